Context: an optimization exercise on an open-source flow, tuned for small area and a short achievable clock period. The choices shown serve that exercise and are no tape-out recipe. At most, simulation tests tie the RTL to the original design; equivalence was not proved. Order is by start time. A run may have started before the one above it ended, and the first run may already hold edits. The series may have gaps, and a smaller design here may also do less where the tests do not look. Only the layout flow was run in runs 1, 3, 4, 10, 11, 13 and 17; the RTL was not checked for function there.

==> flow/design.v <==
module fm_demod (
    input  wire        clk,
    input  wire        rst,         
    input  wire        in_valid,
    input  wire [7:0]  in_i,
    input  wire [7:0]  in_q,
    output wire        out_valid,
    output wire [15:0] out_ph
);
    localparam NITER = 14;
    localparam W     = 22;    
    localparam ZW    = 16;    
    localparam signed [ZW-1:0] PI = 16'sd16384;
    function automatic signed [ZW-1:0] atan_lut(input integer i);
        case (i)
            0:  atan_lut = 16'sd4096;
            1:  atan_lut = 16'sd2418;
            2:  atan_lut = 16'sd1278;
            3:  atan_lut = 16'sd649;
            4:  atan_lut = 16'sd326;
            5:  atan_lut = 16'sd163;
            6:  atan_lut = 16'sd81;
            7:  atan_lut = 16'sd41;
            8:  atan_lut = 16'sd20;
            9:  atan_lut = 16'sd10;
            10: atan_lut = 16'sd5;
            11: atan_lut = 16'sd3;
            12: atan_lut = 16'sd1;
            13: atan_lut = 16'sd1;
            default: atan_lut = 16'sd0;
        endcase
    endfunction
    wire signed [8:0] a_in = $signed({1'b0, in_i}) - 9'sd127;
    wire signed [8:0] b_in = $signed({1'b0, in_q}) - 9'sd127;
    reg signed [8:0] prev_re, prev_im;
    reg signed [8:0] s0_a, s0_b, s0_c, s0_d;
    reg              s0_v;
    always @(posedge clk) begin
        if (rst) begin
            prev_re <= 9'sd0;
            prev_im <= 9'sd0;
            s0_v    <= 1'b0;
        end else begin
            s0_v <= in_valid;
            if (in_valid) begin
                s0_a    <= a_in;
                s0_b    <= b_in;
                s0_c    <= prev_re;
                s0_d    <= prev_im;
                prev_re <= a_in;
                prev_im <= b_in;
            end
        end
    end
    wire signed [17:0] ac = s0_a * s0_c;
    wire signed [17:0] bd = s0_b * s0_d;
    wire signed [17:0] bc = s0_b * s0_c;
    wire signed [17:0] ad = s0_a * s0_d;
    reg signed [17:0] s1_re, s1_im;
    reg               s1_v;
    always @(posedge clk) begin
        if (rst) begin
            s1_v <= 1'b0;
        end else begin
            s1_v  <= s0_v;
            s1_re <= ac + bd;
            s1_im <= bc - ad;
        end
    end
    wire signed [W-1:0] re_ext = {{(W-18){s1_re[17]}}, s1_re} <<< 4;
    wire signed [W-1:0] im_ext = {{(W-18){s1_im[17]}}, s1_im} <<< 4;
    wire signed [W-1:0]  x  [0:NITER];
    wire signed [W-1:0]  y  [0:NITER];
    wire signed [ZW-1:0] z  [0:NITER];
    wire                 zr [0:NITER];
    wire                 v  [0:NITER];
    reg signed [W-1:0]  p_x, p_y;
    reg signed [ZW-1:0] p_z;
    reg                 p_zr, p_v;
    always @(posedge clk) begin
        if (rst) begin
            p_v <= 1'b0;
        end else begin
            p_v  <= s1_v;
            p_zr <= (s1_re == 18'sd0) && (s1_im == 18'sd0);
            if (s1_re < 0) begin
                p_x <= -re_ext;
                p_y <= -im_ext;
                p_z <= (s1_im >= 0) ? PI : -PI;
            end else begin
                p_x <= re_ext;
                p_y <= im_ext;
                p_z <= {ZW{1'b0}};
            end
        end
    end
    assign x[0]  = p_x;
    assign y[0]  = p_y;
    assign z[0]  = p_z;
    assign zr[0] = p_zr;
    assign v[0]  = p_v;
    genvar k;
    generate
        for (k = 0; k < NITER; k = k + 1) begin : g_iter
            wire signed [W-1:0] xs = x[k] >>> k;
            wire signed [W-1:0] ys = y[k] >>> k;
            reg signed [W-1:0]  xr, yr;
            reg signed [ZW-1:0] zq;
            reg                 zrr, vr;
            always @(posedge clk) begin
                if (rst) begin
                    vr <= 1'b0;
                end else begin
                    vr  <= v[k];
                    zrr <= zr[k];
                    if (y[k] >= 0) begin
                        xr <= x[k] + ys;
                        yr <= y[k] - xs;
                        zq <= z[k] + atan_lut(k);
                    end else begin
                        xr <= x[k] - ys;
                        yr <= y[k] + xs;
                        zq <= z[k] - atan_lut(k);
                    end
                end
            end
            assign x[k+1]  = xr;
            assign y[k+1]  = yr;
            assign z[k+1]  = zq;
            assign zr[k+1] = zrr;
            assign v[k+1]  = vr;
        end
    endgenerate
    assign out_valid = v[NITER];
    assign out_ph    = zr[NITER] ? 16'd0 : z[NITER];
endmodule
==> flow/run.sh <==
#!/bin/bash
# synth_recipe.tcl (not shown) runs the flow's synth.tcl, then flattens the netlist and writes it again
# the make line also repeats each setting of config.mk as NAME=value (left out here)
make -C /OpenROAD-flow-scripts/flow DESIGN_CONFIG=/design/flow/config.mk WORK_HOME=/design/flow/orfs CLKGATE_MAP_FILE= SYNTH_SCRIPT=/design/flow/synth_recipe.tcl finish
==> flow/config.mk <==
export PLATFORM = sky130hd
export DESIGN_NAME = fm_demod
export DESIGN_NICKNAME = fm_demod
export VERILOG_FILES = /design/flow/design.v
export SDC_FILE = /design/flow/constraint.sdc
export NUM_CORES = 4
export LEC_CHECK = 0
export CAP_MARGIN = 20
export CORE_MARGIN = 2
export CORE_UTILIZATION = 45
export SLEW_MARGIN = 20
==> flow/constraint.sdc <==
create_clock -name core_clock -period 7.0 [get_ports {clk}]
set_input_delay 1.4000 -clock core_clock [delete_from_list [all_inputs] [get_ports {clk}]]
set_output_delay 1.4000 -clock core_clock [all_outputs]
set_load 0.01 [all_outputs]
==> results of run 1 <==
## worst min-delay path by stage
stage,endpoint,slack (ns),startpoint
global placement,g_iter[1].zrr,0.40,g_iter[0].zrr
finish,g_iter[10].zrr,0.39,g_iter[9].zrr
global route,g_iter[10].zrr,0.41,g_iter[9].zrr
detailed placement,g_iter[12].zrr,0.41,g_iter[11].zrr
floorplan,g_iter[0].zrr,0.40,p_zr
CTS,g_iter[10].zrr,0.39,g_iter[9].zrr
## state kept, by name, indices dropped and copies added (netlist names)
register	count
g_iter.vr	14
g_iter.xr	241
g_iter.yr	257
g_iter.zq	187
g_iter.zrr	14
p_v	1
p_x	18
p_y	18
p_z	2
p_zr	1
prev_im	9
prev_re	9
s0_a	9
s0_b	9
s0_c	9
s0_d	9
s0_v	1
s1_im	18
s1_re	18
s1_v	1
## cell families (layout without fill, tap and decap cells)
logic type	count (synthesis)	after routing	synth area share
xor+xnor	923	923	0.107
compound gates	1615	1615	0.138
buf+inv	784	938	0.0389
simple gates	2198	2198	0.141
other cells	1	59	0.0000496
flops	845	845	0.331
mux	40	40	0.00531
fa+ha+maj	1228	1228	0.239
## routing by layer
layer  vias to the layer above  track usage  wire (um)
met1                     26500        0.277      81600
met2                       974        0.337      81800
met5                         -            0          0
li1                      27300            -          -
met4                         0       0.0551       4060
met3                       231       0.0281       8120
## final cells by class
class	count	area (um2)	share of cell area
Tap cell	2204	2760	0.0334
Sequential cell	845	25000	0.303
Inverter	644	2420	0.0293
Clock buffer	117	2670	0.0323
Clock inverter	75	905	0.0109
Antenna cell	3	7.51	0.0000908
Timing Repair Buffer	102	958	0.0116
Multi-Input combinational cell	6060	47900	0.580
## through the flow
stage          setup TNS (ns)  std cells  hold slack, ns  utilization
2_1_floorplan        -5188.00       7689           0.400            -
3_3_place_gp                0       9841           0.401        0.472
3_5_place_dp                0       9841           0.405        0.472
4_1_cts                     0      10000           0.389        0.494
5_1_grt                     0      10000           0.408        0.495
6_report                    0      10100           0.395        0.495
## synthesized netlist by cell type (all sizes together) (12+ instances only)
| master | number | area share |
|---|---|---|
| a2111oi | 12 | 0.0017 |
| a211o | 16 | 0.0019 |
| a211oi | 44 | 0.0044 |
| a21boi | 29 | 0.0029 |
| a21o | 143 | 0.014 |
| a21oi | 449 | 0.030 |
| a221oi | 12 | 0.0016 |
| a31o | 14 | 0.0017 |
| a31oi | 41 | 0.0034 |
| and2 | 174 | 0.014 |
| and3 | 61 | 0.0050 |
| buf | 12 | 0.00065 |
| clkbuf | 128 | 0.0064 |
| dfxtp | 35 | 0.0093 |
| edfxtp | 810 | 0.32 |
| fa | 365 | 0.097 |
| ha | 863 | 0.14 |
| inv | 642 | 0.032 |
| mux2i | 39 | 0.0052 |
| nand2 | 562 | 0.028 |
| nand2b | 102 | 0.0084 |
| nand3 | 134 | 0.0089 |
| nand4 | 17 | 0.0014 |
| nor2 | 583 | 0.029 |
| nor2b | 126 | 0.010 |
| nor3 | 186 | 0.012 |
| nor4 | 39 | 0.0035 |
| o2111ai | 19 | 0.0022 |
| o211a | 12 | 0.0016 |
| o211ai | 14 | 0.0014 |
| o21a | 105 | 0.010 |
| o21ai | 369 | 0.024 |
| o21bai | 77 | 0.0076 |
| o22ai | 15 | 0.0012 |
| o311ai | 15 | 0.0017 |
| o31ai | 102 | 0.010 |
| o41a | 12 | 0.0018 |
| o41ai | 54 | 0.0064 |
| or2 | 36 | 0.0030 |
| or3 | 107 | 0.0088 |
| or4 | 43 | 0.0043 |
| xnor2 | 669 | 0.077 |
| xor2 | 254 | 0.029 |
## what timing repair did
item,4_1_cts,5_1_grt
setup endpoints to repair,0,2
hold endpoints to repair,0,0
setup buffers,0,13
==> results.sh, run 1 <==
export IMPL_outcome="finished clean"
export IMPL_final_nets=9002
export IMPL_clkSlewWorstSetupHoldPaths_ns=0.06
export IMPL_cts_sinks=845
export IMPL_r2r_slack_ns=0.36
export IMPL_crit_path_end="s1_im[17]"
export IMPL_worst_r2r_startpoint="s0_c[2]"
export IMPL_critPathKind="reg2reg"
export IMPL_drt_first_pass_iters=6
export IMPL_area_delta_synth_final_pct=9.23
export IMPL_reg2regPathDepth=19
export IMPL_die_area_um2=171000
export IMPL_final_common_cell="ha_1"
export IMPL_rr_endpoint="s1_im[17]"
export IMPL_dp_slack_ns=0.224
export IMPL_path_cells="nand2_1 -> fa_1 -> inv_1 -> fa_1 -> inv_1 -> fa_1 -> inv_1 -> fa_1 -> fa_1 -> fa_1 -> ha_1 -> ha_1 -> and3_1 -> o311ai_0 -> nand3_1 -> o41ai_1 -> o2111ai_1 -> a21oi_1 -> xnor2_1"
export IMPL_core_rowCount=150
export IMPL_drcViolationCount=0
export IMPL_ys_seq_area_frac=0.331
export IMPL_critPathBufInv=3
export IMPL_hold_violations=0
export IMPL_fillerInstances=15300
export IMPL_cpPeakStageDelay_ns=0.76
export IMPL_post_cts_resize_count=0
export IMPL_worst_slew_pin_slew_ns=1.07
export IMPL_core_region_area_um2=167000
export IMPL_die_h_um=414
export IMPL_crit_path_frequent_cell="fa_1"
export IMPL_max_cap_viol_count=0
export IMPL_grt_max_degree=169
export IMPL_placed_area_um2=78900
export IMPL_hold_buffers=0
export IMPL_avgSynthCellArea_um2=9.91
export IMPL_ant_nets=0
export IMPL_crit_path_start_kind="flop"
export IMPL_arrival_ns=7.11
export IMPL_cts_tree="done"
export IMPL_drive_gt1_frac=0.0384
export IMPL_antenna_found_initial=4
export IMPL_crit_required_ns=7.46
export IMPL_clock_latency_ns=0.73
export IMPL_track_usage=0.203
export IMPL_root_buffer="clkbuf_16"
export IMPL_ys_warn_count=1
export IMPL_wl_per_cell_um=17.5
export IMPL_drt_total_wl_um=176000
export IMPL_dp_hpwl_um=138000
export IMPL_slowest_stage="edfxtp_1"
export IMPL_synthCells=7634
export IMPL_io_pins=36
export IMPL_grt_pass1_wl_um=284000
export IMPL_grt_pass1_vias=53800
export IMPL_syn_area_um2=75700
export IMPL_setup_viol=0
export IMPL_cts_inserted_buffers=102
export IMPL_ys_types=87
export IMPL_cp_startpoint="s0_c[2]"
export IMPL_synth_seq_cells=845
export IMPL_end_kind="flop"
export IMPL_start_util=0.453
export IMPL_cts_max_path_buffers=3
export IMPL_synth_edf_count=810
export IMPL_mostFrequentLayoutCells="ha_1 (863), edfxtp_1 (810), xnor2_1 (669), inv_1 (641), nor2_1 (583)"
export IMPL_min_path_cells=0
export IMPL_skew_ns=0.0491
export IMPL_die_width_um=414
export IMPL_io_buffers=34
export IMPL_globalplace_congestion=0.882
export IMPL_cp_num_cells=19
export IMPL_hp_class="reg2reg"
export IMPL_cp_max_fo=18
export IMPL_fmax_ghz=0.151
export IMPL_setup_ws_ns=0.357
export IMPL_drv_slew=0
export IMPL_vias=55000
export IMPL_htree_num_levels=3
export IMPL_synth_main_ff_cell="edfxtp_1"
export IMPL_ys_async_sr_fraction=0
export IMPL_rsz0062_at_grt="false"
export IMPL_gr_total_overflow=0
export IMPL_cpLargestDelayFamily="adder cells"
export IMPL_fin_crit_sh=0.949
export IMPL_drtIter0Drc=3581
export IMPL_period_minus_slack_ns=6.64
export IMPL_via_per_inst=5.47
export IMPL_max_slew_margin=0.289
export IMPL_final_area_um2=82600
Power of run 1 is not shown: default switching activity piles up to over one toggle a cycle in this logic, so the estimate is an artifact.
==> run 2, diff against run 1 <==
==> flow/design.v (replaced) <==
module fm_demod (
    input  wire        clk,
    input  wire        rst,         
    input  wire        in_valid,
    input  wire [7:0]  in_i,
    input  wire [7:0]  in_q,
    output wire        out_valid,
    output wire [15:0] out_ph
);
    wire signed [8:0] a_in = $signed({1'b0, in_i}) - 9'sd127;
    wire signed [8:0] b_in = $signed({1'b0, in_q}) - 9'sd127;
    reg  signed [8:0] cur_a, cur_b, prv_a, prv_b;
    reg               v0;
    always @(posedge clk) begin
        if (rst) begin
            cur_a <= 9'sd0;
            cur_b <= 9'sd0;
            v0    <= 1'b0;
        end else begin
            v0 <= in_valid;
            if (in_valid) begin
                cur_a <= a_in;
                cur_b <= b_in;
                prv_a <= cur_a;
                prv_b <= cur_b;
            end
        end
    end
    wire signed [16:0] re_w = cur_a * prv_a + cur_b * prv_b;
    wire signed [16:0] im_w = cur_b * prv_a - cur_a * prv_b;
    reg signed [16:0] re_r1;
    always @(posedge clk) re_r1 <= re_w;
    reg signed [16:0] im_r1;
    always @(posedge clk) im_r1 <= im_w;
    reg v1;
    always @(posedge clk) v1 <= rst ? 1'b0 : v0;
    wire sr = re_r1[16];
    wire si = im_r1[16];
    wire imz = (im_r1 == 17'sd0);
    wire g0 = sr ? (si | imz) : ~si;    
    wire e1 = sr;
    wire e2 = sr ^ ~g0;
    wire e4 = sr ^ g0;
    wire signed [17:0] re_x = {re_r1[16], re_r1};
    wire signed [17:0] im_x = {im_r1[16], im_r1};
    wire [15:0] x_w = (re_x ^ {18{e1}}) + (im_x ^ {18{e2}}) + {e1 & e2, e1 ^ e2};
    wire signed [15:0] y_w = (im_x ^ {18{e1}}) + (re_x ^ {18{e4}}) + {e1 & e4, e1 ^ e4};
    wire [0:0] qs_w = sr;
    wire [0:0] qn_w = si;
    wire [0:0] b0_w = g0;
    reg [15:0] x_r2;
    always @(posedge clk) x_r2 <= x_w;
    reg signed [15:0] y_r2;
    always @(posedge clk) y_r2 <= y_w;
    reg [0:0] qs_r2;
    always @(posedge clk) qs_r2 <= qs_w;
    reg [0:0] qn_r2;
    always @(posedge clk) qn_r2 <= qn_w;
    reg [0:0] b0_r2;
    always @(posedge clk) b0_r2 <= b0_w;
    reg v2;
    always @(posedge clk) v2 <= rst ? 1'b0 : v1;
    wire g1 = ~y_r2[15];    
    wire ng1 = y_r2[15];
    wire signed [15:0] ysh1 = y_r2;
    wire [16:0] xsh1 = x_r2;
    wire [16:0] x_w96 = {x_r2, 1'b0} + ({{1{ysh1[15]}}, ysh1} ^ {17{ng1}}) + ng1;
    wire signed [15:0] y_w97 = {y_r2, 1'b0} + ({1'b0, xsh1} ^ {18{g1}}) + g1;
    wire [0:0] b1_w = g1;
    reg [16:0] x_r3;
    always @(posedge clk) x_r3 <= x_w96;
    reg signed [15:0] y_r3;
    always @(posedge clk) y_r3 <= y_w97;
    reg [0:0] qs_r3;
    always @(posedge clk) qs_r3 <= qs_r2;
    reg [0:0] qn_r3;
    always @(posedge clk) qn_r3 <= qn_r2;
    reg [0:0] b0_r3;
    always @(posedge clk) b0_r3 <= b0_r2;
    reg [0:0] b1_r3;
    always @(posedge clk) b1_r3 <= b1_w;
    reg v3;
    always @(posedge clk) v3 <= rst ? 1'b0 : v2;
    wire g2 = ~y_r3[15];    
    wire ng2 = y_r3[15];
    wire signed [15:0] ysh2 = y_r3;
    wire [18:0] xsh2 = x_r3;
    wire [18:0] x_w121 = {x_r3, 2'b0} + ({{3{ysh2[15]}}, ysh2} ^ {19{ng2}}) + ng2;
    wire signed [17:0] y_w122 = {y_r3, 2'b0} + ({1'b0, xsh2} ^ {20{g2}}) + g2;
    wire [0:0] b2_w = g2;
    reg [18:0] x_r4;
    always @(posedge clk) x_r4 <= x_w121;
    reg signed [17:0] y_r4;
    always @(posedge clk) y_r4 <= y_w122;
    reg [0:0] qs_r4;
    always @(posedge clk) qs_r4 <= qs_r3;
    reg [0:0] qn_r4;
    always @(posedge clk) qn_r4 <= qn_r3;
    reg [0:0] b0_r4;
    always @(posedge clk) b0_r4 <= b0_r3;
    reg [0:0] b1_r4;
    always @(posedge clk) b1_r4 <= b1_r3;
    reg [0:0] b2_r4;
    always @(posedge clk) b2_r4 <= b2_w;
    reg v4;
    always @(posedge clk) v4 <= rst ? 1'b0 : v3;
    wire g3 = ~y_r4[17];    
    wire ng3 = y_r4[17];
    wire signed [17:0] ysh3 = (y_r4 >>> 2);
    wire [19:0] xsh3 = (x_r4 >> 2);
    wire [19:0] x_w148 = {x_r4, 1'b0} + ({{2{ysh3[17]}}, ysh3} ^ {20{ng3}}) + ng3;
    wire signed [17:0] y_w149 = {y_r4, 1'b0} + ({1'b0, xsh3} ^ {21{g3}}) + g3;
    wire [0:0] b3_w = g3;
    reg [19:0] x_r5;
    always @(posedge clk) x_r5 <= x_w148;
    reg signed [17:0] y_r5;
    always @(posedge clk) y_r5 <= y_w149;
    reg [0:0] qs_r5;
    always @(posedge clk) qs_r5 <= qs_r4;
    reg [0:0] qn_r5;
    always @(posedge clk) qn_r5 <= qn_r4;
    reg [0:0] b0_r5;
    always @(posedge clk) b0_r5 <= b0_r4;
    reg [0:0] b1_r5;
    always @(posedge clk) b1_r5 <= b1_r4;
    reg [0:0] b2_r5;
    always @(posedge clk) b2_r5 <= b2_r4;
    reg [0:0] b3_r5;
    always @(posedge clk) b3_r5 <= b3_w;
    reg v5;
    always @(posedge clk) v5 <= rst ? 1'b0 : v4;
    wire g4 = ~y_r5[17];    
    wire ng4 = y_r5[17];
    wire signed [17:0] ysh4 = (y_r5 >>> 4);
    wire [19:0] xsh4 = (x_r5 >> 4);
    wire [19:0] x_w177 = x_r5 + ({{2{ysh4[17]}}, ysh4} ^ {20{ng4}}) + ng4;
    wire signed [16:0] y_w178 = y_r5 + ({1'b0, xsh4} ^ {21{g4}}) + g4;
    wire [0:0] b4_w = g4;
    reg [19:0] x_r6;
    always @(posedge clk) x_r6 <= x_w177;
    reg signed [16:0] y_r6;
    always @(posedge clk) y_r6 <= y_w178;
    reg [0:0] qs_r6;
    always @(posedge clk) qs_r6 <= qs_r5;
    reg [0:0] qn_r6;
    always @(posedge clk) qn_r6 <= qn_r5;
    reg [0:0] b0_r6;
    always @(posedge clk) b0_r6 <= b0_r5;
    reg [0:0] b1_r6;
    always @(posedge clk) b1_r6 <= b1_r5;
    reg [0:0] b2_r6;
    always @(posedge clk) b2_r6 <= b2_r5;
    reg [0:0] b3_r6;
    always @(posedge clk) b3_r6 <= b3_r5;
    reg [0:0] b4_r6;
    always @(posedge clk) b4_r6 <= b4_w;
    reg v6;
    always @(posedge clk) v6 <= rst ? 1'b0 : v5;
    wire g5 = ~y_r6[16];    
    wire ng5 = y_r6[16];
    wire signed [16:0] ysh5 = (y_r6 >>> 5);
    wire [19:0] xsh5 = (x_r6 >> 5);
    wire [19:0] x_w208 = x_r6 + ({{3{ysh5[16]}}, ysh5} ^ {20{ng5}}) + ng5;
    wire signed [15:0] y_w209 = y_r6 + ({1'b0, xsh5} ^ {21{g5}}) + g5;
    wire [0:0] b5_w = g5;
    reg [19:0] x_r7;
    always @(posedge clk) x_r7 <= x_w208;
    reg signed [15:0] y_r7;
    always @(posedge clk) y_r7 <= y_w209;
    reg [0:0] qs_r7;
    always @(posedge clk) qs_r7 <= qs_r6;
    reg [0:0] qn_r7;
    always @(posedge clk) qn_r7 <= qn_r6;
    reg [0:0] b0_r7;
    always @(posedge clk) b0_r7 <= b0_r6;
    reg [0:0] b1_r7;
    always @(posedge clk) b1_r7 <= b1_r6;
    reg [0:0] b2_r7;
    always @(posedge clk) b2_r7 <= b2_r6;
    reg [0:0] b3_r7;
    always @(posedge clk) b3_r7 <= b3_r6;
    reg [0:0] b4_r7;
    always @(posedge clk) b4_r7 <= b4_r6;
    reg [0:0] b5_r7;
    always @(posedge clk) b5_r7 <= b5_w;
    reg v7;
    always @(posedge clk) v7 <= rst ? 1'b0 : v6;
    wire g6 = ~y_r7[15];    
    wire ng6 = y_r7[15];
    wire signed [15:0] ysh6 = (y_r7 >>> 6);
    wire [19:0] xsh6 = (x_r7 >> 6);
    wire [19:0] x_w241 = x_r7 + ({{4{ysh6[15]}}, ysh6} ^ {20{ng6}}) + ng6;
    wire signed [14:0] y_w242 = y_r7 + ({1'b0, xsh6} ^ {21{g6}}) + g6;
    wire [0:0] b6_w = g6;
    reg [19:0] x_r8;
    always @(posedge clk) x_r8 <= x_w241;
    reg signed [14:0] y_r8;
    always @(posedge clk) y_r8 <= y_w242;
    reg [0:0] qs_r8;
    always @(posedge clk) qs_r8 <= qs_r7;
    reg [0:0] qn_r8;
    always @(posedge clk) qn_r8 <= qn_r7;
    reg [0:0] b0_r8;
    always @(posedge clk) b0_r8 <= b0_r7;
    reg [0:0] b1_r8;
    always @(posedge clk) b1_r8 <= b1_r7;
    reg [0:0] b2_r8;
    always @(posedge clk) b2_r8 <= b2_r7;
    reg [0:0] b3_r8;
    always @(posedge clk) b3_r8 <= b3_r7;
    reg [0:0] b4_r8;
    always @(posedge clk) b4_r8 <= b4_r7;
    reg [0:0] b5_r8;
    always @(posedge clk) b5_r8 <= b5_r7;
    reg [0:0] b6_r8;
    always @(posedge clk) b6_r8 <= b6_w;
    reg v8;
    always @(posedge clk) v8 <= rst ? 1'b0 : v7;
    wire g7 = ~y_r8[14];    
    wire ng7 = y_r8[14];
    wire signed [14:0] ysh7 = (y_r8 >>> 7);
    wire [19:0] xsh7 = (x_r8 >> 7);
    wire [19:0] x_w276 = x_r8 + ({{5{ysh7[14]}}, ysh7} ^ {20{ng7}}) + ng7;
    wire signed [13:0] y_w277 = y_r8 + ({1'b0, xsh7} ^ {21{g7}}) + g7;
    wire [0:0] b7_w = g7;
    reg [19:0] x_r9;
    always @(posedge clk) x_r9 <= x_w276;
    reg signed [13:0] y_r9;
    always @(posedge clk) y_r9 <= y_w277;
    reg [0:0] qs_r9;
    always @(posedge clk) qs_r9 <= qs_r8;
    reg [0:0] qn_r9;
    always @(posedge clk) qn_r9 <= qn_r8;
    reg [0:0] b0_r9;
    always @(posedge clk) b0_r9 <= b0_r8;
    reg [0:0] b1_r9;
    always @(posedge clk) b1_r9 <= b1_r8;
    reg [0:0] b2_r9;
    always @(posedge clk) b2_r9 <= b2_r8;
    reg [0:0] b3_r9;
    always @(posedge clk) b3_r9 <= b3_r8;
    reg [0:0] b4_r9;
    always @(posedge clk) b4_r9 <= b4_r8;
    reg [0:0] b5_r9;
    always @(posedge clk) b5_r9 <= b5_r8;
    reg [0:0] b6_r9;
    always @(posedge clk) b6_r9 <= b6_r8;
    reg [0:0] b7_r9;
    always @(posedge clk) b7_r9 <= b7_w;
    reg v9;
    always @(posedge clk) v9 <= rst ? 1'b0 : v8;
    wire g8 = ~y_r9[13];    
    wire ng8 = y_r9[13];
    wire signed [13:0] ysh8 = (y_r9 >>> 8);
    wire [19:0] xsh8 = (x_r9 >> 8);
    wire [19:0] x_w313 = x_r9 + ({{6{ysh8[13]}}, ysh8} ^ {20{ng8}}) + ng8;
    wire signed [12:0] y_w314 = y_r9 + ({1'b0, xsh8} ^ {21{g8}}) + g8;
    wire [0:0] b8_w = g8;
    reg [19:0] x_r10;
    always @(posedge clk) x_r10 <= x_w313;
    reg signed [12:0] y_r10;
    always @(posedge clk) y_r10 <= y_w314;
    reg [0:0] qs_r10;
    always @(posedge clk) qs_r10 <= qs_r9;
    reg [0:0] qn_r10;
    always @(posedge clk) qn_r10 <= qn_r9;
    reg [0:0] b0_r10;
    always @(posedge clk) b0_r10 <= b0_r9;
    reg [0:0] b1_r10;
    always @(posedge clk) b1_r10 <= b1_r9;
    reg [0:0] b2_r10;
    always @(posedge clk) b2_r10 <= b2_r9;
    reg [0:0] b3_r10;
    always @(posedge clk) b3_r10 <= b3_r9;
    reg [0:0] b4_r10;
    always @(posedge clk) b4_r10 <= b4_r9;
    reg [0:0] b5_r10;
    always @(posedge clk) b5_r10 <= b5_r9;
    reg [0:0] b6_r10;
    always @(posedge clk) b6_r10 <= b6_r9;
    reg [0:0] b7_r10;
    always @(posedge clk) b7_r10 <= b7_r9;
    reg [0:0] b8_r10;
    always @(posedge clk) b8_r10 <= b8_w;
    reg v10;
    always @(posedge clk) v10 <= rst ? 1'b0 : v9;
    wire g9 = ~y_r10[12];    
    wire ng9 = y_r10[12];
    wire signed [12:0] ysh9 = (y_r10 >>> 9);
    wire [19:0] xsh9 = (x_r10 >> 9);
    wire [19:0] x_w352 = x_r10 + ({{7{ysh9[12]}}, ysh9} ^ {20{ng9}}) + ng9;
    wire signed [11:0] y_w353 = y_r10 + ({1'b0, xsh9} ^ {21{g9}}) + g9;
    wire [0:0] b9_w = g9;
    reg [19:0] x_r11;
    always @(posedge clk) x_r11 <= x_w352;
    reg signed [11:0] y_r11;
    always @(posedge clk) y_r11 <= y_w353;
    reg [0:0] qs_r11;
    always @(posedge clk) qs_r11 <= qs_r10;
    reg [0:0] qn_r11;
    always @(posedge clk) qn_r11 <= qn_r10;
    reg [0:0] b0_r11;
    always @(posedge clk) b0_r11 <= b0_r10;
    reg [0:0] b1_r11;
    always @(posedge clk) b1_r11 <= b1_r10;
    reg [0:0] b2_r11;
    always @(posedge clk) b2_r11 <= b2_r10;
    reg [0:0] b3_r11;
    always @(posedge clk) b3_r11 <= b3_r10;
    reg [0:0] b4_r11;
    always @(posedge clk) b4_r11 <= b4_r10;
    reg [0:0] b5_r11;
    always @(posedge clk) b5_r11 <= b5_r10;
    reg [0:0] b6_r11;
    always @(posedge clk) b6_r11 <= b6_r10;
    reg [0:0] b7_r11;
    always @(posedge clk) b7_r11 <= b7_r10;
    reg [0:0] b8_r11;
    always @(posedge clk) b8_r11 <= b8_r10;
    reg [0:0] b9_r11;
    always @(posedge clk) b9_r11 <= b9_w;
    reg v11;
    always @(posedge clk) v11 <= rst ? 1'b0 : v10;
    wire g10 = ~y_r11[11];    
    wire ng10 = y_r11[11];
    wire signed [11:0] ysh10 = (y_r11 >>> 10);
    wire [19:0] xsh10 = (x_r11 >> 10);
    wire [19:0] x_w393 = x_r11 + ({{8{ysh10[11]}}, ysh10} ^ {20{ng10}}) + ng10;
    wire signed [10:0] y_w394 = y_r11 + ({1'b0, xsh10} ^ {21{g10}}) + g10;
    wire [0:0] b10_w = g10;
    reg [19:0] x_r12;
    always @(posedge clk) x_r12 <= x_w393;
    reg signed [10:0] y_r12;
    always @(posedge clk) y_r12 <= y_w394;
    reg [0:0] qs_r12;
    always @(posedge clk) qs_r12 <= qs_r11;
    reg [0:0] qn_r12;
    always @(posedge clk) qn_r12 <= qn_r11;
    reg [0:0] b0_r12;
    always @(posedge clk) b0_r12 <= b0_r11;
    reg [0:0] b1_r12;
    always @(posedge clk) b1_r12 <= b1_r11;
    reg [0:0] b2_r12;
    always @(posedge clk) b2_r12 <= b2_r11;
    reg [0:0] b3_r12;
    always @(posedge clk) b3_r12 <= b3_r11;
    reg [0:0] b4_r12;
    always @(posedge clk) b4_r12 <= b4_r11;
    reg [0:0] b5_r12;
    always @(posedge clk) b5_r12 <= b5_r11;
    reg [0:0] b6_r12;
    always @(posedge clk) b6_r12 <= b6_r11;
    reg [0:0] b7_r12;
    always @(posedge clk) b7_r12 <= b7_r11;
    reg [0:0] b8_r12;
    always @(posedge clk) b8_r12 <= b8_r11;
    reg [0:0] b9_r12;
    always @(posedge clk) b9_r12 <= b9_r11;
    reg [0:0] b10_r12;
    always @(posedge clk) b10_r12 <= b10_w;
    reg v12;
    always @(posedge clk) v12 <= rst ? 1'b0 : v11;
    wire g11 = ~y_r12[10];    
    wire ng11 = y_r12[10];
    wire signed [10:0] ysh11 = (y_r12 >>> 11);
    wire [19:0] xsh11 = (x_r12 >> 11);
    wire [19:0] x_w436 = x_r12 + ({{9{ysh11[10]}}, ysh11} ^ {20{ng11}}) + ng11;
    wire signed [9:0] y_w437 = y_r12 + ({1'b0, xsh11} ^ {21{g11}}) + g11;
    wire [0:0] b11_w = g11;
    reg [19:0] x_r13;
    always @(posedge clk) x_r13 <= x_w436;
    reg signed [9:0] y_r13;
    always @(posedge clk) y_r13 <= y_w437;
    reg [0:0] qs_r13;
    always @(posedge clk) qs_r13 <= qs_r12;
    reg [0:0] qn_r13;
    always @(posedge clk) qn_r13 <= qn_r12;
    reg [0:0] b0_r13;
    always @(posedge clk) b0_r13 <= b0_r12;
    reg [0:0] b1_r13;
    always @(posedge clk) b1_r13 <= b1_r12;
    reg [0:0] b2_r13;
    always @(posedge clk) b2_r13 <= b2_r12;
    reg [0:0] b3_r13;
    always @(posedge clk) b3_r13 <= b3_r12;
    reg [0:0] b4_r13;
    always @(posedge clk) b4_r13 <= b4_r12;
    reg [0:0] b5_r13;
    always @(posedge clk) b5_r13 <= b5_r12;
    reg [0:0] b6_r13;
    always @(posedge clk) b6_r13 <= b6_r12;
    reg [0:0] b7_r13;
    always @(posedge clk) b7_r13 <= b7_r12;
    reg [0:0] b8_r13;
    always @(posedge clk) b8_r13 <= b8_r12;
    reg [0:0] b9_r13;
    always @(posedge clk) b9_r13 <= b9_r12;
    reg [0:0] b10_r13;
    always @(posedge clk) b10_r13 <= b10_r12;
    reg [0:0] b11_r13;
    always @(posedge clk) b11_r13 <= b11_w;
    reg v13;
    always @(posedge clk) v13 <= rst ? 1'b0 : v12;
    wire g12 = ~y_r13[9];    
    wire ng12 = y_r13[9];
    wire signed [9:0] ysh12 = (y_r13 >>> 12);
    wire [19:0] xsh12 = (x_r13 >> 12);
    wire signed [8:0] y_w481 = y_r13 + ({1'b0, xsh12} ^ {21{g12}}) + g12;
    wire [0:0] b12_w = g12;
    reg signed [8:0] y_r14;
    always @(posedge clk) y_r14 <= y_w481;
    reg [0:0] qs_r14;
    always @(posedge clk) qs_r14 <= qs_r13;
    reg [0:0] qn_r14;
    always @(posedge clk) qn_r14 <= qn_r13;
    reg [0:0] b0_r14;
    always @(posedge clk) b0_r14 <= b0_r13;
    reg [0:0] b1_r14;
    always @(posedge clk) b1_r14 <= b1_r13;
    reg [0:0] b2_r14;
    always @(posedge clk) b2_r14 <= b2_r13;
    reg [0:0] b3_r14;
    always @(posedge clk) b3_r14 <= b3_r13;
    reg [0:0] b4_r14;
    always @(posedge clk) b4_r14 <= b4_r13;
    reg [0:0] b5_r14;
    always @(posedge clk) b5_r14 <= b5_r13;
    reg [0:0] b6_r14;
    always @(posedge clk) b6_r14 <= b6_r13;
    reg [0:0] b7_r14;
    always @(posedge clk) b7_r14 <= b7_r13;
    reg [0:0] b8_r14;
    always @(posedge clk) b8_r14 <= b8_r13;
    reg [0:0] b9_r14;
    always @(posedge clk) b9_r14 <= b9_r13;
    reg [0:0] b10_r14;
    always @(posedge clk) b10_r14 <= b10_r13;
    reg [0:0] b11_r14;
    always @(posedge clk) b11_r14 <= b11_r13;
    reg [0:0] b12_r14;
    always @(posedge clk) b12_r14 <= b12_w;
    reg v14;
    always @(posedge clk) v14 <= rst ? 1'b0 : v13;
    wire [0:0] b13_w = ~y_r14[8];
    reg [0:0] qs_r15;
    always @(posedge clk) qs_r15 <= qs_r14;
    reg [0:0] qn_r15;
    always @(posedge clk) qn_r15 <= qn_r14;
    reg [0:0] b0_r15;
    always @(posedge clk) b0_r15 <= b0_r14;
    reg [0:0] b1_r15;
    always @(posedge clk) b1_r15 <= b1_r14;
    reg [0:0] b2_r15;
    always @(posedge clk) b2_r15 <= b2_r14;
    reg [0:0] b3_r15;
    always @(posedge clk) b3_r15 <= b3_r14;
    reg [0:0] b4_r15;
    always @(posedge clk) b4_r15 <= b4_r14;
    reg [0:0] b5_r15;
    always @(posedge clk) b5_r15 <= b5_r14;
    reg [0:0] b6_r15;
    always @(posedge clk) b6_r15 <= b6_r14;
    reg [0:0] b7_r15;
    always @(posedge clk) b7_r15 <= b7_r14;
    reg [0:0] b8_r15;
    always @(posedge clk) b8_r15 <= b8_r14;
    reg [0:0] b9_r15;
    always @(posedge clk) b9_r15 <= b9_r14;
    reg [0:0] b10_r15;
    always @(posedge clk) b10_r15 <= b10_r14;
    reg [0:0] b11_r15;
    always @(posedge clk) b11_r15 <= b11_r14;
    reg [0:0] b12_r15;
    always @(posedge clk) b12_r15 <= b12_r14;
    reg [0:0] b13_r15;
    always @(posedge clk) b13_r15 <= b13_w;
    reg v15;
    always @(posedge clk) v15 <= rst ? 1'b0 : v14;
    wire [14:0] bsum = (b0_r15 ? 15'd4096 : 15'd0) + (b1_r15 ? 15'd2418 : 15'd0) + (b2_r15 ? 15'd1278 : 15'd0) + (b3_r15 ? 15'd649 : 15'd0) + (b4_r15 ? 15'd326 : 15'd0) + (b5_r15 ? 15'd163 : 15'd0) + (b6_r15 ? 15'd81 : 15'd0) + (b7_r15 ? 15'd41 : 15'd0) + (b8_r15 ? 15'd20 : 15'd0) + (b9_r15 ? 15'd10 : 15'd0) + (b10_r15 ? 15'd5 : 15'd0) + (b11_r15 ? 15'd3 : 15'd0) + (b12_r15 ? 15'd1 : 15'd0) + (b13_r15 ? 15'd1 : 15'd0);
    wire [15:0] z0 = {qs_r15 & qn_r15, qs_r15, 14'd0};
    wire [15:0] zsum = z0 + {bsum, 1'b0} - 16'd9092;
    wire zero = ~qs_r15 & b0_r15 & b1_r15 & b2_r15 & b3_r15 & b4_r15 & b5_r15 & b6_r15 & b7_r15 & b8_r15 & b9_r15 & b10_r15 & b11_r15 & b12_r15 & b13_r15;
    reg [15:0] ph_r;
    reg        vo;
    always @(posedge clk) ph_r <= zero ? 16'd0 : zsum;
    always @(posedge clk) vo <= rst ? 1'b0 : v15;
    assign out_valid = vo;
    assign out_ph    = ph_r;
endmodule
==> run 2 against run 1 <==
Final cell count is 42% lower; largest cell class unchanged; synthesized cell count is 42% lower; worst setup slack better by 0.23 ns; hold slack worse by 0.086 ns; critical path depth is 2 lower; fmax is 3.6% higher; core utilization is 0.67 points higher; first-iteration DRC count is 61% lower; area after synthesis is 42% lower.
==> results.sh, run 2 <==
export IMPL_outcome="finished clean"
export IMPL_synth_main_ff_cell="dfxtp_1"
export IMPL_start_util=0.454
export IMPL_max_cap_viol_count=0
export IMPL_post_cts_buffers=0
export IMPL_cp_max_fo=9
export IMPL_drtIter0Drc=1399
export IMPL_mostFrequentLayoutCells="dfxtp_1 (610), xnor2_1 (495), inv_1 (480), ha_1 (468), fa_1 (363)"
export IMPL_fmax_ghz=0.156
export IMPL_final_nets=5350
export IMPL_hp_class="reg2reg"
export IMPL_rr_endpoint="re_r1[16]"
export IMPL_track_usage=0.191
export IMPL_setup_ws_ns=0.588
export IMPL_grt_pass1_vias=29400
export IMPL_worst_r2r_startpoint="cur_b[2]"
export IMPL_vias=29000
export IMPL_ys_types=80
export IMPL_cts_max_path_buffers=3
export IMPL_dp_hpwl_um=74000
export IMPL_r2r_slack_ns=0.59
export IMPL_placedCellCount=5699
export IMPL_io_pins=36
export IMPL_yosys_top_cells_area="dfxtp_1 (28%), fa_1 (17%), ha_1 (13%), xnor2_1 (9.9%), xor2_1 (4.9%)"
export IMPL_ys_async_sr_fraction=0
export IMPL_met1_usage=0.255
export IMPL_die_h_um=317
export IMPL_met2_usage=0.320
export IMPL_min_path_cells=0
export IMPL_max_slew_margin=0.349
export IMPL_final_common_cell="dfxtp_1"
export IMPL_ant_nets=0
export IMPL_via_per_inst=4.97
export IMPL_die_area_um2=100000
export IMPL_clkSlewWorstSetupHoldPaths_ns=0.06
export IMPL_hold_start="b0_r9"
export IMPL_grt_max_degree=37
export IMPL_synthCells=4444
export IMPL_final_cell_count_no_fill=5835
export IMPL_gr_total_overflow=0
export IMPL_top_usage_layer="met2"
export IMPL_area_delta_synth_final_pct=10.4
export IMPL_drcViolationCount=0
export IMPL_crit_required_ns=7.53
export IMPL_end_kind="flop"
export IMPL_setup_tns_ns=0
export IMPL_ys_seq_area_frac=0.292
export IMPL_globalplace_congestion=0.862
export IMPL_ys_warn_count=1
export IMPL_critPathKind="reg2reg"
export IMPL_worst_slew_pin_slew_ns=0.976
export IMPL_core_rowCount=114
export IMPL_hold_violations=0
export IMPL_core_region_area_um2=96900
export IMPL_die_width_um=317
export IMPL_yosysTopAreaCell="dfxtp_1"
export IMPL_skew_ns=0.0305
export IMPL_hold_buffers=0
export IMPL_avgSynthCellArea_um2=9.90
export IMPL_wl_per_cell_um=15.8
export IMPL_holdPathEnd="b0_r10"
export IMPL_cts_sinks=632
export IMPL_grt_use_met3=0.0267
export IMPL_fin_crit_sh=0.916
export IMPL_synth_edf_count=18
export IMPL_arrival_ns=6.94
export IMPL_period_minus_slack_ns=6.41
export IMPL_dp_slack_ns=0.649
export IMPL_clock_latency_ns=0.65
export IMPL_cts_tree="done"
export IMPL_io_buffers=34
export IMPL_syn_area_um2=44000
export IMPL_root_buffer="clkbuf_16"
export IMPL_post_cts_resize_count=0
export IMPL_yosysTopAreaCellShare=0.279
export IMPL_drt_first_pass_iters=7
export IMPL_antenna_found_initial=2
export IMPL_grt_pass1_wl_um=153000
export IMPL_yosysMostFrequentCell="dfxtp_1"
export IMPL_cts_inserted_buffers=75
export IMPL_fillerInstances=8979
export IMPL_drv_slew=0
export IMPL_reg2regPathDepth=17
export IMPL_htree_num_levels=3
export IMPL_drive_gt1_frac=0.0511
export IMPL_drt_total_wl_um=92400
export IMPL_whs_ns=0.308
export IMPL_synth_common_cells="dfxtp_1 (614), xnor2_1 (495), inv_1 (480)"
export IMPL_synth_seq_cells=632
export IMPL_n_antenna_cell=0
export IMPL_crit_path_start_kind="flop"
export IMPL_rsz0062_at_grt="false"
export IMPL_setup_viol=0
==> run 2: cell count changes after synthesis, moves of 95 or more <==
cell	change
o21ai_0	-281
o31ai_1	-95
dfxtp_1	+579
inv_1	-162
nor2_1	-392
a21oi_1	-274
nand2_1	-304
edfxtp_1	-792
xnor2_1	-174
ha_1	-395
==> run 2: area by class of cell <==
cell class	count	area, um2	area share
clock inverters	46	613	0.0126
flip-flops and latches	632	12800	0.264
repair buffers	87	738	0.0152
well taps	1276	1600	0.0329
inverters	481	1810	0.0372
clock buffers	90	2020	0.0417
multi-input cells	3223	29000	0.596
==> run 2: per-stage QoR <==
step	util	area (um2)
after CTS	0.501	48600
final	0.501	48600
after global routing	0.501	48600
after floorplan	-	44000
after detailed placement	0.474	45900
after global placement	0.474	45900
==> run 2: layer usage <==
metal	vias up	wire length, um
met5	-	0
met4	0	2200
met3	140	3270
met2	406	43500
met1	13700	43400
li1	14700	-
==> run 2: cells by family (layout without fill, tap and decap cells) <==
logic type / after synthesis / after routing / share of synthesized area
other: 1 / 1 / 0.0000852
muxes: 10 / 10 / 0.00239
and+or+nand+nor: 1061 / 1061 / 0.122
xor gates and xnor gates: 740 / 740 / 0.147
buffers and inverters: 589 / 704 / 0.0504
DFF: 632 / 632 / 0.292
adders and majority gates: 831 / 831 / 0.298
AOI/OAI and AO/OA: 580 / 580 / 0.0880
==> run 2: worst max-delay path by stage <==
stage | slack, ns | to | from
after global routing | 0.25 | re_r1[16] | cur_b[2]
after detailed placement | 0.65 | re_r1[16] | cur_b[2]
after floorplan | 0.73 | re_r1[16] | cur_b[8]
after global placement | 0.61 | re_r1[16] | cur_b[2]
after CTS | 0.58 | re_r1[16] | cur_b[2]
final | 0.59 | re_r1[16] | cur_b[2]
==> run 2: critical path: stages (launching register included) <==
cell and delay [ns]:
dfxtp_1 0.55, nand2_1 0.12, fa_1 0.49, fa_1 0.56, inv_1 0.07, fa_1 0.53
fa_1 0.54, fa_1 0.57, fa_1 0.59, fa_1 0.42, ha_1 0.26, nor3_1 0.16
o21ai_0 0.11, a31oi_1 0.28, o21ai_0 0.15, a2111oi_0 0.54, o41ai_1 0.19, xnor2_1 0.14
Power of run 2 is left out for the same reason.
==> run 3, diff against run 2 <==
==> flow/design.v (replaced) <==
module fm_demod (
    input  wire        clk,
    input  wire        rst,         
    input  wire        in_valid,
    input  wire [7:0]  in_i,
    input  wire [7:0]  in_q,
    output wire        out_valid,
    output wire [15:0] out_ph
);
    wire signed [8:0] a_in = $signed({1'b0, in_i}) - 9'sd127;
    wire signed [8:0] b_in = $signed({1'b0, in_q}) - 9'sd127;
    reg  signed [8:0] cur_a, cur_b, prv_a, prv_b;
    reg               v0;
    always @(posedge clk) begin
        if (rst) begin
            cur_a <= 9'sd0;
            cur_b <= 9'sd0;
            v0    <= 1'b0;
        end else begin
            v0 <= in_valid;
            if (in_valid) begin
                cur_a <= a_in;
                cur_b <= b_in;
                prv_a <= cur_a;
                prv_b <= cur_b;
            end
        end
    end
    wire pr_t1 = (cur_a[0] & prv_a[6]) ^ (cur_a[1] & prv_a[5]);
    wire pr_t2 = (cur_a[0] & prv_a[6]) & (cur_a[1] & prv_a[5]);
    wire pr_t3 = (cur_a[0] & prv_a[7]) ^ (cur_a[1] & prv_a[6]) ^ (cur_a[2] & prv_a[5]);
    wire pr_t4 = ((cur_a[0] & prv_a[7]) & (cur_a[1] & prv_a[6])) | ((cur_a[0] & prv_a[7]) & (cur_a[2] & prv_a[5])) | ((cur_a[1] & prv_a[6]) & (cur_a[2] & prv_a[5]));
    wire pr_t5 = (cur_a[3] & prv_a[4]) ^ (cur_a[4] & prv_a[3]) ^ (cur_a[5] & prv_a[2]);
    wire pr_t6 = ((cur_a[3] & prv_a[4]) & (cur_a[4] & prv_a[3])) | ((cur_a[3] & prv_a[4]) & (cur_a[5] & prv_a[2])) | ((cur_a[4] & prv_a[3]) & (cur_a[5] & prv_a[2]));
    wire pr_t7 = ~(cur_a[0] & prv_a[8]) ^ (cur_a[1] & prv_a[7]) ^ (cur_a[2] & prv_a[6]);
    wire pr_t8 = (~(cur_a[0] & prv_a[8]) & (cur_a[1] & prv_a[7])) | (~(cur_a[0] & prv_a[8]) & (cur_a[2] & prv_a[6])) | ((cur_a[1] & prv_a[7]) & (cur_a[2] & prv_a[6]));
    wire pr_t9 = (cur_a[3] & prv_a[5]) ^ (cur_a[4] & prv_a[4]) ^ (cur_a[5] & prv_a[3]);
    wire pr_t10 = ((cur_a[3] & prv_a[5]) & (cur_a[4] & prv_a[4])) | ((cur_a[3] & prv_a[5]) & (cur_a[5] & prv_a[3])) | ((cur_a[4] & prv_a[4]) & (cur_a[5] & prv_a[3]));
    wire pr_t11 = (cur_a[6] & prv_a[2]) ^ (cur_a[7] & prv_a[1]) ^ ~(cur_a[8] & prv_a[0]);
    wire pr_t12 = ((cur_a[6] & prv_a[2]) & (cur_a[7] & prv_a[1])) | ((cur_a[6] & prv_a[2]) & ~(cur_a[8] & prv_a[0])) | ((cur_a[7] & prv_a[1]) & ~(cur_a[8] & prv_a[0]));
    wire pr_t13 = ~(cur_b[0] & prv_b[8]) ^ (cur_b[1] & prv_b[7]);
    wire pr_t14 = ~(cur_b[0] & prv_b[8]) & (cur_b[1] & prv_b[7]);
    wire pr_t15 = ~(cur_a[1] & prv_a[8]) ^ (cur_a[2] & prv_a[7]) ^ (cur_a[3] & prv_a[6]);
    wire pr_t16 = (~(cur_a[1] & prv_a[8]) & (cur_a[2] & prv_a[7])) | (~(cur_a[1] & prv_a[8]) & (cur_a[3] & prv_a[6])) | ((cur_a[2] & prv_a[7]) & (cur_a[3] & prv_a[6]));
    wire pr_t17 = (cur_a[4] & prv_a[5]) ^ (cur_a[5] & prv_a[4]) ^ (cur_a[6] & prv_a[3]);
    wire pr_t18 = ((cur_a[4] & prv_a[5]) & (cur_a[5] & prv_a[4])) | ((cur_a[4] & prv_a[5]) & (cur_a[6] & prv_a[3])) | ((cur_a[5] & prv_a[4]) & (cur_a[6] & prv_a[3]));
    wire pr_t19 = (cur_a[7] & prv_a[2]) ^ ~(cur_a[8] & prv_a[1]) ^ ~(cur_b[1] & prv_b[8]);
    wire pr_t20 = ((cur_a[7] & prv_a[2]) & ~(cur_a[8] & prv_a[1])) | ((cur_a[7] & prv_a[2]) & ~(cur_b[1] & prv_b[8])) | (~(cur_a[8] & prv_a[1]) & ~(cur_b[1] & prv_b[8]));
    wire pr_t21 = (cur_b[2] & prv_b[7]) ^ (cur_b[3] & prv_b[6]);
    wire pr_t22 = (cur_b[2] & prv_b[7]) & (cur_b[3] & prv_b[6]);
    wire pr_t23 = ~(cur_a[2] & prv_a[8]) ^ (cur_a[3] & prv_a[7]) ^ (cur_a[4] & prv_a[6]);
    wire pr_t24 = (~(cur_a[2] & prv_a[8]) & (cur_a[3] & prv_a[7])) | (~(cur_a[2] & prv_a[8]) & (cur_a[4] & prv_a[6])) | ((cur_a[3] & prv_a[7]) & (cur_a[4] & prv_a[6]));
    wire pr_t25 = (cur_a[5] & prv_a[5]) ^ (cur_a[6] & prv_a[4]) ^ (cur_a[7] & prv_a[3]);
    wire pr_t26 = ((cur_a[5] & prv_a[5]) & (cur_a[6] & prv_a[4])) | ((cur_a[5] & prv_a[5]) & (cur_a[7] & prv_a[3])) | ((cur_a[6] & prv_a[4]) & (cur_a[7] & prv_a[3]));
    wire pr_t27 = ~(cur_a[8] & prv_a[2]) ^ ~(cur_b[2] & prv_b[8]) ^ (cur_b[3] & prv_b[7]);
    wire pr_t28 = (~(cur_a[8] & prv_a[2]) & ~(cur_b[2] & prv_b[8])) | (~(cur_a[8] & prv_a[2]) & (cur_b[3] & prv_b[7])) | (~(cur_b[2] & prv_b[8]) & (cur_b[3] & prv_b[7]));
    wire pr_t29 = ~(cur_a[3] & prv_a[8]) ^ (cur_a[4] & prv_a[7]) ^ (cur_a[5] & prv_a[6]);
    wire pr_t30 = (~(cur_a[3] & prv_a[8]) & (cur_a[4] & prv_a[7])) | (~(cur_a[3] & prv_a[8]) & (cur_a[5] & prv_a[6])) | ((cur_a[4] & prv_a[7]) & (cur_a[5] & prv_a[6]));
    wire pr_t31 = (cur_a[0] & prv_a[4]) ^ (cur_a[1] & prv_a[3]);
    wire pr_t32 = (cur_a[0] & prv_a[4]) & (cur_a[1] & prv_a[3]);
    wire pr_t33 = (cur_a[0] & prv_a[5]) ^ (cur_a[1] & prv_a[4]) ^ (cur_a[2] & prv_a[3]);
    wire pr_t34 = ((cur_a[0] & prv_a[5]) & (cur_a[1] & prv_a[4])) | ((cur_a[0] & prv_a[5]) & (cur_a[2] & prv_a[3])) | ((cur_a[1] & prv_a[4]) & (cur_a[2] & prv_a[3]));
    wire pr_t35 = (cur_a[3] & prv_a[2]) ^ (cur_a[4] & prv_a[1]) ^ (cur_a[5] & prv_a[0]);
    wire pr_t36 = ((cur_a[3] & prv_a[2]) & (cur_a[4] & prv_a[1])) | ((cur_a[3] & prv_a[2]) & (cur_a[5] & prv_a[0])) | ((cur_a[4] & prv_a[1]) & (cur_a[5] & prv_a[0]));
    wire pr_t37 = pr_t1 ^ (cur_a[2] & prv_a[4]) ^ (cur_a[3] & prv_a[3]);
    wire pr_t38 = (pr_t1 & (cur_a[2] & prv_a[4])) | (pr_t1 & (cur_a[3] & prv_a[3])) | ((cur_a[2] & prv_a[4]) & (cur_a[3] & prv_a[3]));
    wire pr_t39 = (cur_a[4] & prv_a[2]) ^ (cur_a[5] & prv_a[1]) ^ (cur_a[6] & prv_a[0]);
    wire pr_t40 = ((cur_a[4] & prv_a[2]) & (cur_a[5] & prv_a[1])) | ((cur_a[4] & prv_a[2]) & (cur_a[6] & prv_a[0])) | ((cur_a[5] & prv_a[1]) & (cur_a[6] & prv_a[0]));
    wire pr_t41 = (cur_b[0] & prv_b[6]) ^ (cur_b[1] & prv_b[5]) ^ (cur_b[2] & prv_b[4]);
    wire pr_t42 = ((cur_b[0] & prv_b[6]) & (cur_b[1] & prv_b[5])) | ((cur_b[0] & prv_b[6]) & (cur_b[2] & prv_b[4])) | ((cur_b[1] & prv_b[5]) & (cur_b[2] & prv_b[4]));
    wire pr_t43 = pr_t3 ^ pr_t5 ^ (cur_a[6] & prv_a[1]);
    wire pr_t44 = (pr_t3 & pr_t5) | (pr_t3 & (cur_a[6] & prv_a[1])) | (pr_t5 & (cur_a[6] & prv_a[1]));
    wire pr_t45 = (cur_a[7] & prv_a[0]) ^ (cur_b[0] & prv_b[7]) ^ (cur_b[1] & prv_b[6]);
    wire pr_t46 = ((cur_a[7] & prv_a[0]) & (cur_b[0] & prv_b[7])) | ((cur_a[7] & prv_a[0]) & (cur_b[1] & prv_b[6])) | ((cur_b[0] & prv_b[7]) & (cur_b[1] & prv_b[6]));
    wire pr_t47 = (cur_b[2] & prv_b[5]) ^ (cur_b[3] & prv_b[4]) ^ (cur_b[4] & prv_b[3]);
    wire pr_t48 = ((cur_b[2] & prv_b[5]) & (cur_b[3] & prv_b[4])) | ((cur_b[2] & prv_b[5]) & (cur_b[4] & prv_b[3])) | ((cur_b[3] & prv_b[4]) & (cur_b[4] & prv_b[3]));
    wire pr_t49 = (cur_b[5] & prv_b[2]) ^ (cur_b[6] & prv_b[1]);
    wire pr_t50 = (cur_b[5] & prv_b[2]) & (cur_b[6] & prv_b[1]);
    wire pr_t51 = pr_t7 ^ pr_t9 ^ pr_t11;
    wire pr_t52 = (pr_t7 & pr_t9) | (pr_t7 & pr_t11) | (pr_t9 & pr_t11);
    wire pr_t53 = pr_t13 ^ (cur_b[2] & prv_b[6]) ^ (cur_b[3] & prv_b[5]);
    wire pr_t54 = (pr_t13 & (cur_b[2] & prv_b[6])) | (pr_t13 & (cur_b[3] & prv_b[5])) | ((cur_b[2] & prv_b[6]) & (cur_b[3] & prv_b[5]));
    wire pr_t55 = (cur_b[4] & prv_b[4]) ^ (cur_b[5] & prv_b[3]) ^ (cur_b[6] & prv_b[2]);
    wire pr_t56 = ((cur_b[4] & prv_b[4]) & (cur_b[5] & prv_b[3])) | ((cur_b[4] & prv_b[4]) & (cur_b[6] & prv_b[2])) | ((cur_b[5] & prv_b[3]) & (cur_b[6] & prv_b[2]));
    wire pr_t57 = (cur_b[7] & prv_b[1]) ^ ~(cur_b[8] & prv_b[0]) ^ pr_t4;
    wire pr_t58 = ((cur_b[7] & prv_b[1]) & ~(cur_b[8] & prv_b[0])) | ((cur_b[7] & prv_b[1]) & pr_t4) | (~(cur_b[8] & prv_b[0]) & pr_t4);
    wire pr_t59 = pr_t15 ^ pr_t17 ^ pr_t19;
    wire pr_t60 = (pr_t15 & pr_t17) | (pr_t15 & pr_t19) | (pr_t17 & pr_t19);
    wire pr_t61 = pr_t21 ^ (cur_b[4] & prv_b[5]) ^ (cur_b[5] & prv_b[4]);
    wire pr_t62 = (pr_t21 & (cur_b[4] & prv_b[5])) | (pr_t21 & (cur_b[5] & prv_b[4])) | ((cur_b[4] & prv_b[5]) & (cur_b[5] & prv_b[4]));
    wire pr_t63 = (cur_b[6] & prv_b[3]) ^ (cur_b[7] & prv_b[2]) ^ ~(cur_b[8] & prv_b[1]);
    wire pr_t64 = ((cur_b[6] & prv_b[3]) & (cur_b[7] & prv_b[2])) | ((cur_b[6] & prv_b[3]) & ~(cur_b[8] & prv_b[1])) | ((cur_b[7] & prv_b[2]) & ~(cur_b[8] & prv_b[1]));
    wire pr_t65 = pr_t8 ^ pr_t10 ^ pr_t12;
    wire pr_t66 = (pr_t8 & pr_t10) | (pr_t8 & pr_t12) | (pr_t10 & pr_t12);
    wire pr_t67 = pr_t23 ^ pr_t25 ^ pr_t27;
    wire pr_t68 = (pr_t23 & pr_t25) | (pr_t23 & pr_t27) | (pr_t25 & pr_t27);
    wire pr_t69 = (cur_b[4] & prv_b[6]) ^ (cur_b[5] & prv_b[5]) ^ (cur_b[6] & prv_b[4]);
    wire pr_t70 = ((cur_b[4] & prv_b[6]) & (cur_b[5] & prv_b[5])) | ((cur_b[4] & prv_b[6]) & (cur_b[6] & prv_b[4])) | ((cur_b[5] & prv_b[5]) & (cur_b[6] & prv_b[4]));
    wire pr_t71 = (cur_b[7] & prv_b[3]) ^ ~(cur_b[8] & prv_b[2]) ^ 1'b1;
    wire pr_t72 = ((cur_b[7] & prv_b[3]) & ~(cur_b[8] & prv_b[2])) | ((cur_b[7] & prv_b[3]) & 1'b1) | (~(cur_b[8] & prv_b[2]) & 1'b1);
    wire pr_t73 = pr_t16 ^ pr_t18 ^ pr_t20;
    wire pr_t74 = (pr_t16 & pr_t18) | (pr_t16 & pr_t20) | (pr_t18 & pr_t20);
    wire pr_t75 = pr_t29 ^ (cur_a[6] & prv_a[5]) ^ (cur_a[7] & prv_a[4]);
    wire pr_t76 = (pr_t29 & (cur_a[6] & prv_a[5])) | (pr_t29 & (cur_a[7] & prv_a[4])) | ((cur_a[6] & prv_a[5]) & (cur_a[7] & prv_a[4]));
    wire pr_t77 = ~(cur_a[8] & prv_a[3]) ^ ~(cur_b[3] & prv_b[8]) ^ (cur_b[4] & prv_b[7]);
    wire pr_t78 = (~(cur_a[8] & prv_a[3]) & ~(cur_b[3] & prv_b[8])) | (~(cur_a[8] & prv_a[3]) & (cur_b[4] & prv_b[7])) | (~(cur_b[3] & prv_b[8]) & (cur_b[4] & prv_b[7]));
    wire pr_t79 = (cur_b[5] & prv_b[6]) ^ (cur_b[6] & prv_b[5]) ^ (cur_b[7] & prv_b[4]);
    wire pr_t80 = ((cur_b[5] & prv_b[6]) & (cur_b[6] & prv_b[5])) | ((cur_b[5] & prv_b[6]) & (cur_b[7] & prv_b[4])) | ((cur_b[6] & prv_b[5]) & (cur_b[7] & prv_b[4]));
    wire pr_t81 = ~(cur_b[8] & prv_b[3]) ^ pr_t24 ^ pr_t26;
    wire pr_t82 = (~(cur_b[8] & prv_b[3]) & pr_t24) | (~(cur_b[8] & prv_b[3]) & pr_t26) | (pr_t24 & pr_t26);
    wire pr_t83 = ~(cur_a[4] & prv_a[8]) ^ (cur_a[5] & prv_a[7]) ^ (cur_a[6] & prv_a[6]);
    wire pr_t84 = (~(cur_a[4] & prv_a[8]) & (cur_a[5] & prv_a[7])) | (~(cur_a[4] & prv_a[8]) & (cur_a[6] & prv_a[6])) | ((cur_a[5] & prv_a[7]) & (cur_a[6] & prv_a[6]));
    wire pr_t85 = (cur_a[7] & prv_a[5]) ^ ~(cur_a[8] & prv_a[4]) ^ ~(cur_b[4] & prv_b[8]);
    wire pr_t86 = ((cur_a[7] & prv_a[5]) & ~(cur_a[8] & prv_a[4])) | ((cur_a[7] & prv_a[5]) & ~(cur_b[4] & prv_b[8])) | (~(cur_a[8] & prv_a[4]) & ~(cur_b[4] & prv_b[8]));
    wire pr_t87 = (cur_b[5] & prv_b[7]) ^ (cur_b[6] & prv_b[6]) ^ (cur_b[7] & prv_b[5]);
    wire pr_t88 = ((cur_b[5] & prv_b[7]) & (cur_b[6] & prv_b[6])) | ((cur_b[5] & prv_b[7]) & (cur_b[7] & prv_b[5])) | ((cur_b[6] & prv_b[6]) & (cur_b[7] & prv_b[5]));
    wire pr_t89 = ~(cur_a[5] & prv_a[8]) ^ (cur_a[6] & prv_a[7]) ^ (cur_a[7] & prv_a[6]);
    wire pr_t90 = (~(cur_a[5] & prv_a[8]) & (cur_a[6] & prv_a[7])) | (~(cur_a[5] & prv_a[8]) & (cur_a[7] & prv_a[6])) | ((cur_a[6] & prv_a[7]) & (cur_a[7] & prv_a[6]));
    wire pr_t91 = (cur_a[0] & prv_a[3]) ^ (cur_a[1] & prv_a[2]) ^ (cur_a[2] & prv_a[1]);
    wire pr_t92 = ((cur_a[0] & prv_a[3]) & (cur_a[1] & prv_a[2])) | ((cur_a[0] & prv_a[3]) & (cur_a[2] & prv_a[1])) | ((cur_a[1] & prv_a[2]) & (cur_a[2] & prv_a[1]));
    wire pr_t93 = pr_t31 ^ (cur_a[2] & prv_a[2]) ^ (cur_a[3] & prv_a[1]);
    wire pr_t94 = (pr_t31 & (cur_a[2] & prv_a[2])) | (pr_t31 & (cur_a[3] & prv_a[1])) | ((cur_a[2] & prv_a[2]) & (cur_a[3] & prv_a[1]));
    wire pr_t95 = (cur_a[4] & prv_a[0]) ^ (cur_b[0] & prv_b[4]) ^ (cur_b[1] & prv_b[3]);
    wire pr_t96 = ((cur_a[4] & prv_a[0]) & (cur_b[0] & prv_b[4])) | ((cur_a[4] & prv_a[0]) & (cur_b[1] & prv_b[3])) | ((cur_b[0] & prv_b[4]) & (cur_b[1] & prv_b[3]));
    wire pr_t97 = pr_t33 ^ pr_t35 ^ (cur_b[0] & prv_b[5]);
    wire pr_t98 = (pr_t33 & pr_t35) | (pr_t33 & (cur_b[0] & prv_b[5])) | (pr_t35 & (cur_b[0] & prv_b[5]));
    wire pr_t99 = (cur_b[1] & prv_b[4]) ^ (cur_b[2] & prv_b[3]) ^ (cur_b[3] & prv_b[2]);
    wire pr_t100 = ((cur_b[1] & prv_b[4]) & (cur_b[2] & prv_b[3])) | ((cur_b[1] & prv_b[4]) & (cur_b[3] & prv_b[2])) | ((cur_b[2] & prv_b[3]) & (cur_b[3] & prv_b[2]));
    wire pr_t101 = (cur_b[4] & prv_b[1]) ^ (cur_b[5] & prv_b[0]);
    wire pr_t102 = (cur_b[4] & prv_b[1]) & (cur_b[5] & prv_b[0]);
    wire pr_t103 = pr_t37 ^ pr_t39 ^ pr_t41;
    wire pr_t104 = (pr_t37 & pr_t39) | (pr_t37 & pr_t41) | (pr_t39 & pr_t41);
    wire pr_t105 = (cur_b[3] & prv_b[3]) ^ (cur_b[4] & prv_b[2]) ^ (cur_b[5] & prv_b[1]);
    wire pr_t106 = ((cur_b[3] & prv_b[3]) & (cur_b[4] & prv_b[2])) | ((cur_b[3] & prv_b[3]) & (cur_b[5] & prv_b[1])) | ((cur_b[4] & prv_b[2]) & (cur_b[5] & prv_b[1]));
    wire pr_t107 = (cur_b[6] & prv_b[0]) ^ pr_t34 ^ pr_t36;
    wire pr_t108 = ((cur_b[6] & prv_b[0]) & pr_t34) | ((cur_b[6] & prv_b[0]) & pr_t36) | (pr_t34 & pr_t36);
    wire pr_t109 = pr_t43 ^ pr_t45 ^ pr_t47;
    wire pr_t110 = (pr_t43 & pr_t45) | (pr_t43 & pr_t47) | (pr_t45 & pr_t47);
    wire pr_t111 = pr_t49 ^ (cur_b[7] & prv_b[0]) ^ pr_t2;
    wire pr_t112 = (pr_t49 & (cur_b[7] & prv_b[0])) | (pr_t49 & pr_t2) | ((cur_b[7] & prv_b[0]) & pr_t2);
    wire pr_t113 = pr_t38 ^ pr_t40 ^ pr_t42;
    wire pr_t114 = (pr_t38 & pr_t40) | (pr_t38 & pr_t42) | (pr_t40 & pr_t42);
    wire pr_t115 = pr_t51 ^ pr_t53 ^ pr_t55;
    wire pr_t116 = (pr_t51 & pr_t53) | (pr_t51 & pr_t55) | (pr_t53 & pr_t55);
    wire pr_t117 = pr_t57 ^ pr_t6 ^ pr_t44;
    wire pr_t118 = (pr_t57 & pr_t6) | (pr_t57 & pr_t44) | (pr_t6 & pr_t44);
    wire pr_t119 = pr_t46 ^ pr_t48 ^ pr_t50;
    wire pr_t120 = (pr_t46 & pr_t48) | (pr_t46 & pr_t50) | (pr_t48 & pr_t50);
    wire pr_t121 = pr_t59 ^ pr_t61 ^ pr_t63;
    wire pr_t122 = (pr_t59 & pr_t61) | (pr_t59 & pr_t63) | (pr_t61 & pr_t63);
    wire pr_t123 = pr_t65 ^ pr_t14 ^ pr_t52;
    wire pr_t124 = (pr_t65 & pr_t14) | (pr_t65 & pr_t52) | (pr_t14 & pr_t52);
    wire pr_t125 = pr_t54 ^ pr_t56 ^ pr_t58;
    wire pr_t126 = (pr_t54 & pr_t56) | (pr_t54 & pr_t58) | (pr_t56 & pr_t58);
    wire pr_t127 = pr_t67 ^ pr_t69 ^ pr_t71;
    wire pr_t128 = (pr_t67 & pr_t69) | (pr_t67 & pr_t71) | (pr_t69 & pr_t71);
    wire pr_t129 = pr_t73 ^ pr_t22 ^ pr_t60;
    wire pr_t130 = (pr_t73 & pr_t22) | (pr_t73 & pr_t60) | (pr_t22 & pr_t60);
    wire pr_t131 = pr_t62 ^ pr_t64 ^ pr_t66;
    wire pr_t132 = (pr_t62 & pr_t64) | (pr_t62 & pr_t66) | (pr_t64 & pr_t66);
    wire pr_t133 = pr_t75 ^ pr_t77 ^ pr_t79;
    wire pr_t134 = (pr_t75 & pr_t77) | (pr_t75 & pr_t79) | (pr_t77 & pr_t79);
    wire pr_t135 = pr_t81 ^ pr_t28 ^ pr_t68;
    wire pr_t136 = (pr_t81 & pr_t28) | (pr_t81 & pr_t68) | (pr_t28 & pr_t68);
    wire pr_t137 = pr_t70 ^ pr_t72 ^ pr_t74;
    wire pr_t138 = (pr_t70 & pr_t72) | (pr_t70 & pr_t74) | (pr_t72 & pr_t74);
    wire pr_t139 = pr_t83 ^ pr_t85 ^ pr_t87;
    wire pr_t140 = (pr_t83 & pr_t85) | (pr_t83 & pr_t87) | (pr_t85 & pr_t87);
    wire pr_t141 = ~(cur_b[8] & prv_b[4]) ^ pr_t30 ^ pr_t76;
    wire pr_t142 = (~(cur_b[8] & prv_b[4]) & pr_t30) | (~(cur_b[8] & prv_b[4]) & pr_t76) | (pr_t30 & pr_t76);
    wire pr_t143 = pr_t78 ^ pr_t80 ^ pr_t82;
    wire pr_t144 = (pr_t78 & pr_t80) | (pr_t78 & pr_t82) | (pr_t80 & pr_t82);
    wire pr_t145 = pr_t89 ^ ~(cur_a[8] & prv_a[5]) ^ ~(cur_b[5] & prv_b[8]);
    wire pr_t146 = (pr_t89 & ~(cur_a[8] & prv_a[5])) | (pr_t89 & ~(cur_b[5] & prv_b[8])) | (~(cur_a[8] & prv_a[5]) & ~(cur_b[5] & prv_b[8]));
    wire pr_t147 = (cur_b[6] & prv_b[7]) ^ (cur_b[7] & prv_b[6]) ^ ~(cur_b[8] & prv_b[5]);
    wire pr_t148 = ((cur_b[6] & prv_b[7]) & (cur_b[7] & prv_b[6])) | ((cur_b[6] & prv_b[7]) & ~(cur_b[8] & prv_b[5])) | ((cur_b[7] & prv_b[6]) & ~(cur_b[8] & prv_b[5]));
    wire pr_t149 = pr_t84 ^ pr_t86 ^ pr_t88;
    wire pr_t150 = (pr_t84 & pr_t86) | (pr_t84 & pr_t88) | (pr_t86 & pr_t88);
    wire pr_t151 = ~(cur_a[6] & prv_a[8]) ^ (cur_a[7] & prv_a[7]) ^ ~(cur_a[8] & prv_a[6]);
    wire pr_t152 = (~(cur_a[6] & prv_a[8]) & (cur_a[7] & prv_a[7])) | (~(cur_a[6] & prv_a[8]) & ~(cur_a[8] & prv_a[6])) | ((cur_a[7] & prv_a[7]) & ~(cur_a[8] & prv_a[6]));
    wire pr_t153 = ~(cur_b[6] & prv_b[8]) ^ (cur_b[7] & prv_b[7]) ^ ~(cur_b[8] & prv_b[6]);
    wire pr_t154 = (~(cur_b[6] & prv_b[8]) & (cur_b[7] & prv_b[7])) | (~(cur_b[6] & prv_b[8]) & ~(cur_b[8] & prv_b[6])) | ((cur_b[7] & prv_b[7]) & ~(cur_b[8] & prv_b[6]));
    wire pr_t155 = (cur_a[0] & prv_a[2]) ^ (cur_a[1] & prv_a[1]) ^ (cur_a[2] & prv_a[0]);
    wire pr_t156 = ((cur_a[0] & prv_a[2]) & (cur_a[1] & prv_a[1])) | ((cur_a[0] & prv_a[2]) & (cur_a[2] & prv_a[0])) | ((cur_a[1] & prv_a[1]) & (cur_a[2] & prv_a[0]));
    wire pr_t157 = pr_t91 ^ (cur_a[3] & prv_a[0]) ^ (cur_b[0] & prv_b[3]);
    wire pr_t158 = (pr_t91 & (cur_a[3] & prv_a[0])) | (pr_t91 & (cur_b[0] & prv_b[3])) | ((cur_a[3] & prv_a[0]) & (cur_b[0] & prv_b[3]));
    wire pr_t159 = (cur_b[1] & prv_b[2]) ^ (cur_b[2] & prv_b[1]);
    wire pr_t160 = (cur_b[1] & prv_b[2]) & (cur_b[2] & prv_b[1]);
    wire pr_t161 = pr_t93 ^ pr_t95 ^ (cur_b[2] & prv_b[2]);
    wire pr_t162 = (pr_t93 & pr_t95) | (pr_t93 & (cur_b[2] & prv_b[2])) | (pr_t95 & (cur_b[2] & prv_b[2]));
    wire pr_t163 = (cur_b[3] & prv_b[1]) ^ (cur_b[4] & prv_b[0]) ^ pr_t92;
    wire pr_t164 = ((cur_b[3] & prv_b[1]) & (cur_b[4] & prv_b[0])) | ((cur_b[3] & prv_b[1]) & pr_t92) | ((cur_b[4] & prv_b[0]) & pr_t92);
    wire pr_t165 = pr_t97 ^ pr_t99 ^ pr_t101;
    wire pr_t166 = (pr_t97 & pr_t99) | (pr_t97 & pr_t101) | (pr_t99 & pr_t101);
    wire pr_t167 = pr_t32 ^ pr_t94 ^ pr_t96;
    wire pr_t168 = (pr_t32 & pr_t94) | (pr_t32 & pr_t96) | (pr_t94 & pr_t96);
    wire pr_t169 = pr_t103 ^ pr_t105 ^ pr_t107;
    wire pr_t170 = (pr_t103 & pr_t105) | (pr_t103 & pr_t107) | (pr_t105 & pr_t107);
    wire pr_t171 = pr_t98 ^ pr_t100 ^ pr_t102;
    wire pr_t172 = (pr_t98 & pr_t100) | (pr_t98 & pr_t102) | (pr_t100 & pr_t102);
    wire pr_t173 = pr_t109 ^ pr_t111 ^ pr_t113;
    wire pr_t174 = (pr_t109 & pr_t111) | (pr_t109 & pr_t113) | (pr_t111 & pr_t113);
    wire pr_t175 = pr_t104 ^ pr_t106 ^ pr_t108;
    wire pr_t176 = (pr_t104 & pr_t106) | (pr_t104 & pr_t108) | (pr_t106 & pr_t108);
    wire pr_t177 = pr_t115 ^ pr_t117 ^ pr_t119;
    wire pr_t178 = (pr_t115 & pr_t117) | (pr_t115 & pr_t119) | (pr_t117 & pr_t119);
    wire pr_t179 = pr_t110 ^ pr_t112 ^ pr_t114;
    wire pr_t180 = (pr_t110 & pr_t112) | (pr_t110 & pr_t114) | (pr_t112 & pr_t114);
    wire pr_t181 = pr_t121 ^ pr_t123 ^ pr_t125;
    wire pr_t182 = (pr_t121 & pr_t123) | (pr_t121 & pr_t125) | (pr_t123 & pr_t125);
    wire pr_t183 = pr_t116 ^ pr_t118 ^ pr_t120;
    wire pr_t184 = (pr_t116 & pr_t118) | (pr_t116 & pr_t120) | (pr_t118 & pr_t120);
    wire pr_t185 = pr_t127 ^ pr_t129 ^ pr_t131;
    wire pr_t186 = (pr_t127 & pr_t129) | (pr_t127 & pr_t131) | (pr_t129 & pr_t131);
    wire pr_t187 = pr_t122 ^ pr_t124 ^ pr_t126;
    wire pr_t188 = (pr_t122 & pr_t124) | (pr_t122 & pr_t126) | (pr_t124 & pr_t126);
    wire pr_t189 = pr_t133 ^ pr_t135 ^ pr_t137;
    wire pr_t190 = (pr_t133 & pr_t135) | (pr_t133 & pr_t137) | (pr_t135 & pr_t137);
    wire pr_t191 = pr_t128 ^ pr_t130 ^ pr_t132;
    wire pr_t192 = (pr_t128 & pr_t130) | (pr_t128 & pr_t132) | (pr_t130 & pr_t132);
    wire pr_t193 = pr_t139 ^ pr_t141 ^ pr_t143;
    wire pr_t194 = (pr_t139 & pr_t141) | (pr_t139 & pr_t143) | (pr_t141 & pr_t143);
    wire pr_t195 = pr_t134 ^ pr_t136 ^ pr_t138;
    wire pr_t196 = (pr_t134 & pr_t136) | (pr_t134 & pr_t138) | (pr_t136 & pr_t138);
    wire pr_t197 = pr_t145 ^ pr_t147 ^ pr_t149;
    wire pr_t198 = (pr_t145 & pr_t147) | (pr_t145 & pr_t149) | (pr_t147 & pr_t149);
    wire pr_t199 = pr_t140 ^ pr_t142 ^ pr_t144;
    wire pr_t200 = (pr_t140 & pr_t142) | (pr_t140 & pr_t144) | (pr_t142 & pr_t144);
    wire pr_t201 = pr_t151 ^ pr_t153 ^ pr_t90;
    wire pr_t202 = (pr_t151 & pr_t153) | (pr_t151 & pr_t90) | (pr_t153 & pr_t90);
    wire pr_t203 = pr_t146 ^ pr_t148 ^ pr_t150;
    wire pr_t204 = (pr_t146 & pr_t148) | (pr_t146 & pr_t150) | (pr_t148 & pr_t150);
    wire pr_t205 = ~(cur_a[7] & prv_a[8]) ^ ~(cur_a[8] & prv_a[7]) ^ ~(cur_b[7] & prv_b[8]);
    wire pr_t206 = (~(cur_a[7] & prv_a[8]) & ~(cur_a[8] & prv_a[7])) | (~(cur_a[7] & prv_a[8]) & ~(cur_b[7] & prv_b[8])) | (~(cur_a[8] & prv_a[7]) & ~(cur_b[7] & prv_b[8]));
    wire pr_t207 = ~(cur_b[8] & prv_b[7]) ^ pr_t152 ^ pr_t154;
    wire pr_t208 = (~(cur_b[8] & prv_b[7]) & pr_t152) | (~(cur_b[8] & prv_b[7]) & pr_t154) | (pr_t152 & pr_t154);
    wire pr_t209 = (cur_a[0] & prv_a[1]) ^ (cur_a[1] & prv_a[0]);
    wire pr_t210 = (cur_a[0] & prv_a[1]) & (cur_a[1] & prv_a[0]);
    wire pr_t211 = pr_t155 ^ (cur_b[0] & prv_b[2]) ^ (cur_b[1] & prv_b[1]);
    wire pr_t212 = (pr_t155 & (cur_b[0] & prv_b[2])) | (pr_t155 & (cur_b[1] & prv_b[1])) | ((cur_b[0] & prv_b[2]) & (cur_b[1] & prv_b[1]));
    wire pr_t213 = pr_t157 ^ pr_t159 ^ (cur_b[3] & prv_b[0]);
    wire pr_t214 = (pr_t157 & pr_t159) | (pr_t157 & (cur_b[3] & prv_b[0])) | (pr_t159 & (cur_b[3] & prv_b[0]));
    wire pr_t215 = pr_t161 ^ pr_t163 ^ pr_t158;
    wire pr_t216 = (pr_t161 & pr_t163) | (pr_t161 & pr_t158) | (pr_t163 & pr_t158);
    wire pr_t217 = pr_t165 ^ pr_t167 ^ pr_t162;
    wire pr_t218 = (pr_t165 & pr_t167) | (pr_t165 & pr_t162) | (pr_t167 & pr_t162);
    wire pr_t219 = pr_t169 ^ pr_t171 ^ pr_t166;
    wire pr_t220 = (pr_t169 & pr_t171) | (pr_t169 & pr_t166) | (pr_t171 & pr_t166);
    wire pr_t221 = pr_t173 ^ pr_t175 ^ pr_t170;
    wire pr_t222 = (pr_t173 & pr_t175) | (pr_t173 & pr_t170) | (pr_t175 & pr_t170);
    wire pr_t223 = pr_t177 ^ pr_t179 ^ pr_t174;
    wire pr_t224 = (pr_t177 & pr_t179) | (pr_t177 & pr_t174) | (pr_t179 & pr_t174);
    wire pr_t225 = pr_t181 ^ pr_t183 ^ pr_t178;
    wire pr_t226 = (pr_t181 & pr_t183) | (pr_t181 & pr_t178) | (pr_t183 & pr_t178);
    wire pr_t227 = pr_t185 ^ pr_t187 ^ pr_t182;
    wire pr_t228 = (pr_t185 & pr_t187) | (pr_t185 & pr_t182) | (pr_t187 & pr_t182);
    wire pr_t229 = pr_t189 ^ pr_t191 ^ pr_t186;
    wire pr_t230 = (pr_t189 & pr_t191) | (pr_t189 & pr_t186) | (pr_t191 & pr_t186);
    wire pr_t231 = pr_t193 ^ pr_t195 ^ pr_t190;
    wire pr_t232 = (pr_t193 & pr_t195) | (pr_t193 & pr_t190) | (pr_t195 & pr_t190);
    wire pr_t233 = pr_t197 ^ pr_t199 ^ pr_t194;
    wire pr_t234 = (pr_t197 & pr_t199) | (pr_t197 & pr_t194) | (pr_t199 & pr_t194);
    wire pr_t235 = pr_t201 ^ pr_t203 ^ pr_t198;
    wire pr_t236 = (pr_t201 & pr_t203) | (pr_t201 & pr_t198) | (pr_t203 & pr_t198);
    wire pr_t237 = pr_t205 ^ pr_t207 ^ pr_t202;
    wire pr_t238 = (pr_t205 & pr_t207) | (pr_t205 & pr_t202) | (pr_t207 & pr_t202);
    wire pr_t239 = (cur_a[8] & prv_a[8]) ^ (cur_b[8] & prv_b[8]) ^ pr_t206;
    wire pr_t240 = ((cur_a[8] & prv_a[8]) & (cur_b[8] & prv_b[8])) | ((cur_a[8] & prv_a[8]) & pr_t206) | ((cur_b[8] & prv_b[8]) & pr_t206);
    wire pr_t241 = pr_t209 ^ (cur_b[0] & prv_b[1]);
    wire pr_t242 = pr_t209 & (cur_b[0] & prv_b[1]);
    wire pr_t243 = pr_t211 ^ (cur_b[2] & prv_b[0]) ^ pr_t210;
    wire pr_t244 = (pr_t211 & (cur_b[2] & prv_b[0])) | (pr_t211 & pr_t210) | ((cur_b[2] & prv_b[0]) & pr_t210);
    wire pr_t245 = pr_t213 ^ pr_t156 ^ pr_t212;
    wire pr_t246 = (pr_t213 & pr_t156) | (pr_t213 & pr_t212) | (pr_t156 & pr_t212);
    wire pr_t247 = pr_t215 ^ pr_t160 ^ pr_t214;
    wire pr_t248 = (pr_t215 & pr_t160) | (pr_t215 & pr_t214) | (pr_t160 & pr_t214);
    wire pr_t249 = pr_t217 ^ pr_t164 ^ pr_t216;
    wire pr_t250 = (pr_t217 & pr_t164) | (pr_t217 & pr_t216) | (pr_t164 & pr_t216);
    wire pr_t251 = pr_t219 ^ pr_t168 ^ pr_t218;
    wire pr_t252 = (pr_t219 & pr_t168) | (pr_t219 & pr_t218) | (pr_t168 & pr_t218);
    wire pr_t253 = pr_t221 ^ pr_t172 ^ pr_t220;
    wire pr_t254 = (pr_t221 & pr_t172) | (pr_t221 & pr_t220) | (pr_t172 & pr_t220);
    wire pr_t255 = pr_t223 ^ pr_t176 ^ pr_t222;
    wire pr_t256 = (pr_t223 & pr_t176) | (pr_t223 & pr_t222) | (pr_t176 & pr_t222);
    wire pr_t257 = pr_t225 ^ pr_t180 ^ pr_t224;
    wire pr_t258 = (pr_t225 & pr_t180) | (pr_t225 & pr_t224) | (pr_t180 & pr_t224);
    wire pr_t259 = pr_t227 ^ pr_t184 ^ pr_t226;
    wire pr_t260 = (pr_t227 & pr_t184) | (pr_t227 & pr_t226) | (pr_t184 & pr_t226);
    wire pr_t261 = pr_t229 ^ pr_t188 ^ pr_t228;
    wire pr_t262 = (pr_t229 & pr_t188) | (pr_t229 & pr_t228) | (pr_t188 & pr_t228);
    wire pr_t263 = pr_t231 ^ pr_t192 ^ pr_t230;
    wire pr_t264 = (pr_t231 & pr_t192) | (pr_t231 & pr_t230) | (pr_t192 & pr_t230);
    wire pr_t265 = pr_t233 ^ pr_t196 ^ pr_t232;
    wire pr_t266 = (pr_t233 & pr_t196) | (pr_t233 & pr_t232) | (pr_t196 & pr_t232);
    wire pr_t267 = pr_t235 ^ pr_t200 ^ pr_t234;
    wire pr_t268 = (pr_t235 & pr_t200) | (pr_t235 & pr_t234) | (pr_t200 & pr_t234);
    wire pr_t269 = pr_t237 ^ pr_t204 ^ pr_t236;
    wire pr_t270 = (pr_t237 & pr_t204) | (pr_t237 & pr_t236) | (pr_t204 & pr_t236);
    wire pr_t271 = pr_t239 ^ pr_t208 ^ pr_t238;
    wire pr_t272 = (pr_t239 & pr_t208) | (pr_t239 & pr_t238) | (pr_t208 & pr_t238);
    wire [16:0] res_w = {pr_t271 , pr_t269 , pr_t267 , pr_t265 , pr_t263 , pr_t261 , pr_t259 , pr_t257 , pr_t255 , pr_t253 , pr_t251 , pr_t249 , pr_t247 , pr_t245 , pr_t243 , pr_t241 , (cur_a[0] & prv_a[0])};
    wire [16:0] rec_w = {pr_t270 , pr_t268 , pr_t266 , pr_t264 , pr_t262 , pr_t260 , pr_t258 , pr_t256 , pr_t254 , pr_t252 , pr_t250 , pr_t248 , pr_t246 , pr_t244 , pr_t242 , (cur_b[1] & prv_b[0]) , (cur_b[0] & prv_b[0])};
    wire pi_t1 = (cur_b[0] & prv_a[6]) ^ (cur_b[1] & prv_a[5]) ^ (cur_b[2] & prv_a[4]);
    wire pi_t2 = ((cur_b[0] & prv_a[6]) & (cur_b[1] & prv_a[5])) | ((cur_b[0] & prv_a[6]) & (cur_b[2] & prv_a[4])) | ((cur_b[1] & prv_a[5]) & (cur_b[2] & prv_a[4]));
    wire pi_t3 = (cur_b[0] & prv_a[7]) ^ (cur_b[1] & prv_a[6]) ^ (cur_b[2] & prv_a[5]);
    wire pi_t4 = ((cur_b[0] & prv_a[7]) & (cur_b[1] & prv_a[6])) | ((cur_b[0] & prv_a[7]) & (cur_b[2] & prv_a[5])) | ((cur_b[1] & prv_a[6]) & (cur_b[2] & prv_a[5]));
    wire pi_t5 = (cur_b[3] & prv_a[4]) ^ (cur_b[4] & prv_a[3]) ^ (cur_b[5] & prv_a[2]);
    wire pi_t6 = ((cur_b[3] & prv_a[4]) & (cur_b[4] & prv_a[3])) | ((cur_b[3] & prv_a[4]) & (cur_b[5] & prv_a[2])) | ((cur_b[4] & prv_a[3]) & (cur_b[5] & prv_a[2]));
    wire pi_t7 = (cur_b[6] & prv_a[1]) ^ (cur_b[7] & prv_a[0]);
    wire pi_t8 = (cur_b[6] & prv_a[1]) & (cur_b[7] & prv_a[0]);
    wire pi_t9 = ~(cur_b[0] & prv_a[8]) ^ (cur_b[1] & prv_a[7]) ^ (cur_b[2] & prv_a[6]);
    wire pi_t10 = (~(cur_b[0] & prv_a[8]) & (cur_b[1] & prv_a[7])) | (~(cur_b[0] & prv_a[8]) & (cur_b[2] & prv_a[6])) | ((cur_b[1] & prv_a[7]) & (cur_b[2] & prv_a[6]));
    wire pi_t11 = (cur_b[3] & prv_a[5]) ^ (cur_b[4] & prv_a[4]) ^ (cur_b[5] & prv_a[3]);
    wire pi_t12 = ((cur_b[3] & prv_a[5]) & (cur_b[4] & prv_a[4])) | ((cur_b[3] & prv_a[5]) & (cur_b[5] & prv_a[3])) | ((cur_b[4] & prv_a[4]) & (cur_b[5] & prv_a[3]));
    wire pi_t13 = (cur_b[6] & prv_a[2]) ^ (cur_b[7] & prv_a[1]) ^ ~(cur_b[8] & prv_a[0]);
    wire pi_t14 = ((cur_b[6] & prv_a[2]) & (cur_b[7] & prv_a[1])) | ((cur_b[6] & prv_a[2]) & ~(cur_b[8] & prv_a[0])) | ((cur_b[7] & prv_a[1]) & ~(cur_b[8] & prv_a[0]));
    wire pi_t15 = (cur_a[0] & prv_b[8]) ^ ~(cur_a[1] & prv_b[7]) ^ ~(cur_a[2] & prv_b[6]);
    wire pi_t16 = ((cur_a[0] & prv_b[8]) & ~(cur_a[1] & prv_b[7])) | ((cur_a[0] & prv_b[8]) & ~(cur_a[2] & prv_b[6])) | (~(cur_a[1] & prv_b[7]) & ~(cur_a[2] & prv_b[6]));
    wire pi_t17 = ~(cur_a[3] & prv_b[5]) ^ ~(cur_a[4] & prv_b[4]);
    wire pi_t18 = ~(cur_a[3] & prv_b[5]) & ~(cur_a[4] & prv_b[4]);
    wire pi_t19 = ~(cur_b[1] & prv_a[8]) ^ (cur_b[2] & prv_a[7]) ^ (cur_b[3] & prv_a[6]);
    wire pi_t20 = (~(cur_b[1] & prv_a[8]) & (cur_b[2] & prv_a[7])) | (~(cur_b[1] & prv_a[8]) & (cur_b[3] & prv_a[6])) | ((cur_b[2] & prv_a[7]) & (cur_b[3] & prv_a[6]));
    wire pi_t21 = (cur_b[4] & prv_a[5]) ^ (cur_b[5] & prv_a[4]) ^ (cur_b[6] & prv_a[3]);
    wire pi_t22 = ((cur_b[4] & prv_a[5]) & (cur_b[5] & prv_a[4])) | ((cur_b[4] & prv_a[5]) & (cur_b[6] & prv_a[3])) | ((cur_b[5] & prv_a[4]) & (cur_b[6] & prv_a[3]));
    wire pi_t23 = (cur_b[7] & prv_a[2]) ^ ~(cur_b[8] & prv_a[1]) ^ (cur_a[1] & prv_b[8]);
    wire pi_t24 = ((cur_b[7] & prv_a[2]) & ~(cur_b[8] & prv_a[1])) | ((cur_b[7] & prv_a[2]) & (cur_a[1] & prv_b[8])) | (~(cur_b[8] & prv_a[1]) & (cur_a[1] & prv_b[8]));
    wire pi_t25 = ~(cur_a[2] & prv_b[7]) ^ ~(cur_a[3] & prv_b[6]) ^ ~(cur_a[4] & prv_b[5]);
    wire pi_t26 = (~(cur_a[2] & prv_b[7]) & ~(cur_a[3] & prv_b[6])) | (~(cur_a[2] & prv_b[7]) & ~(cur_a[4] & prv_b[5])) | (~(cur_a[3] & prv_b[6]) & ~(cur_a[4] & prv_b[5]));
    wire pi_t27 = ~(cur_a[5] & prv_b[4]) ^ ~(cur_a[6] & prv_b[3]);
    wire pi_t28 = ~(cur_a[5] & prv_b[4]) & ~(cur_a[6] & prv_b[3]);
    wire pi_t29 = ~(cur_b[2] & prv_a[8]) ^ (cur_b[3] & prv_a[7]) ^ (cur_b[4] & prv_a[6]);
    wire pi_t30 = (~(cur_b[2] & prv_a[8]) & (cur_b[3] & prv_a[7])) | (~(cur_b[2] & prv_a[8]) & (cur_b[4] & prv_a[6])) | ((cur_b[3] & prv_a[7]) & (cur_b[4] & prv_a[6]));
    wire pi_t31 = (cur_b[5] & prv_a[5]) ^ (cur_b[6] & prv_a[4]) ^ (cur_b[7] & prv_a[3]);
    wire pi_t32 = ((cur_b[5] & prv_a[5]) & (cur_b[6] & prv_a[4])) | ((cur_b[5] & prv_a[5]) & (cur_b[7] & prv_a[3])) | ((cur_b[6] & prv_a[4]) & (cur_b[7] & prv_a[3]));
    wire pi_t33 = ~(cur_b[8] & prv_a[2]) ^ (cur_a[2] & prv_b[8]) ^ ~(cur_a[3] & prv_b[7]);
    wire pi_t34 = (~(cur_b[8] & prv_a[2]) & (cur_a[2] & prv_b[8])) | (~(cur_b[8] & prv_a[2]) & ~(cur_a[3] & prv_b[7])) | ((cur_a[2] & prv_b[8]) & ~(cur_a[3] & prv_b[7]));
    wire pi_t35 = ~(cur_b[3] & prv_a[8]) ^ (cur_b[4] & prv_a[7]) ^ (cur_b[5] & prv_a[6]);
    wire pi_t36 = (~(cur_b[3] & prv_a[8]) & (cur_b[4] & prv_a[7])) | (~(cur_b[3] & prv_a[8]) & (cur_b[5] & prv_a[6])) | ((cur_b[4] & prv_a[7]) & (cur_b[5] & prv_a[6]));
    wire pi_t37 = (cur_b[0] & prv_a[4]) ^ (cur_b[1] & prv_a[3]) ^ (cur_b[2] & prv_a[2]);
    wire pi_t38 = ((cur_b[0] & prv_a[4]) & (cur_b[1] & prv_a[3])) | ((cur_b[0] & prv_a[4]) & (cur_b[2] & prv_a[2])) | ((cur_b[1] & prv_a[3]) & (cur_b[2] & prv_a[2]));
    wire pi_t39 = (cur_b[0] & prv_a[5]) ^ (cur_b[1] & prv_a[4]) ^ (cur_b[2] & prv_a[3]);
    wire pi_t40 = ((cur_b[0] & prv_a[5]) & (cur_b[1] & prv_a[4])) | ((cur_b[0] & prv_a[5]) & (cur_b[2] & prv_a[3])) | ((cur_b[1] & prv_a[4]) & (cur_b[2] & prv_a[3]));
    wire pi_t41 = (cur_b[3] & prv_a[2]) ^ (cur_b[4] & prv_a[1]) ^ (cur_b[5] & prv_a[0]);
    wire pi_t42 = ((cur_b[3] & prv_a[2]) & (cur_b[4] & prv_a[1])) | ((cur_b[3] & prv_a[2]) & (cur_b[5] & prv_a[0])) | ((cur_b[4] & prv_a[1]) & (cur_b[5] & prv_a[0]));
    wire pi_t43 = ~(cur_a[0] & prv_b[5]) ^ ~(cur_a[1] & prv_b[4]);
    wire pi_t44 = ~(cur_a[0] & prv_b[5]) & ~(cur_a[1] & prv_b[4]);
    wire pi_t45 = pi_t1 ^ (cur_b[3] & prv_a[3]) ^ (cur_b[4] & prv_a[2]);
    wire pi_t46 = (pi_t1 & (cur_b[3] & prv_a[3])) | (pi_t1 & (cur_b[4] & prv_a[2])) | ((cur_b[3] & prv_a[3]) & (cur_b[4] & prv_a[2]));
    wire pi_t47 = (cur_b[5] & prv_a[1]) ^ (cur_b[6] & prv_a[0]) ^ ~(cur_a[0] & prv_b[6]);
    wire pi_t48 = ((cur_b[5] & prv_a[1]) & (cur_b[6] & prv_a[0])) | ((cur_b[5] & prv_a[1]) & ~(cur_a[0] & prv_b[6])) | ((cur_b[6] & prv_a[0]) & ~(cur_a[0] & prv_b[6]));
    wire pi_t49 = ~(cur_a[1] & prv_b[5]) ^ ~(cur_a[2] & prv_b[4]) ^ ~(cur_a[3] & prv_b[3]);
    wire pi_t50 = (~(cur_a[1] & prv_b[5]) & ~(cur_a[2] & prv_b[4])) | (~(cur_a[1] & prv_b[5]) & ~(cur_a[3] & prv_b[3])) | (~(cur_a[2] & prv_b[4]) & ~(cur_a[3] & prv_b[3]));
    wire pi_t51 = ~(cur_a[4] & prv_b[2]) ^ ~(cur_a[5] & prv_b[1]);
    wire pi_t52 = ~(cur_a[4] & prv_b[2]) & ~(cur_a[5] & prv_b[1]);
    wire pi_t53 = pi_t3 ^ pi_t5 ^ pi_t7;
    wire pi_t54 = (pi_t3 & pi_t5) | (pi_t3 & pi_t7) | (pi_t5 & pi_t7);
    wire pi_t55 = ~(cur_a[0] & prv_b[7]) ^ ~(cur_a[1] & prv_b[6]) ^ ~(cur_a[2] & prv_b[5]);
    wire pi_t56 = (~(cur_a[0] & prv_b[7]) & ~(cur_a[1] & prv_b[6])) | (~(cur_a[0] & prv_b[7]) & ~(cur_a[2] & prv_b[5])) | (~(cur_a[1] & prv_b[6]) & ~(cur_a[2] & prv_b[5]));
    wire pi_t57 = ~(cur_a[3] & prv_b[4]) ^ ~(cur_a[4] & prv_b[3]) ^ ~(cur_a[5] & prv_b[2]);
    wire pi_t58 = (~(cur_a[3] & prv_b[4]) & ~(cur_a[4] & prv_b[3])) | (~(cur_a[3] & prv_b[4]) & ~(cur_a[5] & prv_b[2])) | (~(cur_a[4] & prv_b[3]) & ~(cur_a[5] & prv_b[2]));
    wire pi_t59 = ~(cur_a[6] & prv_b[1]) ^ ~(cur_a[7] & prv_b[0]) ^ 1'b1;
    wire pi_t60 = (~(cur_a[6] & prv_b[1]) & ~(cur_a[7] & prv_b[0])) | (~(cur_a[6] & prv_b[1]) & 1'b1) | (~(cur_a[7] & prv_b[0]) & 1'b1);
    wire pi_t61 = pi_t9 ^ pi_t11 ^ pi_t13;
    wire pi_t62 = (pi_t9 & pi_t11) | (pi_t9 & pi_t13) | (pi_t11 & pi_t13);
    wire pi_t63 = pi_t15 ^ pi_t17 ^ ~(cur_a[5] & prv_b[3]);
    wire pi_t64 = (pi_t15 & pi_t17) | (pi_t15 & ~(cur_a[5] & prv_b[3])) | (pi_t17 & ~(cur_a[5] & prv_b[3]));
    wire pi_t65 = ~(cur_a[6] & prv_b[2]) ^ ~(cur_a[7] & prv_b[1]) ^ (cur_a[8] & prv_b[0]);
    wire pi_t66 = (~(cur_a[6] & prv_b[2]) & ~(cur_a[7] & prv_b[1])) | (~(cur_a[6] & prv_b[2]) & (cur_a[8] & prv_b[0])) | (~(cur_a[7] & prv_b[1]) & (cur_a[8] & prv_b[0]));
    wire pi_t67 = 1'b1 ^ pi_t4 ^ pi_t6;
    wire pi_t68 = (1'b1 & pi_t4) | (1'b1 & pi_t6) | (pi_t4 & pi_t6);
    wire pi_t69 = pi_t19 ^ pi_t21 ^ pi_t23;
    wire pi_t70 = (pi_t19 & pi_t21) | (pi_t19 & pi_t23) | (pi_t21 & pi_t23);
    wire pi_t71 = pi_t25 ^ pi_t27 ^ ~(cur_a[7] & prv_b[2]);
    wire pi_t72 = (pi_t25 & pi_t27) | (pi_t25 & ~(cur_a[7] & prv_b[2])) | (pi_t27 & ~(cur_a[7] & prv_b[2]));
    wire pi_t73 = (cur_a[8] & prv_b[1]) ^ 1'b1 ^ pi_t10;
    wire pi_t74 = ((cur_a[8] & prv_b[1]) & 1'b1) | ((cur_a[8] & prv_b[1]) & pi_t10) | (1'b1 & pi_t10);
    wire pi_t75 = pi_t12 ^ pi_t14 ^ pi_t16;
    wire pi_t76 = (pi_t12 & pi_t14) | (pi_t12 & pi_t16) | (pi_t14 & pi_t16);
    wire pi_t77 = pi_t29 ^ pi_t31 ^ pi_t33;
    wire pi_t78 = (pi_t29 & pi_t31) | (pi_t29 & pi_t33) | (pi_t31 & pi_t33);
    wire pi_t79 = ~(cur_a[4] & prv_b[6]) ^ ~(cur_a[5] & prv_b[5]) ^ ~(cur_a[6] & prv_b[4]);
    wire pi_t80 = (~(cur_a[4] & prv_b[6]) & ~(cur_a[5] & prv_b[5])) | (~(cur_a[4] & prv_b[6]) & ~(cur_a[6] & prv_b[4])) | (~(cur_a[5] & prv_b[5]) & ~(cur_a[6] & prv_b[4]));
    wire pi_t81 = ~(cur_a[7] & prv_b[3]) ^ (cur_a[8] & prv_b[2]) ^ pi_t20;
    wire pi_t82 = (~(cur_a[7] & prv_b[3]) & (cur_a[8] & prv_b[2])) | (~(cur_a[7] & prv_b[3]) & pi_t20) | ((cur_a[8] & prv_b[2]) & pi_t20);
    wire pi_t83 = pi_t22 ^ pi_t24 ^ pi_t26;
    wire pi_t84 = (pi_t22 & pi_t24) | (pi_t22 & pi_t26) | (pi_t24 & pi_t26);
    wire pi_t85 = pi_t35 ^ (cur_b[6] & prv_a[5]) ^ (cur_b[7] & prv_a[4]);
    wire pi_t86 = (pi_t35 & (cur_b[6] & prv_a[5])) | (pi_t35 & (cur_b[7] & prv_a[4])) | ((cur_b[6] & prv_a[5]) & (cur_b[7] & prv_a[4]));
    wire pi_t87 = ~(cur_b[8] & prv_a[3]) ^ (cur_a[3] & prv_b[8]) ^ ~(cur_a[4] & prv_b[7]);
    wire pi_t88 = (~(cur_b[8] & prv_a[3]) & (cur_a[3] & prv_b[8])) | (~(cur_b[8] & prv_a[3]) & ~(cur_a[4] & prv_b[7])) | ((cur_a[3] & prv_b[8]) & ~(cur_a[4] & prv_b[7]));
    wire pi_t89 = ~(cur_a[5] & prv_b[6]) ^ ~(cur_a[6] & prv_b[5]) ^ ~(cur_a[7] & prv_b[4]);
    wire pi_t90 = (~(cur_a[5] & prv_b[6]) & ~(cur_a[6] & prv_b[5])) | (~(cur_a[5] & prv_b[6]) & ~(cur_a[7] & prv_b[4])) | (~(cur_a[6] & prv_b[5]) & ~(cur_a[7] & prv_b[4]));
    wire pi_t91 = (cur_a[8] & prv_b[3]) ^ pi_t30 ^ pi_t32;
    wire pi_t92 = ((cur_a[8] & prv_b[3]) & pi_t30) | ((cur_a[8] & prv_b[3]) & pi_t32) | (pi_t30 & pi_t32);
    wire pi_t93 = ~(cur_b[4] & prv_a[8]) ^ (cur_b[5] & prv_a[7]) ^ (cur_b[6] & prv_a[6]);
    wire pi_t94 = (~(cur_b[4] & prv_a[8]) & (cur_b[5] & prv_a[7])) | (~(cur_b[4] & prv_a[8]) & (cur_b[6] & prv_a[6])) | ((cur_b[5] & prv_a[7]) & (cur_b[6] & prv_a[6]));
    wire pi_t95 = (cur_b[7] & prv_a[5]) ^ ~(cur_b[8] & prv_a[4]) ^ (cur_a[4] & prv_b[8]);
    wire pi_t96 = ((cur_b[7] & prv_a[5]) & ~(cur_b[8] & prv_a[4])) | ((cur_b[7] & prv_a[5]) & (cur_a[4] & prv_b[8])) | (~(cur_b[8] & prv_a[4]) & (cur_a[4] & prv_b[8]));
    wire pi_t97 = ~(cur_a[5] & prv_b[7]) ^ ~(cur_a[6] & prv_b[6]) ^ ~(cur_a[7] & prv_b[5]);
    wire pi_t98 = (~(cur_a[5] & prv_b[7]) & ~(cur_a[6] & prv_b[6])) | (~(cur_a[5] & prv_b[7]) & ~(cur_a[7] & prv_b[5])) | (~(cur_a[6] & prv_b[6]) & ~(cur_a[7] & prv_b[5]));
    wire pi_t99 = ~(cur_b[5] & prv_a[8]) ^ (cur_b[6] & prv_a[7]) ^ (cur_b[7] & prv_a[6]);
    wire pi_t100 = (~(cur_b[5] & prv_a[8]) & (cur_b[6] & prv_a[7])) | (~(cur_b[5] & prv_a[8]) & (cur_b[7] & prv_a[6])) | ((cur_b[6] & prv_a[7]) & (cur_b[7] & prv_a[6]));
    wire pi_t101 = (cur_b[0] & prv_a[2]) ^ (cur_b[1] & prv_a[1]);
    wire pi_t102 = (cur_b[0] & prv_a[2]) & (cur_b[1] & prv_a[1]);
    wire pi_t103 = (cur_b[0] & prv_a[3]) ^ (cur_b[1] & prv_a[2]) ^ (cur_b[2] & prv_a[1]);
    wire pi_t104 = ((cur_b[0] & prv_a[3]) & (cur_b[1] & prv_a[2])) | ((cur_b[0] & prv_a[3]) & (cur_b[2] & prv_a[1])) | ((cur_b[1] & prv_a[2]) & (cur_b[2] & prv_a[1]));
    wire pi_t105 = (cur_b[3] & prv_a[0]) ^ ~(cur_a[0] & prv_b[3]) ^ ~(cur_a[1] & prv_b[2]);
    wire pi_t106 = ((cur_b[3] & prv_a[0]) & ~(cur_a[0] & prv_b[3])) | ((cur_b[3] & prv_a[0]) & ~(cur_a[1] & prv_b[2])) | (~(cur_a[0] & prv_b[3]) & ~(cur_a[1] & prv_b[2]));
    wire pi_t107 = pi_t37 ^ (cur_b[3] & prv_a[1]) ^ (cur_b[4] & prv_a[0]);
    wire pi_t108 = (pi_t37 & (cur_b[3] & prv_a[1])) | (pi_t37 & (cur_b[4] & prv_a[0])) | ((cur_b[3] & prv_a[1]) & (cur_b[4] & prv_a[0]));
    wire pi_t109 = ~(cur_a[0] & prv_b[4]) ^ ~(cur_a[1] & prv_b[3]) ^ ~(cur_a[2] & prv_b[2]);
    wire pi_t110 = (~(cur_a[0] & prv_b[4]) & ~(cur_a[1] & prv_b[3])) | (~(cur_a[0] & prv_b[4]) & ~(cur_a[2] & prv_b[2])) | (~(cur_a[1] & prv_b[3]) & ~(cur_a[2] & prv_b[2]));
    wire pi_t111 = ~(cur_a[3] & prv_b[1]) ^ ~(cur_a[4] & prv_b[0]);
    wire pi_t112 = ~(cur_a[3] & prv_b[1]) & ~(cur_a[4] & prv_b[0]);
    wire pi_t113 = pi_t39 ^ pi_t41 ^ pi_t43;
    wire pi_t114 = (pi_t39 & pi_t41) | (pi_t39 & pi_t43) | (pi_t41 & pi_t43);
    wire pi_t115 = ~(cur_a[2] & prv_b[3]) ^ ~(cur_a[3] & prv_b[2]) ^ ~(cur_a[4] & prv_b[1]);
    wire pi_t116 = (~(cur_a[2] & prv_b[3]) & ~(cur_a[3] & prv_b[2])) | (~(cur_a[2] & prv_b[3]) & ~(cur_a[4] & prv_b[1])) | (~(cur_a[3] & prv_b[2]) & ~(cur_a[4] & prv_b[1]));
    wire pi_t117 = ~(cur_a[5] & prv_b[0]) ^ 1'b1 ^ pi_t38;
    wire pi_t118 = (~(cur_a[5] & prv_b[0]) & 1'b1) | (~(cur_a[5] & prv_b[0]) & pi_t38) | (1'b1 & pi_t38);
    wire pi_t119 = pi_t45 ^ pi_t47 ^ pi_t49;
    wire pi_t120 = (pi_t45 & pi_t47) | (pi_t45 & pi_t49) | (pi_t47 & pi_t49);
    wire pi_t121 = pi_t51 ^ ~(cur_a[6] & prv_b[0]) ^ 1'b1;
    wire pi_t122 = (pi_t51 & ~(cur_a[6] & prv_b[0])) | (pi_t51 & 1'b1) | (~(cur_a[6] & prv_b[0]) & 1'b1);
    wire pi_t123 = pi_t40 ^ pi_t42 ^ pi_t44;
    wire pi_t124 = (pi_t40 & pi_t42) | (pi_t40 & pi_t44) | (pi_t42 & pi_t44);
    wire pi_t125 = pi_t53 ^ pi_t55 ^ pi_t57;
    wire pi_t126 = (pi_t53 & pi_t55) | (pi_t53 & pi_t57) | (pi_t55 & pi_t57);
    wire pi_t127 = pi_t59 ^ pi_t2 ^ pi_t46;
    wire pi_t128 = (pi_t59 & pi_t2) | (pi_t59 & pi_t46) | (pi_t2 & pi_t46);
    wire pi_t129 = pi_t48 ^ pi_t50 ^ pi_t52;
    wire pi_t130 = (pi_t48 & pi_t50) | (pi_t48 & pi_t52) | (pi_t50 & pi_t52);
    wire pi_t131 = pi_t61 ^ pi_t63 ^ pi_t65;
    wire pi_t132 = (pi_t61 & pi_t63) | (pi_t61 & pi_t65) | (pi_t63 & pi_t65);
    wire pi_t133 = pi_t67 ^ pi_t8 ^ pi_t54;
    wire pi_t134 = (pi_t67 & pi_t8) | (pi_t67 & pi_t54) | (pi_t8 & pi_t54);
    wire pi_t135 = pi_t56 ^ pi_t58 ^ pi_t60;
    wire pi_t136 = (pi_t56 & pi_t58) | (pi_t56 & pi_t60) | (pi_t58 & pi_t60);
    wire pi_t137 = pi_t69 ^ pi_t71 ^ pi_t73;
    wire pi_t138 = (pi_t69 & pi_t71) | (pi_t69 & pi_t73) | (pi_t71 & pi_t73);
    wire pi_t139 = pi_t75 ^ pi_t18 ^ pi_t62;
    wire pi_t140 = (pi_t75 & pi_t18) | (pi_t75 & pi_t62) | (pi_t18 & pi_t62);
    wire pi_t141 = pi_t64 ^ pi_t66 ^ pi_t68;
    wire pi_t142 = (pi_t64 & pi_t66) | (pi_t64 & pi_t68) | (pi_t66 & pi_t68);
    wire pi_t143 = pi_t77 ^ pi_t79 ^ pi_t81;
    wire pi_t144 = (pi_t77 & pi_t79) | (pi_t77 & pi_t81) | (pi_t79 & pi_t81);
    wire pi_t145 = pi_t83 ^ pi_t28 ^ pi_t70;
    wire pi_t146 = (pi_t83 & pi_t28) | (pi_t83 & pi_t70) | (pi_t28 & pi_t70);
    wire pi_t147 = pi_t72 ^ pi_t74 ^ pi_t76;
    wire pi_t148 = (pi_t72 & pi_t74) | (pi_t72 & pi_t76) | (pi_t74 & pi_t76);
    wire pi_t149 = pi_t85 ^ pi_t87 ^ pi_t89;
    wire pi_t150 = (pi_t85 & pi_t87) | (pi_t85 & pi_t89) | (pi_t87 & pi_t89);
    wire pi_t151 = pi_t91 ^ pi_t34 ^ pi_t78;
    wire pi_t152 = (pi_t91 & pi_t34) | (pi_t91 & pi_t78) | (pi_t34 & pi_t78);
    wire pi_t153 = pi_t80 ^ pi_t82 ^ pi_t84;
    wire pi_t154 = (pi_t80 & pi_t82) | (pi_t80 & pi_t84) | (pi_t82 & pi_t84);
    wire pi_t155 = pi_t93 ^ pi_t95 ^ pi_t97;
    wire pi_t156 = (pi_t93 & pi_t95) | (pi_t93 & pi_t97) | (pi_t95 & pi_t97);
    wire pi_t157 = (cur_a[8] & prv_b[4]) ^ pi_t36 ^ pi_t86;
    wire pi_t158 = ((cur_a[8] & prv_b[4]) & pi_t36) | ((cur_a[8] & prv_b[4]) & pi_t86) | (pi_t36 & pi_t86);
    wire pi_t159 = pi_t88 ^ pi_t90 ^ pi_t92;
    wire pi_t160 = (pi_t88 & pi_t90) | (pi_t88 & pi_t92) | (pi_t90 & pi_t92);
    wire pi_t161 = pi_t99 ^ ~(cur_b[8] & prv_a[5]) ^ (cur_a[5] & prv_b[8]);
    wire pi_t162 = (pi_t99 & ~(cur_b[8] & prv_a[5])) | (pi_t99 & (cur_a[5] & prv_b[8])) | (~(cur_b[8] & prv_a[5]) & (cur_a[5] & prv_b[8]));
    wire pi_t163 = ~(cur_a[6] & prv_b[7]) ^ ~(cur_a[7] & prv_b[6]) ^ (cur_a[8] & prv_b[5]);
    wire pi_t164 = (~(cur_a[6] & prv_b[7]) & ~(cur_a[7] & prv_b[6])) | (~(cur_a[6] & prv_b[7]) & (cur_a[8] & prv_b[5])) | (~(cur_a[7] & prv_b[6]) & (cur_a[8] & prv_b[5]));
    wire pi_t165 = pi_t94 ^ pi_t96 ^ pi_t98;
    wire pi_t166 = (pi_t94 & pi_t96) | (pi_t94 & pi_t98) | (pi_t96 & pi_t98);
    wire pi_t167 = ~(cur_b[6] & prv_a[8]) ^ (cur_b[7] & prv_a[7]) ^ ~(cur_b[8] & prv_a[6]);
    wire pi_t168 = (~(cur_b[6] & prv_a[8]) & (cur_b[7] & prv_a[7])) | (~(cur_b[6] & prv_a[8]) & ~(cur_b[8] & prv_a[6])) | ((cur_b[7] & prv_a[7]) & ~(cur_b[8] & prv_a[6]));
    wire pi_t169 = (cur_a[6] & prv_b[8]) ^ ~(cur_a[7] & prv_b[7]) ^ (cur_a[8] & prv_b[6]);
    wire pi_t170 = ((cur_a[6] & prv_b[8]) & ~(cur_a[7] & prv_b[7])) | ((cur_a[6] & prv_b[8]) & (cur_a[8] & prv_b[6])) | (~(cur_a[7] & prv_b[7]) & (cur_a[8] & prv_b[6]));
    wire pi_t171 = (cur_b[0] & prv_a[1]) ^ (cur_b[1] & prv_a[0]);
    wire pi_t172 = (cur_b[0] & prv_a[1]) & (cur_b[1] & prv_a[0]);
    wire pi_t173 = pi_t101 ^ (cur_b[2] & prv_a[0]) ^ ~(cur_a[0] & prv_b[2]);
    wire pi_t174 = (pi_t101 & (cur_b[2] & prv_a[0])) | (pi_t101 & ~(cur_a[0] & prv_b[2])) | ((cur_b[2] & prv_a[0]) & ~(cur_a[0] & prv_b[2]));
    wire pi_t175 = ~(cur_a[1] & prv_b[1]) ^ ~(cur_a[2] & prv_b[0]);
    wire pi_t176 = ~(cur_a[1] & prv_b[1]) & ~(cur_a[2] & prv_b[0]);
    wire pi_t177 = pi_t103 ^ pi_t105 ^ ~(cur_a[2] & prv_b[1]);
    wire pi_t178 = (pi_t103 & pi_t105) | (pi_t103 & ~(cur_a[2] & prv_b[1])) | (pi_t105 & ~(cur_a[2] & prv_b[1]));
    wire pi_t179 = ~(cur_a[3] & prv_b[0]) ^ 1'b1 ^ pi_t102;
    wire pi_t180 = (~(cur_a[3] & prv_b[0]) & 1'b1) | (~(cur_a[3] & prv_b[0]) & pi_t102) | (1'b1 & pi_t102);
    wire pi_t181 = pi_t107 ^ pi_t109 ^ pi_t111;
    wire pi_t182 = (pi_t107 & pi_t109) | (pi_t107 & pi_t111) | (pi_t109 & pi_t111);
    wire pi_t183 = 1'b1 ^ pi_t104 ^ pi_t106;
    wire pi_t184 = (1'b1 & pi_t104) | (1'b1 & pi_t106) | (pi_t104 & pi_t106);
    wire pi_t185 = pi_t113 ^ pi_t115 ^ pi_t117;
    wire pi_t186 = (pi_t113 & pi_t115) | (pi_t113 & pi_t117) | (pi_t115 & pi_t117);
    wire pi_t187 = pi_t108 ^ pi_t110 ^ pi_t112;
    wire pi_t188 = (pi_t108 & pi_t110) | (pi_t108 & pi_t112) | (pi_t110 & pi_t112);
    wire pi_t189 = pi_t119 ^ pi_t121 ^ pi_t123;
    wire pi_t190 = (pi_t119 & pi_t121) | (pi_t119 & pi_t123) | (pi_t121 & pi_t123);
    wire pi_t191 = pi_t114 ^ pi_t116 ^ pi_t118;
    wire pi_t192 = (pi_t114 & pi_t116) | (pi_t114 & pi_t118) | (pi_t116 & pi_t118);
    wire pi_t193 = pi_t125 ^ pi_t127 ^ pi_t129;
    wire pi_t194 = (pi_t125 & pi_t127) | (pi_t125 & pi_t129) | (pi_t127 & pi_t129);
    wire pi_t195 = pi_t120 ^ pi_t122 ^ pi_t124;
    wire pi_t196 = (pi_t120 & pi_t122) | (pi_t120 & pi_t124) | (pi_t122 & pi_t124);
    wire pi_t197 = pi_t131 ^ pi_t133 ^ pi_t135;
    wire pi_t198 = (pi_t131 & pi_t133) | (pi_t131 & pi_t135) | (pi_t133 & pi_t135);
    wire pi_t199 = pi_t126 ^ pi_t128 ^ pi_t130;
    wire pi_t200 = (pi_t126 & pi_t128) | (pi_t126 & pi_t130) | (pi_t128 & pi_t130);
    wire pi_t201 = pi_t137 ^ pi_t139 ^ pi_t141;
    wire pi_t202 = (pi_t137 & pi_t139) | (pi_t137 & pi_t141) | (pi_t139 & pi_t141);
    wire pi_t203 = pi_t132 ^ pi_t134 ^ pi_t136;
    wire pi_t204 = (pi_t132 & pi_t134) | (pi_t132 & pi_t136) | (pi_t134 & pi_t136);
    wire pi_t205 = pi_t143 ^ pi_t145 ^ pi_t147;
    wire pi_t206 = (pi_t143 & pi_t145) | (pi_t143 & pi_t147) | (pi_t145 & pi_t147);
    wire pi_t207 = pi_t138 ^ pi_t140 ^ pi_t142;
    wire pi_t208 = (pi_t138 & pi_t140) | (pi_t138 & pi_t142) | (pi_t140 & pi_t142);
    wire pi_t209 = pi_t149 ^ pi_t151 ^ pi_t153;
    wire pi_t210 = (pi_t149 & pi_t151) | (pi_t149 & pi_t153) | (pi_t151 & pi_t153);
    wire pi_t211 = pi_t144 ^ pi_t146 ^ pi_t148;
    wire pi_t212 = (pi_t144 & pi_t146) | (pi_t144 & pi_t148) | (pi_t146 & pi_t148);
    wire pi_t213 = pi_t155 ^ pi_t157 ^ pi_t159;
    wire pi_t214 = (pi_t155 & pi_t157) | (pi_t155 & pi_t159) | (pi_t157 & pi_t159);
    wire pi_t215 = pi_t150 ^ pi_t152 ^ pi_t154;
    wire pi_t216 = (pi_t150 & pi_t152) | (pi_t150 & pi_t154) | (pi_t152 & pi_t154);
    wire pi_t217 = pi_t161 ^ pi_t163 ^ pi_t165;
    wire pi_t218 = (pi_t161 & pi_t163) | (pi_t161 & pi_t165) | (pi_t163 & pi_t165);
    wire pi_t219 = pi_t156 ^ pi_t158 ^ pi_t160;
    wire pi_t220 = (pi_t156 & pi_t158) | (pi_t156 & pi_t160) | (pi_t158 & pi_t160);
    wire pi_t221 = pi_t167 ^ pi_t169 ^ pi_t100;
    wire pi_t222 = (pi_t167 & pi_t169) | (pi_t167 & pi_t100) | (pi_t169 & pi_t100);
    wire pi_t223 = pi_t162 ^ pi_t164 ^ pi_t166;
    wire pi_t224 = (pi_t162 & pi_t164) | (pi_t162 & pi_t166) | (pi_t164 & pi_t166);
    wire pi_t225 = ~(cur_b[7] & prv_a[8]) ^ ~(cur_b[8] & prv_a[7]) ^ (cur_a[7] & prv_b[8]);
    wire pi_t226 = (~(cur_b[7] & prv_a[8]) & ~(cur_b[8] & prv_a[7])) | (~(cur_b[7] & prv_a[8]) & (cur_a[7] & prv_b[8])) | (~(cur_b[8] & prv_a[7]) & (cur_a[7] & prv_b[8]));
    wire pi_t227 = (cur_a[8] & prv_b[7]) ^ pi_t168 ^ pi_t170;
    wire pi_t228 = ((cur_a[8] & prv_b[7]) & pi_t168) | ((cur_a[8] & prv_b[7]) & pi_t170) | (pi_t168 & pi_t170);
    wire pi_t229 = pi_t171 ^ ~(cur_a[0] & prv_b[1]);
    wire pi_t230 = pi_t171 & ~(cur_a[0] & prv_b[1]);
    wire pi_t231 = pi_t173 ^ pi_t175 ^ 1'b1;
    wire pi_t232 = (pi_t173 & pi_t175) | (pi_t173 & 1'b1) | (pi_t175 & 1'b1);
    wire pi_t233 = pi_t177 ^ pi_t179 ^ pi_t174;
    wire pi_t234 = (pi_t177 & pi_t179) | (pi_t177 & pi_t174) | (pi_t179 & pi_t174);
    wire pi_t235 = pi_t181 ^ pi_t183 ^ pi_t178;
    wire pi_t236 = (pi_t181 & pi_t183) | (pi_t181 & pi_t178) | (pi_t183 & pi_t178);
    wire pi_t237 = pi_t185 ^ pi_t187 ^ pi_t182;
    wire pi_t238 = (pi_t185 & pi_t187) | (pi_t185 & pi_t182) | (pi_t187 & pi_t182);
    wire pi_t239 = pi_t189 ^ pi_t191 ^ pi_t186;
    wire pi_t240 = (pi_t189 & pi_t191) | (pi_t189 & pi_t186) | (pi_t191 & pi_t186);
    wire pi_t241 = pi_t193 ^ pi_t195 ^ pi_t190;
    wire pi_t242 = (pi_t193 & pi_t195) | (pi_t193 & pi_t190) | (pi_t195 & pi_t190);
    wire pi_t243 = pi_t197 ^ pi_t199 ^ pi_t194;
    wire pi_t244 = (pi_t197 & pi_t199) | (pi_t197 & pi_t194) | (pi_t199 & pi_t194);
    wire pi_t245 = pi_t201 ^ pi_t203 ^ pi_t198;
    wire pi_t246 = (pi_t201 & pi_t203) | (pi_t201 & pi_t198) | (pi_t203 & pi_t198);
    wire pi_t247 = pi_t205 ^ pi_t207 ^ pi_t202;
    wire pi_t248 = (pi_t205 & pi_t207) | (pi_t205 & pi_t202) | (pi_t207 & pi_t202);
    wire pi_t249 = pi_t209 ^ pi_t211 ^ pi_t206;
    wire pi_t250 = (pi_t209 & pi_t211) | (pi_t209 & pi_t206) | (pi_t211 & pi_t206);
    wire pi_t251 = pi_t213 ^ pi_t215 ^ pi_t210;
    wire pi_t252 = (pi_t213 & pi_t215) | (pi_t213 & pi_t210) | (pi_t215 & pi_t210);
    wire pi_t253 = pi_t217 ^ pi_t219 ^ pi_t214;
    wire pi_t254 = (pi_t217 & pi_t219) | (pi_t217 & pi_t214) | (pi_t219 & pi_t214);
    wire pi_t255 = pi_t221 ^ pi_t223 ^ pi_t218;
    wire pi_t256 = (pi_t221 & pi_t223) | (pi_t221 & pi_t218) | (pi_t223 & pi_t218);
    wire pi_t257 = pi_t225 ^ pi_t227 ^ pi_t222;
    wire pi_t258 = (pi_t225 & pi_t227) | (pi_t225 & pi_t222) | (pi_t227 & pi_t222);
    wire pi_t259 = (cur_b[8] & prv_a[8]) ^ ~(cur_a[8] & prv_b[8]) ^ pi_t226;
    wire pi_t260 = ((cur_b[8] & prv_a[8]) & ~(cur_a[8] & prv_b[8])) | ((cur_b[8] & prv_a[8]) & pi_t226) | (~(cur_a[8] & prv_b[8]) & pi_t226);
    wire pi_t261 = (cur_b[0] & prv_a[0]) ^ ~(cur_a[0] & prv_b[0]);
    wire pi_t262 = (cur_b[0] & prv_a[0]) & ~(cur_a[0] & prv_b[0]);
    wire pi_t263 = pi_t229 ^ ~(cur_a[1] & prv_b[0]) ^ 1'b1;
    wire pi_t264 = (pi_t229 & ~(cur_a[1] & prv_b[0])) | (pi_t229 & 1'b1) | (~(cur_a[1] & prv_b[0]) & 1'b1);
    wire pi_t265 = pi_t231 ^ pi_t172 ^ pi_t230;
    wire pi_t266 = (pi_t231 & pi_t172) | (pi_t231 & pi_t230) | (pi_t172 & pi_t230);
    wire pi_t267 = pi_t233 ^ pi_t176 ^ pi_t232;
    wire pi_t268 = (pi_t233 & pi_t176) | (pi_t233 & pi_t232) | (pi_t176 & pi_t232);
    wire pi_t269 = pi_t235 ^ pi_t180 ^ pi_t234;
    wire pi_t270 = (pi_t235 & pi_t180) | (pi_t235 & pi_t234) | (pi_t180 & pi_t234);
    wire pi_t271 = pi_t237 ^ pi_t184 ^ pi_t236;
    wire pi_t272 = (pi_t237 & pi_t184) | (pi_t237 & pi_t236) | (pi_t184 & pi_t236);
    wire pi_t273 = pi_t239 ^ pi_t188 ^ pi_t238;
    wire pi_t274 = (pi_t239 & pi_t188) | (pi_t239 & pi_t238) | (pi_t188 & pi_t238);
    wire pi_t275 = pi_t241 ^ pi_t192 ^ pi_t240;
    wire pi_t276 = (pi_t241 & pi_t192) | (pi_t241 & pi_t240) | (pi_t192 & pi_t240);
    wire pi_t277 = pi_t243 ^ pi_t196 ^ pi_t242;
    wire pi_t278 = (pi_t243 & pi_t196) | (pi_t243 & pi_t242) | (pi_t196 & pi_t242);
    wire pi_t279 = pi_t245 ^ pi_t200 ^ pi_t244;
    wire pi_t280 = (pi_t245 & pi_t200) | (pi_t245 & pi_t244) | (pi_t200 & pi_t244);
    wire pi_t281 = pi_t247 ^ pi_t204 ^ pi_t246;
    wire pi_t282 = (pi_t247 & pi_t204) | (pi_t247 & pi_t246) | (pi_t204 & pi_t246);
    wire pi_t283 = pi_t249 ^ pi_t208 ^ pi_t248;
    wire pi_t284 = (pi_t249 & pi_t208) | (pi_t249 & pi_t248) | (pi_t208 & pi_t248);
    wire pi_t285 = pi_t251 ^ pi_t212 ^ pi_t250;
    wire pi_t286 = (pi_t251 & pi_t212) | (pi_t251 & pi_t250) | (pi_t212 & pi_t250);
    wire pi_t287 = pi_t253 ^ pi_t216 ^ pi_t252;
    wire pi_t288 = (pi_t253 & pi_t216) | (pi_t253 & pi_t252) | (pi_t216 & pi_t252);
    wire pi_t289 = pi_t255 ^ pi_t220 ^ pi_t254;
    wire pi_t290 = (pi_t255 & pi_t220) | (pi_t255 & pi_t254) | (pi_t220 & pi_t254);
    wire pi_t291 = pi_t257 ^ pi_t224 ^ pi_t256;
    wire pi_t292 = (pi_t257 & pi_t224) | (pi_t257 & pi_t256) | (pi_t224 & pi_t256);
    wire pi_t293 = pi_t259 ^ pi_t228 ^ pi_t258;
    wire pi_t294 = (pi_t259 & pi_t228) | (pi_t259 & pi_t258) | (pi_t228 & pi_t258);
    wire [16:0] ims_w = {pi_t293 , pi_t291 , pi_t289 , pi_t287 , pi_t285 , pi_t283 , pi_t281 , pi_t279 , pi_t277 , pi_t275 , pi_t273 , pi_t271 , pi_t269 , pi_t267 , pi_t265 , pi_t263 , pi_t261};
    wire [16:0] imc_w = {pi_t292 , pi_t290 , pi_t288 , pi_t286 , pi_t284 , pi_t282 , pi_t280 , pi_t278 , pi_t276 , pi_t274 , pi_t272 , pi_t270 , pi_t268 , pi_t266 , pi_t264 , pi_t262 , 1'b1};
    reg [16:0] res_r1;
    always @(posedge clk) res_r1 <= res_w;
    reg [16:0] rec_r1;
    always @(posedge clk) rec_r1 <= rec_w;
    reg [16:0] ims_r1;
    always @(posedge clk) ims_r1 <= ims_w;
    reg [16:0] imc_r1;
    always @(posedge clk) imc_r1 <= imc_w;
    reg v1;
    always @(posedge clk) v1 <= rst ? 1'b0 : v0;
    wire signed [16:0] re_w = res_r1 + rec_r1;
    wire signed [16:0] im_w = ims_r1 + imc_r1;
    wire sr = re_w[16];
    wire si = im_w[16];
    wire imz = (im_w == 17'sd0);
    wire g0 = sr ? (si | imz) : ~si;    
    wire [0:0] e1_w = sr;
    wire [0:0] e2_w = sr ^ ~g0;
    wire [0:0] e4_w = sr ^ g0;
    reg signed [16:0] re_r2;
    always @(posedge clk) re_r2 <= re_w;
    reg signed [16:0] im_r2;
    always @(posedge clk) im_r2 <= im_w;
    reg [0:0] e1_r2;
    always @(posedge clk) e1_r2 <= e1_w;
    reg [0:0] e2_r2;
    always @(posedge clk) e2_r2 <= e2_w;
    reg [0:0] e4_r2;
    always @(posedge clk) e4_r2 <= e4_w;
    reg v2;
    always @(posedge clk) v2 <= rst ? 1'b0 : v1;
    wire [0:0] qn_w = im_r2[16];
    wire signed [17:0] re_x = {re_r2[16], re_r2};
    wire signed [17:0] im_x = {im_r2[16], im_r2};
    wire [15:0] x_w = (re_x ^ {18{e1_r2}}) + (im_x ^ {18{e2_r2}}) + {e1_r2 & e2_r2, e1_r2 ^ e2_r2};
    wire signed [15:0] y_w = (im_x ^ {18{e1_r2}}) + (re_x ^ {18{e4_r2}}) + {e1_r2 & e4_r2, e1_r2 ^ e4_r2};
    wire b0_from_e = e1_r2 ^ e4_r2;    
    reg [0:0] qn_r3;
    always @(posedge clk) qn_r3 <= qn_w;
    reg [15:0] x_r3;
    always @(posedge clk) x_r3 <= x_w;
    reg signed [15:0] y_r3;
    always @(posedge clk) y_r3 <= y_w;
    reg [0:0] qs_r3;
    always @(posedge clk) qs_r3 <= e1_r2;
    reg [0:0] b0_r3;
    always @(posedge clk) b0_r3 <= b0_from_e;
    reg v3;
    always @(posedge clk) v3 <= rst ? 1'b0 : v2;
    wire g1 = ~y_r3[15];    
    wire ng1 = y_r3[15];
    wire signed [15:0] ysh1 = y_r3;
    wire [16:0] xsh1 = x_r3;
    wire [16:0] x_w685 = {x_r3, 1'b0} + ({{1{ysh1[15]}}, ysh1} ^ {17{ng1}}) + ng1;
    wire signed [15:0] y_w686 = {y_r3, 1'b0} + ({1'b0, xsh1} ^ {18{g1}}) + g1;
    wire [0:0] b1_w = g1;
    reg [0:0] qn_r4;
    always @(posedge clk) qn_r4 <= qn_r3;
    reg [16:0] x_r4;
    always @(posedge clk) x_r4 <= x_w685;
    reg signed [15:0] y_r4;
    always @(posedge clk) y_r4 <= y_w686;
    reg [0:0] qs_r4;
    always @(posedge clk) qs_r4 <= qs_r3;
    reg [0:0] b0_r4;
    always @(posedge clk) b0_r4 <= b0_r3;
    reg [0:0] b1_r4;
    always @(posedge clk) b1_r4 <= b1_w;
    reg v4;
    always @(posedge clk) v4 <= rst ? 1'b0 : v3;
    wire g2 = ~y_r4[15];    
    wire ng2 = y_r4[15];
    wire signed [15:0] ysh2 = y_r4;
    wire [18:0] xsh2 = x_r4;
    wire [18:0] x_w710 = {x_r4, 2'b0} + ({{3{ysh2[15]}}, ysh2} ^ {19{ng2}}) + ng2;
    wire signed [17:0] y_w711 = {y_r4, 2'b0} + ({1'b0, xsh2} ^ {20{g2}}) + g2;
    wire [0:0] b2_w = g2;
    reg [0:0] qn_r5;
    always @(posedge clk) qn_r5 <= qn_r4;
    reg [18:0] x_r5;
    always @(posedge clk) x_r5 <= x_w710;
    reg signed [17:0] y_r5;
    always @(posedge clk) y_r5 <= y_w711;
    reg [0:0] qs_r5;
    always @(posedge clk) qs_r5 <= qs_r4;
    reg [0:0] b0_r5;
    always @(posedge clk) b0_r5 <= b0_r4;
    reg [0:0] b1_r5;
    always @(posedge clk) b1_r5 <= b1_r4;
    reg [0:0] b2_r5;
    always @(posedge clk) b2_r5 <= b2_w;
    reg v5;
    always @(posedge clk) v5 <= rst ? 1'b0 : v4;
    wire g3 = ~y_r5[17];    
    wire ng3 = y_r5[17];
    wire signed [17:0] ysh3 = (y_r5 >>> 2);
    wire [19:0] xsh3 = (x_r5 >> 2);
    wire [19:0] x_w737 = {x_r5, 1'b0} + ({{2{ysh3[17]}}, ysh3} ^ {20{ng3}}) + ng3;
    wire signed [17:0] y_w738 = {y_r5, 1'b0} + ({1'b0, xsh3} ^ {21{g3}}) + g3;
    wire [0:0] b3_w = g3;
    reg [0:0] qn_r6;
    always @(posedge clk) qn_r6 <= qn_r5;
    reg [19:0] x_r6;
    always @(posedge clk) x_r6 <= x_w737;
    reg signed [17:0] y_r6;
    always @(posedge clk) y_r6 <= y_w738;
    reg [0:0] qs_r6;
    always @(posedge clk) qs_r6 <= qs_r5;
    reg [0:0] b0_r6;
    always @(posedge clk) b0_r6 <= b0_r5;
    reg [0:0] b1_r6;
    always @(posedge clk) b1_r6 <= b1_r5;
    reg [0:0] b2_r6;
    always @(posedge clk) b2_r6 <= b2_r5;
    reg [0:0] b3_r6;
    always @(posedge clk) b3_r6 <= b3_w;
    reg v6;
    always @(posedge clk) v6 <= rst ? 1'b0 : v5;
    wire g4 = ~y_r6[17];    
    wire ng4 = y_r6[17];
    wire signed [17:0] ysh4 = (y_r6 >>> 4);
    wire [19:0] xsh4 = (x_r6 >> 4);
    wire [19:0] x_w766 = x_r6 + ({{2{ysh4[17]}}, ysh4} ^ {20{ng4}}) + ng4;
    wire signed [16:0] y_w767 = y_r6 + ({1'b0, xsh4} ^ {21{g4}}) + g4;
    wire [0:0] b4_w = g4;
    reg [0:0] qn_r7;
    always @(posedge clk) qn_r7 <= qn_r6;
    reg [19:0] x_r7;
    always @(posedge clk) x_r7 <= x_w766;
    reg signed [16:0] y_r7;
    always @(posedge clk) y_r7 <= y_w767;
    reg [0:0] qs_r7;
    always @(posedge clk) qs_r7 <= qs_r6;
    reg [0:0] b0_r7;
    always @(posedge clk) b0_r7 <= b0_r6;
    reg [0:0] b1_r7;
    always @(posedge clk) b1_r7 <= b1_r6;
    reg [0:0] b2_r7;
    always @(posedge clk) b2_r7 <= b2_r6;
    reg [0:0] b3_r7;
    always @(posedge clk) b3_r7 <= b3_r6;
    reg [0:0] b4_r7;
    always @(posedge clk) b4_r7 <= b4_w;
    reg v7;
    always @(posedge clk) v7 <= rst ? 1'b0 : v6;
    wire g5 = ~y_r7[16];    
    wire ng5 = y_r7[16];
    wire signed [16:0] ysh5 = (y_r7 >>> 5);
    wire [19:0] xsh5 = (x_r7 >> 5);
    wire [19:0] x_w797 = x_r7 + ({{3{ysh5[16]}}, ysh5} ^ {20{ng5}}) + ng5;
    wire signed [15:0] y_w798 = y_r7 + ({1'b0, xsh5} ^ {21{g5}}) + g5;
    wire [0:0] b5_w = g5;
    reg [0:0] qn_r8;
    always @(posedge clk) qn_r8 <= qn_r7;
    reg [19:0] x_r8;
    always @(posedge clk) x_r8 <= x_w797;
    reg signed [15:0] y_r8;
    always @(posedge clk) y_r8 <= y_w798;
    reg [0:0] qs_r8;
    always @(posedge clk) qs_r8 <= qs_r7;
    reg [0:0] b0_r8;
    always @(posedge clk) b0_r8 <= b0_r7;
    reg [0:0] b1_r8;
    always @(posedge clk) b1_r8 <= b1_r7;
    reg [0:0] b2_r8;
    always @(posedge clk) b2_r8 <= b2_r7;
    reg [0:0] b3_r8;
    always @(posedge clk) b3_r8 <= b3_r7;
    reg [0:0] b4_r8;
    always @(posedge clk) b4_r8 <= b4_r7;
    reg [0:0] b5_r8;
    always @(posedge clk) b5_r8 <= b5_w;
    reg v8;
    always @(posedge clk) v8 <= rst ? 1'b0 : v7;
    wire g6 = ~y_r8[15];    
    wire ng6 = y_r8[15];
    wire signed [15:0] ysh6 = (y_r8 >>> 6);
    wire [19:0] xsh6 = (x_r8 >> 6);
    wire [19:0] x_w830 = x_r8 + ({{4{ysh6[15]}}, ysh6} ^ {20{ng6}}) + ng6;
    wire signed [14:0] y_w831 = y_r8 + ({1'b0, xsh6} ^ {21{g6}}) + g6;
    wire [0:0] b6_w = g6;
    reg [0:0] qn_r9;
    always @(posedge clk) qn_r9 <= qn_r8;
    reg [19:0] x_r9;
    always @(posedge clk) x_r9 <= x_w830;
    reg signed [14:0] y_r9;
    always @(posedge clk) y_r9 <= y_w831;
    reg [0:0] qs_r9;
    always @(posedge clk) qs_r9 <= qs_r8;
    reg [0:0] b0_r9;
    always @(posedge clk) b0_r9 <= b0_r8;
    reg [0:0] b1_r9;
    always @(posedge clk) b1_r9 <= b1_r8;
    reg [0:0] b2_r9;
    always @(posedge clk) b2_r9 <= b2_r8;
    reg [0:0] b3_r9;
    always @(posedge clk) b3_r9 <= b3_r8;
    reg [0:0] b4_r9;
    always @(posedge clk) b4_r9 <= b4_r8;
    reg [0:0] b5_r9;
    always @(posedge clk) b5_r9 <= b5_r8;
    reg [0:0] b6_r9;
    always @(posedge clk) b6_r9 <= b6_w;
    reg v9;
    always @(posedge clk) v9 <= rst ? 1'b0 : v8;
    wire g7 = ~y_r9[14];    
    wire ng7 = y_r9[14];
    wire signed [14:0] ysh7 = (y_r9 >>> 7);
    wire [19:0] xsh7 = (x_r9 >> 7);
    wire [19:0] x_w865 = x_r9 + ({{5{ysh7[14]}}, ysh7} ^ {20{ng7}}) + ng7;
    wire signed [13:0] y_w866 = y_r9 + ({1'b0, xsh7} ^ {21{g7}}) + g7;
    wire [0:0] b7_w = g7;
    reg [0:0] qn_r10;
    always @(posedge clk) qn_r10 <= qn_r9;
    reg [19:0] x_r10;
    always @(posedge clk) x_r10 <= x_w865;
    reg signed [13:0] y_r10;
    always @(posedge clk) y_r10 <= y_w866;
    reg [0:0] qs_r10;
    always @(posedge clk) qs_r10 <= qs_r9;
    reg [0:0] b0_r10;
    always @(posedge clk) b0_r10 <= b0_r9;
    reg [0:0] b1_r10;
    always @(posedge clk) b1_r10 <= b1_r9;
    reg [0:0] b2_r10;
    always @(posedge clk) b2_r10 <= b2_r9;
    reg [0:0] b3_r10;
    always @(posedge clk) b3_r10 <= b3_r9;
    reg [0:0] b4_r10;
    always @(posedge clk) b4_r10 <= b4_r9;
    reg [0:0] b5_r10;
    always @(posedge clk) b5_r10 <= b5_r9;
    reg [0:0] b6_r10;
    always @(posedge clk) b6_r10 <= b6_r9;
    reg [0:0] b7_r10;
    always @(posedge clk) b7_r10 <= b7_w;
    reg v10;
    always @(posedge clk) v10 <= rst ? 1'b0 : v9;
    wire g8 = ~y_r10[13];    
    wire ng8 = y_r10[13];
    wire signed [13:0] ysh8 = (y_r10 >>> 8);
    wire [19:0] xsh8 = (x_r10 >> 8);
    wire [19:0] x_w902 = x_r10 + ({{6{ysh8[13]}}, ysh8} ^ {20{ng8}}) + ng8;
    wire signed [12:0] y_w903 = y_r10 + ({1'b0, xsh8} ^ {21{g8}}) + g8;
    wire [0:0] b8_w = g8;
    reg [0:0] qn_r11;
    always @(posedge clk) qn_r11 <= qn_r10;
    reg [19:0] x_r11;
    always @(posedge clk) x_r11 <= x_w902;
    reg signed [12:0] y_r11;
    always @(posedge clk) y_r11 <= y_w903;
    reg [0:0] qs_r11;
    always @(posedge clk) qs_r11 <= qs_r10;
    reg [0:0] b0_r11;
    always @(posedge clk) b0_r11 <= b0_r10;
    reg [0:0] b1_r11;
    always @(posedge clk) b1_r11 <= b1_r10;
    reg [0:0] b2_r11;
    always @(posedge clk) b2_r11 <= b2_r10;
    reg [0:0] b3_r11;
    always @(posedge clk) b3_r11 <= b3_r10;
    reg [0:0] b4_r11;
    always @(posedge clk) b4_r11 <= b4_r10;
    reg [0:0] b5_r11;
    always @(posedge clk) b5_r11 <= b5_r10;
    reg [0:0] b6_r11;
    always @(posedge clk) b6_r11 <= b6_r10;
    reg [0:0] b7_r11;
    always @(posedge clk) b7_r11 <= b7_r10;
    reg [0:0] b8_r11;
    always @(posedge clk) b8_r11 <= b8_w;
    reg v11;
    always @(posedge clk) v11 <= rst ? 1'b0 : v10;
    wire g9 = ~y_r11[12];    
    wire ng9 = y_r11[12];
    wire signed [12:0] ysh9 = (y_r11 >>> 9);
    wire [19:0] xsh9 = (x_r11 >> 9);
    wire [19:0] x_w941 = x_r11 + ({{7{ysh9[12]}}, ysh9} ^ {20{ng9}}) + ng9;
    wire signed [11:0] y_w942 = y_r11 + ({1'b0, xsh9} ^ {21{g9}}) + g9;
    wire [0:0] b9_w = g9;
    reg [0:0] qn_r12;
    always @(posedge clk) qn_r12 <= qn_r11;
    reg [19:0] x_r12;
    always @(posedge clk) x_r12 <= x_w941;
    reg signed [11:0] y_r12;
    always @(posedge clk) y_r12 <= y_w942;
    reg [0:0] qs_r12;
    always @(posedge clk) qs_r12 <= qs_r11;
    reg [0:0] b0_r12;
    always @(posedge clk) b0_r12 <= b0_r11;
    reg [0:0] b1_r12;
    always @(posedge clk) b1_r12 <= b1_r11;
    reg [0:0] b2_r12;
    always @(posedge clk) b2_r12 <= b2_r11;
    reg [0:0] b3_r12;
    always @(posedge clk) b3_r12 <= b3_r11;
    reg [0:0] b4_r12;
    always @(posedge clk) b4_r12 <= b4_r11;
    reg [0:0] b5_r12;
    always @(posedge clk) b5_r12 <= b5_r11;
    reg [0:0] b6_r12;
    always @(posedge clk) b6_r12 <= b6_r11;
    reg [0:0] b7_r12;
    always @(posedge clk) b7_r12 <= b7_r11;
    reg [0:0] b8_r12;
    always @(posedge clk) b8_r12 <= b8_r11;
    reg [0:0] b9_r12;
    always @(posedge clk) b9_r12 <= b9_w;
    reg v12;
    always @(posedge clk) v12 <= rst ? 1'b0 : v11;
    wire g10 = ~y_r12[11];    
    wire ng10 = y_r12[11];
    wire signed [11:0] ysh10 = (y_r12 >>> 10);
    wire [19:0] xsh10 = (x_r12 >> 10);
    wire [19:0] x_w982 = x_r12 + ({{8{ysh10[11]}}, ysh10} ^ {20{ng10}}) + ng10;
    wire signed [10:0] y_w983 = y_r12 + ({1'b0, xsh10} ^ {21{g10}}) + g10;
    wire [0:0] b10_w = g10;
    reg [0:0] qn_r13;
    always @(posedge clk) qn_r13 <= qn_r12;
    reg [19:0] x_r13;
    always @(posedge clk) x_r13 <= x_w982;
    reg signed [10:0] y_r13;
    always @(posedge clk) y_r13 <= y_w983;
    reg [0:0] qs_r13;
    always @(posedge clk) qs_r13 <= qs_r12;
    reg [0:0] b0_r13;
    always @(posedge clk) b0_r13 <= b0_r12;
    reg [0:0] b1_r13;
    always @(posedge clk) b1_r13 <= b1_r12;
    reg [0:0] b2_r13;
    always @(posedge clk) b2_r13 <= b2_r12;
    reg [0:0] b3_r13;
    always @(posedge clk) b3_r13 <= b3_r12;
    reg [0:0] b4_r13;
    always @(posedge clk) b4_r13 <= b4_r12;
    reg [0:0] b5_r13;
    always @(posedge clk) b5_r13 <= b5_r12;
    reg [0:0] b6_r13;
    always @(posedge clk) b6_r13 <= b6_r12;
    reg [0:0] b7_r13;
    always @(posedge clk) b7_r13 <= b7_r12;
    reg [0:0] b8_r13;
    always @(posedge clk) b8_r13 <= b8_r12;
    reg [0:0] b9_r13;
    always @(posedge clk) b9_r13 <= b9_r12;
    reg [0:0] b10_r13;
    always @(posedge clk) b10_r13 <= b10_w;
    reg v13;
    always @(posedge clk) v13 <= rst ? 1'b0 : v12;
    wire [15:0] zp_w = {qs_r13 & qn_r13, qs_r13, 14'd0} + 16'd56444 + (b0_r13 ? 16'd8192 : 16'd0) + (b1_r13 ? 16'd4836 : 16'd0) + (b2_r13 ? 16'd2556 : 16'd0) + (b3_r13 ? 16'd1298 : 16'd0) + (b4_r13 ? 16'd652 : 16'd0) + (b5_r13 ? 16'd326 : 16'd0) + (b6_r13 ? 16'd162 : 16'd0) + (b7_r13 ? 16'd82 : 16'd0) + (b8_r13 ? 16'd40 : 16'd0) + (b9_r13 ? 16'd20 : 16'd0) + (b10_r13 ? 16'd10 : 16'd0);
    wire [0:0] za_w = ~qs_r13 & b0_r13 & b1_r13 & b2_r13 & b3_r13 & b4_r13 & b5_r13 & b6_r13 & b7_r13 & b8_r13 & b9_r13 & b10_r13;
    wire g11 = ~y_r13[10];    
    wire ng11 = y_r13[10];
    wire signed [10:0] ysh11 = (y_r13 >>> 11);
    wire [19:0] xsh11 = (x_r13 >> 11);
    wire [19:0] x_w1029 = x_r13 + ({{9{ysh11[10]}}, ysh11} ^ {20{ng11}}) + ng11;
    wire signed [9:0] y_w1030 = y_r13 + ({1'b0, xsh11} ^ {21{g11}}) + g11;
    wire [0:0] b11_w = g11;
    reg [19:0] x_r14;
    always @(posedge clk) x_r14 <= x_w1029;
    reg signed [9:0] y_r14;
    always @(posedge clk) y_r14 <= y_w1030;
    reg [15:0] zp_r14;
    always @(posedge clk) zp_r14 <= zp_w;
    reg [0:0] za_r14;
    always @(posedge clk) za_r14 <= za_w;
    reg [0:0] b11_r14;
    always @(posedge clk) b11_r14 <= b11_w;
    reg v14;
    always @(posedge clk) v14 <= rst ? 1'b0 : v13;
    wire g12 = ~y_r14[9];    
    wire ng12 = y_r14[9];
    wire signed [9:0] ysh12 = (y_r14 >>> 12);
    wire [19:0] xsh12 = (x_r14 >> 12);
    wire signed [8:0] y_w1052 = y_r14 + ({1'b0, xsh12} ^ {21{g12}}) + g12;
    wire [0:0] b12_w = g12;
    reg signed [8:0] y_r15;
    always @(posedge clk) y_r15 <= y_w1052;
    reg [15:0] zp_r15;
    always @(posedge clk) zp_r15 <= zp_r14;
    reg [0:0] za_r15;
    always @(posedge clk) za_r15 <= za_r14;
    reg [0:0] b11_r15;
    always @(posedge clk) b11_r15 <= b11_r14;
    reg [0:0] b12_r15;
    always @(posedge clk) b12_r15 <= b12_w;
    reg v15;
    always @(posedge clk) v15 <= rst ? 1'b0 : v14;
    wire [0:0] b13_w = ~y_r15[8];
    reg [15:0] zp_r16;
    always @(posedge clk) zp_r16 <= zp_r15;
    reg [0:0] za_r16;
    always @(posedge clk) za_r16 <= za_r15;
    reg [0:0] b11_r16;
    always @(posedge clk) b11_r16 <= b11_r15;
    reg [0:0] b12_r16;
    always @(posedge clk) b12_r16 <= b12_r15;
    reg [0:0] b13_r16;
    always @(posedge clk) b13_r16 <= b13_w;
    reg v16;
    always @(posedge clk) v16 <= rst ? 1'b0 : v15;
    wire [15:0] zsum = zp_r16 + (b11_r16 ? 16'd6 : 16'd0) + (b12_r16 ? 16'd2 : 16'd0) + (b13_r16 ? 16'd2 : 16'd0);
    wire zero = za_r16 & b11_r16 & b12_r16 & b13_r16;
    reg [15:0] ph_r;
    reg        vo;
    always @(posedge clk) ph_r <= zero ? 16'd0 : zsum;
    always @(posedge clk) vo <= rst ? 1'b0 : v16;
    assign out_valid = vo;
    assign out_ph    = ph_r;
endmodule
==> run 3 against run 2 <==
Fmax is 40% higher; global-route usage is 0.66 points lower; sequential share of layout area is 3.8 points higher; die area is 1.3% lower; final area is 1.8% lower; critical path depth is 5 lower.
==> results.sh, run 3 <==
export IMPL_hold_buffers=0
export IMPL_io_pins=36
export IMPL_crit_path_frequent_cell="fa_1"
export IMPL_synth_common_cells="dfxtp_1 (693), xnor2_1 (416), inv_1 (408)"
export IMPL_grt_pass1_vias=28900
export IMPL_placedCellCount=5592
export IMPL_clkSlewWorstSetupHoldPaths_ns=0.06
export IMPL_drt_first_pass_iters=5
export IMPL_mostFrequentLayoutCells="dfxtp_1 (690), xnor2_1 (416), inv_1 (408), ha_1 (397), xor2_1 (294)"
export IMPL_core_rowCount=113
export IMPL_drcViolationCount=0
export IMPL_antenna_found_initial=1
export IMPL_grt_max_degree=38
export IMPL_hp_class="reg2reg"
export IMPL_end_kind="flop"
export IMPL_yosysMostFrequentCell="dfxtp_1"
export IMPL_track_usage=0.184
export IMPL_ys_types=84
export IMPL_met1_usage=0.236
export IMPL_slowest_stage="dfxtp_1"
export IMPL_cp_max_fo=20
export IMPL_dp_hpwl_um=69600
export IMPL_outcome="finished clean"
export IMPL_synth_seq_cells=711
export IMPL_arrival_ns=5.11
export IMPL_drv_slew=0
export IMPL_synth_edf_count=18
export IMPL_die_width_um=315
export IMPL_yosys_top_cells_area="dfxtp_1 (32%), fa_1 (13%), ha_1 (11%), xnor2_1 (8.4%), xor2_1 (5.9%)"
export IMPL_final_common_cell="dfxtp_1"
export IMPL_synth_main_ff_cell="dfxtp_1"
export IMPL_path_cells="nand2_1 -> fa_1 -> inv_1 -> fa_1 -> inv_1 -> fa_1 -> inv_1 -> fa_1 -> inv_1 -> fa_1 -> inv_1 -> fa_1"
export IMPL_ys_seq_area_frac=0.332
export IMPL_drt_total_wl_um=89300
export IMPL_period_minus_slack_ns=4.59
export IMPL_globalplace_congestion=0.833
export IMPL_max_slew_margin=0.334
export IMPL_final_area_um2=47700
export IMPL_fin_crit_sh=0.656
export IMPL_ant_nets=0
export IMPL_root_buffer="clkbuf_16"
export IMPL_crit_path_start_kind="flop"
export IMPL_post_cts_buffers=0
export IMPL_cts_max_path_buffers=3
export IMPL_core_region_area_um2=95300
export IMPL_met2_usage=0.322
export IMPL_start_util=0.456
export IMPL_setup_tns_ns=0
export IMPL_setup_ws_ns=2.41
export IMPL_setup_viol=0
export IMPL_synthCells=4388
export IMPL_worst_slew_pin_slew_ns=0.997
export IMPL_ys_async_sr_fraction=0
export IMPL_top_usage_layer="met2"
export IMPL_crit_required_ns=7.52
export IMPL_dp_slack_ns=2.44
export IMPL_cts_sinks=711
export IMPL_cts_tree="done"
export IMPL_io_buffers=34
export IMPL_drive_gt1_frac=0.0446
export IMPL_yosysTopAreaCell="dfxtp_1"
export IMPL_vias=28600
export IMPL_grt_pass1_wl_um=147000
export IMPL_cpPeakStageDelay_ns=0.77
export IMPL_via_per_inst=4.99
export IMPL_grt_use_met3=0.0240
export IMPL_fillerInstances=8844
export IMPL_fmax_ghz=0.218
export IMPL_yosysTopAreaCellShare=0.319
export IMPL_area_delta_synth_final_pct=9.85
export IMPL_skew_ns=0.0224
export IMPL_max_cap_viol_count=0
export IMPL_hold_violations=0
export IMPL_gr_total_overflow=0
export IMPL_drtIter0Drc=1430
export IMPL_cpLargestDelayFamily="adder cells"
export IMPL_critPathKind="reg2reg"
export IMPL_final_nets=5113
export IMPL_ys_warn_count=1
export IMPL_wl_per_cell_um=15.6
export IMPL_htree_num_levels=3
export IMPL_die_area_um2=99000
export IMPL_die_h_um=315
export IMPL_final_cell_count_no_fill=5732
export IMPL_rsz0062_at_grt="false"
export IMPL_placed_area_um2=45100
export IMPL_clock_latency_ns=0.64
export IMPL_critPathBufInv=5
export IMPL_syn_area_um2=43400
export IMPL_post_cts_resize_count=0
export IMPL_cts_inserted_buffers=79
export IMPL_avgSynthCellArea_um2=9.90
## run 3: cell type report
type | count | area (um2) | area share
Antenna cell | 2 | 5.00 | 0.000105
Clock buffer | 109 | 2330 | 0.0488
Tap cell | 1265 | 1580 | 0.0332
Multi-Input combinational cell | 3155 | 27000 | 0.567
Clock inverter | 29 | 318 | 0.00666
Sequential cell | 711 | 14400 | 0.302
Timing Repair Buffer | 53 | 483 | 0.0101
Inverter | 408 | 1530 | 0.0321
## run 3: kinds of logic (layout without fill, tap and decap cells)
logic type / count (synthesis) / in the layout / share of synthesized area
AO/OA/AOI/OAI: 588 / 588 / 0.0919
buffers and inverters: 522 / 599 / 0.0454
XOR/XNOR: 710 / 710 / 0.143
other: 1 / 3 / 0.0000864
flip-flops: 711 / 711 / 0.332
adder cells (fa/ha/maj): 686 / 686 / 0.248
multiplexers: 12 / 12 / 0.00291
AND/OR/NAND/NOR: 1158 / 1158 / 0.137
## run 3: metrics by stage
stage,util,hold WS (ns)
5_1_grt,0.501,0.321
3_5_place_dp,0.473,0.312
3_3_place_gp,0.473,0.310
6_report,0.501,0.323
2_1_floorplan,-,0.310
4_1_cts,0.501,0.320
## run 3: final timing paths
path	startpoint	endpoint	slack, ns	cells past startpoint
setup / recovery	cur_a[0]	res_r1[7]	2.41	12
hold / removal	zp_r15[1]	zp_r16[1]	0.32	0
setup reg to reg	cur_a[0]	res_r1[7]	2.41	12
hold reg to reg	zp_r15[1]	zp_r16[1]	0.32	0
## run 3: metal layers
metal	part of all wire	vias to the layer above	routed length [um]
met2	0.49	383	43300
met3	0.035	122	3120
met1	0.46	13500	40800
li1	-	14600	-
met5	0	-	0
met4	0.023	0	2020
## run 3: worst reg2reg max path: stages (launching register included)
cell     delay [ns]
dfxtp_1        0.77
nand2_1        0.19
fa_1           0.58
inv_1          0.06
fa_1           0.56
inv_1          0.06
fa_1           0.54
inv_1          0.06
fa_1           0.54
inv_1          0.06
fa_1           0.54
inv_1          0.06
fa_1           0.46
Power of run 3 is left out for the same reason.
==> run 4, diff against run 3 <==
--- a/flow/config.mk
+++ b/flow/config.mk
@@ -10,2 +10,3 @@
 export CORE_UTILIZATION = 45
+export SETUP_SLACK_MARGIN = 3.2
 export SLEW_MARGIN = 20
==> run 4 against run 3 <==
Still clean on timing, DRC and antenna; clock skew is 0.0059 ns higher; core utilization rose by 1.5 points; worst setup slack better by 0.53 ns; die area unchanged; hold slack got worse by 0.018 ns; global-route usage rose by 0.48 points; critical endpoint is now ims_r1[7]; highest routed layer unchanged.
==> results.sh, run 4 <==
export IMPL_outcome="finished clean"
export IMPL_drcViolationCount=0
export IMPL_final_nets=5205
export IMPL_io_buffers=34
export IMPL_dp_hpwl_um=69200
export IMPL_crit_required_ns=7.57
export IMPL_critPathBufInv=5
export IMPL_skew_ns=0.0282
export IMPL_cp_max_fo=9
export IMPL_grt_pass1_vias=29400
export IMPL_clock_latency_ns=0.64
export IMPL_cpLargestDelayFamily="adder cells"
export IMPL_yosysTopAreaCell="dfxtp_1"
export IMPL_drive_gt1_frac=0.0931
export IMPL_start_util=0.456
export IMPL_gr_total_overflow=0
export IMPL_core_rowCount=113
export IMPL_end_kind="flop"
export IMPL_synth_common_cells="dfxtp_1 (693), xnor2_1 (416), inv_1 (408)"
export IMPL_slowest_stage="fa_1"
export IMPL_setup_tns_ns=0
export IMPL_dp_slack_ns=2.67
export IMPL_whs_ns=0.305
export IMPL_wl_per_cell_um=15.7
export IMPL_cts_tree="done"
export IMPL_die_width_um=315
export IMPL_syn_area_um2=43400
export IMPL_period_minus_slack_ns=4.06
export IMPL_synth_main_ff_cell="dfxtp_1"
export IMPL_hp_class="reg2reg"
export IMPL_ys_warn_count=1
export IMPL_drt_first_pass_iters=5
export IMPL_die_h_um=315
export IMPL_final_common_cell="dfxtp_1"
export IMPL_fmax_ghz=0.246
export IMPL_clkSlewWorstSetupHoldPaths_ns=0.06
export IMPL_drv_slew=0
export IMPL_setup_ws_ns=2.94
export IMPL_worst_slew_pin_slew_ns=0.867
export IMPL_max_cap_viol_count=0
export IMPL_yosys_top_cells_area="dfxtp_1 (32%), fa_1 (13%), ha_1 (11%), xnor2_1 (8.4%), xor2_1 (5.9%)"
export IMPL_area_delta_synth_final_pct=13.2
export IMPL_ant_nets=0
export IMPL_vias=29100
export IMPL_root_buffer="clkbuf_16"
export IMPL_htree_num_levels=3
export IMPL_path_cells="buf_6 -> and2_1 -> fa_1 -> fa_1 -> inv_2 -> fa_2 -> inv_2 -> fa_2 -> inv_2 -> fa_1 -> inv_1 -> fa_2"
export IMPL_rsz0062_at_grt="true"
export IMPL_cts_inserted_buffers=80
export IMPL_grt_pass1_wl_um=151000
export IMPL_max_slew_margin=0.421
export IMPL_ys_types=84
export IMPL_track_usage=0.189
export IMPL_via_per_inst=4.99
export IMPL_cpPeakStageDelay_ns=0.55
export IMPL_fin_crit_sh=0.580
export IMPL_arrival_ns=4.63
export IMPL_hold_violations=0
export IMPL_ys_seq_area_frac=0.332
export IMPL_synth_edf_count=18
export IMPL_drt_total_wl_um=91400
export IMPL_antenna_found_initial=0
export IMPL_crit_path_start_kind="flop"
export IMPL_yosysTopAreaCellShare=0.319
export IMPL_hold_buffers=0
export IMPL_n_antenna_cell=0
export IMPL_setup_viol=0
export IMPL_avgSynthCellArea_um2=9.90
export IMPL_synth_seq_cells=711
export IMPL_globalplace_congestion=0.833
export IMPL_synthCells=4388
export IMPL_drtIter0Drc=1428
export IMPL_critPathKind="reg2reg"
export IMPL_grt_max_degree=38
export IMPL_core_region_area_um2=95300
export IMPL_mostFrequentLayoutCells="dfxtp_1 (671), xnor2_1 (416), ha_1 (394), inv_1 (387), xor2_1 (294)"
export IMPL_io_pins=36
export IMPL_cts_max_path_buffers=3
export IMPL_die_area_um2=99000
export IMPL_yosysMostFrequentCell="dfxtp_1"
export IMPL_cts_sinks=711
export IMPL_ys_async_sr_fraction=0
## run 4: cell counts after synthesis
Identical to the previous run, type by type.
## run 4: cells by family (layout without fill, tap and decap cells)
family	after synthesis	in the layout	share of synthesized area
buffers and inverters	522	701	0.0454
other	1	1	0.0000864
xor gates and xnor gates	710	710	0.143
DFF	711	711	0.332
muxes	12	12	0.00291
AOI/OAI and AO/OA	588	588	0.0919
adders and majority gates	686	686	0.248
and+or+nand+nor	1158	1158	0.137
## run 4: stage by stage
step	instance area [um2]	util	cells
floorplan	43800	-	4388
global placement	45100	0.474	5594
detailed placement	45100	0.474	5594
CTS	48800	0.513	5807
global route	49200	0.516	5832
finish	49200	0.516	5832
## run 4: final timing paths
check / slack [ns] / start / depth (start not counted) / to
max: 2.94 / prv_a[4] / 12 / ims_r1[7]
max reg2reg: 2.94 / prv_a[4] / 12 / ims_r1[7]
min reg2reg: 0.30 / b5_r11 / 0 / b5_r12
min: 0.30 / b5_r11 / 0 / b5_r12
## run 4: metal layers
| metal | track usage | wire, um | vias up |
|---|---|---|---|
| met4 | 0.0515 | 1800 | 0 |
| li1 | - | - | 14800 |
| met3 | 0.0259 | 3300 | 126 |
| met2 | 0.330 | 44900 | 397 |
| met1 | 0.244 | 41500 | 13800 |
| met5 | 0 | 0 | - |
## run 4: repair_timing
action,4_1_cts,5_1_grt
cloned,1,0
pin swaps,47,33
gates resized for setup,87,57
setup buffers,63,25
setup endpoints to repair,48,42
## run 4: final cells by class
class | instances | area [um2]
sequential | 711 | 14500
multi-input combinational | 3155 | 27300
timing repair buffer | 144 | 1300
clock inverter | 51 | 728
fill | 8629 | 46100
tap | 1265 | 1580
inverter | 408 | 1540
clock buffer | 98 | 2230
Power of run 4 is left out for the same reason.
==> run 5: too many edits to list; what changed since run 4 <==
flow/design.v: 1008 -> 1026 lines; modules unchanged: 0
  fm_demod: edited, 1008 -> 1026 lines, shown in part
==> module fm_demod as of run 5, first 36 of 1026 lines <==
module fm_demod (
    input  wire        clk,
    input  wire        rst,         
    input  wire        in_valid,
    input  wire [7:0]  in_i,
    input  wire [7:0]  in_q,
    output wire        out_valid,
    output wire [15:0] out_ph
);
    wire signed [8:0] a_in = $signed({1'b0, in_i}) - 9'sd127;
    wire signed [8:0] b_in = $signed({1'b0, in_q}) - 9'sd127;
    reg  signed [8:0] cur_a, cur_b, prv_a, prv_b;
    reg               v0;
    always @(posedge clk) begin
        if (rst) begin
            cur_a <= 9'sd0;
            cur_b <= 9'sd0;
            v0    <= 1'b0;
        end else begin
            v0 <= in_valid;
            if (in_valid) begin
                cur_a <= a_in;
                cur_b <= b_in;
                prv_a <= cur_a;
                prv_b <= cur_b;
            end
        end
    end
    wire pr_t1 = (cur_a[0] & prv_a[6]) ^ (cur_a[1] & prv_a[5]);
    wire pr_t2 = (cur_a[0] & prv_a[6]) & (cur_a[1] & prv_a[5]);
    wire pr_t3 = (cur_a[0] & prv_a[7]) ^ (cur_a[1] & prv_a[6]) ^ (cur_a[2] & prv_a[5]);
    wire pr_t4 = ((cur_a[0] & prv_a[7]) & (cur_a[1] & prv_a[6])) | ((cur_a[0] & prv_a[7]) & (cur_a[2] & prv_a[5])) | ((cur_a[1] & prv_a[6]) & (cur_a[2] & prv_a[5]));
    wire pr_t5 = (cur_a[3] & prv_a[4]) ^ (cur_a[4] & prv_a[3]) ^ (cur_a[5] & prv_a[2]);
    wire pr_t6 = ((cur_a[3] & prv_a[4]) & (cur_a[4] & prv_a[3])) | ((cur_a[3] & prv_a[4]) & (cur_a[5] & prv_a[2])) | ((cur_a[4] & prv_a[3]) & (cur_a[5] & prv_a[2]));
    wire pr_t7 = ~(cur_a[0] & prv_a[8]) ^ (cur_a[1] & prv_a[7]) ^ (cur_a[2] & prv_a[6]);
    wire pr_t8 = (~(cur_a[0] & prv_a[8]) & (cur_a[1] & prv_a[7])) | (~(cur_a[0] & prv_a[8]) & (cur_a[2] & prv_a[6])) | ((cur_a[1] & prv_a[7]) & (cur_a[2] & prv_a[6]));
--- a/flow/config.mk
+++ b/flow/config.mk
@@ -7,2 +7,3 @@
 export LEC_CHECK = 0
+export ABC_AREA = 1
 export CAP_MARGIN = 20
@@ -10,3 +11,3 @@
 export CORE_UTILIZATION = 45
-export SETUP_SLACK_MARGIN = 3.2
+export SETUP_SLACK_MARGIN = 3.5
 export SLEW_MARGIN = 20
==> run 5 against run 4 <==
Critical path depth decreased by 6; first-iteration DRC count increased by 11%; clock skew increased by 0.033 ns; die area increased by 5.0%; core utilization decreased by 1.3 points; critical path type unchanged; highest routed layer unchanged.
==> results.sh, run 5 <==
export IMPL_crit_required_ns=7.53
export IMPL_vias=31700
export IMPL_globalplace_congestion=0.878
export IMPL_synth_common_cells="nand2_1 (981), inv_1 (770), dfxtp_1 (756)"
export IMPL_yosysMostFrequentCell="nand2_1"
export IMPL_drive_gt1_frac=0.0454
export IMPL_die_width_um=322
export IMPL_wl_per_cell_um=15.1
export IMPL_avgSynthCellArea_um2=8.84
export IMPL_cts_tree="done"
export IMPL_hp_class="reg2reg"
export IMPL_io_buffers=34
export IMPL_via_per_inst=4.80
export IMPL_final_common_cell="nand2_1"
export IMPL_yosysTopAreaCellShare=0.332
export IMPL_area_delta_synth_final_pct=10.5
export IMPL_critPathKind="reg2reg"
export IMPL_synthCells=5163
export IMPL_max_slew_margin=0.248
export IMPL_synth_seq_cells=774
export IMPL_track_usage=0.198
export IMPL_yosysTopAreaCell="dfxtp_1"
export IMPL_skew_ns=0.0608
export IMPL_antenna_found_initial=0
export IMPL_max_cap_viol_count=0
export IMPL_critPathBufInv=1
export IMPL_drv_slew=0
export IMPL_root_buffer="clkbuf_16"
export IMPL_fmax_ghz=0.298
export IMPL_ant_nets=0
export IMPL_gr_total_overflow=0
export IMPL_fin_crit_sh=0.480
export IMPL_crit_path_frequent_cell="fa_1"
export IMPL_worst_slew_pin_slew_ns=1.13
export IMPL_hold_violations=0
export IMPL_synth_edf_count=18
export IMPL_yosys_top_cells_area="dfxtp_1 (33%), fa_1 (13%), ha_1 (11%), xor2_1 (8.5%), nand2_1 (8.1%)"
export IMPL_mostFrequentLayoutCells="nand2_1 (980), inv_1 (770), dfxtp_1 (738), xor2_1 (442), ha_1 (393)"
export IMPL_setup_viol=0
export IMPL_setup_ws_ns=3.64
export IMPL_htree_num_levels=3
export IMPL_grt_pass1_wl_um=165000
export IMPL_start_util=0.455
export IMPL_cts_max_path_buffers=3
export IMPL_crit_path_start_kind="flop"
export IMPL_syn_area_um2=45600
export IMPL_synth_main_ff_cell="dfxtp_1"
export IMPL_setup_tns_ns=0
export IMPL_cpLargestDelayFamily="adder cells"
export IMPL_period_minus_slack_ns=3.36
export IMPL_ys_warn_count=1
export IMPL_ys_async_sr_fraction=0
export IMPL_end_kind="flop"
export IMPL_n_antenna_cell=0
export IMPL_dp_hpwl_um=78300
export IMPL_drtIter0Drc=1579
export IMPL_cpPeakStageDelay_ns=0.98
export IMPL_cts_inserted_buffers=86
export IMPL_clkSlewWorstSetupHoldPaths_ns=0.06
export IMPL_slowest_stage="dfxtp_1"
export IMPL_rsz0062_at_grt="false"
export IMPL_drt_total_wl_um=100000
export IMPL_core_rowCount=116
export IMPL_ys_seq_area_frac=0.344
export IMPL_grt_max_degree=36
export IMPL_outcome="finished clean"
export IMPL_path_cells="nand2_1 -> fa_1 -> inv_1 -> fa_1 -> fa_1 -> fa_1"
export IMPL_clock_latency_ns=0.69
export IMPL_cp_max_fo=20
export IMPL_grt_pass1_vias=32000
export IMPL_arrival_ns=3.89
export IMPL_drcViolationCount=0
export IMPL_dp_slack_ns=3.25
export IMPL_die_area_um2=104000
export IMPL_drt_first_pass_iters=6
export IMPL_final_nets=5892
export IMPL_ys_types=55
export IMPL_die_h_um=322
export IMPL_io_pins=36
export IMPL_core_region_area_um2=100000
export IMPL_cts_sinks=774
[run 5: changes by cell type in the layout (fill, tap and decap cells not counted), moves of 59 or more]
cell	previous run	this run
a21oi_1	164	300
and2_1	193	3
buf_4	86	22
dfxtp_1	671	738
inv_1	387	770
nand2_1	260	980
nand3_1	112	171
xnor2_1	416	257
xor2_1	294	442
[run 5: timing repair]
action / in CTS / in global routing
gates resized for setup: 7 / 17
setup buffers: 0 / 7
setup endpoints to repair: 10 / 25
hold buffers: 0 / 0
pin swaps: 0 / 1
[run 5: final timing paths]
check / start / to / slack, ns / cells past startpoint
min: qs_r11 / qs_r12 / 0.30 / 0
min reg2reg: qs_r11 / qs_r12 / 0.30 / 0
max reg2reg: cur_b[5] / imr0_r1[11] / 3.64 / 6
max: cur_b[5] / imr0_r1[11] / 3.64 / 6
[run 5: area by class of cell]
type | instances | area, um2
Multi-Input combinational cell | 3495 | 26500
Timing Repair Buffer | 57 | 533
Clock inverter | 44 | 597
Tap cell | 1357 | 1700
Clock buffer | 115 | 2460
Fill cell | 9438 | 49900
Sequential cell | 774 | 15700
Inverter | 774 | 2910
[run 5: stage by stage]
step           utilization  cells  area (um2)  hold slack (ns)
6_report             0.503   6616       50400            0.299
5_1_grt              0.503   6616       50400            0.296
4_1_cts              0.502   6609       50300            0.284
3_5_place_dp         0.471   6450       47300            0.312
3_3_place_gp         0.471   6450       47300            0.310
2_1_floorplan            -   5163       45600            0.310
[run 5: cells by family after synthesis]
| kind of cell | Yosys count | share of synthesized area |
|---|---|---|
| adder cells (fa/ha/maj) | 685 | 0.236 |
| AND/OR/NAND/NOR | 1513 | 0.137 |
| AO/OA/AOI/OAI | 594 | 0.0727 |
| buffers and inverters | 894 | 0.0753 |
| XOR/XNOR | 702 | 0.135 |
| flip-flops | 774 | 0.344 |
| other | 1 | 0.0000822 |
[run 5: worst reg2reg max path: stages (launching register included)]
cell and delay (ns):
dfxtp_1 0.98, nand2_1 0.15, fa_1 0.53, inv_1 0.06
fa_1 0.51, fa_1 0.52, fa_1 0.49
[run 5: routing by layer]
metal  GRT usage  wire length [um]  vias to the layer above
li1            -                 -                    16300
met1       0.265             47100                    14700
met2       0.335             46800                      576
met3      0.0270              3880                      161
met4      0.0520              2380                        0
met5           0                 0                        -
Power of run 5 is left out for the same reason.
==> run 6, diff against run 5 <==
--- a/flow/config.mk
+++ b/flow/config.mk
@@ -11,3 +11,3 @@
 export CORE_UTILIZATION = 45
-export SETUP_SLACK_MARGIN = 3.5
+export SETUP_SLACK_MARGIN = 4.0
 export SLEW_MARGIN = 20
==> run 6 against run 5 <==
Via count up 2.3%; fmax up 13%; final area up 2.7%; final cell count up 1.2%; clock-buffer cell count up 1; clock skew down 0.013 ns.
==> results.sh, run 6 <==
export IMPL_outcome="finished clean"
export IMPL_setup_viol=0
export IMPL_clock_latency_ns=0.67
export IMPL_htree_num_levels=3
export IMPL_vias=32500
export IMPL_fillerInstances=9231
export IMPL_arrival_ns=3.51
export IMPL_fin_crit_sh=0.425
export IMPL_synth_edf_count=18
export IMPL_hold_violations=0
export IMPL_synth_seq_cells=774
export IMPL_hp_class="reg2reg"
export IMPL_mostFrequentLayoutCells="nand2_1 (956), inv_1 (759), dfxtp_1 (722), xor2_1 (442), ha_1 (372)"
export IMPL_ys_seq_area_frac=0.344
export IMPL_yosysMostFrequentCell="nand2_1"
export IMPL_start_util=0.455
export IMPL_seq_area_um2=15800
export IMPL_io_pins=36
export IMPL_cts_max_path_buffers=3
export IMPL_rsz0062_at_grt="true"
export IMPL_grt_pass1_wl_um=168000
export IMPL_grt_use_met3=0.0267
export IMPL_drtIter0Drc=1687
export IMPL_avgSynthCellArea_um2=8.84
export IMPL_wl_per_cell_um=15.4
export IMPL_met2_usage=0.340
export IMPL_final_common_cell="nand2_1"
export IMPL_core_region_area_um2=100000
export IMPL_reg2regPathDepth=15
export IMPL_path_cells="inv_4 -> ha_4 -> inv_4 -> fa_1 -> inv_1 -> fa_1 -> inv_2 -> ha_4 -> a21oi_4 -> nand2_2 -> a21boi_4 -> o21ai_4 -> nand3_2 -> nand2_2 -> xnor2_1"
export IMPL_area_delta_synth_final_pct=13.6
export IMPL_gr_total_overflow=0
export IMPL_die_width_um=322
export IMPL_top_usage_layer="met2"
export IMPL_end_kind="flop"
export IMPL_yosysTopAreaCellShare=0.332
export IMPL_antenna_found_initial=0
export IMPL_n_antenna_cell=0
export IMPL_grt_max_degree=35
export IMPL_cp_num_cells=15
export IMPL_crit_required_ns=7.54
export IMPL_cp_max_fo=4
export IMPL_syn_area_um2=45600
export IMPL_ant_nets=0
export IMPL_cpPeakStageDelay_ns=0.49
export IMPL_drive_gt1_frac=0.0832
export IMPL_critPathKind="reg2reg"
export IMPL_drt_first_pass_iters=5
export IMPL_fmax_ghz=0.336
export IMPL_root_buffer="clkbuf_16"
export IMPL_ys_warn_count=1
export IMPL_setup_tns_ns=0
export IMPL_period_minus_slack_ns=2.97
export IMPL_critPathBufInv=4
export IMPL_cts_inserted_buffers=85
export IMPL_max_cap_viol_count=0
export IMPL_die_area_um2=104000
export IMPL_globalplace_congestion=0.888
export IMPL_ys_async_sr_fraction=0
export IMPL_slowest_stage="fa_1"
export IMPL_multi_input_area_um2=27100
export IMPL_grt_pass1_vias=32800
export IMPL_crit_path_start_kind="flop"
export IMPL_dp_hpwl_um=78100
export IMPL_met1_usage=0.267
export IMPL_cts_sinks=774
export IMPL_drv_slew=0
export IMPL_clkSlewWorstSetupHoldPaths_ns=0.06
export IMPL_ys_types=55
export IMPL_yosys_top_cells_area="dfxtp_1 (33%), fa_1 (13%), ha_1 (11%), xor2_1 (8.5%), nand2_1 (8.1%)"
export IMPL_io_buffers=34
export IMPL_cpLargestDelayFamily="adder cells"
export IMPL_yosysTopAreaCell="dfxtp_1"
export IMPL_worst_slew_pin_slew_ns=0.947
export IMPL_synthCells=5163
export IMPL_die_h_um=322
export IMPL_core_rowCount=116
export IMPL_max_slew_margin=0.369
export IMPL_drt_total_wl_um=103000
export IMPL_hold_buffers=0
export IMPL_skew_ns=0.0482
export IMPL_synth_common_cells="nand2_1 (981), inv_1 (770), dfxtp_1 (756)"
export IMPL_track_usage=0.201
export IMPL_drcViolationCount=0
export IMPL_final_nets=5969
export IMPL_via_per_inst=4.85
export IMPL_cts_tree="done"
export IMPL_synth_main_ff_cell="dfxtp_1"
export IMPL_min_path_cells=0
## run 6: per-layer routing
layer,wire [um],up-vias
li1,-,16400
met1,47300,15200
met2,48300,647
met3,4040,213
met4,3360,0
met5,0,-
## run 6: stage by stage
step	instances	instance area, um2	utilization	hold slack (ns)	setup WS (ns)
after CTS	6666	51200	0.510	0.306	3.89
after global routing	6694	51800	0.517	0.325	3.87
final	6694	51800	0.517	0.315	4.03
after detailed placement	6453	47300	0.472	0.312	3.18
after floorplan	5163	45700	-	0.309	4.00
after global placement	6453	47300	0.472	0.310	3.24
## run 6: worst register-to-register path, delay by kind of cell (launching register included)
kind | cells | cell delay, ns
adder cells (fa/ha/maj) | 4 | 1.48
XOR/XNOR | 1 | 0.12
AO/OA/AOI/OAI | 3 | 0.47
buffers and inverters | 4 | 0.18
flip-flops | 1 | 0.37
AND/OR/NAND/NOR | 3 | 0.21
## run 6: layout make-up
class | count | area share
inverter | 774 | 0.0563
multi-input combinational | 3495 | 0.523
clock inverter | 43 | 0.0111
tap | 1357 | 0.0328
sequential | 774 | 0.305
clock buffer | 116 | 0.0486
timing repair buffer | 135 | 0.0242
## run 6: final timing paths
path,slack (ns),start,endpoint
min,0.32,zp_r14[12],zp_r15[12]
max,4.03,b2_r13,zp_r14[15]
max reg2reg,4.03,b2_r13,zp_r14[15]
min reg2reg,0.32,zp_r14[12],zp_r15[12]
## run 6: kinds of logic after synthesis
logic type	synth area share
other	0.0000822
adders and majority gates	0.236
DFF	0.344
AOI/OAI and AO/OA	0.0727
and+or+nand+nor	0.137
xor gates and xnor gates	0.135
buffers and inverters	0.0753
## run 6: timing repair
item	4_1_cts	5_1_grt
pin swaps	19	73
endpoints found under the setup margin	101	76
cloned	0	1
setup buffers	54	27
hold endpoints to repair	0	0
gates resized for setup	89	112
Power of run 6 is left out for the same reason.
==> run 7, diff against run 6 <==
==> flow/flow/run.sh (new file) <==
#!/bin/bash
# The standard layout (standard.sh, unchanged synthesis), except that the
# port buffers are sky130_fd_sc_hd__buf_2 cells instead of the delay buffer
# buffer_ports picks by default.  Each tool's output goes to its own log here.
set -euo pipefail
bash standard.sh synth > synth.log 2>&1
bash standard.sh "BUFFER_PORTS_ARGS=-buffer_cell sky130_fd_sc_hd__buf_2" finish > layout.log 2>&1
cp -r orfs/logs layout_logs 2>/dev/null || true
==> flow/standard.sh (new file) <==
#!/bin/bash
# synth_recipe.tcl (not shown) runs the flow's synth.tcl, then flattens the netlist and writes it again
# the make line also repeats each setting of config.mk as NAME=value (left out here)
make -C /OpenROAD-flow-scripts/flow DESIGN_CONFIG=/design/flow/config.mk WORK_HOME=/design/flow/orfs CLKGATE_MAP_FILE= SYNTH_SCRIPT=/design/flow/synth_recipe.tcl "${@:-finish}"
--- a/flow/config.mk
+++ b/flow/config.mk
@@ -11,3 +11,3 @@
 export CORE_UTILIZATION = 45
-export SETUP_SLACK_MARGIN = 4.0
+export SETUP_SLACK_MARGIN = 4.3
 export SLEW_MARGIN = 20
removed: flow/run.sh
==> run 7 against run 6 <==
First-iteration DRC count increased by 2.4%; global-route usage increased by 0.12 points; clock skew decreased by 0.021 ns; synthesized cell count unchanged.
==> results.sh, run 7 <==
export IMPL_io_pins=36
export IMPL_mostFrequentLayoutCells="nand2_1 (908), inv_1 (727), dfxtp_1 (719), xor2_1 (436), ha_1 (359)"
export IMPL_critPathKind="reg2reg"
export IMPL_htree_num_levels=3
export IMPL_seq_area_um2=15800
export IMPL_rr_endpoint="zp_r14[14]"
export IMPL_cts_tree="done"
export IMPL_synth_seq_cells=774
export IMPL_placed_area_um2=47300
export IMPL_grt_max_degree=35
export IMPL_core_region_area_um2=100000
export IMPL_n_antenna_cell=0
export IMPL_final_common_cell="nand2_1"
export IMPL_path_cells="fa_2 -> fa_1 -> inv_1 -> fa_1 -> inv_2 -> ha_4 -> nand2_2 -> o21ai_4 -> nand3_2 -> nand2_4 -> buf_4 -> a31oi_4 -> xor2_1"
export IMPL_ant_nets=0
export IMPL_end_kind="flop"
export IMPL_whs_ns=0.316
export IMPL_synthCells=5163
export IMPL_rsz0062_at_grt="true"
export IMPL_avgSynthCellArea_um2=8.84
export IMPL_via_per_inst=4.80
export IMPL_clkSlewWorstSetupHoldPaths_ns=0.07
export IMPL_drcViolationCount=0
export IMPL_cts_inserted_buffers=85
export IMPL_multi_input_area_um2=27700
export IMPL_synth_main_ff_cell="dfxtp_1"
export IMPL_crit_path_end="zp_r14[14]"
export IMPL_crit_required_ns=7.56
export IMPL_drv_slew=0
export IMPL_final_nets=6004
export IMPL_ys_warn_count=1
export IMPL_hp_class="reg2reg"
export IMPL_max_cap_viol_count=0
export IMPL_yosysTopAreaCellShare=0.332
export IMPL_setup_tns_ns=0
export IMPL_arrival_ns=3.58
export IMPL_grt_pass1_vias=32800
export IMPL_reg2regPathDepth=13
export IMPL_die_width_um=322
export IMPL_crit_path_frequent_cell="fa_1"
export IMPL_yosysTopAreaCell="dfxtp_1"
export IMPL_vias=32300
export IMPL_cp_num_cells=13
export IMPL_cts_sinks=774
export IMPL_r2r_slack_ns=3.98
export IMPL_setup_viol=0
export IMPL_wl_per_cell_um=15.4
export IMPL_drive_gt1_frac=0.127
export IMPL_track_usage=0.202
export IMPL_period_minus_slack_ns=3.02
export IMPL_critPathBufInv=3
export IMPL_cts_max_path_buffers=3
export IMPL_cp_startpoint="b5_r13"
export IMPL_cpPeakStageDelay_ns=0.49
export IMPL_cpLargestDelayFamily="adder cells"
export IMPL_grt_pass1_wl_um=169000
export IMPL_drt_total_wl_um=104000
export IMPL_core_rowCount=116
export IMPL_final_area_um2=52500
export IMPL_drtIter0Drc=1727
export IMPL_antenna_found_initial=0
export IMPL_syn_area_um2=45600
export IMPL_globalplace_congestion=0.874
export IMPL_worst_slew_pin_slew_ns=0.890
export IMPL_crit_path_start_kind="flop"
export IMPL_fillerInstances=9215
export IMPL_ys_seq_area_frac=0.344
export IMPL_ys_types=55
export IMPL_slowest_stage="fa_1"
export IMPL_drt_first_pass_iters=5
export IMPL_synth_edf_count=18
export IMPL_die_h_um=322
export IMPL_fmax_ghz=0.331
export IMPL_skew_ns=0.0276
export IMPL_yosys_top_cells_area="dfxtp_1 (33%), fa_1 (13%), ha_1 (11%), xor2_1 (8.5%), nand2_1 (8.1%)"
export IMPL_io_buffers=34
export IMPL_root_buffer="clkbuf_16"
export IMPL_gr_total_overflow=0
export IMPL_fin_crit_sh=0.431
export IMPL_start_util=0.455
export IMPL_hold_buffers=0
export IMPL_cp_max_fo=4
export IMPL_max_slew_margin=0.407
export IMPL_worst_r2r_startpoint="b5_r13"
export IMPL_hold_violations=0
export IMPL_area_delta_synth_final_pct=15.2
export IMPL_yosysMostFrequentCell="nand2_1"
export IMPL_ys_async_sr_fraction=0
export IMPL_clock_latency_ns=0.67
export IMPL_outcome="finished clean"
export IMPL_synth_common_cells="nand2_1 (981), inv_1 (770), dfxtp_1 (756)"
export IMPL_dp_hpwl_um=78500
export IMPL_die_area_um2=104000
==> run 7: what timing repair did <==
action | CTS | global route
gates resized for setup | 201 | 161
setup endpoints to repair | 149 | 139
gates cloned | 1 | 0
setup buffers | 84 | 36
endpoints found under the hold margin | 0 | 0
pin swaps | 91 | 95
==> run 7: area by class of cell <==
class	count	share of cell area
Clock buffer	116	0.0462
Clock inverter	40	0.0111
Inverter	774	0.0555
Multi-Input combinational cell	3495	0.527
Sequential cell	774	0.300
Tap cell	1357	0.0323
Timing Repair Buffer	170	0.0273
==> run 7: kinds of logic (layout without fill, tap and decap cells) <==
kind of cell,count (synthesis),count (layout),synth area share
simple gates,1513,1513,0.137
buf+inv,894,1100,0.0753
flops,774,774,0.344
xor+xnor,702,702,0.135
fa+ha+maj,685,685,0.236
compound gates,594,594,0.0727
other cells,1,1,0.0000822
==> run 7: how the worst min path moves through the flow <==
stage / from / endpoint / slack [ns] / cells past startpoint
after CTS: b0_r3 / b0_r4 / 0.32 / 0
after global placement: b8_r12 / b8_r13 / 0.31 / 0
after floorplan: b1_r12 / b1_r13 / 0.31 / 0
after global routing: b5_r8 / b5_r9 / 0.33 / 0
final: b0_r11 / b0_r12 / 0.32 / 0
after detailed placement: b0_r6 / b0_r7 / 0.31 / 0
==> run 7: worst reg2reg max path, stage by stage, from the launching register on <==
cell and delay (ns):
dfxtp_4 0.36, fa_2 0.38, fa_1 0.48, inv_1 0.05
fa_1 0.49, inv_2 0.05, ha_4 0.29, nand2_2 0.07
o21ai_4 0.16, nand3_2 0.11, nand2_4 0.09, buf_4 0.12
a31oi_4 0.09, xor2_1 0.16
==> run 7: stage by stage <==
step,instances,util,worst slack (ns)
after global placement,6449,0.472,3.72
after floorplan,5163,-,4.08
after global routing,6726,0.524,3.88
after detailed placement,6449,0.472,3.68
final,6726,0.524,3.98
after CTS,6690,0.516,4.00
==> run 7: routing by layer <==
metal  part of all wire  wire (um)  GRT usage  vias to the layer above
met5                  0          0          0                        -
met4              0.026       2690     0.0587                        0
met3              0.037       3810     0.0259                      150
met2               0.47      48700      0.342                      529
met1               0.47      48500      0.271                    15100
li1                   -          -          -                    16500
Power of run 7 is left out for the same reason.
--- run 8: outline of the changes from run 7 ---
flow/design.v: 1026 -> 808 lines; modules unchanged: 0
  fm_demod: edited, 1026 -> 808 lines, shown in part
==> module fm_demod, changes in run 8, first 23 of 1211 lines <==
@@ -12,2 +12,10 @@
     reg  signed [8:0] cur_a, cur_b, prv_a, prv_b;
+    wire [4:0] an = {cur_a[8], cur_a[7], cur_a[5], cur_a[3], cur_a[1]};
+    wire [4:0] ao = {cur_a[8] ^ cur_a[7], cur_a[6] ^ cur_a[5], cur_a[4] ^ cur_a[3], cur_a[2] ^ cur_a[1], cur_a[0] ^ 1'b0};
+    wire [3:0] at = {(cur_a[7] & ~cur_a[6] & ~cur_a[5]) | (~cur_a[7] & cur_a[6] & cur_a[5]), (cur_a[5] & ~cur_a[4] & ~cur_a[3]) | (~cur_a[5] & cur_a[4] & cur_a[3]), (cur_a[3] & ~cur_a[2] & ~cur_a[1]) | (~cur_a[3] & cur_a[2] & cur_a[1]), (cur_a[1] & ~cur_a[0] & ~1'b0) | (~cur_a[1] & cur_a[0] & 1'b0)};
+    wire [4:0] bn = {cur_b[8], cur_b[7], cur_b[5], cur_b[3], cur_b[1]};
+    wire [4:0] bo = {cur_b[8] ^ cur_b[7], cur_b[6] ^ cur_b[5], cur_b[4] ^ cur_b[3], cur_b[2] ^ cur_b[1], cur_b[0] ^ 1'b0};
+    wire [3:0] bt = {(cur_b[7] & ~cur_b[6] & ~cur_b[5]) | (~cur_b[7] & cur_b[6] & cur_b[5]), (cur_b[5] & ~cur_b[4] & ~cur_b[3]) | (~cur_b[5] & cur_b[4] & cur_b[3]), (cur_b[3] & ~cur_b[2] & ~cur_b[1]) | (~cur_b[3] & cur_b[2] & cur_b[1]), (cur_b[1] & ~cur_b[0] & ~1'b0) | (~cur_b[1] & cur_b[0] & 1'b0)};
+    reg [4:0] prv_an, prv_ao, prv_bn, prv_bo;
+    reg [3:0] prv_at, prv_bt;
     reg               v0;
@@ -23,4 +31,4 @@
                 cur_b <= b_in;
-                prv_a <= cur_a;
-                prv_b <= cur_b;
+                prv_an <= an; prv_ao <= ao; prv_at <= at;
+                prv_bn <= bn; prv_bo <= bo; prv_bt <= bt;
             end
@@ -28,446 +36,234 @@
     end
-    wire pr_t1 = (cur_a[0] & prv_a[6]) ^ (cur_a[1] & prv_a[5]);
-    wire pr_t2 = (cur_a[0] & prv_a[6]) & (cur_a[1] & prv_a[5]);
-    wire pr_t3 = (cur_a[0] & prv_a[7]) ^ (cur_a[1] & prv_a[6]) ^ (cur_a[2] & prv_a[5]);
==> run 8 against run 7 <==
Critical endpoint is now zp_r13[11]; core utilization is 0.35 points higher; synthesized cell count is 5.2% lower; hold slack better by 0.0015 ns; flip-flop and latch count grew 18; fmax is 3.0% higher; wire length grew 3.4%; largest cell class unchanged; worst setup slack better by 0.087 ns.
==> results.sh, run 8 <==
export IMPL_synth_main_ff_cell="dfxtp_1"
export IMPL_cts_inserted_buffers=88
export IMPL_yosys_top_cells_area="dfxtp_1 (34%), xor2_1 (13%), ha_1 (11%), fa_1 (7.8%), nand2_1 (6.1%)"
export IMPL_final_common_cell="dfxtp_1"
export IMPL_cts_tree="done"
export IMPL_fin_crit_sh=0.419
export IMPL_globalplace_congestion=0.919
export IMPL_vias=32500
export IMPL_drt_total_wl_um=107000
export IMPL_cts_max_path_buffers=3
export IMPL_yosysMostFrequentCell="dfxtp_1"
export IMPL_core_region_area_um2=98400
export IMPL_cts_sinks=792
export IMPL_path_cells="inv_4 -> ha_4 -> inv_4 -> fa_1 -> fa_1 -> ha_4 -> nand2_4 -> o21ai_4 -> a21oi_4 -> o21ai_2 -> nand2_1 -> nand2_1 -> xor2_1"
export IMPL_outcome="finished clean"
export IMPL_grt_pass1_wl_um=171000
export IMPL_drv_slew=0
export IMPL_final_core_util=0.527
export IMPL_htree_num_levels=3
export IMPL_seq_area_um2=16200
export IMPL_worst_slew_pin_slew_ns=0.885
export IMPL_ys_async_sr_fraction=0
export IMPL_ys_types=68
export IMPL_n_antenna_cell=0
export IMPL_die_width_um=319
export IMPL_cpPeakStageDelay_ns=0.49
export IMPL_setup_tns_ns=0
export IMPL_clock_latency_ns=0.67
export IMPL_antenna_found_initial=0
export IMPL_max_slew_margin=0.408
export IMPL_min_path_cells=0
export IMPL_drive_gt1_frac=0.128
export IMPL_final_nets=5649
export IMPL_end_kind="flop"
export IMPL_crit_required_ns=7.61
export IMPL_area_delta_synth_final_pct=16.2
export IMPL_period_minus_slack_ns=2.93
export IMPL_cpLargestDelayFamily="adder cells"
export IMPL_gr_total_overflow=0
export IMPL_die_h_um=319
export IMPL_slowest_stage="fa_1"
export IMPL_synth_comb_area_leader="adder cells"
export IMPL_drtIter0Drc=2158
export IMPL_synthSimpleGateAreaFrac=0.123
export IMPL_mostFrequentLayoutCells="dfxtp_1 (732), nand2_1 (697), xor2_1 (640), inv_1 (452), ha_1 (361)"
export IMPL_io_pins=36
export IMPL_wl_met1_um=48100
export IMPL_cp_max_fo=5
export IMPL_clkSlewWorstSetupHoldPaths_ns=0.06
export IMPL_met3WireLength_um=5520
export IMPL_arrival_ns=3.54
export IMPL_hold_violations=0
export IMPL_cp_num_cells=13
export IMPL_drt_first_pass_iters=7
export IMPL_synth_common_cells="dfxtp_1 (764), nand2_1 (728), xor2_1 (644)"
export IMPL_max_cap_viol_count=0
export IMPL_synthCells=4892
export IMPL_fmax_ghz=0.341
export IMPL_track_usage=0.208
export IMPL_wl_met2_um=49100
export IMPL_io_buffers=34
export IMPL_root_buffer="clkbuf_16"
export IMPL_critPathKind="reg2reg"
export IMPL_yosysTopAreaCell="dfxtp_1"
export IMPL_reg2regPathDepth=13
export IMPL_synth_fa_ha_area_frac=0.192
export IMPL_ys_seq_area_frac=0.361
export IMPL_avgSynthCellArea_um2=9.13
export IMPL_synth_compound_area_frac=0.0927
export IMPL_skew_ns=0.0457
export IMPL_synth_mux_area_frac=0.000504
export IMPL_wl_per_cell_um=16.7
export IMPL_synthXorXnorAreaFrac=0.177
export IMPL_synth_seq_cells=792
export IMPL_start_util=0.454
export IMPL_setup_viol=0
export IMPL_multi_input_area_um2=27300
export IMPL_via_per_inst=5.07
export IMPL_syn_area_um2=44700
export IMPL_grt_pass1_vias=32400
export IMPL_yosysTopAreaCellShare=0.342
export IMPL_hp_class="reg2reg"
export IMPL_synth_edf_count=28
export IMPL_top_layer_used="met4"
export IMPL_die_area_um2=102000
export IMPL_core_rowCount=115
export IMPL_rsz0062_at_grt="true"
export IMPL_critPathBufInv=2
export IMPL_drcViolationCount=0
export IMPL_crit_path_start_kind="flop"
export IMPL_ant_nets=0
export IMPL_dp_hpwl_um=79800
export IMPL_grt_max_degree=36
export IMPL_fillerInstances=8990
export IMPL_ys_warn_count=1
==> run 8: changes by cell type in the layout (fill, tap and decap cells not counted), sizes merged, moves of 13 or more <==
cell / delta
a21oi: -17
clkinv: +13
clkinvlp: +21
fa: -117
inv: -285
nand2: -252
nand3: +24
o22ai: +129
xor2: +202
==> run 8: final timing paths <==
kind	startpoint	to	slack, ns
max	b3_r12	zp_r13[11]	4.07
min	qs_r4	qs_r5	0.32
max reg2reg	b3_r12	zp_r13[11]	4.07
min reg2reg	qs_r4	qs_r5	0.32
==> run 8: metrics by stage <==
stage | setup WS [ns] | cell area, um2 | hold WS, ns | std cells
final | 4.07 | 51900 | 0.318 | 6411
after global routing | 3.94 | 51900 | 0.322 | 6411
after CTS | 4.08 | 51000 | 0.313 | 6367
after detailed placement | 3.59 | 46200 | 0.312 | 6119
after global placement | 3.54 | 46200 | 0.310 | 6119
after floorplan | 4.21 | 44900 | 0.309 | 4892
==> run 8: final cells by class <==
class                      instances  area share
clock buffer                     104      0.0464
tap                             1287      0.0310
inverter                         509      0.0396
timing repair buffer             174      0.0265
clock inverter                    60      0.0176
sequential                       792       0.312
multi-input combinational       3483       0.526
timing repair inverter             2    0.000289
==> run 8: cell families after synthesis <==
logic type                 Yosys count
other                                1
buffers and inverters              617
DFF                                792
xor gates and xnor gates           900
adders and majority gates          580
and+or+nand+nor                   1286
muxes                                2
AOI/OAI and AO/OA                  714
==> run 8: what timing repair did <==
item,CTS,global route
cloned,2,0
resized for setup,170,135
hold buffers,0,0
pin swaps,63,74
setup buffers,82,44
setup endpoints to repair,143,94
==> run 8: routing by layer <==
metal / global-route usage / vias to the layer above
met1: 0.272 / 15100
met5: 0 / -
met2: 0.342 / 861
met4: 0.0836 / 0
li1: - / 16300
met3: 0.0358 / 248
Power of run 8 is left out for the same reason.
==> run 9, diff against run 8 <==
==> flow/run.sh (new file) <==
#!/bin/bash
# synth_recipe.tcl (not shown) runs the flow's synth.tcl, then flattens the netlist and writes it again
# the make line also repeats each setting of config.mk as NAME=value (left out here)
make -C /OpenROAD-flow-scripts/flow DESIGN_CONFIG=/design/flow/config.mk WORK_HOME=/design/flow/orfs CLKGATE_MAP_FILE= SYNTH_SCRIPT=/design/flow/synth_recipe.tcl finish
--- a/flow/config.mk
+++ b/flow/config.mk
@@ -11,3 +11,3 @@
 export CORE_UTILIZATION = 45
-export SETUP_SLACK_MARGIN = 4.3
+export SETUP_SLACK_MARGIN = 4.0
 export SLEW_MARGIN = 20
removed: flow/flow/run.sh
removed: flow/standard.sh
==> run 9 against run 8 <==
Worst setup slack worse by 0.023 ns; synthesized cell count unchanged; global-route usage fell by 0.27 points; clock-buffer cell count up 13; final area is 2.6% lower; flip-flop and latch count unchanged; core utilization is 1.4 points lower; critical path depth down 2; hold slack worse by 0.031 ns; critical path type unchanged; critical endpoint is now e2_r2; largest cell class unchanged.
==> results.sh, run 9 <==
export IMPL_yosysTopAreaCell="dfxtp_1"
export IMPL_core_rowCount=115
export IMPL_die_width_um=319
export IMPL_cts_sinks=792
export IMPL_final_nets=5592
export IMPL_cp_max_fo=4
export IMPL_holdPathEnd="qn_r7"
export IMPL_drive_gt1_frac=0.0844
export IMPL_grt_pass1_vias=32000
export IMPL_antenna_found_initial=0
export IMPL_crit_path_start_kind="flop"
export IMPL_drcViolationCount=0
export IMPL_max_cap_viol_count=0
export IMPL_vias=32100
export IMPL_yosys_top_cells_area="dfxtp_1 (34%), xor2_1 (13%), ha_1 (11%), fa_1 (7.8%), nand2_1 (6.1%)"
export IMPL_via_per_inst=5.05
export IMPL_grt_max_degree=36
export IMPL_clock_latency_ns=0.69
export IMPL_gr_total_overflow=0
export IMPL_ys_warn_count=1
export IMPL_drt_total_wl_um=105000
export IMPL_globalplace_congestion=0.933
export IMPL_max_slew_margin=0.387
export IMPL_mostFrequentLayoutCells="dfxtp_1 (744), nand2_1 (714), xor2_1 (643), inv_1 (462), ha_1 (381)"
export IMPL_crit_path_frequent_cell="nand2_1"
export IMPL_avgSynthCellArea_um2=9.13
export IMPL_hold_violations=0
export IMPL_rr_endpoint="e2_r2"
export IMPL_cts_max_path_buffers=3
export IMPL_die_area_um2=102000
export IMPL_drv_slew=0
export IMPL_hold_buffers=0
export IMPL_synth_common_cells="dfxtp_1 (764), nand2_1 (728), xor2_1 (644)"
export IMPL_outcome="finished clean"
export IMPL_synth_main_ff_cell="dfxtp_1"
export IMPL_dp_hpwl_um=79400
export IMPL_ant_nets=0
export IMPL_drt_first_pass_iters=5
export IMPL_synth_edf_count=28
export IMPL_hold_start="qn_r6"
export IMPL_fin_crit_sh=0.422
export IMPL_ys_async_sr_fraction=0
export IMPL_critPathKind="reg2reg"
export IMPL_setup_viol=0
export IMPL_reg2regPathDepth=11
export IMPL_ys_seq_area_frac=0.361
export IMPL_cts_tree="done"
export IMPL_cts_inserted_buffers=86
export IMPL_synthCells=4892
export IMPL_start_util=0.454
export IMPL_ys_types=68
export IMPL_area_delta_synth_final_pct=13.1
export IMPL_drtIter0Drc=2105
export IMPL_grt_pass1_wl_um=169000
export IMPL_final_common_cell="dfxtp_1"
export IMPL_syn_area_um2=44700
export IMPL_core_region_area_um2=98400
export IMPL_setup_tns_ns=0
export IMPL_skew_ns=0.0487
export IMPL_path_cells="fa_1 -> fa_1 -> ha_1 -> a21o_1 -> nand3_1 -> nand2_1 -> a21oi_1 -> nand2_2 -> xor2_4 -> nand2_1 -> nand2_1"
export IMPL_critPathBufInv=0
export IMPL_cpLargestDelayFamily="adder cells"
export IMPL_slowest_stage="fa_1"
export IMPL_yosysTopAreaCellShare=0.342
export IMPL_yosysMostFrequentCell="dfxtp_1"
export IMPL_crit_required_ns=7.54
export IMPL_end_kind="flop"
export IMPL_worst_r2r_startpoint="rer0_r1[13]"
export IMPL_io_pins=36
export IMPL_htree_num_levels=3
export IMPL_fillerInstances=9169
export IMPL_worst_slew_pin_slew_ns=0.916
export IMPL_synth_seq_cells=792
export IMPL_root_buffer="clkbuf_16"
export IMPL_hp_class="reg2reg"
export IMPL_io_buffers=34
export IMPL_rsz0062_at_grt="true"
export IMPL_fmax_ghz=0.339
export IMPL_arrival_ns=3.49
export IMPL_wl_per_cell_um=16.6
export IMPL_track_usage=0.205
export IMPL_r2r_slack_ns=4.05
export IMPL_clkSlewWorstSetupHoldPaths_ns=0.06
export IMPL_cpPeakStageDelay_ns=0.66
export IMPL_n_antenna_cell=0
export IMPL_period_minus_slack_ns=2.95
export IMPL_min_path_cells=0
export IMPL_die_h_um=319
## run 9: cell types whose count changed in the layout (fill, tap and decap cells not counted), sizes merged
cell,delta
clkdlybuf4s50,+34
inv,-3
buf,-88
clkbuf,+13
clkinv,-5
bufinv,-5
clkinvlp,-9
nor2,+1
## run 9: logic make-up (layout without fill, tap and decap cells)
logic type,after synthesis,count (layout),share of synthesized area
and+or+nand+nor,1286,1287,0.123
adders and majority gates,580,580,0.192
other,1,1,0.0000839
muxes,2,2,0.000504
DFF,792,792,0.361
AOI/OAI and AO/OA,714,714,0.0927
buffers and inverters,617,786,0.0540
xor gates and xnor gates,900,900,0.177
## run 9: layout make-up
class	count	area [um2]	area share
multi-input combinational	3484	26600	0.527
sequential	792	16200	0.320
clock buffer	117	2450	0.0485
inverter	509	2000	0.0396
tap	1287	1610	0.0319
timing repair buffer	120	1010	0.0199
clock inverter	40	648	0.0128
## run 9: worst max path at each step
stage                start         end  slack (ns)  cells after the start
2_1_floorplan        e1_r2    x_r3[13]        4.00                     14
3_3_place_gp      in_valid   prv_bt[0]        3.14                      3
3_5_place_dp      in_valid   prv_ao[0]        3.07                      3
4_1_cts             b2_r12  zp_r13[12]        4.00                     15
5_1_grt         rer0_r1[2]   re_r2[14]        3.88                     16
6_report       rer0_r1[13]       e2_r2        4.05                     11
## run 9: per-stage QoR
stage	util	cell area, um2	worst slack, ns	hold slack, ns	std cells
after floorplan	-	44700	4.00	0.310	4892
after global placement	0.470	46300	3.14	0.310	6123
after detailed placement	0.470	46300	3.07	0.312	6123
after CTS	0.507	49900	4.00	0.285	6312
after global routing	0.514	50500	3.88	0.301	6349
final	0.514	50500	4.05	0.287	6349
## run 9: repair_timing
| item | CTS | global route |
|---|---|---|
| resized for setup | 63 | 97 |
| pin swaps | 11 | 33 |
| setup buffers | 31 | 37 |
| setup endpoints to repair | 92 | 66 |
| cloned | 1 | 0 |
## run 9: layer usage
metal | GRT usage | share of wire | vias up
li1 | - | - | 16200
met1 | 0.266 | 0.45 | 14900
met2 | 0.346 | 0.47 | 759
met3 | 0.0303 | 0.048 | 226
met4 | 0.0782 | 0.036 | 0
met5 | 0 | 0 | -
Power of run 9 is left out for the same reason.
--- run 10: outline of the changes from run 9 ---
flow/design.v: 808 -> 763 lines; modules unchanged: 0
  fm_demod: edited, 808 -> 763 lines, shown in part
==> module fm_demod, changes in run 10, first 9 of 757 lines <==
@@ -54,6 +54,6 @@
     wire pr_t18 = (((prv_ao[0] & cur_a[5]) | (prv_at[0] & cur_a[4])) ^ prv_an[0]) & (((prv_ao[1] & cur_a[3]) | (prv_at[1] & cur_a[2])) ^ prv_an[1]);
-    wire pr_t19 = pr_t1 ^ (((prv_ao[2] & cur_a[2]) | (prv_at[2] & cur_a[1])) ^ prv_an[2]) ^ (((prv_ao[3] & cur_a[0])) ^ prv_an[3]);
-    wire pr_t20 = (pr_t1 & (((prv_ao[2] & cur_a[2]) | (prv_at[2] & cur_a[1])) ^ prv_an[2])) | (pr_t1 & (((prv_ao[3] & cur_a[0])) ^ prv_an[3])) | ((((prv_ao[2] & cur_a[2]) | (prv_at[2] & cur_a[1])) ^ prv_an[2]) & (((prv_ao[3] & cur_a[0])) ^ prv_an[3]));
-    wire pr_t21 = prv_an[3] ^ (((prv_bo[0] & cur_b[6]) | (prv_bt[0] & cur_b[5])) ^ prv_bn[0]) ^ (((prv_bo[1] & cur_b[4]) | (prv_bt[1] & cur_b[3])) ^ prv_bn[1]);
-    wire pr_t22 = (prv_an[3] & (((prv_bo[0] & cur_b[6]) | (prv_bt[0] & cur_b[5])) ^ prv_bn[0])) | (prv_an[3] & (((prv_bo[1] & cur_b[4]) | (prv_bt[1] & cur_b[3])) ^ prv_bn[1])) | ((((prv_bo[0] & cur_b[6]) | (prv_bt[0] & cur_b[5])) ^ prv_bn[0]) & (((prv_bo[1] & cur_b[4]) | (prv_bt[1] & cur_b[3])) ^ prv_bn[1]));
+    wire pr_t19 = (((prv_ao[2] & cur_a[2]) | (prv_at[2] & cur_a[1])) ^ prv_an[2]) ^ (((prv_ao[3] & cur_a[0])) ^ prv_an[3]) ^ prv_an[3];
+    wire pr_t20 = ((((prv_ao[2] & cur_a[2]) | (prv_at[2] & cur_a[1])) ^ prv_an[2]) & (((prv_ao[3] & cur_a[0])) ^ prv_an[3])) | ((((prv_ao[2] & cur_a[2]) | (prv_at[2] & cur_a[1])) ^ prv_an[2]) & prv_an[3]) | ((((prv_ao[3] & cur_a[0])) ^ prv_an[3]) & prv_an[3]);
+    wire pr_t21 = (((prv_bo[0] & cur_b[6]) | (prv_bt[0] & cur_b[5])) ^ prv_bn[0]) ^ (((prv_bo[1] & cur_b[4]) | (prv_bt[1] & cur_b[3])) ^ prv_bn[1]) ^ (((prv_bo[2] & cur_b[2]) | (prv_bt[2] & cur_b[1])) ^ prv_bn[2]);
==> run 10 against run 9 <==
Clock-buffer cell count grew 2; synthesized cell count grew 26%; flip-flop and latch count grew 19; core utilization shrank 1.2 points; clock skew shrank 0.014 ns; fmax grew 0.22%; sequential share of layout area shrank 1.7 points.
==> results.sh, run 10 <==
export IMPL_outcome="finished clean"
export IMPL_path_cells="inv_1 -> fa_1 -> inv_1 -> fa_1 -> ha_1 -> ha_4 -> a21oi_1 -> inv_1 -> o21ai_0 -> nand3_1 -> xor2_1"
export IMPL_max_slew_margin=0.336
export IMPL_synth_seq_cells=811
export IMPL_grt_pass1_wl_um=198000
export IMPL_start_util=0.454
export IMPL_slowest_stage="fa_1"
export IMPL_drt_first_pass_iters=5
export IMPL_fin_crit_sh=0.421
export IMPL_mostFrequentLayoutCells="nand2_1 (1343), inv_1 (799), dfxtp_1 (768), xor2_1 (555), ha_1 (404)"
export IMPL_skew_ns=0.0346
export IMPL_cts_max_path_buffers=3
export IMPL_ys_seq_area_frac=0.335
export IMPL_ant_nets=0
export IMPL_die_width_um=335
export IMPL_yosysTopAreaCell="dfxtp_1"
export IMPL_final_nets=6807
export IMPL_setup_tns_ns=0
export IMPL_dp_hpwl_um=96400
export IMPL_fmax_ghz=0.339
export IMPL_grt_pass1_vias=37500
export IMPL_synthCells=6146
export IMPL_root_buffer="clkbuf_16"
export IMPL_htree_num_levels=3
export IMPL_n_antenna_cell=0
export IMPL_cts_sinks=811
export IMPL_io_pins=36
export IMPL_core_rowCount=121
export IMPL_synth_mux_area_frac=0
export IMPL_core_region_area_um2=109000
export IMPL_yosysTopAreaCellShare=0.318
export IMPL_drive_gt1_frac=0.0484
export IMPL_area_delta_synth_final_pct=10.5
export IMPL_clock_latency_ns=0.67
export IMPL_synth_compound_area_frac=0.0766
export IMPL_critPathKind="reg2reg"
export IMPL_crit_required_ns=7.54
export IMPL_ys_types=50
export IMPL_period_minus_slack_ns=2.95
export IMPL_setup_viol=0
export IMPL_drt_total_wl_um=123000
export IMPL_die_area_um2=112000
export IMPL_drv_slew=0
export IMPL_cts_inserted_buffers=89
export IMPL_hold_violations=0
export IMPL_cts_tree="done"
export IMPL_wl_per_cell_um=16.0
export IMPL_synthSimpleGateAreaFrac=0.197
export IMPL_ys_warn_count=1
export IMPL_arrival_ns=3.49
export IMPL_final_common_cell="nand2_1"
export IMPL_syn_area_um2=49400
export IMPL_hp_class="reg2reg"
export IMPL_synthXorXnorAreaFrac=0.142
export IMPL_yosysMostFrequentCell="nand2_1"
export IMPL_clkSlewWorstSetupHoldPaths_ns=0.06
export IMPL_crit_path_frequent_cell="inv_1"
export IMPL_grt_max_degree=35
export IMPL_synth_common_cells="nand2_1 (1343), inv_1 (809), dfxtp_1 (783)"
export IMPL_synth_fa_ha_area_frac=0.174
export IMPL_crit_path_start_kind="flop"
export IMPL_critPathBufInv=3
export IMPL_gr_total_overflow=0
export IMPL_antenna_found_initial=1
export IMPL_io_buffers=34
export IMPL_rsz0062_at_grt="true"
export IMPL_cpLargestDelayFamily="adder cells"
export IMPL_vias=38600
export IMPL_synth_comb_area_leader="simple AND/OR/NAND/NOR gates"
export IMPL_worst_slew_pin_slew_ns=0.995
export IMPL_synth_main_ff_cell="dfxtp_1"
export IMPL_synth_edf_count=28
export IMPL_avgSynthCellArea_um2=8.03
export IMPL_cp_max_fo=6
export IMPL_yosys_top_cells_area="dfxtp_1 (32%), ha_1 (10%), nand2_1 (10%), xor2_1 (9.8%), fa_1 (7.1%)"
export IMPL_end_kind="flop"
export IMPL_max_cap_viol_count=0
export IMPL_ys_async_sr_fraction=0
export IMPL_drcViolationCount=0
export IMPL_die_h_um=335
export IMPL_via_per_inst=5.02
export IMPL_cpPeakStageDelay_ns=0.48
export IMPL_drtIter0Drc=2793
export IMPL_track_usage=0.218
export IMPL_globalplace_congestion=0.914
-- run 10: changes by cell type after synthesis, sizes merged, moves of 19 or more --
cell / delta
nand2: +611
inv: +334
nor2: +178
nand3: +169
xor2: -90
nand4: +33
nor3: +20
buf: +19
dfxtp: +19
-- run 10: logic make-up (layout without fill, tap and decap cells) --
family / Yosys count / count (layout)
and+or+nand+nor: 2334 / 2335
buffers and inverters: 954 / 1088
DFF: 811 / 811
xor gates and xnor gates: 803 / 803
AOI/OAI and AO/OA: 661 / 661
adders and majority gates: 582 / 582
other: 1 / 1
-- run 10: path summary, 6_finish.rpt --
check | start | end | slack (ns) | cells after the start
max | b4_r9 | zp_r10[12] | 4.05 | 11
min | b0_r4 | b0_r5 | 0.32 | 0
max reg2reg | b4_r9 | zp_r10[12] | 4.05 | 11
min reg2reg | b0_r4 | b0_r5 | 0.32 | 0
-- run 10: stage by stage --
step / util / std cells / setup slack (ns) / hold WS, ns / cell area (um2)
finish: 0.501 / 7695 / 4.05 / 0.318 / 54500
global route: 0.501 / 7695 / 3.88 / 0.326 / 54500
CTS: 0.498 / 7663 / 4.00 / 0.315 / 54200
detailed placement: 0.469 / 7489 / 3.05 / 0.312 / 51000
global placement: 0.469 / 7489 / 3.13 / 0.310 / 51000
floorplan: - / 6146 / 4.06 / 0.310 / 49400
-- run 10: layout make-up --
cell class,instances,area (um2)
clock buffer,119,2510
inverter,837,3200
multi-input combinational,4382,29200
sequential,811,16600
clock inverter,47,554
tap,1414,1770
timing repair inverter,1,5.00
timing repair buffer,84,734
fill,10600,54300
-- run 10: metal layers --
layer,vias to the layer above,share of wire,global-route usage
li1,19700,-,-
met3,205,0.056,0.0307
met2,1000,0.45,0.355
met4,0,0.023,0.0618
met5,-,0,0
met1,17700,0.47,0.302
-- run 10: what timing repair did --
action | CTS | global route
gates cloned | 1 | 1
pin swaps | 1 | 0
setup buffers | 7 | 31
gates resized for setup | 27 | 30
hold buffers | 0 | 0
setup endpoints to repair | 65 | 28
Power of run 10 is left out for the same reason.
==> run 11, diff against run 10 <==
==> flow/flow/run.sh (new file) <==
#!/bin/bash
# The standard layout (standard.sh, unchanged synthesis), except that the
# port buffers are sky130_fd_sc_hd__buf_2 cells instead of the delay buffer
# buffer_ports picks by default.  Each tool's output goes to its own log here.
set -euo pipefail
bash standard.sh synth > synth.log 2>&1
bash standard.sh "BUFFER_PORTS_ARGS=-buffer_cell sky130_fd_sc_hd__buf_2" finish > layout.log 2>&1
cp -r orfs/logs layout_logs 2>/dev/null || true
==> flow/standard.sh (new file) <==
#!/bin/bash
# synth_recipe.tcl (not shown) runs the flow's synth.tcl, then flattens the netlist and writes it again
# the make line also repeats each setting of config.mk as NAME=value (left out here)
make -C /OpenROAD-flow-scripts/flow DESIGN_CONFIG=/design/flow/config.mk WORK_HOME=/design/flow/orfs CLKGATE_MAP_FILE= SYNTH_SCRIPT=/design/flow/synth_recipe.tcl "${@:-finish}"
--- a/flow/config.mk
+++ b/flow/config.mk
@@ -11,3 +11,3 @@
 export CORE_UTILIZATION = 45
-export SETUP_SLACK_MARGIN = 4.0
+export SETUP_SLACK_MARGIN = 4.3
 export SLEW_MARGIN = 20
removed: flow/run.sh
==> run 11 against run 10 <==
Global-route usage up 0.27 points; worst setup slack better by 0.074 ns; wire length up 2.0%; critical endpoint is now imr1_r1[9]; largest cell class unchanged.
==> results.sh, run 11 <==
export IMPL_outcome="finished clean"
export IMPL_max_cap_viol_count=0
export IMPL_root_buffer="clkbuf_16"
export IMPL_htree_num_levels=3
export IMPL_drcViolationCount=0
export IMPL_drtIter0Drc=2819
export IMPL_ant_nets=0
export IMPL_fillerInstances=10300
export IMPL_cp_num_cells=9
export IMPL_vias=39100
export IMPL_clkSlewWorstSetupHoldPaths_ns=0.06
export IMPL_gr_total_overflow=0
export IMPL_cts_max_path_buffers=3
export IMPL_io_pins=36
export IMPL_mostFrequentLayoutCells="nand2_1 (1326), inv_1 (782), dfxtp_1 (761), xor2_1 (549), nor2_1 (393)"
export IMPL_grt_pass1_wl_um=200000
export IMPL_max_slew_margin=0.446
export IMPL_track_usage=0.221
export IMPL_setup_tns_ns=0
export IMPL_wl_per_cell_um=16.2
export IMPL_ys_warn_count=1
export IMPL_yosysTopAreaCell="dfxtp_1"
export IMPL_crit_required_ns=7.54
export IMPL_area_delta_synth_final_pct=13.3
export IMPL_synth_comb_area_leader="simple AND/OR/NAND/NOR gates"
export IMPL_n_antenna_cell=0
export IMPL_grt_max_degree=35
export IMPL_dp_hpwl_um=96700
export IMPL_path_cells="clkinvlp_4 -> buf_6 -> buf_6 -> o22ai_4 -> xor2_2 -> fa_2 -> inv_2 -> fa_2 -> fa_1"
export IMPL_yosys_top_cells_area="dfxtp_1 (32%), ha_1 (10%), nand2_1 (10%), xor2_1 (9.8%), fa_1 (7.1%)"
export IMPL_via_per_inst=5.04
export IMPL_synth_mux_area_frac=0
export IMPL_drv_slew=0
export IMPL_hold_violations=0
export IMPL_synthSimpleGateAreaFrac=0.197
export IMPL_clock_latency_ns=0.68
export IMPL_reg2regPathDepth=9
export IMPL_ys_seq_area_frac=0.335
export IMPL_synthXorXnorAreaFrac=0.142
export IMPL_crit_path_start_kind="flop"
export IMPL_drive_gt1_frac=0.0851
export IMPL_grt_pass1_vias=37500
export IMPL_ys_async_sr_fraction=0
export IMPL_worst_slew_pin_slew_ns=0.831
export IMPL_cpPeakStageDelay_ns=0.55
export IMPL_hp_class="reg2reg"
export IMPL_hold_buffers=0
export IMPL_skew_ns=0.0370
export IMPL_synth_compound_area_frac=0.0766
export IMPL_yosysMostFrequentCell="nand2_1"
export IMPL_core_region_area_um2=109000
export IMPL_cts_tree="done"
export IMPL_core_rowCount=121
export IMPL_die_area_um2=112000
export IMPL_rsz0062_at_grt="true"
export IMPL_critPathKind="reg2reg"
export IMPL_avgSynthCellArea_um2=8.03
export IMPL_critPathBufInv=4
export IMPL_period_minus_slack_ns=2.87
export IMPL_setup_viol=0
export IMPL_drt_total_wl_um=126000
export IMPL_start_util=0.454
export IMPL_yosysTopAreaCellShare=0.318
export IMPL_fin_crit_sh=0.410
export IMPL_cts_sinks=811
export IMPL_ys_types=50
export IMPL_final_nets=6874
export IMPL_synth_edf_count=28
export IMPL_synthCells=6146
export IMPL_cpLargestDelayFamily="adder cells"
export IMPL_fmax_ghz=0.348
export IMPL_synth_fa_ha_area_frac=0.174
export IMPL_final_common_cell="nand2_1"
export IMPL_min_path_cells=0
export IMPL_synth_main_ff_cell="dfxtp_1"
export IMPL_drt_first_pass_iters=7
export IMPL_syn_area_um2=49400
export IMPL_end_kind="flop"
export IMPL_arrival_ns=3.41
export IMPL_globalplace_congestion=0.918
export IMPL_die_h_um=335
export IMPL_antenna_found_initial=3
export IMPL_cp_max_fo=5
export IMPL_slowest_stage="fa_2"
export IMPL_cts_inserted_buffers=91
export IMPL_synth_seq_cells=811
export IMPL_synth_common_cells="nand2_1 (1343), inv_1 (809), dfxtp_1 (783)"
export IMPL_die_width_um=335
export IMPL_io_buffers=34
-- run 11: final timing paths --
check,from,to,slack (ns)
worst max-delay path,prv_ao[2],imr1_r1[9],4.13
worst min-delay path,b0_r3,b0_r4,0.31
worst max register to register,prv_ao[2],imr1_r1[9],4.13
worst min register to register,b0_r3,b0_r4,0.31
-- run 11: worst reg2reg max path: cells and delay by family, from the launching register on --
family                   cells  cell delay, ns
adder cells (fa/ha/maj)      3            1.47
buffers and inverters        4            0.54
flip-flops                   1            0.50
AO/OA/AOI/OAI                1            0.12
XOR/XNOR                     1            0.10
-- run 11: per-stage QoR --
step	cells	utilization	worst slack, ns	cell area [um2]	hold slack, ns
2_1_floorplan	6146	-	4.30	49400	0.310
3_3_place_gp	7488	0.467	3.59	50900	0.310
3_5_place_dp	7488	0.467	3.54	50900	0.312
6_report	7760	0.514	4.13	55900	0.309
4_1_cts	7729	0.505	4.21	55000	0.304
5_1_grt	7760	0.514	4.10	55900	0.312
-- run 11: logic make-up (layout without fill, tap and decap cells) --
logic type,after synthesis,in the layout
compound gates,661,661
fa+ha+maj,582,582
buf+inv,954,1154
xor+xnor,803,803
simple gates,2334,2334
other cells,1,1
flops,811,811
-- run 11: final cells by class --
| cell class | instances | area (um2) | share of cell area |
|---|---|---|---|
| multi-input cells | 4381 | 30000 | 0.536 |
| flip-flops and latches | 811 | 16600 | 0.296 |
| inverters | 837 | 3270 | 0.0584 |
| clock buffers | 123 | 2620 | 0.0469 |
| well taps | 1414 | 1770 | 0.0316 |
| repair buffers | 150 | 1150 | 0.0205 |
| clock inverters | 43 | 548 | 0.00980 |
| repair inverters | 1 | 7.51 | 0.000134 |
-- run 11: what timing repair did --
item | CTS | global route
resized for setup | 94 | 144
cloned | 1 | 0
pin swaps | 23 | 47
endpoints found under the hold margin | 0 | 0
setup buffers | 74 | 31
setup endpoints to repair | 78 | 99
-- run 11: routing by layer --
metal  vias to the layer above  GRT usage  part of all wire
met4                         0     0.0654             0.026
li1                      19900          -                 -
met1                     18000      0.309              0.47
met2                      1036      0.353              0.45
met5                         -          0                 0
met3                       221     0.0315             0.058
Power of run 11 is left out for the same reason.
==> run 12, diff against run 11 <==
==> flow/design.v: back to that of run 8 <==
==> flow/run.sh (new file) <==
#!/bin/bash
# synth_recipe.tcl (not shown) runs the flow's synth.tcl, then flattens the netlist and writes it again
# the make line also repeats each setting of config.mk as NAME=value (left out here)
make -C /OpenROAD-flow-scripts/flow DESIGN_CONFIG=/design/flow/config.mk WORK_HOME=/design/flow/orfs CLKGATE_MAP_FILE= SYNTH_SCRIPT=/design/flow/synth_recipe.tcl finish
--- a/flow/config.mk
+++ b/flow/config.mk
@@ -7,3 +7,3 @@
 export LEC_CHECK = 0
-export ABC_AREA = 1
+export ABC_AREA = 0
 export CAP_MARGIN = 20
@@ -11,3 +11,3 @@
 export CORE_UTILIZATION = 45
-export SETUP_SLACK_MARGIN = 4.3
+export SETUP_SLACK_MARGIN = 4.0
 export SLEW_MARGIN = 20
removed: flow/flow/run.sh
removed: flow/standard.sh
==> run 12 against run 11 <==
Die area shrank 11%; sequential share of layout area rose by 2.6 points; non-clock buffer count up 1; clock skew increased by 0.0047 ns; critical path depth grew 3; clock-buffer cell count down 13; hold slack improved by 0.0085 ns; via count is 24% lower; worst setup slack lost 0.74 ns; wire length down 23%; core utilization grew 0.73 points; first-iteration DRC count is 46% lower.
==> results.sh, run 12 <==
export IMPL_synth_comb_area_leader="adder cells"
export IMPL_antenna_found_initial=0
export IMPL_vias=29800
export IMPL_seq_area_um2=16200
export IMPL_core_rowCount=114
export IMPL_area_delta_synth_final_pct=15.1
export IMPL_top_usage_layer="met2"
export IMPL_drtIter0Drc=1529
export IMPL_grt_pass1_wl_um=155000
export IMPL_synth_compound_area_frac=0.115
export IMPL_track_usage=0.194
export IMPL_cts_max_path_buffers=3
export IMPL_die_h_um=315
export IMPL_hold_buffers=0
export IMPL_ys_seq_area_frac=0.370
export IMPL_die_area_um2=99500
export IMPL_globalplace_congestion=0.853
export IMPL_root_buffer="clkbuf_16"
export IMPL_synth_fa_ha_area_frac=0.196
export IMPL_end_kind="flop"
export IMPL_setup_viol=0
export IMPL_drt_total_wl_um=97100
export IMPL_fillerInstances=8706
export IMPL_synth_main_ff_cell="dfxtp_1"
export IMPL_wl_per_cell_um=16.9
export IMPL_synthCells=4299
export IMPL_start_util=0.453
export IMPL_grt_max_degree=38
export IMPL_rsz0062_at_grt="true"
export IMPL_hold_violations=0
export IMPL_yosys_top_cells_area="dfxtp_1 (35%), xnor2_1 (12%), ha_1 (12%), fa_1 (8.0%), xor2_1 (6.7%)"
export IMPL_avgSynthCellArea_um2=10.2
export IMPL_drv_slew=0
export IMPL_period_minus_slack_ns=3.62
export IMPL_ant_nets=0
export IMPL_met1_usage=0.249
export IMPL_cp_max_fo=4
export IMPL_io_pins=36
export IMPL_worst_slew_pin_slew_ns=1.20
export IMPL_ys_types=73
export IMPL_final_common_cell="dfxtp_1"
export IMPL_ys_async_sr_fraction=0
export IMPL_yosysTopAreaCell="dfxtp_1"
export IMPL_cts_sinks=792
export IMPL_final_nets=4984
export IMPL_clock_latency_ns=0.68
export IMPL_htree_num_levels=3
export IMPL_drive_gt1_frac=0.105
export IMPL_fin_crit_sh=0.517
export IMPL_r2r_slack_ns=3.38
export IMPL_synthXorXnorAreaFrac=0.184
export IMPL_die_width_um=315
export IMPL_hp_class="reg2reg"
export IMPL_yosysTopAreaCellShare=0.350
export IMPL_skew_ns=0.0417
export IMPL_ys_warn_count=1
export IMPL_synth_seq_cells=792
export IMPL_io_buffers=34
export IMPL_yosysMostFrequentCell="dfxtp_1"
export IMPL_slowest_stage="fa_1"
export IMPL_fmax_ghz=0.277
export IMPL_grt_pass1_vias=29500
export IMPL_grt_use_met3=0.0297
export IMPL_drcViolationCount=0
export IMPL_crit_path_start_kind="flop"
export IMPL_crit_required_ns=7.54
export IMPL_cts_tree="done"
export IMPL_path_cells="inv_2 -> fa_1 -> fa_1 -> inv_2 -> ha_4 -> a21oi_2 -> xnor2_1 -> or4_1 -> or4_1 -> or4_4 -> nor4_4 -> a41oi_1"
export IMPL_via_per_inst=5.19
export IMPL_drt_first_pass_iters=5
export IMPL_dp_hpwl_um=69600
export IMPL_clkSlewWorstSetupHoldPaths_ns=0.06
export IMPL_cpPeakStageDelay_ns=0.50
export IMPL_cpLargestDelayFamily="simple AND/OR/NAND/NOR gates"
export IMPL_critPathBufInv=2
export IMPL_synth_mux_area_frac=0.00484
export IMPL_core_region_area_um2=96400
export IMPL_multi_input_area_um2=27000
export IMPL_arrival_ns=4.16
export IMPL_cts_inserted_buffers=88
export IMPL_met2_usage=0.332
export IMPL_synth_edf_count=28
export IMPL_critPathKind="reg2reg"
export IMPL_synthSimpleGateAreaFrac=0.0987
export IMPL_syn_area_um2=43700
export IMPL_outcome="finished clean"
export IMPL_gr_total_overflow=0
export IMPL_synth_common_cells="dfxtp_1 (764), xnor2_1 (581), ha_1 (405)"
export IMPL_mostFrequentLayoutCells="dfxtp_1 (744), xnor2_1 (576), ha_1 (383), xor2_1 (334), nor2_1 (224)"
export IMPL_max_slew_margin=0.200
export IMPL_final_core_util=0.521
export IMPL_setup_tns_ns=0
export IMPL_max_cap_viol_count=0
[run 12: changes by cell type after synthesis, moves of 65 or more]
cell      change
nor2_1      -180
clkbuf_1     +65
o22ai_1     -128
xor2_1      -219
a22oi_1     +129
nand2_1    -1146
a21oi_1     -100
inv_1       -605
xnor2_1     +333
nand3_1     -288
[run 12: metal layers]
| metal | up-vias | part of all wire |
|---|---|---|
| met5 | - | 0 |
| met4 | 0 | 0.035 |
| met3 | 217 | 0.045 |
| met2 | 652 | 0.47 |
| met1 | 14000 | 0.45 |
| li1 | 14900 | - |
[run 12: worst paths after layout]
check / start / end / depth (start not counted)
worst max-delay path: imr0_r1[2] / e4_r2 / 12
worst min-delay path: b2_r8 / b2_r9 / 0
worst max register to register: imr0_r1[2] / e4_r2 / 12
worst min register to register: b2_r8 / b2_r9 / 0
[run 12: cell families (layout without fill, tap and decap cells)]
group,Yosys count,after routing
xor+xnor,917,917
simple gates,877,877
flops,792,792
compound gates,753,753
fa+ha+maj,580,580
buf+inv,359,520
mux,20,20
other cells,1,2
[run 12: timing repair]
| item | CTS | global route |
|---|---|---|
| gates cloned | 2 | 3 |
| endpoints found under the setup margin | 108 | 73 |
| gates resized for setup | 114 | 81 |
| pin swaps | 53 | 37 |
| setup buffers | 38 | 29 |
[run 12: area by class of cell]
cell class | count | share of cell area
well taps | 1276 | 0.0318
flip-flops and latches | 792 | 0.322
inverters | 204 | 0.0154
repair buffers | 151 | 0.0299
multi-input cells | 3148 | 0.538
clock inverters | 55 | 0.0148
diodes | 1 | 0.0000498
clock buffers | 110 | 0.0483
[run 12: through the flow]
stage	cell area, um2	setup WS [ns]	hold slack [ns]	std cells
after detailed placement	45500	3.21	0.312	5499
after floorplan	43900	3.49	0.309	4299
after global routing	50200	3.23	0.323	5736
after CTS	49600	3.35	0.316	5704
after global placement	45500	3.23	0.309	5499
final	50200	3.38	0.317	5737
Power of run 12 is left out for the same reason.
==> run 13, diff against run 12 <==
==> flow/design.v: back to that of run 10 <==
==> run 13 against run 12 <==
Hold slack gained 0.0058 ns; clock-buffer cell count is 7 higher; flip-flop and latch count increased by 19; critical path depth grew 1; sequential share of layout area fell by 0.089 points; worst setup slack gained 0.30 ns; area after synthesis is 3.3% higher; final cell count up 4.8%; non-clock buffer count grew 18; die area is 3.3% higher; register-to-register slack improved by 0.30 ns; via count increased by 4.8%.
==> results.sh, run 13 <==
export IMPL_outcome="finished clean"
export IMPL_synth_common_cells="dfxtp_1 (783), xnor2_1 (554), ha_1 (408)"
export IMPL_setup_viol=0
export IMPL_synth_comb_area_leader="adder cells"
export IMPL_worst_slew_pin_slew_ns=1.13
export IMPL_io_pins=36
export IMPL_gr_total_overflow=0
export IMPL_yosysTopAreaCell="dfxtp_1"
export IMPL_fmax_ghz=0.301
export IMPL_synthSimpleGateAreaFrac=0.0949
export IMPL_track_usage=0.195
export IMPL_clkSlewWorstSetupHoldPaths_ns=0.06
export IMPL_cts_max_path_buffers=3
export IMPL_root_buffer="clkbuf_16"
export IMPL_grt_pass1_vias=31300
export IMPL_period_minus_slack_ns=3.32
export IMPL_grt_max_degree=38
export IMPL_synth_mux_area_frac=0.00646
export IMPL_die_area_um2=103000
export IMPL_synth_fa_ha_area_frac=0.190
export IMPL_drt_first_pass_iters=6
export IMPL_drt_total_wl_um=101000
export IMPL_io_buffers=34
export IMPL_die_width_um=321
export IMPL_slowest_stage="fa_1"
export IMPL_end_kind="flop"
export IMPL_synthXorXnorAreaFrac=0.177
export IMPL_core_rowCount=116
export IMPL_mostFrequentLayoutCells="dfxtp_1 (758), xnor2_1 (552), ha_1 (390), xor2_1 (358), inv_1 (312)"
export IMPL_die_h_um=321
export IMPL_fin_crit_sh=0.474
export IMPL_final_nets=5239
export IMPL_final_core_util=0.517
export IMPL_via_per_inst=5.19
export IMPL_drcViolationCount=0
export IMPL_antenna_found_initial=1
export IMPL_cts_sinks=811
export IMPL_yosys_top_cells_area="dfxtp_1 (35%), ha_1 (11%), xnor2_1 (11%), fa_1 (7.7%), xor2_1 (7.0%)"
export IMPL_max_cap_viol_count=0
export IMPL_avgSynthCellArea_um2=9.93
export IMPL_cts_tree="done"
export IMPL_skew_ns=0.0453
export IMPL_cts_inserted_buffers=88
export IMPL_synthCells=4542
export IMPL_syn_area_um2=45100
export IMPL_critPathKind="reg2reg"
export IMPL_ys_warn_count=1
export IMPL_wl_per_cell_um=16.8
export IMPL_rsz0062_at_grt="true"
export IMPL_setup_tns_ns=0
export IMPL_htree_num_levels=3
export IMPL_n_antenna_cell=0
export IMPL_vias=31200
export IMPL_globalplace_congestion=0.850
export IMPL_hp_class="reg2reg"
export IMPL_area_delta_synth_final_pct=14.4
export IMPL_cpPeakStageDelay_ns=0.55
export IMPL_ys_async_sr_fraction=0
export IMPL_max_slew_margin=0.246
export IMPL_drv_slew=0
export IMPL_ys_types=80
export IMPL_dp_hpwl_um=72300
export IMPL_drtIter0Drc=1757
export IMPL_synth_compound_area_frac=0.124
export IMPL_final_common_cell="dfxtp_1"
export IMPL_arrival_ns=3.88
export IMPL_grt_pass1_wl_um=162000
export IMPL_cp_max_fo=4
export IMPL_drive_gt1_frac=0.0978
export IMPL_hold_buffers=0
export IMPL_yosysMostFrequentCell="dfxtp_1"
export IMPL_core_region_area_um2=99700
export IMPL_hold_violations=0
export IMPL_crit_required_ns=7.55
export IMPL_ys_seq_area_frac=0.366
export IMPL_synth_seq_cells=811
export IMPL_ant_nets=0
export IMPL_start_util=0.452
export IMPL_path_cells="buf_6 -> xnor2_4 -> fa_1 -> inv_2 -> ha_4 -> fa_2 -> a21o_1 -> a21oi_2 -> o21bai_1 -> a2111o_1 -> and3_4 -> a41o_1 -> a211oi_2"
export IMPL_crit_path_start_kind="flop"
export IMPL_synth_edf_count=28
export IMPL_synth_main_ff_cell="dfxtp_1"
export IMPL_yosysTopAreaCellShare=0.348
export IMPL_clock_latency_ns=0.68
## run 13: cell type report
class	instances	area [um2]
multi-input combinational	3238	27500
clock inverter	48	624
fill	9038	48100
inverter	330	1250
sequential	811	16600
tap	1298	1620
timing repair buffer	169	1570
clock buffer	117	2470
## run 13: per-layer routing
layer / global-route usage / part of all wire
met1: 0.236 / 0.43
met4: 0.0626 / 0.026
met3: 0.0260 / 0.040
met2: 0.355 / 0.50
met5: 0 / 0
## run 13: final timing paths
path | to | depth (start not counted) | slack (ns) | startpoint
max | x_r3[13] | 13 | 3.68 | im_r2[16]
min reg2reg | zp_r12[3] | 0 | 0.32 | zp_r11[3]
min | zp_r12[3] | 0 | 0.32 | zp_r11[3]
max reg2reg | x_r3[13] | 13 | 3.68 | im_r2[16]
## run 13: cell families after synthesis
family / count (synthesis)
other: 1
AO/OA/AOI/OAI: 852
flip-flops: 811
AND/OR/NAND/NOR: 864
XOR/XNOR: 913
buffers and inverters: 493
multiplexers: 26
adder cells (fa/ha/maj): 582
## run 13: worst max-delay path, delay by kind of cell (launching register included)
| kind | cells | cell delay (ns) |
|---|---|---|
| AO/OA/AOI/OAI | 6 | 1.29 |
| adder cells (fa/ha/maj) | 3 | 1.06 |
| flip-flops | 1 | 0.37 |
| buffers and inverters | 2 | 0.18 |
| AND/OR/NAND/NOR | 1 | 0.18 |
| XOR/XNOR | 1 | 0.13 |
## run 13: timing repair
action,in CTS,in global routing
endpoints found under the hold margin,0,0
setup buffers,46,44
setup endpoints to repair,114,81
gates cloned,1,2
pin swaps,46,60
resized for setup,86,89
## run 13: through the flow
step                hold WS, ns  area [um2]  worst slack (ns)  instances
finish                    0.323       51600              3.68       6011
global route              0.327       51600              3.56       6011
CTS                       0.325       50800              3.71       5965
detailed placement        0.312       46900              3.04       5753
global placement          0.310       46900              3.01       5753
floorplan                 0.309       45300              3.82       4542
Power of run 13 is left out for the same reason.
==> run 14, diff against run 13 <==
==> flow/design.v: back to that of run 8 <==
--- a/flow/config.mk
+++ b/flow/config.mk
@@ -7,3 +7,3 @@
 export LEC_CHECK = 0
-export ABC_AREA = 0
+export ABC_AREA = 1
 export CAP_MARGIN = 20
@@ -11,2 +11,4 @@
 export CORE_UTILIZATION = 45
+export CTS_BUF_LIST = sky130_fd_sc_hd__clkbuf_4 sky130_fd_sc_hd__clkbuf_8
+export CTS_CLUSTER_SIZE = 20
 export SETUP_SLACK_MARGIN = 4.0
==> run 14 against run 13 <==
Register-to-register slack improved by 0.37 ns; core utilization decreased by 0.62 points; largest cell class unchanged; non-clock buffer count decreased by 57.
==> results.sh, run 14 <==
export IMPL_vias=32300
export IMPL_cts_tree="done"
export IMPL_arrival_ns=3.64
export IMPL_die_area_um2=102000
export IMPL_yosysTopAreaCellShare=0.342
export IMPL_clock_latency_ns=0.84
export IMPL_drtIter0Drc=1876
export IMPL_via_per_inst=5.02
export IMPL_grt_max_degree=36
export IMPL_outcome="finished clean"
export IMPL_worst_slew_pin_slew_ns=0.820
export IMPL_setup_viol=0
export IMPL_synth_common_cells="dfxtp_1 (764), nand2_1 (728), xor2_1 (644)"
export IMPL_core_rowCount=115
export IMPL_rsz0062_at_grt="true"
export IMPL_mostFrequentLayoutCells="dfxtp_1 (744), nand2_1 (723), xor2_1 (643), inv_1 (462), ha_1 (382)"
export IMPL_crit_required_ns=7.68
export IMPL_critPathKind="reg2reg"
export IMPL_period_minus_slack_ns=2.95
export IMPL_cts_sinks=792
export IMPL_ant_nets=0
export IMPL_globalplace_congestion=0.933
export IMPL_cp_max_fo=5
export IMPL_cts_inserted_buffers=141
export IMPL_ys_types=68
export IMPL_die_h_um=319
export IMPL_hold_buffers=0
export IMPL_synth_main_ff_cell="dfxtp_1"
export IMPL_yosys_top_cells_area="dfxtp_1 (34%), xor2_1 (13%), ha_1 (11%), fa_1 (7.8%), nand2_1 (6.1%)"
export IMPL_syn_area_um2=44700
export IMPL_htree_num_levels=4
export IMPL_synth_seq_cells=792
export IMPL_end_kind="flop"
export IMPL_clkSlewWorstSetupHoldPaths_ns=0.06
export IMPL_gr_total_overflow=0
export IMPL_io_pins=36
export IMPL_setup_tns_ns=0
export IMPL_synthCells=4892
export IMPL_grt_pass1_vias=32500
export IMPL_ys_async_sr_fraction=0
export IMPL_hp_class="reg2reg"
export IMPL_yosysMostFrequentCell="dfxtp_1"
export IMPL_track_usage=0.207
export IMPL_avgSynthCellArea_um2=9.13
export IMPL_final_common_cell="dfxtp_1"
export IMPL_drv_slew=0
export IMPL_drive_gt1_frac=0.0970
export IMPL_yosysTopAreaCell="dfxtp_1"
export IMPL_synth_edf_count=28
export IMPL_fin_crit_sh=0.422
export IMPL_dp_hpwl_um=79400
export IMPL_cts_max_path_buffers=3
export IMPL_io_buffers=34
export IMPL_root_buffer="clkbuf_8"
export IMPL_drcViolationCount=0
export IMPL_fillerInstances=9234
export IMPL_ys_warn_count=1
export IMPL_fmax_ghz=0.339
export IMPL_final_nets=5639
export IMPL_max_slew_margin=0.453
export IMPL_ys_seq_area_frac=0.361
export IMPL_area_delta_synth_final_pct=12.6
export IMPL_crit_path_start_kind="flop"
export IMPL_wl_per_cell_um=16.4
export IMPL_start_util=0.454
export IMPL_grt_pass1_wl_um=169000
export IMPL_skew_ns=0.0364
export IMPL_antenna_found_initial=1
export IMPL_hold_violations=0
export IMPL_max_cap_viol_count=0
export IMPL_drt_total_wl_um=105000
export IMPL_core_region_area_um2=98400
export IMPL_drt_first_pass_iters=6
export IMPL_die_width_um=319
-- run 14: changes by cell type after synthesis, moves of 126 or more --
cell     before  now
nand2_1     224  728
inv_1       329  483
xor2_1      359  644
xnor2_1     554  255
a22oi_1     128    2
o22ai_1       3  129
-- run 14: cell families (layout without fill, tap and decap cells) --
family / count (synthesis) / after routing / share of synthesized area
multiplexers: 2 / 2 / 0.000504
buffers and inverters: 617 / 867 / 0.0540
flip-flops: 792 / 792 / 0.361
XOR/XNOR: 900 / 900 / 0.177
other: 1 / 4 / 0.0000839
AO/OA/AOI/OAI: 714 / 714 / 0.0927
adder cells (fa/ha/maj): 580 / 580 / 0.192
AND/OR/NAND/NOR: 1286 / 1287 / 0.123
-- run 14: final cells by class --
| cell class | count | area (um2) | share of cell area |
|---|---|---|---|
| well taps | 1287 | 1610 | 0.0320 |
| flip-flops and latches | 792 | 16200 | 0.322 |
| repair buffers | 112 | 926 | 0.0184 |
| diodes | 3 | 7.51 | 0.000149 |
| clock inverters | 41 | 415 | 0.00826 |
| clock buffers | 205 | 2600 | 0.0517 |
| inverters | 509 | 2000 | 0.0398 |
| multi-input cells | 3484 | 26600 | 0.528 |
-- run 14: timing repair --
| action | CTS | global route |
|---|---|---|
| pin swaps | 8 | 29 |
| setup endpoints to repair | 90 | 93 |
| gates resized for setup | 70 | 82 |
| endpoints found under the hold margin | 0 | 0 |
| setup buffers | 30 | 30 |
| cloned | 0 | 1 |
-- run 14: metal layers --
layer | vias to the layer above | share of wire | global-route usage
met4 | 0 | 0.038 | 0.0888
met3 | 259 | 0.047 | 0.0363
met2 | 756 | 0.47 | 0.344
met5 | - | 0 | 0
li1 | 16300 | - | -
met1 | 14900 | 0.45 | 0.264
-- run 14: metrics by stage --
| step | cells | util | worst slack (ns) | hold WS, ns | cell area (um2) |
|---|---|---|---|---|---|
| detailed placement | 6123 | 0.470 | 3.07 | 0.312 | 46300 |
| global placement | 6123 | 0.470 | 3.14 | 0.310 | 46300 |
| finish | 6433 | 0.511 | 4.05 | 0.305 | 50300 |
| floorplan | 4892 | - | 4.00 | 0.310 | 44700 |
| CTS | 6399 | 0.505 | 3.97 | 0.303 | 49700 |
| global route | 6433 | 0.511 | 3.86 | 0.315 | 50300 |
-- run 14: critical path, stage by stage, from the launching register on --
cell        delay (ns)
edfxtp_1          0.64
clkinvlp_4        0.29
o22ai_1           0.19
xor2_1            0.21
fa_1              0.48
fa_1              0.52
fa_1              0.49
-- run 14: path summary, 6_finish.rpt --
kind	start	endpoint	slack (ns)	depth (start not counted)
max	prv_ao[3]	imr0_r1[10]	4.05	6
min	qs_r6	qs_r7	0.31	0
max reg2reg	prv_ao[3]	imr0_r1[10]	4.05	6
min reg2reg	qs_r6	qs_r7	0.31	0
Power of run 14 is left out for the same reason.
==> run 15, diff against run 14 <==
--- a/flow/config.mk
+++ b/flow/config.mk
@@ -10,5 +10,3 @@
 export CORE_MARGIN = 2
-export CORE_UTILIZATION = 45
-export CTS_BUF_LIST = sky130_fd_sc_hd__clkbuf_4 sky130_fd_sc_hd__clkbuf_8
-export CTS_CLUSTER_SIZE = 20
+export CORE_UTILIZATION = 60
 export SETUP_SLACK_MARGIN = 4.0
==> run 15 against run 14 <==
Clock-buffer cell count shrank 87; area after synthesis is the same; wire length shrank 2.3%; worst setup slack lost 0.090 ns; fmax shrank 3.0%; global-route usage grew 6.2 points; critical path depth grew 1; critical path type unchanged; critical endpoint is now imr0_r1[8]; largest cell class unchanged.
==> results.sh, run 15 <==
export IMPL_synth_common_cells="dfxtp_1 (764), nand2_1 (728), xor2_1 (644)"
export IMPL_root_buffer="clkbuf_16"
export IMPL_globalplace_congestion=0.903
export IMPL_worst_slew_pin_slew_ns=0.839
export IMPL_syn_area_um2=44700
export IMPL_die_width_um=277
export IMPL_dp_slack_ns=3.07
export IMPL_drtIter0Drc=2100
export IMPL_synthCells=4892
export IMPL_placed_area_um2=45900
export IMPL_crit_required_ns=7.50
export IMPL_final_core_util=0.673
export IMPL_fillerInstances=6137
export IMPL_synth_edf_count=28
export IMPL_ys_warn_count=1
export IMPL_rsz0062_at_grt="true"
export IMPL_clkSlewWorstSetupHoldPaths_ns=0.06
export IMPL_yosysTopAreaCell="dfxtp_1"
export IMPL_gr_total_overflow=0
export IMPL_yosys_top_cells_area="dfxtp_1 (34%), xor2_1 (13%), ha_1 (11%), fa_1 (7.8%), nand2_1 (6.1%)"
export IMPL_synth_seq_cells=792
export IMPL_yosysTopAreaCellShare=0.342
export IMPL_via_per_inst=5.30
export IMPL_io_buffers=34
export IMPL_area_delta_synth_final_pct=11.7
export IMPL_drive_gt1_frac=0.0816
export IMPL_drcViolationCount=0
export IMPL_arrival_ns=3.55
export IMPL_drt_first_pass_iters=6
export IMPL_grt_pass1_wl_um=166000
export IMPL_cts_inserted_buffers=84
export IMPL_end_kind="flop"
export IMPL_wl_per_cell_um=17.1
export IMPL_final_area_um2=49900
export IMPL_die_area_um2=76700
export IMPL_io_pins=36
export IMPL_clock_latency_ns=0.64
export IMPL_fmax_ghz=0.329
export IMPL_start_util=0.603
export IMPL_track_usage=0.269
export IMPL_antenna_found_initial=0
export IMPL_setup_tns_ns=0
export IMPL_htree_num_levels=3
export IMPL_yosysMostFrequentCell="dfxtp_1"
export IMPL_ys_types=68
export IMPL_core_rowCount=100
export IMPL_outcome="finished clean"
export IMPL_max_cap_viol_count=0
export IMPL_mostFrequentLayoutCells="dfxtp_1 (742), nand2_1 (713), xor2_1 (643), inv_1 (463), ha_1 (382)"
export IMPL_grt_pass1_vias=31700
export IMPL_hold_violations=0
export IMPL_setup_ws_ns=3.96
export IMPL_avgSynthCellArea_um2=9.13
export IMPL_setup_viol=0
export IMPL_ys_async_sr_fraction=0
export IMPL_core_region_area_um2=74100
export IMPL_hp_class="reg2reg"
export IMPL_drv_slew=0
export IMPL_ys_seq_area_frac=0.361
export IMPL_cts_tree="done"
export IMPL_max_slew_margin=0.441
export IMPL_period_minus_slack_ns=3.04
export IMPL_cp_max_fo=10
export IMPL_drt_total_wl_um=103000
export IMPL_synth_main_ff_cell="dfxtp_1"
export IMPL_crit_path_start_kind="flop"
export IMPL_grt_max_degree=36
export IMPL_final_common_cell="dfxtp_1"
export IMPL_vias=31900
export IMPL_cts_max_path_buffers=3
export IMPL_ant_nets=0
export IMPL_fin_crit_sh=0.435
export IMPL_final_nets=5580
export IMPL_critPathKind="reg2reg"
export IMPL_dp_hpwl_um=78200
export IMPL_skew_ns=0.0233
export IMPL_cts_sinks=792
export IMPL_n_antenna_cell=0
export IMPL_die_h_um=277
[run 15: cell count changes in the layout (fill, tap and decap cells not counted), sizes merged]
cell | before | now
bufinv | 3 | 8
inv | 496 | 493
clkinvlp | 21 | 15
clkbuf | 205 | 118
buf | 78 | 75
dlygate4sd2 | 16 | 0
clkdlybuf4s50 | 18 | 34
diode | 3 | 0
[run 15: stage by stage]
stage	instances	hold WS (ns)
after global placement	5801	0.310
after detailed placement	5801	0.312
after floorplan	4892	0.310
after global routing	6018	0.322
final	6018	0.323
after CTS	5978	0.325
[run 15: final cells by class]
| type | instances | area [um2] | share of cell area |
|---|---|---|---|
| repair buffers | 109 | 923 | 0.0185 |
| well taps | 969 | 1210 | 0.0243 |
| clock inverters | 36 | 468 | 0.00938 |
| repair inverters | 1 | 5.00 | 0.000100 |
| multi-input cells | 3484 | 26700 | 0.534 |
| inverters | 509 | 1980 | 0.0396 |
| clock buffers | 118 | 2440 | 0.0490 |
| flip-flops and latches | 792 | 16200 | 0.325 |
[run 15: what timing repair did]
action	4_1_cts	5_1_grt
pin swaps	9	38
endpoints found under the setup margin	94	64
setup buffers	22	39
gates cloned	1	1
resized for setup	60	99
hold buffers	0	0
[run 15: critical path, cell delays in order (launching register included)]
cell and delay [ns]:
edfxtp_1 0.52, clkinvlp_4 0.32, o22ai_1 0.32, xor2_1 0.24, fa_1 0.47, inv_1 0.10, fa_1 0.45, fa_1 0.49
[run 15: metal layers]
layer	GRT usage	vias up	part of all wire	wire length [um]
met5	0	-	0	0
met4	0.0713	0	0.027	2780
met3	0.0362	208	0.049	5010
met2	0.442	708	0.46	47200
met1	0.374	14800	0.47	48000
li1	-	16200	-	-
[run 15: path summary, 6_finish.rpt]
kind | from | to | slack, ns | cells past startpoint
hold / removal | zp_r13[5] | zp_r14[5] | 0.32 | 0
setup / recovery | prv_ao[2] | imr0_r1[8] | 3.96 | 7
hold reg to reg | zp_r13[5] | zp_r14[5] | 0.32 | 0
setup reg to reg | prv_ao[2] | imr0_r1[8] | 3.96 | 7
[run 15: cells by family after synthesis]
family          count (synthesis)  share of synthesized area
simple gates                 1286                      0.123
xor+xnor                      900                      0.177
flops                         792                      0.361
compound gates                714                     0.0927
buf+inv                       617                     0.0540
fa+ha+maj                     580                      0.192
mux                             2                   0.000504
other cells                     1                  0.0000839
Power of run 15 is left out for the same reason.
==> run 16, diff against run 15 <==
--- a/flow/config.mk
+++ b/flow/config.mk
@@ -10,4 +10,4 @@
 export CORE_MARGIN = 2
-export CORE_UTILIZATION = 60
-export SETUP_SLACK_MARGIN = 4.0
+export CORE_UTILIZATION = 45
+export SETUP_SLACK_MARGIN = 4.1
 export SLEW_MARGIN = 20
==> run 16 against run 15 <==
Worst setup slack better by 0.088 ns; register-to-register slack better by 0.09 ns; fmax up 3.0%; sequential share of layout area down 0.63 points; largest cell class unchanged; highest routed layer unchanged.
==> results.sh, run 16 <==
export IMPL_outcome="finished clean"
export IMPL_ys_async_sr_fraction=0
export IMPL_io_pins=36
export IMPL_slowest_stage="fa_1"
export IMPL_yosysTopAreaCell="dfxtp_1"
export IMPL_end_kind="flop"
export IMPL_cp_max_fo=5
export IMPL_hold_violations=0
export IMPL_fmax_ghz=0.338
export IMPL_final_area_um2=50900
export IMPL_drt_first_pass_iters=5
export IMPL_synthXorXnorAreaFrac=0.177
export IMPL_n_antenna_cell=0
export IMPL_worst_slew_pin_slew_ns=0.973
export IMPL_grt_pass1_vias=32400
export IMPL_root_buffer="clkbuf_16"
export IMPL_synth_common_cells="dfxtp_1 (764), nand2_1 (728), xor2_1 (644)"
export IMPL_via_per_inst=5.03
export IMPL_io_buffers=34
export IMPL_drt_total_wl_um=105000
export IMPL_ant_nets=0
export IMPL_crit_path_frequent_cell="fa_1"
export IMPL_crit_path_start_kind="flop"
export IMPL_drtIter0Drc=1959
export IMPL_syn_area_um2=44700
export IMPL_cts_inserted_buffers=88
export IMPL_die_area_um2=102000
export IMPL_grt_max_degree=36
export IMPL_cts_max_path_buffers=3
export IMPL_synthCells=4892
export IMPL_globalplace_congestion=0.946
export IMPL_core_rowCount=115
export IMPL_drive_gt1_frac=0.0942
export IMPL_fin_crit_sh=0.422
export IMPL_yosysTopAreaCellShare=0.342
export IMPL_synth_comb_area_leader="adder cells"
export IMPL_arrival_ns=3.49
export IMPL_max_cap_viol_count=0
export IMPL_ys_warn_count=1
export IMPL_mostFrequentLayoutCells="dfxtp_1 (741), nand2_1 (695), xor2_1 (642), inv_1 (457), ha_1 (373)"
export IMPL_path_cells="fa_1 -> fa_1 -> ha_2 -> nand2_1 -> o21ai_0 -> a21oi_1 -> nand2_2 -> xor2_4 -> a21oi_2"
export IMPL_synthSimpleGateAreaFrac=0.123
export IMPL_crit_required_ns=7.54
export IMPL_ys_seq_area_frac=0.361
export IMPL_avgSynthCellArea_um2=9.13
export IMPL_drcViolationCount=0
export IMPL_critPathKind="reg2reg"
export IMPL_vias=32000
export IMPL_fillerInstances=9131
export IMPL_synth_main_ff_cell="dfxtp_1"
export IMPL_htree_num_levels=3
export IMPL_final_common_cell="dfxtp_1"
export IMPL_die_h_um=319
export IMPL_track_usage=0.206
export IMPL_clkSlewWorstSetupHoldPaths_ns=0.06
export IMPL_core_region_area_um2=98400
export IMPL_cpLargestDelayFamily="adder cells"
export IMPL_setup_tns_ns=0
export IMPL_antenna_found_initial=0
export IMPL_dp_slack_ns=3.06
export IMPL_skew_ns=0.0315
export IMPL_setup_viol=0
export IMPL_cts_sinks=792
export IMPL_placed_area_um2=46300
export IMPL_wl_per_cell_um=16.6
export IMPL_synth_compound_area_frac=0.0927
export IMPL_hold_buffers=0
export IMPL_clock_latency_ns=0.68
export IMPL_yosys_top_cells_area="dfxtp_1 (34%), xor2_1 (13%), ha_1 (11%), fa_1 (7.8%), nand2_1 (6.1%)"
export IMPL_dp_hpwl_um=79300
export IMPL_setup_ws_ns=4.04
export IMPL_synth_edf_count=28
export IMPL_rsz0062_at_grt="true"
export IMPL_synth_fa_ha_area_frac=0.192
export IMPL_grt_pass1_wl_um=169000
export IMPL_max_slew_margin=0.349
export IMPL_start_util=0.454
export IMPL_synth_seq_cells=792
export IMPL_final_cell_count_no_fill=6362
export IMPL_hp_class="reg2reg"
export IMPL_yosysMostFrequentCell="dfxtp_1"
export IMPL_synth_mux_area_frac=0.000504
export IMPL_gr_total_overflow=0
export IMPL_cts_tree="done"
export IMPL_cpPeakStageDelay_ns=0.63
export IMPL_critPathBufInv=0
export IMPL_drv_slew=0
export IMPL_die_width_um=319
export IMPL_period_minus_slack_ns=2.96
export IMPL_area_delta_synth_final_pct=13.9
export IMPL_final_nets=5601
export IMPL_ys_types=68
export IMPL_placedCellCount=6120
## run 16: area by class of cell
class | instances | area, um2 | share of cell area
multi-input combinational | 3484 | 26900 | 0.529
clock buffer | 125 | 2500 | 0.0492
inverter | 509 | 2000 | 0.0393
clock inverter | 38 | 627 | 0.0123
timing repair inverter | 1 | 7.51 | 0.000148
tap | 1287 | 1610 | 0.0317
timing repair buffer | 126 | 1040 | 0.0204
sequential | 792 | 16200 | 0.318
## run 16: kinds of logic after synthesis
| family | Yosys count |
|---|---|
| AO/OA/AOI/OAI | 714 |
| XOR/XNOR | 900 |
| adder cells (fa/ha/maj) | 580 |
| buffers and inverters | 617 |
| flip-flops | 792 |
| multiplexers | 2 |
| other | 1 |
| AND/OR/NAND/NOR | 1286 |
## run 16: per-stage QoR
stage           util  hold WS [ns]
3_5_place_dp   0.470         0.312
6_report       0.517         0.304
3_3_place_gp   0.470         0.310
4_1_cts        0.510         0.297
5_1_grt        0.517         0.311
2_1_floorplan      -         0.309
## run 16: layer usage
metal / up-vias / track usage / wire length (um)
li1: 16200 / - / -
met1: 14800 / 0.265 / 48000
met2: 742 / 0.345 / 48500
met3: 215 / 0.0347 / 5040
met4: 0 / 0.0770 / 3780
met5: - / 0 / 0
## run 16: what timing repair did
item / CTS / global route
cloned: 1 / 1
pin swaps: 30 / 51
setup buffers: 40 / 37
resized for setup: 130 / 108
endpoints found under the setup margin: 122 / 76
## run 16: worst reg2reg max path, delay by kind of cell (launching register included)
kind	cells	cell delay, ns
fa+ha+maj	3	1.53
compound gates	3	0.48
flops	1	0.33
simple gates	2	0.28
xor+xnor	1	0.21
## run 16: path summary, 6_finish.rpt
check,start,endpoint,slack (ns),cells after the start
setup / recovery,rer0_r1[11],e4_r2,4.04,9
hold / removal,b1_r10,b1_r11,0.30,0
setup reg to reg,rer0_r1[11],e4_r2,4.04,9
hold reg to reg,b1_r10,b1_r11,0.30,0
Power of run 16 is left out for the same reason.
==> run 17, diff against run 16 <==
--- a/flow/design.v
+++ b/flow/design.v
@@ -54,6 +54,6 @@
     wire pr_t18 = (((prv_ao[0] & cur_a[5]) | (prv_at[0] & cur_a[4])) ^ prv_an[0]) & (((prv_ao[1] & cur_a[3]) | (prv_at[1] & cur_a[2])) ^ prv_an[1]);
-    wire pr_t19 = pr_t1 ^ (((prv_ao[2] & cur_a[2]) | (prv_at[2] & cur_a[1])) ^ prv_an[2]) ^ (((prv_ao[3] & cur_a[0])) ^ prv_an[3]);
-    wire pr_t20 = (pr_t1 & (((prv_ao[2] & cur_a[2]) | (prv_at[2] & cur_a[1])) ^ prv_an[2])) | (pr_t1 & (((prv_ao[3] & cur_a[0])) ^ prv_an[3])) | ((((prv_ao[2] & cur_a[2]) | (prv_at[2] & cur_a[1])) ^ prv_an[2]) & (((prv_ao[3] & cur_a[0])) ^ prv_an[3]));
-    wire pr_t21 = prv_an[3] ^ (((prv_bo[0] & cur_b[6]) | (prv_bt[0] & cur_b[5])) ^ prv_bn[0]) ^ (((prv_bo[1] & cur_b[4]) | (prv_bt[1] & cur_b[3])) ^ prv_bn[1]);
-    wire pr_t22 = (prv_an[3] & (((prv_bo[0] & cur_b[6]) | (prv_bt[0] & cur_b[5])) ^ prv_bn[0])) | (prv_an[3] & (((prv_bo[1] & cur_b[4]) | (prv_bt[1] & cur_b[3])) ^ prv_bn[1])) | ((((prv_bo[0] & cur_b[6]) | (prv_bt[0] & cur_b[5])) ^ prv_bn[0]) & (((prv_bo[1] & cur_b[4]) | (prv_bt[1] & cur_b[3])) ^ prv_bn[1]));
+    wire pr_t19 = (((prv_ao[2] & cur_a[2]) | (prv_at[2] & cur_a[1])) ^ prv_an[2]) ^ (((prv_ao[3] & cur_a[0])) ^ prv_an[3]) ^ prv_an[3];
+    wire pr_t20 = ((((prv_ao[2] & cur_a[2]) | (prv_at[2] & cur_a[1])) ^ prv_an[2]) & (((prv_ao[3] & cur_a[0])) ^ prv_an[3])) | ((((prv_ao[2] & cur_a[2]) | (prv_at[2] & cur_a[1])) ^ prv_an[2]) & prv_an[3]) | ((((prv_ao[3] & cur_a[0])) ^ prv_an[3]) & prv_an[3]);
+    wire pr_t21 = (((prv_bo[0] & cur_b[6]) | (prv_bt[0] & cur_b[5])) ^ prv_bn[0]) ^ (((prv_bo[1] & cur_b[4]) | (prv_bt[1] & cur_b[3])) ^ prv_bn[1]) ^ (((prv_bo[2] & cur_b[2]) | (prv_bt[2] & cur_b[1])) ^ prv_bn[2]);
+    wire pr_t22 = ((((prv_bo[0] & cur_b[6]) | (prv_bt[0] & cur_b[5])) ^ prv_bn[0]) & (((prv_bo[1] & cur_b[4]) | (prv_bt[1] & cur_b[3])) ^ prv_bn[1])) | ((((prv_bo[0] & cur_b[6]) | (prv_bt[0] & cur_b[5])) ^ prv_bn[0]) & (((prv_bo[2] & cur_b[2]) | (prv_bt[2] & cur_b[1])) ^ prv_bn[2])) | ((((prv_bo[1] & cur_b[4]) | (prv_bt[1] & cur_b[3])) ^ prv_bn[1]) & (((prv_bo[2] & cur_b[2]) | (prv_bt[2] & cur_b[1])) ^ prv_bn[2]));
     wire pr_t23 = (((prv_ao[0] & cur_a[7]) | (prv_at[0] & cur_a[6])) ^ prv_an[0]) ^ (((prv_ao[1] & cur_a[5]) | (prv_at[1] & cur_a[4])) ^ prv_an[1]) ^ (((prv_ao[2] & cur_a[3]) | (prv_at[2] & cur_a[2])) ^ prv_an[2]);
@@ -64,26 +64,26 @@
     wire pr_t28 = (((prv_bo[2] & cur_b[3]) | (prv_bt[2] & cur_b[2])) ^ prv_bn[2]) & (((prv_bo[3] & cur_b[1]) | (prv_bt[3] & cur_b[0])) ^ prv_bn[3]);
-    wire pr_t29 = pr_t3 ^ pr_t5 ^ prv_an[4];
-    wire pr_t30 = (pr_t3 & pr_t5) | (pr_t3 & prv_an[4]) | (pr_t5 & prv_an[4]);
-    wire pr_t31 = (((prv_bo[0] & cur_b[8]) | (prv_bt[0] & cur_b[7])) ^ prv_bn[0]) ^ (((prv_bo[1] & cur_b[6]) | (prv_bt[1] & cur_b[5])) ^ prv_bn[1]) ^ (((prv_bo[2] & cur_b[4]) | (prv_bt[2] & cur_b[3])) ^ prv_bn[2]);
-    wire pr_t32 = ((((prv_bo[0] & cur_b[8]) | (prv_bt[0] & cur_b[7])) ^ prv_bn[0]) & (((prv_bo[1] & cur_b[6]) | (prv_bt[1] & cur_b[5])) ^ prv_bn[1])) | ((((prv_bo[0] & cur_b[8]) | (prv_bt[0] & cur_b[7])) ^ prv_bn[0]) & (((prv_bo[2] & cur_b[4]) | (prv_bt[2] & cur_b[3])) ^ prv_bn[2])) | ((((prv_bo[1] & cur_b[6]) | (prv_bt[1] & cur_b[5])) ^ prv_bn[1]) & (((prv_bo[2] & cur_b[4]) | (prv_bt[2] & cur_b[3])) ^ prv_bn[2]));
-    wire pr_t33 = (((prv_bo[3] & cur_b[2]) | (prv_bt[3] & cur_b[1])) ^ prv_bn[3]) ^ (((prv_bo[4] & cur_b[0])) ^ prv_bn[4]) ^ prv_bn[4];
-    wire pr_t34 = ((((prv_bo[3] & cur_b[2]) | (prv_bt[3] & cur_b[1])) ^ prv_bn[3]) & (((prv_bo[4] & cur_b[0])) ^ prv_bn[4])) | ((((prv_bo[3] & cur_b[2]) | (prv_bt[3] & cur_b[1])) ^ prv_bn[3]) & prv_bn[4]) | ((((prv_bo[4] & cur_b[0])) ^ prv_bn[4]) & prv_bn[4]);
-    wire pr_t35 = pr_t7 ^ pr_t9 ^ ~(((prv_bo[0] & cur_b[8]) | (prv_bt[0] & cur_b[8])) ^ prv_bn[0]);
-    wire pr_t36 = (pr_t7 & pr_t9) | (pr_t7 & ~(((prv_bo[0] & cur_b[8]) | (prv_bt[0] & cur_b[8])) ^ prv_bn[0])) | (pr_t9 & ~(((prv_bo[0] & cur_b[8]) | (prv_bt[0] & cur_b[8])) ^ prv_bn[0]));
-    wire pr_t37 = (((prv_bo[1] & cur_b[7]) | (prv_bt[1] & cur_b[6])) ^ prv_bn[1]) ^ (((prv_bo[2] & cur_b[5]) | (prv_bt[2] & cur_b[4])) ^ prv_bn[2]) ^ (((prv_bo[3] & cur_b[3]) | (prv_bt[3] & cur_b[2])) ^ prv_bn[3]);
-    wire pr_t38 = ((((prv_bo[1] & cur_b[7]) | (prv_bt[1] & cur_b[6])) ^ prv_bn[1]) & (((prv_bo[2] & cur_b[5]) | (prv_bt[2] & cur_b[4])) ^ prv_bn[2])) | ((((prv_bo[1] & cur_b[7]) | (prv_bt[1] & cur_b[6])) ^ prv_bn[1]) & (((prv_bo[3] & cur_b[3]) | (prv_bt[3] & cur_b[2])) ^ prv_bn[3])) | ((((prv_bo[2] & cur_b[5]) | (prv_bt[2] & cur_b[4])) ^ prv_bn[2]) & (((prv_bo[3] & cur_b[3]) | (prv_bt[3] & cur_b[2])) ^ prv_bn[3]));
-    wire pr_t39 = (((prv_bo[4] & cur_b[1])) ^ prv_bn[4]) ^ pr_t4 ^ pr_t6;
-    wire pr_t40 = ((((prv_bo[4] & cur_b[1])) ^ prv_bn[4]) & pr_t4) | ((((prv_bo[4] & cur_b[1])) ^ prv_bn[4]) & pr_t6) | (pr_t4 & pr_t6);
-    wire pr_t41 = pr_t11 ^ (((prv_ao[4] & cur_a[2])) ^ prv_an[4]) ^ (((prv_bo[1] & cur_b[8]) | (prv_bt[1] & cur_b[7])) ^ prv_bn[1]);
-    wire pr_t42 = (pr_t11 & (((prv_ao[4] & cur_a[2])) ^ prv_an[4])) | (pr_t11 & (((prv_bo[1] & cur_b[8]) | (prv_bt[1] & cur_b[7])) ^ prv_bn[1])) | ((((prv_ao[4] & cur_a[2])) ^ prv_an[4]) & (((prv_bo[1] & cur_b[8]) | (prv_bt[1] & cur_b[7])) ^ prv_bn[1]));
-    wire pr_t43 = (((prv_bo[2] & cur_b[6]) | (prv_bt[2] & cur_b[5])) ^ prv_bn[2]) ^ (((prv_bo[3] & cur_b[4]) | (prv_bt[3] & cur_b[3])) ^ prv_bn[3]) ^ (((prv_bo[4] & cur_b[2])) ^ prv_bn[4]);
-    wire pr_t44 = ((((prv_bo[2] & cur_b[6]) | (prv_bt[2] & cur_b[5])) ^ prv_bn[2]) & (((prv_bo[3] & cur_b[4]) | (prv_bt[3] & cur_b[3])) ^ prv_bn[3])) | ((((prv_bo[2] & cur_b[6]) | (prv_bt[2] & cur_b[5])) ^ prv_bn[2]) & (((prv_bo[4] & cur_b[2])) ^ prv_bn[4])) | ((((prv_bo[3] & cur_b[4]) | (prv_bt[3] & cur_b[3])) ^ prv_bn[3]) & (((prv_bo[4] & cur_b[2])) ^ prv_bn[4]));
-    wire pr_t45 = 1'b1 ^ pr_t8 ^ pr_t10;
-    wire pr_t46 = (1'b1 & pr_t8) | (1'b1 & pr_t10) | (pr_t8 & pr_t10);
-    wire pr_t47 = pr_t13 ^ (((prv_ao[3] & cur_a[5]) | (prv_at[3] & cur_a[4])) ^ prv_an[3]) ^ (((prv_ao[4] & cur_a[3])) ^ prv_an[4]);
-    wire pr_t48 = (pr_t13 & (((prv_ao[3] & cur_a[5]) | (prv_at[3] & cur_a[4])) ^ prv_an[3])) | (pr_t13 & (((prv_ao[4] & cur_a[3])) ^ prv_an[4])) | ((((prv_ao[3] & cur_a[5]) | (prv_at[3] & cur_a[4])) ^ prv_an[3]) & (((prv_ao[4] & cur_a[3])) ^ prv_an[4]));
-    wire pr_t49 = ~(((prv_bo[1] & cur_b[8]) | (prv_bt[1] & cur_b[8])) ^ prv_bn[1]) ^ (((prv_bo[2] & cur_b[7]) | (prv_bt[2] & cur_b[6])) ^ prv_bn[2]) ^ (((prv_bo[3] & cur_b[5]) | (prv_bt[3] & cur_b[4])) ^ prv_bn[3]);
-    wire pr_t50 = (~(((prv_bo[1] & cur_b[8]) | (prv_bt[1] & cur_b[8])) ^ prv_bn[1]) & (((prv_bo[2] & cur_b[7]) | (prv_bt[2] & cur_b[6])) ^ prv_bn[2])) | (~(((prv_bo[1] & cur_b[8]) | (prv_bt[1] & cur_b[8])) ^ prv_bn[1]) & (((prv_bo[3] & cur_b[5]) | (prv_bt[3] & cur_b[4])) ^ prv_bn[3])) | ((((prv_bo[2] & cur_b[7]) | (prv_bt[2] & cur_b[6])) ^ prv_bn[2]) & (((prv_bo[3] & cur_b[5]) | (prv_bt[3] & cur_b[4])) ^ prv_bn[3]));
-    wire pr_t51 = (((prv_bo[4] & cur_b[3])) ^ prv_bn[4]) ^ 1'b1 ^ pr_t12;
-    wire pr_t52 = ((((prv_bo[4] & cur_b[3])) ^ prv_bn[4]) & 1'b1) | ((((prv_bo[4] & cur_b[3])) ^ prv_bn[4]) & pr_t12) | (1'b1 & pr_t12);
+    wire pr_t29 = prv_an[4] ^ (((prv_bo[0] & cur_b[8]) | (prv_bt[0] & cur_b[7])) ^ prv_bn[0]) ^ (((prv_bo[1] & cur_b[6]) | (prv_bt[1] & cur_b[5])) ^ prv_bn[1]);
+    wire pr_t30 = (prv_an[4] & (((prv_bo[0] & cur_b[8]) | (prv_bt[0] & cur_b[7])) ^ prv_bn[0])) | (prv_an[4] & (((prv_bo[1] & cur_b[6]) | (prv_bt[1] & cur_b[5])) ^ prv_bn[1])) | ((((prv_bo[0] & cur_b[8]) | (prv_bt[0] & cur_b[7])) ^ prv_bn[0]) & (((prv_bo[1] & cur_b[6]) | (prv_bt[1] & cur_b[5])) ^ prv_bn[1]));
+    wire pr_t31 = (((prv_bo[2] & cur_b[4]) | (prv_bt[2] & cur_b[3])) ^ prv_bn[2]) ^ (((prv_bo[3] & cur_b[2]) | (prv_bt[3] & cur_b[1])) ^ prv_bn[3]) ^ (((prv_bo[4] & cur_b[0])) ^ prv_bn[4]);
+    wire pr_t32 = ((((prv_bo[2] & cur_b[4]) | (prv_bt[2] & cur_b[3])) ^ prv_bn[2]) & (((prv_bo[3] & cur_b[2]) | (prv_bt[3] & cur_b[1])) ^ prv_bn[3])) | ((((prv_bo[2] & cur_b[4]) | (prv_bt[2] & cur_b[3])) ^ prv_bn[2]) & (((prv_bo[4] & cur_b[0])) ^ prv_bn[4])) | ((((prv_bo[3] & cur_b[2]) | (prv_bt[3] & cur_b[1])) ^ prv_bn[3]) & (((prv_bo[4] & cur_b[0])) ^ prv_bn[4]));
+    wire pr_t33 = prv_bn[4] ^ pr_t3 ^ pr_t5;
+    wire pr_t34 = (prv_bn[4] & pr_t3) | (prv_bn[4] & pr_t5) | (pr_t3 & pr_t5);
+    wire pr_t35 = ~(((prv_bo[0] & cur_b[8]) | (prv_bt[0] & cur_b[8])) ^ prv_bn[0]) ^ (((prv_bo[1] & cur_b[7]) | (prv_bt[1] & cur_b[6])) ^ prv_bn[1]) ^ (((prv_bo[2] & cur_b[5]) | (prv_bt[2] & cur_b[4])) ^ prv_bn[2]);
+    wire pr_t36 = (~(((prv_bo[0] & cur_b[8]) | (prv_bt[0] & cur_b[8])) ^ prv_bn[0]) & (((prv_bo[1] & cur_b[7]) | (prv_bt[1] & cur_b[6])) ^ prv_bn[1])) | (~(((prv_bo[0] & cur_b[8]) | (prv_bt[0] & cur_b[8])) ^ prv_bn[0]) & (((prv_bo[2] & cur_b[5]) | (prv_bt[2] & cur_b[4])) ^ prv_bn[2])) | ((((prv_bo[1] & cur_b[7]) | (prv_bt[1] & cur_b[6])) ^ prv_bn[1]) & (((prv_bo[2] & cur_b[5]) | (prv_bt[2] & cur_b[4])) ^ prv_bn[2]));
+    wire pr_t37 = (((prv_bo[3] & cur_b[3]) | (prv_bt[3] & cur_b[2])) ^ prv_bn[3]) ^ (((prv_bo[4] & cur_b[1])) ^ prv_bn[4]) ^ pr_t7;
+    wire pr_t38 = ((((prv_bo[3] & cur_b[3]) | (prv_bt[3] & cur_b[2])) ^ prv_bn[3]) & (((prv_bo[4] & cur_b[1])) ^ prv_bn[4])) | ((((prv_bo[3] & cur_b[3]) | (prv_bt[3] & cur_b[2])) ^ prv_bn[3]) & pr_t7) | ((((prv_bo[4] & cur_b[1])) ^ prv_bn[4]) & pr_t7);
+    wire pr_t39 = pr_t9 ^ pr_t4 ^ pr_t6;
+    wire pr_t40 = (pr_t9 & pr_t4) | (pr_t9 & pr_t6) | (pr_t4 & pr_t6);
+    wire pr_t41 = (((prv_ao[4] & cur_a[2])) ^ prv_an[4]) ^ (((prv_bo[1] & cur_b[8]) | (prv_bt[1] & cur_b[7])) ^ prv_bn[1]) ^ (((prv_bo[2] & cur_b[6]) | (prv_bt[2] & cur_b[5])) ^ prv_bn[2]);
+    wire pr_t42 = ((((prv_ao[4] & cur_a[2])) ^ prv_an[4]) & (((prv_bo[1] & cur_b[8]) | (prv_bt[1] & cur_b[7])) ^ prv_bn[1])) | ((((prv_ao[4] & cur_a[2])) ^ prv_an[4]) & (((prv_bo[2] & cur_b[6]) | (prv_bt[2] & cur_b[5])) ^ prv_bn[2])) | ((((prv_bo[1] & cur_b[8]) | (prv_bt[1] & cur_b[7])) ^ prv_bn[1]) & (((prv_bo[2] & cur_b[6]) | (prv_bt[2] & cur_b[5])) ^ prv_bn[2]));
+    wire pr_t43 = (((prv_bo[3] & cur_b[4]) | (prv_bt[3] & cur_b[3])) ^ prv_bn[3]) ^ (((prv_bo[4] & cur_b[2])) ^ prv_bn[4]) ^ 1'b1;
+    wire pr_t44 = ((((prv_bo[3] & cur_b[4]) | (prv_bt[3] & cur_b[3])) ^ prv_bn[3]) & (((prv_bo[4] & cur_b[2])) ^ prv_bn[4])) | ((((prv_bo[3] & cur_b[4]) | (prv_bt[3] & cur_b[3])) ^ prv_bn[3]) & 1'b1) | ((((prv_bo[4] & cur_b[2])) ^ prv_bn[4]) & 1'b1);
+    wire pr_t45 = pr_t11 ^ pr_t8 ^ pr_t10;
+    wire pr_t46 = (pr_t11 & pr_t8) | (pr_t11 & pr_t10) | (pr_t8 & pr_t10);
+    wire pr_t47 = (((prv_ao[3] & cur_a[5]) | (prv_at[3] & cur_a[4])) ^ prv_an[3]) ^ (((prv_ao[4] & cur_a[3])) ^ prv_an[4]) ^ ~(((prv_bo[1] & cur_b[8]) | (prv_bt[1] & cur_b[8])) ^ prv_bn[1]);
+    wire pr_t48 = ((((prv_ao[3] & cur_a[5]) | (prv_at[3] & cur_a[4])) ^ prv_an[3]) & (((prv_ao[4] & cur_a[3])) ^ prv_an[4])) | ((((prv_ao[3] & cur_a[5]) | (prv_at[3] & cur_a[4])) ^ prv_an[3]) & ~(((prv_bo[1] & cur_b[8]) | (prv_bt[1] & cur_b[8])) ^ prv_bn[1])) | ((((prv_ao[4] & cur_a[3])) ^ prv_an[4]) & ~(((prv_bo[1] & cur_b[8]) | (prv_bt[1] & cur_b[8])) ^ prv_bn[1]));
+    wire pr_t49 = (((prv_bo[2] & cur_b[7]) | (prv_bt[2] & cur_b[6])) ^ prv_bn[2]) ^ (((prv_bo[3] & cur_b[5]) | (prv_bt[3] & cur_b[4])) ^ prv_bn[3]) ^ (((prv_bo[4] & cur_b[3])) ^ prv_bn[4]);
+    wire pr_t50 = ((((prv_bo[2] & cur_b[7]) | (prv_bt[2] & cur_b[6])) ^ prv_bn[2]) & (((prv_bo[3] & cur_b[5]) | (prv_bt[3] & cur_b[4])) ^ prv_bn[3])) | ((((prv_bo[2] & cur_b[7]) | (prv_bt[2] & cur_b[6])) ^ prv_bn[2]) & (((prv_bo[4] & cur_b[3])) ^ prv_bn[4])) | ((((prv_bo[3] & cur_b[5]) | (prv_bt[3] & cur_b[4])) ^ prv_bn[3]) & (((prv_bo[4] & cur_b[3])) ^ prv_bn[4]));
+    wire pr_t51 = 1'b1 ^ pr_t13 ^ pr_t12;
+    wire pr_t52 = (1'b1 & pr_t13) | (1'b1 & pr_t12) | (pr_t13 & pr_t12);
     wire pr_t53 = (((prv_ao[2] & cur_a[8]) | (prv_at[2] & cur_a[7])) ^ prv_an[2]) ^ (((prv_ao[3] & cur_a[6]) | (prv_at[3] & cur_a[5])) ^ prv_an[3]) ^ (((prv_ao[4] & cur_a[4])) ^ prv_an[4]);
@@ -100,14 +100,14 @@
     wire pr_t64 = (((prv_ao[0] & cur_a[3]) | (prv_at[0] & cur_a[2])) ^ prv_an[0]) & (((prv_ao[1] & cur_a[1]) | (prv_at[1] & cur_a[0])) ^ prv_an[1]);
-    wire pr_t65 = pr_t15 ^ prv_an[2] ^ (((prv_bo[0] & cur_b[4]) | (prv_bt[0] & cur_b[3])) ^ prv_bn[0]);
-    wire pr_t66 = (pr_t15 & prv_an[2]) | (pr_t15 & (((prv_bo[0] & cur_b[4]) | (prv_bt[0] & cur_b[3])) ^ prv_bn[0])) | (prv_an[2] & (((prv_bo[0] & cur_b[4]) | (prv_bt[0] & cur_b[3])) ^ prv_bn[0]));
-    wire pr_t67 = (((prv_bo[1] & cur_b[2]) | (prv_bt[1] & cur_b[1])) ^ prv_bn[1]) ^ (((prv_bo[2] & cur_b[0])) ^ prv_bn[2]);
-    wire pr_t68 = (((prv_bo[1] & cur_b[2]) | (prv_bt[1] & cur_b[1])) ^ prv_bn[1]) & (((prv_bo[2] & cur_b[0])) ^ prv_bn[2]);
-    wire pr_t69 = pr_t17 ^ (((prv_ao[2] & cur_a[1]) | (prv_at[2] & cur_a[0])) ^ prv_an[2]) ^ (((prv_bo[0] & cur_b[5]) | (prv_bt[0] & cur_b[4])) ^ prv_bn[0]);
-    wire pr_t70 = (pr_t17 & (((prv_ao[2] & cur_a[1]) | (prv_at[2] & cur_a[0])) ^ prv_an[2])) | (pr_t17 & (((prv_bo[0] & cur_b[5]) | (prv_bt[0] & cur_b[4])) ^ prv_bn[0])) | ((((prv_ao[2] & cur_a[1]) | (prv_at[2] & cur_a[0])) ^ prv_an[2]) & (((prv_bo[0] & cur_b[5]) | (prv_bt[0] & cur_b[4])) ^ prv_bn[0]));
-    wire pr_t71 = (((prv_bo[1] & cur_b[3]) | (prv_bt[1] & cur_b[2])) ^ prv_bn[1]) ^ (((prv_bo[2] & cur_b[1]) | (prv_bt[2] & cur_b[0])) ^ prv_bn[2]) ^ pr_t16;
-    wire pr_t72 = ((((prv_bo[1] & cur_b[3]) | (prv_bt[1] & cur_b[2])) ^ prv_bn[1]) & (((prv_bo[2] & cur_b[1]) | (prv_bt[2] & cur_b[0])) ^ prv_bn[2])) | ((((prv_bo[1] & cur_b[3]) | (prv_bt[1] & cur_b[2])) ^ prv_bn[1]) & pr_t16) | ((((prv_bo[2] & cur_b[1]) | (prv_bt[2] & cur_b[0])) ^ prv_bn[2]) & pr_t16);
-    wire pr_t73 = pr_t19 ^ pr_t21 ^ (((prv_bo[2] & cur_b[2]) | (prv_bt[2] & cur_b[1])) ^ prv_bn[2]);
-    wire pr_t74 = (pr_t19 & pr_t21) | (pr_t19 & (((prv_bo[2] & cur_b[2]) | (prv_bt[2] & cur_b[1])) ^ prv_bn[2])) | (pr_t21 & (((prv_bo[2] & cur_b[2]) | (prv_bt[2] & cur_b[1])) ^ prv_bn[2]));
-    wire pr_t75 = (((prv_bo[3] & cur_b[0])) ^ prv_bn[3]) ^ prv_bn[3] ^ pr_t18;
-    wire pr_t76 = ((((prv_bo[3] & cur_b[0])) ^ prv_bn[3]) & prv_bn[3]) | ((((prv_bo[3] & cur_b[0])) ^ prv_bn[3]) & pr_t18) | (prv_bn[3] & pr_t18);
+    wire pr_t65 = prv_an[2] ^ (((prv_bo[0] & cur_b[4]) | (prv_bt[0] & cur_b[3])) ^ prv_bn[0]) ^ (((prv_bo[1] & cur_b[2]) | (prv_bt[1] & cur_b[1])) ^ prv_bn[1]);
+    wire pr_t66 = (prv_an[2] & (((prv_bo[0] & cur_b[4]) | (prv_bt[0] & cur_b[3])) ^ prv_bn[0])) | (prv_an[2] & (((prv_bo[1] & cur_b[2]) | (prv_bt[1] & cur_b[1])) ^ prv_bn[1])) | ((((prv_bo[0] & cur_b[4]) | (prv_bt[0] & cur_b[3])) ^ prv_bn[0]) & (((prv_bo[1] & cur_b[2]) | (prv_bt[1] & cur_b[1])) ^ prv_bn[1]));
+    wire pr_t67 = (((prv_bo[2] & cur_b[0])) ^ prv_bn[2]) ^ prv_bn[2];
+    wire pr_t68 = (((prv_bo[2] & cur_b[0])) ^ prv_bn[2]) & prv_bn[2];
+    wire pr_t69 = (((prv_ao[2] & cur_a[1]) | (prv_at[2] & cur_a[0])) ^ prv_an[2]) ^ (((prv_bo[0] & cur_b[5]) | (prv_bt[0] & cur_b[4])) ^ prv_bn[0]) ^ (((prv_bo[1] & cur_b[3]) | (prv_bt[1] & cur_b[2])) ^ prv_bn[1]);
+    wire pr_t70 = ((((prv_ao[2] & cur_a[1]) | (prv_at[2] & cur_a[0])) ^ prv_an[2]) & (((prv_bo[0] & cur_b[5]) | (prv_bt[0] & cur_b[4])) ^ prv_bn[0])) | ((((prv_ao[2] & cur_a[1]) | (prv_at[2] & cur_a[0])) ^ prv_an[2]) & (((prv_bo[1] & cur_b[3]) | (prv_bt[1] & cur_b[2])) ^ prv_bn[1])) | ((((prv_bo[0] & cur_b[5]) | (prv_bt[0] & cur_b[4])) ^ prv_bn[0]) & (((prv_bo[1] & cur_b[3]) | (prv_bt[1] & cur_b[2])) ^ prv_bn[1]));
+    wire pr_t71 = (((prv_bo[2] & cur_b[1]) | (prv_bt[2] & cur_b[0])) ^ prv_bn[2]) ^ pr_t17 ^ pr_t16;
+    wire pr_t72 = ((((prv_bo[2] & cur_b[1]) | (prv_bt[2] & cur_b[0])) ^ prv_bn[2]) & pr_t17) | ((((prv_bo[2] & cur_b[1]) | (prv_bt[2] & cur_b[0])) ^ prv_bn[2]) & pr_t16) | (pr_t17 & pr_t16);
+    wire pr_t73 = (((prv_bo[3] & cur_b[0])) ^ prv_bn[3]) ^ prv_bn[3] ^ pr_t19;
+    wire pr_t74 = ((((prv_bo[3] & cur_b[0])) ^ prv_bn[3]) & prv_bn[3]) | ((((prv_bo[3] & cur_b[0])) ^ prv_bn[3]) & pr_t19) | (prv_bn[3] & pr_t19);
+    wire pr_t75 = pr_t21 ^ pr_t1 ^ pr_t18;
+    wire pr_t76 = (pr_t21 & pr_t1) | (pr_t21 & pr_t18) | (pr_t1 & pr_t18);
     wire pr_t77 = pr_t23 ^ pr_t25 ^ pr_t27;
@@ -116,18 +116,18 @@
     wire pr_t80 = (pr_t2 & pr_t20) | (pr_t2 & pr_t22) | (pr_t20 & pr_t22);
-    wire pr_t81 = pr_t29 ^ pr_t31 ^ pr_t33;
-    wire pr_t82 = (pr_t29 & pr_t31) | (pr_t29 & pr_t33) | (pr_t31 & pr_t33);
-    wire pr_t83 = pr_t24 ^ pr_t26 ^ pr_t28;
-    wire pr_t84 = (pr_t24 & pr_t26) | (pr_t24 & pr_t28) | (pr_t26 & pr_t28);
-    wire pr_t85 = pr_t35 ^ pr_t37 ^ pr_t39;
-    wire pr_t86 = (pr_t35 & pr_t37) | (pr_t35 & pr_t39) | (pr_t37 & pr_t39);
-    wire pr_t87 = pr_t30 ^ pr_t32 ^ pr_t34;
-    wire pr_t88 = (pr_t30 & pr_t32) | (pr_t30 & pr_t34) | (pr_t32 & pr_t34);
-    wire pr_t89 = pr_t41 ^ pr_t43 ^ pr_t45;
-    wire pr_t90 = (pr_t41 & pr_t43) | (pr_t41 & pr_t45) | (pr_t43 & pr_t45);
-    wire pr_t91 = pr_t36 ^ pr_t38 ^ pr_t40;
-    wire pr_t92 = (pr_t36 & pr_t38) | (pr_t36 & pr_t40) | (pr_t38 & pr_t40);
-    wire pr_t93 = pr_t47 ^ pr_t49 ^ pr_t51;
-    wire pr_t94 = (pr_t47 & pr_t49) | (pr_t47 & pr_t51) | (pr_t49 & pr_t51);
-    wire pr_t95 = pr_t42 ^ pr_t44 ^ pr_t46;
-    wire pr_t96 = (pr_t42 & pr_t44) | (pr_t42 & pr_t46) | (pr_t44 & pr_t46);
+    wire pr_t81 = pr_t29 ^ pr_t31 ^ pr_t24;
+    wire pr_t82 = (pr_t29 & pr_t31) | (pr_t29 & pr_t24) | (pr_t31 & pr_t24);
+    wire pr_t83 = pr_t26 ^ pr_t28 ^ pr_t33;
+    wire pr_t84 = (pr_t26 & pr_t28) | (pr_t26 & pr_t33) | (pr_t28 & pr_t33);
+    wire pr_t85 = pr_t35 ^ pr_t30 ^ pr_t32;
+    wire pr_t86 = (pr_t35 & pr_t30) | (pr_t35 & pr_t32) | (pr_t30 & pr_t32);
+    wire pr_t87 = pr_t37 ^ pr_t39 ^ pr_t34;
+    wire pr_t88 = (pr_t37 & pr_t39) | (pr_t37 & pr_t34) | (pr_t39 & pr_t34);
+    wire pr_t89 = pr_t41 ^ pr_t43 ^ pr_t36;
+    wire pr_t90 = (pr_t41 & pr_t43) | (pr_t41 & pr_t36) | (pr_t43 & pr_t36);
+    wire pr_t91 = pr_t45 ^ pr_t38 ^ pr_t40;
+    wire pr_t92 = (pr_t45 & pr_t38) | (pr_t45 & pr_t40) | (pr_t38 & pr_t40);
+    wire pr_t93 = pr_t47 ^ pr_t49 ^ pr_t42;
+    wire pr_t94 = (pr_t47 & pr_t49) | (pr_t47 & pr_t42) | (pr_t49 & pr_t42);
+    wire pr_t95 = pr_t44 ^ pr_t51 ^ pr_t46;
+    wire pr_t96 = (pr_t44 & pr_t51) | (pr_t44 & pr_t46) | (pr_t51 & pr_t46);
     wire pr_t97 = pr_t53 ^ pr_t55 ^ pr_t14;
@@ -136,6 +136,6 @@
     wire pr_t100 = (pr_t48 & pr_t50) | (pr_t48 & pr_t52) | (pr_t50 & pr_t52);
-    wire pr_t101 = pr_t57 ^ pr_t59 ^ (((prv_bo[4] & cur_b[5])) ^ prv_bn[4]);
-    wire pr_t102 = (pr_t57 & pr_t59) | (pr_t57 & (((prv_bo[4] & cur_b[5])) ^ prv_bn[4])) | (pr_t59 & (((prv_bo[4] & cur_b[5])) ^ prv_bn[4]));
-    wire pr_t103 = 1'b1 ^ pr_t54 ^ pr_t56;
-    wire pr_t104 = (1'b1 & pr_t54) | (1'b1 & pr_t56) | (pr_t54 & pr_t56);
+    wire pr_t101 = (((prv_bo[4] & cur_b[5])) ^ prv_bn[4]) ^ 1'b1 ^ pr_t57;
+    wire pr_t102 = ((((prv_bo[4] & cur_b[5])) ^ prv_bn[4]) & 1'b1) | ((((prv_bo[4] & cur_b[5])) ^ prv_bn[4]) & pr_t57) | (1'b1 & pr_t57);
+    wire pr_t103 = pr_t59 ^ pr_t54 ^ pr_t56;
+    wire pr_t104 = (pr_t59 & pr_t54) | (pr_t59 & pr_t56) | (pr_t54 & pr_t56);
     wire pr_t105 = (((prv_ao[3] & cur_a[8]) | (prv_at[3] & cur_a[7])) ^ prv_an[3]) ^ (((prv_ao[4] & cur_a[6])) ^ prv_an[4]) ^ (((prv_bo[3] & cur_b[8]) | (prv_bt[3] & cur_b[7])) ^ prv_bn[3]);
@@ -166,6 +166,6 @@
     wire pi_t130 = (((prv_ao[0] & cur_b[5]) | (prv_at[0] & cur_b[4])) ^ prv_an[0]) & (((prv_ao[1] & cur_b[3]) | (prv_at[1] & cur_b[2])) ^ prv_an[1]);
-    wire pi_t131 = pi_t113 ^ (((prv_ao[2] & cur_b[2]) | (prv_at[2] & cur_b[1])) ^ prv_an[2]) ^ (((prv_ao[3] & cur_b[0])) ^ prv_an[3]);
-    wire pi_t132 = (pi_t113 & (((prv_ao[2] & cur_b[2]) | (prv_at[2] & cur_b[1])) ^ prv_an[2])) | (pi_t113 & (((prv_ao[3] & cur_b[0])) ^ prv_an[3])) | ((((prv_ao[2] & cur_b[2]) | (prv_at[2] & cur_b[1])) ^ prv_an[2]) & (((prv_ao[3] & cur_b[0])) ^ prv_an[3]));
-    wire pi_t133 = prv_an[3] ^ (((prv_bo[0] & cur_a[6]) | (prv_bt[0] & cur_a[5])) ^ ~prv_bn[0]) ^ (((prv_bo[1] & cur_a[4]) | (prv_bt[1] & cur_a[3])) ^ ~prv_bn[1]);
-    wire pi_t134 = (prv_an[3] & (((prv_bo[0] & cur_a[6]) | (prv_bt[0] & cur_a[5])) ^ ~prv_bn[0])) | (prv_an[3] & (((prv_bo[1] & cur_a[4]) | (prv_bt[1] & cur_a[3])) ^ ~prv_bn[1])) | ((((prv_bo[0] & cur_a[6]) | (prv_bt[0] & cur_a[5])) ^ ~prv_bn[0]) & (((prv_bo[1] & cur_a[4]) | (prv_bt[1] & cur_a[3])) ^ ~prv_bn[1]));
+    wire pi_t131 = (((prv_ao[2] & cur_b[2]) | (prv_at[2] & cur_b[1])) ^ prv_an[2]) ^ (((prv_ao[3] & cur_b[0])) ^ prv_an[3]) ^ prv_an[3];
+    wire pi_t132 = ((((prv_ao[2] & cur_b[2]) | (prv_at[2] & cur_b[1])) ^ prv_an[2]) & (((prv_ao[3] & cur_b[0])) ^ prv_an[3])) | ((((prv_ao[2] & cur_b[2]) | (prv_at[2] & cur_b[1])) ^ prv_an[2]) & prv_an[3]) | ((((prv_ao[3] & cur_b[0])) ^ prv_an[3]) & prv_an[3]);
+    wire pi_t133 = (((prv_bo[0] & cur_a[6]) | (prv_bt[0] & cur_a[5])) ^ ~prv_bn[0]) ^ (((prv_bo[1] & cur_a[4]) | (prv_bt[1] & cur_a[3])) ^ ~prv_bn[1]) ^ (((prv_bo[2] & cur_a[2]) | (prv_bt[2] & cur_a[1])) ^ ~prv_bn[2]);
+    wire pi_t134 = ((((prv_bo[0] & cur_a[6]) | (prv_bt[0] & cur_a[5])) ^ ~prv_bn[0]) & (((prv_bo[1] & cur_a[4]) | (prv_bt[1] & cur_a[3])) ^ ~prv_bn[1])) | ((((prv_bo[0] & cur_a[6]) | (prv_bt[0] & cur_a[5])) ^ ~prv_bn[0]) & (((prv_bo[2] & cur_a[2]) | (prv_bt[2] & cur_a[1])) ^ ~prv_bn[2])) | ((((prv_bo[1] & cur_a[4]) | (prv_bt[1] & cur_a[3])) ^ ~prv_bn[1]) & (((prv_bo[2] & cur_a[2]) | (prv_bt[2] & cur_a[1])) ^ ~prv_bn[2]));
     wire pi_t135 = (((prv_ao[0] & cur_b[7]) | (prv_at[0] & cur_b[6])) ^ prv_an[0]) ^ (((prv_ao[1] & cur_b[5]) | (prv_at[1] & cur_b[4])) ^ prv_an[1]) ^ (((prv_ao[2] & cur_b[3]) | (prv_at[2] & cur_b[2])) ^ prv_an[2]);
@@ -176,26 +176,26 @@
     wire pi_t140 = (((prv_bo[2] & cur_a[3]) | (prv_bt[2] & cur_a[2])) ^ ~prv_bn[2]) & (((prv_bo[3] & cur_a[1]) | (prv_bt[3] & cur_a[0])) ^ ~prv_bn[3]);
-    wire pi_t141 = pi_t115 ^ pi_t117 ^ prv_an[4];
-    wire pi_t142 = (pi_t115 & pi_t117) | (pi_t115 & prv_an[4]) | (pi_t117 & prv_an[4]);
-    wire pi_t143 = (((prv_bo[0] & cur_a[8]) | (prv_bt[0] & cur_a[7])) ^ ~prv_bn[0]) ^ (((prv_bo[1] & cur_a[6]) | (prv_bt[1] & cur_a[5])) ^ ~prv_bn[1]) ^ (((prv_bo[2] & cur_a[4]) | (prv_bt[2] & cur_a[3])) ^ ~prv_bn[2]);
-    wire pi_t144 = ((((prv_bo[0] & cur_a[8]) | (prv_bt[0] & cur_a[7])) ^ ~prv_bn[0]) & (((prv_bo[1] & cur_a[6]) | (prv_bt[1] & cur_a[5])) ^ ~prv_bn[1])) | ((((prv_bo[0] & cur_a[8]) | (prv_bt[0] & cur_a[7])) ^ ~prv_bn[0]) & (((prv_bo[2] & cur_a[4]) | (prv_bt[2] & cur_a[3])) ^ ~prv_bn[2])) | ((((prv_bo[1] & cur_a[6]) | (prv_bt[1] & cur_a[5])) ^ ~prv_bn[1]) & (((prv_bo[2] & cur_a[4]) | (prv_bt[2] & cur_a[3])) ^ ~prv_bn[2]));
-    wire pi_t145 = (((prv_bo[3] & cur_a[2]) | (prv_bt[3] & cur_a[1])) ^ ~prv_bn[3]) ^ (((prv_bo[4] & cur_a[0])) ^ ~prv_bn[4]) ^ ~prv_bn[4];
-    wire pi_t146 = ((((prv_bo[3] & cur_a[2]) | (prv_bt[3] & cur_a[1])) ^ ~prv_bn[3]) & (((prv_bo[4] & cur_a[0])) ^ ~prv_bn[4])) | ((((prv_bo[3] & cur_a[2]) | (prv_bt[3] & cur_a[1])) ^ ~prv_bn[3]) & ~prv_bn[4]) | ((((prv_bo[4] & cur_a[0])) ^ ~prv_bn[4]) & ~prv_bn[4]);
-    wire pi_t147 = pi_t119 ^ pi_t121 ^ ~(((prv_bo[0] & cur_a[8]) | (prv_bt[0] & cur_a[8])) ^ ~prv_bn[0]);
-    wire pi_t148 = (pi_t119 & pi_t121) | (pi_t119 & ~(((prv_bo[0] & cur_a[8]) | (prv_bt[0] & cur_a[8])) ^ ~prv_bn[0])) | (pi_t121 & ~(((prv_bo[0] & cur_a[8]) | (prv_bt[0] & cur_a[8])) ^ ~prv_bn[0]));
-    wire pi_t149 = (((prv_bo[1] & cur_a[7]) | (prv_bt[1] & cur_a[6])) ^ ~prv_bn[1]) ^ (((prv_bo[2] & cur_a[5]) | (prv_bt[2] & cur_a[4])) ^ ~prv_bn[2]) ^ (((prv_bo[3] & cur_a[3]) | (prv_bt[3] & cur_a[2])) ^ ~prv_bn[3]);
-    wire pi_t150 = ((((prv_bo[1] & cur_a[7]) | (prv_bt[1] & cur_a[6])) ^ ~prv_bn[1]) & (((prv_bo[2] & cur_a[5]) | (prv_bt[2] & cur_a[4])) ^ ~prv_bn[2])) | ((((prv_bo[1] & cur_a[7]) | (prv_bt[1] & cur_a[6])) ^ ~prv_bn[1]) & (((prv_bo[3] & cur_a[3]) | (prv_bt[3] & cur_a[2])) ^ ~prv_bn[3])) | ((((prv_bo[2] & cur_a[5]) | (prv_bt[2] & cur_a[4])) ^ ~prv_bn[2]) & (((prv_bo[3] & cur_a[3]) | (prv_bt[3] & cur_a[2])) ^ ~prv_bn[3]));
-    wire pi_t151 = (((prv_bo[4] & cur_a[1])) ^ ~prv_bn[4]) ^ pi_t116 ^ pi_t118;
-    wire pi_t152 = ((((prv_bo[4] & cur_a[1])) ^ ~prv_bn[4]) & pi_t116) | ((((prv_bo[4] & cur_a[1])) ^ ~prv_bn[4]) & pi_t118) | (pi_t116 & pi_t118);
-    wire pi_t153 = pi_t123 ^ (((prv_ao[4] & cur_b[2])) ^ prv_an[4]) ^ (((prv_bo[1] & cur_a[8]) | (prv_bt[1] & cur_a[7])) ^ ~prv_bn[1]);
-    wire pi_t154 = (pi_t123 & (((prv_ao[4] & cur_b[2])) ^ prv_an[4])) | (pi_t123 & (((prv_bo[1] & cur_a[8]) | (prv_bt[1] & cur_a[7])) ^ ~prv_bn[1])) | ((((prv_ao[4] & cur_b[2])) ^ prv_an[4]) & (((prv_bo[1] & cur_a[8]) | (prv_bt[1] & cur_a[7])) ^ ~prv_bn[1]));
-    wire pi_t155 = (((prv_bo[2] & cur_a[6]) | (prv_bt[2] & cur_a[5])) ^ ~prv_bn[2]) ^ (((prv_bo[3] & cur_a[4]) | (prv_bt[3] & cur_a[3])) ^ ~prv_bn[3]) ^ (((prv_bo[4] & cur_a[2])) ^ ~prv_bn[4]);
-    wire pi_t156 = ((((prv_bo[2] & cur_a[6]) | (prv_bt[2] & cur_a[5])) ^ ~prv_bn[2]) & (((prv_bo[3] & cur_a[4]) | (prv_bt[3] & cur_a[3])) ^ ~prv_bn[3])) | ((((prv_bo[2] & cur_a[6]) | (prv_bt[2] & cur_a[5])) ^ ~prv_bn[2]) & (((prv_bo[4] & cur_a[2])) ^ ~prv_bn[4])) | ((((prv_bo[3] & cur_a[4]) | (prv_bt[3] & cur_a[3])) ^ ~prv_bn[3]) & (((prv_bo[4] & cur_a[2])) ^ ~prv_bn[4]));
-    wire pi_t157 = 1'b1 ^ pi_t120 ^ pi_t122;
-    wire pi_t158 = (1'b1 & pi_t120) | (1'b1 & pi_t122) | (pi_t120 & pi_t122);
-    wire pi_t159 = pi_t125 ^ (((prv_ao[3] & cur_b[5]) | (prv_at[3] & cur_b[4])) ^ prv_an[3]) ^ (((prv_ao[4] & cur_b[3])) ^ prv_an[4]);
-    wire pi_t160 = (pi_t125 & (((prv_ao[3] & cur_b[5]) | (prv_at[3] & cur_b[4])) ^ prv_an[3])) | (pi_t125 & (((prv_ao[4] & cur_b[3])) ^ prv_an[4])) | ((((prv_ao[3] & cur_b[5]) | (prv_at[3] & cur_b[4])) ^ prv_an[3]) & (((prv_ao[4] & cur_b[3])) ^ prv_an[4]));
-    wire pi_t161 = ~(((prv_bo[1] & cur_a[8]) | (prv_bt[1] & cur_a[8])) ^ ~prv_bn[1]) ^ (((prv_bo[2] & cur_a[7]) | (prv_bt[2] & cur_a[6])) ^ ~prv_bn[2]) ^ (((prv_bo[3] & cur_a[5]) | (prv_bt[3] & cur_a[4])) ^ ~prv_bn[3]);
-    wire pi_t162 = (~(((prv_bo[1] & cur_a[8]) | (prv_bt[1] & cur_a[8])) ^ ~prv_bn[1]) & (((prv_bo[2] & cur_a[7]) | (prv_bt[2] & cur_a[6])) ^ ~prv_bn[2])) | (~(((prv_bo[1] & cur_a[8]) | (prv_bt[1] & cur_a[8])) ^ ~prv_bn[1]) & (((prv_bo[3] & cur_a[5]) | (prv_bt[3] & cur_a[4])) ^ ~prv_bn[3])) | ((((prv_bo[2] & cur_a[7]) | (prv_bt[2] & cur_a[6])) ^ ~prv_bn[2]) & (((prv_bo[3] & cur_a[5]) | (prv_bt[3] & cur_a[4])) ^ ~prv_bn[3]));
-    wire pi_t163 = (((prv_bo[4] & cur_a[3])) ^ ~prv_bn[4]) ^ 1'b1 ^ pi_t124;
-    wire pi_t164 = ((((prv_bo[4] & cur_a[3])) ^ ~prv_bn[4]) & 1'b1) | ((((prv_bo[4] & cur_a[3])) ^ ~prv_bn[4]) & pi_t124) | (1'b1 & pi_t124);
+    wire pi_t141 = prv_an[4] ^ (((prv_bo[0] & cur_a[8]) | (prv_bt[0] & cur_a[7])) ^ ~prv_bn[0]) ^ (((prv_bo[1] & cur_a[6]) | (prv_bt[1] & cur_a[5])) ^ ~prv_bn[1]);
+    wire pi_t142 = (prv_an[4] & (((prv_bo[0] & cur_a[8]) | (prv_bt[0] & cur_a[7])) ^ ~prv_bn[0])) | (prv_an[4] & (((prv_bo[1] & cur_a[6]) | (prv_bt[1] & cur_a[5])) ^ ~prv_bn[1])) | ((((prv_bo[0] & cur_a[8]) | (prv_bt[0] & cur_a[7])) ^ ~prv_bn[0]) & (((prv_bo[1] & cur_a[6]) | (prv_bt[1] & cur_a[5])) ^ ~prv_bn[1]));
+    wire pi_t143 = (((prv_bo[2] & cur_a[4]) | (prv_bt[2] & cur_a[3])) ^ ~prv_bn[2]) ^ (((prv_bo[3] & cur_a[2]) | (prv_bt[3] & cur_a[1])) ^ ~prv_bn[3]) ^ (((prv_bo[4] & cur_a[0])) ^ ~prv_bn[4]);
+    wire pi_t144 = ((((prv_bo[2] & cur_a[4]) | (prv_bt[2] & cur_a[3])) ^ ~prv_bn[2]) & (((prv_bo[3] & cur_a[2]) | (prv_bt[3] & cur_a[1])) ^ ~prv_bn[3])) | ((((prv_bo[2] & cur_a[4]) | (prv_bt[2] & cur_a[3])) ^ ~prv_bn[2]) & (((prv_bo[4] & cur_a[0])) ^ ~prv_bn[4])) | ((((prv_bo[3] & cur_a[2]) | (prv_bt[3] & cur_a[1])) ^ ~prv_bn[3]) & (((prv_bo[4] & cur_a[0])) ^ ~prv_bn[4]));
+    wire pi_t145 = ~prv_bn[4] ^ pi_t115 ^ pi_t117;
+    wire pi_t146 = (~prv_bn[4] & pi_t115) | (~prv_bn[4] & pi_t117) | (pi_t115 & pi_t117);
+    wire pi_t147 = ~(((prv_bo[0] & cur_a[8]) | (prv_bt[0] & cur_a[8])) ^ ~prv_bn[0]) ^ (((prv_bo[1] & cur_a[7]) | (prv_bt[1] & cur_a[6])) ^ ~prv_bn[1]) ^ (((prv_bo[2] & cur_a[5]) | (prv_bt[2] & cur_a[4])) ^ ~prv_bn[2]);
+    wire pi_t148 = (~(((prv_bo[0] & cur_a[8]) | (prv_bt[0] & cur_a[8])) ^ ~prv_bn[0]) & (((prv_bo[1] & cur_a[7]) | (prv_bt[1] & cur_a[6])) ^ ~prv_bn[1])) | (~(((prv_bo[0] & cur_a[8]) | (prv_bt[0] & cur_a[8])) ^ ~prv_bn[0]) & (((prv_bo[2] & cur_a[5]) | (prv_bt[2] & cur_a[4])) ^ ~prv_bn[2])) | ((((prv_bo[1] & cur_a[7]) | (prv_bt[1] & cur_a[6])) ^ ~prv_bn[1]) & (((prv_bo[2] & cur_a[5]) | (prv_bt[2] & cur_a[4])) ^ ~prv_bn[2]));
+    wire pi_t149 = (((prv_bo[3] & cur_a[3]) | (prv_bt[3] & cur_a[2])) ^ ~prv_bn[3]) ^ (((prv_bo[4] & cur_a[1])) ^ ~prv_bn[4]) ^ pi_t119;
+    wire pi_t150 = ((((prv_bo[3] & cur_a[3]) | (prv_bt[3] & cur_a[2])) ^ ~prv_bn[3]) & (((prv_bo[4] & cur_a[1])) ^ ~prv_bn[4])) | ((((prv_bo[3] & cur_a[3]) | (prv_bt[3] & cur_a[2])) ^ ~prv_bn[3]) & pi_t119) | ((((prv_bo[4] & cur_a[1])) ^ ~prv_bn[4]) & pi_t119);
+    wire pi_t151 = pi_t121 ^ pi_t116 ^ pi_t118;
+    wire pi_t152 = (pi_t121 & pi_t116) | (pi_t121 & pi_t118) | (pi_t116 & pi_t118);
+    wire pi_t153 = (((prv_ao[4] & cur_b[2])) ^ prv_an[4]) ^ (((prv_bo[1] & cur_a[8]) | (prv_bt[1] & cur_a[7])) ^ ~prv_bn[1]) ^ (((prv_bo[2] & cur_a[6]) | (prv_bt[2] & cur_a[5])) ^ ~prv_bn[2]);
+    wire pi_t154 = ((((prv_ao[4] & cur_b[2])) ^ prv_an[4]) & (((prv_bo[1] & cur_a[8]) | (prv_bt[1] & cur_a[7])) ^ ~prv_bn[1])) | ((((prv_ao[4] & cur_b[2])) ^ prv_an[4]) & (((prv_bo[2] & cur_a[6]) | (prv_bt[2] & cur_a[5])) ^ ~prv_bn[2])) | ((((prv_bo[1] & cur_a[8]) | (prv_bt[1] & cur_a[7])) ^ ~prv_bn[1]) & (((prv_bo[2] & cur_a[6]) | (prv_bt[2] & cur_a[5])) ^ ~prv_bn[2]));
+    wire pi_t155 = (((prv_bo[3] & cur_a[4]) | (prv_bt[3] & cur_a[3])) ^ ~prv_bn[3]) ^ (((prv_bo[4] & cur_a[2])) ^ ~prv_bn[4]) ^ 1'b1;
+    wire pi_t156 = ((((prv_bo[3] & cur_a[4]) | (prv_bt[3] & cur_a[3])) ^ ~prv_bn[3]) & (((prv_bo[4] & cur_a[2])) ^ ~prv_bn[4])) | ((((prv_bo[3] & cur_a[4]) | (prv_bt[3] & cur_a[3])) ^ ~prv_bn[3]) & 1'b1) | ((((prv_bo[4] & cur_a[2])) ^ ~prv_bn[4]) & 1'b1);
+    wire pi_t157 = pi_t123 ^ pi_t120 ^ pi_t122;
+    wire pi_t158 = (pi_t123 & pi_t120) | (pi_t123 & pi_t122) | (pi_t120 & pi_t122);
+    wire pi_t159 = (((prv_ao[3] & cur_b[5]) | (prv_at[3] & cur_b[4])) ^ prv_an[3]) ^ (((prv_ao[4] & cur_b[3])) ^ prv_an[4]) ^ ~(((prv_bo[1] & cur_a[8]) | (prv_bt[1] & cur_a[8])) ^ ~prv_bn[1]);
+    wire pi_t160 = ((((prv_ao[3] & cur_b[5]) | (prv_at[3] & cur_b[4])) ^ prv_an[3]) & (((prv_ao[4] & cur_b[3])) ^ prv_an[4])) | ((((prv_ao[3] & cur_b[5]) | (prv_at[3] & cur_b[4])) ^ prv_an[3]) & ~(((prv_bo[1] & cur_a[8]) | (prv_bt[1] & cur_a[8])) ^ ~prv_bn[1])) | ((((prv_ao[4] & cur_b[3])) ^ prv_an[4]) & ~(((prv_bo[1] & cur_a[8]) | (prv_bt[1] & cur_a[8])) ^ ~prv_bn[1]));
+    wire pi_t161 = (((prv_bo[2] & cur_a[7]) | (prv_bt[2] & cur_a[6])) ^ ~prv_bn[2]) ^ (((prv_bo[3] & cur_a[5]) | (prv_bt[3] & cur_a[4])) ^ ~prv_bn[3]) ^ (((prv_bo[4] & cur_a[3])) ^ ~prv_bn[4]);
+    wire pi_t162 = ((((prv_bo[2] & cur_a[7]) | (prv_bt[2] & cur_a[6])) ^ ~prv_bn[2]) & (((prv_bo[3] & cur_a[5]) | (prv_bt[3] & cur_a[4])) ^ ~prv_bn[3])) | ((((prv_bo[2] & cur_a[7]) | (prv_bt[2] & cur_a[6])) ^ ~prv_bn[2]) & (((prv_bo[4] & cur_a[3])) ^ ~prv_bn[4])) | ((((prv_bo[3] & cur_a[5]) | (prv_bt[3] & cur_a[4])) ^ ~prv_bn[3]) & (((prv_bo[4] & cur_a[3])) ^ ~prv_bn[4]));
+    wire pi_t163 = 1'b1 ^ pi_t125 ^ pi_t124;
+    wire pi_t164 = (1'b1 & pi_t125) | (1'b1 & pi_t124) | (pi_t125 & pi_t124);
     wire pi_t165 = (((prv_ao[2] & cur_b[8]) | (prv_at[2] & cur_b[7])) ^ prv_an[2]) ^ (((prv_ao[3] & cur_b[6]) | (prv_at[3] & cur_b[5])) ^ prv_an[3]) ^ (((prv_ao[4] & cur_b[4])) ^ prv_an[4]);
@@ -212,14 +212,14 @@
     wire pi_t176 = (((prv_ao[0] & cur_b[3]) | (prv_at[0] & cur_b[2])) ^ prv_an[0]) & (((prv_ao[1] & cur_b[1]) | (prv_at[1] & cur_b[0])) ^ prv_an[1]);
-    wire pi_t177 = pi_t127 ^ prv_an[2] ^ (((prv_bo[0] & cur_a[4]) | (prv_bt[0] & cur_a[3])) ^ ~prv_bn[0]);
-    wire pi_t178 = (pi_t127 & prv_an[2]) | (pi_t127 & (((prv_bo[0] & cur_a[4]) | (prv_bt[0] & cur_a[3])) ^ ~prv_bn[0])) | (prv_an[2] & (((prv_bo[0] & cur_a[4]) | (prv_bt[0] & cur_a[3])) ^ ~prv_bn[0]));
-    wire pi_t179 = (((prv_bo[1] & cur_a[2]) | (prv_bt[1] & cur_a[1])) ^ ~prv_bn[1]) ^ (((prv_bo[2] & cur_a[0])) ^ ~prv_bn[2]);
-    wire pi_t180 = (((prv_bo[1] & cur_a[2]) | (prv_bt[1] & cur_a[1])) ^ ~prv_bn[1]) & (((prv_bo[2] & cur_a[0])) ^ ~prv_bn[2]);
-    wire pi_t181 = pi_t129 ^ (((prv_ao[2] & cur_b[1]) | (prv_at[2] & cur_b[0])) ^ prv_an[2]) ^ (((prv_bo[0] & cur_a[5]) | (prv_bt[0] & cur_a[4])) ^ ~prv_bn[0]);
-    wire pi_t182 = (pi_t129 & (((prv_ao[2] & cur_b[1]) | (prv_at[2] & cur_b[0])) ^ prv_an[2])) | (pi_t129 & (((prv_bo[0] & cur_a[5]) | (prv_bt[0] & cur_a[4])) ^ ~prv_bn[0])) | ((((prv_ao[2] & cur_b[1]) | (prv_at[2] & cur_b[0])) ^ prv_an[2]) & (((prv_bo[0] & cur_a[5]) | (prv_bt[0] & cur_a[4])) ^ ~prv_bn[0]));
-    wire pi_t183 = (((prv_bo[1] & cur_a[3]) | (prv_bt[1] & cur_a[2])) ^ ~prv_bn[1]) ^ (((prv_bo[2] & cur_a[1]) | (prv_bt[2] & cur_a[0])) ^ ~prv_bn[2]) ^ pi_t128;
-    wire pi_t184 = ((((prv_bo[1] & cur_a[3]) | (prv_bt[1] & cur_a[2])) ^ ~prv_bn[1]) & (((prv_bo[2] & cur_a[1]) | (prv_bt[2] & cur_a[0])) ^ ~prv_bn[2])) | ((((prv_bo[1] & cur_a[3]) | (prv_bt[1] & cur_a[2])) ^ ~prv_bn[1]) & pi_t128) | ((((prv_bo[2] & cur_a[1]) | (prv_bt[2] & cur_a[0])) ^ ~prv_bn[2]) & pi_t128);
-    wire pi_t185 = pi_t131 ^ pi_t133 ^ (((prv_bo[2] & cur_a[2]) | (prv_bt[2] & cur_a[1])) ^ ~prv_bn[2]);
-    wire pi_t186 = (pi_t131 & pi_t133) | (pi_t131 & (((prv_bo[2] & cur_a[2]) | (prv_bt[2] & cur_a[1])) ^ ~prv_bn[2])) | (pi_t133 & (((prv_bo[2] & cur_a[2]) | (prv_bt[2] & cur_a[1])) ^ ~prv_bn[2]));
-    wire pi_t187 = (((prv_bo[3] & cur_a[0])) ^ ~prv_bn[3]) ^ ~prv_bn[3] ^ pi_t130;
-    wire pi_t188 = ((((prv_bo[3] & cur_a[0])) ^ ~prv_bn[3]) & ~prv_bn[3]) | ((((prv_bo[3] & cur_a[0])) ^ ~prv_bn[3]) & pi_t130) | (~prv_bn[3] & pi_t130);
+    wire pi_t177 = prv_an[2] ^ (((prv_bo[0] & cur_a[4]) | (prv_bt[0] & cur_a[3])) ^ ~prv_bn[0]) ^ (((prv_bo[1] & cur_a[2]) | (prv_bt[1] & cur_a[1])) ^ ~prv_bn[1]);
+    wire pi_t178 = (prv_an[2] & (((prv_bo[0] & cur_a[4]) | (prv_bt[0] & cur_a[3])) ^ ~prv_bn[0])) | (prv_an[2] & (((prv_bo[1] & cur_a[2]) | (prv_bt[1] & cur_a[1])) ^ ~prv_bn[1])) | ((((prv_bo[0] & cur_a[4]) | (prv_bt[0] & cur_a[3])) ^ ~prv_bn[0]) & (((prv_bo[1] & cur_a[2]) | (prv_bt[1] & cur_a[1])) ^ ~prv_bn[1]));
+    wire pi_t179 = (((prv_bo[2] & cur_a[0])) ^ ~prv_bn[2]) ^ ~prv_bn[2];
+    wire pi_t180 = (((prv_bo[2] & cur_a[0])) ^ ~prv_bn[2]) & ~prv_bn[2];
+    wire pi_t181 = (((prv_ao[2] & cur_b[1]) | (prv_at[2] & cur_b[0])) ^ prv_an[2]) ^ (((prv_bo[0] & cur_a[5]) | (prv_bt[0] & cur_a[4])) ^ ~prv_bn[0]) ^ (((prv_bo[1] & cur_a[3]) | (prv_bt[1] & cur_a[2])) ^ ~prv_bn[1]);
+    wire pi_t182 = ((((prv_ao[2] & cur_b[1]) | (prv_at[2] & cur_b[0])) ^ prv_an[2]) & (((prv_bo[0] & cur_a[5]) | (prv_bt[0] & cur_a[4])) ^ ~prv_bn[0])) | ((((prv_ao[2] & cur_b[1]) | (prv_at[2] & cur_b[0])) ^ prv_an[2]) & (((prv_bo[1] & cur_a[3]) | (prv_bt[1] & cur_a[2])) ^ ~prv_bn[1])) | ((((prv_bo[0] & cur_a[5]) | (prv_bt[0] & cur_a[4])) ^ ~prv_bn[0]) & (((prv_bo[1] & cur_a[3]) | (prv_bt[1] & cur_a[2])) ^ ~prv_bn[1]));
+    wire pi_t183 = (((prv_bo[2] & cur_a[1]) | (prv_bt[2] & cur_a[0])) ^ ~prv_bn[2]) ^ pi_t129 ^ pi_t128;
+    wire pi_t184 = ((((prv_bo[2] & cur_a[1]) | (prv_bt[2] & cur_a[0])) ^ ~prv_bn[2]) & pi_t129) | ((((prv_bo[2] & cur_a[1]) | (prv_bt[2] & cur_a[0])) ^ ~prv_bn[2]) & pi_t128) | (pi_t129 & pi_t128);
+    wire pi_t185 = (((prv_bo[3] & cur_a[0])) ^ ~prv_bn[3]) ^ ~prv_bn[3] ^ pi_t131;
+    wire pi_t186 = ((((prv_bo[3] & cur_a[0])) ^ ~prv_bn[3]) & ~prv_bn[3]) | ((((prv_bo[3] & cur_a[0])) ^ ~prv_bn[3]) & pi_t131) | (~prv_bn[3] & pi_t131);
+    wire pi_t187 = pi_t133 ^ pi_t113 ^ pi_t130;
+    wire pi_t188 = (pi_t133 & pi_t113) | (pi_t133 & pi_t130) | (pi_t113 & pi_t130);
     wire pi_t189 = pi_t135 ^ pi_t137 ^ pi_t139;
@@ -228,18 +228,18 @@
     wire pi_t192 = (pi_t114 & pi_t132) | (pi_t114 & pi_t134) | (pi_t132 & pi_t134);
-    wire pi_t193 = pi_t141 ^ pi_t143 ^ pi_t145;
-    wire pi_t194 = (pi_t141 & pi_t143) | (pi_t141 & pi_t145) | (pi_t143 & pi_t145);
-    wire pi_t195 = pi_t136 ^ pi_t138 ^ pi_t140;
-    wire pi_t196 = (pi_t136 & pi_t138) | (pi_t136 & pi_t140) | (pi_t138 & pi_t140);
-    wire pi_t197 = pi_t147 ^ pi_t149 ^ pi_t151;
-    wire pi_t198 = (pi_t147 & pi_t149) | (pi_t147 & pi_t151) | (pi_t149 & pi_t151);
-    wire pi_t199 = pi_t142 ^ pi_t144 ^ pi_t146;
-    wire pi_t200 = (pi_t142 & pi_t144) | (pi_t142 & pi_t146) | (pi_t144 & pi_t146);
-    wire pi_t201 = pi_t153 ^ pi_t155 ^ pi_t157;
-    wire pi_t202 = (pi_t153 & pi_t155) | (pi_t153 & pi_t157) | (pi_t155 & pi_t157);
-    wire pi_t203 = pi_t148 ^ pi_t150 ^ pi_t152;
-    wire pi_t204 = (pi_t148 & pi_t150) | (pi_t148 & pi_t152) | (pi_t150 & pi_t152);
-    wire pi_t205 = pi_t159 ^ pi_t161 ^ pi_t163;
-    wire pi_t206 = (pi_t159 & pi_t161) | (pi_t159 & pi_t163) | (pi_t161 & pi_t163);
-    wire pi_t207 = pi_t154 ^ pi_t156 ^ pi_t158;
-    wire pi_t208 = (pi_t154 & pi_t156) | (pi_t154 & pi_t158) | (pi_t156 & pi_t158);
+    wire pi_t193 = pi_t141 ^ pi_t143 ^ pi_t136;
+    wire pi_t194 = (pi_t141 & pi_t143) | (pi_t141 & pi_t136) | (pi_t143 & pi_t136);
+    wire pi_t195 = pi_t138 ^ pi_t140 ^ pi_t145;
+    wire pi_t196 = (pi_t138 & pi_t140) | (pi_t138 & pi_t145) | (pi_t140 & pi_t145);
+    wire pi_t197 = pi_t147 ^ pi_t142 ^ pi_t144;
+    wire pi_t198 = (pi_t147 & pi_t142) | (pi_t147 & pi_t144) | (pi_t142 & pi_t144);
+    wire pi_t199 = pi_t149 ^ pi_t151 ^ pi_t146;
+    wire pi_t200 = (pi_t149 & pi_t151) | (pi_t149 & pi_t146) | (pi_t151 & pi_t146);
+    wire pi_t201 = pi_t153 ^ pi_t155 ^ pi_t148;
+    wire pi_t202 = (pi_t153 & pi_t155) | (pi_t153 & pi_t148) | (pi_t155 & pi_t148);
+    wire pi_t203 = pi_t157 ^ pi_t150 ^ pi_t152;
+    wire pi_t204 = (pi_t157 & pi_t150) | (pi_t157 & pi_t152) | (pi_t150 & pi_t152);
+    wire pi_t205 = pi_t159 ^ pi_t161 ^ pi_t154;
+    wire pi_t206 = (pi_t159 & pi_t161) | (pi_t159 & pi_t154) | (pi_t161 & pi_t154);
+    wire pi_t207 = pi_t156 ^ pi_t163 ^ pi_t158;
+    wire pi_t208 = (pi_t156 & pi_t163) | (pi_t156 & pi_t158) | (pi_t163 & pi_t158);
     wire pi_t209 = pi_t165 ^ pi_t167 ^ pi_t126;
@@ -248,6 +248,6 @@
     wire pi_t212 = (pi_t160 & pi_t162) | (pi_t160 & pi_t164) | (pi_t162 & pi_t164);
-    wire pi_t213 = pi_t169 ^ pi_t171 ^ (((prv_bo[4] & cur_a[5])) ^ ~prv_bn[4]);
-    wire pi_t214 = (pi_t169 & pi_t171) | (pi_t169 & (((prv_bo[4] & cur_a[5])) ^ ~prv_bn[4])) | (pi_t171 & (((prv_bo[4] & cur_a[5])) ^ ~prv_bn[4]));
-    wire pi_t215 = 1'b1 ^ pi_t166 ^ pi_t168;
-    wire pi_t216 = (1'b1 & pi_t166) | (1'b1 & pi_t168) | (pi_t166 & pi_t168);
+    wire pi_t213 = (((prv_bo[4] & cur_a[5])) ^ ~prv_bn[4]) ^ 1'b1 ^ pi_t169;
+    wire pi_t214 = ((((prv_bo[4] & cur_a[5])) ^ ~prv_bn[4]) & 1'b1) | ((((prv_bo[4] & cur_a[5])) ^ ~prv_bn[4]) & pi_t169) | (1'b1 & pi_t169);
+    wire pi_t215 = pi_t171 ^ pi_t166 ^ pi_t168;
+    wire pi_t216 = (pi_t171 & pi_t166) | (pi_t171 & pi_t168) | (pi_t166 & pi_t168);
     wire pi_t217 = (((prv_ao[3] & cur_b[8]) | (prv_at[3] & cur_b[7])) ^ prv_an[3]) ^ (((prv_ao[4] & cur_b[6])) ^ prv_an[4]) ^ (((prv_bo[3] & cur_a[8]) | (prv_bt[3] & cur_a[7])) ^ ~prv_bn[3]);
@@ -262,3 +262,3 @@
     wire [16:0] rer1_w = {(((prv_bo[4] & cur_b[8])) ^ prv_bn[4]), pr_t111, pr_t107, pr_t103, pr_t99, pr_t95, pr_t91, pr_t87, pr_t83, pr_t79, pr_t75, pr_t71, pr_t67, (((prv_bo[0] & cur_b[3]) | (prv_bt[0] & cur_b[2])) ^ prv_bn[0]), (((prv_bo[0] & cur_b[2]) | (prv_bt[0] & cur_b[1])) ^ prv_bn[0]), (((prv_bo[0] & cur_b[1]) | (prv_bt[0] & cur_b[0])) ^ prv_bn[0]), prv_an[0]};
-    wire [16:0] rer2_w = {pr_t110, pr_t106, pr_t102, pr_t98, pr_t94, pr_t90, pr_t86, pr_t82, pr_t78, pr_t74, pr_t70, pr_t66, prv_bn[2], (((prv_bo[1] & cur_b[1]) | (prv_bt[1] & cur_b[0])) ^ prv_bn[1]), (((prv_bo[1] & cur_b[0])) ^ prv_bn[1]), 1'b0, (((prv_bo[0] & cur_b[0])) ^ prv_bn[0])};
+    wire [16:0] rer2_w = {pr_t110, pr_t106, pr_t102, pr_t98, pr_t94, pr_t90, pr_t86, pr_t82, pr_t78, pr_t74, pr_t70, pr_t66, pr_t15, (((prv_bo[1] & cur_b[1]) | (prv_bt[1] & cur_b[0])) ^ prv_bn[1]), (((prv_bo[1] & cur_b[0])) ^ prv_bn[1]), 1'b0, (((prv_bo[0] & cur_b[0])) ^ prv_bn[0])};
     wire [16:0] rer3_w = {pr_t112, pr_t108, pr_t104, pr_t100, pr_t96, pr_t92, pr_t88, pr_t84, pr_t80, pr_t76, pr_t72, pr_t68, pr_t64, pr_t62, prv_bn[1], 1'b0, prv_bn[0]};
@@ -266,3 +266,3 @@
     wire [16:0] imr1_w = {(((prv_bo[4] & cur_a[8])) ^ ~prv_bn[4]), pi_t223, pi_t219, pi_t215, pi_t211, pi_t207, pi_t203, pi_t199, pi_t195, pi_t191, pi_t187, pi_t183, pi_t179, (((prv_bo[0] & cur_a[3]) | (prv_bt[0] & cur_a[2])) ^ ~prv_bn[0]), (((prv_bo[0] & cur_a[2]) | (prv_bt[0] & cur_a[1])) ^ ~prv_bn[0]), (((prv_bo[0] & cur_a[1]) | (prv_bt[0] & cur_a[0])) ^ ~prv_bn[0]), prv_an[0]};
-    wire [16:0] imr2_w = {pi_t222, pi_t218, pi_t214, pi_t210, pi_t206, pi_t202, pi_t198, pi_t194, pi_t190, pi_t186, pi_t182, pi_t178, ~prv_bn[2], (((prv_bo[1] & cur_a[1]) | (prv_bt[1] & cur_a[0])) ^ ~prv_bn[1]), (((prv_bo[1] & cur_a[0])) ^ ~prv_bn[1]), 1'b0, (((prv_bo[0] & cur_a[0])) ^ ~prv_bn[0])};
+    wire [16:0] imr2_w = {pi_t222, pi_t218, pi_t214, pi_t210, pi_t206, pi_t202, pi_t198, pi_t194, pi_t190, pi_t186, pi_t182, pi_t178, pi_t127, (((prv_bo[1] & cur_a[1]) | (prv_bt[1] & cur_a[0])) ^ ~prv_bn[1]), (((prv_bo[1] & cur_a[0])) ^ ~prv_bn[1]), 1'b0, (((prv_bo[0] & cur_a[0])) ^ ~prv_bn[0])};
     wire [16:0] imr3_w = {pi_t224, pi_t220, pi_t216, pi_t212, pi_t208, pi_t204, pi_t200, pi_t196, pi_t192, pi_t188, pi_t184, pi_t180, pi_t176, pi_t174, ~prv_bn[1], 1'b0, ~prv_bn[0]};
@@ -320,36 +320,36 @@
     wire qr_t258 = (rer0_r1[16] & rer1_r1[16]) | (rer0_r1[16] & rer2_r1[16]) | (rer1_r1[16] & rer2_r1[16]);
-    wire qr_t259 = qr_t225 ^ rer2_r1[0];
-    wire qr_t260 = qr_t225 & rer2_r1[0];
-    wire qr_t261 = qr_t227 ^ rer3_r1[1] ^ qr_t226;
-    wire qr_t262 = (qr_t227 & rer3_r1[1]) | (qr_t227 & qr_t226) | (rer3_r1[1] & qr_t226);
-    wire qr_t263 = qr_t229 ^ rer3_r1[2] ^ qr_t228;
-    wire qr_t264 = (qr_t229 & rer3_r1[2]) | (qr_t229 & qr_t228) | (rer3_r1[2] & qr_t228);
-    wire qr_t265 = qr_t231 ^ rer3_r1[3] ^ qr_t230;
-    wire qr_t266 = (qr_t231 & rer3_r1[3]) | (qr_t231 & qr_t230) | (rer3_r1[3] & qr_t230);
-    wire qr_t267 = qr_t233 ^ rer3_r1[4] ^ qr_t232;
-    wire qr_t268 = (qr_t233 & rer3_r1[4]) | (qr_t233 & qr_t232) | (rer3_r1[4] & qr_t232);
-    wire qr_t269 = qr_t235 ^ rer3_r1[5] ^ qr_t234;
-    wire qr_t270 = (qr_t235 & rer3_r1[5]) | (qr_t235 & qr_t234) | (rer3_r1[5] & qr_t234);
-    wire qr_t271 = qr_t237 ^ rer3_r1[6] ^ qr_t236;
-    wire qr_t272 = (qr_t237 & rer3_r1[6]) | (qr_t237 & qr_t236) | (rer3_r1[6] & qr_t236);
-    wire qr_t273 = qr_t239 ^ rer3_r1[7] ^ qr_t238;
-    wire qr_t274 = (qr_t239 & rer3_r1[7]) | (qr_t239 & qr_t238) | (rer3_r1[7] & qr_t238);
-    wire qr_t275 = qr_t241 ^ rer3_r1[8] ^ qr_t240;
-    wire qr_t276 = (qr_t241 & rer3_r1[8]) | (qr_t241 & qr_t240) | (rer3_r1[8] & qr_t240);
-    wire qr_t277 = qr_t243 ^ rer3_r1[9] ^ qr_t242;
-    wire qr_t278 = (qr_t243 & rer3_r1[9]) | (qr_t243 & qr_t242) | (rer3_r1[9] & qr_t242);
-    wire qr_t279 = qr_t245 ^ rer3_r1[10] ^ qr_t244;
-    wire qr_t280 = (qr_t245 & rer3_r1[10]) | (qr_t245 & qr_t244) | (rer3_r1[10] & qr_t244);
-    wire qr_t281 = qr_t247 ^ rer3_r1[11] ^ qr_t246;
-    wire qr_t282 = (qr_t247 & rer3_r1[11]) | (qr_t247 & qr_t246) | (rer3_r1[11] & qr_t246);
-    wire qr_t283 = qr_t249 ^ rer3_r1[12] ^ qr_t248;
-    wire qr_t284 = (qr_t249 & rer3_r1[12]) | (qr_t249 & qr_t248) | (rer3_r1[12] & qr_t248);
-    wire qr_t285 = qr_t251 ^ rer3_r1[13] ^ qr_t250;
-    wire qr_t286 = (qr_t251 & rer3_r1[13]) | (qr_t251 & qr_t250) | (rer3_r1[13] & qr_t250);
-    wire qr_t287 = qr_t253 ^ rer3_r1[14] ^ qr_t252;
-    wire qr_t288 = (qr_t253 & rer3_r1[14]) | (qr_t253 & qr_t252) | (rer3_r1[14] & qr_t252);
-    wire qr_t289 = qr_t255 ^ rer3_r1[15] ^ qr_t254;
-    wire qr_t290 = (qr_t255 & rer3_r1[15]) | (qr_t255 & qr_t254) | (rer3_r1[15] & qr_t254);
-    wire qr_t291 = qr_t257 ^ rer3_r1[16] ^ qr_t256;
-    wire qr_t292 = (qr_t257 & rer3_r1[16]) | (qr_t257 & qr_t256) | (rer3_r1[16] & qr_t256);
+    wire qr_t259 = rer2_r1[0] ^ rer3_r1[0];
+    wire qr_t260 = rer2_r1[0] & rer3_r1[0];
+    wire qr_t261 = rer3_r1[1] ^ qr_t227 ^ qr_t226;
+    wire qr_t262 = (rer3_r1[1] & qr_t227) | (rer3_r1[1] & qr_t226) | (qr_t227 & qr_t226);
+    wire qr_t263 = rer3_r1[2] ^ qr_t229 ^ qr_t228;
+    wire qr_t264 = (rer3_r1[2] & qr_t229) | (rer3_r1[2] & qr_t228) | (qr_t229 & qr_t228);
+    wire qr_t265 = rer3_r1[3] ^ qr_t231 ^ qr_t230;
+    wire qr_t266 = (rer3_r1[3] & qr_t231) | (rer3_r1[3] & qr_t230) | (qr_t231 & qr_t230);
+    wire qr_t267 = rer3_r1[4] ^ qr_t233 ^ qr_t232;
+    wire qr_t268 = (rer3_r1[4] & qr_t233) | (rer3_r1[4] & qr_t232) | (qr_t233 & qr_t232);
+    wire qr_t269 = rer3_r1[5] ^ qr_t235 ^ qr_t234;
+    wire qr_t270 = (rer3_r1[5] & qr_t235) | (rer3_r1[5] & qr_t234) | (qr_t235 & qr_t234);
+    wire qr_t271 = rer3_r1[6] ^ qr_t237 ^ qr_t236;
+    wire qr_t272 = (rer3_r1[6] & qr_t237) | (rer3_r1[6] & qr_t236) | (qr_t237 & qr_t236);
+    wire qr_t273 = rer3_r1[7] ^ qr_t239 ^ qr_t238;
+    wire qr_t274 = (rer3_r1[7] & qr_t239) | (rer3_r1[7] & qr_t238) | (qr_t239 & qr_t238);
+    wire qr_t275 = rer3_r1[8] ^ qr_t241 ^ qr_t240;
+    wire qr_t276 = (rer3_r1[8] & qr_t241) | (rer3_r1[8] & qr_t240) | (qr_t241 & qr_t240);
+    wire qr_t277 = rer3_r1[9] ^ qr_t243 ^ qr_t242;
+    wire qr_t278 = (rer3_r1[9] & qr_t243) | (rer3_r1[9] & qr_t242) | (qr_t243 & qr_t242);
+    wire qr_t279 = rer3_r1[10] ^ qr_t245 ^ qr_t244;
+    wire qr_t280 = (rer3_r1[10] & qr_t245) | (rer3_r1[10] & qr_t244) | (qr_t245 & qr_t244);
+    wire qr_t281 = rer3_r1[11] ^ qr_t247 ^ qr_t246;
+    wire qr_t282 = (rer3_r1[11] & qr_t247) | (rer3_r1[11] & qr_t246) | (qr_t247 & qr_t246);
+    wire qr_t283 = rer3_r1[12] ^ qr_t249 ^ qr_t248;
+    wire qr_t284 = (rer3_r1[12] & qr_t249) | (rer3_r1[12] & qr_t248) | (qr_t249 & qr_t248);
+    wire qr_t285 = rer3_r1[13] ^ qr_t251 ^ qr_t250;
+    wire qr_t286 = (rer3_r1[13] & qr_t251) | (rer3_r1[13] & qr_t250) | (qr_t251 & qr_t250);
+    wire qr_t287 = rer3_r1[14] ^ qr_t253 ^ qr_t252;
+    wire qr_t288 = (rer3_r1[14] & qr_t253) | (rer3_r1[14] & qr_t252) | (qr_t253 & qr_t252);
+    wire qr_t289 = rer3_r1[15] ^ qr_t255 ^ qr_t254;
+    wire qr_t290 = (rer3_r1[15] & qr_t255) | (rer3_r1[15] & qr_t254) | (qr_t255 & qr_t254);
+    wire qr_t291 = rer3_r1[16] ^ qr_t257 ^ qr_t256;
+    wire qr_t292 = (rer3_r1[16] & qr_t257) | (rer3_r1[16] & qr_t256) | (qr_t257 & qr_t256);
     wire qi_t293 = imr0_r1[0] ^ imr1_r1[0];
@@ -388,38 +388,40 @@
     wire qi_t326 = (imr0_r1[16] & imr1_r1[16]) | (imr0_r1[16] & imr2_r1[16]) | (imr1_r1[16] & imr2_r1[16]);
-    wire qi_t327 = qi_t293 ^ imr2_r1[0];
-    wire qi_t328 = qi_t293 & imr2_r1[0];
-    wire qi_t329 = qi_t295 ^ imr3_r1[1] ^ qi_t294;
-    wire qi_t330 = (qi_t295 & imr3_r1[1]) | (qi_t295 & qi_t294) | (imr3_r1[1] & qi_t294);
-    wire qi_t331 = qi_t297 ^ imr3_r1[2] ^ qi_t296;
-    wire qi_t332 = (qi_t297 & imr3_r1[2]) | (qi_t297 & qi_t296) | (imr3_r1[2] & qi_t296);
-    wire qi_t333 = qi_t299 ^ imr3_r1[3] ^ qi_t298;
-    wire qi_t334 = (qi_t299 & imr3_r1[3]) | (qi_t299 & qi_t298) | (imr3_r1[3] & qi_t298);
-    wire qi_t335 = qi_t301 ^ imr3_r1[4] ^ qi_t300;
-    wire qi_t336 = (qi_t301 & imr3_r1[4]) | (qi_t301 & qi_t300) | (imr3_r1[4] & qi_t300);
-    wire qi_t337 = qi_t303 ^ imr3_r1[5] ^ qi_t302;
-    wire qi_t338 = (qi_t303 & imr3_r1[5]) | (qi_t303 & qi_t302) | (imr3_r1[5] & qi_t302);
-    wire qi_t339 = qi_t305 ^ imr3_r1[6] ^ qi_t304;
-    wire qi_t340 = (qi_t305 & imr3_r1[6]) | (qi_t305 & qi_t304) | (imr3_r1[6] & qi_t304);
-    wire qi_t341 = qi_t307 ^ imr3_r1[7] ^ qi_t306;
-    wire qi_t342 = (qi_t307 & imr3_r1[7]) | (qi_t307 & qi_t306) | (imr3_r1[7] & qi_t306);
-    wire qi_t343 = qi_t309 ^ imr3_r1[8] ^ qi_t308;
-    wire qi_t344 = (qi_t309 & imr3_r1[8]) | (qi_t309 & qi_t308) | (imr3_r1[8] & qi_t308);
-    wire qi_t345 = qi_t311 ^ imr3_r1[9] ^ qi_t310;
-    wire qi_t346 = (qi_t311 & imr3_r1[9]) | (qi_t311 & qi_t310) | (imr3_r1[9] & qi_t310);
-    wire qi_t347 = qi_t313 ^ imr3_r1[10] ^ qi_t312;
-    wire qi_t348 = (qi_t313 & imr3_r1[10]) | (qi_t313 & qi_t312) | (imr3_r1[10] & qi_t312);
-    wire qi_t349 = qi_t315 ^ imr3_r1[11] ^ qi_t314;
-    wire qi_t350 = (qi_t315 & imr3_r1[11]) | (qi_t315 & qi_t314) | (imr3_r1[11] & qi_t314);
-    wire qi_t351 = qi_t317 ^ imr3_r1[12] ^ qi_t316;
-    wire qi_t352 = (qi_t317 & imr3_r1[12]) | (qi_t317 & qi_t316) | (imr3_r1[12] & qi_t316);
-    wire qi_t353 = qi_t319 ^ imr3_r1[13] ^ qi_t318;
-    wire qi_t354 = (qi_t319 & imr3_r1[13]) | (qi_t319 & qi_t318) | (imr3_r1[13] & qi_t318);
-    wire qi_t355 = qi_t321 ^ imr3_r1[14] ^ qi_t320;
-    wire qi_t356 = (qi_t321 & imr3_r1[14]) | (qi_t321 & qi_t320) | (imr3_r1[14] & qi_t320);
-    wire qi_t357 = qi_t323 ^ imr3_r1[15] ^ qi_t322;
-    wire qi_t358 = (qi_t323 & imr3_r1[15]) | (qi_t323 & qi_t322) | (imr3_r1[15] & qi_t322);
-    wire qi_t359 = qi_t325 ^ imr3_r1[16] ^ qi_t324;
-    wire qi_t360 = (qi_t325 & imr3_r1[16]) | (qi_t325 & qi_t324) | (imr3_r1[16] & qi_t324);
-    wire signed [16:0] re_w = {qr_t291, qr_t289, qr_t287, qr_t285, qr_t283, qr_t281, qr_t279, qr_t277, qr_t275, qr_t273, qr_t271, qr_t269, qr_t267, qr_t265, qr_t263, qr_t261, qr_t259} + {qr_t290, qr_t288, qr_t286, qr_t284, qr_t282, qr_t280, qr_t278, qr_t276, qr_t274, qr_t272, qr_t270, qr_t268, qr_t266, qr_t264, qr_t262, qr_t260, rer3_r1[0]};
-    wire signed [16:0] im_w = {qi_t359, qi_t357, qi_t355, qi_t353, qi_t351, qi_t349, qi_t347, qi_t345, qi_t343, qi_t341, qi_t339, qi_t337, qi_t335, qi_t333, qi_t331, qi_t329, qi_t327} + {qi_t358, qi_t356, qi_t354, qi_t352, qi_t350, qi_t348, qi_t346, qi_t344, qi_t342, qi_t340, qi_t338, qi_t336, qi_t334, qi_t332, qi_t330, qi_t328, imr3_r1[0]};
+    wire qi_t327 = imr2_r1[0] ^ imr3_r1[0];
+    wire qi_t328 = imr2_r1[0] & imr3_r1[0];
+    wire qi_t329 = imr3_r1[1] ^ qi_t295 ^ qi_t294;
+    wire qi_t330 = (imr3_r1[1] & qi_t295) | (imr3_r1[1] & qi_t294) | (qi_t295 & qi_t294);
+    wire qi_t331 = imr3_r1[2] ^ qi_t297 ^ qi_t296;
+    wire qi_t332 = (imr3_r1[2] & qi_t297) | (imr3_r1[2] & qi_t296) | (qi_t297 & qi_t296);
+    wire qi_t333 = imr3_r1[3] ^ qi_t299 ^ qi_t298;
+    wire qi_t334 = (imr3_r1[3] & qi_t299) | (imr3_r1[3] & qi_t298) | (qi_t299 & qi_t298);
+    wire qi_t335 = imr3_r1[4] ^ qi_t301 ^ qi_t300;
+    wire qi_t336 = (imr3_r1[4] & qi_t301) | (imr3_r1[4] & qi_t300) | (qi_t301 & qi_t300);
+    wire qi_t337 = imr3_r1[5] ^ qi_t303 ^ qi_t302;
+    wire qi_t338 = (imr3_r1[5] & qi_t303) | (imr3_r1[5] & qi_t302) | (qi_t303 & qi_t302);
+    wire qi_t339 = imr3_r1[6] ^ qi_t305 ^ qi_t304;
+    wire qi_t340 = (imr3_r1[6] & qi_t305) | (imr3_r1[6] & qi_t304) | (qi_t305 & qi_t304);
+    wire qi_t341 = imr3_r1[7] ^ qi_t307 ^ qi_t306;
+    wire qi_t342 = (imr3_r1[7] & qi_t307) | (imr3_r1[7] & qi_t306) | (qi_t307 & qi_t306);
+    wire qi_t343 = imr3_r1[8] ^ qi_t309 ^ qi_t308;
+    wire qi_t344 = (imr3_r1[8] & qi_t309) | (imr3_r1[8] & qi_t308) | (qi_t309 & qi_t308);
+    wire qi_t345 = imr3_r1[9] ^ qi_t311 ^ qi_t310;
+    wire qi_t346 = (imr3_r1[9] & qi_t311) | (imr3_r1[9] & qi_t310) | (qi_t311 & qi_t310);
+    wire qi_t347 = imr3_r1[10] ^ qi_t313 ^ qi_t312;
+    wire qi_t348 = (imr3_r1[10] & qi_t313) | (imr3_r1[10] & qi_t312) | (qi_t313 & qi_t312);
+    wire qi_t349 = imr3_r1[11] ^ qi_t315 ^ qi_t314;
+    wire qi_t350 = (imr3_r1[11] & qi_t315) | (imr3_r1[11] & qi_t314) | (qi_t315 & qi_t314);
+    wire qi_t351 = imr3_r1[12] ^ qi_t317 ^ qi_t316;
+    wire qi_t352 = (imr3_r1[12] & qi_t317) | (imr3_r1[12] & qi_t316) | (qi_t317 & qi_t316);
+    wire qi_t353 = imr3_r1[13] ^ qi_t319 ^ qi_t318;
+    wire qi_t354 = (imr3_r1[13] & qi_t319) | (imr3_r1[13] & qi_t318) | (qi_t319 & qi_t318);
+    wire qi_t355 = imr3_r1[14] ^ qi_t321 ^ qi_t320;
+    wire qi_t356 = (imr3_r1[14] & qi_t321) | (imr3_r1[14] & qi_t320) | (qi_t321 & qi_t320);
+    wire qi_t357 = imr3_r1[15] ^ qi_t323 ^ qi_t322;
+    wire qi_t358 = (imr3_r1[15] & qi_t323) | (imr3_r1[15] & qi_t322) | (qi_t323 & qi_t322);
+    wire qi_t359 = imr3_r1[16] ^ qi_t325 ^ qi_t324;
+    wire qi_t360 = (imr3_r1[16] & qi_t325) | (imr3_r1[16] & qi_t324) | (qi_t325 & qi_t324);
+    wire [16:0] re_s = {qr_t291, qr_t289, qr_t287, qr_t285, qr_t283, qr_t281, qr_t279, qr_t277, qr_t275, qr_t273, qr_t271, qr_t269, qr_t267, qr_t265, qr_t263, qr_t261, qr_t259}, re_c = {qr_t290, qr_t288, qr_t286, qr_t284, qr_t282, qr_t280, qr_t278, qr_t276, qr_t274, qr_t272, qr_t270, qr_t268, qr_t266, qr_t264, qr_t262, qr_t260, qr_t225};
+    wire [16:0] im_s = {qi_t359, qi_t357, qi_t355, qi_t353, qi_t351, qi_t349, qi_t347, qi_t345, qi_t343, qi_t341, qi_t339, qi_t337, qi_t335, qi_t333, qi_t331, qi_t329, qi_t327}, im_c = {qi_t358, qi_t356, qi_t354, qi_t352, qi_t350, qi_t348, qi_t346, qi_t344, qi_t342, qi_t340, qi_t338, qi_t336, qi_t334, qi_t332, qi_t330, qi_t328, qi_t293};
+    wire signed [16:0] re_w = re_s + re_c;
+    wire signed [16:0] im_w = im_s + im_c;
     wire sr = re_w[16];
@@ -427,6 +429,5 @@
     wire imz = (im_w == 17'sd0);
-    wire g0 = sr ? (si | imz) : ~si;    
     wire [0:0] e1_w = sr;
-    wire [0:0] e2_w = sr ^ ~g0;
-    wire [0:0] e4_w = sr ^ g0;
+    wire [0:0] e2_w = si | (sr & imz);
+    wire [0:0] e4_w = ~(si | (sr & imz));
     reg signed [16:0] re_r2;
@@ -448,3 +449,3 @@
     wire signed [15:0] y_w = (im_x ^ {18{e1_r2}}) + (re_x ^ {18{e4_r2}}) + {e1_r2 & e4_r2, e1_r2 ^ e4_r2};
-    wire b0_from_e = e1_r2 ^ e4_r2;    
+    wire b0_from_e = ~(e1_r2 ^ e2_r2);    
     reg [0:0] qn_r3;
@@ -465,4 +466,4 @@
     wire [16:0] xsh1 = x_r3;
-    wire [16:0] x_w501 = {x_r3, 1'b0} + ({{1{ysh1[15]}}, ysh1} ^ {17{ng1}}) + ng1;
-    wire signed [15:0] y_w502 = {y_r3, 1'b0} + ({1'b0, xsh1} ^ {18{g1}}) + g1;
+    wire [16:0] x_w504 = {x_r3, 1'b0} + ({{1{ysh1[15]}}, ysh1} ^ {17{ng1}}) + ng1;
+    wire signed [15:0] y_w505 = {y_r3, 1'b0} + ({1'b0, xsh1} ^ {18{g1}}) + g1;
     wire [0:0] b1_w = g1;
@@ -471,5 +472,5 @@
     reg [16:0] x_r4;
-    always @(posedge clk) x_r4 <= x_w501;
+    always @(posedge clk) x_r4 <= x_w504;
     reg signed [15:0] y_r4;
-    always @(posedge clk) y_r4 <= y_w502;
+    always @(posedge clk) y_r4 <= y_w505;
     reg [0:0] qs_r4;
@@ -486,4 +487,4 @@
     wire [18:0] xsh2 = x_r4;
-    wire [18:0] x_w526 = {x_r4, 2'b0} + ({{3{ysh2[15]}}, ysh2} ^ {19{ng2}}) + ng2;
-    wire signed [17:0] y_w527 = {y_r4, 2'b0} + ({1'b0, xsh2} ^ {20{g2}}) + g2;
+    wire [18:0] x_w529 = {x_r4, 2'b0} + ({{3{ysh2[15]}}, ysh2} ^ {19{ng2}}) + ng2;
+    wire signed [17:0] y_w530 = {y_r4, 2'b0} + ({1'b0, xsh2} ^ {20{g2}}) + g2;
     wire [0:0] b2_w = g2;
@@ -492,5 +493,5 @@
     reg [18:0] x_r5;
-    always @(posedge clk) x_r5 <= x_w526;
+    always @(posedge clk) x_r5 <= x_w529;
     reg signed [17:0] y_r5;
-    always @(posedge clk) y_r5 <= y_w527;
+    always @(posedge clk) y_r5 <= y_w530;
     reg [0:0] qs_r5;
@@ -509,4 +510,4 @@
     wire [19:0] xsh3 = (x_r5 >> 2);
-    wire [19:0] x_w553 = {x_r5, 1'b0} + ({{2{ysh3[17]}}, ysh3} ^ {20{ng3}}) + ng3;
-    wire signed [17:0] y_w554 = {y_r5, 1'b0} + ({1'b0, xsh3} ^ {21{g3}}) + g3;
+    wire [19:0] x_w556 = {x_r5, 1'b0} + ({{2{ysh3[17]}}, ysh3} ^ {20{ng3}}) + ng3;
+    wire signed [17:0] y_w557 = {y_r5, 1'b0} + ({1'b0, xsh3} ^ {21{g3}}) + g3;
     wire [0:0] b3_w = g3;
@@ -515,5 +516,5 @@
     reg [19:0] x_r6;
-    always @(posedge clk) x_r6 <= x_w553;
+    always @(posedge clk) x_r6 <= x_w556;
     reg signed [17:0] y_r6;
-    always @(posedge clk) y_r6 <= y_w554;
+    always @(posedge clk) y_r6 <= y_w557;
     reg [0:0] qs_r6;
@@ -534,4 +535,4 @@
     wire [19:0] xsh4 = (x_r6 >> 4);
-    wire [19:0] x_w582 = x_r6 + ({{2{ysh4[17]}}, ysh4} ^ {20{ng4}}) + ng4;
-    wire signed [16:0] y_w583 = y_r6 + ({1'b0, xsh4} ^ {21{g4}}) + g4;
+    wire [19:0] x_w585 = x_r6 + ({{2{ysh4[17]}}, ysh4} ^ {20{ng4}}) + ng4;
+    wire signed [16:0] y_w586 = y_r6 + ({1'b0, xsh4} ^ {21{g4}}) + g4;
     wire [0:0] b4_w = g4;
@@ -540,5 +541,5 @@
     reg [19:0] x_r7;
-    always @(posedge clk) x_r7 <= x_w582;
+    always @(posedge clk) x_r7 <= x_w585;
     reg signed [16:0] y_r7;
-    always @(posedge clk) y_r7 <= y_w583;
+    always @(posedge clk) y_r7 <= y_w586;
     reg [0:0] qs_r7;
@@ -561,4 +562,4 @@
     wire [19:0] xsh5 = (x_r7 >> 5);
-    wire [19:0] x_w613 = x_r7 + ({{3{ysh5[16]}}, ysh5} ^ {20{ng5}}) + ng5;
-    wire signed [15:0] y_w614 = y_r7 + ({1'b0, xsh5} ^ {21{g5}}) + g5;
+    wire [19:0] x_w616 = x_r7 + ({{3{ysh5[16]}}, ysh5} ^ {20{ng5}}) + ng5;
+    wire signed [15:0] y_w617 = y_r7 + ({1'b0, xsh5} ^ {21{g5}}) + g5;
     wire [0:0] b5_w = g5;
@@ -567,5 +568,5 @@
     reg [19:0] x_r8;
-    always @(posedge clk) x_r8 <= x_w613;
+    always @(posedge clk) x_r8 <= x_w616;
     reg signed [15:0] y_r8;
-    always @(posedge clk) y_r8 <= y_w614;
+    always @(posedge clk) y_r8 <= y_w617;
     reg [0:0] qs_r8;
@@ -590,4 +591,4 @@
     wire [19:0] xsh6 = (x_r8 >> 6);
-    wire [19:0] x_w646 = x_r8 + ({{4{ysh6[15]}}, ysh6} ^ {20{ng6}}) + ng6;
-    wire signed [14:0] y_w647 = y_r8 + ({1'b0, xsh6} ^ {21{g6}}) + g6;
+    wire [19:0] x_w649 = x_r8 + ({{4{ysh6[15]}}, ysh6} ^ {20{ng6}}) + ng6;
+    wire signed [14:0] y_w650 = y_r8 + ({1'b0, xsh6} ^ {21{g6}}) + g6;
     wire [0:0] b6_w = g6;
@@ -596,5 +597,5 @@
     reg [19:0] x_r9;
-    always @(posedge clk) x_r9 <= x_w646;
+    always @(posedge clk) x_r9 <= x_w649;
     reg signed [14:0] y_r9;
-    always @(posedge clk) y_r9 <= y_w647;
+    always @(posedge clk) y_r9 <= y_w650;
     reg [0:0] qs_r9;
@@ -621,4 +622,4 @@
     wire [19:0] xsh7 = (x_r9 >> 7);
-    wire [19:0] x_w681 = x_r9 + ({{5{ysh7[14]}}, ysh7} ^ {20{ng7}}) + ng7;
-    wire signed [13:0] y_w682 = y_r9 + ({1'b0, xsh7} ^ {21{g7}}) + g7;
+    wire [19:0] x_w684 = x_r9 + ({{5{ysh7[14]}}, ysh7} ^ {20{ng7}}) + ng7;
+    wire signed [13:0] y_w685 = y_r9 + ({1'b0, xsh7} ^ {21{g7}}) + g7;
     wire [0:0] b7_w = g7;
@@ -627,5 +628,5 @@
     reg [19:0] x_r10;
-    always @(posedge clk) x_r10 <= x_w681;
+    always @(posedge clk) x_r10 <= x_w684;
     reg signed [13:0] y_r10;
-    always @(posedge clk) y_r10 <= y_w682;
+    always @(posedge clk) y_r10 <= y_w685;
     reg [0:0] qs_r10;
@@ -654,4 +655,4 @@
     wire [19:0] xsh8 = (x_r10 >> 8);
-    wire [19:0] x_w718 = x_r10 + ({{6{ysh8[13]}}, ysh8} ^ {20{ng8}}) + ng8;
-    wire signed [12:0] y_w719 = y_r10 + ({1'b0, xsh8} ^ {21{g8}}) + g8;
+    wire [19:0] x_w721 = x_r10 + ({{6{ysh8[13]}}, ysh8} ^ {20{ng8}}) + ng8;
+    wire signed [12:0] y_w722 = y_r10 + ({1'b0, xsh8} ^ {21{g8}}) + g8;
     wire [0:0] b8_w = g8;
@@ -660,5 +661,5 @@
     reg [19:0] x_r11;
-    always @(posedge clk) x_r11 <= x_w718;
+    always @(posedge clk) x_r11 <= x_w721;
     reg signed [12:0] y_r11;
-    always @(posedge clk) y_r11 <= y_w719;
+    always @(posedge clk) y_r11 <= y_w722;
     reg [0:0] qs_r11;
@@ -689,4 +690,4 @@
     wire [19:0] xsh9 = (x_r11 >> 9);
-    wire [19:0] x_w757 = x_r11 + ({{7{ysh9[12]}}, ysh9} ^ {20{ng9}}) + ng9;
-    wire signed [11:0] y_w758 = y_r11 + ({1'b0, xsh9} ^ {21{g9}}) + g9;
+    wire [19:0] x_w760 = x_r11 + ({{7{ysh9[12]}}, ysh9} ^ {20{ng9}}) + ng9;
+    wire signed [11:0] y_w761 = y_r11 + ({1'b0, xsh9} ^ {21{g9}}) + g9;
     wire [0:0] b9_w = g9;
@@ -695,5 +696,5 @@
     reg [19:0] x_r12;
-    always @(posedge clk) x_r12 <= x_w757;
+    always @(posedge clk) x_r12 <= x_w760;
     reg signed [11:0] y_r12;
-    always @(posedge clk) y_r12 <= y_w758;
+    always @(posedge clk) y_r12 <= y_w761;
     reg [0:0] qs_r12;
@@ -728,9 +729,9 @@
     wire [19:0] xsh10 = (x_r12 >> 10);
-    wire [19:0] x_w802 = x_r12 + ({{8{ysh10[11]}}, ysh10} ^ {20{ng10}}) + ng10;
-    wire signed [10:0] y_w803 = y_r12 + ({1'b0, xsh10} ^ {21{g10}}) + g10;
+    wire [19:0] x_w805 = x_r12 + ({{8{ysh10[11]}}, ysh10} ^ {20{ng10}}) + ng10;
+    wire signed [10:0] y_w806 = y_r12 + ({1'b0, xsh10} ^ {21{g10}}) + g10;
     wire [0:0] b10_w = g10;
     reg [19:0] x_r13;
-    always @(posedge clk) x_r13 <= x_w802;
+    always @(posedge clk) x_r13 <= x_w805;
     reg signed [10:0] y_r13;
-    always @(posedge clk) y_r13 <= y_w803;
+    always @(posedge clk) y_r13 <= y_w806;
     reg [15:0] zp_r13;
@@ -747,9 +748,9 @@
     wire [19:0] xsh11 = (x_r13 >> 11);
-    wire [19:0] x_w825 = x_r13 + ({{9{ysh11[10]}}, ysh11} ^ {20{ng11}}) + ng11;
-    wire signed [9:0] y_w826 = y_r13 + ({1'b0, xsh11} ^ {21{g11}}) + g11;
+    wire [19:0] x_w828 = x_r13 + ({{9{ysh11[10]}}, ysh11} ^ {20{ng11}}) + ng11;
+    wire signed [9:0] y_w829 = y_r13 + ({1'b0, xsh11} ^ {21{g11}}) + g11;
     wire [0:0] b11_w = g11;
     reg [19:0] x_r14;
-    always @(posedge clk) x_r14 <= x_w825;
+    always @(posedge clk) x_r14 <= x_w828;
     reg signed [9:0] y_r14;
-    always @(posedge clk) y_r14 <= y_w826;
+    always @(posedge clk) y_r14 <= y_w829;
     reg [15:0] zp_r14;
@@ -768,6 +769,6 @@
     wire [19:0] xsh12 = (x_r14 >> 12);
-    wire signed [8:0] y_w850 = y_r14 + ({1'b0, xsh12} ^ {21{g12}}) + g12;
+    wire signed [8:0] y_w853 = y_r14 + ({1'b0, xsh12} ^ {21{g12}}) + g12;
     wire [0:0] b12_w = g12;
     reg signed [8:0] y_r15;
-    always @(posedge clk) y_r15 <= y_w850;
+    always @(posedge clk) y_r15 <= y_w853;
     reg [15:0] zp_r15;
--- a/flow/config.mk
+++ b/flow/config.mk
@@ -11,3 +11,3 @@
 export CORE_UTILIZATION = 45
-export SETUP_SLACK_MARGIN = 4.1
+export SETUP_SLACK_MARGIN = 4.0
 export SLEW_MARGIN = 20
==> run 17 against run 16 <==
Global-route usage down 0.67 points; flip-flop and latch count unchanged; final cell count up 0.46%; core utilization down 0.37 points; fmax down 0.91%; sequential share of layout area up 0.21 points; area after synthesis about the same; clock skew up 0.016 ns; critical path depth up 1; die area about the same; final area down 0.72%; worst setup slack worse by 0.027 ns.
==> results.sh, run 17 <==
export IMPL_placed_area_um2=46200
export IMPL_ys_seq_area_frac=0.361
export IMPL_hold_violations=0
export IMPL_worst_r2r_startpoint="b2_r12"
export IMPL_end_kind="flop"
export IMPL_critPathBufInv=2
export IMPL_drv_slew=0
export IMPL_yosysTopAreaCellShare=0.343
export IMPL_crit_path_start_kind="flop"
export IMPL_die_h_um=319
export IMPL_htree_num_levels=3
export IMPL_synth_edf_count=28
export IMPL_syn_area_um2=44600
export IMPL_outcome="finished clean"
export IMPL_rsz0062_at_grt="true"
export IMPL_area_delta_synth_final_pct=13.1
export IMPL_cts_sinks=792
export IMPL_clkSlewWorstSetupHoldPaths_ns=0.06
export IMPL_drcViolationCount=0
export IMPL_ant_nets=0
export IMPL_setup_viol=0
export IMPL_arrival_ns=3.49
export IMPL_rr_endpoint="zp_r13[13]"
export IMPL_max_slew_margin=0.326
export IMPL_grt_pass1_wl_um=164000
export IMPL_mostFrequentLayoutCells="dfxtp_1 (744), nand2_1 (701), xor2_1 (628), inv_1 (528), ha_1 (381)"
export IMPL_gr_total_overflow=0
export IMPL_holdPathEnd="zp_r16[11]"
export IMPL_core_rowCount=115
export IMPL_ys_types=56
export IMPL_crit_required_ns=7.50
export IMPL_dp_hpwl_um=77600
export IMPL_skew_ns=0.0480
export IMPL_yosys_top_cells_area="dfxtp_1 (34%), xor2_1 (12%), ha_1 (11%), fa_1 (7.8%), nand2_1 (6.2%)"
export IMPL_cpLargestDelayFamily="adder cells"
export IMPL_path_cells="buf_6 -> fa_1 -> fa_1 -> ha_4 -> ha_4 -> a21oi_1 -> inv_1 -> a31oi_1 -> o311ai_1 -> xor2_1"
export IMPL_final_core_util=0.513
export IMPL_cp_max_fo=7
export IMPL_root_buffer="clkbuf_16"
export IMPL_grt_pass1_vias=31800
export IMPL_globalplace_congestion=0.894
export IMPL_io_buffers=34
export IMPL_hold_buffers=0
export IMPL_antenna_found_initial=0
export IMPL_period_minus_slack_ns=2.98
export IMPL_yosysTopAreaCell="dfxtp_1"
export IMPL_min_path_cells=0
export IMPL_placedCellCount=6169
export IMPL_clock_latency_ns=0.68
export IMPL_fmax_ghz=0.335
export IMPL_critPathKind="reg2reg"
export IMPL_io_pins=36
export IMPL_wl_per_cell_um=15.9
export IMPL_drive_gt1_frac=0.0796
export IMPL_via_per_inst=4.98
export IMPL_drt_total_wl_um=101000
export IMPL_r2r_slack_ns=4.02
export IMPL_fillerInstances=9086
export IMPL_drtIter0Drc=1871
export IMPL_reg2regPathDepth=10
export IMPL_hp_class="reg2reg"
export IMPL_slowest_stage="fa_1"
export IMPL_cts_max_path_buffers=3
export IMPL_final_cell_count_no_fill=6391
export IMPL_fin_crit_sh=0.426
export IMPL_die_area_um2=102000
export IMPL_hold_start="zp_r15[11]"
export IMPL_track_usage=0.199
export IMPL_setup_tns_ns=0
export IMPL_final_area_um2=50500
export IMPL_synth_seq_cells=792
export IMPL_ys_warn_count=1
export IMPL_final_nets=5629
export IMPL_max_cap_viol_count=0
export IMPL_avgSynthCellArea_um2=9.03
export IMPL_ys_async_sr_fraction=0
export IMPL_start_util=0.454
export IMPL_drt_first_pass_iters=6
export IMPL_cpPeakStageDelay_ns=0.54
export IMPL_grt_max_degree=35
export IMPL_synth_main_ff_cell="dfxtp_1"
export IMPL_worst_slew_pin_slew_ns=1.01
export IMPL_core_region_area_um2=98400
export IMPL_synthCells=4943
export IMPL_die_width_um=319
export IMPL_synth_common_cells="dfxtp_1 (764), nand2_1 (734), xor2_1 (629)"
export IMPL_final_common_cell="dfxtp_1"
export IMPL_cts_inserted_buffers=88
export IMPL_yosysMostFrequentCell="dfxtp_1"
export IMPL_vias=31900
export IMPL_cts_tree="done"
run 17: kinds of logic (layout without fill, tap and decap cells):
family                   after synthesis  after routing  synth area share
buffers and inverters                682            841            0.0588
AND/OR/NAND/NOR                     1266           1267             0.119
XOR/XNOR                             894            894             0.176
other                                  1              2         0.0000840
adder cells (fa/ha/maj)              579            579             0.192
AO/OA/AOI/OAI                        729            729            0.0935
flip-flops                           792            792             0.361
run 17: cell type report:
| cell class | count | area, um2 | area share |
|---|---|---|---|
| Clock inverter | 45 | 641 | 0.0127 |
| Sequential cell | 792 | 16200 | 0.320 |
| Timing Repair Buffer | 105 | 892 | 0.0177 |
| Multi-Input combinational cell | 3470 | 26500 | 0.524 |
| Tap cell | 1287 | 1610 | 0.0319 |
| Clock buffer | 117 | 2480 | 0.0491 |
| Inverter | 574 | 2230 | 0.0442 |
| Antenna cell | 1 | 2.50 | 0.0000495 |
run 17: timing repair:
action,CTS,global route
pin swaps,18,33
cloned,1,0
setup endpoints to repair,74,81
resized for setup,86,105
setup buffers,26,32
run 17: per-layer routing:
metal,track usage,vias to the layer above,part of all wire
li1,-,16200,-
met1,0.252,14800,0.45
met2,0.344,668,0.48
met3,0.0328,179,0.046
met4,0.0667,0,0.028
met5,0,-,0
run 17: stage by stage:
| stage | worst slack (ns) | hold WS, ns |
|---|---|---|
| floorplan | 4.02 | 0.310 |
| global placement | 3.13 | 0.310 |
| detailed placement | 3.08 | 0.312 |
| CTS | 3.89 | 0.291 |
| global route | 3.88 | 0.301 |
| finish | 4.02 | 0.297 |
run 17: worst max-delay path by stage:
stage,startpoint,endpoint,slack (ns),depth (start not counted)
after floorplan,b2_r12,zp_r13[12],4.02,13
after global placement,in_valid,prv_an[0],3.13,3
after detailed placement,in_valid,prv_ao[0],3.08,3
after CTS,e1_r2,y_r3[13],3.89,12
after global routing,rer0_r1[2],e4_r2,3.88,16
final,b2_r12,zp_r13[13],4.02,10
Power of run 17 is left out for the same reason.

==> afterwards: timing with drivers on the ports <==
How much do the figures lean on ideal ports? The routed layouts below were timed once more, with nothing changed but the port constraints. Step 1: set_driving_cell puts a clkbuf_16 on clk and a buf_2 on each other input, an assumption about the parent block. Step 2 times the ports against the registers' clock, not the clock port: input delays grow and output delays shrink by t, the midpoint of the rising clock arrivals with the driver on. Three values: no drivers, after step 1, after step 2; two values: the first two.
run | shift t [ns] | slack for setup (ns) | slew at the worst register clock pin (ns)
run 1 | 0.785 | 0.357 / 0.357 / 0.357 | 0.07 / 0.07
run 2 | 0.704 | 0.588 / 0.588 / 0.588 | 0.07 / 0.07
run 3 | 0.695 | 2.407 / 2.407 / 2.407 | 0.06 / 0.06
run 4 | 0.690 | 2.942 / 2.942 / 2.942 | 0.06 / 0.06
run 5 | 0.720 | 3.642 / 3.642 / 3.296 | 0.07 / 0.07
run 6 | 0.714 | 4.026 / 4.026 / 3.615 | 0.06 / 0.06
run 7 | 0.724 | 3.983 / 3.983 / 3.952 | 0.07 / 0.07
run 8 | 0.717 | 4.070 / 4.070 / 4.070 | 0.07 / 0.07
run 9 | 0.731 | 4.047 / 4.019 / 3.700 | 0.07 / 0.07
run 10 | 0.726 | 4.053 / 4.032 / 3.662 | 0.06 / 0.06
run 11 | 0.725 | 4.127 / 4.127 / 4.071 | 0.07 / 0.07
run 12 | 0.726 | 3.384 / 3.384 / 3.384 | 0.07 / 0.07
run 13 | 0.724 | 3.679 / 3.679 / 3.679 | 0.07 / 0.07
run 14 | 0.883 | 4.046 / 4.046 / 3.270 | 0.07 / 0.07
run 15 | 0.698 | 3.956 / 3.956 / 3.671 | 0.06 / 0.06
run 16 | 0.730 | 4.044 / 4.044 / 3.648 | 0.06 / 0.06
run 17 | 0.728 | 4.017 / 4.001 / 3.501 | 0.07 / 0.07
After both steps setup and hold are still met in every run listed. The setup slack of run 14, which loses most, moves by 0.000 ns with the drivers and by -0.776 ns with both steps.
